From an optimization exercise on the open Yosys and OpenROAD flow, aimed at small area, a short achievable clock period and few clock cycles; shortcuts taken in it are not production practice. Where RTL was checked, it was by simulation tests only, not by an equivalence proof against the original. The runs stand in the order in which they began. Some may have run side by side, so a run need not build on the results above it, and the first need not be the original design. Some runs may be left out. An edit can pass the tests and still lose a function that they never use. Only the layout flow was run in runs 1 to 6, 9, 11, 14 to 16, 18, 21 to 27, 29, 31, 33, 38, 42 and 43; the RTL was not checked for function there. Power figures rest on the tool's default switching activity, not on a simulated workload.

==> design/flow/design.v <==
module fsq_table_engine (
    input  wire        clk,
    input  wire        rst,
    input  wire        cmd_valid,
    output wire        cmd_ready,
    input  wire [3:0]  cmd_op,
    input  wire [7:0]  cmd_a,
    input  wire [7:0]  cmd_b,
    output reg         rsp_valid,
    output reg  [3:0]  rsp_err,
    output reg  [2:0]  rsp_sub,
    output reg  [7:0]  rsp_arg,
    output reg  [16:0] rsp_result,
    output reg         rsp_tv,
    output reg  [2:0]  rsp_k,
    output reg  [2:0]  rsp_b
);
    localparam OP_NOP    = 4'h0, OP_CLEAR  = 4'h1, OP_APUSH = 4'h2, OP_KPUSH = 4'h3,
               OP_SETPAD = 4'h4, OP_BUILD  = 4'h5, OP_ENCB  = 4'hA, OP_DECB  = 4'hB,
               OP_PACK   = 4'hC, OP_UNPACK = 4'hD;
    localparam E_NONE = 4'd0, E_ILLEGAL = 4'd1, E_STATE = 4'd2, E_ALPHA = 4'd3,
               E_KEY  = 4'd4, E_PAD     = 4'd5, E_CODE  = 4'd6;
    localparam NMAX = 16;
    localparam S_IDLE  = 4'd0, S_ACHK = 4'd1, S_HIGH = 4'd2, S_DUP  = 4'd3,
               S_PAD   = 4'd4, S_KEY  = 4'd5, S_FILL = 4'd6, S_POP  = 4'd7,
               S_INV   = 4'd8;
    reg [3:0] state;
    reg [7:0] alpha [0:NMAX-1];
    reg [7:0] key   [0:2*NMAX-1];
    reg [4:0] alen;               
    reg [5:0] klen;               
    reg [7:0] pad;
    reg       tv;
    reg [2:0] kreg, breg;
    reg [127:0] codec_v;
    reg [3:0]   codec_c [0:127];
    reg [255:0] enc_v;
    reg [7:0]   enc_d [0:255];
    reg [255:0] dec_v;
    reg [7:0]   dec_d [0:255];
    reg [5:0] idx;                
    reg [8:0] tidx;               
    reg [2:0] c1y, c1x, c2y, c2x;
    reg [2:0] bk, bb;             
    assign cmd_ready = (state == S_IDLE);
    wire accept = cmd_valid && cmd_ready;
    reg       n_square;
    reg [2:0] n_k, n_b;
    always @* begin
        n_square = 1'b1; n_k = 3'd0; n_b = 3'd0;
        case (alen)
            5'd1:  begin n_k = 3'd1; n_b = 3'd0; end
            5'd4:  begin n_k = 3'd2; n_b = 3'd2; end
            5'd9:  begin n_k = 3'd3; n_b = 3'd4; end
            5'd16: begin n_k = 3'd4; n_b = 3'd4; end
            default: n_square = 1'b0;
        endcase
    end
    wire [7:0] q_index = ({4'd0, cmd_a[3:0]} << breg) | {4'd0, cmd_b[3:0]};
    wire [7:0] q_entry = (cmd_op == OP_ENCB) ? enc_d[q_index] : dec_d[q_index];
    wire [7:0] q_o1    = q_entry >> breg;
    wire [7:0] q_o2    = q_entry & ((8'd1 << breg) - 8'd1);
    wire [4:0] p1 = c1y * bk + {2'd0, c1x};
    wire [4:0] p2 = c2y * bk + {2'd0, c2x};
    wire [4:0] ka_pos = c1y * bk + {2'd0, c2x};
    wire [4:0] kb_pos = alen + c2y * bk + {2'd0, c1x};
    wire [7:0] ka_sym = key[ka_pos];
    wire [7:0] kb_sym = key[kb_pos];
    wire [3:0] t1 = codec_c[ka_sym[6:0]];
    wire [3:0] t2 = codec_c[kb_sym[6:0]];
    wire [7:0] pop_index = ({3'd0, p1} << bb) | {3'd0, p2};
    wire [7:0] pop_value = ({4'd0, t1} << bb) | {4'd0, t2};
    wire [7:0] inv_i     = tidx[7:0];
    wire       inv_ev    = enc_v[inv_i];
    wire [7:0] inv_ed    = enc_d[inv_i];
    wire       inv_taken = dec_v[inv_ed];
    wire [8:0] inv_last  = 9'd1 << {bb, 1'b0};
    wire [7:0] a_sym = alpha[idx[3:0]];
    wire [7:0] k_sym = key[idx[4:0]];
    task respond(input [3:0] e, input [2:0] s, input [7:0] g, input [16:0] r);
        begin
            rsp_valid  <= 1'b1;
            rsp_err    <= e;
            rsp_sub    <= s;
            rsp_arg    <= g;
            rsp_result <= r;
        end
    endtask
    always @(posedge clk) begin
        rsp_valid <= 1'b0;
        if (rst) begin
            state <= S_IDLE;
            alen  <= 5'd0;
            klen  <= 6'd0;
            pad   <= 8'h20;
            tv    <= 1'b0;
            kreg  <= 3'd0;
            breg  <= 3'd0;
            rsp_err <= 4'd0; rsp_sub <= 3'd0; rsp_arg <= 8'd0; rsp_result <= 17'd0;
            rsp_tv <= 1'b0; rsp_k <= 3'd0; rsp_b <= 3'd0;
        end else begin
            case (state)
            S_IDLE: if (accept) begin
                rsp_tv <= tv; rsp_k <= kreg; rsp_b <= breg;
                case (cmd_op)
                OP_NOP: respond(E_NONE, 3'd0, 8'd0, 17'd0);
                OP_CLEAR: begin
                    alen <= 5'd0; klen <= 6'd0; pad <= 8'h20;
                    tv <= 1'b0; kreg <= 3'd0; breg <= 3'd0;
                    rsp_tv <= 1'b0; rsp_k <= 3'd0; rsp_b <= 3'd0;
                    respond(E_NONE, 3'd0, 8'd0, 17'd0);
                end
                OP_APUSH: begin
                    if (alen == NMAX) begin
                        respond(E_ALPHA, 3'd5, 8'd16, 17'd0);
                    end else begin
                        alpha[alen[3:0]] <= cmd_a;
                        alen <= alen + 5'd1;
                        tv <= 1'b0; kreg <= 3'd0; breg <= 3'd0;
                        rsp_tv <= 1'b0; rsp_k <= 3'd0; rsp_b <= 3'd0;
                        respond(E_NONE, 3'd0, 8'd0, 17'd0);
                    end
                end
                OP_KPUSH: begin
                    if (klen == 2*NMAX) begin
                        respond(E_KEY, 3'd1, 8'd32, 17'd0);
                    end else begin
                        key[klen[4:0]] <= cmd_a;
                        klen <= klen + 6'd1;
                        tv <= 1'b0; kreg <= 3'd0; breg <= 3'd0;
                        rsp_tv <= 1'b0; rsp_k <= 3'd0; rsp_b <= 3'd0;
                        respond(E_NONE, 3'd0, 8'd0, 17'd0);
                    end
                end
                OP_SETPAD: begin
                    pad <= cmd_a;
                    tv <= 1'b0; kreg <= 3'd0; breg <= 3'd0;
                    rsp_tv <= 1'b0; rsp_k <= 3'd0; rsp_b <= 3'd0;
                    respond(E_NONE, 3'd0, 8'd0, 17'd0);
                end
                OP_BUILD: begin
                    tv <= 1'b0; kreg <= 3'd0; breg <= 3'd0;
                    state <= S_ACHK;
                end
                OP_ENCB, OP_DECB: begin
                    if (!tv)
                        respond(E_STATE, 3'd0, 8'd0, 17'd0);
                    else if (cmd_a >= {3'd0, alen})
                        respond(E_CODE, 3'd1, cmd_a, 17'd0);
                    else if (cmd_b >= {3'd0, alen})
                        respond(E_CODE, 3'd2, cmd_b, 17'd0);
                    else
                        respond(E_NONE, 3'd0, 8'd0, {1'b1, q_o1, q_o2});
                end
                OP_PACK: begin
                    if (!tv)
                        respond(E_STATE, 3'd0, 8'd0, 17'd0);
                    else if (!cmd_a[7] && codec_v[cmd_a[6:0]])
                        respond(E_NONE, 3'd0, 8'd0, {1'b1, 8'd0, 4'd0, codec_c[cmd_a[6:0]]});
                    else
                        respond(E_NONE, 3'd0, 8'd0, 17'd0);
                end
                OP_UNPACK: begin
                    if (!tv)
                        respond(E_STATE, 3'd0, 8'd0, 17'd0);
                    else if (cmd_a >= {3'd0, alen})
                        respond(E_CODE, 3'd1, cmd_a, 17'd0);
                    else
                        respond(E_NONE, 3'd0, 8'd0, {1'b1, 8'd0, alpha[cmd_a[3:0]]});
                end
                default: respond(E_ILLEGAL, 3'd1, 8'd0, 17'd0);
                endcase
            end
            S_ACHK: begin
                rsp_tv <= 1'b0; rsp_k <= 3'd0; rsp_b <= 3'd0;
                if (alen == 5'd0) begin
                    respond(E_ALPHA, 3'd1, 8'd0, 17'd0);
                    state <= S_IDLE;
                end else if (!n_square) begin
                    respond(E_ALPHA, 3'd2, {3'd0, alen}, 17'd0);
                    state <= S_IDLE;
                end else begin
                    bk <= n_k; bb <= n_b;
                    idx <= 6'd0;
                    state <= S_HIGH;
                end
            end
            S_HIGH: begin
                if (a_sym[7]) begin
                    respond(E_ALPHA, 3'd3, {2'd0, idx}, 17'd0);
                    state <= S_IDLE;
                end else if (idx == {1'b0, alen} - 6'd1) begin
                    codec_v <= 128'd0;
                    idx <= 6'd0;
                    state <= S_DUP;
                end else begin
                    idx <= idx + 6'd1;
                end
            end
            S_DUP: begin
                if (codec_v[a_sym[6:0]]) begin
                    respond(E_ALPHA, 3'd4, {2'd0, idx}, 17'd0);
                    state <= S_IDLE;
                end else begin
                    codec_v[a_sym[6:0]] <= 1'b1;
                    codec_c[a_sym[6:0]] <= idx[3:0];
                    if (idx == {1'b0, alen} - 6'd1)
                        state <= S_PAD;
                    else
                        idx <= idx + 6'd1;
                end
            end
            S_PAD: begin
                if (pad[7] || !codec_v[pad[6:0]]) begin
                    respond(E_PAD, 3'd1, pad, 17'd0);
                    state <= S_IDLE;
                end else if (klen != {alen, 1'b0}) begin
                    respond(E_KEY, 3'd2, {2'd0, klen}, 17'd0);
                    state <= S_IDLE;
                end else begin
                    idx <= 6'd0;
                    state <= S_KEY;
                end
            end
            S_KEY: begin
                if (k_sym[7] || !codec_v[k_sym[6:0]]) begin
                    respond(E_KEY, 3'd3, {2'd0, idx}, 17'd0);
                    state <= S_IDLE;
                end else if (idx == klen - 6'd1) begin
                    state <= S_FILL;
                end else begin
                    idx <= idx + 6'd1;
                end
            end
            S_FILL: begin
                enc_v <= 256'd0;
                dec_v <= 256'd0;
                c1y <= 3'd0; c1x <= 3'd0; c2y <= 3'd0; c2x <= 3'd0;
                state <= S_POP;
            end
            S_POP: begin
                enc_v[pop_index] <= 1'b1;
                enc_d[pop_index] <= pop_value;
                if (c2x != bk - 3'd1) begin
                    c2x <= c2x + 3'd1;
                end else begin
                    c2x <= 3'd0;
                    if (c2y != bk - 3'd1) begin
                        c2y <= c2y + 3'd1;
                    end else begin
                        c2y <= 3'd0;
                        if (c1x != bk - 3'd1) begin
                            c1x <= c1x + 3'd1;
                        end else begin
                            c1x <= 3'd0;
                            if (c1y != bk - 3'd1) begin
                                c1y <= c1y + 3'd1;
                            end else begin
                                tidx <= 9'd0;
                                state <= S_INV;
                            end
                        end
                    end
                end
            end
            S_INV: begin
                if (tidx == inv_last) begin
                    tv <= 1'b1; kreg <= bk; breg <= bb;
                    rsp_tv <= 1'b1; rsp_k <= bk; rsp_b <= bb;
                    respond(E_NONE, 3'd0, 8'd0, 17'd0);
                    state <= S_IDLE;
                end else if (inv_ev && inv_taken) begin
                    respond(E_KEY, 3'd4, inv_i, 17'd0);
                    state <= S_IDLE;
                end else begin
                    if (inv_ev) begin
                        dec_v[inv_ed] <= 1'b1;
                        dec_d[inv_ed] <= inv_i;
                    end
                    tidx <= tidx + 9'd1;
                end
            end
            default: state <= S_IDLE;
            endcase
        end
    end
endmodule
==> design/flow/run.sh <==
#!/bin/bash
# synth_recipe.tcl (not shown) runs the flow's synth.tcl, then flattens the netlist and writes it again
# the make line also repeats each setting of config.mk as NAME=value (left out here)
make -C /OpenROAD-flow-scripts/flow DESIGN_CONFIG=/design/flow/config.mk WORK_HOME=/design/flow/orfs CLKGATE_MAP_FILE= SYNTH_SCRIPT=/design/flow/synth_recipe.tcl finish
==> design/flow/config.mk <==
export PLATFORM = sky130hd
export DESIGN_NAME = fsq_table_engine
export DESIGN_NICKNAME = fsq_table_engine
export VERILOG_FILES = /design/flow/design.v
export SDC_FILE = /design/flow/constraint.sdc
export NUM_CORES = 8
export LEC_CHECK = 0
export CAP_MARGIN = 20
export CORE_MARGIN = 2
export CORE_UTILIZATION = 45
export PLACE_DENSITY = 0.6
export SLEW_MARGIN = 20
==> design/flow/constraint.sdc <==
create_clock -name core_clock -period 10.0 [get_ports {clk}]
set_input_delay 2.0000 -clock core_clock [delete_from_list [all_inputs] [get_ports {clk}]]
set_output_delay 2.0000 -clock core_clock [all_outputs]
set_load 0.01 [all_outputs]
==> metrics.csv, run 1 <==
stage;metric;value;unit
critical_path;crit path max fanout;73;
floorplanning;DIE HEIGHT;778;um
yosys;Synth cell types;88;
min_path;Hold Path Class;reg -> reg;
clock_network;CTS clock-pin slew for the worst setup and hold paths;0.07;ns
routing;drt first pass iters;8;
critical_path;crit path DAT;10.19;ns
critical_path;critical path type;reg -> reg;
routing;DRC;0;
clock_network;Hold-fix buffers, CTS;0;
sta;max-slew violations;0;
routing;WL per Instance;34.6;um
power;Clock Power Share;45.2;%
sta;final count of hold timing violations;0;
place;RePlAce Congestion;0.950;
power;Lkg Pwr;0.0976;uW
cells_and_area;Finished Layout Cells;25700;
clock_network;CTS tree;built;
clock_network;CTS sink count;5746;
routing;via/cell ratio;6.62;
critical_path;Worst R2R Path Depth;20;
yosys;most numerous cell in the Yosys netlist;edfxtp_1;
cells_and_area;register area;0.172;mm2
sta;fmax;109;MHz
yosys;Cells after Synth;17200;
min_path;Hold EP;breg[0];
power;Comb pwr share;3.8;%
power;Pint;40200;uW
place;cell count after placement;24600;
clock_network;H-tree depth;6;
sta;Slew Limit Headroom;9.35;%
clock_network;CTS resizes;0;
yosys;Commonest cells post-synth;edfxtp_1 (5664), mux4_2 (2174), nand2_1 (1988);
power;Sequential Power Share;51.1;%
run_status;outcome;complete, no violations;
floorplanning;die footprint;0.605;mm2
critical_path;FF-to-FF setup slack;0.86;ns
min_path;min-delay src;breg[0];
sta;Final setup viols;0;
global_routing;vias in the first global route;165000;
routing;final WL;890000;um
power;total power;51200;uW
floorplanning;Site Rows;284;
global_routing;initial antenna violation count;30;
power;NetSw;11100;uW
global_routing;GRT Overall Usage;28.8;%
cells_and_area;Syn-to-layout area delta;12.7;%
yosys;post-synth top area share;63.2;%
critical_path;kind of end point of the critical path;register;
job;Max Cap Violations;0;
yosys;YS warnings;1;
yosys;Seq cells post-synth;5746;
global_routing;pin count of the biggest net entering global routing;240;
cells_and_area;Final Util;50.8;%
routing;ANT nets after route;0;
floorplanning;Die Width;778;um
sta;RSZ-0062 raised after global routing;no;
min_path;depth of the worst hold-timing path;1;
global_routing;first-pass GRT wire length;1260000;um
yosys;Synth area leader;edfxtp_1;
cells_and_area;nets@finish;17400;
cells_and_area;ratio of cells with drive above 1 in the final layout;23.7;%
clock_network;clk buf depth;4;
critical_path;Worst R2R End;rsp_err[2];
clock_network;clk latency of the worst-skew pair;1.16;ns
sta;worst-margin pin slew;1.35;ns
place;Final HPWL DP;572000;um
sta;WHS;0.502;ns
yosys;Async SR Flop Fraction;0;%
clock_network;clk root buf;clkbuf_16;
sta;Layout Skew;0.104;ns
floorplanning;IO Pins;64;
critical_path;startpoint types;register;
yosys;sequential fraction of the synthesis area;63.8;%
sta;final period utilization;91.4;%
clock_network;setup bufs post-CTS;0;
place;IO buf count;62;
sta;Tmin final;9.14;ns
yosys;EDFF count, synth;5664;
critical_path;WP data required;11.06;ns
yosys;Synth area leaders;edfxtp_1 (63%), mux4_2 (18%), nand2_1 (2.8%), nor2_1 (2.1%), mux2i_1 (1.6%);
cells_and_area;area of the multi-input gates;0.0931;mm2
sta;setup TNS;0;ns
yosys;Synth Cell Area;0.269;mm2
power;power density over cell area;169;mW/mm2
power;Peak supply drop;0.184;mV
clock_network;CTS buffer count;616;
cells_and_area;fill cell count;48700;
yosys;ys flop type;edfxtp_1;
power;switching share of total power;21.6;%
yosys;syn avg cell area;15.7;um2
routing;via count;170000;
routing;Initial DRC Count;23800;
floorplanning;core box area;0.597;mm2
global_routing;gr ovfl total;0;
floorplanning;Initial Util;45.1;%
==> critical path: stages (launching register included) <==
cell,delay (ns)
dfxtp_4,0.75
buf_12,0.37
buf_12,0.40
nor4bb_1,0.72
a22oi_1,0.21
and3_1,0.20
nand4_1,0.23
o22ai_1,0.34
nor4_2,1.04
buf_4,0.48
nand2b_4,0.32
buf_4,0.28
or3_1,0.30
nor3_1,0.11
or4_1,0.47
or4_4,0.61
nor4_4,0.52
buf_4,0.28
a21oi_4,0.19
nor2_1,0.73
o221a_2,0.30
==> flip-flops by register name, indices dropped and copies added, names as in the netlist, 4 cells and up, named ones only <==
signal      count
dec_d        2048
enc_d        2048
codec_c       512
dec_v         256
enc_v         256
key           256
alpha         128
codec_v       128
rsp_result     17
tidx            9
pad             8
rsp_arg         8
idx             6
klen            6
alen            5
state           4
==> through the flow <==
stage,worst slack (ns),area (um2)
global route,0.919,303000
global placement,-0.0482,283000
detailed placement,0.740,283000
CTS,0.990,303000
finish,0.864,303000
floorplan,0.100,269000
==> layout make-up <==
type	instances	area share (%)
inverter	78	0.0973
clock inverter	357	1.30
tap	7865	3.24
antenna	28	0.0231
timing repair buffer	875	2.69
clock buffer	761	5.36
multi-input combinational	10000	30.7
sequential	5746	56.6
==> worst max-delay path by stage <==
| stage | startpoint | to | slack (ns) | depth (start not counted) |
|---|---|---|---|---|
| floorplan | c1y[0] | enc_d[0][1] | 0.10 | 14 |
| global placement | cmd_a[1] | rsp_result[8] | -0.05 | 17 |
| detailed placement | cmd_a[1] | rsp_result[8] | 0.74 | 19 |
| CTS | register | rsp_err[2] | 0.99 | 20 |
| global route | register | rsp_err[2] | 0.92 | 20 |
| finish | register | rsp_err[2] | 0.86 | 20 |
==> cells in the final DEF (no fill, tap or decap), types with 136 or more instances in the layout <==
cell / count
buf_4: 692
mux2i_1: 411
nand3_1: 517
mux4_2: 2174
and2_1: 207
a22oi_1: 146
edfxtp_1: 5664
a31oi_1: 198
nor2_1: 1382
nor3_1: 245
clkbuf_16: 628
o211ai_1: 136
a211oi_1: 202
a21oi_1: 831
nand2_1: 1972
==> power by group through the flow <==
stage / sequential (uW) / clock [uW] / combinational [uW]
after floorplan: 26700 / 0 / 1150
after global placement: 26700 / 0 / 1890
after detailed placement: 26700 / 0 / 1900
after CTS: 26200 / 23300 / 1910
after global routing: 26200 / 24300 / 2010
final: 26200 / 23100 / 1930
==> kinds of logic (layout without fill, tap and decap cells) <==
family	after synthesis	count (layout)	synth area share, %
multiplexers	2650	2650	20.0
adder cells (fa/ha/maj)	73	73	0.373
AND/OR/NAND/NOR	4996	4996	8.08
XOR/XNOR	95	95	0.309
other	1	29	0.00139
flip-flops	5746	5746	63.8
buffers and inverters	1422	2071	2.18
AO/OA/AOI/OAI	2189	2189	5.30
==> per-layer routing <==
layer	vias up	wire length [um]	GRT usage, %
met4	16	47200	12.7
met5	-	107	0
li1	69200	-	-
met3	1863	104000	7.53
met2	10800	404000	43.8
met1	88400	335000	39.5
==> run 2: changes to the inputs <==
==> design/flow/design.v (replaced) <==
module fsq_table_engine (
    input  wire        clk,
    input  wire        rst,
    input  wire        cmd_valid,
    output wire        cmd_ready,
    input  wire [3:0]  cmd_op,
    input  wire [7:0]  cmd_a,
    input  wire [7:0]  cmd_b,
    output wire        rsp_valid,
    output wire [3:0]  rsp_err,
    output wire [2:0]  rsp_sub,
    output wire [7:0]  rsp_arg,
    output wire [16:0] rsp_result,
    output wire        rsp_tv,
    output wire [2:0]  rsp_k,
    output wire [2:0]  rsp_b
);
    localparam OP_NOP    = 4'h0, OP_CLEAR  = 4'h1, OP_APUSH = 4'h2, OP_KPUSH = 4'h3,
               OP_SETPAD = 4'h4, OP_BUILD  = 4'h5, OP_ENCB  = 4'hA, OP_DECB  = 4'hB,
               OP_PACK   = 4'hC, OP_UNPACK = 4'hD;
    localparam B_FIRST = 2'd0, B_SCAN = 2'd1, B_COL = 2'd2, B_FIN = 2'd3;
    function [3:0] rc_of(input [3:0] p, input [1:0] ks);
        begin
            case (ks)
            2'd0: rc_of = 4'd0;
            2'd1: rc_of = {1'b0, p[1], 1'b0, p[0]};
            2'd2: case (p)
                4'd0: rc_of = {2'd0, 2'd0}; 4'd1: rc_of = {2'd0, 2'd1}; 4'd2: rc_of = {2'd0, 2'd2};
                4'd3: rc_of = {2'd1, 2'd0}; 4'd4: rc_of = {2'd1, 2'd1}; 4'd5: rc_of = {2'd1, 2'd2};
                4'd6: rc_of = {2'd2, 2'd0}; 4'd7: rc_of = {2'd2, 2'd1}; 4'd8: rc_of = {2'd2, 2'd2};
                default: rc_of = 4'bxxxx;
                endcase
            default: rc_of = p;
            endcase
        end
    endfunction
    function [3:0] mk(input [1:0] r, input [1:0] c, input [1:0] ks);
        begin
            case (ks)
            2'd0: mk = 4'd0;
            2'd1: mk = {2'd0, r[0], c[0]};
            2'd2: mk = {r, 1'b0} + {2'd0, r} + {2'd0, c};
            default: mk = {r, c};
            endcase
        end
    endfunction
    function [4:0] mkb(input [1:0] r, input [1:0] c, input [1:0] ks);
        begin
            case (ks)
            2'd0: mkb = 5'd1;
            2'd1: mkb = {2'd0, 1'b1, r[0], c[0]};
            2'd2: mkb = 5'd9 + {2'd0, r, 1'b0} + {3'd0, r} + {3'd0, c};
            default: mkb = {1'b1, r, c};
            endcase
        end
    endfunction
    function [3:0] rcb_of(input [4:0] s, input [1:0] ks);
        begin
            case (ks)
            2'd0: rcb_of = 4'd0;
            2'd1: rcb_of = {1'b0, s[1], 1'b0, s[0]};
            2'd2: case (s)
                5'd9:  rcb_of = {2'd0, 2'd0}; 5'd10: rcb_of = {2'd0, 2'd1}; 5'd11: rcb_of = {2'd0, 2'd2};
                5'd12: rcb_of = {2'd1, 2'd0}; 5'd13: rcb_of = {2'd1, 2'd1}; 5'd14: rcb_of = {2'd1, 2'd2};
                5'd15: rcb_of = {2'd2, 2'd0}; 5'd16: rcb_of = {2'd2, 2'd1}; 5'd17: rcb_of = {2'd2, 2'd2};
                default: rcb_of = 4'bxxxx;
                endcase
            default: rcb_of = s[3:0];
            endcase
        end
    endfunction
    function [7:0] pack2(input [3:0] p1, input [3:0] p2, input [1:0] ks);
        begin
            case (ks)
            2'd0: pack2 = 8'd0;
            2'd1: pack2 = {4'd0, p1[1:0], p2[1:0]};
            default: pack2 = {p1, p2};
            endcase
        end
    endfunction
    reg       rdy, c_v;
    reg [3:0] c_op;
    reg [7:0] c_a, c_b;
    assign cmd_ready = rdy;
    wire bdone;                          
    always @(posedge clk) begin
        c_op <= cmd_op; c_a <= cmd_a; c_b <= cmd_b;
        if (rst) begin
            rdy <= 1'b1; c_v <= 1'b0;
        end else if (rdy) begin
            c_v <= cmd_valid;
            rdy <= !(cmd_valid && cmd_op == OP_BUILD);
        end else begin
            c_v <= !bdone;
            rdy <= bdone;
        end
    end
    wire e_cmd   = c_v && rdy;           
    wire e_build = !rdy;                 
    reg [6:0]  alpha [0:15];             
    reg [7:0]  kslot [0:31];
    reg [4:0]  alen;
    reg [5:0]  klen;
    reg [7:0]  pad;
    reg        pad_mem;                  
    reg        hi_f;  reg [3:0] hi_i;    
    reg        dup_f; reg [3:0] dup_i;   
    reg        tv;
    reg        fast_ok;                  
    reg        kdup;                     
    reg [15:0] seen_a, seen_b;
    reg [1:0]  bst;
    reg [4:0]  sidx;
    reg        dup_a, dup_b;
    reg [3:0]  min_da;
    reg [1:0]  sr, sc;
    wire [1:0] ksel = {alen[4] | alen[3], alen[4] | alen[2]};
    wire       n_sq = (alen == 5'd1) || (alen == 5'd4) || (alen == 5'd9) || (alen == 5'd16);
    assign rsp_tv = tv;
    assign rsp_k  = tv ? {alen[4], alen[3] | alen[2], alen[0]} : 3'd0;
    assign rsp_b  = tv ? {alen[4] | alen[3], alen[2], 1'b0} : 3'd0;
    reg  [7:0] prt;                      
    wire [6:0] cam_x = rdy ? c_a[6:0] : prt[6:0];
    reg  [15:0] cam_m;
    reg  [3:0]  cam_code;
    integer i;
    always @* begin
        cam_code = 4'd0;
        for (i = 0; i < 16; i = i + 1) begin
            cam_m[i] = (alpha[i] == cam_x) && (i < alen);
            if (cam_m[i]) cam_code = cam_code | i[3:0];
        end
    end
    wire cam_hit = |cam_m;
    wire [3:0] rc1 = rc_of(c_a[3:0], ksel);
    wire [3:0] rc2 = rc_of(c_b[3:0], ksel);
    wire [3:0] slot_a = mk(rc1[3:2], rc2[1:0], ksel);
    wire [4:0] slot_b = mkb(rc2[3:2], rc1[1:0], ksel);
    wire [3:0] enc_o1 = kslot[slot_a][3:0];
    wire [4:0] col_slot = mkb(sr, sc, ksel);
    wire [4:0] prt_idx = rdy ? slot_b : (bst == B_COL ? col_slot : sidx);
    always @* prt = kslot[prt_idx];
    wire [3:0] enc_o2 = prt[3:0];
    reg [3:0] dpos_a;
    reg [4:0] dslot_b;
    always @* begin
        dpos_a = 4'd0; dslot_b = 5'd0;
        for (i = 0; i < 16; i = i + 1)
            if (kslot[i][3:0] == c_a[3:0] && i < alen) dpos_a = dpos_a | i[3:0];
        for (i = 1; i < 32; i = i + 1)
            if (kslot[i][3:0] == c_b[3:0] && i >= alen && i < {alen, 1'b0}) dslot_b = dslot_b | i[4:0];
    end
    wire [3:0] rca = rc_of(dpos_a, ksel);
    wire [3:0] rcb = rcb_of(dslot_b, ksel);
    wire [3:0] dec_o1 = mk(rca[3:2], rcb[1:0], ksel);
    wire [3:0] dec_o2 = mk(rcb[3:2], rca[1:0], ksel);
    wire        k_res  = !c_a[7] && cam_hit;
    wire [7:0]  k_data = c_a[7] ? 8'h90 : (cam_hit ? {4'b1000, cam_code} : {1'b0, c_a[6:0]});
    wire        k_in_b = klen >= {1'b0, alen};
    wire [15:0] cam_oh = 16'd1 << cam_code;
    wire        s_in_b  = sidx >= alen;
    wire        s_res   = prt[7];
    wire        s_bad   = s_res ? prt[4] : !cam_hit;
    wire [3:0]  s_code  = s_res ? prt[3:0] : cam_code;
    wire        s_last  = sidx == {alen[3:0], 1'b0} - 5'd1;
    wire        s_da    = !s_in_b && seen_a[s_code];
    wire        s_db    = s_in_b && seen_b[s_code];
    wire [15:0] s_oh    = 16'd1 << s_code;
    wire [3:0]  col_code = prt[3:0];
    wire        c_last_r = sr == ksel;       
    wire [3:0] mrc   = rc_of(min_da, ksel);
    wire [3:0] cand1 = mk(mrc[3:2], 2'd0, ksel);                      
    wire [7:0] idx1  = pack2(cand1, {2'd0, mrc[1:0]}, ksel);
    wire [7:0] idx2  = pack2({2'd0, sc}, mk(sr, 2'd0, ksel), ksel);
    wire [7:0] fin_i = !dup_b ? idx1 : (!dup_a ? idx2 : (idx1 < idx2 ? idx1 : idx2));
    reg        n_v;
    reg [3:0]  n_err;
    reg [2:0]  n_sub;
    reg [7:0]  n_arg;
    reg [11:0] n_res;      
    reg        b_done;
    assign bdone = b_done;
    always @* begin
        n_v = 1'b0; n_err = 4'd0; n_sub = 3'd0; n_arg = 8'd0; n_res = 12'd0; b_done = 1'b0;
        if (e_cmd) begin
            n_v = 1'b1;
            case (c_op)
            OP_NOP, OP_CLEAR, OP_SETPAD: ;
            OP_APUSH: if (alen[4]) begin n_err = 4'd3; n_sub = 3'd5; n_arg = 8'd16; end
            OP_KPUSH: if (klen[5]) begin n_err = 4'd4; n_sub = 3'd1; n_arg = 8'd32; end
            OP_ENCB, OP_DECB, OP_UNPACK: begin
                if (!tv) begin n_err = 4'd2; end
                else if (c_a >= {3'd0, alen}) begin n_err = 4'd6; n_sub = 3'd1; n_arg = c_a; end
                else if (c_op != OP_UNPACK && c_b >= {3'd0, alen}) begin n_err = 4'd6; n_sub = 3'd2; n_arg = c_b; end
                else if (c_op == OP_ENCB)   n_res = {1'b1, enc_o1, 3'd0, enc_o2};
                else if (c_op == OP_DECB)   n_res = {1'b1, dec_o1, 3'd0, dec_o2};
                else                        n_res = {1'b1, 4'd0, alpha[c_a[3:0]]};
            end
            OP_PACK: begin
                if (!tv) n_err = 4'd2;
                else if (k_res) n_res = {1'b1, 4'd0, 3'd0, cam_code};
            end
            default: begin n_err = 4'd1; n_sub = 3'd1; end
            endcase
        end else if (e_build) begin
            case (bst)
            B_FIRST: begin
                b_done = 1'b1;
                if (alen == 5'd0)                 begin n_err = 4'd3; n_sub = 3'd1; end
                else if (!n_sq)                   begin n_err = 4'd3; n_sub = 3'd2; n_arg = {3'd0, alen}; end
                else if (hi_f)                    begin n_err = 4'd3; n_sub = 3'd3; n_arg = {4'd0, hi_i}; end
                else if (dup_f)                   begin n_err = 4'd3; n_sub = 3'd4; n_arg = {4'd0, dup_i}; end
                else if (!pad_mem)                begin n_err = 4'd5; n_sub = 3'd1; n_arg = pad; end
                else if (klen != {alen, 1'b0})    begin n_err = 4'd4; n_sub = 3'd2; n_arg = {2'd0, klen}; end
                else if (!(fast_ok && !kdup))     b_done = 1'b0;
            end
            B_SCAN: begin
                if (s_bad) begin
                    b_done = 1'b1; n_err = 4'd4; n_sub = 3'd3; n_arg = {3'd0, sidx};
                end else if (s_last && !(dup_a || s_da || dup_b || s_db)) begin
                    b_done = 1'b1;
                end
            end
            B_FIN: begin
                b_done = 1'b1; n_err = 4'd4; n_sub = 3'd4; n_arg = fin_i;
            end
            default: ;
            endcase
            n_v = b_done;
        end
    end
    reg        r_v;
    reg [3:0]  r_err;
    reg [2:0]  r_sub;
    reg [7:0]  r_arg;
    reg [11:0] r_res;
    assign rsp_valid  = r_v;
    assign rsp_err    = r_err;
    assign rsp_sub    = r_sub;
    assign rsp_arg    = r_arg;
    assign rsp_result = {r_res[11], 4'd0, r_res[10:7], 1'b0, r_res[6:0]};
    always @(posedge clk) begin
        r_err <= n_err; r_sub <= n_sub; r_arg <= n_arg; r_res <= n_res;
        if (rst) r_v <= 1'b0; else r_v <= n_v;
    end
    always @(posedge clk) begin
        if (rst) begin
            alen <= 5'd0; klen <= 6'd0; pad <= 8'h20; pad_mem <= 1'b0;
            hi_f <= 1'b0; dup_f <= 1'b0; tv <= 1'b0; bst <= B_FIRST;
        end else if (e_cmd) begin
            case (c_op)
            OP_CLEAR: begin
                alen <= 5'd0; klen <= 6'd0; pad <= 8'h20; pad_mem <= 1'b0;
                hi_f <= 1'b0; dup_f <= 1'b0; tv <= 1'b0;
            end
            OP_APUSH: if (!alen[4]) begin
                alpha[alen[3:0]] <= c_a[6:0];
                alen <= alen + 5'd1;
                tv <= 1'b0;
                if (!hi_f && c_a[7]) begin hi_f <= 1'b1; hi_i <= alen[3:0]; end
                if (!dup_f && cam_hit) begin dup_f <= 1'b1; dup_i <= alen[3:0]; end
                if (c_a == pad && !pad[7]) pad_mem <= 1'b1;
                if (klen != 6'd0) fast_ok <= 1'b0;
            end
            OP_KPUSH: if (!klen[5]) begin
                kslot[klen[4:0]] <= k_data;
                klen <= klen + 6'd1;
                tv <= 1'b0;
                if (klen == 6'd0) begin
                    fast_ok <= k_res;
                    kdup <= 1'b0;
                    seen_a <= k_in_b ? 16'd0 : cam_oh;
                    seen_b <= k_in_b ? cam_oh : 16'd0;
                end else begin
                    fast_ok <= fast_ok && k_res;
                    if (k_in_b) begin
                        if (seen_b[cam_code]) kdup <= 1'b1;
                        seen_b <= seen_b | cam_oh;
                    end else begin
                        if (seen_a[cam_code]) kdup <= 1'b1;
                        seen_a <= seen_a | cam_oh;
                    end
                end
            end
            OP_SETPAD: begin
                pad <= c_a;
                pad_mem <= !c_a[7] && cam_hit;
                tv <= 1'b0;
            end
            default: ;
            endcase
        end else if (e_build) begin
            case (bst)
            B_FIRST: begin
                tv <= 1'b0;
                if (n_sq && !hi_f && !dup_f && pad_mem && klen == {alen, 1'b0}) begin
                    if (fast_ok && !kdup) begin
                        tv <= 1'b1;
                    end else begin
                        bst <= B_SCAN; sidx <= 5'd0;
                        seen_a <= 16'd0; seen_b <= 16'd0;
                        dup_a <= 1'b0; dup_b <= 1'b0;
                        fast_ok <= 1'b0;
                    end
                end
            end
            B_SCAN: begin
                if (s_bad) begin
                    bst <= B_FIRST;
                end else begin
                    if (!prt[7]) kslot[sidx] <= {4'b1000, cam_code};
                    if (s_in_b) seen_b <= seen_b | s_oh;
                    else        seen_a <= seen_a | s_oh;
                    if (s_da && !dup_a) begin dup_a <= 1'b1; min_da <= sidx[3:0]; end
                    if (s_db) dup_b <= 1'b1;
                    sidx <= sidx + 5'd1;
                    if (s_last) begin
                        if (!(dup_a || s_da || dup_b || s_db)) begin
                            tv <= 1'b1; bst <= B_FIRST;
                        end else if (dup_b || s_db) begin
                            bst <= B_COL; sr <= 2'd0; sc <= 2'd0; seen_b <= 16'd0;
                        end else begin
                            bst <= B_FIN;
                        end
                    end
                end
            end
            B_COL: begin
                if (seen_b[col_code]) begin
                    bst <= B_FIN;
                end else begin
                    seen_b <= seen_b | (16'd1 << col_code);
                    if (c_last_r) begin sr <= 2'd0; sc <= sc + 2'd1; end
                    else sr <= sr + 2'd1;
                end
            end
            default: begin  
                bst <= B_FIRST;
            end
            endcase
        end
    end
endmodule
==> run 2 against run 1 <==
Effect of this change:
- critical endpoint is now seen_b[0]
- critical path type unchanged
- highest routed layer unchanged
- cell area shrank 88%
- sequential power shrank 91%
- clock-buffer cell count shrank 693
- utilization grew 0.22 points
- critical path depth grew 11
==> metrics.csv, run 2 <==
stage;metric;value;unit;change
run_status;outcome;complete, no violations;;
place;IO buf count;56;;-9.7%
routing;Initial DRC Count;3503;;-85%
place;Final HPWL DP;90500;um;-84%
yosys;ys flop type;edfxtp_1;;
clock_network;CTS buffer count;56;;-91%
floorplanning;core box area;0.0688;mm2;-88%
critical_path;WP data required;10.36;ns;-0.70 ns
sta;Layout Skew;0.0565;ns;-0.0471 ns
sta;final period utilization;96.4;%;+5.0 points
floorplanning;DIE HEIGHT;268;um;-66%
global_routing;met3 Usage GRT;7.83;%;+0.30 points
clock_network;clk root buf;clkbuf_16;;
routing;WL per Instance;31.4;um;-9.2%
global_routing;met2 usage;50.5;%;+6.7 points
global_routing;initial antenna violation count;2;;-93%
power;NetSw;1190;uW;-89%
critical_path;CP max stage cell;nor3_1;;
yosys;Cells after Synth;2913;;-83%
routing;ANT nets after route;0;;unchanged
yosys;Synth cell types;126;;+43%
global_routing;gr ovfl total;0;;unchanged
yosys;Simple-Gate Fraction of Synth Area;13.9;%;+5.9 points
yosys;Seq cells post-synth;511;;-91%
power;Sequential Power Share;48.6;%;-2.5 points
cells_and_area;most frequent cells in the layout;edfxtp_1 (425), nor2_1 (225), xor2_1 (201), nand2_1 (189), xnor2_1 (146);;
sta;setup TNS;0;ns;unchanged
global_routing;vias in the first global route;24700;;-85%
yosys;Async SR Flop Fraction;0;%;unchanged
yosys;EDFF count, synth;425;;-92%
sta;Final setup viols;0;;unchanged
yosys;Adder-Cell Fraction of Synth Area;3.35;%;+3.0 points
global_routing;Most Crowded Layer GR;met2;;
sta;RSZ-0062 raised after global routing;no;;
yosys;YS warnings;1;;unchanged
power;Comb pwr share;8.1;%;+4.3 points
yosys;Compound-Gate Fraction of Synth Area;14.9;%;+9.6 points
clock_network;CTS clock-pin slew for the worst setup and hold paths;0.08;ns;about the same
global_routing;GRT Overall Usage;34.2;%;+5.4 points
critical_path;startpoint types;register;;
yosys;Synth area leader;edfxtp_1;;
yosys;sequential fraction of the synthesis area;46.1;%;-18 points
sta;max-slew violations;0;;unchanged
floorplanning;Initial Util;45.6;%;+0.51 points
critical_path;crit path max fanout;41;;-44%
cells_and_area;commonest non-fill, non-tap cell in the layout;edfxtp_1;;
power;total power;4770;uW;-91%
yosys;mux contribution to synthesized area;7.93;%;-12 points
critical_path;worst path bufs/invs;5;;unchanged
critical_path;crit path DAT;9.99;ns;-0.20 ns
clock_network;CTS sink count;511;;-91%
yosys;post-synth top area share;40.6;%;-23 points
cells_and_area;nets@finish;3060;;-82%
routing;DRC;0;;unchanged
critical_path;critical path type;reg -> reg;;
cells_and_area;ratio of cells with drive above 1 in the final layout;12.7;%;-11 points
yosys;syn avg cell area;10.8;um2;-31%
clock_network;H-tree depth;2;;-4
clock_network;clk latency of the worst-skew pair;0.67;ns;-0.49 ns
job;Max Cap Violations;0;;unchanged
clock_network;CTS tree;built;;
global_routing;first-pass GRT wire length;179000;um;-86%
sta;fmax;104;MHz;-5.2%
routing;via/cell ratio;6.57;;-0.79%
yosys;xor/xnor share of the synthesized area;9.68;%;+9.4 points
routing;drt first pass iters;8;;unchanged
sta;Slew Limit Headroom;25.2;%;+16 points
power;Peak supply drop;0.126;mV;-32%
clock_network;clk buf depth;3;;-1
cells_and_area;max reg flops;256;;
power;Lkg Pwr;0.0123;uW;-87%
floorplanning;Site Rows;96;;-66%
yosys;main combinational cell family by area after synthesis;compound AO/OA/AOI/OAI gates;;
sta;Tmin final;9.64;ns;+0.499 ns
power;switching share of total power;24.9;%;+3.3 points
cells_and_area;fill cell count;6132;;-87%
floorplanning;die footprint;0.0719;mm2;-88%
routing;via count;25800;;-85%
yosys;most numerous cell in the Yosys netlist;edfxtp_1;;
place;RePlAce Congestion;1.02;;+7.2%
cells_and_area;Syn-to-layout area delta;11.9;%;
min_path;Hold Path Class;reg -> reg;;
yosys;Synth area leaders;edfxtp_1 (41%), xor2_1 (5.6%), dfxtp_1 (5.5%), mux4_2 (4.1%), xnor2_1 (4.1%);;
critical_path;Crit path largest cell delay;0.77;ns;-0.27 ns
global_routing;met1 GRT Util;48.8;%;+9.4 points
floorplanning;IO Pins;64;;unchanged
floorplanning;Die Width;268;um;-66%
yosys;Synth Cell Area;0.0314;mm2;-88%
power;power density over cell area;136;mW/mm2;-20%
power;Clock Power Share;43.3;%;-1.9 points
global_routing;pin count of the biggest net entering global routing;62;;-74%
yosys;Commonest cells post-synth;edfxtp_1 (425), nor2_1 (232), xor2_1 (201);;
critical_path;kind of cell adding the most delay to the critical path;compound AO/OA/AOI/OAI gates;;
cells_and_area;Reg with most FFs;kslot;;
sta;final count of hold timing violations;0;;unchanged
critical_path;kind of end point of the critical path;register;;
power;Pint;3580;uW;-91%
sta;worst-margin pin slew;1.11;ns;-0.244 ns
routing;final WL;124000;um;-86%
run 2: changes by cell type after synthesis, sizes merged, moves of 184 or more:
cell / before / now
nand3: 537 / 113
edfxtp: 5664 / 425
and2: 214 / 30
nor2: 1473 / 237
mux2i: 423 / 106
mux4: 2174 / 57
clkbuf: 894 / 108
buf: 450 / 98
nor3: 290 / 72
a21oi: 833 / 142
nand2: 1988 / 190
run 2: cell type report:
class | count | area, um2 | share of cell area [%]
diodes | 1 | 2.50 | 0.00712
well taps | 931 | 1160 | 3.32
inverters | 82 | 308 | 0.876
repair buffers | 188 | 1590 | 4.52
multi-input cells | 2120 | 15700 | 44.8
flip-flops and latches | 511 | 14500 | 41.3
clock buffers | 68 | 1490 | 4.24
clock inverters | 33 | 330 | 0.940
run 2: path summary, 6_finish.rpt:
| kind | slack (ns) | cells past startpoint | from | end |
|---|---|---|---|---|
| hold reg to reg | 0.56 | 2 | pad[0] | pad[0] |
| setup reg to reg | 0.36 | 31 | alen[2] | seen_b[0] |
| setup / recovery | 0.36 | 31 | alen[2] | seen_b[0] |
| hold / removal | 0.56 | 2 | pad[0] | pad[0] |
run 2: per-stage QoR:
step	hold WS, ns	utilization (%)	cell area, um2	std cells	setup WS, ns
floorplan	0.452	-	31400	2919	0.249
global placement	0.521	48.3	33200	3826	0.578
detailed placement	0.535	48.3	33200	3826	0.372
CTS	0.558	50.9	35000	3927	0.329
global route	0.572	51.0	35100	3933	0.124
finish	0.562	51.0	35100	3934	0.365
run 2: what timing repair did:
item / in CTS / in global routing
hold buffers: 0 / 0
endpoints found under the setup margin: 0 / 6
setup buffers: 0 / 6
gates resized for setup: 0 / 2
run 2: power groups by stage:
| stage | registers, uW | logic (uW) | clock network (uW) |
|---|---|---|---|
| after floorplan | 2360 | 237 | 0 |
| after global placement | 2360 | 370 | 0 |
| after detailed placement | 2360 | 371 | 0 |
| after CTS | 2320 | 372 | 2090 |
| after global routing | 2320 | 403 | 2170 |
| final | 2320 | 384 | 2070 |
run 2: worst register-to-register path: cells and delay by family, from the launching register on:
kind,cells,cell delay [ns]
AOI/OAI and AO/OA,11,3.84
xor gates and xnor gates,1,0.12
DFF,1,0.32
adders and majority gates,4,1.40
muxes,1,0.27
and+or+nand+nor,9,2.31
buffers and inverters,5,1.07
run 2: metal layers:
metal / part of all wire [%] / wire [um] / up-vias
li1: - / - / 11000
met1: 42 / 51600 / 12800
met2: 43 / 53400 / 1679
met3: 11 / 13400 / 277
met4: 4.2 / 5160 / 2
met5: 0.015 / 19 / -
run 2: logic make-up after synthesis:
family / count (synthesis)
adders and majority gates: 78
AOI/OAI and AO/OA: 641
other: 1
muxes: 172
buffers and inverters: 288
and+or+nand+nor: 875
DFF: 511
xor gates and xnor gates: 347
## Run 3: large edit since run 2, in outline
design/flow/design.v: 343 -> 391 lines; modules unchanged: 0
  fsq_table_engine: edited, 343 -> 391 lines, shown in part
==> module fsq_table_engine, changes in run 3, first 20 of 399 lines <==
@@ -40,5 +40,10 @@
             2'd0: mk = 4'd0;
             2'd1: mk = {2'd0, r[0], c[0]};
-            2'd2: mk = {r, 1'b0} + {2'd0, r} + {2'd0, c};
+            2'd2: case ({r, c})
+                4'b0000: mk = 4'd0; 4'b0001: mk = 4'd1; 4'b0010: mk = 4'd2;
+                4'b0100: mk = 4'd3; 4'b0101: mk = 4'd4; 4'b0110: mk = 4'd5;
+                4'b1000: mk = 4'd6; 4'b1001: mk = 4'd7; 4'b1010: mk = 4'd8;
+                default: mk = 4'bxxxx;
+                endcase
             default: mk = {r, c};
             endcase
@@ -50,21 +55,11 @@
             2'd0: mkb = 5'd1;
             2'd1: mkb = {2'd0, 1'b1, r[0], c[0]};
-            2'd2: mkb = 5'd9 + {2'd0, r, 1'b0} + {3'd0, r} + {3'd0, c};
-            default: mkb = {1'b1, r, c};
-            endcase
-        end
-    endfunction
--- a/design/flow/config.mk
+++ b/design/flow/config.mk
@@ -10,3 +10,4 @@
 export CORE_UTILIZATION = 45
 export PLACE_DENSITY = 0.6
+export SETUP_SLACK_MARGIN = 5
 export SLEW_MARGIN = 20
==> run 3 against run 2 <==
Effect of this change:
- cell area shrank 2.6%
- synthesized cell count shrank 14%
- maximum frequency grew 97%
- register-to-register slack gained 4.8 ns
- via count shrank 13%
- routed wire length shrank 19%
- hold slack lost 0.084 ns
- global-route usage shrank 5.5 points
- flip-flop and latch count grew 35
- critical endpoint is now kslot[5][6]
- cell count shrank 12%
- largest cell class is now registers
- die area shrank 4.1%
==> metrics.csv, run 3 <==
stage;metric;value;unit;change
run_status;outcome;complete, no violations;;
routing;WL per Instance;29.0;um;-7.7%
power;Pint;3890;uW;+8.5%
critical_path;Crit path largest cell delay;0.75;ns;-0.02 ns
cells_and_area;area of the multi-input gates;0.0142;mm2;-9.7%
global_routing;gr ovfl total;0;;unchanged
clock_network;CTS tree;built;;
clock_network;Hold-fix buffers, CTS;0;;unchanged
routing;Initial DRC Count;2825;;-19%
sta;Layout Skew;0.0285;ns;-0.0280 ns
power;switching share of total power;23.1;%;-1.8 points
floorplanning;IO Pins;64;;unchanged
sta;RSZ-0062 raised after global routing;no;;
sta;final count of hold timing violations;0;;unchanged
routing;via count;22500;;-13%
routing;DRC;0;;unchanged
yosys;Async SR Flop Fraction;0;%;unchanged
routing;ANT nets after route;0;;unchanged
cells_and_area;ratio of cells with drive above 1 in the final layout;17.6;%;+5.0 points
cells_and_area;Reg with most FFs;kslot;;
power;power density over cell area;148;mW/mm2;+8.8%
sta;Final WS setup;5.12;ns;+4.75 ns
global_routing;GRT Overall Usage;28.8;%;-5.5 points
yosys;Commonest cells post-synth;edfxtp_1 (437), xnor2_1 (205), nor2_1 (187);;
yosys;sequential fraction of the synthesis area;50.8;%;+4.7 points
floorplanning;core box area;0.0660;mm2;-4.1%
critical_path;WP data required;10.30;ns;-0.06 ns
job;Max Cap Violations;0;;unchanged
clock_network;clk latency of the worst-skew pair;0.65;ns;-0.02 ns
min_path;Hold Path Class;reg -> reg;;
power;Sequential Power Share;48.8;%;+0.2 points
clock_network;CTS sink count;546;;+6.8%
yosys;Seq cells post-synth;546;;+6.8%
sta;Slew Limit Headroom;25.6;%;+0.31 points
cells_and_area;most frequent cells in the layout;edfxtp_1 (437), xnor2_1 (205), nor2_1 (155), mux4_2 (134), nand2_1 (104);;
yosys;YS warnings;1;;unchanged
floorplanning;die footprint;0.0690;mm2;-4.1%
place;Final HPWL DP;71600;um;-21%
sta;final period utilization;48.8;%;-48 points
clock_network;clk buf depth;3;;unchanged
yosys;ys flop type;edfxtp_1;;
sta;Tmin final;4.88;ns;-4.75 ns
cells_and_area;nets@finish;2625;;-14%
floorplanning;Site Rows;94;;-2.1%
global_routing;first-pass GRT wire length;149000;um;-17%
sta;Final setup viols;0;;unchanged
routing;final WL;100000;um;-19%
power;Lkg Pwr;0.0112;uW;-9.1%
cells_and_area;Syn-to-layout area delta;13.7;%;
clock_network;CTS clock-pin slew for the worst setup and hold paths;0.06;ns;-0.02 ns
cells_and_area;fill cell count;5582;;-9.0%
critical_path;startpoint types;register;;
power;Peak supply drop;0.151;mV;+20%
critical_path;critical path type;reg -> reg;;
clock_network;H-tree depth;2;;unchanged
cells_and_area;Final Util;51.9;%;+0.83 points
critical_path;worst path bufs/invs;4;;-1
cells_and_area;max reg flops;256;;unchanged
critical_path;kind of cell adding the most delay to the critical path;simple AND/OR/NAND/NOR gates;;
global_routing;vias in the first global route;21500;;-13%
yosys;Synth Cell Area;0.0301;mm2;-4.1%
power;Clock Power Share;45.8;%;+2.5 points
sta;setup TNS;0;ns;unchanged
yosys;Synth area leader;edfxtp_1;;
place;cell count after placement;3316;;-13%
place;RePlAce Congestion;0.950;;-6.7%
yosys;Synth area leaders;edfxtp_1 (44%), mux4_2 (10%), dfxtp_1 (7.2%), xnor2_1 (6.0%), xor2_1 (2.5%);;
power;Comb pwr share;5.5;%;-2.6 points
cells_and_area;Diodes inserted;0;;-1
clock_network;clk root buf;clkbuf_16;;
cells_and_area;Finished Layout Cells;3458;;-12%
power;NetSw;1170;uW;-1.8%
yosys;EDFF count, synth;437;;+2.8%
global_routing;pin count of the biggest net entering global routing;69;;+11%
critical_path;Critical Path Most Common Cell;buf_4;;
sta;fmax;205;MHz;+97%
critical_path;crit path DAT;5.19;ns;-4.80 ns
routing;via/cell ratio;6.50;;-1.0%
place;IO buf count;56;;unchanged
yosys;syn avg cell area;12.1;um2;+12%
floorplanning;Initial Util;45.6;%;about the same
critical_path;CP max stage cell;or3_2;;
routing;drt first pass iters;6;;-2
yosys;most numerous cell in the Yosys netlist;edfxtp_1;;
yosys;post-synth top area share;43.6;%;+2.9 points
critical_path;kind of end point of the critical path;register;;
cells_and_area;register area;0.0153;mm2;+5.7%
critical_path;crit-path cells;buf_6 > mux2i_4 > buf_4 > buf_4 > xnor2_1 > nor4_2 > nand2_1 > nand4_1 > nor4_2 > buf_4 > or3_2 > nor3_1 > a31oi_4 > nor2_4;;
power;total power;5060;uW;+6.0%
place;Setup WS pre-CTS;4.23;ns;+3.86 ns
yosys;Cells after Synth;2494;;-14%
sta;max-slew violations;0;;unchanged
floorplanning;DIE HEIGHT;263;um;-2.1%
sta;worst-margin pin slew;1.12;ns;+0.00560 ns
cells_and_area;commonest non-fill, non-tap cell in the layout;edfxtp_1;;
clock_network;CTS buffer count;61;;+8.9%
global_routing;initial antenna violation count;1;;-1
critical_path;crit path max fanout;31;;-24%
yosys;Synth cell types;95;;-25%
floorplanning;Die Width;263;um;-2.1%
==> run 3: cell types whose count changed after synthesis, sizes merged, moves of 50 or more <==
cell / delta
a21oi: -50
mux2i: -75
mux4: +77
nand2: -84
nor2: -50
xnor2: +59
xor2: -114
==> run 3: final cells by class <==
class / count / area share (%)
sequential: 546 / 44.8
multi-input combinational: 1719 / 41.5
clock buffer: 66 / 4.58
timing repair buffer: 131 / 3.50
tap: 864 / 3.16
clock inverter: 49 / 1.54
inverter: 83 / 0.914
==> run 3: metal layers <==
metal / part of all wire [%] / track usage [%]
met2: 45 / 43.8
met3: 9.0 / 4.31
met4: 4.7 / 11.9
met1: 42 / 41.3
met5: 0.013 / 0
==> run 3: what timing repair did <==
action                     4_1_cts  5_1_grt
resized for setup               41       37
setup buffers                   23        2
setup endpoints to repair      397      330
pin swaps                        0        0
==> run 3: final timing paths <==
path                 end  cells after the start  slack [ns]   start
max reg2reg  kslot[5][6]                     14        5.12     rdy
max          kslot[5][6]                     14        5.12     rdy
min               r_b[1]                      2        0.48  r_b[1]
min reg2reg       r_b[1]                      2        0.48  r_b[1]
==> run 3: cell families after synthesis <==
group / count (synthesis) / share of synthesized area [%]
AND/OR/NAND/NOR: 717 / 12.3
buffers and inverters: 235 / 3.33
XOR/XNOR: 292 / 8.50
adder cells (fa/ha/maj): 61 / 2.53
multiplexers: 182 / 12.0
flip-flops: 546 / 50.8
AO/OA/AOI/OAI: 460 / 10.5
other: 1 / 0.0125
==> run 3: power by group through the flow <==
stage | Combinational (uW) | Clock [uW] | Sequential [uW]
3_3_place_gp | 254 | 0 | 2510
6_report | 276 | 2310 | 2470
3_5_place_dp | 257 | 0 | 2510
4_1_cts | 270 | 2340 | 2470
5_1_grt | 293 | 2430 | 2460
2_1_floorplan | 171 | 0 | 2510
==> run 3: stage by stage <==
step / hold WS [ns] / area [um2]
floorplan: 0.406 / 30100
global placement: 0.458 / 31500
detailed placement: 0.468 / 31500
CTS: 0.479 / 34000
global route: 0.495 / 34200
finish: 0.479 / 34200
==> run 3: tightest hold or removal path: cells and delay by family (launching register included) <==
kind          cells  cell delay (ns)
flops             1             0.31
mux               1             0.06
simple gates      1             0.06
==> run 4: changes to the inputs <==
--- a/design/flow/config.mk
+++ b/design/flow/config.mk
@@ -10,4 +10,3 @@
 export CORE_UTILIZATION = 45
 export PLACE_DENSITY = 0.6
-export SETUP_SLACK_MARGIN = 5
 export SLEW_MARGIN = 20
==> run 4 against run 3 <==
Effect of this change:
- still clean on timing, DRC and antenna
- cell count decreased by 0.72%
- routed wire length fell by 1.0%
- via count shrank 1.1%
- global-route usage fell by 0.28 points
- register-to-register slack worse by 1.1 ns
- critical path type unchanged
- largest cell class unchanged
- largest power group unchanged
- highest routed layer unchanged
==> metrics.csv, run 4 <==
stage;metric;value;unit;change
clock_network;setup bufs post-CTS;0;;-100%
yosys;Async SR Flop Fraction;0;%;unchanged
routing;final WL;99200;um;-1.0%
global_routing;met1 GRT Util;41.2;%;-0.12 points
yosys;Synth area leaders;edfxtp_1 (44%), mux4_2 (10%), dfxtp_1 (7.2%), xnor2_1 (6.0%), xor2_1 (2.5%);;
routing;ANT nets after route;0;;unchanged
sta;worst-margin pin slew;1.11;ns;-0.00182 ns
place;RePlAce Congestion;0.950;;unchanged
cells_and_area;fill cell count;5617;;+0.63%
yosys;ys flop type;edfxtp_1;;
power;Lkg Pwr;0.0110;uW;-1.4%
yosys;sequential fraction of the synthesis area;50.8;%;unchanged
yosys;EDFF count, synth;437;;unchanged
global_routing;pin count of the biggest net entering global routing;69;;unchanged
clock_network;Hold-fix buffers, CTS;0;;unchanged
routing;drt first pass iters;8;;+2
clock_network;CTS resizes;0;;-100%
clock_network;CTS buffer count;61;;unchanged
sta;WHS;0.479;ns;+0.00000500 ns
clock_network;CTS tree;built;;
critical_path;CP max stage cell;mux2i_4;;
critical_path;Critical Path Most Common Cell;buf_4;;
sta;final count of hold timing violations;0;;unchanged
critical_path;startpoint types;register;;
sta;fmax;168;MHz;-18%
routing;via count;22200;;-1.1%
yosys;Synth cell types;95;;unchanged
sta;Final WS setup;4.04;ns;-1.08 ns
yosys;post-synth top area share;43.6;%;unchanged
sta;setup TNS;0;ns;unchanged
cells_and_area;Syn-to-layout area delta;11.8;%;
critical_path;crit path DAT;6.22;ns;+1.03 ns
clock_network;H-tree depth;2;;unchanged
yosys;Synth Cell Area;0.0301;mm2;unchanged
place;cell count after placement;3316;;unchanged
floorplanning;Die Width;263;um;unchanged
global_routing;GRT Overall Usage;28.5;%;-0.28 points
critical_path;Crit path largest cell delay;0.87;ns;+0.12 ns
global_routing;met2 usage;43.4;%;-0.41 points
run_status;outcome;complete, no violations;;
critical_path;Levels on crit path;12;;-2
global_routing;initial antenna violation count;2;;+1
sta;RSZ-0062 raised after global routing;no;;
clock_network;CTS clock-pin slew for the worst setup and hold paths;0.06;ns;about the same
global_routing;first-pass GRT wire length;148000;um;-0.98%
critical_path;r2r startpoint;rdy;;
cells_and_area;nets@finish;2600;;-0.95%
sta;Slew Limit Headroom;25.7;%;+0.12 points
yosys;Synth area leader;edfxtp_1;;
critical_path;crit path launch;rdy;;
routing;Initial DRC Count;3137;;+11%
critical_path;kind of end point of the critical path;register;;
cells_and_area;Reg with most FFs;kslot;;
global_routing;vias in the first global route;21400;;-0.77%
sta;Tmin final;5.96;ns;+1.08 ns
floorplanning;core box area;0.0660;mm2;unchanged
yosys;syn avg cell area;12.1;um2;unchanged
cells_and_area;commonest non-fill, non-tap cell in the layout;edfxtp_1;;
place;Final HPWL DP;71600;um;unchanged
clock_network;clk latency of the worst-skew pair;0.65;ns;about the same
floorplanning;Initial Util;45.6;%;unchanged
cells_and_area;ratio of cells with drive above 1 in the final layout;15.0;%;-2.6 points
global_routing;met3 Usage GRT;4.11;%;-0.20 points
min_path;depth of the worst hold-timing path;2;;unchanged
power;power density over cell area;150;mW/mm2;+1.4%
yosys;Seq cells post-synth;546;;unchanged
clock_network;CTS sink count;546;;unchanged
critical_path;worst path bufs/invs;2;;-2
sta;max-slew violations;0;;unchanged
global_routing;Most Crowded Layer GR;met2;;
cells_and_area;Diodes inserted;0;;unchanged
critical_path;critical path type;reg -> reg;;
power;Peak supply drop;0.152;mV;+0.76%
sta;final period utilization;59.6;%;+11 points
routing;via/cell ratio;6.48;;-0.38%
yosys;Cells after Synth;2494;;unchanged
min_path;min-delay src;r_b[1];;
min_path;Hold Path Class;reg -> reg;;
floorplanning;Site Rows;94;;unchanged
floorplanning;DIE HEIGHT;263;um;unchanged
sta;Final setup viols;0;;unchanged
clock_network;clk root buf;clkbuf_16;;
job;Max Cap Violations;0;;unchanged
place;IO buf count;56;;unchanged
critical_path;WP data required;10.26;ns;-0.04 ns
place;Setup WS pre-CTS;4.23;ns;unchanged
routing;DRC;0;;unchanged
yosys;most numerous cell in the Yosys netlist;edfxtp_1;;
routing;WL per Instance;28.9;um;-0.31%
floorplanning;die footprint;0.0690;mm2;unchanged
clock_network;clk buf depth;3;;unchanged
cells_and_area;design area;0.0337;mm2;-1.6%
cells_and_area;most frequent cells in the layout;edfxtp_1 (437), xnor2_1 (205), nor2_1 (185), mux4_2 (134), nand2_1 (104);;
place;Placed Instance Area;0.0315;mm2;unchanged
sta;Layout Skew;0.0338;ns;+0.00534 ns
cells_and_area;Finished Layout Cells;3433;;-0.72%
cells_and_area;max reg flops;256;;unchanged
yosys;Commonest cells post-synth;edfxtp_1 (437), xnor2_1 (205), nor2_1 (187);;
critical_path;kind of cell adding the most delay to the critical path;simple AND/OR/NAND/NOR gates;;
yosys;YS warnings;1;;unchanged
critical_path;Worst R2R Path Depth;12;;-2
floorplanning;IO Pins;64;;unchanged
critical_path;crit path max fanout;31;;unchanged
critical_path;crit-path cells;buf_4 > mux2i_4 > xnor2_1 > nor4_1 > nand3_1 > nand4_1 > nor4_2 > buf_4 > or3_1 > nor3_1 > a31oi_2 > nor2_1;;
global_routing;gr ovfl total;0;;unchanged
run 4: cell counts after synthesis:
No cell type changed its count.
run 4: metal layers:
| metal | routed length (um) | up-vias |
|---|---|---|
| met3 | 8980 | 218 |
| li1 | - | 9549 |
| met5 | 13 | - |
| met2 | 44300 | 1317 |
| met4 | 4310 | 2 |
| met1 | 41700 | 11100 |
run 4: cell type report:
type,count,area (um2),area share [%]
clock inverters,49,528,1.57
flip-flops and latches,546,15300,45.5
multi-input cells,1719,13900,41.3
inverters,83,312,0.925
clock buffers,66,1570,4.65
well taps,864,1080,3.21
repair buffers,106,953,2.83
run 4: cell families (layout without fill, tap and decap cells):
family	after synthesis	in the layout	synth area share, %
AND/OR/NAND/NOR	717	717	12.3
flip-flops	546	546	50.8
AO/OA/AOI/OAI	460	460	10.5
other	1	7	0.0125
adder cells (fa/ha/maj)	61	61	2.53
multiplexers	182	182	12.0
XOR/XNOR	292	292	8.50
buffers and inverters	235	304	3.33
run 4: final timing paths:
path	end	slack, ns
hold reg to reg	r_b[1]	0.48
setup reg to reg	kslot[5][6]	4.04
hold / removal	r_b[1]	0.48
setup / recovery	kslot[5][6]	4.04
run 4: worst reg2reg max path, delay by kind of cell (launching register included):
kind,cells,cell delay [ns]
mux,1,0.90
xor+xnor,1,0.16
compound gates,1,0.26
flops,1,0.31
simple gates,7,3.30
buf+inv,2,0.65
run 4: report_power, final:
group	switching (uW)	internal [uW]
Sequential	13.3	2450
Clock	985	1330
Combinational	165	95.9
Total	1160	3880
run 4: stage by stage:
step / util, % / total power, uW
after CTS: 51.0 / 5060
after floorplan: - / 2680
after global routing: 51.0 / 5170
after detailed placement: 47.8 / 2770
after global placement: 47.8 / 2770
final: 51.0 / 5040
--- run 5: outline of the changes from run 4 ---
design/flow/design.v: 391 -> 388 lines; modules unchanged: 0
  fsq_table_engine: edited, 391 -> 388 lines, not shown
--- a/design/flow/config.mk
+++ b/design/flow/config.mk
@@ -10,3 +10,4 @@
 export CORE_UTILIZATION = 45
 export PLACE_DENSITY = 0.6
+export SETUP_SLACK_MARGIN = 5
 export SLEW_MARGIN = 20
==> run 5 against run 4 <==
Effect of this change:
- non-clock buffer count fell by 8
- critical path depth rose by 2
- synthesized cell count fell by 4.3%
- clock-buffer cell count rose by 1
- first-iteration DRC count fell by 26%
- cell area fell by 4.0%
- cell count fell by 4.4%
- sequential power barely moved
- maximum frequency rose by 27%
- clock power fell by 6%
- sequential share of layout area rose by 1.4 points
- register-to-register slack improved by 1.3 ns
==> metrics.csv, run 5 <==
stage;metric;value;unit;change
yosys;EDFF count, synth;429;;-1.8%
sta;setup TNS;0;ns;unchanged
cells_and_area;Syn-to-layout area delta;10.8;%;
floorplanning;Die Width;259;um;-1.5%
routing;drt first pass iters;5;;-3
routing;via count;20900;;-6.0%
power;NetSw;1130;uW;-2.6%
clock_network;clk root buf;clkbuf_16;;
cells_and_area;Diodes inserted;0;;unchanged
power;Sequential Power Share;50.1;%;+1.2 points
yosys;Synth area leader;edfxtp_1;;
critical_path;FF-to-FF setup slack;5.32;ns;+1.28 ns
clock_network;CTS tree;built;;
min_path;Hold Path Class;reg -> reg;;
clock_network;CTS resizes;0;;unchanged
cells_and_area;fill cell count;5627;;+0.18%
power;total power;4900;uW;-2.8%
power;Pint;3770;uW;-2.8%
yosys;Async SR Flop Fraction;0;%;unchanged
yosys;Synth area leaders;edfxtp_1 (44%), mux4_2 (10%), dfxtp_1 (7.7%), xnor2_1 (6.0%), xor2_1 (3.2%);;
clock_network;H-tree depth;2;;unchanged
sta;Tmin final;4.68;ns;-1.28 ns
clock_network;CTS buffer count;58;;-4.9%
clock_network;setup bufs post-CTS;0;;unchanged
cells_and_area;max reg flops;256;;unchanged
run_status;outcome;complete, no violations;;
clock_network;clk latency of the worst-skew pair;0.66;ns;about the same
critical_path;kind of end point of the critical path;register;;
sta;Final WS setup;5.32;ns;+1.28 ns
routing;via/cell ratio;6.37;;-1.7%
critical_path;critical path type;reg -> reg;;
sta;final period utilization;46.8;%;-13 points
clock_network;clk buf depth;3;;unchanged
place;cell count after placement;3175;;-4.3%
cells_and_area;commonest non-fill, non-tap cell in the layout;edfxtp_1;;
floorplanning;core box area;0.0642;mm2;-2.7%
cells_and_area;Reg with most FFs;kslot;;
clock_network;Hold-fix buffers, CTS;0;;unchanged
power;switching share of total power;23.1;%;+0.049 points
sta;max-slew violations;0;;unchanged
cells_and_area;Final Util;50.3;%;-0.69 points
cells_and_area;most frequent cells in the layout;edfxtp_1 (429), xnor2_1 (201), nor2_1 (199), mux4_2 (134), nand2_1 (128);;
floorplanning;DIE HEIGHT;259;um;-1.5%
floorplanning;die footprint;0.0669;mm2;-3.0%
power;Clock Power Share;44.6;%;-1.3 points
sta;Final setup viols;0;;unchanged
critical_path;CP max stage cell;buf_4;;
place;RePlAce Congestion;0.969;;+2.0%
clock_network;CTS clock-pin slew for the worst setup and hold paths;0.06;ns;about the same
cells_and_area;nets@finish;2447;;-5.9%
floorplanning;Initial Util;45.4;%;-0.19 points
yosys;YS warnings;1;;unchanged
critical_path;startpoint types;register;;
yosys;Synth cell types;95;;unchanged
routing;Initial DRC Count;2332;;-26%
yosys;syn avg cell area;12.2;um2;+1.3%
cells_and_area;Finished Layout Cells;3282;;-4.4%
sta;RSZ-0062 raised after global routing;no;;
floorplanning;Site Rows;93;;-1.1%
routing;final WL;93700;um;-5.5%
yosys;Seq cells post-synth;541;;-0.92%
place;Final HPWL DP;64400;um;-10%
critical_path;Crit path largest cell delay;0.76;ns;-0.11 ns
sta;fmax;214;MHz;+27%
critical_path;crit path max fanout;57;;+84%
yosys;Synth Cell Area;0.0292;mm2;-3.1%
power;Comb pwr share;5.4;%;+0.2 points
job;Max Cap Violations;0;;unchanged
power;power density over cell area;152;mW/mm2;+1.2%
sta;Layout Skew;0.0284;ns;-0.00547 ns
global_routing;pin count of the biggest net entering global routing;76;;+10%
global_routing;first-pass GRT wire length;138000;um;-6.3%
place;Setup WS pre-CTS;5.39;ns;+1.15 ns
yosys;sequential fraction of the synthesis area;51.8;%;+0.98 points
yosys;Commonest cells post-synth;edfxtp_1 (429), nor2_1 (202), xnor2_1 (201);;
place;IO buf count;56;;unchanged
power;Peak supply drop;0.151;mV;-0.57%
yosys;Cells after Synth;2387;;-4.3%
cells_and_area;ratio of cells with drive above 1 in the final layout;13.5;%;-1.5 points
global_routing;initial antenna violation count;3;;+1
critical_path;crit-path cells;buf_4 > xnor2_1 > o2111ai_2 > nor2_1 > or4_4 > nor4_4 > buf_4 > o21ai_2 > mux2i_1 > o311ai_2 > ha_1 > inv_1 > nor2_1 > a211o_1;;
sta;final count of hold timing violations;0;;unchanged
routing;WL per Instance;28.6;um;-1.2%
power;Lkg Pwr;0.0106;uW;-4.0%
clock_network;CTS sink count;541;;-0.92%
floorplanning;IO Pins;64;;unchanged
global_routing;GRT Overall Usage;27.8;%;-0.70 points
sta;Slew Limit Headroom;18.5;%;-7.2 points
yosys;post-synth top area share;44.1;%;+0.55 points
critical_path;WP data required;10.54;ns;+0.28 ns
critical_path;crit path DAT;5.22;ns;-1.00 ns
yosys;most numerous cell in the Yosys netlist;edfxtp_1;;
global_routing;gr ovfl total;0;;unchanged
sta;worst-margin pin slew;1.22;ns;+0.103 ns
routing;ANT nets after route;0;;unchanged
yosys;ys flop type;edfxtp_1;;
routing;DRC;0;;unchanged
global_routing;vias in the first global route;20300;;-5.0%
==> run 5: cell families after synthesis <==
family	count (synthesis)	share of synthesized area (%)
compound gates	452	11.0
xor+xnor	308	9.24
fa+ha+maj	42	1.80
buf+inv	240	3.81
flops	541	51.8
mux	169	11.6
other cells	1	0.0128
simple gates	634	10.7
==> run 5: routing by layer <==
metal / up-vias / part of all wire (%) / track usage (%)
li1: 9030 / - / -
met1: 10600 / 43 / 40.1
met2: 1076 / 46 / 43.3
met3: 197 / 7.8 / 3.61
met4: 2 / 3.7 / 9.89
met5: - / 0.014 / 0
==> run 5: final cells by class <==
cell class | instances | area (um2) | area share, %
Clock buffer | 67 | 1580 | 4.89
Clock inverter | 38 | 368 | 1.14
Inverter | 71 | 267 | 0.824
Multi-Input combinational cell | 1612 | 13000 | 40.2
Sequential cell | 541 | 15200 | 46.9
Tap cell | 855 | 1070 | 3.31
Timing Repair Buffer | 98 | 900 | 2.78
==> run 5: worst max-delay path: cells and delay by family, from the launching register on <==
kind                     cells  cell delay, ns
AO/OA/AOI/OAI                4            1.01
XOR/XNOR                     1            0.21
adder cells (fa/ha/maj)      1            0.23
buffers and inverters        3            1.03
flip-flops                   1            0.73
multiplexers                 1            0.26
AND/OR/NAND/NOR              4            0.99
==> run 5: through the flow <==
stage	instance area (um2)	hold slack, ns
final	32300	0.462
after detailed placement	30300	0.451
after floorplan	29200	0.406
after CTS	32300	0.459
after global placement	30300	0.458
after global routing	32300	0.503
==> run 5: power groups by stage <==
stage          sequential (uW)  clock [uW]  combinational [uW]
3_3_place_gp              2510           0                 249
3_5_place_dp              2510           0                 253
6_report                  2450        2190                 262
5_1_grt                   2450        2300                 279
2_1_floorplan             2490           0                 189
4_1_cts                   2460        2220                 254
==> run 5: path summary, 6_finish.rpt <==
kind | startpoint | endpoint | cells past startpoint
setup reg to reg | c_a[1] | register | 14
setup / recovery | c_a[1] | register | 14
hold reg to reg | r_b[2] | r_b[2] | 2
hold / removal | r_b[2] | r_b[2] | 2
==> run 6: changes to the inputs <==
--- a/design/flow/config.mk
+++ b/design/flow/config.mk
@@ -8,6 +8,6 @@
 export CAP_MARGIN = 20
 export CORE_MARGIN = 2
-export CORE_UTILIZATION = 45
-export PLACE_DENSITY = 0.6
+export CORE_UTILIZATION = 65
+export PLACE_DENSITY = 0.75
 export SETUP_SLACK_MARGIN = 5
 export SLEW_MARGIN = 20
==> run 6 against run 5 <==
Effect of this change:
- first-iteration DRC count rose by 36%
- routed wire length fell by 3.5%
- maximum frequency about the same
- die area decreased by 30%
==> metrics.csv, run 6 <==
stage;metric;value;unit;change
run_status;outcome;complete, no violations;;
critical_path;kind of end point of the critical path;register;;
place;Placed Instance Area;0.0299;mm2;-1.3%
critical_path;r2r startpoint;c_a[1];;
power;Comb pwr share;5.3;%;about the same
routing;Initial DRC Count;3183;;+36%
yosys;Synth area leaders;edfxtp_1 (44%), mux4_2 (10%), dfxtp_1 (7.7%), xnor2_1 (6.0%), xor2_1 (3.2%);;
clock_network;CTS tree;built;;
cells_and_area;design area;0.0318;mm2;-1.8%
power;power density over cell area;150;mW/mm2;-1.4%
sta;Final WS setup;5.32;ns;-0.000700 ns
yosys;ys flop type;edfxtp_1;;
cells_and_area;fill cell count;2933;;-48%
yosys;most numerous cell in the Yosys netlist;edfxtp_1;;
cells_and_area;nets@finish;2435;;-0.49%
cells_and_area;area of the multi-input gates;0.0130;mm2;about the same
global_routing;vias in the first global route;20800;;+2.5%
place;Setup WS pre-CTS;5.39;ns;+0.00134 ns
sta;fmax;214;MHz;about the same
critical_path;Critical Path Most Common Cell;buf_4;;
floorplanning;Die Width;216;um;-17%
sta;RSZ-0062 raised after global routing;no;;
power;NetSw;1110;uW;-2.1%
critical_path;crit-path cells;buf_4 > xor2_1 > nor4_1 > o2111ai_1 > or4b_4 > nor4_4 > buf_4 > o21ai_2 > mux2i_1 > o311ai_2 > ha_1 > inv_1 > nor2_1 > a211o_1;;
floorplanning;IO Pins;64;;unchanged
yosys;Synth area leader;edfxtp_1;;
sta;final period utilization;46.8;%;about the same
critical_path;kind of cell adding the most delay to the critical path;compound AO/OA/AOI/OAI gates;;
critical_path;crit path DAT;5.21;ns;about the same
place;IO buf count;56;;unchanged
cells_and_area;ratio of cells with drive above 1 in the final layout;13.2;%;-0.27 points
yosys;post-synth top area share;44.1;%;unchanged
floorplanning;Site Rows;77;;-17%
cells_and_area;register area;0.0152;mm2;about the same
critical_path;CP max stage cell;buf_4;;
cells_and_area;Finished Layout Cells;3008;;-8.3%
min_path;Hold EP;r_b[2];;
cells_and_area;max reg flops;256;;unchanged
critical_path;worst path bufs/invs;3;;unchanged
power;Peak supply drop;0.192;mV;+27%
yosys;Commonest cells post-synth;edfxtp_1 (429), nor2_1 (202), xnor2_1 (201);;
sta;Final setup viols;0;;unchanged
power;Sequential Power Share;51.8;%;+1.7 points
yosys;Synth Cell Area;0.0292;mm2;unchanged
power;Pint;3640;uW;-3.4%
power;total power;4750;uW;-3.1%
yosys;Async SR Flop Fraction;0;%;unchanged
yosys;EDFF count, synth;429;;unchanged
clock_network;clk latency of the worst-skew pair;0.66;ns;about the same
floorplanning;die footprint;0.0466;mm2;-30%
sta;Tmin final;4.68;ns;+0.000700 ns
sta;max-slew violations;0;;unchanged
clock_network;clk buf depth;3;;unchanged
power;Clock Power Share;42.9;%;-1.7 points
cells_and_area;commonest non-fill, non-tap cell in the layout;edfxtp_1;;
job;Max Cap Violations;0;;unchanged
cells_and_area;Syn-to-layout area delta;8.83;%;
min_path;depth of the worst hold-timing path;2;;unchanged
yosys;syn avg cell area;12.2;um2;unchanged
clock_network;H-tree depth;2;;unchanged
sta;setup TNS;0;ns;unchanged
cells_and_area;Reg with most FFs;kslot;;
routing;WL per Instance;30.1;um;+5.3%
sta;Slew Limit Headroom;21.3;%;+2.8 points
floorplanning;Initial Util;66.0;%;+21 points
global_routing;gr ovfl total;0;;unchanged
global_routing;initial antenna violation count;0;;-3
critical_path;critical path type;reg -> reg;;
yosys;Synth cell types;95;;unchanged
floorplanning;DIE HEIGHT;216;um;-17%
power;switching share of total power;23.3;%;+0.24 points
clock_network;Hold-fix buffers, CTS;0;;unchanged
critical_path;Crit path largest cell delay;0.86;ns;+0.10 ns
place;Final HPWL DP;61600;um;-4.3%
global_routing;first-pass GRT wire length;135000;um;-2.7%
critical_path;WP data required;10.53;ns;about the same
clock_network;CTS sink count;541;;unchanged
yosys;Seq cells post-synth;541;;unchanged
min_path;min-delay src;r_b[2];;
global_routing;GRT Overall Usage;39.1;%;+11 points
sta;Layout Skew;0.0269;ns;-0.00151 ns
routing;final WL;90500;um;-3.5%
routing;via/cell ratio;7.14;;+12%
cells_and_area;most frequent cells in the layout;edfxtp_1 (429), xnor2_1 (201), nor2_1 (199), mux4_2 (134), nand2_1 (127);;
routing;ANT nets after route;0;;unchanged
place;cell count after placement;2903;;-8.6%
cells_and_area;Diodes inserted;0;;unchanged
critical_path;crit path max fanout;70;;+23%
place;RePlAce Congestion;1.03;;+6.7%
clock_network;CTS buffer count;54;;-6.9%
yosys;sequential fraction of the synthesis area;51.8;%;unchanged
critical_path;startpoint types;register;;
routing;via count;21500;;+2.8%
critical_path;Worst R2R Path Depth;14;;unchanged
sta;final count of hold timing violations;0;;unchanged
sta;worst-margin pin slew;1.18;ns;-0.0422 ns
yosys;Cells after Synth;2387;;unchanged
power;Lkg Pwr;0.0105;uW;-1.3%
global_routing;pin count of the biggest net entering global routing;72;;-5.3%
routing;DRC;0;;unchanged
clock_network;CTS clock-pin slew for the worst setup and hold paths;0.07;ns;about the same
clock_network;setup bufs post-CTS;0;;unchanged
yosys;YS warnings;1;;unchanged
clock_network;CTS resizes;0;;unchanged
clock_network;clk root buf;clkbuf_16;;
floorplanning;core box area;0.0442;mm2;-31%
min_path;Hold Path Class;reg -> reg;;
routing;drt first pass iters;8;;+3
critical_path;FF-to-FF setup slack;5.32;ns;about the same
## run 6: stage by stage
step	util (%)	hold WS (ns)
final	71.8	0.481
after global routing	71.8	0.528
after CTS	71.7	0.485
after detailed placement	67.7	0.463
after global placement	67.7	0.445
after floorplan	-	0.406
## run 6: power by group through the flow
stage	clock network, uW	logic, uW	registers, uW
detailed placement	0	243	2510
global route	2120	266	2460
CTS	2040	245	2460
floorplan	0	189	2490
finish	2040	252	2460
global placement	0	240	2510
## run 6: area by class of cell
type | count | share of cell area [%]
Sequential cell | 541 | 47.7
Multi-Input combinational cell | 1612 | 40.9
Clock buffer | 65 | 4.55
Timing Repair Buffer | 90 | 2.62
Tap cell | 592 | 2.33
Clock inverter | 37 | 1.00
Inverter | 71 | 0.851
## run 6: logic make-up (layout without fill, tap and decap cells)
logic type | count (synthesis) | after routing | synth area share (%)
compound gates | 452 | 452 | 11.0
mux | 169 | 169 | 11.6
xor+xnor | 308 | 308 | 9.24
simple gates | 634 | 634 | 10.7
other cells | 1 | 7 | 0.0128
buf+inv | 240 | 263 | 3.81
fa+ha+maj | 42 | 42 | 1.80
flops | 541 | 541 | 51.8
## run 6: worst min-delay path, stage by stage, from the launching register on
cell     delay, ns
dfxtp_1       0.32
nand2_1       0.06
a21oi_1       0.06
## run 6: metal layers
layer	part of all wire, %	wire length (um)	GRT usage (%)
met5	0	0	0
met2	46	41300	60.0
met4	6.4	5830	21.1
met3	11	10400	8.17
met1	36	32900	52.7
## run 6: worst max-delay path by stage
stage | startpoint | to | slack [ns] | cells past startpoint
final | c_a[1] | register | 5.32 | 14
after global placement | c_a[1] | register | 5.45 | 14
after CTS | c_a[0] | register | 5.37 | 14
after detailed placement | c_a[0] | register | 5.39 | 14
after floorplan | c_a[0] | seen_b[0] | 6.29 | 12
after global routing | c_a[1] | register | 5.12 | 14
==> run 7: changes to the inputs <==
--- a/design/flow/design.v
+++ b/design/flow/design.v
@@ -21,6 +21,6 @@
     localparam B_FIRST = 3'd0, B_SCAN = 3'd1, B_CHK = 3'd2, B_COL = 3'd3,
                B_FIN1  = 3'd4, B_FIN2 = 3'd5, B_FIN3 = 3'd6, B_ERR = 3'd7;
-    reg [6:0]  alpha [0:15];             
-    reg [7:0]  kslot [0:31];
+    reg [111:0] alpha_f;                 
+    reg [255:0] kslot_f;                 
     reg [4:0]  alen;
     reg [5:0]  klen;
@@ -39,10 +39,8 @@
         reg [3:0] t;
         begin
-            case (p)
-            4'd0: t = {2'd0, 2'd0}; 4'd1: t = {2'd0, 2'd1}; 4'd2: t = {2'd0, 2'd2};
-            4'd3: t = {2'd1, 2'd0}; 4'd4: t = {2'd1, 2'd1}; 4'd5: t = {2'd1, 2'd2};
-            4'd6: t = {2'd2, 2'd0}; 4'd7: t = {2'd2, 2'd1}; 4'd8: t = {2'd2, 2'd2};
-            default: t = 4'bxxxx;
-            endcase
+            t[3] = p == 4'd6 || p == 4'd7 || p == 4'd8;
+            t[2] = p == 4'd3 || p == 4'd4 || p == 4'd5;
+            t[1] = p == 4'd2 || p == 4'd5 || p == 4'd8;
+            t[0] = p == 4'd1 || p == 4'd4 || p == 4'd7;
             rc_of = ({4{f4}} & p) | ({4{f3}} & t) | ({4{f2}} & {1'b0, p[1], 1'b0, p[0]});
         end
@@ -51,10 +49,8 @@
         reg [3:0] t;
         begin
-            case ({r, c})
-            4'b0000: t = 4'd0; 4'b0001: t = 4'd1; 4'b0010: t = 4'd2;
-            4'b0100: t = 4'd3; 4'b0101: t = 4'd4; 4'b0110: t = 4'd5;
-            4'b1000: t = 4'd6; 4'b1001: t = 4'd7; 4'b1010: t = 4'd8;
-            default: t = 4'bxxxx;
-            endcase
+            t[3] = r == 2'd2 && c == 2'd2;
+            t[2] = (r == 2'd1 && c != 2'd0) || (r == 2'd2 && c != 2'd2);
+            t[1] = (r == 2'd0 && c == 2'd2) || (r == 2'd1 && c == 2'd0) || (r == 2'd2 && c != 2'd2);
+            t[0] = (r == 2'd0 && c == 2'd1) || (r == 2'd1 && c != 2'd1) || (r == 2'd2 && c == 2'd1);
             mk = ({4{f4}} & {r, c}) | ({4{f3}} & t) | ({4{f2}} & {2'd0, r[0], c[0]});
         end
@@ -63,10 +59,9 @@
         reg [4:0] t;
         begin
-            case ({r, c})
-            4'b0000: t = 5'd9;  4'b0001: t = 5'd10; 4'b0010: t = 5'd11;
-            4'b0100: t = 5'd12; 4'b0101: t = 5'd13; 4'b0110: t = 5'd14;
-            4'b1000: t = 5'd15; 4'b1001: t = 5'd16; 4'b1010: t = 5'd17;
-            default: t = 5'bxxxxx;
-            endcase
+            t[4] = r == 2'd2 && c != 2'd0;
+            t[3] = !(r == 2'd2 && c != 2'd0);
+            t[2] = r == 2'd1 || (r == 2'd2 && c == 2'd0);
+            t[1] = (r == 2'd0 && c != 2'd0) || (r == 2'd1 && c == 2'd2) || (r == 2'd2 && c == 2'd0);
+            t[0] = (r != 2'd1 && c != 2'd1) || (r == 2'd1 && c == 2'd1);
             mkb = ({5{f4}} & {1'b1, r, c}) | ({5{f3}} & t) | ({5{f2}} & {3'b001, r[0], c[0]}) |
                   {4'd0, f1};
@@ -74,13 +69,15 @@
     endfunction
     function [15:0] therm(input [4:0] n);
+        integer j, b;
+        reg gt, eq;
         begin
-            case (n)
-            5'd0:  therm = 16'h0000; 5'd1:  therm = 16'h0001; 5'd2:  therm = 16'h0003;
-            5'd3:  therm = 16'h0007; 5'd4:  therm = 16'h000f; 5'd5:  therm = 16'h001f;
-            5'd6:  therm = 16'h003f; 5'd7:  therm = 16'h007f; 5'd8:  therm = 16'h00ff;
-            5'd9:  therm = 16'h01ff; 5'd10: therm = 16'h03ff; 5'd11: therm = 16'h07ff;
-            5'd12: therm = 16'h0fff; 5'd13: therm = 16'h1fff; 5'd14: therm = 16'h3fff;
-            5'd15: therm = 16'h7fff; default: therm = 16'hffff;
-            endcase
+            for (j = 0; j < 16; j = j + 1) begin
+                gt = 1'b0; eq = 1'b1;
+                for (b = 3; b >= 0; b = b - 1) begin
+                    if (!j[b]) gt = gt | (eq & n[b]);
+                    eq = eq & (n[b] == j[b]);
+                end
+                therm[j] = n[4] | gt;
+            end
         end
     endfunction
@@ -101,4 +98,6 @@
     reg [7:0] c_a;                       
     reg [7:0] c_b;
+    reg [3:0] c_ad;                      
+    reg [3:0] c_au;                      
     reg [3:0] c_sa;                      
     reg [4:0] c_sb;                      
@@ -110,4 +109,6 @@
     wire [3:0] i_rc1 = rc_of(cmd_a[3:0], k4, k3, k2);
     wire [3:0] i_rc2 = rc_of(cmd_b[3:0], k4, k3, k2);
+    wire [3:0] i_sa  = mk(i_rc1[3:2], i_rc2[1:0], k4, k3, k2);
+    wire [4:0] i_sb  = mkb(i_rc2[3:2], i_rc1[1:0], k4, k3, k2, k1);
     wire       i_bld = cmd_valid && cmd_op == OP_BUILD;
     function ge_n(input [7:0] v, input f4, input f3, input f2, input f1);
@@ -119,6 +120,8 @@
         c_op <= cmd_op; c_b <= cmd_b;
         c_a  <= rdy ? cmd_a : prt;
-        c_sa <= mk(i_rc1[3:2], i_rc2[1:0], k4, k3, k2);
-        c_sb <= rdy ? mkb(i_rc2[3:2], i_rc1[1:0], k4, k3, k2, k1) : scan_next;
+        if (rdy) c_ad <= cmd_a[3:0];
+        if (cmd_op == OP_UNPACK) c_au <= cmd_a[3:0];
+        c_sa <= i_sa;
+        c_sb <= rdy ? i_sb : scan_next;
         c_age <= ge_n(cmd_a, k4, k3, k2, k1);
         c_bge <= ge_n(cmd_b, k4, k3, k2, k1);
@@ -152,11 +155,12 @@
         cam_code = 4'd0;
         for (i = 0; i < 16; i = i + 1) begin
-            cam_m[i] = (alpha[i] == c_a[6:0]) && amask[i];
+            cam_m[i] = (alpha_f[7*i +: 7] == c_a[6:0]) && amask[i];
             if (cam_m[i]) cam_code = cam_code | i[3:0];
         end
     end
     wire cam_hit = |cam_m;
-    wire [3:0] enc_o1 = kslot[c_sa][3:0];
-    assign     prt    = kslot[c_sb];     
+    wire [7:0] kslot_a = kslot_f[8*c_sa +: 8];
+    wire [3:0] enc_o1 = kslot_a[3:0];
+    assign     prt    = kslot_f[8*c_sb +: 8];    
     wire [3:0] enc_o2 = prt[3:0];
     wire [15:0] dmask_a = {{7{k4}}, {5{k4 | k3}}, {3{k4 | k3 | k2}}, 1'b1};
@@ -168,9 +172,9 @@
         de_a = 4'd0; de_b = 4'd0;
         for (i = 0; i < 16; i = i + 1) begin
-            dm_a[i] = kslot[i][3:0] == c_a[3:0] && dmask_a[i];
+            dm_a[i] = kslot_f[8*i +: 4] == c_ad && dmask_a[i];
             if (dm_a[i]) de_a = de_a | i[3:0];
         end
         for (i = 0; i < 32; i = i + 1) begin
-            dm_b[i] = kslot[i][3:0] == c_b[3:0] && dmask_b[i];
+            dm_b[i] = kslot_f[8*i +: 4] == c_b[3:0] && dmask_b[i];
             if (dm_b[i]) de_b = de_b | i[3:0];
         end
@@ -202,4 +206,5 @@
     assign scan_next = bst == B_SCAN ? c_sb + 5'd1 :
                        bst == B_COL ? mkb(sr, sc, k4, k3, k2, k1) : 5'd0;
+    wire [3:0] min_rc = rc_of(min_da, k4, k3, k2);
     wire [3:0] i1_hi = mk(min_da[3:2], 2'd0, k4, k3, k2);
     wire [3:0] i1_lo = {2'd0, min_da[1:0]};
@@ -234,5 +239,5 @@
             if (is_encb && q_ok) n_res = {1'b1, enc_o1, 3'd0, enc_o2};
             if (is_decb && q_ok) n_res = {1'b1, dec_o1, 3'd0, dec_o2};
-            if (is_unpack && tv && !c_age) n_res = {1'b1, 4'd0, alpha[c_a[3:0]]};
+            if (is_unpack && tv && !c_age) n_res = {1'b1, 4'd0, alpha_f[7*c_au +: 7]};
             if (is_pack && tv && k_res) n_res = {1'b1, 4'd0, 3'd0, cam_code};
         end else if (e_bld) begin
@@ -281,5 +286,6 @@
     end
     always @(posedge clk) begin
-        if (kp_we || sc_we) kslot[w_idx] <= k_data;
+        for (i = 0; i < 32; i = i + 1)
+            if ((kp_we || sc_we) && w_idx == i) kslot_f[8*i +: 8] <= k_data;
     end
     always @(posedge clk) begin
@@ -293,5 +299,6 @@
             end
             if (is_apush && !alen[4]) begin
-                alpha[alen[3:0]] <= c_a[6:0];
+                for (i = 0; i < 16; i = i + 1)
+                    if (alen[3:0] == i) alpha_f[7*i +: 7] <= c_a[6:0];
                 alen <= alen + 5'd1;
                 if (!hi_f && c_a[7]) begin hi_f <= 1'b1; hi_i <= alen[3:0]; end
@@ -370,5 +377,5 @@
             end
             B_FIN1: begin
-                min_da <= rc_of(min_da, k4, k3, k2);
+                min_da <= min_rc;
                 bst <= B_FIN2;
             end
==> design/flow/flow/run.sh (new file) <==
#!/bin/bash
set -euo pipefail
bash standard.sh synth > flow_synth.log 2>&1
bash standard.sh SETUP_SLACK_MARGIN=7 finish > flow_finish.log 2>&1
==> design/flow/standard.sh (new file) <==
#!/bin/bash
# synth_recipe.tcl (not shown) runs the flow's synth.tcl, then flattens the netlist and writes it again
# the make line also repeats each setting of config.mk as NAME=value (left out here)
make -C /OpenROAD-flow-scripts/flow DESIGN_CONFIG=/design/flow/config.mk WORK_HOME=/design/flow/orfs CLKGATE_MAP_FILE= SYNTH_SCRIPT=/design/flow/synth_recipe.tcl "${@:-finish}"
--- a/design/flow/config.mk
+++ b/design/flow/config.mk
@@ -8,6 +8,5 @@
 export CAP_MARGIN = 20
 export CORE_MARGIN = 2
-export CORE_UTILIZATION = 65
-export PLACE_DENSITY = 0.75
-export SETUP_SLACK_MARGIN = 5
+export CORE_UTILIZATION = 45
+export PLACE_DENSITY = 0.6
 export SLEW_MARGIN = 20
removed: design/flow/run.sh
==> run 7 against run 6 <==
Effect of this change:
- still clean on timing, DRC and antenna
- synthesized cell count fell by 0.46%
- hold slack improved by 0.016 ns
- clock skew is 0.0069 ns higher
- non-clock buffer count up 197
- first-iteration DRC count shrank 8.1%
- sequential power shrank 2%
- area after synthesis is 1.3% lower
- global-route usage down 8.0 points
- die area is 42% higher
- critical path type is now reg -> out
- largest cell class unchanged
- highest routed layer is now met5
==> metrics.csv, run 7 <==
stage;metric;value;unit;change
clock_network;H-tree depth;2;;unchanged
clock_network;clk buf depth;3;;unchanged
floorplanning;IO Pins;64;;unchanged
yosys;ys flop type;edfxtp_1;;
yosys;Seq cells post-synth;530;;-2.0%
yosys;YS warnings;1;;unchanged
power;NetSw;1150;uW;+3.6%
place;IO buf count;56;;unchanged
yosys;Cells after Synth;2376;;-0.46%
global_routing;GRT Overall Usage;31.1;%;-8.0 points
floorplanning;DIE HEIGHT;257;um;+19%
clock_network;CTS clock-pin slew for the worst setup and hold paths;0.06;ns;about the same
yosys;sequential fraction of the synthesis area;52.0;%;+0.18 points
min_path;Hold Path Class;reg -> reg;;
yosys;Synth area leaders;edfxtp_1 (46%), mux4_2 (11%), dfxtp_1 (6.5%), xnor2_1 (5.8%), xor2_1 (2.7%);;
critical_path;Worst R2R Path Depth;14;;unchanged
sta;worst-margin pin slew;1.03;ns;-0.150 ns
critical_path;Levels on crit path;2;;-12
critical_path;Crit path largest cell delay;0.35;ns;-0.51 ns
global_routing;initial antenna violation count;4;;+4
sta;Tmin final;3.23;ns;-1.45 ns
yosys;most numerous cell in the Yosys netlist;edfxtp_1;;
power;Comb pwr share;6.8;%;+1.5 points
place;cell count after placement;3152;;+8.6%
floorplanning;Die Width;257;um;+19%
power;switching share of total power;23.0;%;-0.35 points
sta;final period utilization;32.3;%;-15 points
critical_path;startpoint types;register;;
cells_and_area;Reg with most FFs;kslot_f;;
yosys;EDFF count, synth;437;;+1.9%
cells_and_area;Finished Layout Cells;3456;;+15%
cells_and_area;ratio of cells with drive above 1 in the final layout;29.7;%;+17 points
yosys;Async SR Flop Fraction;0;%;unchanged
routing;via count;22600;;+5.0%
floorplanning;die footprint;0.0661;mm2;+42%
power;power density over cell area;140;mW/mm2;-6.2%
sta;Final WS setup;6.77;ns;+1.45 ns
place;Final HPWL DP;66800;um;+8.3%
sta;Layout Skew;0.0338;ns;+0.00692 ns
sta;Final setup viols;0;;unchanged
floorplanning;core box area;0.0632;mm2;+43%
yosys;Synth area leader;edfxtp_1;;
routing;via/cell ratio;6.53;;-8.6%
sta;Slew Limit Headroom;31.6;%;+10 points
yosys;Commonest cells post-synth;edfxtp_1 (437), xnor2_1 (191), nor2_1 (153);;
cells_and_area;max reg flops;256;;unchanged
critical_path;Worst R2R End;seen_b[9];;
sta;final count of hold timing violations;0;;unchanged
yosys;Synth Cell Area;0.0288;mm2;-1.3%
routing;DRC;0;;unchanged
cells_and_area;Syn-to-layout area delta;23.6;%;
power;Clock Power Share;45.0;%;+2.1 points
critical_path;crit path launch;rdy_o;;
critical_path;crit-path cells;buf_12 > buf_6;;
clock_network;CTS buffer count;58;;+7.4%
place;Setup WS pre-CTS;5.53;ns;+0.145 ns
critical_path;crit path max fanout;2;;-97%
critical_path;WP data required;8.00;ns;-2.53 ns
cells_and_area;design area;0.0356;mm2;+12%
global_routing;pin count of the biggest net entering global routing;61;;-15%
place;RePlAce Congestion;1.00;;-3.2%
clock_network;CTS sink count;530;;-2.0%
cells_and_area;most frequent cells in the layout;edfxtp_1 (437), xnor2_1 (184), buf_4 (162), nand2_1 (137), mux4_2 (136);;
critical_path;Setup crit end;cmd_ready;;
sta;max-slew violations;0;;unchanged
critical_path;kind of cell adding the most delay to the critical path;flip-flops;;
floorplanning;Initial Util;45.6;%;-20 points
cells_and_area;nets@finish;2615;;+7.4%
routing;ANT nets after route;0;;unchanged
global_routing;gr ovfl total;0;;unchanged
critical_path;kind of end point of the critical path;output port;;
power;Lkg Pwr;0.0120;uW;+15%
yosys;Synth cell types;86;;-9.5%
power;Pint;3850;uW;+5.6%
sta;setup TNS;0;ns;unchanged
sta;RSZ-0062 raised after global routing;yes;;
power;Sequential Power Share;48.2;%;-3.6 points
clock_network;clk latency of the worst-skew pair;0.66;ns;about the same
cells_and_area;fill cell count;5116;;+74%
routing;drt first pass iters;9;;+1
floorplanning;Site Rows;92;;+19%
sta;fmax;309;MHz;+45%
global_routing;vias in the first global route;21700;;+4.4%
clock_network;CTS tree;built;;
critical_path;worst path bufs/invs;2;;-1
yosys;syn avg cell area;12.1;um2;-0.80%
job;Max Cap Violations;0;;unchanged
cells_and_area;commonest non-fill, non-tap cell in the layout;edfxtp_1;;
yosys;post-synth top area share;45.5;%;+1.4 points
place;Placed Instance Area;0.0302;mm2;+0.78%
power;Peak supply drop;0.156;mV;-19%
routing;final WL;106000;um;+17%
critical_path;CP max stage cell;dfxtp_4;;
global_routing;first-pass GRT wire length;151000;um;+12%
critical_path;crit path DAT;1.23;ns;-3.98 ns
run_status;outcome;complete, no violations;;
routing;WL per Instance;30.5;um;+1.5%
critical_path;FF-to-FF setup slack;6.82;ns;+1.50 ns
clock_network;clk root buf;clkbuf_16;;
routing;Initial DRC Count;2924;;-8.1%
critical_path;r2r startpoint;c_a[4];;
critical_path;critical path type;reg -> out;;
-- run 7: cell type report --
type	count	area, um2	area share (%)
inverters	79	323	0.907
repair buffers	287	3110	8.72
flip-flops and latches	530	15100	42.5
clock inverters	36	449	1.26
multi-input cells	1603	14000	39.3
clock buffers	72	1560	4.37
repair inverters	1	7.51	0.0211
diodes	2	5.00	0.0141
well taps	846	1060	2.97
-- run 7: worst min-delay path by stage --
stage	cells after the start	from	slack, ns	to
5_1_grt	2	r_k[2]	0.54	r_k[2]
4_1_cts	2	r_k[2]	0.50	r_k[2]
3_3_place_gp	2	r_k[2]	0.49	r_k[2]
3_5_place_dp	2	r_k[2]	0.49	r_k[2]
2_1_floorplan	0	c_sb[3]	0.41	sdi[3]
6_report	2	r_k[2]	0.50	r_k[2]
-- run 7: power groups by stage --
stage	clock network (uW)	registers [uW]	logic [uW]
detailed placement	0	2490	211
floorplan	0	2450	181
global route	2360	2410	353
finish	2250	2410	339
CTS	2280	2410	308
global placement	0	2490	210
-- run 7: per-layer routing --
layer / wire length, um / up-vias / GRT usage, %
li1: - / 9487 / -
met1: 39300 / 11200 / 40.4
met2: 49200 / 1508 / 50.1
met3: 10500 / 337 / 5.59
met4: 6440 / 2 / 15.8
met5: 8 / - / 0
-- run 7: kinds of logic after synthesis --
| kind of cell | after synthesis | share of synthesized area [%] |
|---|---|---|
| mux | 158 | 11.5 |
| xor+xnor | 281 | 8.54 |
| flops | 530 | 52.0 |
| simple gates | 658 | 11.4 |
| other cells | 1 | 0.0130 |
| compound gates | 462 | 11.1 |
| buf+inv | 253 | 4.04 |
| fa+ha+maj | 33 | 1.42 |
-- run 7: timing repair --
| action | in CTS | in global routing |
|---|---|---|
| setup buffers | 129 | 50 |
| hold buffers | 0 | 0 |
| cloned | 11 | 4 |
| setup endpoints to repair | 676 | 602 |
| gates resized for setup | 429 | 138 |
| pin swaps | 36 | 55 |
-- run 7: worst register-to-register path, stage by stage, from the launching register on --
cell      delay [ns]
dfxtp_4         0.35
buf_12          0.15
buf_12          0.15
xnor2_1         0.15
nand4_1         0.26
a211oi_4        0.40
nor4_4          0.08
and4_4          0.23
mux2i_4         0.19
nand2b_4        0.17
nand2_2         0.08
a21oi_4         0.18
nor3b_4         0.23
buf_4           0.15
buf_12          0.12
-- run 7: stage by stage --
| stage | hold slack, ns | utilization, % | total power (uW) |
|---|---|---|---|
| 2_1_floorplan | 0.406 | - | 2630 |
| 3_3_place_gp | 0.491 | 47.7 | 2700 |
| 3_5_place_dp | 0.487 | 47.8 | 2700 |
| 4_1_cts | 0.498 | 54.7 | 4990 |
| 5_1_grt | 0.541 | 56.3 | 5120 |
| 6_report | 0.497 | 56.3 | 4990 |
Testbench counts for the RTL of run 7, summed over its fixed seeds: cycles 14,700.
==> run 8: changes to the inputs <==
--- a/design/flow/design.v
+++ b/design/flow/design.v
@@ -29,9 +29,10 @@
     reg        hi_f;  reg [3:0] hi_i;    
     reg        dup_f; reg [3:0] dup_i;   
-    reg        tv, tv_o;                 
+    reg        tv;
+    reg        tv_o;                     
     reg [2:0]  r_k, r_b;                 
     reg        fast_ok;                  
     reg        kdup;                     
-    reg [15:0] seen_a, seen_b;
+    reg [15:0] seen;                     
     wire k4 = alen[4], k3 = alen[3], k2 = alen[2], k1 = !(alen[4] | alen[3] | alen[2]);
     wire n_sq = (alen == 5'd1) || (alen == 5'd4) || (alen == 5'd9) || (alen == 5'd16);
@@ -92,5 +93,5 @@
     reg        rst_q;
     always @(posedge clk) rst_q <= rst;
-    reg       rdy, rdy_o;
+    reg       rdy;                       
     reg       e_cmd;                     
     reg       e_bld;                     
@@ -103,5 +104,5 @@
     reg [4:0] c_sb;                      
     reg       c_age, c_bge;              
-    assign cmd_ready = rdy_o;
+    assign cmd_ready = rdy;
     wire       b_done;                   
     wire [4:0] scan_next;                
@@ -119,21 +120,21 @@
     always @(posedge clk) begin
         c_op <= cmd_op; c_b <= cmd_b;
-        c_a  <= rdy ? cmd_a : prt;
-        if (rdy) c_ad <= cmd_a[3:0];
+        c_a  <= e_bld ? prt : cmd_a;
+        if (!e_bld) c_ad <= cmd_a[3:0];
         if (cmd_op == OP_UNPACK) c_au <= cmd_a[3:0];
         c_sa <= i_sa;
-        c_sb <= rdy ? i_sb : scan_next;
+        c_sb <= e_bld ? scan_next : i_sb;
         c_age <= ge_n(cmd_a, k4, k3, k2, k1);
         c_bge <= ge_n(cmd_b, k4, k3, k2, k1);
         if (rst) begin
-            rdy <= 1'b1; rdy_o <= 1'b1; e_cmd <= 1'b0; e_bld <= 1'b0;
-        end else if (rdy) begin
+            rdy <= 1'b1; e_cmd <= 1'b0; e_bld <= 1'b0;
+        end else if (!e_bld) begin
             e_cmd <= cmd_valid && !i_bld;
             e_bld <= i_bld;
-            rdy <= !i_bld; rdy_o <= !i_bld;
+            rdy <= !i_bld;
         end else begin
             e_cmd <= 1'b0;
             e_bld <= !b_done;
-            rdy <= b_done; rdy_o <= b_done;
+            rdy <= b_done;
         end
     end
@@ -190,5 +191,5 @@
     wire        k_res  = !c_a[7] && cam_hit;
     wire [7:0]  k_data = c_a[7] ? 8'h90 : (cam_hit ? {4'b1000, cam_code} : {1'b0, c_a[6:0]});
-    wire        k_in_b = klen >= {1'b0, alen};
+    wire        k_fresh = klen == 6'd0 || klen == {1'b0, alen};   
     wire        kp_we  = e_cmd && is_kpush && !klen[5];
     wire        sc_we  = e_bld && bst == B_SCAN && sv && !c_a[7];
@@ -198,6 +199,8 @@
     wire        s_bad  = s_res ? c_a[4] : !cam_hit;
     wire [15:0] s_oh   = s_res ? (16'd1 << c_a[3:0]) : cam_m;
-    wire        s_da   = !s_in_b && |(seen_a & s_oh);
-    wire        s_db   = s_in_b && |(seen_b & s_oh);
+    wire        s_fresh = sdi == 5'd0 || sdi == alen;    
+    wire        s_dup  = !s_fresh && |(seen & s_oh);
+    wire        s_da   = !s_in_b && s_dup;
+    wire        s_db   = s_in_b && s_dup;
     wire [15:0] col_oh = 16'd1 << c_a[3:0];
     wire        c_last_r = (k4 && sr == 2'd3) || (k3 && sr == 2'd2) || (k2 && sr == 2'd1) || k1;
@@ -276,12 +279,11 @@
     wire tv_clr   = (e_cmd && (is_clear || is_setpad || (is_apush && !alen[4]) || (is_kpush && !klen[5]))) ||
                     (e_bld && bst == B_FIRST);
+    wire tv_n = !rst_q && (build_ok || (tv && !tv_clr));
+    wire tv_r = tv_n && n_v;
     always @(posedge clk) begin
-        if (rst_q || (tv_clr && !build_ok)) begin
-            tv <= 1'b0; tv_o <= 1'b0; r_k <= 3'd0; r_b <= 3'd0;
-        end else if (build_ok) begin
-            tv <= 1'b1; tv_o <= 1'b1;
-            r_k <= {k4, k3 | k2, alen[0]};
-            r_b <= {k4 | k3, k2, 1'b0};
-        end
+        tv   <= tv_n;
+        tv_o <= tv_r;
+        r_k  <= tv_r ? {k4, k3 | k2, alen[0]} : 3'd0;
+        r_b  <= tv_r ? {k4 | k3, k2, 1'b0} : 3'd0;
     end
     always @(posedge clk) begin
@@ -309,18 +311,11 @@
             if (is_kpush && !klen[5]) begin
                 klen <= klen + 6'd1;
+                seen <= (k_fresh ? 16'd0 : seen) | cam_m;
                 if (klen == 6'd0) begin
                     fast_ok <= k_res;
                     kdup <= 1'b0;
-                    seen_a <= k_in_b ? 16'd0 : cam_m;
-                    seen_b <= k_in_b ? cam_m : 16'd0;
                 end else begin
                     fast_ok <= fast_ok && k_res;
-                    if (k_in_b) begin
-                        if (|(seen_b & cam_m)) kdup <= 1'b1;
-                        seen_b <= seen_b | cam_m;
-                    end else begin
-                        if (|(seen_a & cam_m)) kdup <= 1'b1;
-                        seen_a <= seen_a | cam_m;
-                    end
+                    if (!k_fresh && |(seen & cam_m)) kdup <= 1'b1;
                 end
             end
@@ -335,5 +330,4 @@
                 if (b_pass && !b_fast) begin
                     bst <= B_SCAN;
-                    seen_a <= 16'd0; seen_b <= 16'd0;
                     dup_a <= 1'b0; dup_b <= 1'b0;
                     fast_ok <= 1'b0;
@@ -347,6 +341,5 @@
                         bst <= B_ERR;            
                     end else begin
-                        if (s_in_b) seen_b <= seen_b | s_oh;
-                        else        seen_a <= seen_a | s_oh;
+                        seen <= (s_fresh ? 16'd0 : seen) | s_oh;
                         if (s_da && !dup_a) begin dup_a <= 1'b1; min_da <= sdi[3:0]; end
                         if (s_db) dup_b <= 1'b1;
@@ -358,5 +351,5 @@
                 if (dup_b) begin
                     bst <= B_COL; sr <= 2'd0; sc <= 2'd0; sph <= 2'd0;
-                    seen_b <= 16'd0;
+                    seen <= 16'd0;
                 end else if (dup_a) begin
                     bst <= B_FIN1;
@@ -368,8 +361,8 @@
                 sph <= sph == 2'd2 ? 2'd0 : sph + 2'd1;
                 if (sph == 2'd2) begin
-                    if (|(seen_b & col_oh)) begin
+                    if (|(seen & col_oh)) begin
                         bst <= B_FIN1;
                     end else begin
-                        seen_b <= seen_b | col_oh;
+                        seen <= seen | col_oh;
                         sr <= sr_n; sc <= sc_n;
                     end
==> run 8 against run 7 <==
Effect of this change:
- routed wire length decreased by 7.8%
- global-route usage decreased by 1.0 points
- flip-flop and latch count decreased by 15
- non-clock buffer count decreased by 46
- largest cell class unchanged
==> metrics.csv, run 8 <==
stage;metric;value;unit;change
run_status;outcome;complete, no violations;;
clock_network;Hold-fix buffers, CTS;0;;unchanged
global_routing;pin count of the biggest net entering global routing;69;;+13%
place;IO buf count;56;;unchanged
routing;WL per Instance;30.1;um;-1.3%
sta;max-slew violations;0;;unchanged
power;Pint;3840;uW;-0.20%
clock_network;CTS sink count;515;;-2.8%
routing;via/cell ratio;6.52;;-0.11%
cells_and_area;ratio of cells with drive above 1 in the final layout;28.8;%;-0.88 points
yosys;Synth cell types;82;;-4.7%
clock_network;CTS tree;built;;
sta;fmax;308;MHz;-0.63%
floorplanning;DIE HEIGHT;252;um;-1.9%
critical_path;FF-to-FF setup slack;6.75;ns;-0.07 ns
power;NetSw;1130;uW;-1.8%
yosys;EDFF count, synth;421;;-3.7%
yosys;Synth area leader;edfxtp_1;;
yosys;Commonest cells post-synth;edfxtp_1 (421), xor2_1 (177), nor2_1 (170);;
sta;Tmin final;3.25;ns;+0.0204 ns
global_routing;GRT Overall Usage;30.1;%;-1.0 points
clock_network;clk latency of the worst-skew pair;0.64;ns;-0.02 ns
yosys;Synth Cell Area;0.0277;mm2;-3.9%
power;Clock Power Share;45.7;%;+0.7 points
yosys;ys flop type;edfxtp_1;;
min_path;Hold EP;r_arg[6];;
routing;Initial DRC Count;2823;;-3.5%
critical_path;Critical Path Most Common Cell;buf_4;;
cells_and_area;max reg flops;256;;unchanged
job;Max Cap Violations;0;;unchanged
clock_network;H-tree depth;2;;unchanged
floorplanning;core box area;0.0606;mm2;-4.1%
yosys;syn avg cell area;12.2;um2;+0.94%
power;Lkg Pwr;0.0115;uW;-4.3%
critical_path;crit path max fanout;7;;+5
place;Placed Instance Area;0.0290;mm2;-4.0%
clock_network;clk buf depth;3;;unchanged
yosys;Seq cells post-synth;515;;-2.8%
global_routing;first-pass GRT wire length;140000;um;-7.3%
power;power density over cell area;145;mW/mm2;+3.2%
floorplanning;Initial Util;45.7;%;+0.11 points
cells_and_area;design area;0.0343;mm2;-3.6%
cells_and_area;commonest non-fill, non-tap cell in the layout;edfxtp_1;;
critical_path;kind of cell adding the most delay to the critical path;simple AND/OR/NAND/NOR gates;;
yosys;sequential fraction of the synthesis area;52.4;%;+0.45 points
routing;via count;21100;;-6.6%
yosys;YS warnings;1;;unchanged
yosys;Async SR Flop Fraction;0;%;unchanged
critical_path;Worst R2R Path Depth;12;;-2
critical_path;Worst R2R End;r_res[2];;
clock_network;clk root buf;clkbuf_16;;
global_routing;vias in the first global route;20400;;-5.9%
place;RePlAce Congestion;0.954;;-4.6%
floorplanning;IO Pins;64;;unchanged
critical_path;Crit path largest cell delay;0.53;ns;+0.18 ns
critical_path;WP data required;10.55;ns;+2.55 ns
critical_path;startpoint types;register;;
floorplanning;Site Rows;90;;-2.2%
critical_path;kind of end point of the critical path;register;;
floorplanning;die footprint;0.0635;mm2;-3.8%
global_routing;gr ovfl total;0;;unchanged
sta;setup TNS;0;ns;unchanged
yosys;most numerous cell in the Yosys netlist;edfxtp_1;;
critical_path;r2r startpoint;c_a[0];;
routing;drt first pass iters;9;;unchanged
cells_and_area;Syn-to-layout area delta;23.9;%;
clock_network;CTS buffer count;56;;-3.4%
clock_network;CTS clock-pin slew for the worst setup and hold paths;0.06;ns;about the same
power;switching share of total power;22.7;%;-0.28 points
yosys;Synth area leaders;edfxtp_1 (46%), mux4_2 (11%), dfxtp_1 (6.8%), xor2_1 (5.6%), xnor2_1 (4.5%);;
routing;DRC;0;;unchanged
routing;ANT nets after route;0;;unchanged
sta;Slew Limit Headroom;23.5;%;-8.1 points
cells_and_area;nets@finish;2453;;-6.2%
sta;worst-margin pin slew;1.15;ns;+0.122 ns
routing;final WL;97300;um;-7.8%
power;Peak supply drop;0.152;mV;-2.0%
power;Sequential Power Share;47.1;%;-1.1 points
critical_path;crit-path cells;bufbuf_16 > xor2_1 > nor4_2 > nand3_1 > nand4_1 > nor4b_4 > buf_6 > buf_4 > buf_4 > or4_4 > o221ai_2 > o21a_1;;
yosys;Cells after Synth;2262;;-4.8%
sta;Layout Skew;0.0328;ns;-0.000997 ns
place;Final HPWL DP;60800;um;-8.9%
cells_and_area;Reg with most FFs;kslot_f;;
min_path;min-delay src;c_b[6];;
cells_and_area;most frequent cells in the layout;edfxtp_1 (421), xor2_1 (167), xnor2_1 (142), mux4_2 (135), nor2_1 (130);;
power;Comb pwr share;7.3;%;+0.5 points
global_routing;initial antenna violation count;1;;-3
critical_path;worst path bufs/invs;4;;+2
critical_path;CP max stage cell;or4_4;;
critical_path;crit path DAT;3.80;ns;+2.57 ns
critical_path;critical path type;reg -> reg;;
yosys;post-synth top area share;45.7;%;+0.11 points
floorplanning;Die Width;252;um;-1.9%
sta;final period utilization;32.5;%;+0.20 points
sta;RSZ-0062 raised after global routing;yes;;
min_path;Hold Path Class;reg -> reg;;
min_path;depth of the worst hold-timing path;2;;unchanged
sta;Final setup viols;0;;unchanged
sta;final count of hold timing violations;0;;unchanged
-- run 8: worst max-delay path by stage --
stage,startpoint,to,cells after the start
global route,c_a[2],r_res[2],13
detailed placement,cmd_b[1],c_sb[0],10
finish,c_a[0],r_res[2],12
global placement,cmd_b[1],c_sb[0],10
floorplan,cmd_b[1],c_sb[0],10
CTS,bst[1],kslot_f[160],6
-- run 8: power groups by stage --
stage | Clock (uW) | Combinational, uW | Sequential (uW)
3_3_place_gp | 0 | 244 | 2390
2_1_floorplan | 0 | 177 | 2380
6_report | 2270 | 360 | 2340
4_1_cts | 2300 | 328 | 2340
5_1_grt | 2380 | 374 | 2340
3_5_place_dp | 0 | 246 | 2390
-- run 8: per-layer routing --
metal  routed length [um]  vias up  share of wire [%]  GRT usage [%]
met5                   94        -              0.097              0
met4                 5610        2                5.8           14.7
met3                 9690      303                 10           5.28
met2                44500     1383                 46           47.5
met1                37400    10500                 38           40.4
li1                     -     8923                  -              -
-- run 8: metrics by stage --
step           hold WS (ns)  cells  utilization [%]  setup WS (ns)  power, uW
4_1_cts               0.496   3180             54.5           6.69       4970
6_report              0.488   3231             56.7           6.75       4970
2_1_floorplan         0.406   2268                -           6.41       2560
3_3_place_gp          0.475   2975             47.8           5.47       2630
3_5_place_dp          0.477   2975             47.8           5.39       2640
5_1_grt               0.517   3230             56.6           6.75       5090
-- run 8: final cells by class --
cell class                      count  area, um2
Fill cell                        4921      26300
Sequential cell                   515      14600
Multi-Input combinational cell   1535      13600
Timing Repair Buffer              241       2820
Clock buffer                       72       1600
Tap cell                          782        978
Clock inverter                     31        428
Inverter                           52        221
Timing Repair inverter              2       15.0
Antenna cell                        1       2.50
-- run 8: logic make-up (layout without fill, tap and decap cells) --
family	count (synthesis)	count (layout)	synth area share, %
mux	159	159	11.9
fa+ha+maj	28	28	1.26
xor+xnor	320	320	10.1
flops	515	515	52.4
buf+inv	222	398	3.42
simple gates	610	611	10.9
other cells	1	8	0.0135
compound gates	407	410	10.0
-- run 8: worst register-to-register path: stages, from the launching register on --
cell and delay, ns:
dfxtp_4 0.39, bufbuf_16 0.30, xor2_1 0.17, nor4_2 0.30, nand3_1 0.26, nand4_1 0.28
nor4b_4 0.08, buf_6 0.15, buf_4 0.13, buf_4 0.13, or4_4 0.53, o221ai_2 0.20
o21a_1 0.26
-- run 8: what timing repair did --
action | in CTS | in global routing
setup buffers | 85 | 44
setup endpoints to repair | 646 | 453
resized for setup | 408 | 168
pin swaps | 47 | 33
cloned | 17 | 6
Testbench counts for the RTL of run 8, summed over its fixed seeds: cycles 14,700.
==> run 9: changes to the inputs <==
--- a/design/flow/design.v
+++ b/design/flow/design.v
@@ -20,5 +20,5 @@
                OP_PACK   = 4'hC, OP_UNPACK = 4'hD;
     localparam B_FIRST = 3'd0, B_SCAN = 3'd1, B_CHK = 3'd2, B_COL = 3'd3,
-               B_FIN1  = 3'd4, B_FIN2 = 3'd5, B_FIN3 = 3'd6, B_ERR = 3'd7;
+               B_FIN1  = 3'd4, B_FIN2 = 3'd5, B_ERR = 3'd7;
     reg [111:0] alpha_f;                 
     reg [255:0] kslot_f;                 
@@ -99,6 +99,4 @@
     reg [7:0] c_a;                       
     reg [7:0] c_b;
-    reg [3:0] c_ad;                      
-    reg [3:0] c_au;                      
     reg [3:0] c_sa;                      
     reg [4:0] c_sb;                      
@@ -121,6 +119,4 @@
         c_op <= cmd_op; c_b <= cmd_b;
         c_a  <= e_bld ? prt : cmd_a;
-        if (!e_bld) c_ad <= cmd_a[3:0];
-        if (cmd_op == OP_UNPACK) c_au <= cmd_a[3:0];
         c_sa <= i_sa;
         c_sb <= e_bld ? scan_next : i_sb;
@@ -173,5 +169,5 @@
         de_a = 4'd0; de_b = 4'd0;
         for (i = 0; i < 16; i = i + 1) begin
-            dm_a[i] = kslot_f[8*i +: 4] == c_ad && dmask_a[i];
+            dm_a[i] = kslot_f[8*i +: 4] == c_a[3:0] && dmask_a[i];
             if (dm_a[i]) de_a = de_a | i[3:0];
         end
@@ -214,12 +210,12 @@
     wire [3:0] i2_hi = {2'd0, sc};
     wire [3:0] i2_lo = mk(sr, 2'd0, k4, k3, k2);
-    wire       i2_lt = (i2_hi < i1_hi) || (i2_hi == i1_hi && i2_lo < i1_lo);
-    wire [3:0] f_hi  = dup_a ? i1_hi : i2_hi;
-    wire [3:0] f_lo  = dup_a ? i1_lo : i2_lo;
+    wire       use1  = dup_a && (min_da[3:2] == 2'd0 || !dup_b);
+    wire [3:0] f_hi  = use1 ? i1_hi : i2_hi;
+    wire [3:0] f_lo  = use1 ? i1_lo : i2_lo;
     wire [7:0] fin_i = k2 ? {4'd0, f_hi[1:0], f_lo[1:0]} : k1 ? 8'd0 : {f_hi, f_lo};
     wire b_pass = n_sq && !hi_f && !dup_f && pad_mem && klen == {alen, 1'b0};
     wire b_fast = fast_ok && !kdup;
     assign b_done = (bst == B_FIRST && !(b_pass && !b_fast)) ||
-                    (bst == B_CHK && !dup_a && !dup_b) || bst == B_FIN3 || bst == B_ERR;
+                    (bst == B_CHK && !dup_a && !dup_b) || bst == B_FIN2 || bst == B_ERR;
     wire q_ok  = tv && !c_age && !c_bge;
     reg        n_v;
@@ -242,5 +238,5 @@
             if (is_encb && q_ok) n_res = {1'b1, enc_o1, 3'd0, enc_o2};
             if (is_decb && q_ok) n_res = {1'b1, dec_o1, 3'd0, dec_o2};
-            if (is_unpack && tv && !c_age) n_res = {1'b1, 4'd0, alpha_f[7*c_au +: 7]};
+            if (is_unpack && tv && !c_age) n_res = {1'b1, 4'd0, alpha_f[7*c_a[3:0] +: 7]};
             if (is_pack && tv && k_res) n_res = {1'b1, 4'd0, 3'd0, cam_code};
         end else if (e_bld) begin
@@ -255,5 +251,5 @@
             end
             if (bst == B_ERR)  begin n_err = 4'd4; n_sub = 3'd3; n_arg = {3'd0, sdi - 5'd1}; end
-            if (bst == B_FIN3) begin n_err = 4'd4; n_sub = 3'd4; n_arg = fin_i; end
+            if (bst == B_FIN2) begin n_err = 4'd4; n_sub = 3'd4; n_arg = fin_i; end
         end
     end
@@ -336,5 +332,5 @@
             B_SCAN: begin
                 sv <= 1'b1; sdi <= c_sb;
-                slast <= c_sb == klen[4:0] - 5'd1;
+                slast <= scan_next == klen[4:0];
                 if (sv) begin
                     if (s_bad) begin
@@ -374,8 +370,4 @@
             end
             B_FIN2: begin
-                if (dup_b && i2_lt) dup_a <= 1'b0;
-                bst <= B_FIN3;
-            end
-            B_FIN3: begin
                 bst <= B_FIRST;
             end
==> design/flow/flow/run.sh (replaced) <==
#!/bin/bash
set -euo pipefail
bash standard.sh synth > flow_synth.log 2>&1
bash standard.sh SETUP_SLACK_MARGIN=6.85 finish > flow_finish.log 2>&1
--- a/design/flow/config.mk
+++ b/design/flow/config.mk
@@ -9,4 +9,6 @@
 export CORE_MARGIN = 2
 export CORE_UTILIZATION = 45
+export CTS_CLUSTER_DIAMETER = 100
+export CTS_CLUSTER_SIZE = 25
 export PLACE_DENSITY = 0.6
 export SLEW_MARGIN = 20
==> run 9 against run 8 <==
Effect of this change:
- non-clock buffer count is 38 higher
- clock skew up 0.0051 ns
- area after synthesis down 0.84%
- die area down 0.83%
- routed wire length rose by 1.4%
- flip-flop and latch count down 8
- cell count shrank 1.1%
==> metrics.csv, run 9 <==
stage;metric;value;unit;change
floorplanning;Initial Util;45.5;%;-0.22 points
cells_and_area;Final Util;54.4;%;-2.3 points
clock_network;clk buf depth;3;;unchanged
place;Placed Instance Area;0.0288;mm2;-0.73%
routing;drt first pass iters;8;;-1
floorplanning;Site Rows;90;;unchanged
yosys;Async SR Flop Fraction;0;%;unchanged
critical_path;crit path DAT;3.54;ns;-0.26 ns
sta;Slew Limit Headroom;26.9;%;+3.4 points
yosys;most numerous cell in the Yosys netlist;edfxtp_1;;
floorplanning;core box area;0.0604;mm2;-0.37%
sta;fmax;308;MHz;+0.19%
clock_network;CTS clock-pin slew for the worst setup and hold paths;0.10;ns;+0.04 ns
power;Lkg Pwr;0.0110;uW;-4.1%
floorplanning;DIE HEIGHT;251;um;-0.42%
power;power density over cell area;121;mW/mm2;-16%
floorplanning;IO Pins;64;;unchanged
routing;via/cell ratio;6.67;;+2.2%
routing;DRC;0;;unchanged
floorplanning;die footprint;0.0630;mm2;-0.83%
job;Max Cap Violations;0;;unchanged
routing;ANT nets after route;0;;unchanged
sta;Layout Skew;0.0379;ns;+0.00508 ns
routing;Initial DRC Count;2760;;-2.2%
sta;final period utilization;32.5;%;-0.060 points
place;Final HPWL DP;62200;um;+2.4%
cells_and_area;Syn-to-layout area delta;19.6;%;
yosys;Synth area leaders;edfxtp_1 (45%), mux4_2 (11%), dfxtp_1 (6.9%), xnor2_1 (5.8%), xor2_1 (3.9%);;
sta;final count of hold timing violations;0;;unchanged
clock_network;H-tree depth;1;;-1
global_routing;GRT Overall Usage;29.9;%;-0.18 points
power;Peak supply drop;0.144;mV;-5.3%
cells_and_area;max reg flops;256;;unchanged
global_routing;gr ovfl total;0;;unchanged
global_routing;first-pass GRT wire length;138000;um;-1.4%
cells_and_area;ratio of cells with drive above 1 in the final layout;27.3;%;-1.6 points
critical_path;WP data required;10.29;ns;-0.26 ns
yosys;Synth Cell Area;0.0275;mm2;-0.84%
cells_and_area;Diodes inserted;0;;-1
critical_path;startpoint types;register;;
routing;via count;21300;;+1.1%
cells_and_area;Reg with most FFs;kslot_f;;
floorplanning;Die Width;251;um;-0.42%
cells_and_area;Finished Layout Cells;3195;;-1.1%
global_routing;pin count of the biggest net entering global routing;61;;-12%
yosys;Cells after Synth;2229;;-1.5%
yosys;Seq cells post-synth;507;;-1.6%
sta;Final setup viols;0;;unchanged
yosys;Commonest cells post-synth;edfxtp_1 (413), xnor2_1 (181), nor2_1 (146);;
critical_path;kind of end point of the critical path;register;;
cells_and_area;most frequent cells in the layout;edfxtp_1 (413), xnor2_1 (173), buf_4 (155), mux4_2 (134), xor2_1 (120);;
sta;Tmin final;3.25;ns;-0.00601 ns
critical_path;crit path max fanout;10;;+3
yosys;Synth area leader;edfxtp_1;;
global_routing;initial antenna violation count;0;;-1
yosys;post-synth top area share;45.2;%;-0.49 points
clock_network;CTS buffer count;28;;-50%
yosys;EDFF count, synth;413;;-1.9%
sta;setup TNS;0;ns;unchanged
yosys;sequential fraction of the synthesis area;52.0;%;-0.43 points
sta;max-slew violations;0;;unchanged
critical_path;FF-to-FF setup slack;6.75;ns;about the same
place;RePlAce Congestion;0.955;;+0.13%
yosys;Synth cell types;87;;+6.1%
sta;worst-margin pin slew;1.09;ns;-0.0604 ns
cells_and_area;nets@finish;2438;;-0.61%
sta;RSZ-0062 raised after global routing;yes;;
critical_path;critical path type;reg -> reg;;
run_status;outcome;complete, no violations;;
yosys;ys flop type;edfxtp_1;;
routing;final WL;98700;um;+1.4%
min_path;Hold Path Class;reg -> reg;;
routing;WL per Instance;30.9;um;+2.5%
place;cell count after placement;2952;;-0.77%
clock_network;clk latency of the worst-skew pair;0.64;ns;about the same
yosys;YS warnings;1;;unchanged
cells_and_area;design area;0.0328;mm2;-4.3%
clock_network;CTS sink count;507;;-1.6%
clock_network;clk root buf;clkbuf_16;;
global_routing;vias in the first global route;19900;;-2.8%
cells_and_area;commonest non-fill, non-tap cell in the layout;edfxtp_1;;
clock_network;CTS tree;built;;
place;IO buf count;56;;unchanged
yosys;syn avg cell area;12.3;um2;+0.62%
[run 9: cell types whose count changed in the layout (fill, tap and decap cells not counted), sizes merged, moves of 12 or more]
cell    previous run  this run
a21o              10        22
buf              213       251
clkbuf            77        48
nand2            123       107
nor2             172       149
nor3              64        82
nor4              56        41
xnor2            143       181
xor2             177       121
[run 9: layout make-up]
| class | instances | area, um2 |
|---|---|---|
| clock buffers | 43 | 777 |
| repair inverters | 1 | 7.51 |
| repair buffers | 279 | 2920 |
| fillers | 4914 | 27500 |
| flip-flops and latches | 507 | 14300 |
| clock inverters | 9 | 154 |
| inverters | 51 | 214 |
| well taps | 782 | 978 |
| multi-input cells | 1523 | 13400 |
[run 9: power breakdown]
group / total (uW) / leakage (uW) / switching, uW / internal, uW
clock: 1330 / 0.000443 / 764 / 571
sequential: 2290 / 0.00450 / 10.3 / 2280
combinational: 362 / 0.00606 / 216 / 146
[run 9: timing repair]
item,in CTS,in global routing
resized for setup,360,119
setup endpoints to repair,630,366
gates cloned,14,10
hold endpoints to repair,0,0
hold buffers,0,0
pin swaps,53,59
setup buffers,106,60
[run 9: worst max-delay path, stage by stage (launching register included)]
cell and delay, ns:
dfxtp_1 0.62, nand2_1 0.35, nor3_1 0.22, buf_4 0.22
nand2_1 0.22, o31ai_2 0.23, nand2_2 0.50, nor2_4 0.52
[run 9: metal layers]
metal	up-vias	GRT usage [%]	part of all wire, %
met3	319	5.62	11
met1	10600	42.0	39
met2	1526	46.0	44
met4	0	12.0	5.7
met5	-	0	0
li1	8878	-	-
[run 9: through the flow]
step / hold WS [ns] / setup WS [ns] / total power [uW]
floorplan: 0.406 / 6.55 / 2530
global placement: 0.494 / 5.33 / 2600
detailed placement: 0.476 / 5.19 / 2600
CTS: 0.514 / 6.66 / 3960
global route: 0.532 / 6.72 / 4090
finish: 0.517 / 6.75 / 3990
[run 9: final timing paths]
kind,from,endpoint,cells after the start
setup reg to reg,c_op[1],kslot_f[254],7
hold / removal,e_bld,e_cmd,1
hold reg to reg,e_bld,e_cmd,1
setup / recovery,c_op[1],kslot_f[254],7
[run 9: cell families (layout without fill, tap and decap cells)]
family	after synthesis	after routing	synth area share (%)
other	1	7	0.0137
multiplexers	172	172	12.4
buffers and inverters	215	383	3.57
AND/OR/NAND/NOR	576	585	10.5
adder cells (fa/ha/maj)	25	25	1.13
AO/OA/AOI/OAI	431	432	10.7
XOR/XNOR	302	302	9.63
flip-flops	507	507	52.0
==> run 10: changes to the inputs <==
--- a/design/flow/design.v
+++ b/design/flow/design.v
@@ -99,4 +99,6 @@
     reg [7:0] c_a;                       
     reg [7:0] c_b;
+    reg [3:0] c_ad;                      
+    reg [3:0] c_au;                      
     reg [3:0] c_sa;                      
     reg [4:0] c_sb;                      
@@ -119,4 +121,6 @@
         c_op <= cmd_op; c_b <= cmd_b;
         c_a  <= e_bld ? prt : cmd_a;
+        if (!e_bld) c_ad <= cmd_a[3:0];
+        if (cmd_op == OP_UNPACK) c_au <= cmd_a[3:0];
         c_sa <= i_sa;
         c_sb <= e_bld ? scan_next : i_sb;
@@ -169,5 +173,5 @@
         de_a = 4'd0; de_b = 4'd0;
         for (i = 0; i < 16; i = i + 1) begin
-            dm_a[i] = kslot_f[8*i +: 4] == c_a[3:0] && dmask_a[i];
+            dm_a[i] = kslot_f[8*i +: 4] == c_ad && dmask_a[i];
             if (dm_a[i]) de_a = de_a | i[3:0];
         end
@@ -238,5 +242,5 @@
             if (is_encb && q_ok) n_res = {1'b1, enc_o1, 3'd0, enc_o2};
             if (is_decb && q_ok) n_res = {1'b1, dec_o1, 3'd0, dec_o2};
-            if (is_unpack && tv && !c_age) n_res = {1'b1, 4'd0, alpha_f[7*c_a[3:0] +: 7]};
+            if (is_unpack && tv && !c_age) n_res = {1'b1, 4'd0, alpha_f[7*c_au +: 7]};
             if (is_pack && tv && k_res) n_res = {1'b1, 4'd0, 3'd0, cam_code};
         end else if (e_bld) begin
==> run 10 against run 9 <==
Effect of this change:
- still clean on timing, DRC and antenna
- maximum frequency decreased by 0.63%
- via count down 0.93%
- cell count grew 0.19%
- area after synthesis rose by 1.6%
- critical endpoint is now seen[13]
==> metrics.csv, run 10 <==
stage;metric;value;unit;change
critical_path;critical path type;reg -> reg;;
clock_network;H-tree depth;1;;unchanged
yosys;Commonest cells post-synth;edfxtp_1 (421), xor2_1 (181), nor2_1 (148);;
global_routing;initial antenna violation count;2;;+2
critical_path;startpoint types;register;;
power;total power;4000;uW;+0.27%
sta;Layout Skew;0.0324;ns;-0.00546 ns
run_status;outcome;complete, no violations;;
routing;WL per Instance;31.0;um;+0.24%
cells_and_area;design area;0.0328;mm2;-0.21%
yosys;EDFF count, synth;421;;+1.9%
sta;final period utilization;32.7;%;+0.21 points
sta;RSZ-0062 raised after global routing;yes;;
cells_and_area;Finished Layout Cells;3201;;+0.19%
yosys;Seq cells post-synth;515;;+1.6%
routing;Initial DRC Count;2594;;-6.0%
yosys;post-synth top area share;45.3;%;+0.17 points
power;Comb pwr share;8.5;%;-0.6 points
cells_and_area;max reg flops;256;;unchanged
min_path;Hold Path Class;reg -> reg;;
routing;DRC;0;;unchanged
sta;fmax;306;MHz;-0.63%
place;cell count after placement;3006;;+1.8%
global_routing;pin count of the biggest net entering global routing;65;;+6.6%
yosys;Synth area leader;edfxtp_1;;
floorplanning;Die Width;253;um;+0.76%
place;RePlAce Congestion;1.01;;+6.1%
cells_and_area;ratio of cells with drive above 1 in the final layout;26.2;%;-1.1 points
yosys;Cells after Synth;2271;;+1.9%
power;switching share of total power;24.3;%;-0.49 points
sta;Final WS setup;6.73;ns;-0.0206 ns
cells_and_area;commonest non-fill, non-tap cell in the layout;edfxtp_1;;
critical_path;kind of end point of the critical path;register;;
global_routing;vias in the first global route;20600;;+3.8%
yosys;Synth cell types;94;;+8.0%
routing;ANT nets after route;0;;unchanged
routing;wl on met1;37800;um;-1.1%
routing;drt first pass iters;8;;unchanged
cells_and_area;nets@finish;2435;;-0.12%
critical_path;crit path launch;c_a[6];;
power;Clock Power Share;33.2;%;-0.3 points
routing;Top Layer Used;met4;;
cells_and_area;Syn-to-layout area delta;17.5;%;
routing;final WL;99100;um;+0.42%
clock_network;clk latency of the worst-skew pair;0.63;ns;about the same
power;Pint;3030;uW;+0.92%
power;NetSw;973;uW;-1.7%
floorplanning;IO Pins;64;;unchanged
clock_network;CTS clock-pin slew for the worst setup and hold paths;0.10;ns;about the same
job;Max Cap Violations;0;;unchanged
sta;final count of hold timing violations;0;;unchanged
power;power density over cell area;122;mW/mm2;+0.48%
clock_network;CTS buffer count;28;;unchanged
power;Sequential Power Share;58.3;%;+0.8 points
critical_path;r2r startpoint;c_a[6];;
cells_and_area;Reg with most FFs;kslot_f;;
yosys;Synth Cell Area;0.0279;mm2;+1.6%
place;Placed Instance Area;0.0291;mm2;+1.1%
critical_path;crit path max fanout;8;;-2
cells_and_area;most frequent cells in the layout;edfxtp_1 (421), xor2_1 (174), mux4_2 (135), buf_4 (134), xnor2_1 (121);;
routing;via/cell ratio;6.59;;-1.1%
global_routing;gr ovfl total;0;;unchanged
yosys;Synth area leaders;edfxtp_1 (45%), mux4_2 (11%), dfxtp_1 (6.7%), xor2_1 (5.7%), xnor2_1 (4.1%);;
yosys;sequential fraction of the synthesis area;52.1;%;+0.066 points
sta;max-slew violations;0;;unchanged
power;Lkg Pwr;0.0110;uW;-0.16%
place;IO buf count;56;;unchanged
yosys;ys flop type;edfxtp_1;;
cells_and_area;fill cell count;5188;;+5.6%
sta;worst-margin pin slew;1.11;ns;+0.0188 ns
floorplanning;Site Rows;91;;+1.1%
floorplanning;DIE HEIGHT;253;um;+0.76%
yosys;most numerous cell in the Yosys netlist;edfxtp_1;;
routing;DR WL met3;9510;um;-15%
routing;met2 WL;45700;um;+4.6%
yosys;YS warnings;1;;unchanged
place;Final HPWL DP;64400;um;+3.5%
routing;via count;21100;;-0.93%
place;Setup WS pre-CTS;5.50;ns;+0.310 ns
critical_path;WP data required;10.29;ns;about the same
clock_network;clk buf depth;3;;unchanged
global_routing;first-pass GRT wire length;144000;um;+4.1%
floorplanning;Initial Util;45.4;%;-0.14 points
clock_network;clk root buf;clkbuf_16;;
floorplanning;die footprint;0.0640;mm2;+1.5%
yosys;syn avg cell area;12.3;um2;-0.32%
sta;setup TNS;0;ns;unchanged
clock_network;CTS tree;built;;
power;Peak supply drop;0.145;mV;+0.79%
min_path;min-delay src;c_sb[1];;
yosys;Async SR Flop Fraction;0;%;unchanged
clock_network;CTS sink count;515;;+1.6%
critical_path;crit path DAT;3.55;ns;about the same
sta;Tmin final;3.27;ns;+0.0206 ns
clock_network;Hold-fix buffers, CTS;0;;unchanged
global_routing;GRT Overall Usage;30.7;%;+0.84 points
floorplanning;core box area;0.0615;mm2;+1.9%
sta;Slew Limit Headroom;25.7;%;-1.2 points
sta;Final setup viols;0;;unchanged
[run 10: cell count changes after synthesis, sizes merged, moves of 10 or more]
cell / before / now
mux2i: 29 / 15
nor3: 82 / 69
a221oi: 6 / 17
xnor2: 181 / 130
a21o: 22 / 8
nor2b: 14 / 24
xor2: 121 / 183
o21ai: 64 / 88
[run 10: per-layer routing]
layer / GRT usage, % / up-vias
met3: 5.36 / 323
li1: - / 8870
met4: 15.1 / 0
met5: 0 / -
met1: 40.5 / 10500
met2: 49.3 / 1394
[run 10: path summary, 6_finish.rpt]
check	endpoint	slack, ns	cells past startpoint
min reg2reg	sdi[1]	0.49	0
max	seen[13]	6.73	12
max reg2reg	seen[13]	6.73	12
min	sdi[1]	0.49	0
[run 10: worst max-delay path, stage by stage (launching register included)]
cell	delay (ns)
dfxtp_4	0.37
buf_12	0.15
xor2_1	0.19
nor4_4	0.50
o2111ai_2	0.26
nand4_1	0.22
nor4_4	0.07
buf_6	0.15
mux2_4	0.27
o21a_1	0.20
nor3_4	0.16
buf_6	0.17
o2bb2ai_4	0.22
[run 10: logic make-up (layout without fill, tap and decap cells)]
family | after synthesis | count (layout) | synth area share, %
xor gates and xnor gates | 313 | 313 | 9.89
adders and majority gates | 24 | 24 | 1.08
DFF | 515 | 515 | 52.1
and+or+nand+nor | 603 | 604 | 10.9
buffers and inverters | 223 | 353 | 3.80
other | 1 | 8 | 0.0134
muxes | 157 | 157 | 11.7
AOI/OAI and AO/OA | 435 | 437 | 10.5
[run 10: layout make-up]
cell class / instances / area (um2) / share of cell area [%]
multi-input cells: 1542 / 13500 / 41.1
clock inverters: 12 / 138 / 0.420
well taps: 790 / 988 / 3.02
diodes: 1 / 2.50 / 0.00764
inverters: 58 / 233 / 0.710
clock buffers: 40 / 777 / 2.37
repair inverters: 1 / 7.51 / 0.0229
flip-flops and latches: 515 / 14600 / 44.6
repair buffers: 242 / 2540 / 7.76
[run 10: stage by stage]
step                hold slack, ns  utilization [%]
floorplan                    0.406                -
global placement             0.433             47.3
detailed placement           0.434             47.3
CTS                          0.488             52.4
global route                 0.506             53.3
finish                       0.489             53.3
[run 10: what timing repair did]
action,CTS,global route
endpoints found under the setup margin,650,333
resized for setup,405,87
pin swaps,35,37
setup buffers,92,31
gates cloned,18,1
[run 10: power by group through the flow]
stage	Sequential (uW)	Clock (uW)	Combinational (uW)
after floorplan	2380	0	177
after global placement	2390	0	239
after detailed placement	2390	0	241
after CTS	2330	1340	318
after global routing	2330	1420	353
final	2330	1330	339
Testbench counts for the RTL of run 10, summed over its fixed seeds: cycles 14,700.
==> run 11: changes to the inputs <==
--- a/design/flow/design.v
+++ b/design/flow/design.v
@@ -35,6 +35,6 @@
     reg        kdup;                     
     reg [15:0] seen;                     
-    wire k4 = alen[4], k3 = alen[3], k2 = alen[2], k1 = !(alen[4] | alen[3] | alen[2]);
-    wire n_sq = (alen == 5'd1) || (alen == 5'd4) || (alen == 5'd9) || (alen == 5'd16);
+    reg  k4, k3, k2, k1;
+    wire n_sq = k1 || k2 || k3 || k4;
     function [3:0] rc_of(input [3:0] p, input f4, input f3, input f2);
         reg [3:0] t;
@@ -93,4 +93,8 @@
     reg        rst_q;
     always @(posedge clk) rst_q <= rst;
+    wire [4:0] alen_n;                   
+    always @(posedge clk) begin
+        k4 <= alen_n == 5'd16; k3 <= alen_n == 5'd9; k2 <= alen_n == 5'd4; k1 <= alen_n == 5'd1;
+    end
     reg       rdy;                       
     reg       e_cmd;                     
@@ -218,4 +222,6 @@
     wire [3:0] f_lo  = use1 ? i1_lo : i2_lo;
     wire [7:0] fin_i = k2 ? {4'd0, f_hi[1:0], f_lo[1:0]} : k1 ? 8'd0 : {f_hi, f_lo};
+    assign alen_n = (rst_q || (e_cmd && is_clear)) ? 5'd0 :
+                    (e_cmd && is_apush && !alen[4]) ? alen + 5'd1 : alen;
     wire b_pass = n_sq && !hi_f && !dup_f && pad_mem && klen == {alen, 1'b0};
     wire b_fast = fast_ok && !kdup;
@@ -338,12 +344,10 @@
                 slast <= scan_next == klen[4:0];
                 if (sv) begin
-                    if (s_bad) begin
-                        bst <= B_ERR;            
-                    end else begin
-                        seen <= (s_fresh ? 16'd0 : seen) | s_oh;
-                        if (s_da && !dup_a) begin dup_a <= 1'b1; min_da <= sdi[3:0]; end
-                        if (s_db) dup_b <= 1'b1;
-                        if (slast) bst <= B_CHK;
-                    end
+                    seen <= (s_fresh ? 16'd0 : seen) | s_oh;
+                    if (!dup_a) min_da <= sdi[3:0];
+                    dup_a <= dup_a || s_da;
+                    dup_b <= dup_b || s_db;
+                    if (s_bad) bst <= B_ERR;     
+                    else if (slast) bst <= B_CHK;
                 end
             end
==> run 11 against run 10 <==
Effect of this change:
- still clean on timing, DRC and antenna
- flip-flop and latch count grew 4
- global-route usage shrank 1.9 points
- worst setup slack gained 0.063 ns
- largest cell class unchanged
==> metrics.csv, run 11 <==
stage;metric;value;unit;change
run_status;outcome;complete, no violations;;
critical_path;worst path bufs/invs;2;;-1
sta;final period utilization;32.0;%;-0.63 points
routing;final WL;95500;um;-3.7%
global_routing;vias in the first global route;19800;;-4.1%
routing;via count;20700;;-1.9%
sta;RSZ-0062 raised after global routing;yes;;
global_routing;pin count of the biggest net entering global routing;65;;unchanged
power;Clock Power Share;32.0;%;-1.2 points
power;switching share of total power;24.2;%;-0.14 points
yosys;most numerous cell in the Yosys netlist;edfxtp_1;;
critical_path;crit path max fanout;18;;+10
floorplanning;Initial Util;45.4;%;about the same
place;RePlAce Congestion;0.971;;-4.2%
sta;final count of hold timing violations;0;;unchanged
clock_network;clk buf depth;3;;unchanged
power;power density over cell area;125;mW/mm2;+2.7%
floorplanning;Site Rows;91;;unchanged
power;Pint;3060;uW;+1.0%
sta;Final setup viols;0;;unchanged
cells_and_area;most frequent cells in the layout;edfxtp_1 (421), xnor2_1 (188), mux4_2 (135), nand2_1 (117), xor2_1 (113);;
job;Max Cap Violations;0;;unchanged
floorplanning;DIE HEIGHT;253;um;about the same
sta;max-slew violations;0;;unchanged
clock_network;CTS tree;built;;
critical_path;crit-path cells;nor2_2 > nand2_1 > inv_1 > a41o_1 > o21ai_1 > buf_4 > nor2_2;;
cells_and_area;register area;0.0147;mm2;+0.47%
cells_and_area;ratio of cells with drive above 1 in the final layout;24.4;%;-1.8 points
clock_network;clk latency of the worst-skew pair;0.63;ns;about the same
cells_and_area;Final Util;52.3;%;-0.95 points
yosys;Synth area leaders;edfxtp_1 (45%), mux4_2 (11%), dfxtp_1 (7.0%), xnor2_1 (5.9%), xor2_1 (4.0%);;
routing;drt first pass iters;7;;-1
critical_path;Crit path largest cell delay;0.53;ns;+0.03 ns
yosys;Async SR Flop Fraction;0;%;unchanged
cells_and_area;fill cell count;5266;;+1.5%
routing;DRC;0;;unchanged
yosys;Seq cells post-synth;519;;+0.78%
critical_path;startpoint types;register;;
sta;fmax;312;MHz;+2.0%
cells_and_area;Reg with most FFs;kslot_f;;
cells_and_area;nets@finish;2390;;-1.8%
yosys;sequential fraction of the synthesis area;52.4;%;+0.27 points
sta;Layout Skew;0.0547;ns;+0.0223 ns
place;Setup WS pre-CTS;5.75;ns;+0.241 ns
yosys;Synth cell types;88;;-6.4%
clock_network;Hold-fix buffers, CTS;0;;unchanged
power;Lkg Pwr;0.0106;uW;-3.7%
place;Placed Instance Area;0.0291;mm2;about the same
clock_network;CTS clock-pin slew for the worst setup and hold paths;0.10;ns;about the same
yosys;ys flop type;edfxtp_1;;
sta;Slew Limit Headroom;24.7;%;-1.0 points
power;Sequential Power Share;58.5;%;+0.2 points
yosys;post-synth top area share;45.3;%;about the same
floorplanning;IO Pins;64;;unchanged
cells_and_area;Finished Layout Cells;3152;;-1.5%
cells_and_area;commonest non-fill, non-tap cell in the layout;edfxtp_1;;
sta;setup TNS;0;ns;unchanged
cells_and_area;max reg flops;256;;unchanged
place;Final HPWL DP;61800;um;-4.0%
sta;Final WS setup;6.80;ns;+0.0627 ns
critical_path;critical path type;reg -> reg;;
floorplanning;Die Width;253;um;about the same
power;NetSw;976;uW;+0.24%
min_path;Hold Path Class;reg -> reg;;
critical_path;CP max stage cell;dfxtp_1;;
global_routing;first-pass GRT wire length;137000;um;-4.7%
critical_path;kind of cell adding the most delay to the critical path;simple AND/OR/NAND/NOR gates;;
place;cell count after placement;2987;;-0.63%
global_routing;initial antenna violation count;3;;+1
power;Peak supply drop;0.150;mV;+3.0%
critical_path;crit path DAT;3.44;ns;-0.11 ns
floorplanning;core box area;0.0615;mm2;unchanged
global_routing;GRT Overall Usage;28.9;%;-1.9 points
clock_network;clk root buf;clkbuf_16;;
routing;WL per Instance;30.3;um;-2.2%
clock_network;H-tree depth;1;;unchanged
critical_path;WP data required;10.24;ns;-0.05 ns
yosys;Cells after Synth;2257;;-0.62%
power;Comb pwr share;9.6;%;+1.1 points
floorplanning;die footprint;0.0640;mm2;about the same
yosys;Commonest cells post-synth;edfxtp_1 (421), xnor2_1 (189), mux4_2 (135);;
critical_path;kind of end point of the critical path;register;;
yosys;Synth Cell Area;0.0279;mm2;about the same
clock_network;CTS buffer count;26;;-7.1%
cells_and_area;design area;0.0322;mm2;-1.8%
global_routing;gr ovfl total;0;;unchanged
yosys;Synth area leader;edfxtp_1;;
clock_network;CTS sink count;519;;+0.78%
sta;Tmin final;3.20;ns;-0.0627 ns
yosys;syn avg cell area;12.4;um2;+0.66%
routing;Initial DRC Count;2661;;+2.6%
cells_and_area;Diodes inserted;0;;-1
critical_path;Critical Path Most Common Cell;nor2_2;;
yosys;EDFF count, synth;421;;unchanged
sta;worst-margin pin slew;1.12;ns;+0.0140 ns
cells_and_area;Syn-to-layout area delta;15.3;%;
cells_and_area;area of the multi-input gates;0.0132;mm2;-2.1%
routing;via/cell ratio;6.57;;-0.34%
place;IO buf count;56;;unchanged
yosys;YS warnings;1;;unchanged
routing;ANT nets after route;0;;unchanged
[run 11: worst paths after layout]
path,start,end,slack (ns),cells after the start
max reg2reg,bst[1],kslot_f[76],6.80,7
min reg2reg,c_sb[1],sdi[1],0.49,0
max,bst[1],kslot_f[76],6.80,7
min,c_sb[1],sdi[1],0.49,0
[run 11: layout make-up]
class | instances | share of cell area (%)
clock buffer | 41 | 2.33
clock inverter | 6 | 0.280
inverter | 62 | 0.766
multi-input combinational | 1518 | 40.9
sequential | 519 | 45.6
tap | 790 | 3.07
timing repair buffer | 215 | 6.96
timing repair inverter | 1 | 0.0233
[run 11: logic make-up (layout without fill, tap and decap cells)]
logic type	Yosys count	in the layout	synth area share, %
multiplexers	155	155	11.6
other	1	7	0.0134
AND/OR/NAND/NOR	580	582	10.4
adder cells (fa/ha/maj)	24	24	1.08
buffers and inverters	229	325	3.87
AO/OA/AOI/OAI	433	434	10.7
flip-flops	519	519	52.4
XOR/XNOR	316	316	9.95
[run 11: what timing repair did]
| action | 4_1_cts | 5_1_grt |
|---|---|---|
| endpoints found under the setup margin | 619 | 473 |
| setup buffers | 67 | 35 |
| gates cloned | 11 | 5 |
| gates resized for setup | 323 | 123 |
| pin swaps | 21 | 40 |
[run 11: metal layers]
layer / vias to the layer above / GRT usage, % / share of wire [%] / wire (um)
met1: 10400 / 39.8 / 39 / 37400
li1: 8760 / - / - / -
met2: 1281 / 46.3 / 47 / 44600
met4: 2 / 10.1 / 4.7 / 4480
met5: - / 0 / 0.0094 / 9
met3: 259 / 4.66 / 9.5 / 9030
[run 11: worst register-to-register path, cell delays in order, from the launching register on]
cell     delay, ns
dfxtp_1       0.53
nor2_2        0.35
nand2_1       0.35
inv_1         0.35
a41o_1        0.41
o21ai_1       0.13
buf_4         0.21
nor2_2        0.49
[run 11: power by group through the flow]
stage / Clock, uW / Combinational [uW] / Sequential, uW
CTS: 1310 / 352 / 2360
global route: 1370 / 403 / 2360
finish: 1290 / 385 / 2360
global placement: 0 / 273 / 2420
floorplan: 0 / 211 / 2400
detailed placement: 0 / 277 / 2420
[run 11: metrics by stage]
step | hold slack [ns] | total power (uW)
floorplan | 0.406 | 2610
global placement | 0.449 | 2700
detailed placement | 0.450 | 2700
CTS | 0.493 | 4020
global route | 0.500 | 4130
finish | 0.493 | 4030
==> run 12: changes to the inputs <==
--- a/design/flow/design.v
+++ b/design/flow/design.v
@@ -35,6 +35,6 @@
     reg        kdup;                     
     reg [15:0] seen;                     
-    reg  k4, k3, k2, k1;
-    wire n_sq = k1 || k2 || k3 || k4;
+    wire k4 = alen[4], k3 = alen[3], k2 = alen[2], k1 = !(alen[4] | alen[3] | alen[2]);
+    wire n_sq = (alen == 5'd1) || (alen == 5'd4) || (alen == 5'd9) || (alen == 5'd16);
     function [3:0] rc_of(input [3:0] p, input f4, input f3, input f2);
         reg [3:0] t;
@@ -93,8 +93,4 @@
     reg        rst_q;
     always @(posedge clk) rst_q <= rst;
-    wire [4:0] alen_n;                   
-    always @(posedge clk) begin
-        k4 <= alen_n == 5'd16; k3 <= alen_n == 5'd9; k2 <= alen_n == 5'd4; k1 <= alen_n == 5'd1;
-    end
     reg       rdy;                       
     reg       e_cmd;                     
@@ -222,6 +218,4 @@
     wire [3:0] f_lo  = use1 ? i1_lo : i2_lo;
     wire [7:0] fin_i = k2 ? {4'd0, f_hi[1:0], f_lo[1:0]} : k1 ? 8'd0 : {f_hi, f_lo};
-    assign alen_n = (rst_q || (e_cmd && is_clear)) ? 5'd0 :
-                    (e_cmd && is_apush && !alen[4]) ? alen + 5'd1 : alen;
     wire b_pass = n_sq && !hi_f && !dup_f && pad_mem && klen == {alen, 1'b0};
     wire b_fast = fast_ok && !kdup;
==> run 12 against run 11 <==
Effect of this change:
- clock-buffer cell count rose by 1
- utilization fell by 0.28 points
- cell area fell by 0.54%
- still clean
- via count fell by 0.16%
==> metrics.csv, run 12 <==
stage;metric;value;unit;change
yosys;ys flop type;edfxtp_1;;
min_path;min-delay src;pad[2];;
critical_path;Worst R2R End;kslot_f[26];;
clock_network;CTS tree;built;;
clock_network;CTS buffer count;28;;+7.7%
yosys;Synth cell types;99;;+13%
routing;ANT nets after route;0;;unchanged
critical_path;kind of end point of the critical path;register;;
cells_and_area;fill cell count;5247;;-0.36%
global_routing;initial antenna violation count;2;;-1
yosys;Synth area leader;edfxtp_1;;
yosys;Async SR Flop Fraction;0;%;unchanged
yosys;most numerous cell in the Yosys netlist;edfxtp_1;;
sta;Final WS setup;6.83;ns;+0.0366 ns
yosys;Commonest cells post-synth;edfxtp_1 (421), xor2_1 (165), nor2_1 (150);;
sta;WHS;0.546;ns;+0.0534 ns
global_routing;first-pass GRT wire length;138000;um;+1.1%
yosys;Seq cells post-synth;515;;-0.77%
yosys;post-synth top area share;45.4;%;+0.047 points
cells_and_area;Reg with most FFs;kslot_f;;
cells_and_area;commonest non-fill, non-tap cell in the layout;edfxtp_1;;
floorplanning;Initial Util;45.3;%;-0.047 points
cells_and_area;most frequent cells in the layout;edfxtp_1 (421), xor2_1 (165), xnor2_1 (139), mux4_2 (132), buf_4 (127);;
clock_network;H-tree depth;1;;unchanged
job;Max Cap Violations;0;;unchanged
global_routing;pin count of the biggest net entering global routing;68;;+4.6%
power;Lkg Pwr;0.0106;uW;-0.21%
sta;Slew Limit Headroom;23.0;%;-1.6 points
routing;via/cell ratio;6.51;;-0.86%
critical_path;r2r startpoint;e_cmd;;
sta;final count of hold timing violations;0;;unchanged
floorplanning;DIE HEIGHT;253;um;about the same
critical_path;Worst R2R Path Depth;6;;-1
floorplanning;Die Width;253;um;about the same
place;Final HPWL DP;61700;um;-0.21%
clock_network;CTS clock-pin slew for the worst setup and hold paths;0.10;ns;about the same
cells_and_area;Final Util;52.1;%;-0.28 points
global_routing;vias in the first global route;20200;;+2.2%
routing;drt first pass iters;8;;+1
sta;worst-margin pin slew;1.15;ns;+0.0337 ns
yosys;syn avg cell area;12.3;um2;-0.54%
place;Setup WS pre-CTS;5.70;ns;-0.0463 ns
clock_network;clk root buf;clkbuf_16;;
sta;Tmin final;3.17;ns;-0.0366 ns
floorplanning;die footprint;0.0639;mm2;about the same
power;power density over cell area;126;mW/mm2;+0.80%
cells_and_area;area of the multi-input gates;0.0130;mm2;-1.2%
sta;final period utilization;31.7;%;-0.37 points
cells_and_area;nets@finish;2407;;+0.71%
critical_path;critical path type;reg -> reg;;
critical_path;startpoint types;register;;
clock_network;clk latency of the worst-skew pair;0.64;ns;about the same
sta;fmax;316;MHz;+1.2%
cells_and_area;Syn-to-layout area delta;14.8;%;
clock_network;CTS sink count;515;;-0.77%
run_status;outcome;complete, no violations;;
sta;Layout Skew;0.0455;ns;-0.00918 ns
sta;max-slew violations;0;;unchanged
critical_path;WP data required;10.26;ns;+0.02 ns
yosys;YS warnings;1;;unchanged
floorplanning;core box area;0.0615;mm2;unchanged
place;RePlAce Congestion;0.977;;+0.62%
critical_path;FF-to-FF setup slack;6.83;ns;+0.04 ns
sta;setup TNS;0;ns;unchanged
critical_path;crit path max fanout;47;;+29
place;IO buf count;56;;unchanged
sta;Final setup viols;0;;unchanged
sta;RSZ-0062 raised after global routing;yes;;
min_path;Hold EP;pad[2];;
routing;WL per Instance;29.9;um;-1.3%
yosys;sequential fraction of the synthesis area;52.1;%;-0.23 points
cells_and_area;design area;0.0320;mm2;-0.54%
global_routing;gr ovfl total;0;;unchanged
yosys;Synth Cell Area;0.0279;mm2;-0.10%
min_path;Hold Path Class;reg -> reg;;
routing;final WL;94900;um;-0.63%
min_path;depth of the worst hold-timing path;1;;+1
place;Placed Instance Area;0.0289;mm2;-0.63%
critical_path;crit path DAT;3.43;ns;about the same
floorplanning;IO Pins;64;;unchanged
routing;DRC;0;;unchanged
routing;via count;20700;;-0.16%
cells_and_area;ratio of cells with drive above 1 in the final layout;24.9;%;+0.55 points
yosys;EDFF count, synth;421;;unchanged
global_routing;GRT Overall Usage;29.4;%;+0.57 points
yosys;Synth area leaders;edfxtp_1 (45%), mux4_2 (11%), dfxtp_1 (6.8%), xor2_1 (5.2%), xnor2_1 (4.4%);;
routing;Initial DRC Count;2628;;-1.2%
clock_network;clk buf depth;3;;unchanged
power;Peak supply drop;0.175;mV;+17%
cells_and_area;max reg flops;256;;unchanged
cells_and_area;register area;0.0146;mm2;-0.44%
clock_network;Hold-fix buffers, CTS;0;;unchanged
floorplanning;Site Rows;91;;unchanged
yosys;Cells after Synth;2267;;+0.44%
[run 12: changes by cell type in the layout (fill, tap and decap cells not counted), sizes merged, moves of 13 or more]
cell / before / now
buf: 187 / 204
o21ai: 74 / 91
a21oi: 113 / 100
xnor2: 189 / 141
xor2: 127 / 165
nor2: 135 / 151
[run 12: cell families after synthesis]
kind of cell | share of synthesized area (%)
flops | 52.1
buf+inv | 3.96
simple gates | 11.1
mux | 11.6
other cells | 0.0135
fa+ha+maj | 1.11
xor+xnor | 9.62
compound gates | 10.5
[run 12: area by class of cell]
class / count / area share (%)
Tap cell: 790 / 3.09
Clock inverter: 10 / 0.485
Sequential cell: 515 / 45.7
Timing Repair inverter: 1 / 0.0235
Multi-Input combinational cell: 1528 / 40.7
Timing Repair Buffer: 228 / 6.92
Inverter: 58 / 0.719
Antenna cell: 2 / 0.0156
Clock buffer: 42 / 2.42
[run 12: power by group]
part           leakage [uW]  internal, uW  switching [uW]  total [uW]
Combinational       0.00551           137             219         356
Sequential          0.00460          2320            15.1        2340
Clock              0.000448           581             768        1350
[run 12: worst max-delay path by stage]
| stage | startpoint | to | slack [ns] | cells past startpoint |
|---|---|---|---|---|
| 3_3_place_gp | cmd_b[1] | c_sb[0] | 5.78 | 10 |
| 4_1_cts | bst[0] | kslot_f[253] | 6.56 | 6 |
| 6_report | e_cmd | kslot_f[26] | 6.83 | 6 |
| 3_5_place_dp | cmd_a[0] | c_sb[1] | 5.70 | 10 |
| 5_1_grt | e_cmd | kslot_f[26] | 6.76 | 6 |
| 2_1_floorplan | cmd_a[3] | c_sb[1] | 6.60 | 10 |
[run 12: per-stage QoR]
stage	cells	power (uW)
finish	3174	4040
global route	3173	4140
CTS	3153	4050
detailed placement	2977	2670
global placement	2977	2660
floorplan	2273	2580
[run 12: repair_timing]
item / in CTS / in global routing
endpoints found under the setup margin: 684 / 200
setup buffers: 116 / 18
gates cloned: 8 / 1
pin swaps: 46 / 25
resized for setup: 303 / 99
[run 12: worst max-delay path, stage by stage, from the launching register on]
cell and delay, ns:
dfxtp_1 0.32, buf_4 0.50, nand3_1 0.26, nor3b_1 0.45, a41o_1 0.29, nand2_2 0.40
nor2_4 0.50
[run 12: per-layer routing]
| metal | GRT usage (%) | part of all wire, % | wire length (um) | up-vias |
|---|---|---|---|---|
| met2 | 47.5 | 47 | 45000 | 1200 |
| met1 | 40.4 | 40 | 37800 | 10500 |
| li1 | - | - | - | 8796 |
| met4 | 11.2 | 4.2 | 3950 | 0 |
| met5 | 0 | 0 | 0 | - |
| met3 | 4.20 | 8.5 | 8110 | 220 |
Testbench counts for the RTL of run 12, summed over its fixed seeds: cycles 14,700.
==> run 13: changes to the inputs <==
==> design/flow/flow/run.sh (replaced) <==
#!/bin/bash
set -euo pipefail
bash standard.sh synth > flow_synth.log 2>&1
bash standard.sh SETUP_SLACK_MARGIN=6.7 finish > flow_finish.log 2>&1
==> run 13 against run 12 <==
Effect of this change:
- combinational power decreased by 7.9%
- first-iteration DRC count decreased by 5.6%
- die area unchanged
- routed wire length decreased by 2.6%
- critical endpoint is now rsp_result[11]
- flip-flop and latch count unchanged
- global-route usage decreased by 0.97 points
- sequential power about the same
- maximum frequency decreased by 3.5%
- sequential share of layout area increased by 1.2 points
- clock skew increased by 0.0095 ns
- area after synthesis unchanged
==> metrics.csv, run 13 <==
stage;metric;value;unit;change
floorplanning;Initial Util;45.3;%;unchanged
yosys;syn avg cell area;12.3;um2;unchanged
sta;worst-margin pin slew;1.10;ns;-0.0518 ns
clock_network;CTS tree;built;;
floorplanning;die footprint;0.0639;mm2;unchanged
routing;via count;20300;;-1.6%
cells_and_area;Finished Layout Cells;3111;;-2.0%
clock_network;clk latency of the worst-skew pair;0.65;ns;about the same
place;IO buf count;56;;unchanged
critical_path;startpoint types;register;;
critical_path;crit path max fanout;1;;-98%
place;Final HPWL DP;61400;um;-0.53%
min_path;Hold Path Class;reg -> reg;;
floorplanning;IO Pins;64;;unchanged
yosys;post-synth top area share;45.4;%;unchanged
cells_and_area;ratio of cells with drive above 1 in the final layout;19.0;%;-5.9 points
clock_network;Hold-fix buffers, CTS;0;;unchanged
yosys;Cells after Synth;2267;;unchanged
global_routing;first-pass GRT wire length;135000;um;-2.8%
yosys;sequential fraction of the synthesis area;52.1;%;unchanged
global_routing;vias in the first global route;19500;;-3.6%
cells_and_area;Syn-to-layout area delta;11.7;%;
global_routing;pin count of the biggest net entering global routing;68;;unchanged
critical_path;Crit path largest cell delay;0.40;ns;-0.10 ns
power;Sequential Power Share;58.8;%;+1.0 points
cells_and_area;max reg flops;256;;unchanged
sta;Slew Limit Headroom;26.5;%;+3.5 points
yosys;most numerous cell in the Yosys netlist;edfxtp_1;;
place;cell count after placement;2982;;+0.17%
yosys;Synth area leader;edfxtp_1;;
clock_network;H-tree depth;1;;unchanged
critical_path;critical path type;reg -> out;;
place;RePlAce Congestion;0.975;;-0.27%
cells_and_area;most frequent cells in the layout;edfxtp_1 (421), xor2_1 (165), xnor2_1 (140), mux4_2 (132), nor2_1 (116);;
clock_network;clk root buf;clkbuf_16;;
routing;via/cell ratio;6.53;;+0.35%
cells_and_area;Reg with most FFs;kslot_f;;
yosys;EDFF count, synth;421;;unchanged
sta;fmax;305;MHz;-3.5%
yosys;Synth area leaders;edfxtp_1 (45%), mux4_2 (11%), dfxtp_1 (6.8%), xor2_1 (5.2%), xnor2_1 (4.4%);;
floorplanning;Site Rows;91;;unchanged
sta;Layout Skew;0.0550;ns;+0.00947 ns
floorplanning;core box area;0.0615;mm2;unchanged
floorplanning;Die Width;253;um;unchanged
power;NetSw;976;uW;-2.6%
sta;max-slew violations;0;;unchanged
power;Clock Power Share;32.9;%;-0.5 points
critical_path;crit path DAT;1.28;ns;-2.15 ns
run_status;outcome;complete, no violations;;
power;Peak supply drop;0.189;mV;+8.0%
critical_path;kind of end point of the critical path;output port;;
critical_path;WP data required;8.00;ns;-2.26 ns
power;switching share of total power;24.5;%;-0.26 points
yosys;Synth Cell Area;0.0279;mm2;unchanged
clock_network;CTS buffer count;27;;-3.6%
routing;final WL;92400;um;-2.6%
sta;final count of hold timing violations;0;;unchanged
global_routing;GRT Overall Usage;28.5;%;-0.97 points
yosys;ys flop type;edfxtp_1;;
sta;Tmin final;3.28;ns;+0.114 ns
sta;final period utilization;32.8;%;+1.1 points
clock_network;CTS sink count;515;;unchanged
clock_network;clk buf depth;3;;unchanged
job;Max Cap Violations;0;;unchanged
sta;Final setup viols;0;;unchanged
power;Pint;3000;uW;-1.3%
routing;drt first pass iters;6;;-2
global_routing;gr ovfl total;0;;unchanged
cells_and_area;commonest non-fill, non-tap cell in the layout;edfxtp_1;;
power;Comb pwr share;8.3;%;-0.5 points
global_routing;initial antenna violation count;2;;unchanged
critical_path;CP max stage cell;dfxtp_4;;
sta;RSZ-0062 raised after global routing;yes;;
critical_path;worst path bufs/invs;1;;unchanged
routing;DRC;0;;unchanged
power;power density over cell area;128;mW/mm2;+1.2%
sta;setup TNS;0;ns;unchanged
power;Lkg Pwr;0.0102;uW;-3.8%
routing;ANT nets after route;0;;unchanged
routing;Initial DRC Count;2481;;-5.6%
yosys;Async SR Flop Fraction;0;%;unchanged
cells_and_area;nets@finish;2346;;-2.5%
floorplanning;DIE HEIGHT;253;um;unchanged
yosys;Seq cells post-synth;515;;unchanged
critical_path;kind of cell adding the most delay to the critical path;flip-flops;;
yosys;Synth cell types;99;;unchanged
routing;WL per Instance;29.7;um;-0.65%
clock_network;CTS clock-pin slew for the worst setup and hold paths;0.12;ns;+0.02 ns
yosys;Commonest cells post-synth;edfxtp_1 (421), xor2_1 (165), nor2_1 (150);;
critical_path;crit-path cells;clkdlybuf4s15_2;;
yosys;YS warnings;1;;unchanged
## run 13: changes by cell type in the layout (fill, tap and decap cells not counted), moves of 9 or more
| cell | delta |
|---|---|
| buf_4 | -51 |
| nor2_1 | +13 |
| dfxtp_1 | +10 |
| dlygate4sd2_1 | +29 |
| nor2_2 | -9 |
| buf_2 | -34 |
## run 13: cell families (layout without fill, tap and decap cells)
| family | after synthesis | after routing | synth area share (%) |
|---|---|---|---|
| AND/OR/NAND/NOR | 602 | 603 | 11.1 |
| buffers and inverters | 232 | 276 | 3.96 |
| adder cells (fa/ha/maj) | 25 | 25 | 1.11 |
| flip-flops | 515 | 515 | 52.1 |
| multiplexers | 157 | 157 | 11.6 |
| XOR/XNOR | 306 | 306 | 9.62 |
| AO/OA/AOI/OAI | 429 | 431 | 10.5 |
| other | 1 | 8 | 0.0135 |
## run 13: what timing repair did
| item | 4_1_cts | 5_1_grt |
|---|---|---|
| setup buffers | 47 | 23 |
| pin swaps | 15 | 4 |
| endpoints found under the setup margin | 628 | 147 |
| gates resized for setup | 148 | 58 |
| cloned | 6 | 2 |
| endpoints found under the hold margin | 0 | 0 |
## run 13: metal layers
metal	part of all wire, %	global-route usage [%]	routed length (um)
met1	40	40.0	36900
met2	48	46.6	43900
met3	8.8	2.99	8100
met4	3.7	9.04	3450
met5	0	0	0
## run 13: path summary, 6_finish.rpt
kind / start / to / slack (ns) / cells past startpoint
worst min-delay path: c_b[7] / r_arg[7] / 0.48 / 2
worst max register to register: alen[0] / r_res[2] / 6.73 / 12
worst min register to register: c_b[7] / r_arg[7] / 0.48 / 2
worst max-delay path: r_res[10] / rsp_result[11] / 6.72 / 1
## run 13: through the flow
stage	utilization, %	area [um2]	hold slack, ns	setup WS (ns)	total power (uW)
2_1_floorplan	-	28000	0.406	6.59	2580
6_report	50.6	31100	0.478	6.72	3980
3_3_place_gp	47.1	28900	0.463	5.82	2660
5_1_grt	50.6	31100	0.519	6.68	4080
3_5_place_dp	47.1	29000	0.447	5.77	2670
4_1_cts	50.0	30700	0.478	6.70	3970
## run 13: worst min-delay path: cells and delay by family, from the launching register on
| family | cells | cell delay (ns) |
|---|---|---|
| flops | 1 | 0.34 |
| simple gates | 1 | 0.05 |
| compound gates | 1 | 0.06 |
## run 13: power groups by stage
stage	Clock, uW	Combinational (uW)	Sequential (uW)
after floorplan	0	194	2380
after CTS	1320	306	2340
final	1310	328	2340
after detailed placement	0	261	2400
after global routing	1390	344	2340
after global placement	0	259	2400
## run 13: final cells by class
cell class                      count  area, um2
Fill cell                        5332      30400
Sequential cell                   515      14600
Multi-Input combinational cell   1529      12700
Timing Repair Buffer              167       1700
Tap cell                          790        988
Clock buffer                       40        746
Inverter                           58        228
Clock inverter                     10        126
Timing Repair inverter              1       7.51
Antenna cell                        1       2.50
==> run 14: changes to the inputs <==
--- a/design/flow/design.v
+++ b/design/flow/design.v
@@ -94,4 +94,7 @@
     always @(posedge clk) rst_q <= rst;
     reg       rdy;                       
+    reg       pf;                        
+    wire      pred_fast;                 
+    wire      hold = e_bld && !pf;       
     reg       e_cmd;                     
     reg       e_bld;                     
@@ -120,21 +123,23 @@
     always @(posedge clk) begin
         c_op <= cmd_op; c_b <= cmd_b;
-        c_a  <= e_bld ? prt : cmd_a;
-        if (!e_bld) c_ad <= cmd_a[3:0];
+        c_a  <= hold ? prt : cmd_a;
+        if (!hold) c_ad <= cmd_a[3:0];
         if (cmd_op == OP_UNPACK) c_au <= cmd_a[3:0];
         c_sa <= i_sa;
-        c_sb <= e_bld ? scan_next : i_sb;
+        c_sb <= hold ? scan_next : i_sb;
         c_age <= ge_n(cmd_a, k4, k3, k2, k1);
         c_bge <= ge_n(cmd_b, k4, k3, k2, k1);
         if (rst) begin
-            rdy <= 1'b1; e_cmd <= 1'b0; e_bld <= 1'b0;
-        end else if (!e_bld) begin
+            rdy <= 1'b1; e_cmd <= 1'b0; e_bld <= 1'b0; pf <= 1'b0;
+        end else if (!hold) begin
             e_cmd <= cmd_valid && !i_bld;
             e_bld <= i_bld;
-            rdy <= !i_bld;
+            pf    <= i_bld && pred_fast;
+            rdy   <= !i_bld || pred_fast;
         end else begin
             e_cmd <= 1'b0;
             e_bld <= !b_done;
-            rdy <= b_done;
+            pf    <= 1'b0;
+            rdy   <= b_done;
         end
     end
@@ -220,4 +225,5 @@
     wire b_pass = n_sq && !hi_f && !dup_f && pad_mem && klen == {alen, 1'b0};
     wire b_fast = fast_ok && !kdup;
+    assign pred_fast = b_fast && !(e_cmd && (is_kpush || is_apush));
     assign b_done = (bst == B_FIRST && !(b_pass && !b_fast)) ||
                     (bst == B_CHK && !dup_a && !dup_b) || bst == B_FIN2 || bst == B_ERR;
@@ -294,5 +300,5 @@
         if (rst_q) begin
             alen <= 5'd0; klen <= 6'd0; pad <= 8'h20; pad_mem <= 1'b0;
-            hi_f <= 1'b0; dup_f <= 1'b0; bst <= B_FIRST;
+            hi_f <= 1'b0; dup_f <= 1'b0; bst <= B_FIRST; fast_ok <= 1'b0; kdup <= 1'b0;
         end else if (e_cmd) begin
             if (is_clear) begin
==> design/flow/flow/run.sh (replaced) <==
#!/bin/bash
set -euo pipefail
bash standard.sh synth > flow_synth.log 2>&1
bash standard.sh SETUP_SLACK_MARGIN=6.85 finish > flow_finish.log 2>&1
==> run 14 against run 13 <==
Effect of this change:
- largest cell class unchanged
- highest routed layer unchanged
- hold slack better by 0.035 ns
- die area is 0.55% higher
- critical path depth is 10 higher
- register-to-register slack hardly changed
==> metrics.csv, run 14 <==
stage;metric;value;unit;change
floorplanning;Initial Util;45.5;%;+0.17 points
routing;final WL;94500;um;+2.3%
yosys;Synth area leaders;edfxtp_1 (45%), mux4_2 (11%), dfxtp_1 (6.9%), xor2_1 (5.0%), xnor2_1 (3.9%);;
routing;ANT nets after route;0;;unchanged
sta;max-slew violations;0;;unchanged
clock_network;clk latency of the worst-skew pair;0.64;ns;about the same
sta;worst-margin pin slew;1.26;ns;+0.153 ns
yosys;Cells after Synth;2312;;+2.0%
yosys;Async SR Flop Fraction;0;%;unchanged
routing;Initial DRC Count;2903;;+17%
critical_path;Crit path largest cell delay;0.54;ns;+0.14 ns
global_routing;initial antenna violation count;0;;-2
global_routing;vias in the first global route;19700;;+1.2%
power;Sequential Power Share;58.3;%;-0.5 points
clock_network;H-tree depth;1;;unchanged
power;Peak supply drop;0.120;mV;-36%
yosys;ys flop type;edfxtp_1;;
power;Clock Power Share;34.2;%;+1.3 points
critical_path;Levels on crit path;11;;+10
sta;Tmin final;3.27;ns;-0.0149 ns
cells_and_area;most frequent cells in the layout;edfxtp_1 (419), xor2_1 (159), buf_4 (154), mux4_2 (136), nand2_1 (124);;
routing;via count;21300;;+4.6%
clock_network;CTS sink count;516;;+0.19%
run_status;outcome;complete, no violations;;
clock_network;clk root buf;clkbuf_16;;
cells_and_area;commonest non-fill, non-tap cell in the layout;edfxtp_1;;
power;total power;4010;uW;+0.77%
cells_and_area;Reg with most FFs;kslot_f;;
min_path;Hold Path Class;reg -> reg;;
yosys;Synth Cell Area;0.0280;mm2;+0.57%
yosys;Synth cell types;85;;-14%
power;Comb pwr share;7.6;%;-0.7 points
cells_and_area;design area;0.0329;mm2;+5.7%
floorplanning;DIE HEIGHT;254;um;+0.28%
routing;DRC;0;;unchanged
cells_and_area;Syn-to-layout area delta;17.4;%;
critical_path;WP data required;10.54;ns;+2.54 ns
power;switching share of total power;24.1;%;-0.41 points
global_routing;gr ovfl total;0;;unchanged
critical_path;crit path max fanout;13;;+12
critical_path;kind of end point of the critical path;register;;
power;Lkg Pwr;0.0109;uW;+7.6%
yosys;Synth area leader;edfxtp_1;;
critical_path;critical path type;reg -> reg;;
place;RePlAce Congestion;0.975;;about the same
routing;drt first pass iters;8;;+2
yosys;post-synth top area share;44.9;%;-0.47 points
global_routing;first-pass GRT wire length;130000;um;-3.4%
clock_network;clk buf depth;3;;unchanged
sta;Slew Limit Headroom;16.3;%;-10 points
job;Max Cap Violations;0;;unchanged
yosys;sequential fraction of the synthesis area;51.8;%;-0.29 points
routing;WL per Instance;28.6;um;-3.7%
critical_path;Worst R2R Path Depth;11;;-1
place;Placed Instance Area;0.0292;mm2;+0.78%
floorplanning;core box area;0.0616;mm2;+0.19%
floorplanning;IO Pins;64;;unchanged
floorplanning;Site Rows;91;;unchanged
critical_path;kind of cell adding the most delay to the critical path;simple AND/OR/NAND/NOR gates;;
routing;via/cell ratio;6.44;;-1.5%
clock_network;CTS tree;built;;
floorplanning;Die Width;254;um;+0.28%
sta;WHS;0.513;ns;+0.0352 ns
yosys;EDFF count, synth;419;;-0.48%
power;power density over cell area;122;mW/mm2;-4.7%
floorplanning;die footprint;0.0643;mm2;+0.55%
yosys;Seq cells post-synth;516;;+0.19%
sta;final period utilization;32.7;%;-0.15 points
yosys;syn avg cell area;12.1;um2;-1.4%
sta;fmax;306;MHz;+0.46%
critical_path;CP max stage cell;or4_4;;
cells_and_area;max reg flops;256;;unchanged
yosys;most numerous cell in the Yosys netlist;edfxtp_1;;
sta;setup TNS;0;ns;unchanged
clock_network;CTS clock-pin slew for the worst setup and hold paths;0.11;ns;about the same
sta;RSZ-0062 raised after global routing;yes;;
clock_network;Hold-fix buffers, CTS;0;;unchanged
global_routing;GRT Overall Usage;27.3;%;-1.1 points
sta;Final setup viols;0;;unchanged
place;IO buf count;56;;unchanged
critical_path;crit path DAT;3.81;ns;+2.53 ns
cells_and_area;Final Util;53.4;%;+2.8 points
critical_path;crit-path cells;buf_12 > xor2_1 > nor4_2 > nand4_1 > nand4_2 > nor4_4 > buf_6 > or4_4 > or3b_4 > o311a_1 > a221oi_2;;
min_path;depth of the worst hold-timing path;2;;unchanged
global_routing;pin count of the biggest net entering global routing;55;;-19%
power;NetSw;967;uW;-0.92%
power;Pint;3040;uW;+1.3%
critical_path;FF-to-FF setup slack;6.73;ns;about the same
yosys;Commonest cells post-synth;edfxtp_1 (419), xor2_1 (159), nor2_1 (143);;
place;Final HPWL DP;61500;um;+0.22%
critical_path;startpoint types;register;;
clock_network;CTS buffer count;28;;+3.7%
sta;Layout Skew;0.0348;ns;-0.0202 ns
sta;final count of hold timing violations;0;;unchanged
cells_and_area;ratio of cells with drive above 1 in the final layout;25.5;%;+6.5 points
cells_and_area;nets@finish;2491;;+6.2%
yosys;YS warnings;1;;unchanged
critical_path;worst path bufs/invs;2;;+1
## run 14: changes by cell type after synthesis, moves of 7 or more
cell / change
a31oi_1: +21
nand2_1: +20
nor4_1: -7
xnor2_1: -16
a222oi_1: -9
inv_1: +12
a22o_1: +7
nor2_1: -7
a21oi_1: -11
o21ai_0: +20
nand3_1: +7
## run 14: metrics by stage
stage               setup slack (ns)  instances
floorplan                       6.45       2318
global placement                5.61       3076
detailed placement              5.57       3076
CTS                             6.56       3165
global route                    6.69       3303
finish                          6.73       3304
## run 14: worst paths after layout
path | start | to
setup / recovery | c_a[3] | r_res[3]
hold / removal | c_b[7] | r_arg[7]
setup reg to reg | c_a[3] | r_res[3]
hold reg to reg | c_b[7] | r_arg[7]
## run 14: cell type report
cell class / count / area, um2
Tap cell: 837 / 1050
Multi-Input combinational cell: 1564 / 13200
Sequential cell: 516 / 14600
Fill cell: 5155 / 28700
Inverter: 65 / 251
Timing Repair Buffer: 268 / 2830
Clock inverter: 11 / 195
Antenna cell: 1 / 2.50
Clock buffer: 41 / 749
Timing Repair inverter: 1 / 7.51
## run 14: timing repair
item	4_1_cts	5_1_grt
gates cloned	2	14
pin swaps	12	64
setup buffers	35	124
gates resized for setup	320	130
setup endpoints to repair	631	480
## run 14: metal layers
metal  vias up  share of wire [%]  global-route usage [%]  wire length [um]
met5         -                  0                       0                 0
met1     10700                 39                    37.3             36800
met3       234                9.4                    3.49              8900
li1       9073                  -                       -                 -
met2      1278                 47                    44.9             44500
met4         0                4.5                    9.64              4280
## run 14: worst register-to-register path, delay by kind of cell, from the launching register on
| kind | cells | cell delay (ns) |
|---|---|---|
| buffers and inverters | 2 | 0.30 |
| flip-flops | 1 | 0.37 |
| XOR/XNOR | 1 | 0.19 |
| AO/OA/AOI/OAI | 2 | 0.36 |
| AND/OR/NAND/NOR | 6 | 1.97 |
## run 14: power groups by stage
stage	Sequential [uW]	Clock, uW	Combinational, uW
after CTS	2340	1380	251
after floorplan	2380	0	173
final	2340	1370	303
after global placement	2390	0	229
after global routing	2340	1450	317
after detailed placement	2390	0	232
## run 14: logic make-up after synthesis
family / Yosys count / synth area share, %
XOR/XNOR: 284 / 8.88
flip-flops: 516 / 51.8
AO/OA/AOI/OAI: 463 / 11.1
buffers and inverters: 238 / 4.04
AND/OR/NAND/NOR: 627 / 11.3
multiplexers: 159 / 11.8
adder cells (fa/ha/maj): 24 / 1.07
other: 1 / 0.0134
==> run 15: changes to the inputs <==
--- a/design/flow/design.v
+++ b/design/flow/design.v
@@ -99,5 +99,5 @@
     reg       e_cmd;                     
     reg       e_bld;                     
-    reg [3:0] c_op;
+    reg       e_clear, e_apush, e_kpush, e_setpad, e_encb, e_decb, e_pack, e_unpack, e_ill;
     reg [7:0] c_a;                       
     reg [7:0] c_b;
@@ -122,5 +122,5 @@
     endfunction
     always @(posedge clk) begin
-        c_op <= cmd_op; c_b <= cmd_b;
+        c_b <= cmd_b;
         c_a  <= hold ? prt : cmd_a;
         if (!hold) c_ad <= cmd_a[3:0];
@@ -132,11 +132,22 @@
         if (rst) begin
             rdy <= 1'b1; e_cmd <= 1'b0; e_bld <= 1'b0; pf <= 1'b0;
+            {e_clear, e_apush, e_kpush, e_setpad, e_encb, e_decb, e_pack, e_unpack, e_ill} <= 9'd0;
         end else if (!hold) begin
             e_cmd <= cmd_valid && !i_bld;
             e_bld <= i_bld;
+            e_clear  <= cmd_valid && cmd_op == OP_CLEAR;
+            e_apush  <= cmd_valid && cmd_op == OP_APUSH;
+            e_kpush  <= cmd_valid && cmd_op == OP_KPUSH;
+            e_setpad <= cmd_valid && cmd_op == OP_SETPAD;
+            e_encb   <= cmd_valid && cmd_op == OP_ENCB;
+            e_decb   <= cmd_valid && cmd_op == OP_DECB;
+            e_pack   <= cmd_valid && cmd_op == OP_PACK;
+            e_unpack <= cmd_valid && cmd_op == OP_UNPACK;
+            e_ill    <= cmd_valid && !(cmd_op <= OP_BUILD || (cmd_op >= OP_ENCB && cmd_op <= OP_UNPACK));
             pf    <= i_bld && pred_fast;
             rdy   <= !i_bld || pred_fast;
         end else begin
             e_cmd <= 1'b0;
+            {e_clear, e_apush, e_kpush, e_setpad, e_encb, e_decb, e_pack, e_unpack, e_ill} <= 9'd0;
             e_bld <= !b_done;
             pf    <= 1'b0;
@@ -144,14 +155,13 @@
         end
     end
-    wire is_clear  = c_op == OP_CLEAR;
-    wire is_apush  = c_op == OP_APUSH;
-    wire is_kpush  = c_op == OP_KPUSH;
-    wire is_setpad = c_op == OP_SETPAD;
-    wire is_encb   = c_op == OP_ENCB;
-    wire is_decb   = c_op == OP_DECB;
-    wire is_pack   = c_op == OP_PACK;
-    wire is_unpack = c_op == OP_UNPACK;
-    wire is_ill    = !(c_op == OP_NOP || is_clear || is_apush || is_kpush || is_setpad ||
-                       is_encb || is_decb || is_pack || is_unpack);
+    wire is_clear  = e_clear;
+    wire is_apush  = e_apush;
+    wire is_kpush  = e_kpush;
+    wire is_setpad = e_setpad;
+    wire is_encb   = e_encb;
+    wire is_decb   = e_decb;
+    wire is_pack   = e_pack;
+    wire is_unpack = e_unpack;
+    wire is_ill    = e_ill;
     wire [15:0] amask = therm(alen);
     reg  [15:0] cam_m;
==> run 15 against run 14 <==
Effect of this change:
- still clean on timing, DRC and antenna
- total power decreased by 2.1%
- flip-flop and latch count is 5 higher
- clock skew decreased by 0.0095 ns
- area after synthesis is 0.13% lower
- die area shrank 0.13%
- maximum frequency down 0.45%
- clock-buffer cell count rose by 1
- clock power decreased by 8%
- sequential share of layout area increased by 1.4 points
- routed wire length grew 0.24%
- cell count down 2.5%
- utilization down 1.4 points
==> metrics.csv, run 15 <==
stage;metric;value;unit;change
yosys;Simple-Gate Fraction of Synth Area;11.4;%;+0.14 points
global_routing;vias in the first global route;20000;;+1.6%
global_routing;gr ovfl total;0;;unchanged
cells_and_area;area of the multi-input gates;0.0131;mm2;-0.96%
critical_path;WP data required;10.24;ns;-0.30 ns
sta;RSZ-0062 raised after global routing;yes;;
clock_network;CTS sink count;521;;+0.97%
yosys;Commonest cells post-synth;edfxtp_1 (419), xor2_1 (190), nor2_1 (163);;
min_path;depth of the worst hold-timing path;0;;-2
sta;setup TNS;0;ns;unchanged
routing;DRC;0;;unchanged
place;Final HPWL DP;61800;um;+0.41%
routing;ANT nets after route;0;;unchanged
cells_and_area;nets@finish;2410;;-3.3%
critical_path;r2r startpoint;e_cmd;;
floorplanning;Site Rows;91;;unchanged
clock_network;clk buf depth;3;;unchanged
cells_and_area;max reg flops;256;;unchanged
global_routing;pin count of the biggest net entering global routing;65;;+18%
routing;drt first pass iters;9;;+1
yosys;EDFF count, synth;419;;unchanged
yosys;Async SR Flop Fraction;0;%;unchanged
routing;final WL;94700;um;+0.24%
min_path;Hold EP;sdi[1];;
clock_network;Hold-fix buffers, CTS;0;;unchanged
yosys;Seq cells post-synth;521;;+0.97%
yosys;post-synth top area share;45.0;%;+0.060 points
place;cell count after placement;3063;;-0.42%
clock_network;CTS buffer count;26;;-7.1%
yosys;YS warnings;1;;unchanged
yosys;sequential fraction of the synthesis area;52.3;%;+0.43 points
sta;fmax;305;MHz;-0.45%
clock_network;clk root buf;clkbuf_16;;
cells_and_area;fill cell count;5263;;+2.1%
power;total power;3920;uW;-2.1%
cells_and_area;Finished Layout Cells;3220;;-2.5%
routing;Initial DRC Count;2695;;-7.2%
floorplanning;core box area;0.0616;mm2;unchanged
global_routing;first-pass GRT wire length;135000;um;+4.2%
cells_and_area;Syn-to-layout area delta;14.6;%;
sta;Slew Limit Headroom;9.98;%;-6.3 points
critical_path;crit path max fanout;59;;+46
sta;final count of hold timing violations;0;;unchanged
yosys;Synth area leaders;edfxtp_1 (45%), mux4_2 (11%), dfxtp_1 (7.3%), xor2_1 (5.9%), xnor2_1 (3.7%);;
place;IO buf count;56;;unchanged
job;Max Cap Violations;0;;unchanged
global_routing;initial antenna violation count;1;;+1
critical_path;crit path DAT;3.52;ns;-0.29 ns
floorplanning;IO Pins;64;;unchanged
floorplanning;DIE HEIGHT;253;um;about the same
cells_and_area;most frequent cells in the layout;edfxtp_1 (419), xor2_1 (187), mux4_2 (135), nor2_1 (127), nand2_1 (125);;
min_path;Hold Path Class;reg -> reg;;
yosys;syn avg cell area;12.2;um2;+0.87%
cells_and_area;register area;0.0147;mm2;+0.59%
place;RePlAce Congestion;0.968;;-0.66%
cells_and_area;ratio of cells with drive above 1 in the final layout;23.2;%;-2.3 points
yosys;Cells after Synth;2289;;-0.99%
routing;WL per Instance;29.4;um;+2.9%
floorplanning;Initial Util;45.4;%;-0.061 points
yosys;most numerous cell in the Yosys netlist;edfxtp_1;;
floorplanning;die footprint;0.0642;mm2;-0.13%
yosys;mux contribution to synthesized area;11.9;%;+0.10 points
critical_path;critical path type;reg -> reg;;
power;Lkg Pwr;0.0107;uW;-2.5%
yosys;Compound-Gate Fraction of Synth Area;10.0;%;-1.1 points
yosys;Synth cell types;90;;+5.9%
sta;final period utilization;32.8;%;+0.15 points
critical_path;startpoint types;register;;
routing;via count;20700;;-2.7%
yosys;main combinational cell family by area after synthesis;multiplexers;;
global_routing;GRT Overall Usage;28.8;%;+1.5 points
yosys;xor/xnor share of the synthesized area;9.61;%;+0.73 points
power;power density over cell area;122;mW/mm2;+0.42%
min_path;min-delay src;c_sb[1];;
yosys;Synth area leader;edfxtp_1;;
run_status;outcome;complete, no violations;;
clock_network;CTS clock-pin slew for the worst setup and hold paths;0.10;ns;about the same
critical_path;Worst R2R Path Depth;5;;-6
power;Peak supply drop;0.192;mV;+60%
yosys;Synth Cell Area;0.0280;mm2;-0.13%
sta;worst-margin pin slew;1.34;ns;+0.0858 ns
cells_and_area;Reg with most FFs;kslot_f;;
sta;Final setup viols;0;;unchanged
yosys;Adder-Cell Fraction of Synth Area;1.11;%;+0.037 points
routing;via/cell ratio;6.43;;-0.18%
sta;max-slew violations;0;;unchanged
clock_network;clk latency of the worst-skew pair;0.62;ns;-0.02 ns
critical_path;kind of end point of the critical path;register;;
cells_and_area;commonest non-fill, non-tap cell in the layout;edfxtp_1;;
yosys;ys flop type;edfxtp_1;;
floorplanning;Die Width;253;um;about the same
clock_network;CTS tree;built;;
clock_network;H-tree depth;1;;unchanged
sta;Tmin final;3.28;ns;+0.0147 ns
sta;Layout Skew;0.0253;ns;-0.00953 ns
critical_path;FF-to-FF setup slack;6.72;ns;about the same
critical_path;Worst R2R End;kslot_f[13];;
==> run 15: cell types whose count changed after synthesis, moves of 9 or more <==
cell	previous run	this run
a22o_1	17	6
nand3_1	74	49
o21ai_0	96	105
buf_4	15	32
nor4_1	34	50
nor2_1	143	163
inv_1	63	53
a31oi_1	40	28
o22ai_1	22	11
buf_6	17	5
xor2_1	159	190
clkbuf_1	95	85
==> run 15: power breakdown <==
part / internal, uW / switching, uW / total (uW)
clock network: 546 / 717 / 1260
registers: 2340 / 13.1 / 2350
logic: 120 / 186 / 306
==> run 15: critical path, cell delays in order, from the launching register on <==
cell	delay, ns
dfxtp_2	0.32
buf_4	0.58
and2_1	0.53
a41o_1	0.24
o21ai_1	0.45
nor2_2	0.76
==> run 15: final cells by class <==
class / count / area share (%)
multi-input cells: 1556 / 40.8
flip-flops and latches: 521 / 45.9
well taps: 837 / 3.27
inverters: 56 / 0.722
clock buffers: 42 / 2.35
repair inverters: 1 / 0.0234
repair buffers: 201 / 6.79
clock inverters: 5 / 0.219
diodes: 1 / 0.00780
==> run 15: kinds of logic after synthesis <==
group | count (synthesis)
adders and majority gates | 25
xor gates and xnor gates | 307
buffers and inverters | 222
and+or+nand+nor | 629
DFF | 521
muxes | 162
other | 1
AOI/OAI and AO/OA | 422
==> run 15: through the flow <==
step	setup slack, ns	hold slack, ns	utilization [%]	area, um2
after floorplan	6.45	0.406	-	28200
after global placement	5.42	0.470	47.5	29200
after detailed placement	5.18	0.474	47.5	29300
after CTS	6.69	0.507	50.9	31400
after global routing	6.66	0.515	52.0	32100
final	6.72	0.520	52.1	32100
==> run 15: metal layers <==
layer  global-route usage [%]  vias to the layer above  wire length [um]
li1                         -                     8798                 -
met1                     38.8                    10400             36700
met2                     46.2                     1266             44300
met3                     4.03                      250              8560
met4                     13.7                        2              5200
met5                        0                        -                13
==> run 15: repair_timing <==
action	CTS	global route
setup endpoints to repair	571	351
setup buffers	65	25
gates resized for setup	311	83
pin swaps	24	22
cloned	13	6
==> run 15: how the worst max path moves through the flow <==
stage	end	slack [ns]	startpoint	cells after the start
6_report	kslot_f[13]	6.72	e_cmd	5
4_1_cts	kslot_f[205]	6.69	e_cmd	5
5_1_grt	kslot_f[35]	6.66	e_cmd	5
2_1_floorplan	c_sb[1]	6.45	cmd_a[3]	10
3_5_place_dp	kslot_f[214]	5.18	alen[3]	8
3_3_place_gp	kslot_f[53]	5.42	alen[3]	8
==> run 16: changes to the inputs <==
==> design/flow/design.v: back to that of run 14 <==
==> design/flow/flow/run.sh (replaced) <==
#!/bin/bash
set -euo pipefail
bash standard.sh synth > flow_synth.log 2>&1
bash standard.sh SETUP_SLACK_MARGIN=7.0 finish > flow_finish.log 2>&1
==> run 16 against run 15 <==
Effect of this change:
- combinational power grew 5%
- die area grew 0.13%
- cell count increased by 2.5%
- area after synthesis rose by 0.13%
- critical path depth rose by 7
- cell area increased by 3.6%
- synthesized cell count up 1.0%
- sequential share of layout area decreased by 1.8 points
- clock skew shrank 0.0093 ns
- critical endpoint is now r_res[3]
- hold slack got worse by 0.026 ns
==> metrics.csv, run 16 <==
stage;metric;value;unit;change
run_status;outcome;complete, no violations;;
critical_path;CP max stage cell;or3_4;;
power;power density over cell area;118;mW/mm2;-3.5%
routing;via/cell ratio;6.44;;+0.22%
cells_and_area;most frequent cells in the layout;edfxtp_1 (419), xor2_1 (158), buf_4 (151), mux4_2 (136), nand2_1 (123);;
yosys;Seq cells post-synth;516;;-0.96%
clock_network;CTS buffer count;26;;unchanged
routing;DRC;0;;unchanged
critical_path;crit-path cells;buf_12 > buf_6 > xnor2_2 > nand4_1 > or3_4 > nand4_1 > nor4_2 > buf_6 > or4_4 > or3b_4 > o311a_1 > a221oi_2;;
floorplanning;Initial Util;45.5;%;+0.061 points
routing;ANT nets after route;0;;unchanged
sta;setup TNS;0;ns;unchanged
cells_and_area;commonest non-fill, non-tap cell in the layout;edfxtp_1;;
yosys;Synth Cell Area;0.0280;mm2;+0.13%
floorplanning;die footprint;0.0643;mm2;+0.13%
clock_network;clk buf depth;3;;unchanged
sta;fmax;316;MHz;+3.6%
cells_and_area;Syn-to-layout area delta;18.5;%;
yosys;syn avg cell area;12.1;um2;-0.86%
floorplanning;DIE HEIGHT;254;um;about the same
cells_and_area;Final Util;53.9;%;+1.9 points
global_routing;vias in the first global route;20500;;+2.4%
routing;via count;21300;;+2.7%
critical_path;kind of end point of the critical path;register;;
yosys;YS warnings;1;;unchanged
global_routing;gr ovfl total;0;;unchanged
sta;Slew Limit Headroom;26.4;%;+16 points
place;Placed Instance Area;0.0292;mm2;-0.27%
cells_and_area;fill cell count;5126;;-2.6%
routing;WL per Instance;29.1;um;-0.99%
clock_network;CTS sink count;516;;-0.96%
critical_path;startpoint types;register;;
floorplanning;core box area;0.0616;mm2;unchanged
clock_network;CTS clock-pin slew for the worst setup and hold paths;0.10;ns;about the same
cells_and_area;ratio of cells with drive above 1 in the final layout;27.4;%;+4.2 points
min_path;Hold Path Class;reg -> reg;;
job;Max Cap Violations;0;;unchanged
place;RePlAce Congestion;0.970;;+0.18%
cells_and_area;max reg flops;256;;unchanged
global_routing;first-pass GRT wire length;138000;um;+1.6%
clock_network;clk root buf;clkbuf_16;;
critical_path;kind of cell adding the most delay to the critical path;simple AND/OR/NAND/NOR gates;;
cells_and_area;design area;0.0332;mm2;+3.6%
sta;Final WS setup;6.83;ns;+0.114 ns
critical_path;crit path max fanout;8;;-86%
clock_network;CTS tree;built;;
place;Setup WS pre-CTS;5.57;ns;+0.394 ns
critical_path;WP data required;10.52;ns;+0.28 ns
sta;Layout Skew;0.0160;ns;-0.00932 ns
global_routing;pin count of the biggest net entering global routing;55;;-15%
critical_path;crit path DAT;3.69;ns;+0.17 ns
yosys;Synth area leaders;edfxtp_1 (45%), mux4_2 (11%), dfxtp_1 (6.9%), xor2_1 (5.0%), xnor2_1 (3.9%);;
critical_path;worst path bufs/invs;3;;+2
yosys;post-synth top area share;44.9;%;-0.060 points
yosys;Commonest cells post-synth;edfxtp_1 (419), xor2_1 (159), nor2_1 (143);;
cells_and_area;Reg with most FFs;kslot_f;;
global_routing;GRT Overall Usage;29.1;%;+0.31 points
routing;Initial DRC Count;2849;;+5.7%
cells_and_area;nets@finish;2490;;+3.3%
floorplanning;Site Rows;91;;unchanged
yosys;Cells after Synth;2312;;+1.0%
sta;final count of hold timing violations;0;;unchanged
yosys;Synth cell types;85;;-5.6%
clock_network;Hold-fix buffers, CTS;0;;unchanged
place;IO buf count;56;;unchanged
routing;final WL;96100;um;+1.5%
sta;worst-margin pin slew;1.10;ns;-0.237 ns
yosys;sequential fraction of the synthesis area;51.8;%;-0.43 points
critical_path;Crit path largest cell delay;0.48;ns;-0.28 ns
sta;final period utilization;31.7;%;-1.1 points
sta;RSZ-0062 raised after global routing;yes;;
routing;drt first pass iters;6;;-3
floorplanning;IO Pins;64;;unchanged
yosys;Synth area leader;edfxtp_1;;
yosys;ys flop type;edfxtp_1;;
sta;max-slew violations;0;;unchanged
floorplanning;Die Width;254;um;about the same
global_routing;initial antenna violation count;2;;+1
critical_path;critical path type;reg -> reg;;
yosys;Async SR Flop Fraction;0;%;unchanged
place;Final HPWL DP;61600;um;-0.26%
clock_network;clk latency of the worst-skew pair;0.61;ns;about the same
sta;Tmin final;3.17;ns;-0.114 ns
power;Lkg Pwr;0.0110;uW;+3.7%
yosys;EDFF count, synth;419;;unchanged
sta;Final setup viols;0;;unchanged
power;Peak supply drop;0.142;mV;-26%
yosys;most numerous cell in the Yosys netlist;edfxtp_1;;
clock_network;H-tree depth;1;;unchanged
[run 16: cell types whose count changed after synthesis, moves of 9 or more]
cell      previous run  this run
xor2_1             190       159
buf_6                5        17
o22ai_1             11        22
buf_4               32        15
nor2_1             163       143
o21ai_0            105        96
clkbuf_1            85        95
inv_1               53        63
a31oi_1             28        40
a22o_1               6        17
nand3_1             49        74
nor4_1              50        34
[run 16: worst reg2reg max path: stages, from the launching register on]
cell      delay (ns)
dfxtp_4         0.40
buf_12          0.16
buf_6           0.13
xnor2_2         0.13
nand4_1         0.21
or3_4           0.49
nand4_1         0.15
nor4_2          0.08
buf_6           0.14
or4_4           0.46
or3b_4          0.41
o311a_1         0.12
a221oi_2        0.21
[run 16: power breakdown]
part | internal [uW] | total (uW) | switching (uW)
sequential | 2320 | 2340 | 14.8
combinational | 129 | 320 | 190
clock | 549 | 1270 | 718
[run 16: area by class of cell]
cell class	count	area [um2]	share of cell area, %
Sequential cell	516	14600	44.1
Inverter	65	251	0.757
Timing Repair inverter	1	7.51	0.0226
Timing Repair Buffer	269	3090	9.30
Clock buffer	39	731	2.20
Clock inverter	8	93.8	0.283
Multi-Input combinational cell	1564	13400	40.2
Antenna cell	1	2.50	0.00754
Tap cell	837	1050	3.15
[run 16: logic make-up after synthesis]
group | synth area share [%]
buffers and inverters | 4.04
flip-flops | 51.8
AO/OA/AOI/OAI | 11.1
AND/OR/NAND/NOR | 11.3
multiplexers | 11.8
XOR/XNOR | 8.88
adder cells (fa/ha/maj) | 1.07
other | 0.0134
[run 16: metal layers]
metal | share of wire (%) | track usage (%)
met2 | 47 | 47.1
met4 | 4.7 | 11.3
met3 | 9.2 | 4.73
met5 | 0.019 | 0
met1 | 39 | 39.5
[run 16: metrics by stage]
stage	cells	power (uW)	hold slack, ns
2_1_floorplan	2318	2560	0.406
3_3_place_gp	3077	2620	0.492
3_5_place_dp	3077	2630	0.459
4_1_cts	3251	3910	0.492
5_1_grt	3300	4020	0.564
6_report	3300	3920	0.494
[run 16: final timing paths]
check          from  endpoint  slack (ns)  depth (start not counted)
max reg2reg  c_a[6]  r_res[3]        6.83                         12
min reg2reg  c_b[7]  r_arg[7]        0.49                          2
max          c_a[6]  r_res[3]        6.83                         12
min          c_b[7]  r_arg[7]        0.49                          2
[run 16: what timing repair did]
item / 4_1_cts / 5_1_grt
gates cloned: 14 / 5
setup endpoints to repair: 659 / 498
setup buffers: 113 / 43
gates resized for setup: 422 / 112
pin swaps: 55 / 34
==> run 17: changes to the inputs <==
--- a/design/flow/design.v
+++ b/design/flow/design.v
@@ -94,7 +94,4 @@
     always @(posedge clk) rst_q <= rst;
     reg       rdy;                       
-    reg       pf;                        
-    wire      pred_fast;                 
-    wire      hold = e_bld && !pf;       
     reg       e_cmd;                     
     reg       e_bld;                     
@@ -123,23 +120,21 @@
     always @(posedge clk) begin
         c_op <= cmd_op; c_b <= cmd_b;
-        c_a  <= hold ? prt : cmd_a;
-        if (!hold) c_ad <= cmd_a[3:0];
+        c_a  <= e_bld ? prt : cmd_a;
+        if (!e_bld) c_ad <= cmd_a[3:0];
         if (cmd_op == OP_UNPACK) c_au <= cmd_a[3:0];
         c_sa <= i_sa;
-        c_sb <= hold ? scan_next : i_sb;
+        c_sb <= e_bld ? scan_next : i_sb;
         c_age <= ge_n(cmd_a, k4, k3, k2, k1);
         c_bge <= ge_n(cmd_b, k4, k3, k2, k1);
         if (rst) begin
-            rdy <= 1'b1; e_cmd <= 1'b0; e_bld <= 1'b0; pf <= 1'b0;
-        end else if (!hold) begin
+            rdy <= 1'b1; e_cmd <= 1'b0; e_bld <= 1'b0;
+        end else if (!e_bld) begin
             e_cmd <= cmd_valid && !i_bld;
             e_bld <= i_bld;
-            pf    <= i_bld && pred_fast;
-            rdy   <= !i_bld || pred_fast;
+            rdy <= !i_bld;
         end else begin
             e_cmd <= 1'b0;
             e_bld <= !b_done;
-            pf    <= 1'b0;
-            rdy   <= b_done;
+            rdy <= b_done;
         end
     end
@@ -225,5 +220,4 @@
     wire b_pass = n_sq && !hi_f && !dup_f && pad_mem && klen == {alen, 1'b0};
     wire b_fast = fast_ok && !kdup;
-    assign pred_fast = b_fast && !(e_cmd && (is_kpush || is_apush));
     assign b_done = (bst == B_FIRST && !(b_pass && !b_fast)) ||
                     (bst == B_CHK && !dup_a && !dup_b) || bst == B_FIN2 || bst == B_ERR;
@@ -300,5 +294,5 @@
         if (rst_q) begin
             alen <= 5'd0; klen <= 6'd0; pad <= 8'h20; pad_mem <= 1'b0;
-            hi_f <= 1'b0; dup_f <= 1'b0; bst <= B_FIRST; fast_ok <= 1'b0; kdup <= 1'b0;
+            hi_f <= 1'b0; dup_f <= 1'b0; bst <= B_FIRST;
         end else if (e_cmd) begin
             if (is_clear) begin
--- a/design/flow/config.mk
+++ b/design/flow/config.mk
@@ -11,4 +11,4 @@
 export CTS_CLUSTER_DIAMETER = 100
 export CTS_CLUSTER_SIZE = 25
-export PLACE_DENSITY = 0.6
+export PLACE_DENSITY = 0.7
 export SLEW_MARGIN = 20
==> run 17 against run 16 <==
Effect of this change:
- critical path depth is 11 lower
- cell count is 4.0% lower
- worst setup slack better by 0.033 ns
- cell area is 2.8% lower
- utilization is 1.4 points lower
- via count is 0.48% lower
- largest cell class unchanged
==> metrics.csv, run 17 <==
stage;metric;value;unit;change
critical_path;CP max stage cell;dfxtp_4;;
power;Lkg Pwr;0.0106;uW;-4.1%
critical_path;WP data required;8.00;ns;-2.52 ns
yosys;Synth Cell Area;0.0279;mm2;-0.56%
floorplanning;IO Pins;64;;unchanged
clock_network;CTS tree;built;;
run_status;outcome;complete, no violations;;
critical_path;crit path max fanout;1;;-7
sta;fmax;319;MHz;+1.1%
floorplanning;Initial Util;45.3;%;-0.17 points
global_routing;vias in the first global route;20300;;-0.94%
sta;setup TNS;0;ns;unchanged
sta;worst-margin pin slew;1.11;ns;+0.00338 ns
routing;via/cell ratio;6.67;;+3.6%
yosys;Async SR Flop Fraction;0;%;unchanged
cells_and_area;Final Util;52.5;%;-1.4 points
power;Pint;2980;uW;-0.71%
place;IO buf count;56;;unchanged
yosys;sequential fraction of the synthesis area;52.1;%;+0.29 points
power;power density over cell area;122;mW/mm2;+3.1%
power;Comb pwr share;9.0;%;+0.9 points
floorplanning;die footprint;0.0639;mm2;-0.55%
yosys;post-synth top area share;45.4;%;+0.47 points
power;Clock Power Share;31.5;%;-0.8 points
routing;WL per Instance;29.2;um;+0.32%
floorplanning;Die Width;253;um;-0.28%
routing;wl on met1;34100;um;-9.4%
sta;final count of hold timing violations;0;;unchanged
clock_network;Hold-fix buffers, CTS;0;;unchanged
min_path;Hold Path Class;reg -> reg;;
yosys;EDFF count, synth;421;;+0.48%
power;Sequential Power Share;59.5;%;about the same
clock_network;CTS clock-pin slew for the worst setup and hold paths;0.10;ns;about the same
sta;Tmin final;3.13;ns;-0.0335 ns
global_routing;first-pass GRT wire length;135000;um;-2.1%
floorplanning;Site Rows;91;;unchanged
routing;met2 WL;42300;um;-6.2%
floorplanning;core box area;0.0615;mm2;-0.18%
yosys;ys flop type;edfxtp_1;;
sta;Layout Skew;0.0466;ns;+0.0306 ns
power;Peak supply drop;0.141;mV;-0.50%
sta;final period utilization;31.3;%;-0.33 points
cells_and_area;commonest non-fill, non-tap cell in the layout;edfxtp_1;;
routing;ANT nets after route;0;;unchanged
cells_and_area;nets@finish;2407;;-3.3%
clock_network;clk buf depth;3;;unchanged
yosys;Synth area leaders;edfxtp_1 (45%), mux4_2 (11%), dfxtp_1 (6.8%), xor2_1 (5.2%), xnor2_1 (4.4%);;
cells_and_area;Reg with most FFs;kslot_f;;
power;switching share of total power;24.2;%;+0.70 points
critical_path;Crit path largest cell delay;0.40;ns;-0.08 ns
yosys;Synth cell types;99;;+16%
floorplanning;DIE HEIGHT;253;um;-0.28%
clock_network;CTS sink count;515;;-0.19%
place;RePlAce Congestion;0.990;;+2.1%
job;Max Cap Violations;0;;unchanged
yosys;syn avg cell area;12.3;um2;+1.4%
clock_network;clk root buf;clkbuf_16;;
global_routing;gr ovfl total;0;;unchanged
routing;DRC;0;;unchanged
clock_network;clk latency of the worst-skew pair;0.63;ns;+0.02 ns
sta;Final setup viols;0;;unchanged
global_routing;initial antenna violation count;1;;-1
yosys;most numerous cell in the Yosys netlist;edfxtp_1;;
yosys;Synth area leader;edfxtp_1;;
routing;drt first pass iters;7;;+1
critical_path;kind of cell adding the most delay to the critical path;flip-flops;;
critical_path;crit-path cells;buf_6;;
clock_network;H-tree depth;1;;unchanged
place;Final HPWL DP;58500;um;-5.0%
routing;Initial DRC Count;2765;;-2.9%
global_routing;pin count of the biggest net entering global routing;68;;+24%
yosys;Cells after Synth;2267;;-1.9%
critical_path;critical path type;reg -> out;;
clock_network;CTS buffer count;26;;unchanged
yosys;Commonest cells post-synth;edfxtp_1 (421), xor2_1 (165), nor2_1 (150);;
sta;RSZ-0062 raised after global routing;yes;;
critical_path;worst path bufs/invs;1;;-2
cells_and_area;ratio of cells with drive above 1 in the final layout;25.9;%;-1.4 points
cells_and_area;Diodes inserted;0;;-1
cells_and_area;most frequent cells in the layout;edfxtp_1 (421), xor2_1 (165), xnor2_1 (138), mux4_2 (132), buf_4 (119);;
critical_path;kind of end point of the critical path;output port;;
yosys;YS warnings;1;;unchanged
routing;via count;21200;;-0.48%
cells_and_area;Syn-to-layout area delta;15.8;%;
sta;Slew Limit Headroom;25.1;%;-1.3 points
critical_path;crit path DAT;1.13;ns;-2.56 ns
routing;final WL;92600;um;-3.7%
yosys;Seq cells post-synth;515;;-0.19%
critical_path;startpoint types;register;;
power;NetSw;952;uW;+3.2%
cells_and_area;max reg flops;256;;unchanged
routing;DR WL met3;10100;um;+14%
routing;Top Layer Used;met5;;
global_routing;GRT Overall Usage;28.3;%;-0.88 points
sta;max-slew violations;0;;unchanged
[run 17: final cells by class]
class	count	area, um2
clock buffers	39	721
clock inverters	8	73.8
fillers	5073	29200
inverters	58	228
multi-input cells	1527	13200
flip-flops and latches	515	14600
well taps	790	988
repair buffers	231	2470
repair inverters	1	7.51
[run 17: per-layer routing]
layer	track usage [%]	up-vias
met3	5.25	347
met5	0	-
met4	14.4	2
li1	-	8789
met2	44.5	1587
met1	37.5	10400
[run 17: what timing repair did]
action,CTS,global route
endpoints found under the setup margin,682,450
gates resized for setup,361,122
pin swaps,46,39
endpoints found under the hold margin,0,0
setup buffers,105,30
cloned,7,4
[run 17: cell families after synthesis]
| logic type | synth area share (%) |
|---|---|
| compound gates | 10.5 |
| xor+xnor | 9.62 |
| fa+ha+maj | 1.11 |
| buf+inv | 3.96 |
| flops | 52.1 |
| mux | 11.6 |
| other cells | 0.0135 |
| simple gates | 11.1 |
[run 17: path summary, 6_finish.rpt]
kind	start	end	slack [ns]	cells after the start
worst min-delay path	c_b[7]	r_arg[7]	0.49	2
worst min register to register	c_b[7]	r_arg[7]	0.49	2
worst max register to register	c_a[1]	seen[4]	6.94	13
worst max-delay path	r_res[9]	rsp_result[10]	6.87	1
[run 17: stage by stage]
| stage | cell area [um2] | cells | power, uW | setup WS (ns) | hold WS (ns) |
|---|---|---|---|---|---|
| 3_5_place_dp | 28900 | 2975 | 2660 | 5.74 | 0.448 |
| 2_1_floorplan | 28100 | 2273 | 2580 | 6.60 | 0.406 |
| 3_3_place_gp | 28900 | 2974 | 2650 | 5.83 | 0.452 |
| 5_1_grt | 32300 | 3169 | 4030 | 6.85 | 0.519 |
| 4_1_cts | 31500 | 3134 | 3920 | 6.74 | 0.488 |
| 6_report | 32300 | 3169 | 3930 | 6.87 | 0.494 |
[run 17: power groups by stage]
stage	Combinational, uW	Clock, uW	Sequential (uW)
final	353	1240	2340
after global routing	368	1320	2340
after CTS	324	1250	2340
after detailed placement	238	0	2420
after global placement	234	0	2420
after floorplan	197	0	2380
Testbench counts for the RTL of run 17, summed over its fixed seeds: cycles 14,700.
==> run 18: changes to the inputs <==
==> design/flow/design.v: back to that of run 15 <==
--- a/design/flow/config.mk
+++ b/design/flow/config.mk
@@ -11,4 +11,4 @@
 export CTS_CLUSTER_DIAMETER = 100
 export CTS_CLUSTER_SIZE = 25
-export PLACE_DENSITY = 0.7
+export PLACE_DENSITY = 0.6
 export SLEW_MARGIN = 20
==> run 18 against run 17 <==
Effect of this change:
- maximum frequency decreased by 0.88%
- register-to-register slack got worse by 0.10 ns
- first-iteration DRC count decreased by 8.9%
- clock-buffer cell count unchanged
- cell area increased by 4.7%
- area after synthesis increased by 0.43%
- critical path depth increased by 13
- critical endpoint is now kslot_f[181]
- flip-flop and latch count increased by 6
- clock skew decreased by 0.0018 ns
- synthesized cell count increased by 0.97%
- die area increased by 0.42%
- sequential share of layout area decreased by 1.7 points
- largest power group unchanged
==> metrics.csv, run 18 <==
stage;metric;value;unit;change
routing;drt first pass iters;6;;-1
cells_and_area;most frequent cells in the layout;edfxtp_1 (419), xor2_1 (184), buf_4 (159), mux4_2 (135), nand2_1 (122);;
global_routing;pin count of the biggest net entering global routing;68;;unchanged
critical_path;Worst R2R End;kslot_f[181];;
global_routing;vias in the first global route;20200;;-0.35%
job;Max Cap Violations;0;;unchanged
yosys;EDFF count, synth;419;;-0.48%
floorplanning;Site Rows;91;;unchanged
yosys;Synth area leader;edfxtp_1;;
floorplanning;die footprint;0.0642;mm2;+0.42%
clock_network;clk latency of the worst-skew pair;0.63;ns;about the same
cells_and_area;Finished Layout Cells;3314;;+4.6%
clock_network;CTS buffer count;26;;unchanged
cells_and_area;max reg flops;256;;unchanged
power;NetSw;939;uW;-1.4%
sta;Slew Limit Headroom;30.5;%;+5.4 points
floorplanning;IO Pins;64;;unchanged
clock_network;CTS clock-pin slew for the worst setup and hold paths;0.10;ns;about the same
place;RePlAce Congestion;0.987;;-0.25%
yosys;ys flop type;edfxtp_1;;
place;Final HPWL DP;62400;um;+6.5%
routing;via count;21300;;+0.51%
cells_and_area;Reg with most FFs;kslot_f;;
sta;final count of hold timing violations;0;;unchanged
global_routing;initial antenna violation count;2;;+1
routing;Initial DRC Count;2520;;-8.9%
yosys;most numerous cell in the Yosys netlist;edfxtp_1;;
critical_path;startpoint types;register;;
yosys;Async SR Flop Fraction;0;%;unchanged
critical_path;WP data required;10.46;ns;+2.46 ns
cells_and_area;register area;0.0147;mm2;+0.74%
global_routing;first-pass GRT wire length;139000;um;+3.5%
sta;setup TNS;0;ns;unchanged
yosys;Seq cells post-synth;521;;+1.2%
routing;ANT nets after route;0;;unchanged
yosys;syn avg cell area;12.2;um2;-0.53%
cells_and_area;Final Util;54.8;%;+2.4 points
sta;worst-margin pin slew;1.03;ns;-0.0735 ns
sta;fmax;316;MHz;-0.88%
min_path;Hold EP;fast_ok;;
power;Pint;3030;uW;+1.7%
critical_path;r2r startpoint;c_a[3];;
yosys;sequential fraction of the synthesis area;52.3;%;+0.13 points
min_path;min-delay src;fast_ok;;
critical_path;critical path type;reg -> reg;;
sta;Final setup viols;0;;unchanged
place;IO buf count;56;;unchanged
power;Clock Power Share;31.8;%;+0.3 points
yosys;Synth area leaders;edfxtp_1 (45%), mux4_2 (11%), dfxtp_1 (7.3%), xor2_1 (5.9%), xnor2_1 (3.7%);;
power;switching share of total power;23.7;%;-0.57 points
routing;final WL;98200;um;+6.0%
critical_path;kind of end point of the critical path;register;;
yosys;Commonest cells post-synth;edfxtp_1 (419), xor2_1 (190), nor2_1 (163);;
critical_path;FF-to-FF setup slack;6.84;ns;-0.10 ns
yosys;Adder-Cell Fraction of Synth Area;1.11;%;-0.0048 points
clock_network;CTS sink count;521;;+1.2%
yosys;Simple-Gate Fraction of Synth Area;11.4;%;+0.32 points
yosys;Synth cell types;90;;-9.1%
routing;DRC;0;;unchanged
clock_network;clk buf depth;3;;unchanged
routing;via/cell ratio;6.41;;-3.9%
yosys;xor/xnor share of the synthesized area;9.61;%;-0.010 points
yosys;main combinational cell family by area after synthesis;multiplexers;;
floorplanning;core box area;0.0616;mm2;+0.19%
critical_path;crit path DAT;3.62;ns;+2.49 ns
cells_and_area;fill cell count;5057;;-0.32%
cells_and_area;ratio of cells with drive above 1 in the final layout;28.8;%;+2.9 points
place;cell count after placement;3057;;+2.8%
global_routing;gr ovfl total;0;;unchanged
yosys;Compound-Gate Fraction of Synth Area;10.0;%;-0.42 points
sta;RSZ-0062 raised after global routing;yes;;
clock_network;CTS tree;built;;
clock_network;H-tree depth;1;;unchanged
yosys;Synth Cell Area;0.0280;mm2;+0.43%
global_routing;GRT Overall Usage;29.7;%;+1.4 points
yosys;Cells after Synth;2289;;+0.97%
min_path;Hold Path Class;reg -> reg;;
sta;final period utilization;31.6;%;+0.28 points
cells_and_area;area of the multi-input gates;0.0136;mm2;+3.3%
sta;Layout Skew;0.0448;ns;-0.00181 ns
min_path;depth of the worst hold-timing path;2;;unchanged
cells_and_area;commonest non-fill, non-tap cell in the layout;edfxtp_1;;
clock_network;Hold-fix buffers, CTS;0;;unchanged
power;Peak supply drop;0.128;mV;-8.9%
sta;max-slew violations;0;;unchanged
cells_and_area;nets@finish;2503;;+4.0%
yosys;mux contribution to synthesized area;11.9;%;+0.28 points
power;Lkg Pwr;0.0114;uW;+7.4%
critical_path;Worst R2R Path Depth;14;;+1
power;Sequential Power Share;59.3;%;-0.2 points
floorplanning;Initial Util;45.4;%;+0.11 points
power;power density over cell area;117;mW/mm2;-3.5%
yosys;YS warnings;1;;unchanged
routing;WL per Instance;29.6;um;+1.4%
clock_network;clk root buf;clkbuf_16;;
sta;WHS;0.530;ns;+0.0354 ns
critical_path;crit path max fanout;8;;+7
run_status;outcome;complete, no violations;;
cells_and_area;Syn-to-layout area delta;20.7;%;
yosys;post-synth top area share;45.0;%;-0.41 points
power;Comb pwr share;8.9;%;about the same
floorplanning;DIE HEIGHT;253;um;+0.21%
floorplanning;Die Width;253;um;+0.21%
sta;Tmin final;3.16;ns;+0.0277 ns
==> run 18: cell count changes after synthesis, moves of 12 or more <==
| cell | delta |
|---|---|
| o21ai_0 | +29 |
| xor2_1 | +25 |
| xnor2_1 | -24 |
| nand2_1 | +19 |
| nand3_1 | -18 |
| buf_4 | +17 |
| a211oi_1 | -14 |
| a22oi_1 | +14 |
| clkbuf_1 | -13 |
| nor2_1 | +13 |
| a21oi_1 | -12 |
| buf_6 | -12 |
==> run 18: power groups by stage <==
| stage | Clock, uW | Combinational [uW] | Sequential, uW |
|---|---|---|---|
| global route | 1350 | 368 | 2350 |
| global placement | 0 | 206 | 2430 |
| detailed placement | 0 | 209 | 2430 |
| finish | 1260 | 353 | 2350 |
| floorplan | 0 | 166 | 2400 |
| CTS | 1280 | 298 | 2350 |
==> run 18: worst max path at each step <==
stage,startpoint,end
floorplan,cmd_a[3],c_sb[1]
global placement,alen[3],kslot_f[117]
detailed placement,alen[3],kslot_f[77]
CTS,r_res[7],rsp_result[8]
global route,c_a[0],dup_b
finish,c_a[3],kslot_f[181]
==> run 18: routing by layer <==
metal | track usage [%] | wire [um] | vias to the layer above
li1 | - | - | 9002
met1 | 39.8 | 37600 | 10700
met2 | 48.1 | 46300 | 1335
met3 | 4.50 | 9060 | 253
met4 | 12.7 | 5300 | 0
met5 | 0 | 0 | -
==> run 18: layout make-up <==
type                    count  share of cell area [%]
diodes                      1                 0.00741
clock buffers              39                    2.13
clock inverters             9                   0.278
inverters                  56                   0.722
multi-input cells        1555                    40.2
flip-flops and latches    521                    43.6
well taps                 837                    3.10
repair buffers            295                    9.89
repair inverters            1                  0.0222
==> run 18: metrics by stage <==
| step | total power [uW] | setup slack (ns) | area (um2) |
|---|---|---|---|
| floorplan | 2570 | 6.45 | 28200 |
| global route | 4070 | 6.78 | 33800 |
| global placement | 2630 | 5.17 | 29200 |
| detailed placement | 2640 | 4.94 | 29200 |
| CTS | 3930 | 6.86 | 32100 |
| finish | 3970 | 6.84 | 33800 |
==> run 18: worst max-delay path, cell delays in order (launching register included) <==
cell and delay, ns:
dfxtp_4 0.39, buf_12 0.14, buf_12 0.13, xnor2_4 0.11
nand4_1 0.23, a211oi_4 0.07, or4b_4 0.58, nor4_4 0.24
buf_6 0.15, buf_8 0.13, and2_4 0.17, clkinvlp_4 0.09
buf_12 0.14, nor2_4 0.21, clkbuf_16 0.20
==> run 18: timing repair <==
action,4_1_cts,5_1_grt
gates cloned,10,7
gates resized for setup,416,153
hold endpoints to repair,0,0
setup buffers,113,78
pin swaps,40,49
endpoints found under the setup margin,648,304
==> run 18: cells by family after synthesis <==
kind of cell               Yosys count
xor gates and xnor gates           307
muxes                              162
and+or+nand+nor                    629
DFF                                521
AOI/OAI and AO/OA                  422
other                                1
adders and majority gates           25
buffers and inverters              222
==> run 19: changes to the inputs <==
==> design/flow/design.v: back to that of run 12 <==
==> run 19 against run 18 <==
Effect of this change:
- flip-flop and latch count shrank 6
- clock power about the same
- combinational power up 5%
- clock skew decreased by 0.022 ns
- utilization shrank 1.9 points
- clock-buffer cell count down 1
- critical endpoint is now rsp_result[1]
==> metrics.csv, run 19 <==
stage;metric;value;unit;change
place;IO buf count;56;;unchanged
yosys;xor/xnor share of the synthesized area;9.62;%;+0.010 points
cells_and_area;max reg flops;256;;unchanged
global_routing;vias in the first global route;20200;;-0.28%
global_routing;GRT Overall Usage;29.5;%;-0.20 points
critical_path;crit path DAT;1.14;ns;-2.48 ns
cells_and_area;ratio of cells with drive above 1 in the final layout;26.1;%;-2.7 points
clock_network;clk buf depth;3;;unchanged
cells_and_area;fill cell count;5148;;+1.8%
yosys;YS warnings;1;;unchanged
floorplanning;Die Width;253;um;-0.21%
clock_network;CTS buffer count;26;;unchanged
critical_path;crit-path cells;buf_6;;
yosys;Commonest cells post-synth;edfxtp_1 (421), xor2_1 (165), nor2_1 (150);;
sta;setup TNS;0;ns;unchanged
sta;Final WS setup;6.86;ns;+0.0242 ns
routing;WL per Instance;30.0;um;+1.4%
sta;Tmin final;3.14;ns;-0.0242 ns
yosys;most numerous cell in the Yosys netlist;edfxtp_1;;
cells_and_area;Reg with most FFs;kslot_f;;
floorplanning;core box area;0.0615;mm2;-0.18%
cells_and_area;Finished Layout Cells;3175;;-4.2%
clock_network;CTS sink count;515;;-1.2%
cells_and_area;most frequent cells in the layout;edfxtp_1 (421), xor2_1 (163), xnor2_1 (135), mux4_2 (132), buf_4 (117);;
sta;Layout Skew;0.0228;ns;-0.0220 ns
routing;via/cell ratio;6.52;;+1.7%
yosys;Cells after Synth;2267;;-0.96%
cells_and_area;nets@finish;2410;;-3.7%
routing;ANT nets after route;0;;unchanged
global_routing;pin count of the biggest net entering global routing;68;;unchanged
cells_and_area;Syn-to-layout area delta;16.7;%;
clock_network;clk latency of the worst-skew pair;0.63;ns;about the same
clock_network;CTS clock-pin slew for the worst setup and hold paths;0.11;ns;about the same
sta;fmax;319;MHz;+0.77%
global_routing;first-pass GRT wire length;139000;um;about the same
yosys;Simple-Gate Fraction of Synth Area;11.1;%;-0.32 points
critical_path;CP max stage cell;dfxtp_4;;
routing;Initial DRC Count;2314;;-8.2%
yosys;Async SR Flop Fraction;0;%;unchanged
power;Peak supply drop;0.193;mV;+50%
yosys;Synth area leaders;edfxtp_1 (45%), mux4_2 (11%), dfxtp_1 (6.8%), xor2_1 (5.2%), xnor2_1 (4.4%);;
yosys;EDFF count, synth;421;;+0.48%
sta;final count of hold timing violations;0;;unchanged
critical_path;Crit path largest cell delay;0.41;ns;-0.17 ns
yosys;Compound-Gate Fraction of Synth Area;10.5;%;+0.42 points
critical_path;critical path type;reg -> out;;
critical_path;crit path max fanout;1;;-7
sta;RSZ-0062 raised after global routing;yes;;
routing;final WL;95400;um;-2.9%
yosys;Seq cells post-synth;515;;-1.2%
yosys;Synth Cell Area;0.0279;mm2;-0.43%
place;Setup WS pre-CTS;5.67;ns;+0.737 ns
yosys;syn avg cell area;12.3;um2;+0.54%
sta;final period utilization;31.4;%;-0.24 points
sta;worst-margin pin slew;1.11;ns;+0.0736 ns
routing;DRC;0;;unchanged
critical_path;worst path bufs/invs;1;;-6
routing;drt first pass iters;9;;+3
cells_and_area;commonest non-fill, non-tap cell in the layout;edfxtp_1;;
place;Final HPWL DP;61000;um;-2.2%
yosys;ys flop type;edfxtp_1;;
sta;Slew Limit Headroom;26.1;%;-4.4 points
global_routing;initial antenna violation count;2;;unchanged
sta;max-slew violations;0;;unchanged
power;Lkg Pwr;0.0107;uW;-6.0%
yosys;Adder-Cell Fraction of Synth Area;1.11;%;+0.0048 points
clock_network;clk root buf;clkbuf_16;;
yosys;mux contribution to synthesized area;11.6;%;-0.28 points
power;total power;3980;uW;+0.37%
clock_network;H-tree depth;1;;unchanged
place;cell count after placement;2985;;-2.4%
critical_path;kind of end point of the critical path;output port;;
place;RePlAce Congestion;0.951;;-3.7%
routing;via count;20700;;-2.6%
yosys;Synth cell types;99;;+10%
yosys;Synth area leader;edfxtp_1;;
critical_path;startpoint types;register;;
floorplanning;Initial Util;45.3;%;-0.11 points
floorplanning;IO Pins;64;;unchanged
yosys;main combinational cell family by area after synthesis;multiplexers;;
critical_path;kind of cell adding the most delay to the critical path;flip-flops;;
global_routing;gr ovfl total;0;;unchanged
power;power density over cell area;122;mW/mm2;+4.2%
floorplanning;die footprint;0.0639;mm2;-0.42%
sta;WHS;0.475;ns;-0.0547 ns
min_path;Hold Path Class;reg -> reg;;
floorplanning;Site Rows;91;;unchanged
job;Max Cap Violations;0;;unchanged
critical_path;WP data required;8.00;ns;-2.46 ns
floorplanning;DIE HEIGHT;253;um;-0.21%
run_status;outcome;complete, no violations;;
clock_network;CTS tree;built;;
yosys;post-synth top area share;45.4;%;+0.41 points
yosys;sequential fraction of the synthesis area;52.1;%;-0.13 points
sta;Final setup viols;0;;unchanged
==> run 19: worst paths after layout <==
path / startpoint / endpoint / slack (ns) / cells past startpoint
setup / recovery: r_res[1] / rsp_result[1] / 6.86 / 1
hold / removal: c_b[7] / r_arg[7] / 0.47 / 2
setup reg to reg: alen[1] / dup_b / 6.96 / 9
hold reg to reg: c_b[7] / r_arg[7] / 0.47 / 2
==> run 19: per-layer routing <==
metal | wire, um | global-route usage, % | vias up
met4 | 4470 | 12.0 | 0
met5 | 0 | 0 | -
li1 | - | - | 8819
met1 | 37800 | 40.2 | 10500
met3 | 8080 | 4.06 | 219
met2 | 45000 | 47.8 | 1163
==> run 19: area by class of cell <==
| class | instances | area, um2 | share of cell area [%] |
|---|---|---|---|
| timing repair inverter | 1 | 7.51 | 0.0231 |
| multi-input combinational | 1528 | 13200 | 40.7 |
| clock inverter | 10 | 111 | 0.342 |
| sequential | 515 | 14600 | 45.0 |
| tap | 790 | 988 | 3.04 |
| timing repair buffer | 233 | 2620 | 8.05 |
| inverter | 58 | 223 | 0.685 |
| clock buffer | 38 | 706 | 2.17 |
| antenna | 2 | 5.00 | 0.0154 |
==> run 19: cells by family after synthesis <==
| group | count (synthesis) |
|---|---|
| xor+xnor | 306 |
| flops | 515 |
| simple gates | 602 |
| buf+inv | 232 |
| mux | 157 |
| compound gates | 429 |
| fa+ha+maj | 25 |
| other cells | 1 |
==> run 19: power breakdown <==
| group | total (uW) | switching, uW | leakage, uW | internal [uW] |
|---|---|---|---|---|
| clock network | 1270 | 739 | 0.000391 | 535 |
| logic | 370 | 221 | 0.00570 | 149 |
| registers | 2340 | 16.3 | 0.00461 | 2320 |
==> run 19: timing repair <==
action | in CTS | in global routing
gates cloned | 9 | 4
pin swaps | 22 | 41
hold buffers | 0 | 0
setup buffers | 88 | 39
resized for setup | 358 | 147
endpoints found under the setup margin | 649 | 474
==> run 19: worst register-to-register path, delay by kind of cell (launching register included) <==
kind | cells | cell delay [ns]
and+or+nand+nor | 3 | 0.74
buffers and inverters | 1 | 0.25
DFF | 1 | 0.37
AOI/OAI and AO/OA | 5 | 1.55
==> run 19: per-stage QoR <==
step,utilization [%],instance area (um2)
6_report,52.9,32500
2_1_floorplan,-,28100
3_5_place_dp,47.2,29000
3_3_place_gp,47.2,29000
4_1_cts,51.2,31500
5_1_grt,52.9,32500
Testbench counts for the RTL of run 19, summed over its fixed seeds: cycles 14,700.
==> run 20: changes to the inputs <==
--- a/design/flow/config.mk
+++ b/design/flow/config.mk
@@ -6,4 +6,5 @@
 export NUM_CORES = 8
 export LEC_CHECK = 0
+export ABC_AREA = 1
 export CAP_MARGIN = 20
 export CORE_MARGIN = 2
==> run 20 against run 19 <==
Effect of this change:
- die area rose by 4.0%
- still clean
- maximum frequency barely moved
- cell area rose by 1.5%
- cell count rose by 38%
- register-to-register slack improved by 0.07 ns
- largest cell class unchanged
==> metrics.csv, run 20 <==
stage;metric;value;unit;change
run_status;outcome;complete, no violations;;
cells_and_area;commonest non-fill, non-tap cell in the layout;nand2_1;;
sta;Slew Limit Headroom;30.7;%;+4.5 points
yosys;Synth Cell Area;0.0290;mm2;+4.1%
place;IO buf count;56;;unchanged
floorplanning;Site Rows;93;;+2.2%
power;power density over cell area;124;mW/mm2;+1.3%
power;Lkg Pwr;0.0122;uW;+14%
yosys;Cells after Synth;3473;;+53%
critical_path;kind of cell adding the most delay to the critical path;flip-flops;;
routing;via/cell ratio;6.12;;-6.2%
sta;RSZ-0062 raised after global routing;yes;;
power;Clock Power Share;34.2;%;+2.2 points
critical_path;crit path DAT;1.14;ns;about the same
critical_path;Worst R2R Path Depth;9;;unchanged
yosys;syn avg cell area;8.35;um2;-32%
critical_path;worst path bufs/invs;1;;unchanged
routing;DRC;0;;unchanged
critical_path;FF-to-FF setup slack;7.03;ns;+0.07 ns
sta;max-slew violations;0;;unchanged
cells_and_area;Syn-to-layout area delta;13.9;%;
clock_network;CTS sink count;515;;unchanged
routing;final WL;113000;um;+18%
clock_network;clk buf depth;3;;unchanged
global_routing;initial antenna violation count;1;;-1
critical_path;crit path max fanout;1;;unchanged
floorplanning;Die Width;258;um;+2.0%
floorplanning;die footprint;0.0665;mm2;+4.0%
critical_path;r2r startpoint;e_cmd;;
yosys;Async SR Flop Fraction;0;%;unchanged
clock_network;clk latency of the worst-skew pair;0.66;ns;+0.03 ns
yosys;Synth cell types;66;;-33%
sta;fmax;319;MHz;about the same
cells_and_area;fill cell count;5966;;+16%
critical_path;Worst R2R End;kslot_f[76];;
clock_network;H-tree depth;1;;unchanged
cells_and_area;Reg with most FFs;kslot_f;;
min_path;Hold Path Class;reg -> reg;;
sta;Final setup viols;0;;unchanged
critical_path;WP data required;8.00;ns;about the same
clock_network;CTS tree;built;;
sta;final count of hold timing violations;0;;unchanged
power;Comb pwr share;8.8;%;-0.5 points
sta;final period utilization;31.4;%;about the same
sta;worst-margin pin slew;1.04;ns;-0.0679 ns
yosys;most numerous cell in the Yosys netlist;nand2_1;;
min_path;depth of the worst hold-timing path;0;;-2
cells_and_area;Finished Layout Cells;4378;;+38%
global_routing;vias in the first global route;24500;;+21%
sta;Layout Skew;0.0392;ns;+0.0164 ns
power;Peak supply drop;0.139;mV;-28%
sta;Tmin final;3.14;ns;+0.000660 ns
power;Pint;3040;uW;+0.95%
critical_path;crit-path cells;buf_6;;
clock_network;CTS buffer count;29;;+12%
sta;WHS;0.512;ns;+0.0371 ns
routing;ANT nets after route;0;;unchanged
yosys;Synth area leader;edfxtp_1;;
power;Sequential Power Share;57.0;%;-1.7 points
global_routing;GRT Overall Usage;32.4;%;+2.9 points
yosys;ys flop type;edfxtp_1;;
routing;drt first pass iters;9;;unchanged
cells_and_area;ratio of cells with drive above 1 in the final layout;12.6;%;-14 points
yosys;EDFF count, synth;421;;unchanged
place;Setup WS pre-CTS;5.67;ns;+0.000830 ns
global_routing;pin count of the biggest net entering global routing;84;;+24%
critical_path;startpoint types;register;;
job;Max Cap Violations;0;;unchanged
yosys;Synth area leaders;edfxtp_1 (44%), nand2_1 (7.9%), o21ai_0 (7.0%), dfxtp_1 (6.5%), nor2_1 (6.5%);;
critical_path;kind of end point of the critical path;output port;;
floorplanning;core box area;0.0641;mm2;+4.3%
floorplanning;DIE HEIGHT;258;um;+2.0%
place;cell count after placement;4246;;+42%
power;NetSw;1060;uW;+8.8%
clock_network;clk root buf;clkbuf_16;;
critical_path;CP max stage cell;dfxtp_4;;
floorplanning;Initial Util;45.2;%;-0.096 points
routing;WL per Instance;25.8;um;-14%
sta;setup TNS;0;ns;unchanged
cells_and_area;most frequent cells in the layout;nand2_1 (600), nor2_1 (445), edfxtp_1 (421), o21ai_0 (382), inv_1 (283);;
critical_path;critical path type;reg -> out;;
yosys;post-synth top area share;43.6;%;-1.8 points
min_path;min-delay src;c_sb[0];;
min_path;Hold EP;sdi[0];;
power;switching share of total power;25.9;%;+1.4 points
sta;Final WS setup;6.86;ns;-0.000660 ns
routing;Initial DRC Count;3589;;+55%
cells_and_area;max reg flops;256;;unchanged
clock_network;Hold-fix buffers, CTS;0;;unchanged
global_routing;first-pass GRT wire length;162000;um;+17%
yosys;Commonest cells post-synth;nand2_1 (607), nor2_1 (501), edfxtp_1 (421);;
place;RePlAce Congestion;1.02;;+7.5%
cells_and_area;nets@finish;3546;;+47%
routing;via count;26800;;+29%
place;Final HPWL DP;74500;um;+22%
clock_network;CTS clock-pin slew for the worst setup and hold paths;0.10;ns;about the same
yosys;YS warnings;1;;unchanged
critical_path;Crit path largest cell delay;0.38;ns;-0.03 ns
floorplanning;IO Pins;64;;unchanged
global_routing;gr ovfl total;0;;unchanged
yosys;sequential fraction of the synthesis area;50.1;%;-2.0 points
yosys;Seq cells post-synth;515;;unchanged
run 20: cell types whose count changed after synthesis, sizes merged, moves of 80 or more:
cell and change:
a21oi +83, inv +267, mux4 -132, nand2 +503, nand3 +80, nor2 +360, o21ai +344, xor2 -89
run 20: cell families after synthesis:
family | count (synthesis) | synth area share [%]
and+or+nand+nor | 1410 | 20.3
buffers and inverters | 520 | 7.32
muxes | 3 | 0.104
other | 1 | 0.0129
DFF | 515 | 50.1
adders and majority gates | 24 | 1.04
xor gates and xnor gates | 138 | 4.17
AOI/OAI and AO/OA | 862 | 17.0
run 20: through the flow:
step | total power (uW) | utilization, % | instance area, um2
final | 4100 | 51.5 | 33000
after floorplan | 2560 | - | 29100
after global placement | 2670 | 47.1 | 30200
after detailed placement | 2670 | 47.2 | 30200
after CTS | 4070 | 50.2 | 32200
after global routing | 4190 | 51.5 | 33000
run 20: area by class of cell:
cell class / instances / area [um2] / share of cell area [%]
Clock buffer: 37 / 756 / 2.29
Timing Repair inverter: 2 / 16.3 / 0.0493
Multi-Input combinational cell: 2448 / 13000 / 39.5
Sequential cell: 515 / 14600 / 44.2
Tap cell: 855 / 1070 / 3.24
Timing Repair Buffer: 177 / 1940 / 5.86
Inverter: 326 / 1390 / 4.22
Antenna cell: 2 / 5.00 / 0.0152
Clock inverter: 16 / 210 / 0.637
run 20: worst max path at each step:
stage | cells past startpoint | slack, ns | endpoint | start
2_1_floorplan | 14 | 6.85 | kslot_f[101] | c_a[0]
3_3_place_gp | 14 | 5.92 | c_sb[0] | cmd_a[2]
3_5_place_dp | 12 | 5.67 | kslot_f[245] | alen[2]
4_1_cts | 1 | 6.85 | rsp_result[3] | r_res[3]
5_1_grt | 1 | 6.85 | rsp_result[3] | r_res[3]
6_report | 1 | 6.86 | rsp_result[3] | r_res[3]
run 20: worst register-to-register path: stages (launching register included):
cell     delay, ns
dfxtp_1       0.32
buf_4         0.32
inv_1         0.10
buf_6         0.23
nor2_2        0.35
a41oi_2       0.21
nor3_2        0.37
nand2_1       0.18
nor2_2        0.39
buf_4         0.24
run 20: power groups by stage:
stage                     combinational, uW  clock (uW)  sequential [uW]
after CTS                               322        1410             2330
after detailed placement                282           0             2390
after floorplan                         181           0             2380
after global routing                    379        1480             2340
final                                   361        1400             2340
after global placement                  280           0             2390
run 20: per-layer routing:
metal | wire (um) | share of wire [%] | global-route usage (%)
met1 | 45000 | 40 | 44.0
met2 | 50600 | 45 | 50.6
met3 | 11300 | 10 | 5.61
met4 | 6060 | 5.4 | 15.0
met5 | 0 | 0 | 0
run 20: timing repair:
| item | CTS | global route |
|---|---|---|
| cloned | 9 | 6 |
| pin swaps | 10 | 15 |
| resized for setup | 343 | 139 |
| setup endpoints to repair | 628 | 430 |
| setup buffers | 30 | 32 |
==> run 21: changes to the inputs <==
--- a/design/flow/design.v
+++ b/design/flow/design.v
@@ -94,4 +94,7 @@
     always @(posedge clk) rst_q <= rst;
     reg       rdy;                       
+    reg       pf;                        
+    wire      pred_fast;                 
+    wire      hold = e_bld && !pf;       
     reg       e_cmd;                     
     reg       e_bld;                     
@@ -120,21 +123,23 @@
     always @(posedge clk) begin
         c_op <= cmd_op; c_b <= cmd_b;
-        c_a  <= e_bld ? prt : cmd_a;
-        if (!e_bld) c_ad <= cmd_a[3:0];
+        c_a  <= hold ? prt : cmd_a;
+        if (!hold) c_ad <= cmd_a[3:0];
         if (cmd_op == OP_UNPACK) c_au <= cmd_a[3:0];
         c_sa <= i_sa;
-        c_sb <= e_bld ? scan_next : i_sb;
+        c_sb <= hold ? scan_next : i_sb;
         c_age <= ge_n(cmd_a, k4, k3, k2, k1);
         c_bge <= ge_n(cmd_b, k4, k3, k2, k1);
         if (rst) begin
-            rdy <= 1'b1; e_cmd <= 1'b0; e_bld <= 1'b0;
-        end else if (!e_bld) begin
+            rdy <= 1'b1; e_cmd <= 1'b0; e_bld <= 1'b0; pf <= 1'b0;
+        end else if (!hold) begin
             e_cmd <= cmd_valid && !i_bld;
             e_bld <= i_bld;
-            rdy <= !i_bld;
+            pf    <= i_bld && pred_fast;
+            rdy   <= !i_bld || pred_fast;
         end else begin
             e_cmd <= 1'b0;
             e_bld <= !b_done;
-            rdy <= b_done;
+            pf    <= 1'b0;
+            rdy   <= b_done;
         end
     end
@@ -220,4 +225,5 @@
     wire b_pass = n_sq && !hi_f && !dup_f && pad_mem && klen == {alen, 1'b0};
     wire b_fast = fast_ok && !kdup;
+    assign pred_fast = b_fast && !(e_cmd && (is_kpush || is_apush));
     assign b_done = (bst == B_FIRST && !(b_pass && !b_fast)) ||
                     (bst == B_CHK && !dup_a && !dup_b) || bst == B_FIN2 || bst == B_ERR;
@@ -294,5 +300,5 @@
         if (rst_q) begin
             alen <= 5'd0; klen <= 6'd0; pad <= 8'h20; pad_mem <= 1'b0;
-            hi_f <= 1'b0; dup_f <= 1'b0; bst <= B_FIRST;
+            hi_f <= 1'b0; dup_f <= 1'b0; bst <= B_FIRST; fast_ok <= 1'b0; kdup <= 1'b0;
         end else if (e_cmd) begin
             if (is_clear) begin
--- a/design/flow/config.mk
+++ b/design/flow/config.mk
@@ -6,5 +6,4 @@
 export NUM_CORES = 8
 export LEC_CHECK = 0
-export ABC_AREA = 1
 export CAP_MARGIN = 20
 export CORE_MARGIN = 2
@@ -12,4 +11,4 @@
 export CTS_CLUSTER_DIAMETER = 100
 export CTS_CLUSTER_SIZE = 25
-export PLACE_DENSITY = 0.6
+export PLACE_DENSITY = 0.7
 export SLEW_MARGIN = 20
==> run 21 against run 20 <==
Effect of this change:
- via count is 19% lower
- combinational power is 18% lower
- synthesized cell count is 33% lower
- worst setup slack worse by 0.14 ns
- global-route usage is 5.3 points lower
- non-clock buffer count is 75 higher
- critical path depth is 10 higher
- hold slack worse by 0.0025 ns
- sequential power hardly changed
- utilization is 1.9 points higher
==> metrics.csv, run 21 <==
stage;metric;value;unit;change
run_status;outcome;complete, no violations;;
yosys;ys flop type;edfxtp_1;;
power;Sequential Power Share;60.7;%;+3.7 points
sta;final period utilization;32.8;%;+1.4 points
sta;Final setup viols;0;;unchanged
power;Clock Power Share;31.7;%;-2.5 points
sta;max-slew violations;0;;unchanged
critical_path;r2r startpoint;c_a[3];;
clock_network;CTS clock-pin slew for the worst setup and hold paths;0.10;ns;about the same
floorplanning;Initial Util;45.5;%;+0.27 points
critical_path;crit path launch;c_a[3];;
yosys;Synth cell types;85;;+29%
sta;fmax;305;MHz;-4.3%
power;total power;3850;uW;-5.9%
floorplanning;IO Pins;64;;unchanged
min_path;Hold EP;r_arg[7];;
cells_and_area;Diodes inserted;0;;-2
sta;setup TNS;0;ns;unchanged
power;power density over cell area;117;mW/mm2;-5.6%
routing;via/cell ratio;6.59;;+7.8%
clock_network;clk root buf;clkbuf_16;;
routing;DRC;0;;unchanged
global_routing;first-pass GRT wire length;131000;um;-19%
place;Placed Instance Area;0.0292;mm2;-3.6%
power;switching share of total power;23.5;%;-2.4 points
critical_path;critical path type;reg -> reg;;
cells_and_area;ratio of cells with drive above 1 in the final layout;27.1;%;+15 points
yosys;most numerous cell in the Yosys netlist;edfxtp_1;;
yosys;Async SR Flop Fraction;0;%;unchanged
sta;Tmin final;3.28;ns;+0.141 ns
place;IO buf count;56;;unchanged
yosys;Cells after Synth;2312;;-33%
place;Setup WS pre-CTS;5.61;ns;-0.0674 ns
yosys;Synth area leader;edfxtp_1;;
power;Comb pwr share;7.6;%;-1.2 points
global_routing;initial antenna violation count;2;;+1
global_routing;GRT Overall Usage;27.1;%;-5.3 points
cells_and_area;Syn-to-layout area delta;17.4;%;
critical_path;crit path DAT;3.78;ns;+2.64 ns
power;Peak supply drop;0.142;mV;+2.1%
cells_and_area;most frequent cells in the layout;edfxtp_1 (419), xor2_1 (158), buf_4 (148), mux4_2 (136), nand2_1 (124);;
sta;Layout Skew;0.0373;ns;-0.00190 ns
clock_network;CTS sink count;516;;+0.19%
routing;final WL;93100;um;-18%
min_path;depth of the worst hold-timing path;2;;+2
sta;Final WS setup;6.72;ns;-0.141 ns
critical_path;WP data required;10.50;ns;+2.50 ns
routing;ANT nets after route;0;;unchanged
clock_network;clk latency of the worst-skew pair;0.63;ns;-0.03 ns
floorplanning;Site Rows;91;;-2.2%
floorplanning;core box area;0.0616;mm2;-3.9%
sta;RSZ-0062 raised after global routing;yes;;
yosys;Synth Cell Area;0.0280;mm2;-3.4%
cells_and_area;max reg flops;256;;unchanged
routing;WL per Instance;28.4;um;+10%
global_routing;gr ovfl total;0;;unchanged
critical_path;kind of end point of the critical path;register;;
clock_network;clk buf depth;3;;unchanged
clock_network;CTS tree;built;;
power;Lkg Pwr;0.0108;uW;-11%
power;NetSw;907;uW;-15%
job;Max Cap Violations;0;;unchanged
sta;Slew Limit Headroom;26.4;%;-4.3 points
yosys;syn avg cell area;12.1;um2;+45%
min_path;min-delay src;c_b[7];;
min_path;Hold Path Class;reg -> reg;;
floorplanning;DIE HEIGHT;254;um;-1.7%
cells_and_area;commonest non-fill, non-tap cell in the layout;edfxtp_1;;
critical_path;Worst R2R Path Depth;11;;+2
clock_network;H-tree depth;1;;unchanged
yosys;Commonest cells post-synth;edfxtp_1 (419), xor2_1 (159), nor2_1 (143);;
sta;worst-margin pin slew;1.09;ns;+0.0543 ns
clock_network;Hold-fix buffers, CTS;0;;unchanged
yosys;Synth area leaders;edfxtp_1 (45%), mux4_2 (11%), dfxtp_1 (6.9%), xor2_1 (5.0%), xnor2_1 (3.9%);;
cells_and_area;design area;0.0329;mm2;-0.38%
routing;drt first pass iters;8;;-1
power;Pint;2950;uW;-2.9%
critical_path;Worst R2R End;r_res[3];;
sta;final count of hold timing violations;0;;unchanged
yosys;sequential fraction of the synthesis area;51.8;%;+1.7 points
yosys;EDFF count, synth;419;;-0.48%
critical_path;startpoint types;register;;
global_routing;vias in the first global route;20400;;-17%
critical_path;FF-to-FF setup slack;6.72;ns;-0.31 ns
floorplanning;Die Width;254;um;-1.7%
clock_network;CTS buffer count;25;;-14%
global_routing;pin count of the biggest net entering global routing;55;;-35%
cells_and_area;Reg with most FFs;kslot_f;;
cells_and_area;nets@finish;2472;;-30%
place;RePlAce Congestion;0.985;;-3.7%
floorplanning;die footprint;0.0643;mm2;-3.3%
critical_path;crit path max fanout;34;;+33
routing;Initial DRC Count;3130;;-13%
yosys;post-synth top area share;44.9;%;+1.3 points
place;Final HPWL DP;59400;um;-20%
yosys;YS warnings;1;;unchanged
routing;via count;21600;;-19%
yosys;Seq cells post-synth;516;;+0.19%
==> run 21: cell count changes after synthesis, sizes merged, moves of 74 or more <==
cell	before	now
nand2	613	130
o21ai	435	105
nand3	148	74
xor2	76	159
inv	323	64
mux4	0	136
nor2	511	145
a21oi	181	89
==> run 21: logic make-up (layout without fill, tap and decap cells) <==
kind of cell / count (synthesis) / count (layout) / synth area share (%)
flip-flops: 516 / 516 / 51.8
adder cells (fa/ha/maj): 24 / 24 / 1.07
multiplexers: 159 / 159 / 11.8
buffers and inverters: 238 / 364 / 4.04
other: 1 / 7 / 0.0134
XOR/XNOR: 284 / 284 / 8.88
AO/OA/AOI/OAI: 463 / 463 / 11.1
AND/OR/NAND/NOR: 627 / 627 / 11.3
==> run 21: metrics by stage <==
stage          hold WS, ns  utilization (%)  instances
2_1_floorplan        0.406                -       2318
3_5_place_dp         0.479             47.3       3075
3_3_place_gp         0.519             47.3       3075
4_1_cts              0.484             51.0       3217
6_report             0.509             53.4       3281
5_1_grt              0.583             53.4       3281
==> run 21: final cells by class <==
| cell class | instances | area, um2 |
|---|---|---|
| Timing Repair inverter | 1 | 7.51 |
| Multi-Input combinational cell | 1564 | 13400 |
| Tap cell | 837 | 1050 |
| Clock buffer | 40 | 703 |
| Timing Repair Buffer | 252 | 2730 |
| Sequential cell | 516 | 14600 |
| Fill cell | 5024 | 28700 |
| Inverter | 65 | 258 |
| Clock inverter | 6 | 73.8 |
==> run 21: power groups by stage <==
stage | Sequential (uW) | Clock (uW) | Combinational [uW]
after floorplan | 2380 | 0 | 173
after global placement | 2400 | 0 | 221
after detailed placement | 2400 | 0 | 226
after CTS | 2340 | 1230 | 255
after global routing | 2340 | 1300 | 309
final | 2340 | 1220 | 295
==> run 21: repair_timing <==
action | 4_1_cts | 5_1_grt
cloned | 4 | 10
endpoints found under the setup margin | 646 | 656
pin swaps | 41 | 48
setup buffers | 92 | 54
gates resized for setup | 400 | 153
==> run 21: per-layer routing <==
metal / up-vias / share of wire, % / track usage, %
met5: - / 0.023 / 0
met4: 4 / 5.3 / 11.7
met3: 302 / 11 / 4.52
met2: 1558 / 47 / 43.7
met1: 10700 / 37 / 36.3
li1: 9032 / - / -
==> run 21: worst max-delay path by stage <==
stage                     endpoint  slack, ns  cells past startpoint
after floorplan            c_sb[1]       6.45                     10
after global placement     c_sb[1]       5.68                     10
after global routing      r_res[3]       6.61                     11
after detailed placement   c_sb[1]       5.61                     10
after CTS                 r_res[3]       6.70                     11
final                     r_res[3]       6.72                     11
==> run 21: worst max-delay path: stages, from the launching register on <==
cell and delay, ns:
dfxtp_4 0.38, buf_12 0.17, xor2_1 0.20, nor4_2 0.45
nand4_1 0.19, nand4_1 0.22, nor4_2 0.07, buf_4 0.17
or4_4 0.47, or3b_4 0.42, o311a_1 0.14, a221oi_2 0.29
==> run 22: changes to the inputs <==
--- a/design/flow/design.v
+++ b/design/flow/design.v
@@ -94,7 +94,4 @@
     always @(posedge clk) rst_q <= rst;
     reg       rdy;                       
-    reg       pf;                        
-    wire      pred_fast;                 
-    wire      hold = e_bld && !pf;       
     reg       e_cmd;                     
     reg       e_bld;                     
@@ -123,23 +120,21 @@
     always @(posedge clk) begin
         c_op <= cmd_op; c_b <= cmd_b;
-        c_a  <= hold ? prt : cmd_a;
-        if (!hold) c_ad <= cmd_a[3:0];
+        c_a  <= e_bld ? prt : cmd_a;
+        if (!e_bld) c_ad <= cmd_a[3:0];
         if (cmd_op == OP_UNPACK) c_au <= cmd_a[3:0];
         c_sa <= i_sa;
-        c_sb <= hold ? scan_next : i_sb;
+        c_sb <= e_bld ? scan_next : i_sb;
         c_age <= ge_n(cmd_a, k4, k3, k2, k1);
         c_bge <= ge_n(cmd_b, k4, k3, k2, k1);
         if (rst) begin
-            rdy <= 1'b1; e_cmd <= 1'b0; e_bld <= 1'b0; pf <= 1'b0;
-        end else if (!hold) begin
+            rdy <= 1'b1; e_cmd <= 1'b0; e_bld <= 1'b0;
+        end else if (!e_bld) begin
             e_cmd <= cmd_valid && !i_bld;
             e_bld <= i_bld;
-            pf    <= i_bld && pred_fast;
-            rdy   <= !i_bld || pred_fast;
+            rdy <= !i_bld;
         end else begin
             e_cmd <= 1'b0;
             e_bld <= !b_done;
-            pf    <= 1'b0;
-            rdy   <= b_done;
+            rdy <= b_done;
         end
     end
@@ -225,5 +220,4 @@
     wire b_pass = n_sq && !hi_f && !dup_f && pad_mem && klen == {alen, 1'b0};
     wire b_fast = fast_ok && !kdup;
-    assign pred_fast = b_fast && !(e_cmd && (is_kpush || is_apush));
     assign b_done = (bst == B_FIRST && !(b_pass && !b_fast)) ||
                     (bst == B_CHK && !dup_a && !dup_b) || bst == B_FIN2 || bst == B_ERR;
@@ -233,7 +227,6 @@
     reg [2:0]  n_sub;
     reg [7:0]  n_arg;
-    reg [11:0] n_res;      
     always @* begin
-        n_v = 1'b0; n_err = 4'd0; n_sub = 3'd0; n_arg = 8'd0; n_res = 12'd0;
+        n_v = 1'b0; n_err = 4'd0; n_sub = 3'd0; n_arg = 8'd0;
         if (e_cmd) begin
             n_v = 1'b1;
@@ -246,8 +239,4 @@
                 else if ((is_encb || is_decb) && c_bge) begin n_err = 4'd6; n_sub = 3'd2; n_arg = c_b; end
             end
-            if (is_encb && q_ok) n_res = {1'b1, enc_o1, 3'd0, enc_o2};
-            if (is_decb && q_ok) n_res = {1'b1, dec_o1, 3'd0, dec_o2};
-            if (is_unpack && tv && !c_age) n_res = {1'b1, 4'd0, alpha_f[7*c_au +: 7]};
-            if (is_pack && tv && k_res) n_res = {1'b1, 4'd0, 3'd0, cam_code};
         end else if (e_bld) begin
             n_v = b_done;
@@ -264,9 +253,17 @@
         end
     end
+    wire sel_enc  = e_cmd && is_encb && q_ok;
+    wire sel_dec  = e_cmd && is_decb && q_ok;
+    wire sel_unp  = e_cmd && is_unpack && tv && !c_age;
+    wire sel_pack = e_cmd && is_pack && tv && !c_a[7];
+    wire [11:0] q_res = ({12{sel_enc}} & {1'b1, enc_o1, 3'd0, enc_o2}) |
+                        ({12{sel_dec}} & {1'b1, dec_o1, 3'd0, dec_o2}) |
+                        ({12{sel_unp}} & {1'b1, 4'd0, alpha_f[7*c_au +: 7]}) |
+                        ({12{sel_pack}} & {cam_hit, 4'd0, 3'd0, cam_code});
     reg        r_v;
     reg [3:0]  r_err;
     reg [2:0]  r_sub;
     reg [7:0]  r_arg;
-    reg [11:0] r_res;
+    reg [11:0] r_res;      
     assign rsp_valid  = r_v;
     assign rsp_err    = r_err;
@@ -278,5 +275,5 @@
     assign rsp_b      = r_b;
     always @(posedge clk) begin
-        r_err <= n_err; r_sub <= n_sub; r_arg <= n_arg; r_res <= n_res;
+        r_err <= n_err; r_sub <= n_sub; r_arg <= n_arg; r_res <= q_res;
         if (rst) r_v <= 1'b0; else r_v <= n_v;
     end
@@ -300,5 +297,5 @@
         if (rst_q) begin
             alen <= 5'd0; klen <= 6'd0; pad <= 8'h20; pad_mem <= 1'b0;
-            hi_f <= 1'b0; dup_f <= 1'b0; bst <= B_FIRST; fast_ok <= 1'b0; kdup <= 1'b0;
+            hi_f <= 1'b0; dup_f <= 1'b0; bst <= B_FIRST;
         end else if (e_cmd) begin
             if (is_clear) begin
--- a/design/flow/config.mk
+++ b/design/flow/config.mk
@@ -11,4 +11,4 @@
 export CTS_CLUSTER_DIAMETER = 100
 export CTS_CLUSTER_SIZE = 25
-export PLACE_DENSITY = 0.7
+export PLACE_DENSITY = 0.6
 export SLEW_MARGIN = 20
==> run 22 against run 21 <==
Effect of this change:
- area after synthesis fell by 0.69%
- clock skew up 0.0067 ns
- hold slack improved by 0.039 ns
- via count shrank 1.6%
- critical endpoint is now rsp_result[3]
- first-iteration DRC count shrank 13%
- clock power increased by 6%
- clock-buffer cell count increased by 2
==> metrics.csv, run 22 <==
stage;metric;value;unit;change
power;switching share of total power;24.1;%;+0.58 points
global_routing;gr ovfl total;0;;unchanged
clock_network;clk root buf;clkbuf_16;;
clock_network;CTS sink count;515;;-0.19%
yosys;Synth area leaders;edfxtp_1 (45%), mux4_2 (7.0%), dfxtp_1 (6.8%), xor2_1 (5.4%), xnor2_1 (4.6%);;
sta;final period utilization;31.4;%;-1.4 points
cells_and_area;most frequent cells in the layout;edfxtp_1 (421), xor2_1 (167), xnor2_1 (144), nand2_1 (125);;
min_path;Hold EP;pad[7];;
global_routing;met2 usage;46.2;%;+2.4 points
global_routing;vias in the first global route;20300;;-0.25%
yosys;Compound-Gate Fraction of Synth Area;11.8;%;+0.71 points
critical_path;FF-to-FF setup slack;6.93;ns;+0.21 ns
global_routing;initial antenna violation count;0;;-2
yosys;Simple-Gate Fraction of Synth Area;11.0;%;-0.34 points
cells_and_area;Diodes inserted;0;;unchanged
power;Comb pwr share;9.0;%;+1.4 points
floorplanning;core box area;0.0614;mm2;-0.37%
global_routing;first-pass GRT wire length;137000;um;+4.2%
min_path;depth of the worst hold-timing path;1;;-1
global_routing;Most Crowded Layer GR;met2;;
power;Pint;3030;uW;+2.7%
power;NetSw;962;uW;+6.0%
floorplanning;Initial Util;45.3;%;-0.15 points
sta;Tmin final;3.14;ns;-0.136 ns
critical_path;r2r startpoint;c_a[1];;
routing;via/cell ratio;6.54;;-0.79%
cells_and_area;Syn-to-layout area delta;17.1;%;
place;Final HPWL DP;60500;um;+1.8%
min_path;min-delay src;pad[7];;
yosys;xor/xnor share of the synthesized area;10.0;%;+1.1 points
yosys;Seq cells post-synth;515;;-0.19%
critical_path;WP data required;8.00;ns;-2.50 ns
critical_path;crit path max fanout;1;;-97%
yosys;Async SR Flop Fraction;0;%;unchanged
cells_and_area;max reg flops;256;;unchanged
yosys;EDFF count, synth;421;;+0.48%
power;Clock Power Share;32.3;%;+0.6 points
critical_path;critical path type;reg -> out;;
global_routing;met1 GRT Util;39.0;%;+2.7 points
power;Peak supply drop;0.107;mV;-25%
critical_path;Crit path largest cell delay;0.39;ns;-0.08 ns
yosys;post-synth top area share;45.4;%;+0.53 points
critical_path;kind of cell adding the most delay to the critical path;flip-flops;;
routing;via count;21300;;-1.6%
floorplanning;IO Pins;64;;unchanged
yosys;sequential fraction of the synthesis area;52.2;%;+0.36 points
sta;Slew Limit Headroom;28.2;%;+1.8 points
sta;max-slew violations;0;;unchanged
routing;DRC;0;;unchanged
yosys;Synth Cell Area;0.0278;mm2;-0.69%
cells_and_area;nets@finish;2491;;+0.77%
critical_path;Worst R2R End;seen[13];;
sta;final count of hold timing violations;0;;unchanged
clock_network;clk latency of the worst-skew pair;0.64;ns;about the same
sta;WHS;0.548;ns;+0.0385 ns
global_routing;GRT Overall Usage;28.7;%;+1.6 points
power;power density over cell area;122;mW/mm2;+4.4%
floorplanning;die footprint;0.0638;mm2;-0.68%
yosys;ys flop type;edfxtp_1;;
yosys;YS warnings;1;;unchanged
critical_path;kind of end point of the critical path;output port;;
floorplanning;DIE HEIGHT;253;um;-0.34%
global_routing;met3 Usage GRT;4.59;%;+0.076 points
cells_and_area;ratio of cells with drive above 1 in the final layout;23.5;%;-3.6 points
power;Sequential Power Share;58.7;%;-2.0 points
critical_path;worst path bufs/invs;1;;-1
sta;RSZ-0062 raised after global routing;yes;;
critical_path;startpoint types;register;;
critical_path;crit-path cells;buf_6;;
sta;worst-margin pin slew;1.07;ns;-0.0196 ns
routing;Initial DRC Count;2728;;-13%
global_routing;pin count of the biggest net entering global routing;48;;-13%
cells_and_area;Reg with most FFs;kslot_f;;
min_path;Hold Path Class;reg -> reg;;
clock_network;CTS tree;built;;
yosys;main combinational cell family by area after synthesis;compound AO/OA/AOI/OAI gates;;
place;RePlAce Congestion;0.947;;-3.8%
clock_network;CTS clock-pin slew for the worst setup and hold paths;0.11;ns;about the same
routing;drt first pass iters;7;;-1
cells_and_area;commonest non-fill, non-tap cell in the layout;edfxtp_1;;
floorplanning;Die Width;253;um;-0.34%
run_status;outcome;complete, no violations;;
yosys;Synth area leader;edfxtp_1;;
clock_network;H-tree depth;1;;unchanged
floorplanning;Site Rows;91;;unchanged
yosys;Synth cell types;92;;+8.2%
routing;ANT nets after route;0;;unchanged
yosys;mux contribution to synthesized area;9.97;%;-1.8 points
job;Max Cap Violations;0;;unchanged
yosys;Adder-Cell Fraction of Synth Area;1.08;%;+0.0074 points
critical_path;crit path DAT;1.14;ns;-2.64 ns
yosys;syn avg cell area;11.8;um2;-2.5%
critical_path;Worst R2R Path Depth;11;;unchanged
yosys;Cells after Synth;2354;;+1.8%
sta;fmax;318;MHz;+4.3%
power;Lkg Pwr;0.0112;uW;+3.3%
yosys;most numerous cell in the Yosys netlist;edfxtp_1;;
clock_network;clk buf depth;3;;unchanged
place;IO buf count;56;;unchanged
clock_network;CTS buffer count;26;;+4.0%
sta;setup TNS;0;ns;unchanged
routing;WL per Instance;29.0;um;+2.0%
critical_path;CP max stage cell;dfxtp_4;;
yosys;Commonest cells post-synth;edfxtp_1 (421), xor2_1 (172), nor2_1 (156);;
routing;final WL;94200;um;+1.2%
sta;Layout Skew;0.0440;ns;+0.00668 ns
sta;Final setup viols;0;;unchanged
[run 22: cell count changes after synthesis, sizes merged, moves of 12 or more]
cell    delta
mux2i     +59
mux4      -49
o221ai    +27
a21oi     +25
a31oi     -23
xnor2     +21
xor2      +13
o21ai     -12
[run 22: worst max path at each step]
stage | to | depth (start not counted) | startpoint | slack (ns)
detailed placement | c_sb[1] | 10 | cmd_a[1] | 5.70
finish | rsp_result[3] | 1 | r_res[3] | 6.86
CTS | rsp_result[3] | 1 | r_res[3] | 6.85
global placement | c_sb[1] | 10 | cmd_a[0] | 5.75
floorplan | c_sb[1] | 10 | cmd_a[3] | 6.59
global route | rsp_result[8] | 1 | r_res[7] | 6.85
[run 22: logic make-up (layout without fill, tap and decap cells)]
kind of cell             after synthesis  in the layout
AND/OR/NAND/NOR                      610            611
flip-flops                           515            515
AO/OA/AOI/OAI                        484            486
XOR/XNOR                             318            318
buffers and inverters                234            335
multiplexers                         168            168
adder cells (fa/ha/maj)               24             24
other                                  1              7
[run 22: worst reg2reg max path, delay by kind of cell (launching register included)]
family                 cells  cell delay [ns]
AND/OR/NAND/NOR            3             0.38
buffers and inverters      2             0.44
AO/OA/AOI/OAI              6             1.58
flip-flops                 1             0.41
[run 22: routing by layer]
layer | up-vias | part of all wire, % | routed length (um)
li1 | 9098 | - | -
met1 | 10600 | 39 | 37000
met2 | 1318 | 46 | 43500
met3 | 276 | 9.4 | 8860
met4 | 0 | 5.1 | 4810
met5 | - | 0 | 0
[run 22: cell type report]
| type | instances | area [um2] |
|---|---|---|
| clock inverters | 6 | 60.1 |
| inverters | 60 | 250 |
| repair buffers | 226 | 2530 |
| flip-flops and latches | 515 | 14600 |
| well taps | 790 | 988 |
| repair inverters | 1 | 7.51 |
| fillers | 5140 | 28800 |
| clock buffers | 42 | 793 |
| multi-input cells | 1614 | 13300 |
[run 22: power groups by stage]
stage | clock (uW) | combinational [uW] | sequential (uW)
detailed placement | 0 | 244 | 2420
finish | 1290 | 361 | 2340
CTS | 1300 | 328 | 2340
global route | 1380 | 377 | 2340
floorplan | 0 | 203 | 2380
global placement | 0 | 240 | 2420
[run 22: timing repair]
action	CTS	global route
setup buffers	80	47
gates resized for setup	395	121
pin swaps	31	47
hold endpoints to repair	0	0
hold buffers	0	0
endpoints found under the setup margin	725	529
gates cloned	8	5
[run 22: metrics by stage]
| step | power (uW) | setup WS (ns) | area [um2] | cells | util, % |
|---|---|---|---|---|---|
| after global routing | 4090 | 6.85 | 32600 | 3254 | 53.1 |
| after global placement | 2660 | 5.75 | 28900 | 3066 | 47.2 |
| after CTS | 3970 | 6.85 | 31600 | 3202 | 51.5 |
| after detailed placement | 2660 | 5.70 | 29000 | 3066 | 47.2 |
| after floorplan | 2590 | 6.59 | 28100 | 2360 | - |
| final | 3990 | 6.86 | 32600 | 3254 | 53.1 |
==> run 23: changes to the inputs <==
--- a/design/flow/design.v
+++ b/design/flow/design.v
@@ -94,4 +94,7 @@
     always @(posedge clk) rst_q <= rst;
     reg       rdy;                       
+    reg       pf;                        
+    wire      pred_fast;                 
+    wire      hold = e_bld && !pf;       
     reg       e_cmd;                     
     reg       e_bld;                     
@@ -120,21 +123,23 @@
     always @(posedge clk) begin
         c_op <= cmd_op; c_b <= cmd_b;
-        c_a  <= e_bld ? prt : cmd_a;
-        if (!e_bld) c_ad <= cmd_a[3:0];
+        c_a  <= hold ? prt : cmd_a;
+        if (!hold) c_ad <= cmd_a[3:0];
         if (cmd_op == OP_UNPACK) c_au <= cmd_a[3:0];
         c_sa <= i_sa;
-        c_sb <= e_bld ? scan_next : i_sb;
+        c_sb <= hold ? scan_next : i_sb;
         c_age <= ge_n(cmd_a, k4, k3, k2, k1);
         c_bge <= ge_n(cmd_b, k4, k3, k2, k1);
         if (rst) begin
-            rdy <= 1'b1; e_cmd <= 1'b0; e_bld <= 1'b0;
-        end else if (!e_bld) begin
+            rdy <= 1'b1; e_cmd <= 1'b0; e_bld <= 1'b0; pf <= 1'b0;
+        end else if (!hold) begin
             e_cmd <= cmd_valid && !i_bld;
             e_bld <= i_bld;
-            rdy <= !i_bld;
+            pf    <= i_bld && pred_fast;
+            rdy   <= !i_bld || pred_fast;
         end else begin
             e_cmd <= 1'b0;
             e_bld <= !b_done;
-            rdy <= b_done;
+            pf    <= 1'b0;
+            rdy   <= b_done;
         end
     end
@@ -220,4 +225,5 @@
     wire b_pass = n_sq && !hi_f && !dup_f && pad_mem && klen == {alen, 1'b0};
     wire b_fast = fast_ok && !kdup;
+    assign pred_fast = b_fast && !(e_cmd && (is_kpush || is_apush));
     assign b_done = (bst == B_FIRST && !(b_pass && !b_fast)) ||
                     (bst == B_CHK && !dup_a && !dup_b) || bst == B_FIN2 || bst == B_ERR;
@@ -297,5 +303,5 @@
         if (rst_q) begin
             alen <= 5'd0; klen <= 6'd0; pad <= 8'h20; pad_mem <= 1'b0;
-            hi_f <= 1'b0; dup_f <= 1'b0; bst <= B_FIRST;
+            hi_f <= 1'b0; dup_f <= 1'b0; bst <= B_FIRST; fast_ok <= 1'b0; kdup <= 1'b0;
         end else if (e_cmd) begin
             if (is_clear) begin
==> run 23 against run 22 <==
Effect of this change:
- still clean
- sequential share of layout area shrank 0.90 points
- critical path depth is the same
- sequential power is essentially flat
- combinational power shrank 8.0%
- first-iteration DRC count grew 5.6%
- die area grew 0.59%
- critical endpoint unchanged
==> metrics.csv, run 23 <==
stage;metric;value;unit;change
yosys;Async SR Flop Fraction;0;%;unchanged
global_routing;pin count of the biggest net entering global routing;58;;+21%
yosys;post-synth top area share;44.9;%;-0.48 points
floorplanning;Initial Util;45.4;%;+0.10 points
power;power density over cell area;119;mW/mm2;-2.5%
routing;ANT nets after route;0;;unchanged
floorplanning;Die Width;253;um;+0.29%
global_routing;initial antenna violation count;1;;+1
yosys;YS warnings;1;;unchanged
place;IO buf count;56;;unchanged
clock_network;CTS sink count;516;;+0.19%
yosys;mux contribution to synthesized area;10.1;%;+0.11 points
critical_path;WP data required;8.00;ns;about the same
routing;via/cell ratio;6.51;;-0.39%
critical_path;startpoint types;register;;
power;Peak supply drop;0.142;mV;+33%
yosys;Compound-Gate Fraction of Synth Area;12.1;%;+0.28 points
place;RePlAce Congestion;0.977;;+3.2%
global_routing;gr ovfl total;0;;unchanged
sta;final period utilization;31.3;%;-0.093 points
cells_and_area;most frequent cells in the layout;edfxtp_1 (419), xnor2_1 (210), buf_4 (158), nand2_1 (136), a21oi_1 (113);;
clock_network;clk buf depth;3;;unchanged
cells_and_area;nets@finish;2557;;+2.6%
cells_and_area;Reg with most FFs;kslot_f;;
clock_network;CTS buffer count;27;;+3.8%
critical_path;Levels on crit path;1;;unchanged
critical_path;FF-to-FF setup slack;6.96;ns;+0.03 ns
cells_and_area;Finished Layout Cells;3368;;+3.5%
power;total power;3960;uW;-0.66%
critical_path;kind of end point of the critical path;output port;;
cells_and_area;Final Util;53.9;%;+0.82 points
yosys;Cells after Synth;2366;;+0.51%
yosys;ys flop type;edfxtp_1;;
floorplanning;IO Pins;64;;unchanged
routing;final WL;101000;um;+7.2%
cells_and_area;ratio of cells with drive above 1 in the final layout;24.0;%;+0.45 points
critical_path;Crit path largest cell delay;0.38;ns;about the same
sta;final count of hold timing violations;0;;unchanged
routing;drt first pass iters;12;;+5
place;Final HPWL DP;62900;um;+4.0%
yosys;Adder-Cell Fraction of Synth Area;1.07;%;-0.0064 points
yosys;Synth cell types;89;;-3.3%
critical_path;crit path max fanout;1;;unchanged
sta;worst-margin pin slew;1.12;ns;+0.0453 ns
critical_path;crit path DAT;1.13;ns;about the same
global_routing;GRT Overall Usage;29.7;%;+0.99 points
sta;Slew Limit Headroom;25.2;%;-3.0 points
floorplanning;DIE HEIGHT;253;um;+0.29%
min_path;depth of the worst hold-timing path;2;;+1
cells_and_area;Syn-to-layout area delta;18.6;%;
cells_and_area;max reg flops;256;;unchanged
floorplanning;core box area;0.0616;mm2;+0.37%
clock_network;CTS clock-pin slew for the worst setup and hold paths;0.10;ns;about the same
sta;Tmin final;3.13;ns;-0.00934 ns
yosys;Synth Cell Area;0.0280;mm2;+0.59%
sta;max-slew violations;0;;unchanged
cells_and_area;commonest non-fill, non-tap cell in the layout;edfxtp_1;;
power;Lkg Pwr;0.0115;uW;+2.3%
yosys;main combinational cell family by area after synthesis;compound AO/OA/AOI/OAI gates;;
yosys;Seq cells post-synth;516;;+0.19%
sta;setup TNS;0;ns;unchanged
global_routing;vias in the first global route;21000;;+3.1%
yosys;EDFF count, synth;419;;-0.48%
run_status;outcome;complete, no violations;;
clock_network;CTS tree;built;;
clock_network;H-tree depth;1;;unchanged
cells_and_area;fill cell count;5211;;+1.4%
floorplanning;Site Rows;91;;unchanged
yosys;Synth area leaders;edfxtp_1 (45%), mux4_2 (7.2%), dfxtp_1 (6.9%), xnor2_1 (6.6%), xor2_1 (3.4%);;
routing;via count;21900;;+3.1%
min_path;Hold Path Class;reg -> reg;;
sta;fmax;319;MHz;+0.30%
floorplanning;die footprint;0.0642;mm2;+0.59%
yosys;xor/xnor share of the synthesized area;10.0;%;about the same
sta;Layout Skew;0.0402;ns;-0.00383 ns
yosys;Commonest cells post-synth;edfxtp_1 (419), xnor2_1 (211), nand2_1 (145);;
routing;WL per Instance;30.0;um;+3.6%
routing;Initial DRC Count;2880;;+5.6%
sta;WHS;0.502;ns;-0.0458 ns
yosys;Synth area leader;edfxtp_1;;
sta;Final setup viols;0;;unchanged
critical_path;worst path bufs/invs;1;;unchanged
job;Max Cap Violations;0;;unchanged
clock_network;clk latency of the worst-skew pair;0.64;ns;about the same
critical_path;Worst R2R Path Depth;11;;unchanged
yosys;syn avg cell area;11.8;um2;about the same
critical_path;crit-path cells;buf_6;;
critical_path;crit path launch;r_res[3];;
global_routing;first-pass GRT wire length;141000;um;+3.2%
clock_network;Hold-fix buffers, CTS;0;;unchanged
yosys;Simple-Gate Fraction of Synth Area;11.0;%;+0.043 points
sta;RSZ-0062 raised after global routing;yes;;
critical_path;CP max stage cell;dfxtp_4;;
routing;DRC;0;;unchanged
yosys;sequential fraction of the synthesis area;51.9;%;-0.31 points
yosys;most numerous cell in the Yosys netlist;edfxtp_1;;
min_path;min-delay src;kdup;;
place;cell count after placement;3138;;+2.3%
critical_path;kind of cell adding the most delay to the critical path;flip-flops;;
clock_network;clk root buf;clkbuf_16;;
critical_path;r2r startpoint;c_a[1];;
critical_path;critical path type;reg -> out;;
-- run 23: per-layer routing --
layer / track usage (%) / up-vias / wire [um]
li1: - / 9292 / -
met1: 40.3 / 11000 / 38800
met2: 48.0 / 1397 / 47100
met3: 4.41 / 277 / 9840
met4: 12.3 / 2 / 5250
met5: 0 / - / 7
-- run 23: final timing paths --
path | to
max | rsp_result[3]
min | kdup
min reg2reg | kdup
max reg2reg | dup_b
-- run 23: cells by family (layout without fill, tap and decap cells) --
family          count (synthesis)  count (layout)
compound gates                492             493
simple gates                  615             622
buf+inv                       229             379
mux                           169             169
fa+ha+maj                      24              24
other cells                     1               8
flops                         516             516
xor+xnor                      320             320
-- run 23: where the power goes --
part	internal [uW]	switching, uW
combinational	133	200
clock	541	751
sequential	2320	15.7
-- run 23: metrics by stage --
step	worst slack (ns)	cell area (um2)
2_1_floorplan	6.47	28200
3_3_place_gp	5.57	29200
3_5_place_dp	5.54	29200
4_1_cts	6.85	31900
5_1_grt	6.85	33200
6_report	6.87	33200
-- run 23: timing repair --
action                     CTS  global route
resized for setup          397            89
setup buffers               92            65
cloned                       9            14
pin swaps                   47            53
setup endpoints to repair  713           483
-- run 23: area by class of cell --
cell class / instances / area (um2) / share of cell area [%]
clock inverters: 11 / 140 / 0.422
clock buffers: 38 / 717 / 2.16
flip-flops and latches: 516 / 14600 / 44.0
well taps: 837 / 1050 / 3.15
repair buffers: 276 / 3030 / 9.12
inverters: 54 / 219 / 0.659
multi-input cells: 1635 / 13400 / 40.5
diodes: 1 / 2.50 / 0.00754
==> run 24: changes to the inputs <==
--- a/design/flow/design.v
+++ b/design/flow/design.v
@@ -94,7 +94,4 @@
     always @(posedge clk) rst_q <= rst;
     reg       rdy;                       
-    reg       pf;                        
-    wire      pred_fast;                 
-    wire      hold = e_bld && !pf;       
     reg       e_cmd;                     
     reg       e_bld;                     
@@ -123,23 +120,21 @@
     always @(posedge clk) begin
         c_op <= cmd_op; c_b <= cmd_b;
-        c_a  <= hold ? prt : cmd_a;
-        if (!hold) c_ad <= cmd_a[3:0];
+        c_a  <= e_bld ? prt : cmd_a;
+        if (!e_bld) c_ad <= cmd_a[3:0];
         if (cmd_op == OP_UNPACK) c_au <= cmd_a[3:0];
         c_sa <= i_sa;
-        c_sb <= hold ? scan_next : i_sb;
+        c_sb <= e_bld ? scan_next : i_sb;
         c_age <= ge_n(cmd_a, k4, k3, k2, k1);
         c_bge <= ge_n(cmd_b, k4, k3, k2, k1);
         if (rst) begin
-            rdy <= 1'b1; e_cmd <= 1'b0; e_bld <= 1'b0; pf <= 1'b0;
-        end else if (!hold) begin
+            rdy <= 1'b1; e_cmd <= 1'b0; e_bld <= 1'b0;
+        end else if (!e_bld) begin
             e_cmd <= cmd_valid && !i_bld;
             e_bld <= i_bld;
-            pf    <= i_bld && pred_fast;
-            rdy   <= !i_bld || pred_fast;
+            rdy <= !i_bld;
         end else begin
             e_cmd <= 1'b0;
             e_bld <= !b_done;
-            pf    <= 1'b0;
-            rdy   <= b_done;
+            rdy <= b_done;
         end
     end
@@ -225,5 +220,4 @@
     wire b_pass = n_sq && !hi_f && !dup_f && pad_mem && klen == {alen, 1'b0};
     wire b_fast = fast_ok && !kdup;
-    assign pred_fast = b_fast && !(e_cmd && (is_kpush || is_apush));
     assign b_done = (bst == B_FIRST && !(b_pass && !b_fast)) ||
                     (bst == B_CHK && !dup_a && !dup_b) || bst == B_FIN2 || bst == B_ERR;
@@ -303,5 +297,5 @@
         if (rst_q) begin
             alen <= 5'd0; klen <= 6'd0; pad <= 8'h20; pad_mem <= 1'b0;
-            hi_f <= 1'b0; dup_f <= 1'b0; bst <= B_FIRST; fast_ok <= 1'b0; kdup <= 1'b0;
+            hi_f <= 1'b0; dup_f <= 1'b0; bst <= B_FIRST;
         end else if (e_cmd) begin
             if (is_clear) begin
--- a/design/flow/config.mk
+++ b/design/flow/config.mk
@@ -6,5 +6,5 @@
 export NUM_CORES = 8
 export LEC_CHECK = 0
-export CAP_MARGIN = 20
+export CAP_MARGIN = 0
 export CORE_MARGIN = 2
 export CORE_UTILIZATION = 45
@@ -12,3 +12,3 @@
 export CTS_CLUSTER_SIZE = 25
 export PLACE_DENSITY = 0.6
-export SLEW_MARGIN = 20
+export SLEW_MARGIN = 0
==> run 24 against run 23 <==
Effect of this change:
- first-iteration DRC count up 3.3%
- clock-buffer cell count rose by 2
- critical path type unchanged
- clock skew shrank 0.012 ns
- via count down 1.2%
- highest routed layer is now met4
- die area shrank 0.58%
- synthesized cell count down 0.51%
- hold slack better by 0.0080 ns
- maximum frequency rose by 0.43%
- flip-flop and latch count down 1
- sequential power hardly changed
==> metrics.csv, run 24 <==
stage;metric;value;unit;change
job;Max Cap Violations;0;;unchanged
place;IO buf count;56;;unchanged
critical_path;kind of end point of the critical path;output port;;
critical_path;critical path type;reg -> out;;
cells_and_area;Finished Layout Cells;3295;;-2.2%
sta;Final setup viols;0;;unchanged
floorplanning;Initial Util;45.3;%;-0.10 points
yosys;ys flop type;edfxtp_1;;
global_routing;initial antenna violation count;2;;+1
yosys;syn avg cell area;11.8;um2;about the same
yosys;Synth area leader;edfxtp_1;;
clock_network;Hold-fix buffers, CTS;0;;unchanged
sta;max-slew violations;0;;unchanged
floorplanning;core box area;0.0614;mm2;-0.37%
routing;via/cell ratio;6.58;;+1.0%
yosys;post-synth top area share;45.4;%;+0.48 points
power;Lkg Pwr;0.0115;uW;+0.59%
clock_network;H-tree depth;1;;unchanged
yosys;Synth Cell Area;0.0278;mm2;-0.59%
sta;Layout Skew;0.0280;ns;-0.0122 ns
power;power density over cell area;121;mW/mm2;+1.1%
clock_network;CTS sink count;515;;-0.19%
yosys;Async SR Flop Fraction;0;%;unchanged
floorplanning;Die Width;253;um;-0.29%
routing;drt first pass iters;8;;-4
yosys;Synth area leaders;edfxtp_1 (45%), mux4_2 (7.0%), dfxtp_1 (6.8%), xor2_1 (5.4%), xnor2_1 (4.6%);;
power;total power;4010;uW;+1.3%
clock_network;CTS clock-pin slew for the worst setup and hold paths;0.11;ns;about the same
critical_path;Crit path largest cell delay;0.38;ns;about the same
cells_and_area;ratio of cells with drive above 1 in the final layout;25.3;%;+1.3 points
place;cell count after placement;3066;;-2.3%
min_path;min-delay src;c_b[6];;
min_path;Hold Path Class;reg -> reg;;
yosys;Commonest cells post-synth;edfxtp_1 (421), xor2_1 (172), nor2_1 (156);;
sta;Slew Limit Headroom;23.8;%;-1.4 points
routing;via count;21700;;-1.2%
critical_path;crit-path cells;buf_6;;
critical_path;CP max stage cell;dfxtp_4;;
clock_network;clk buf depth;3;;unchanged
place;RePlAce Congestion;0.947;;-3.1%
global_routing;first-pass GRT wire length;136000;um;-3.5%
cells_and_area;max reg flops;256;;unchanged
cells_and_area;commonest non-fill, non-tap cell in the layout;edfxtp_1;;
clock_network;clk root buf;clkbuf_16;;
routing;Initial DRC Count;2974;;+3.3%
critical_path;r2r startpoint;alen[3];;
routing;WL per Instance;29.3;um;-2.4%
cells_and_area;Syn-to-layout area delta;19.6;%;
critical_path;crit path max fanout;1;;unchanged
yosys;EDFF count, synth;421;;+0.48%
floorplanning;IO Pins;64;;unchanged
clock_network;clk latency of the worst-skew pair;0.62;ns;-0.02 ns
routing;DRC;0;;unchanged
critical_path;worst path bufs/invs;1;;unchanged
clock_network;CTS buffer count;26;;-3.7%
sta;fmax;321;MHz;+0.43%
sta;final count of hold timing violations;0;;unchanged
floorplanning;Site Rows;91;;unchanged
sta;Final WS setup;6.88;ns;+0.0133 ns
sta;RSZ-0062 raised after global routing;yes;;
global_routing;GRT Overall Usage;28.6;%;-1.1 points
global_routing;pin count of the biggest net entering global routing;48;;-17%
cells_and_area;Reg with most FFs;kslot_f;;
critical_path;crit path DAT;1.12;ns;about the same
run_status;outcome;complete, no violations;;
critical_path;FF-to-FF setup slack;6.97;ns;about the same
yosys;YS warnings;1;;unchanged
critical_path;kind of cell adding the most delay to the critical path;flip-flops;;
global_routing;gr ovfl total;0;;unchanged
place;Final HPWL DP;60400;um;-4.0%
floorplanning;die footprint;0.0638;mm2;-0.58%
critical_path;startpoint types;register;;
sta;final period utilization;31.2;%;-0.13 points
power;Peak supply drop;0.143;mV;+0.23%
routing;final WL;96400;um;-4.5%
routing;ANT nets after route;0;;unchanged
sta;Tmin final;3.12;ns;-0.0133 ns
cells_and_area;most frequent cells in the layout;edfxtp_1 (421), xor2_1 (163), xnor2_1 (144), buf_4 (136), nand2_1 (124);;
floorplanning;DIE HEIGHT;253;um;-0.29%
global_routing;vias in the first global route;20300;;-3.0%
critical_path;WP data required;8.00;ns;about the same
sta;setup TNS;0;ns;unchanged
critical_path;crit path launch;r_res[9];;
cells_and_area;design area;0.0333;mm2;+0.21%
clock_network;CTS tree;built;;
yosys;Seq cells post-synth;515;;-0.19%
place;Setup WS pre-CTS;5.69;ns;+0.150 ns
yosys;most numerous cell in the Yosys netlist;edfxtp_1;;
sta;worst-margin pin slew;1.14;ns;+0.0198 ns
cells_and_area;nets@finish;2533;;-0.94%
yosys;sequential fraction of the synthesis area;52.2;%;+0.31 points
cells_and_area;fill cell count;5077;;-2.6%
yosys;Synth cell types;92;;+3.4%
yosys;Cells after Synth;2354;;-0.51%
place;Placed Instance Area;0.0289;mm2;-1.0%
run 24: cell count changes in the layout (fill, tap and decap cells not counted), moves of 9 or more:
cell	before	now
xor2_1	109	163
a211oi_1	23	35
nor2_4	26	35
buf_4	158	136
buf_2	21	10
dfxtp_1	60	44
buf_12	38	47
buf_6	21	37
nand2_1	136	124
dfxtp_2	21	30
xnor2_1	210	144
nor2_1	96	111
run 24: area by class of cell:
type | instances | area (um2) | share of cell area [%]
timing repair buffer | 267 | 3060 | 9.21
inverter | 60 | 246 | 0.741
clock inverter | 6 | 85.1 | 0.256
tap | 790 | 988 | 2.97
sequential | 515 | 14600 | 44.0
clock buffer | 40 | 788 | 2.37
antenna | 1 | 2.50 | 0.00752
timing repair inverter | 1 | 7.51 | 0.0226
multi-input combinational | 1615 | 13500 | 40.4
run 24: worst paths after layout:
path                                  endpoint  cells after the start
worst max-delay path            rsp_result[10]                      1
worst min register to register        r_arg[6]                      2
worst min-delay path                  r_arg[6]                      2
worst max register to register    kslot_f[114]                     12
run 24: metrics by stage:
step | hold slack (ns) | utilization, %
4_1_cts | 0.514 | 51.8
3_5_place_dp | 0.487 | 47.2
5_1_grt | 0.552 | 54.2
3_3_place_gp | 0.509 | 47.2
6_report | 0.510 | 54.2
2_1_floorplan | 0.406 | -
run 24: cells by family (layout without fill, tap and decap cells):
logic type	count (synthesis)	count (layout)	share of synthesized area, %
mux	168	168	9.97
simple gates	610	612	11.0
buf+inv	234	374	3.98
other cells	1	8	0.0135
compound gates	484	486	11.8
flops	515	515	52.2
fa+ha+maj	24	24	1.08
xor+xnor	318	318	10.0
run 24: routing by layer:
| metal | track usage (%) | up-vias | share of wire, % |
|---|---|---|---|
| li1 | - | 9186 | - |
| met1 | 38.3 | 10900 | 38 |
| met2 | 46.2 | 1347 | 46 |
| met3 | 5.29 | 281 | 10 |
| met4 | 11.3 | 0 | 5.0 |
| met5 | 0 | - | 0 |
run 24: repair_timing:
item,CTS,global route
setup endpoints to repair,734,487
setup buffers,89,75
cloned,8,10
pin swaps,37,43
gates resized for setup,402,151
run 24: power by group:
| part | total, uW | leakage (uW) | switching (uW) | internal, uW |
|---|---|---|---|---|
| logic | 372 | 0.00650 | 224 | 148 |
| clock network | 1300 | 0.000428 | 718 | 585 |
| registers | 2340 | 0.00459 | 17.4 | 2320 |
| total | 4010 | 0.0115 | 959 | 3050 |
==> run 25: changes to the inputs <==
--- a/design/flow/config.mk
+++ b/design/flow/config.mk
@@ -11,4 +11,4 @@
 export CTS_CLUSTER_DIAMETER = 100
 export CTS_CLUSTER_SIZE = 25
-export PLACE_DENSITY = 0.6
+export PLACE_DENSITY = 0.7
 export SLEW_MARGIN = 0
==> run 25 against run 24 <==
Effect of this change:
- non-clock buffer count decreased by 26
- sequential share of layout area increased by 0.68 points
- routed wire length shrank 4.3%
- first-iteration DRC count up 7.0%
- maximum frequency hardly changed
- utilization decreased by 0.90 points
- largest cell class unchanged
==> metrics.csv, run 25 <==
stage;metric;value;unit;change
clock_network;H-tree depth;1;;unchanged
yosys;YS warnings;1;;unchanged
floorplanning;core box area;0.0614;mm2;unchanged
global_routing;first-pass GRT wire length;132000;um;-3.1%
yosys;most numerous cell in the Yosys netlist;edfxtp_1;;
global_routing;gr ovfl total;0;;unchanged
sta;setup TNS;0;ns;unchanged
power;power density over cell area;122;mW/mm2;+0.74%
yosys;Synth area leader;edfxtp_1;;
sta;max-slew violations;0;;unchanged
yosys;Synth Cell Area;0.0278;mm2;unchanged
sta;worst-margin pin slew;1.31;ns;+0.166 ns
global_routing;vias in the first global route;20200;;-0.65%
yosys;post-synth top area share;45.4;%;unchanged
global_routing;GRT Overall Usage;27.4;%;-1.2 points
routing;ANT nets after route;0;;unchanged
min_path;Hold Path Class;reg -> reg;;
critical_path;kind of cell adding the most delay to the critical path;flip-flops;;
place;Final HPWL DP;57900;um;-4.2%
run_status;outcome;complete, no violations;;
clock_network;clk latency of the worst-skew pair;0.62;ns;about the same
yosys;sequential fraction of the synthesis area;52.2;%;unchanged
clock_network;CTS buffer count;26;;unchanged
clock_network;CTS clock-pin slew for the worst setup and hold paths;0.10;ns;about the same
sta;RSZ-0062 raised after global routing;yes;;
sta;final count of hold timing violations;0;;unchanged
critical_path;WP data required;8.00;ns;about the same
routing;drt first pass iters;8;;unchanged
yosys;EDFF count, synth;421;;unchanged
cells_and_area;commonest non-fill, non-tap cell in the layout;edfxtp_1;;
min_path;min-delay src;pad[7];;
yosys;Synth cell types;92;;unchanged
floorplanning;Die Width;253;um;unchanged
global_routing;initial antenna violation count;3;;+1
power;Lkg Pwr;0.0113;uW;-2.2%
critical_path;crit-path cells;buf_6;;
yosys;syn avg cell area;11.8;um2;unchanged
cells_and_area;Finished Layout Cells;3272;;-0.70%
sta;fmax;321;MHz;about the same
cells_and_area;Final Util;53.3;%;-0.90 points
place;cell count after placement;3066;;unchanged
yosys;Seq cells post-synth;515;;unchanged
yosys;Cells after Synth;2354;;unchanged
floorplanning;DIE HEIGHT;253;um;unchanged
cells_and_area;ratio of cells with drive above 1 in the final layout;23.9;%;-1.4 points
cells_and_area;max reg flops;256;;unchanged
critical_path;crit path launch;r_res[3];;
routing;Initial DRC Count;3182;;+7.0%
floorplanning;IO Pins;64;;unchanged
critical_path;CP max stage cell;dfxtp_4;;
yosys;Async SR Flop Fraction;0;%;unchanged
place;RePlAce Congestion;0.952;;+0.50%
yosys;ys flop type;edfxtp_1;;
clock_network;Hold-fix buffers, CTS;0;;unchanged
cells_and_area;Reg with most FFs;kslot_f;;
clock_network;clk root buf;clkbuf_16;;
job;Max Cap Violations;0;;unchanged
routing;final WL;92300;um;-4.3%
clock_network;CTS sink count;515;;unchanged
cells_and_area;nets@finish;2508;;-0.99%
sta;Slew Limit Headroom;13.0;%;-11 points
sta;Layout Skew;0.0283;ns;+0.000238 ns
critical_path;crit path DAT;1.12;ns;about the same
floorplanning;Site Rows;91;;unchanged
yosys;Synth area leaders;edfxtp_1 (45%), mux4_2 (7.0%), dfxtp_1 (6.8%), xor2_1 (5.4%), xnor2_1 (4.6%);;
cells_and_area;most frequent cells in the layout;edfxtp_1 (421), xor2_1 (163), xnor2_1 (145), buf_4 (131), nand2_1 (127);;
critical_path;Crit path largest cell delay;0.38;ns;about the same
place;Setup WS pre-CTS;5.66;ns;-0.0354 ns
floorplanning;die footprint;0.0638;mm2;unchanged
critical_path;worst path bufs/invs;1;;unchanged
routing;via count;21400;;-1.3%
global_routing;pin count of the biggest net entering global routing;54;;+13%
cells_and_area;Syn-to-layout area delta;17.6;%;
routing;WL per Instance;28.2;um;-3.6%
yosys;Commonest cells post-synth;edfxtp_1 (421), xor2_1 (172), nor2_1 (156);;
power;Peak supply drop;0.129;mV;-9.7%
critical_path;startpoint types;register;;
sta;Final WS setup;6.88;ns;+0.000500 ns
routing;via/cell ratio;6.54;;-0.56%
clock_network;CTS tree;built;;
routing;DRC;0;;unchanged
place;IO buf count;56;;unchanged
critical_path;r2r startpoint;alen[4];;
clock_network;clk buf depth;3;;unchanged
critical_path;critical path type;reg -> out;;
floorplanning;Initial Util;45.3;%;unchanged
sta;Final setup viols;0;;unchanged
sta;Tmin final;3.12;ns;-0.000500 ns
sta;final period utilization;31.2;%;about the same
critical_path;crit path max fanout;1;;unchanged
critical_path;kind of end point of the critical path;output port;;
run 25: cell counts after synthesis:
No cell type changed its count.
run 25: path summary, 6_finish.rpt:
check / end / slack [ns] / cells past startpoint
worst min-delay path: pad[7] / 0.55 / 1
worst max-delay path: rsp_result[3] / 6.88 / 1
worst max register to register: kslot_f[106] / 6.95 / 11
worst min register to register: pad[7] / 0.55 / 1
run 25: per-layer routing:
metal	track usage, %	vias up	part of all wire (%)
li1	-	9128	-
met1	37.7	10500	38
met2	42.6	1512	45
met3	5.30	278	12
met4	11.3	4	4.9
met5	0	-	0.026
run 25: cell families (layout without fill, tap and decap cells):
| kind of cell | after synthesis | count (layout) | share of synthesized area, % |
|---|---|---|---|
| AO/OA/AOI/OAI | 484 | 486 | 11.8 |
| XOR/XNOR | 318 | 318 | 10.0 |
| adder cells (fa/ha/maj) | 24 | 24 | 1.08 |
| buffers and inverters | 234 | 351 | 3.98 |
| flip-flops | 515 | 515 | 52.2 |
| multiplexers | 168 | 168 | 9.97 |
| other | 1 | 8 | 0.0135 |
| AND/OR/NAND/NOR | 610 | 612 | 11.0 |
run 25: final cells by class:
class,instances,area (um2)
Multi-Input combinational cell,1615,13400
Antenna cell,1,2.50
Tap cell,790,988
Clock inverter,6,68.8
Clock buffer,42,753
Sequential cell,515,14600
Inverter,60,240
Timing Repair Buffer,241,2600
Fill cell,4988,28600
Timing Repair inverter,2,12.5
run 25: stage by stage:
stage	total power [uW]	hold WS, ns	instance area [um2]
after detailed placement	2660	0.518	28900
after global routing	4060	0.572	32700
after CTS	3920	0.543	31300
after global placement	2650	0.509	28900
final	3980	0.555	32700
after floorplan	2590	0.406	28100
run 25: power breakdown:
part           switching [uW]  internal, uW  total, uW  leakage (uW)
logic                     220           148        369       0.00629
registers                23.2          2320       2350       0.00459
clock network             726           535       1260      0.000396
run 25: timing repair:
action,CTS,global route
setup endpoints to repair,721,631
gates cloned,6,8
gates resized for setup,390,116
setup buffers,64,79
pin swaps,33,32
==> run 26: changes to the inputs <==
--- a/design/flow/design.v
+++ b/design/flow/design.v
@@ -22,5 +22,8 @@
                B_FIN1  = 3'd4, B_FIN2 = 3'd5, B_ERR = 3'd7;
     reg [111:0] alpha_f;                 
-    reg [255:0] kslot_f;                 
+    reg [223:0] kslot_f;                 
+    reg [5:0]   rp;                      
+    reg         dd_v;                    
+    reg [4:0]   dd_i;                    
     reg [4:0]  alen;
     reg [5:0]  klen;
@@ -161,7 +164,7 @@
     end
     wire cam_hit = |cam_m;
-    wire [7:0] kslot_a = kslot_f[8*c_sa +: 8];
+    wire [6:0] kslot_a = kslot_f[7*c_sa +: 7];
     wire [3:0] enc_o1 = kslot_a[3:0];
-    assign     prt    = kslot_f[8*c_sb +: 8];    
+    assign     prt    = {1'b0, kslot_f[7*c_sb +: 7]};    
     wire [3:0] enc_o2 = prt[3:0];
     wire [15:0] dmask_a = {{7{k4}}, {5{k4 | k3}}, {3{k4 | k3 | k2}}, 1'b1};
@@ -173,9 +176,9 @@
         de_a = 4'd0; de_b = 4'd0;
         for (i = 0; i < 16; i = i + 1) begin
-            dm_a[i] = kslot_f[8*i +: 4] == c_ad && dmask_a[i];
+            dm_a[i] = kslot_f[7*i +: 4] == c_ad && dmask_a[i];
             if (dm_a[i]) de_a = de_a | i[3:0];
         end
         for (i = 0; i < 32; i = i + 1) begin
-            dm_b[i] = kslot_f[8*i +: 4] == c_b[3:0] && dmask_b[i];
+            dm_b[i] = kslot_f[7*i +: 4] == c_b[3:0] && dmask_b[i];
             if (dm_b[i]) de_b = de_b | i[3:0];
         end
@@ -189,13 +192,14 @@
     wire [3:0] dec_o1 = mk(rca[3:2], rcb[1:0], k4, k3, k2);
     wire [3:0] dec_o2 = mk(rcb[3:2], rca[1:0], k4, k3, k2);
-    wire        k_res  = !c_a[7] && cam_hit;
-    wire [7:0]  k_data = c_a[7] ? 8'h90 : (cam_hit ? {4'b1000, cam_code} : {1'b0, c_a[6:0]});
+    wire        k_res  = !c_a[7] && cam_hit && klen == rp;   
+    wire [6:0]  k_data = (!c_a[7] && cam_hit && (e_bld || klen == rp)) ? {3'b000, cam_code} : c_a[6:0];
     wire        k_fresh = klen == 6'd0 || klen == {1'b0, alen};   
     wire        kp_we  = e_cmd && is_kpush && !klen[5];
-    wire        sc_we  = e_bld && bst == B_SCAN && sv && !c_a[7];
+    wire        s_res;
+    wire        sc_we  = e_bld && bst == B_SCAN && sv && !s_res;
     wire [4:0]  w_idx  = e_bld ? sdi : klen[4:0];
     wire        s_in_b = sdi >= alen;
-    wire        s_res  = c_a[7];
-    wire        s_bad  = s_res ? c_a[4] : !cam_hit;
+    assign      s_res  = {1'b0, sdi} < rp;
+    wire        s_bad  = !s_res && (!cam_hit || (dd_v && sdi == dd_i));
     wire [15:0] s_oh   = s_res ? (16'd1 << c_a[3:0]) : cam_m;
     wire        s_fresh = sdi == 5'd0 || sdi == alen;    
@@ -292,14 +296,14 @@
     always @(posedge clk) begin
         for (i = 0; i < 32; i = i + 1)
-            if ((kp_we || sc_we) && w_idx == i) kslot_f[8*i +: 8] <= k_data;
+            if ((kp_we || sc_we) && w_idx == i) kslot_f[7*i +: 7] <= k_data;
     end
     always @(posedge clk) begin
         if (rst_q) begin
             alen <= 5'd0; klen <= 6'd0; pad <= 8'h20; pad_mem <= 1'b0;
-            hi_f <= 1'b0; dup_f <= 1'b0; bst <= B_FIRST;
+            hi_f <= 1'b0; dup_f <= 1'b0; bst <= B_FIRST; rp <= 6'd0; dd_v <= 1'b0;
         end else if (e_cmd) begin
             if (is_clear) begin
                 alen <= 5'd0; klen <= 6'd0; pad <= 8'h20; pad_mem <= 1'b0;
-                hi_f <= 1'b0; dup_f <= 1'b0;
+                hi_f <= 1'b0; dup_f <= 1'b0; rp <= 6'd0; dd_v <= 1'b0;
             end
             if (is_apush && !alen[4]) begin
@@ -314,4 +318,6 @@
             if (is_kpush && !klen[5]) begin
                 klen <= klen + 6'd1;
+                if (k_res) rp <= rp + 6'd1;
+                if (c_a[7] && !dd_v) begin dd_v <= 1'b1; dd_i <= klen[4:0]; end
                 seen <= (k_fresh ? 16'd0 : seen) | cam_m;
                 if (klen == 6'd0) begin
@@ -341,4 +347,5 @@
                 slast <= scan_next == klen[4:0];
                 if (sv) begin
+                    if (!s_res && !s_bad) rp <= {1'b0, sdi} + 6'd1;
                     seen <= (s_fresh ? 16'd0 : seen) | s_oh;
                     if (!dup_a) min_da <= sdi[3:0];
--- a/design/flow/config.mk
+++ b/design/flow/config.mk
@@ -6,5 +6,5 @@
 export NUM_CORES = 8
 export LEC_CHECK = 0
-export CAP_MARGIN = 0
+export CAP_MARGIN = 20
 export CORE_MARGIN = 2
 export CORE_UTILIZATION = 45
@@ -12,3 +12,3 @@
 export CTS_CLUSTER_SIZE = 25
 export PLACE_DENSITY = 0.7
-export SLEW_MARGIN = 0
+export SLEW_MARGIN = 20
==> run 26 against run 25 <==
Effect of this change:
- still clean
- hold slack worse by 0.052 ns
- critical path depth stayed put
- synthesized cell count is 1.4% higher
- utilization is 1.2 points higher
- sequential share of layout area is 2.3 points lower
- clock-buffer cell count is 4 lower
- total power is 3.4% lower
- non-clock buffer count is 20 higher
- cell area is 0.53% higher
- die area is 1.3% lower
- critical endpoint unchanged
- largest cell class is now multi-input gates
- highest routed layer unchanged
==> metrics.csv, run 26 <==
stage;metric;value;unit;change
global_routing;initial antenna violation count;5;;+2
floorplanning;core box area;0.0604;mm2;-1.6%
yosys;most numerous cell in the Yosys netlist;edfxtp_1;;
sta;final period utilization;31.1;%;-0.14 points
critical_path;Crit path largest cell delay;0.38;ns;about the same
sta;fmax;322;MHz;+0.44%
floorplanning;die footprint;0.0630;mm2;-1.3%
job;Max Cap Violations;0;;unchanged
cells_and_area;ratio of cells with drive above 1 in the final layout;25.1;%;+1.2 points
yosys;Cells after Synth;2388;;+1.4%
clock_network;Hold-fix buffers, CTS;0;;unchanged
floorplanning;DIE HEIGHT;251;um;-0.65%
cells_and_area;Diodes inserted;0;;-1
cells_and_area;nets@finish;2574;;+2.6%
clock_network;CTS clock-pin slew for the worst setup and hold paths;0.10;ns;about the same
global_routing;first-pass GRT wire length;139000;um;+5.3%
global_routing;vias in the first global route;20800;;+3.1%
global_routing;pin count of the biggest net entering global routing;44;;-19%
sta;max-slew violations;0;;unchanged
power;Lkg Pwr;0.0112;uW;-0.42%
cells_and_area;Reg with most FFs;kslot_f;;
clock_network;clk buf depth;3;;unchanged
floorplanning;IO Pins;64;;unchanged
critical_path;worst path bufs/invs;1;;unchanged
critical_path;kind of cell adding the most delay to the critical path;flip-flops;;
clock_network;CTS buffer count;26;;unchanged
critical_path;crit path DAT;1.11;ns;about the same
clock_network;clk root buf;clkbuf_16;;
yosys;ys flop type;edfxtp_1;;
yosys;Synth area leader;edfxtp_1;;
floorplanning;Die Width;251;um;-0.65%
cells_and_area;Finished Layout Cells;3323;;+1.6%
critical_path;WP data required;8.00;ns;about the same
critical_path;crit-path cells;buf_6;;
floorplanning;Initial Util;45.5;%;+0.16 points
yosys;YS warnings;1;;unchanged
yosys;Seq cells post-synth;495;;-3.9%
cells_and_area;commonest non-fill, non-tap cell in the layout;edfxtp_1;;
routing;via count;22100;;+3.2%
clock_network;H-tree depth;1;;unchanged
critical_path;crit path max fanout;1;;unchanged
place;IO buf count;56;;unchanged
power;power density over cell area;117;mW/mm2;-4.0%
yosys;Synth cell types;84;;-8.7%
routing;final WL;97000;um;+5.1%
critical_path;kind of end point of the critical path;output port;;
place;RePlAce Congestion;0.973;;+2.2%
sta;Slew Limit Headroom;18.1;%;+5.1 points
clock_network;clk latency of the worst-skew pair;0.63;ns;about the same
clock_network;CTS tree;built;;
yosys;Synth area leaders;edfxtp_1 (43%), xnor2_1 (7.4%), dfxtp_1 (7.4%), mux4_2 (6.6%), xor2_1 (3.2%);;
place;Final HPWL DP;59400;um;+2.6%
cells_and_area;fill cell count;4869;;-2.4%
critical_path;critical path type;reg -> out;;
routing;DRC;0;;unchanged
yosys;Commonest cells post-synth;edfxtp_1 (394), xnor2_1 (231), nor2_1 (171);;
sta;final count of hold timing violations;0;;unchanged
yosys;Async SR Flop Fraction;0;%;unchanged
place;cell count after placement;3098;;+1.0%
sta;RSZ-0062 raised after global routing;yes;;
routing;WL per Instance;29.2;um;+3.5%
routing;ANT nets after route;0;;unchanged
clock_network;CTS sink count;495;;-3.9%
yosys;syn avg cell area;11.5;um2;-2.7%
cells_and_area;Syn-to-layout area delta;19.8;%;
critical_path;startpoint types;register;;
routing;via/cell ratio;6.65;;+1.7%
sta;Tmin final;3.11;ns;-0.0136 ns
sta;worst-margin pin slew;1.22;ns;-0.0850 ns
routing;Initial DRC Count;3271;;+2.8%
yosys;EDFF count, synth;394;;-6.4%
critical_path;CP max stage cell;dfxtp_4;;
sta;Layout Skew;0.0361;ns;+0.00783 ns
run_status;outcome;complete, no violations;;
floorplanning;Site Rows;90;;-1.1%
min_path;Hold Path Class;reg -> reg;;
global_routing;GRT Overall Usage;29.5;%;+2.1 points
routing;drt first pass iters;5;;-3
sta;Final setup viols;0;;unchanged
sta;setup TNS;0;ns;unchanged
yosys;Synth Cell Area;0.0275;mm2;-1.3%
cells_and_area;most frequent cells in the layout;edfxtp_1 (394), xnor2_1 (229), buf_4 (143), a21oi_1 (126), nand2_1 (121);;
yosys;post-synth top area share;43.1;%;-2.3 points
yosys;sequential fraction of the synthesis area;50.4;%;-1.7 points
cells_and_area;max reg flops;224;;-13%
power;Peak supply drop;0.113;mV;-12%
global_routing;gr ovfl total;0;;unchanged
-- run 26: changes by cell type after synthesis, moves of 17 or more --
cell and change:
edfxtp_1 -27, a21oi_1 +18, xnor2_1 +85, xor2_1 -71, o21ai_0 -17
-- run 26: power by group --
group | switching (uW) | internal [uW] | total (uW)
Sequential | 17.2 | 2230 | 2240
Combinational | 218 | 154 | 372
Clock | 715 | 510 | 1220
Total | 951 | 2890 | 3840
-- run 26: worst paths after layout --
path,start,end,slack [ns],cells after the start
max,r_res[3],rsp_result[3],6.89,1
min,dd_v,dd_v,0.50,1
max reg2reg,alen[3],r_res[2],6.92,9
min reg2reg,dd_v,dd_v,0.50,1
-- run 26: metal layers --
layer | global-route usage, % | wire, um
met1 | 38.3 | 35600
met2 | 47.3 | 44300
met4 | 13.8 | 5910
met3 | 6.42 | 11200
met5 | 0 | 53
-- run 26: worst register-to-register path, stage by stage, from the launching register on --
cell and delay (ns):
dfxtp_4 0.41, clkinv_1 0.21, buf_8 0.26, nor3_2 0.17
a311o_1 0.38, or4b_4 0.54, a221o_2 0.48, buf_4 0.17
a41oi_2 0.23, o21ai_4 0.11
-- run 26: layout make-up --
| cell class | instances | area [um2] | area share [%] |
|---|---|---|---|
| multi-input combinational | 1686 | 14000 | 42.6 |
| clock buffer | 38 | 696 | 2.11 |
| tap | 782 | 978 | 2.97 |
| sequential | 495 | 13900 | 42.4 |
| inverter | 51 | 209 | 0.635 |
| clock inverter | 10 | 115 | 0.350 |
| timing repair buffer | 261 | 2950 | 8.96 |
-- run 26: what timing repair did --
item,in CTS,in global routing
gates resized for setup,472,118
pin swaps,49,43
cloned,26,6
endpoints found under the setup margin,612,570
setup buffers,96,49
-- run 26: kinds of logic (layout without fill, tap and decap cells) --
logic type	after synthesis	in the layout	share of synthesized area (%)
other cells	1	7	0.0137
buf+inv	226	360	3.95
compound gates	492	493	12.0
flops	495	495	50.4
fa+ha+maj	31	31	1.40
simple gates	642	645	11.6
xor+xnor	332	332	10.6
mux	169	178	9.94
-- run 26: through the flow --
stage	hold WS [ns]	total power, uW	utilization, %	setup WS [ns]	instance area (um2)
finish	0.503	3840	54.5	6.89	32900
global placement	0.467	2550	47.4	5.05	28600
global route	0.528	3920	54.5	6.88	32900
floorplan	0.406	2480	-	6.59	27700
CTS	0.491	3810	52.8	6.89	31900
detailed placement	0.468	2560	47.4	4.78	28600
==> run 27: changes to the inputs <==
--- a/design/flow/config.mk
+++ b/design/flow/config.mk
@@ -11,4 +11,4 @@
 export CTS_CLUSTER_DIAMETER = 100
 export CTS_CLUSTER_SIZE = 25
-export PLACE_DENSITY = 0.7
+export PLACE_DENSITY = 0.6
 export SLEW_MARGIN = 20
==> run 27 against run 26 <==
Effect of this change:
- sequential share of layout area down 0.67 points
- routed wire length up 4.0%
- clock power about the same
- area after synthesis unchanged
- clock skew down 0.0020 ns
- first-iteration DRC count down 7.9%
- via count down 0.21%
- synthesized cell count unchanged
- non-clock buffer count up 33
- cell area up 1.6%
- flip-flop and latch count unchanged
==> metrics.csv, run 27 <==
stage;metric;value;unit;change
power;Peak supply drop;0.183;mV;+62%
global_routing;GRT Overall Usage;30.6;%;+1.1 points
floorplanning;Site Rows;90;;unchanged
place;IO buf count;56;;unchanged
job;Max Cap Violations;0;;unchanged
sta;Final setup viols;0;;unchanged
routing;DRC;0;;unchanged
cells_and_area;register area;0.0139;mm2;unchanged
critical_path;Critical Path Most Common Cell;nor3_1;;
yosys;sequential fraction of the synthesis area;50.4;%;unchanged
critical_path;WP data required;10.47;ns;+2.47 ns
yosys;Cells after Synth;2388;;unchanged
place;Final HPWL DP;60600;um;+2.1%
critical_path;crit-path cells;buf_12 > inv_4 > nor3_1 > a311o_1 > or4b_4 > a221o_2 > nor3_1 > o2111ai_1 > o211ai_1;;
global_routing;gr ovfl total;0;;unchanged
sta;RSZ-0062 raised after global routing;yes;;
critical_path;Crit path largest cell delay;0.53;ns;+0.15 ns
critical_path;Worst R2R End;r_res[3];;
sta;setup TNS;0;ns;unchanged
routing;WL per Instance;30.0;um;+2.9%
sta;Layout Skew;0.0341;ns;-0.00199 ns
clock_network;CTS sink count;495;;unchanged
cells_and_area;area of the multi-input gates;0.0141;mm2;+0.62%
yosys;Seq cells post-synth;495;;unchanged
cells_and_area;nets@finish;2607;;+1.3%
critical_path;startpoint types;register;;
global_routing;vias in the first global route;20900;;+0.54%
yosys;EDFF count, synth;394;;unchanged
routing;via/cell ratio;6.57;;-1.2%
clock_network;clk buf depth;3;;unchanged
floorplanning;DIE HEIGHT;251;um;unchanged
cells_and_area;Syn-to-layout area delta;21.7;%;
global_routing;pin count of the biggest net entering global routing;49;;+11%
sta;final count of hold timing violations;0;;unchanged
clock_network;clk latency of the worst-skew pair;0.63;ns;about the same
cells_and_area;fill cell count;4978;;+2.2%
routing;final WL;101000;um;+4.0%
cells_and_area;Reg with most FFs;kslot_f;;
yosys;ys flop type;edfxtp_1;;
floorplanning;core box area;0.0604;mm2;unchanged
yosys;Synth area leaders;edfxtp_1 (43%), xnor2_1 (7.4%), dfxtp_1 (7.4%), mux4_2 (6.6%), xor2_1 (3.2%);;
cells_and_area;ratio of cells with drive above 1 in the final layout;26.0;%;+0.96 points
critical_path;crit path max fanout;25;;+24
clock_network;CTS clock-pin slew for the worst setup and hold paths;0.11;ns;about the same
sta;worst-margin pin slew;1.11;ns;-0.113 ns
clock_network;CTS buffer count;26;;unchanged
power;Lkg Pwr;0.0115;uW;+2.6%
sta;final period utilization;31.3;%;+0.23 points
sta;Tmin final;3.13;ns;+0.0226 ns
routing;via count;22100;;-0.21%
critical_path;r2r startpoint;alen[4];;
place;RePlAce Congestion;0.969;;-0.45%
min_path;Hold EP;dd_v;;
cells_and_area;commonest non-fill, non-tap cell in the layout;edfxtp_1;;
yosys;post-synth top area share;43.1;%;unchanged
floorplanning;Die Width;251;um;unchanged
floorplanning;die footprint;0.0630;mm2;unchanged
global_routing;first-pass GRT wire length;143000;um;+3.2%
critical_path;FF-to-FF setup slack;6.87;ns;-0.05 ns
critical_path;kind of end point of the critical path;register;;
cells_and_area;max reg flops;224;;unchanged
floorplanning;IO Pins;64;;unchanged
clock_network;CTS tree;built;;
floorplanning;Initial Util;45.5;%;unchanged
critical_path;CP max stage cell;or4b_4;;
yosys;Commonest cells post-synth;edfxtp_1 (394), xnor2_1 (231), nor2_1 (171);;
sta;Slew Limit Headroom;25.6;%;+7.5 points
yosys;most numerous cell in the Yosys netlist;edfxtp_1;;
yosys;Synth cell types;84;;unchanged
power;power density over cell area;116;mW/mm2;-1.0%
routing;Initial DRC Count;3014;;-7.9%
yosys;syn avg cell area;11.5;um2;unchanged
critical_path;Worst R2R Path Depth;9;;unchanged
sta;WHS;0.485;ns;-0.0174 ns
yosys;Synth area leader;edfxtp_1;;
min_path;min-delay src;dd_v;;
min_path;Hold Path Class;reg -> reg;;
clock_network;Hold-fix buffers, CTS;0;;unchanged
routing;ANT nets after route;0;;unchanged
run_status;outcome;complete, no violations;;
critical_path;critical path type;reg -> reg;;
cells_and_area;most frequent cells in the layout;edfxtp_1 (394), xnor2_1 (222), buf_4 (165), a21oi_1 (126);;
critical_path;crit path DAT;3.60;ns;+2.49 ns
global_routing;initial antenna violation count;6;;+1
routing;drt first pass iters;6;;+1
clock_network;clk root buf;clkbuf_16;;
yosys;Async SR Flop Fraction;0;%;unchanged
yosys;YS warnings;1;;unchanged
sta;max-slew violations;0;;unchanged
min_path;depth of the worst hold-timing path;1;;unchanged
sta;fmax;320;MHz;-0.72%
clock_network;H-tree depth;1;;unchanged
yosys;Synth Cell Area;0.0275;mm2;unchanged
==> run 27: cell count changes in the layout (fill, tap and decap cells not counted), sizes merged <==
cell / previous run / this run
mux2: 28 / 27
nand2b: 31 / 32
bufbuf: 12 / 15
diode: 0 / 2
clkinv: 8 / 9
buf: 227 / 260
clkinvlp: 1 / 5
clkbuf: 46 / 41
inv: 52 / 49
==> run 27: critical path, delay by kind of cell (launching register included) <==
family | cells | cell delay [ns]
and+or+nand+nor | 3 | 0.88
DFF | 1 | 0.38
buffers and inverters | 2 | 0.47
AOI/OAI and AO/OA | 4 | 1.23
==> run 27: area by class of cell <==
cell class	count	share of cell area, %
multi-input cells	1686	42.2
flip-flops and latches	495	41.7
repair buffers	294	10.1
well taps	782	2.93
clock buffers	36	2.06
inverters	51	0.629
clock inverters	12	0.359
diodes	2	0.0150
==> run 27: metal layers <==
layer | vias up | wire length (um) | track usage (%)
li1 | 9348 | - | -
met1 | 10900 | 38500 | 41.8
met2 | 1528 | 45800 | 48.3
met3 | 314 | 10800 | 5.34
met4 | 8 | 5760 | 13.1
met5 | - | 56 | 0
==> run 27: worst max-delay path by stage <==
stage / startpoint / to / slack [ns] / depth (start not counted)
3_5_place_dp: alen[4] / kslot_f[206] / 5.11 / 9
5_1_grt: c_b[1] / r_res[3] / 6.85 / 10
6_report: alen[4] / r_res[3] / 6.87 / 9
4_1_cts: r_res[2] / rsp_result[2] / 6.90 / 1
3_3_place_gp: alen[4] / kslot_f[199] / 5.28 / 9
2_1_floorplan: cmd_a[3] / c_sb[1] / 6.59 / 10
==> run 27: logic make-up after synthesis <==
| family | synth area share [%] |
|---|---|
| other | 0.0137 |
| XOR/XNOR | 10.6 |
| AO/OA/AOI/OAI | 12.0 |
| adder cells (fa/ha/maj) | 1.40 |
| flip-flops | 50.4 |
| buffers and inverters | 3.95 |
| AND/OR/NAND/NOR | 11.6 |
| multiplexers | 9.94 |
==> run 27: repair_timing <==
item	CTS	global route
pin swaps	54	43
endpoints found under the setup margin	633	576
cloned	25	8
resized for setup	462	111
setup buffers	124	53
==> run 27: metrics by stage <==
stage | setup WS [ns] | power [uW] | area, um2 | std cells | utilization, %
5_1_grt | 6.85 | 3960 | 33400 | 3356 | 55.4
3_3_place_gp | 5.28 | 2560 | 28600 | 3096 | 47.4
2_1_floorplan | 6.59 | 2480 | 27700 | 2394 | -
3_5_place_dp | 5.11 | 2560 | 28600 | 3097 | 47.4
4_1_cts | 6.90 | 3830 | 32300 | 3294 | 53.6
6_report | 6.87 | 3860 | 33400 | 3358 | 55.4
==> run 27: report_power, final <==
part | leakage [uW] | internal [uW] | switching, uW | total (uW)
clock network | 0.000381 | 505 | 717 | 1220
logic | 0.00674 | 171 | 228 | 399
registers | 0.00440 | 2230 | 15.8 | 2240
==> run 28: changes to the inputs <==
==> design/flow/design.v: back to that of run 12 <==
--- a/design/flow/config.mk
+++ b/design/flow/config.mk
@@ -6,5 +6,5 @@
 export NUM_CORES = 8
 export LEC_CHECK = 0
-export CAP_MARGIN = 20
+export CAP_MARGIN = 0
 export CORE_MARGIN = 2
 export CORE_UTILIZATION = 45
@@ -12,3 +12,3 @@
 export CTS_CLUSTER_SIZE = 25
 export PLACE_DENSITY = 0.6
-export SLEW_MARGIN = 20
+export SLEW_MARGIN = 0
==> run 28 against run 27 <==
Effect of this change:
- flip-flop and latch count increased by 20
- first-iteration DRC count is 20% lower
- routed wire length is 5.8% lower
- clock power rose by 4%
- utilization down 2.6 points
- still clean
- area after synthesis increased by 1.5%
- via count decreased by 5.7%
- critical path depth decreased by 8
- total power up 2.9%
- register-to-register slack better by 0.11 ns
==> metrics.csv, run 28 <==
stage;metric;value;unit;change
run_status;outcome;complete, no violations;;
sta;max-slew violations;0;;unchanged
floorplanning;die footprint;0.0639;mm2;+1.4%
critical_path;crit-path cells;buf_6;;
critical_path;kind of end point of the critical path;output port;;
floorplanning;IO Pins;64;;unchanged
yosys;post-synth top area share;45.4;%;+2.3 points
routing;Initial DRC Count;2402;;-20%
clock_network;CTS buffer count;27;;+3.8%
yosys;Async SR Flop Fraction;0;%;unchanged
critical_path;WP data required;8.00;ns;-2.47 ns
cells_and_area;most frequent cells in the layout;edfxtp_1 (421), xor2_1 (162), xnor2_1 (135), mux4_2 (132), buf_4 (122);;
cells_and_area;commonest non-fill, non-tap cell in the layout;edfxtp_1;;
yosys;most numerous cell in the Yosys netlist;edfxtp_1;;
cells_and_area;ratio of cells with drive above 1 in the final layout;26.2;%;+0.18 points
yosys;Cells after Synth;2267;;-5.1%
power;Peak supply drop;0.173;mV;-5.4%
power;Comb pwr share;9.3;%;-1.0 points
sta;Final setup viols;0;;unchanged
power;power density over cell area;123;mW/mm2;+6.1%
clock_network;CTS clock-pin slew for the worst setup and hold paths;0.10;ns;about the same
critical_path;crit path max fanout;1;;-96%
cells_and_area;Final Util;52.8;%;-2.6 points
critical_path;Crit path largest cell delay;0.41;ns;-0.12 ns
sta;Slew Limit Headroom;25.9;%;+0.32 points
place;Placed Instance Area;0.0290;mm2;+1.3%
yosys;syn avg cell area;12.3;um2;+6.9%
place;Final HPWL DP;60900;um;+0.51%
clock_network;clk buf depth;3;;unchanged
global_routing;GRT Overall Usage;29.2;%;-1.4 points
floorplanning;core box area;0.0615;mm2;+1.9%
clock_network;CTS sink count;515;;+4.0%
routing;DRC;0;;unchanged
global_routing;first-pass GRT wire length;138000;um;-3.9%
floorplanning;Die Width;253;um;+0.71%
routing;final WL;95000;um;-5.8%
yosys;Synth Cell Area;0.0279;mm2;+1.5%
yosys;sequential fraction of the synthesis area;52.1;%;+1.7 points
sta;Tmin final;3.13;ns;+0.000640 ns
yosys;Synth area leader;edfxtp_1;;
clock_network;CTS tree;built;;
power;switching share of total power;24.6;%;-0.30 points
min_path;Hold Path Class;reg -> reg;;
cells_and_area;nets@finish;2407;;-7.7%
yosys;ys flop type;edfxtp_1;;
power;Clock Power Share;31.9;%;+0.3 points
job;Max Cap Violations;0;;unchanged
cells_and_area;Reg with most FFs;kslot_f;;
routing;via/cell ratio;6.55;;-0.28%
routing;ANT nets after route;0;;unchanged
critical_path;startpoint types;register;;
power;Lkg Pwr;0.0107;uW;-7.5%
routing;drt first pass iters;10;;+4
cells_and_area;design area;0.0324;mm2;-3.0%
critical_path;kind of cell adding the most delay to the critical path;flip-flops;;
power;total power;3980;uW;+2.9%
power;NetSw;977;uW;+1.7%
sta;Layout Skew;0.0273;ns;-0.00679 ns
sta;final period utilization;31.3;%;about the same
yosys;YS warnings;1;;unchanged
place;RePlAce Congestion;0.951;;-1.9%
yosys;EDFF count, synth;421;;+6.9%
yosys;Synth cell types;99;;+18%
critical_path;critical path type;reg -> out;;
clock_network;clk root buf;clkbuf_16;;
routing;via count;20800;;-5.7%
sta;final count of hold timing violations;0;;unchanged
place;IO buf count;56;;unchanged
clock_network;H-tree depth;1;;unchanged
power;Sequential Power Share;58.8;%;+0.8 points
cells_and_area;Syn-to-layout area delta;16.4;%;
global_routing;gr ovfl total;0;;unchanged
global_routing;vias in the first global route;20100;;-4.2%
power;Pint;3000;uW;+3.4%
global_routing;pin count of the biggest net entering global routing;68;;+39%
yosys;Synth area leaders;edfxtp_1 (45%), mux4_2 (11%), dfxtp_1 (6.8%), xor2_1 (5.2%), xnor2_1 (4.4%);;
sta;RSZ-0062 raised after global routing;yes;;
critical_path;crit path DAT;1.13;ns;-2.47 ns
yosys;Seq cells post-synth;515;;+4.0%
sta;setup TNS;0;ns;unchanged
global_routing;initial antenna violation count;2;;-4
floorplanning;DIE HEIGHT;253;um;+0.71%
critical_path;CP max stage cell;dfxtp_4;;
routing;WL per Instance;29.9;um;-0.39%
yosys;Commonest cells post-synth;edfxtp_1 (421), xor2_1 (165), nor2_1 (150);;
floorplanning;Initial Util;45.3;%;-0.18 points
critical_path;worst path bufs/invs;1;;-1
clock_network;clk latency of the worst-skew pair;0.62;ns;about the same
floorplanning;Site Rows;91;;+1.1%
sta;worst-margin pin slew;1.11;ns;+0.00446 ns
sta;fmax;320;MHz;about the same
cells_and_area;max reg flops;256;;+14%
==> run 28: area by class of cell <==
class | count | area, um2
Antenna cell | 3 | 7.51
Clock buffer | 39 | 721
Clock inverter | 11 | 114
Fill cell | 5218 | 29000
Inverter | 58 | 223
Multi-Input combinational cell | 1528 | 13200
Sequential cell | 515 | 14600
Tap cell | 790 | 988
Timing Repair Buffer | 229 | 2550
Timing Repair inverter | 1 | 7.51
==> run 28: worst paths after layout <==
check	endpoint	startpoint	slack (ns)	cells after the start
max reg2reg	r_res[1]	c_b[0]	6.98	9
min reg2reg	r_arg[7]	c_b[7]	0.48	2
min	r_arg[7]	c_b[7]	0.48	2
max	rsp_result[1]	r_res[1]	6.87	1
==> run 28: cell families (layout without fill, tap and decap cells) <==
group                    count (synthesis)  in the layout  share of synthesized area, %
AND/OR/NAND/NOR                        602            603                          11.1
flip-flops                             515            515                          52.1
AO/OA/AOI/OAI                          429            430                          10.5
XOR/XNOR                               306            306                          9.62
buffers and inverters                  232            338                          3.96
multiplexers                           157            157                          11.6
adder cells (fa/ha/maj)                 25             25                          1.11
other                                    1             10                        0.0135
==> run 28: routing by layer <==
| layer | up-vias | GRT usage [%] | share of wire, % |
|---|---|---|---|
| li1 | 8806 | - | - |
| met1 | 10500 | 39.8 | 39 |
| met2 | 1244 | 47.5 | 47 |
| met3 | 229 | 4.31 | 9.1 |
| met4 | 0 | 11.1 | 4.7 |
| met5 | - | 0 | 0 |
==> run 28: power groups by stage <==
stage                     clock [uW]  combinational, uW  sequential (uW)
after global placement             0                247             2410
after global routing            1350                387             2340
final                           1270                371             2340
after CTS                       1280                349             2340
after floorplan                    0                197             2380
after detailed placement           0                250             2410
==> run 28: timing repair <==
action / CTS / global route
setup endpoints to repair: 647 / 532
setup buffers: 101 / 23
resized for setup: 356 / 137
gates cloned: 10 / 2
pin swaps: 29 / 35
hold buffers: 0 / 0
==> run 28: stage by stage <==
stage	hold slack (ns)	std cells	setup WS (ns)
global placement	0.447	2985	5.81
finish	0.480	3174	6.87
global route	0.516	3172	6.86
detailed placement	0.448	2985	5.69
CTS	0.479	3146	6.86
floorplan	0.406	2273	6.60
==> run 28: worst register-to-register path: cells and delay by family, from the launching register on <==
kind            cells  cell delay, ns
compound gates      5            1.45
simple gates        1            0.48
buf+inv             1            0.34
flops               1            0.33
xor+xnor            2            0.33
Testbench counts for the RTL of run 28, summed over its fixed seeds: cycles 14,700.
==> run 29: changes to the inputs <==
==> design/flow/design.v: back to that of run 26 <==
==> run 29 against run 28 <==
Effect of this change:
- critical endpoint is now r_res[8]
- worst setup slack better by 0.064 ns
- first-iteration DRC count is 37% higher
- cell count is 5.3% higher
- sequential power is 4% lower
- critical path depth is 9 higher
- clock skew is 0.0078 ns higher
- global-route usage is 2.1 points higher
- utilization is 2.5 points higher
- still clean
- synthesized cell count is 5.3% higher
- hold slack better by 0.013 ns
- sequential share of layout area is 3.3 points lower
- largest power group unchanged
==> metrics.csv, run 29 <==
stage;metric;value;unit;change
clock_network;clk root buf;clkbuf_16;;
sta;worst-margin pin slew;1.27;ns;+0.161 ns
routing;WL per Instance;30.2;um;+1.0%
global_routing;GRT Overall Usage;31.3;%;+2.1 points
yosys;sequential fraction of the synthesis area;50.4;%;-1.7 points
yosys;ys flop type;edfxtp_1;;
sta;RSZ-0062 raised after global routing;yes;;
run_status;outcome;complete, no violations;;
critical_path;kind of cell adding the most delay to the critical path;compound AO/OA/AOI/OAI gates;;
critical_path;kind of end point of the critical path;register;;
place;Setup WS pre-CTS;5.17;ns;-0.525 ns
yosys;Synth area leaders;edfxtp_1 (43%), xnor2_1 (7.4%), dfxtp_1 (7.4%), mux4_2 (6.6%), xor2_1 (3.2%);;
place;IO buf count;56;;unchanged
yosys;Async SR Flop Fraction;0;%;unchanged
power;power density over cell area;116;mW/mm2;-5.1%
critical_path;WP data required;10.48;ns;+2.48 ns
place;RePlAce Congestion;0.969;;+1.9%
sta;final period utilization;30.6;%;-0.64 points
sta;fmax;326;MHz;+2.1%
global_routing;gr ovfl total;0;;unchanged
cells_and_area;Final Util;55.3;%;+2.5 points
clock_network;H-tree depth;1;;unchanged
sta;Layout Skew;0.0351;ns;+0.00776 ns
critical_path;crit-path cells;buf_12 > inv_4 > nor3_1 > a311o_1 > or4b_4 > buf_4 > a21oi_4 > o221ai_1 > a311oi_1 > nor2_1;;
floorplanning;DIE HEIGHT;251;um;-0.71%
clock_network;clk buf depth;3;;unchanged
critical_path;crit path DAT;3.54;ns;+2.41 ns
clock_network;CTS tree;built;;
yosys;syn avg cell area;11.5;um2;-6.4%
global_routing;first-pass GRT wire length;146000;um;+6.2%
routing;final WL;101000;um;+6.4%
global_routing;vias in the first global route;21200;;+5.8%
sta;final count of hold timing violations;0;;unchanged
yosys;YS warnings;1;;unchanged
yosys;Seq cells post-synth;495;;-3.9%
yosys;Commonest cells post-synth;edfxtp_1 (394), xnor2_1 (231), nor2_1 (171);;
floorplanning;core box area;0.0604;mm2;-1.8%
yosys;Synth area leader;edfxtp_1;;
floorplanning;Die Width;251;um;-0.71%
global_routing;initial antenna violation count;2;;unchanged
yosys;Cells after Synth;2388;;+5.3%
job;Max Cap Violations;0;;unchanged
floorplanning;Site Rows;90;;-1.1%
cells_and_area;ratio of cells with drive above 1 in the final layout;26.0;%;-0.19 points
power;Peak supply drop;0.147;mV;-15%
yosys;most numerous cell in the Yosys netlist;edfxtp_1;;
critical_path;CP max stage cell;or4b_4;;
cells_and_area;nets@finish;2593;;+7.7%
routing;drt first pass iters;6;;-4
yosys;Synth cell types;84;;-15%
yosys;EDFF count, synth;394;;-6.4%
critical_path;critical path type;reg -> reg;;
clock_network;CTS buffer count;26;;-3.7%
cells_and_area;max reg flops;224;;-13%
critical_path;startpoint types;register;;
cells_and_area;Reg with most FFs;kslot_f;;
clock_network;CTS clock-pin slew for the worst setup and hold paths;0.10;ns;about the same
min_path;Hold Path Class;reg -> reg;;
global_routing;pin count of the biggest net entering global routing;49;;-28%
routing;DRC;0;;unchanged
clock_network;CTS sink count;495;;-3.9%
cells_and_area;Syn-to-layout area delta;21.5;%;
critical_path;Crit path largest cell delay;0.53;ns;+0.12 ns
sta;max-slew violations;0;;unchanged
cells_and_area;fill cell count;4958;;-5.0%
critical_path;crit path max fanout;25;;+24
place;Final HPWL DP;60800;um;-0.22%
routing;Initial DRC Count;3287;;+37%
sta;Final setup viols;0;;unchanged
clock_network;Hold-fix buffers, CTS;0;;unchanged
routing;via/cell ratio;6.62;;+1.0%
clock_network;clk latency of the worst-skew pair;0.63;ns;about the same
sta;Final WS setup;6.94;ns;+0.0640 ns
routing;ANT nets after route;0;;unchanged
power;Lkg Pwr;0.0114;uW;+7.0%
cells_and_area;most frequent cells in the layout;edfxtp_1 (394), xnor2_1 (223), buf_4 (150), a21oi_1 (127);;
routing;via count;22100;;+6.4%
yosys;Synth Cell Area;0.0275;mm2;-1.4%
sta;setup TNS;0;ns;unchanged
critical_path;worst path bufs/invs;3;;+2
sta;Slew Limit Headroom;14.4;%;-12 points
cells_and_area;commonest non-fill, non-tap cell in the layout;edfxtp_1;;
floorplanning;die footprint;0.0630;mm2;-1.4%
sta;Tmin final;3.06;ns;-0.0640 ns
floorplanning;Initial Util;45.5;%;+0.18 points
yosys;post-synth top area share;43.1;%;-2.3 points
floorplanning;IO Pins;64;;unchanged
-- run 29: cell type report --
cell class              instances  area, um2  share of cell area [%]
diodes                          1       2.50                 0.00750
clock buffers                  36        688                    2.06
clock inverters                12        141                   0.424
inverters                      51        213                   0.637
multi-input cells            1687      14100                    42.3
flip-flops and latches        495      14000                    41.8
well taps                     782        978                    2.93
repair buffers                279       3280                    9.83
-- run 29: per-layer routing --
| metal | up-vias | track usage (%) | routed length, um |
|---|---|---|---|
| met4 | 4 | 14.8 | 5880 |
| met1 | 10900 | 42.7 | 38400 |
| met2 | 1537 | 48.7 | 45700 |
| met5 | - | 0 | 30 |
| met3 | 339 | 5.53 | 11000 |
| li1 | 9331 | - | - |
-- run 29: final timing paths --
kind              startpoint       end  slack, ns  cells past startpoint
setup reg to reg     alen[4]  r_res[8]       6.94                     10
setup / recovery     alen[4]  r_res[8]       6.94                     10
hold reg to reg         dd_v      dd_v       0.49                      1
hold / removal          dd_v      dd_v       0.49                      1
-- run 29: through the flow --
stage	power, uW	instance area (um2)	hold WS (ns)	cells
2_1_floorplan	2480	27700	0.406	2394
3_3_place_gp	2560	28600	0.448	3096
3_5_place_dp	2560	28600	0.469	3096
4_1_cts	3860	32500	0.493	3296
5_1_grt	3980	33400	0.510	3343
6_report	3880	33400	0.494	3343
-- run 29: cells by family after synthesis --
kind of cell,share of synthesized area (%)
flops,50.4
compound gates,12.0
fa+ha+maj,1.40
mux,9.94
simple gates,11.6
xor+xnor,10.6
other cells,0.0137
buf+inv,3.95
-- run 29: where the power goes --
part	internal, uW	total [uW]	switching (uW)	leakage [uW]
logic	164	393	229	0.00661
registers	2230	2240	14.2	0.00440
clock network	531	1250	720	0.000395
total	2920	3880	963	0.0114
-- run 29: repair_timing --
item                       in CTS  in global routing
pin swaps                      56                 45
setup endpoints to repair     640                516
resized for setup             482                113
setup buffers                 121                 43
cloned                         31                  3
==> run 30: changes to the inputs <==
==> design/flow/design.v: back to that of run 12 <==
==> design/flow/flow/run.sh (replaced) <==
#!/bin/bash
set -euo pipefail
bash standard.sh synth > flow_synth.log 2>&1
bash standard.sh SETUP_SLACK_MARGIN=7.0 SKIP_GATE_CLONING=1 finish > flow_finish.log 2>&1
==> run 30 against run 29 <==
Effect of this change:
- register-to-register slack improved by 0.06 ns
- clock skew down 0.0074 ns
- cell area is 3.6% lower
- clock power barely moved
- cell count shrank 5.5%
- critical path type is now reg -> out
- critical endpoint is now rsp_result[1]
- largest cell class is now registers
==> metrics.csv, run 30 <==
stage;metric;value;unit;change
critical_path;kind of end point of the critical path;output port;;
power;Clock Power Share;32.0;%;-0.2 points
critical_path;Levels on crit path;1;;-9
global_routing;first-pass GRT wire length;137000;um;-6.1%
yosys;Commonest cells post-synth;edfxtp_1 (421), xor2_1 (165), nor2_1 (150);;
floorplanning;core box area;0.0615;mm2;+1.9%
sta;Final setup viols;0;;unchanged
routing;Initial DRC Count;2503;;-24%
yosys;Synth cell types;99;;+18%
global_routing;met2 usage;48.0;%;-0.68 points
yosys;YS warnings;1;;unchanged
critical_path;crit-path cells;buf_6;;
routing;via/cell ratio;6.49;;-1.9%
yosys;Synth Cell Area;0.0279;mm2;+1.5%
floorplanning;Die Width;253;um;+0.71%
global_routing;pin count of the biggest net entering global routing;68;;+39%
job;Max Cap Violations;0;;unchanged
min_path;Hold Path Class;reg -> reg;;
critical_path;WP data required;8.00;ns;-2.48 ns
yosys;EDFF count, synth;421;;+6.9%
critical_path;crit path DAT;1.13;ns;-2.41 ns
yosys;Seq cells post-synth;515;;+4.0%
cells_and_area;commonest non-fill, non-tap cell in the layout;edfxtp_1;;
yosys;Cells after Synth;2267;;-5.1%
clock_network;H-tree depth;1;;unchanged
sta;setup TNS;0;ns;unchanged
cells_and_area;ratio of cells with drive above 1 in the final layout;24.8;%;-1.2 points
floorplanning;DIE HEIGHT;253;um;+0.71%
sta;Layout Skew;0.0277;ns;-0.00737 ns
global_routing;vias in the first global route;20100;;-5.4%
critical_path;CP max stage cell;dfxtp_4;;
critical_path;worst path bufs/invs;1;;-2
power;Comb pwr share;9.0;%;-1.1 points
sta;Slew Limit Headroom;25.0;%;+11 points
floorplanning;IO Pins;64;;unchanged
power;Sequential Power Share;59.0;%;+1.3 points
global_routing;initial antenna violation count;4;;+2
cells_and_area;fill cell count;5227;;+5.4%
sta;Tmin final;3.13;ns;+0.0631 ns
sta;fmax;320;MHz;-2.0%
power;switching share of total power;24.5;%;-0.27 points
cells_and_area;most frequent cells in the layout;edfxtp_1 (421), xor2_1 (165), xnor2_1 (139), mux4_2 (132), nand2_1 (108);;
critical_path;crit path max fanout;1;;-96%
global_routing;gr ovfl total;0;;unchanged
sta;final period utilization;31.3;%;+0.63 points
place;RePlAce Congestion;0.951;;-1.9%
place;cell count after placement;2985;;-3.6%
routing;WL per Instance;29.9;um;-0.97%
floorplanning;die footprint;0.0639;mm2;+1.4%
critical_path;kind of cell adding the most delay to the critical path;flip-flops;;
clock_network;CTS tree;built;;
routing;final WL;94500;um;-6.5%
sta;WHS;0.481;ns;-0.0130 ns
clock_network;CTS buffer count;27;;+3.8%
clock_network;clk buf depth;3;;unchanged
global_routing;met1 GRT Util;39.1;%;-3.6 points
yosys;Async SR Flop Fraction;0;%;unchanged
clock_network;CTS clock-pin slew for the worst setup and hold paths;0.10;ns;about the same
routing;DRC;0;;unchanged
critical_path;Worst R2R Path Depth;11;;+1
global_routing;met3 Usage GRT;4.58;%;-0.94 points
power;Lkg Pwr;0.0105;uW;-7.9%
place;Placed Instance Area;0.0290;mm2;+1.4%
critical_path;startpoint types;register;;
yosys;most numerous cell in the Yosys netlist;edfxtp_1;;
sta;worst-margin pin slew;1.12;ns;-0.148 ns
yosys;ys flop type;edfxtp_1;;
sta;RSZ-0062 raised after global routing;yes;;
place;IO buf count;56;;unchanged
power;Peak supply drop;0.171;mV;+16%
clock_network;CTS sink count;515;;+4.0%
yosys;post-synth top area share;45.4;%;+2.3 points
yosys;Synth area leader;edfxtp_1;;
run_status;outcome;complete, no violations;;
sta;max-slew violations;0;;unchanged
routing;drt first pass iters;8;;+2
clock_network;clk root buf;clkbuf_16;;
global_routing;GRT Overall Usage;29.1;%;-2.2 points
critical_path;critical path type;reg -> out;;
floorplanning;Site Rows;91;;+1.1%
critical_path;Crit path largest cell delay;0.40;ns;-0.13 ns
yosys;Synth area leaders;edfxtp_1 (45%), mux4_2 (11%), dfxtp_1 (6.8%), xor2_1 (5.2%), xnor2_1 (4.4%);;
global_routing;Most Crowded Layer GR;met2;;
min_path;depth of the worst hold-timing path;2;;+1
cells_and_area;max reg flops;256;;+14%
cells_and_area;design area;0.0322;mm2;-3.6%
place;Setup WS pre-CTS;5.69;ns;+0.525 ns
place;Final HPWL DP;60900;um;+0.22%
routing;via count;20500;;-7.3%
cells_and_area;Finished Layout Cells;3158;;-5.5%
routing;ANT nets after route;0;;unchanged
cells_and_area;Syn-to-layout area delta;15.4;%;
sta;Final WS setup;6.87;ns;-0.0631 ns
power;NetSw;972;uW;+0.96%
power;power density over cell area;123;mW/mm2;+5.9%
clock_network;clk latency of the worst-skew pair;0.62;ns;about the same
cells_and_area;Reg with most FFs;kslot_f;;
yosys;sequential fraction of the synthesis area;52.1;%;+1.7 points
floorplanning;Initial Util;45.3;%;-0.18 points
cells_and_area;nets@finish;2392;;-7.8%
sta;final count of hold timing violations;0;;unchanged
yosys;syn avg cell area;12.3;um2;+6.9%
power;Pint;2990;uW;+2.4%
-- run 30: cell count changes in the layout (fill, tap and decap cells not counted), sizes merged, moves of 25 or more --
cell    previous run  this run
a21oi            132        98
buf              249       202
edfxtp           394       421
mux2              28         3
mux2i             69        22
mux4              81       132
o221ai            51         8
xnor2            231       141
xor2             101       165
-- run 30: path summary, 6_finish.rpt --
path	startpoint	endpoint	slack [ns]
worst min-delay path	c_b[7]	r_arg[7]	0.48
worst max register to register	alen[3]	bst[1]	7.00
worst min register to register	c_b[7]	r_arg[7]	0.48
worst max-delay path	r_res[1]	rsp_result[1]	6.87
-- run 30: logic make-up (layout without fill, tap and decap cells) --
group                    after synthesis  in the layout  share of synthesized area, %
flip-flops                           515            515                          52.1
AND/OR/NAND/NOR                      602            602                          11.1
buffers and inverters                232            325                          3.96
other                                  1              9                        0.0135
adder cells (fa/ha/maj)               25             25                          1.11
XOR/XNOR                             306            306                          9.62
AO/OA/AOI/OAI                        429            429                          10.5
multiplexers                         157            157                          11.6
-- run 30: power by group through the flow --
stage | Clock (uW) | Combinational, uW | Sequential (uW)
CTS | 1280 | 335 | 2340
finish | 1270 | 358 | 2340
global placement | 0 | 247 | 2410
floorplan | 0 | 197 | 2380
global route | 1350 | 374 | 2340
detailed placement | 0 | 250 | 2410
-- run 30: what timing repair did --
action	4_1_cts	5_1_grt
hold buffers	0	0
endpoints found under the setup margin	647	603
endpoints found under the hold margin	0	0
gates resized for setup	355	115
setup buffers	91	30
pin swaps	23	35
-- run 30: layer usage --
layer  up-vias  share of wire (%)
met3       227                8.8
met4         2                4.4
met2      1163                 48
met1     10300                 39
li1       8775                  -
met5         -              0.013
-- run 30: area by class of cell --
type	count	area, um2	share of cell area [%]
multi-input cells	1526	13000	40.5
clock inverters	11	114	0.354
diodes	2	5.00	0.0156
flip-flops and latches	515	14600	45.5
clock buffers	39	721	2.24
inverters	58	223	0.692
well taps	790	988	3.07
repair buffers	217	2450	7.63
-- run 30: through the flow --
stage,utilization (%),total power [uW]
floorplan,-,2580
global placement,47.2,2660
detailed placement,47.2,2660
CTS,51.1,3960
global route,52.3,4060
finish,52.3,3960
Testbench counts for the RTL of run 30, summed over its fixed seeds: cycles 14,700.
==> run 31: changes to the inputs <==
--- a/design/flow/design.v
+++ b/design/flow/design.v
@@ -227,7 +227,6 @@
     reg [2:0]  n_sub;
     reg [7:0]  n_arg;
-    reg [11:0] n_res;      
     always @* begin
-        n_v = 1'b0; n_err = 4'd0; n_sub = 3'd0; n_arg = 8'd0; n_res = 12'd0;
+        n_v = 1'b0; n_err = 4'd0; n_sub = 3'd0; n_arg = 8'd0;
         if (e_cmd) begin
             n_v = 1'b1;
@@ -240,8 +239,4 @@
                 else if ((is_encb || is_decb) && c_bge) begin n_err = 4'd6; n_sub = 3'd2; n_arg = c_b; end
             end
-            if (is_encb && q_ok) n_res = {1'b1, enc_o1, 3'd0, enc_o2};
-            if (is_decb && q_ok) n_res = {1'b1, dec_o1, 3'd0, dec_o2};
-            if (is_unpack && tv && !c_age) n_res = {1'b1, 4'd0, alpha_f[7*c_au +: 7]};
-            if (is_pack && tv && k_res) n_res = {1'b1, 4'd0, 3'd0, cam_code};
         end else if (e_bld) begin
             n_v = b_done;
@@ -258,9 +253,17 @@
         end
     end
+    wire sel_enc  = e_cmd && is_encb && q_ok;
+    wire sel_dec  = e_cmd && is_decb && q_ok;
+    wire sel_unp  = e_cmd && is_unpack && tv && !c_age;
+    wire sel_pack = e_cmd && is_pack && tv && !c_a[7];
+    wire [11:0] q_res = ({12{sel_enc}} & {1'b1, enc_o1, 3'd0, enc_o2}) |
+                        ({12{sel_dec}} & {1'b1, dec_o1, 3'd0, dec_o2}) |
+                        ({12{sel_unp}} & {1'b1, 4'd0, alpha_f[7*c_au +: 7]}) |
+                        ({12{sel_pack}} & {cam_hit, 4'd0, 3'd0, cam_code});
     reg        r_v;
     reg [3:0]  r_err;
     reg [2:0]  r_sub;
     reg [7:0]  r_arg;
-    reg [11:0] r_res;
+    reg [11:0] r_res;      
     assign rsp_valid  = r_v;
     assign rsp_err    = r_err;
@@ -272,5 +275,5 @@
     assign rsp_b      = r_b;
     always @(posedge clk) begin
-        r_err <= n_err; r_sub <= n_sub; r_arg <= n_arg; r_res <= n_res;
+        r_err <= n_err; r_sub <= n_sub; r_arg <= n_arg; r_res <= q_res;
         if (rst) r_v <= 1'b0; else r_v <= n_v;
     end
==> run 31 against run 30 <==
Effect of this change:
- register-to-register slack got worse by 0.04 ns
- global-route usage decreased by 0.72 points
- non-clock buffer count increased by 38
- synthesized cell count increased by 3.8%
- largest cell class unchanged
==> metrics.csv, run 31 <==
stage;metric;value;unit;change
clock_network;H-tree depth;1;;unchanged
floorplanning;DIE HEIGHT;253;um;about the same
yosys;Cells after Synth;2354;;+3.8%
critical_path;Crit path largest cell delay;0.38;ns;-0.02 ns
sta;setup TNS;0;ns;unchanged
place;Final HPWL DP;60400;um;-0.88%
global_routing;met1 GRT Util;38.5;%;-0.64 points
sta;RSZ-0062 raised after global routing;yes;;
cells_and_area;Syn-to-layout area delta;18.5;%;
global_routing;met3 Usage GRT;4.57;%;-0.012 points
yosys;sequential fraction of the synthesis area;52.2;%;+0.066 points
floorplanning;Initial Util;45.3;%;about the same
cells_and_area;ratio of cells with drive above 1 in the final layout;24.6;%;-0.16 points
global_routing;vias in the first global route;20100;;+0.33%
clock_network;clk root buf;clkbuf_16;;
routing;Initial DRC Count;2928;;+17%
yosys;Synth cell types;92;;-7.1%
cells_and_area;max reg flops;256;;unchanged
cells_and_area;nets@finish;2516;;+5.2%
cells_and_area;area of the multi-input gates;0.0134;mm2;+2.6%
routing;via count;21500;;+4.8%
clock_network;CTS tree;built;;
cells_and_area;register area;0.0146;mm2;about the same
critical_path;crit path DAT;1.12;ns;about the same
place;IO buf count;56;;unchanged
routing;drt first pass iters;6;;-2
global_routing;gr ovfl total;0;;unchanged
critical_path;crit-path cells;buf_6;;
yosys;ys flop type;edfxtp_1;;
cells_and_area;Final Util;53.7;%;+1.4 points
critical_path;critical path type;reg -> out;;
cells_and_area;commonest non-fill, non-tap cell in the layout;edfxtp_1;;
clock_network;CTS clock-pin slew for the worst setup and hold paths;0.10;ns;about the same
floorplanning;IO Pins;64;;unchanged
sta;Slew Limit Headroom;27.6;%;+2.6 points
critical_path;startpoint types;register;;
yosys;most numerous cell in the Yosys netlist;edfxtp_1;;
floorplanning;core box area;0.0614;mm2;-0.19%
global_routing;Most Crowded Layer GR;met2;;
power;Lkg Pwr;0.0114;uW;+8.1%
yosys;Commonest cells post-synth;edfxtp_1 (421), xor2_1 (172), nor2_1 (156);;
critical_path;CP max stage cell;dfxtp_4;;
job;Max Cap Violations;0;;unchanged
global_routing;met2 usage;46.1;%;-1.9 points
critical_path;crit path max fanout;1;;unchanged
yosys;Async SR Flop Fraction;0;%;unchanged
clock_network;Hold-fix buffers, CTS;0;;unchanged
yosys;EDFF count, synth;421;;unchanged
floorplanning;die footprint;0.0638;mm2;-0.13%
critical_path;kind of cell adding the most delay to the critical path;flip-flops;;
critical_path;WP data required;8.00;ns;about the same
yosys;YS warnings;1;;unchanged
sta;fmax;321;MHz;+0.31%
routing;DRC;0;;unchanged
yosys;Synth Cell Area;0.0278;mm2;-0.13%
yosys;Seq cells post-synth;515;;unchanged
min_path;Hold Path Class;reg -> reg;;
place;RePlAce Congestion;0.947;;-0.37%
routing;ANT nets after route;0;;unchanged
power;power density over cell area;122;mW/mm2;-1.1%
sta;Layout Skew;0.0223;ns;-0.00547 ns
sta;max-slew violations;0;;unchanged
global_routing;pin count of the biggest net entering global routing;45;;-34%
clock_network;CTS sink count;515;;unchanged
cells_and_area;most frequent cells in the layout;edfxtp_1 (421), xor2_1 (162), xnor2_1 (142), nand2_1 (128), buf_4 (125);;
yosys;post-synth top area share;45.4;%;+0.057 points
cells_and_area;fill cell count;5128;;-1.9%
routing;via/cell ratio;6.55;;+0.97%
routing;WL per Instance;29.2;um;-2.5%
clock_network;clk latency of the worst-skew pair;0.62;ns;about the same
cells_and_area;design area;0.0330;mm2;+2.5%
cells_and_area;Reg with most FFs;kslot_f;;
critical_path;worst path bufs/invs;1;;unchanged
clock_network;CTS buffer count;26;;-3.7%
floorplanning;Die Width;253;um;about the same
sta;final period utilization;31.2;%;-0.096 points
run_status;outcome;complete, no violations;;
critical_path;kind of end point of the critical path;output port;;
power;Peak supply drop;0.143;mV;-17%
yosys;Synth area leader;edfxtp_1;;
sta;worst-margin pin slew;1.08;ns;-0.0413 ns
sta;final count of hold timing violations;0;;unchanged
sta;Tmin final;3.12;ns;-0.00956 ns
global_routing;first-pass GRT wire length;135000;um;-1.7%
routing;final WL;95700;um;+1.2%
global_routing;GRT Overall Usage;28.4;%;-0.72 points
place;Placed Instance Area;0.0289;mm2;-0.16%
yosys;syn avg cell area;11.8;um2;-3.8%
floorplanning;Site Rows;91;;unchanged
sta;Final setup viols;0;;unchanged
clock_network;clk buf depth;3;;unchanged
yosys;Synth area leaders;edfxtp_1 (45%), mux4_2 (7.0%), dfxtp_1 (6.8%), xor2_1 (5.4%), xnor2_1 (4.6%);;
global_routing;initial antenna violation count;0;;-4
==> run 31: changes by cell type in the layout (fill, tap and decap cells not counted), moves of 16 or more <==
cell,delta
buf_4,+19
nand2_1,+20
o221ai_1,+30
nor2_2,-17
mux2i_1,+57
mux4_2,-45
a21oi_1,+16
buf_12,+23
==> run 31: worst paths after layout <==
path / start / to / slack (ns) / cells after the start
setup / recovery: r_res[9] / rsp_result[10] / 6.88 / 1
hold reg to reg: c_b[6] / r_arg[6] / 0.52 / 2
setup reg to reg: c_b[0] / r_res[2] / 6.96 / 12
hold / removal: c_b[6] / r_arg[6] / 0.52 / 2
==> run 31: logic make-up (layout without fill, tap and decap cells) <==
family	after synthesis	after routing	share of synthesized area, %
xor+xnor	318	318	10.0
simple gates	610	610	11.0
mux	168	168	9.97
fa+ha+maj	24	24	1.08
flops	515	515	52.2
other cells	1	8	0.0135
compound gates	484	484	11.8
buf+inv	234	361	3.98
==> run 31: final cells by class <==
class                   instances  area share, %
diodes                          1        0.00759
clock buffers                  40           2.39
clock inverters                 6          0.258
inverters                      60          0.736
multi-input cells            1611           40.6
flip-flops and latches        515           44.4
well taps                     790           3.00
repair buffers                255           8.69
==> run 31: timing repair <==
action,4_1_cts,5_1_grt
endpoints found under the setup margin,734,470
setup buffers,93,72
cloned,0,0
pin swaps,35,40
gates resized for setup,393,142
==> run 31: worst min-delay path: stages, from the launching register on <==
cell and delay (ns):
dfxtp_1 0.35, a22oi_1 0.08, o21ai_0 0.07
==> run 31: through the flow <==
stage	hold WS [ns]	power [uW]	setup slack, ns	instances
finish	0.517	4020	6.88	3278
global route	0.553	4120	6.85	3277
CTS	0.514	3980	6.87	3205
detailed placement	0.487	2660	5.69	3066
global placement	0.509	2660	5.75	3066
floorplan	0.406	2590	6.59	2360
==> run 31: metal layers <==
layer  share of wire (%)  vias to the layer above
met2                  46                     1391
met5                   0                        -
met4                 4.6                        0
met1                  39                    10700
met3                  10                      252
li1                    -                     9142
==> run 31: where the power goes <==
| group | total (uW) | leakage [uW] | internal [uW] | switching, uW |
|---|---|---|---|---|
| clock | 1300 | 0.000428 | 584 | 718 |
| sequential | 2340 | 0.00459 | 2320 | 14.9 |
| combinational | 377 | 0.00634 | 150 | 227 |
==> run 32: changes to the inputs <==
--- a/design/flow/design.v
+++ b/design/flow/design.v
@@ -227,6 +227,7 @@
     reg [2:0]  n_sub;
     reg [7:0]  n_arg;
+    reg [11:0] n_res;      
     always @* begin
-        n_v = 1'b0; n_err = 4'd0; n_sub = 3'd0; n_arg = 8'd0;
+        n_v = 1'b0; n_err = 4'd0; n_sub = 3'd0; n_arg = 8'd0; n_res = 12'd0;
         if (e_cmd) begin
             n_v = 1'b1;
@@ -239,4 +240,8 @@
                 else if ((is_encb || is_decb) && c_bge) begin n_err = 4'd6; n_sub = 3'd2; n_arg = c_b; end
             end
+            if (is_encb && q_ok) n_res = {1'b1, enc_o1, 3'd0, enc_o2};
+            if (is_decb && q_ok) n_res = {1'b1, dec_o1, 3'd0, dec_o2};
+            if (is_unpack && tv && !c_age) n_res = {1'b1, 4'd0, alpha_f[7*c_au +: 7]};
+            if (is_pack && tv && k_res) n_res = {1'b1, 4'd0, 3'd0, cam_code};
         end else if (e_bld) begin
             n_v = b_done;
@@ -253,17 +258,9 @@
         end
     end
-    wire sel_enc  = e_cmd && is_encb && q_ok;
-    wire sel_dec  = e_cmd && is_decb && q_ok;
-    wire sel_unp  = e_cmd && is_unpack && tv && !c_age;
-    wire sel_pack = e_cmd && is_pack && tv && !c_a[7];
-    wire [11:0] q_res = ({12{sel_enc}} & {1'b1, enc_o1, 3'd0, enc_o2}) |
-                        ({12{sel_dec}} & {1'b1, dec_o1, 3'd0, dec_o2}) |
-                        ({12{sel_unp}} & {1'b1, 4'd0, alpha_f[7*c_au +: 7]}) |
-                        ({12{sel_pack}} & {cam_hit, 4'd0, 3'd0, cam_code});
     reg        r_v;
     reg [3:0]  r_err;
     reg [2:0]  r_sub;
     reg [7:0]  r_arg;
-    reg [11:0] r_res;      
+    reg [11:0] r_res;
     assign rsp_valid  = r_v;
     assign rsp_err    = r_err;
@@ -275,5 +272,5 @@
     assign rsp_b      = r_b;
     always @(posedge clk) begin
-        r_err <= n_err; r_sub <= n_sub; r_arg <= n_arg; r_res <= q_res;
+        r_err <= n_err; r_sub <= n_sub; r_arg <= n_arg; r_res <= n_res;
         if (rst) r_v <= 1'b0; else r_v <= n_v;
     end
==> design/flow/flow/run.sh (replaced) <==
#!/bin/bash
set -euo pipefail
bash standard.sh synth > flow_synth.log 2>&1
bash standard.sh SETUP_SLACK_MARGIN=7.1 SKIP_GATE_CLONING=1 finish > flow_finish.log 2>&1
==> run 32 against run 31 <==
Effect of this change:
- still clean
- via count decreased by 1.8%
- worst setup slack got worse by 0.022 ns
- register-to-register slack got worse by 0.05 ns
- flip-flop and latch count unchanged
- synthesized cell count decreased by 3.7%
- combinational power increased by 14%
==> metrics.csv, run 32 <==
stage;metric;value;unit;change
clock_network;clk buf depth;3;;unchanged
min_path;min-delay src;c_b[7];;
critical_path;Levels on crit path;1;;unchanged
cells_and_area;Syn-to-layout area delta;21.3;%;
clock_network;clk root buf;clkbuf_16;;
power;power density over cell area;120;mW/mm2;-1.9%
sta;Final setup viols;0;;unchanged
cells_and_area;fill cell count;4949;;-3.5%
sta;Layout Skew;0.0549;ns;+0.0326 ns
yosys;post-synth top area share;45.4;%;-0.057 points
floorplanning;core box area;0.0615;mm2;+0.19%
critical_path;crit path DAT;1.14;ns;+0.02 ns
clock_network;CTS buffer count;26;;unchanged
floorplanning;Initial Util;45.3;%;about the same
critical_path;crit path max fanout;1;;unchanged
floorplanning;die footprint;0.0639;mm2;+0.13%
clock_network;CTS tree;built;;
sta;setup TNS;0;ns;unchanged
routing;DRC;0;;unchanged
global_routing;gr ovfl total;0;;unchanged
yosys;syn avg cell area;12.3;um2;+4.0%
cells_and_area;Finished Layout Cells;3229;;-1.5%
sta;final period utilization;31.4;%;+0.22 points
place;IO buf count;56;;unchanged
cells_and_area;design area;0.0338;mm2;+2.5%
critical_path;CP max stage cell;dfxtp_4;;
sta;fmax;318;MHz;-0.70%
cells_and_area;most frequent cells in the layout;edfxtp_1 (421), xor2_1 (156), xnor2_1 (135), buf_4 (134), mux4_2 (132);;
routing;drt first pass iters;9;;+3
critical_path;kind of cell adding the most delay to the critical path;flip-flops;;
cells_and_area;ratio of cells with drive above 1 in the final layout;29.9;%;+5.3 points
clock_network;Hold-fix buffers, CTS;0;;unchanged
min_path;Hold EP;r_arg[7];;
sta;Tmin final;3.14;ns;+0.0221 ns
min_path;Hold Path Class;reg -> reg;;
critical_path;Crit path largest cell delay;0.40;ns;+0.02 ns
cells_and_area;nets@finish;2471;;-1.8%
yosys;Synth Cell Area;0.0279;mm2;+0.13%
yosys;Seq cells post-synth;515;;unchanged
yosys;Async SR Flop Fraction;0;%;unchanged
global_routing;pin count of the biggest net entering global routing;68;;+51%
place;Placed Instance Area;0.0290;mm2;about the same
critical_path;startpoint types;register;;
critical_path;WP data required;8.00;ns;about the same
critical_path;FF-to-FF setup slack;6.91;ns;-0.05 ns
critical_path;critical path type;reg -> out;;
global_routing;first-pass GRT wire length;137000;um;+1.6%
routing;via count;21100;;-1.8%
clock_network;CTS sink count;515;;unchanged
routing;Initial DRC Count;2791;;-4.7%
yosys;sequential fraction of the synthesis area;52.1;%;-0.066 points
power;Lkg Pwr;0.0112;uW;-1.2%
yosys;Cells after Synth;2267;;-3.7%
critical_path;crit path launch;tv_o;;
min_path;depth of the worst hold-timing path;2;;unchanged
floorplanning;DIE HEIGHT;253;um;about the same
routing;WL per Instance;30.4;um;+4.2%
floorplanning;Die Width;253;um;about the same
routing;final WL;98200;um;+2.6%
place;Final HPWL DP;59400;um;-1.6%
floorplanning;Site Rows;91;;unchanged
critical_path;crit-path cells;buf_6;;
sta;max-slew violations;0;;unchanged
critical_path;r2r startpoint;c_a[3];;
yosys;Synth area leader;edfxtp_1;;
run_status;outcome;complete, no violations;;
global_routing;GRT Overall Usage;29.1;%;+0.68 points
clock_network;clk latency of the worst-skew pair;0.63;ns;about the same
power;Peak supply drop;0.126;mV;-12%
yosys;Commonest cells post-synth;edfxtp_1 (421), xor2_1 (165), nor2_1 (150);;
yosys;ys flop type;edfxtp_1;;
yosys;most numerous cell in the Yosys netlist;edfxtp_1;;
cells_and_area;commonest non-fill, non-tap cell in the layout;edfxtp_1;;
global_routing;initial antenna violation count;1;;+1
critical_path;Worst R2R Path Depth;14;;+2
place;cell count after placement;2982;;-2.7%
yosys;Synth cell types;99;;+7.6%
yosys;YS warnings;1;;unchanged
routing;ANT nets after route;0;;unchanged
sta;RSZ-0062 raised after global routing;yes;;
place;RePlAce Congestion;0.955;;+0.84%
global_routing;vias in the first global route;20200;;+0.050%
cells_and_area;Reg with most FFs;kslot_f;;
critical_path;kind of end point of the critical path;output port;;
critical_path;worst path bufs/invs;1;;unchanged
sta;worst-margin pin slew;1.08;ns;-0.00334 ns
clock_network;H-tree depth;1;;unchanged
sta;Slew Limit Headroom;28.0;%;+0.38 points
sta;final count of hold timing violations;0;;unchanged
routing;via/cell ratio;6.53;;-0.34%
cells_and_area;max reg flops;256;;unchanged
job;Max Cap Violations;0;;unchanged
yosys;Synth area leaders;edfxtp_1 (45%), mux4_2 (11%), dfxtp_1 (6.8%), xor2_1 (5.2%), xnor2_1 (4.4%);;
critical_path;Worst R2R End;kslot_f[246];;
floorplanning;IO Pins;64;;unchanged
yosys;EDFF count, synth;421;;unchanged
clock_network;CTS clock-pin slew for the worst setup and hold paths;0.10;ns;about the same
-- run 32: changes by cell type after synthesis, sizes merged, moves of 6 or more --
cell / change
clkbuf: +7
mux2i: -55
nor2b: +9
o221ai: -30
nand4: -6
mux4: +45
xor2: -7
buf: -7
a21oi: -16
or2: +6
o22ai: -14
and3: +12
nand2: -23
-- run 32: cells by family after synthesis --
logic type | after synthesis | share of synthesized area, %
xor gates and xnor gates | 306 | 9.62
DFF | 515 | 52.1
AOI/OAI and AO/OA | 429 | 10.5
and+or+nand+nor | 602 | 11.1
adders and majority gates | 25 | 1.11
buffers and inverters | 232 | 3.96
other | 1 | 0.0135
muxes | 157 | 11.6
-- run 32: repair_timing --
| action | 4_1_cts | 5_1_grt |
|---|---|---|
| endpoints found under the setup margin | 676 | 641 |
| pin swaps | 41 | 82 |
| cloned | 0 | 0 |
| gates resized for setup | 414 | 224 |
| setup buffers | 121 | 83 |
-- run 32: metal layers --
metal | wire length, um | track usage (%)
met1 | 37700 | 39.3
met2 | 46200 | 47.8
met3 | 9450 | 3.95
met4 | 4790 | 11.2
met5 | 0 | 0
-- run 32: worst max path at each step --
stage | endpoint
finish | rsp_tv
global route | rsp_tv
CTS | rsp_tv
detailed placement | c_sb[0]
global placement | c_sb[0]
floorplan | c_sb[1]
-- run 32: power breakdown --
group | total [uW] | leakage (uW) | internal (uW) | switching, uW
logic | 428 | 0.00621 | 186 | 243
registers | 2340 | 0.00461 | 2320 | 16.2
clock network | 1270 | 0.000408 | 554 | 721
total | 4040 | 0.0112 | 3060 | 979
-- run 32: layout make-up --
type	instances	area [um2]	share of cell area (%)
inverters	58	236	0.699
well taps	790	988	2.92
clock inverters	8	118	0.348
clock buffers	34	712	2.11
repair buffers	297	3520	10.4
diodes	1	2.50	0.00740
flip-flops and latches	515	14600	43.2
multi-input cells	1526	13600	40.3
-- run 32: per-stage QoR --
stage / setup WS, ns / hold slack [ns] / power, uW / util [%]
floorplan: 6.60 / 0.406 / 2580 / -
global placement: 5.75 / 0.454 / 2660 / 47.1
detailed placement: 5.69 / 0.427 / 2660 / 47.1
CTS: 6.83 / 0.460 / 3970 / 51.8
global route: 6.84 / 0.511 / 4130 / 55.0
finish: 6.86 / 0.464 / 4040 / 55.0
Testbench counts for the RTL of run 32, summed over its fixed seeds: cycles 14,700.
==> run 33: changes to the inputs <==
--- a/design/flow/design.v
+++ b/design/flow/design.v
@@ -94,4 +94,7 @@
     always @(posedge clk) rst_q <= rst;
     reg       rdy;                       
+    reg       pf;                        
+    wire      pred_fast;                 
+    wire      hold = e_bld && !pf;       
     reg       e_cmd;                     
     reg       e_bld;                     
@@ -120,21 +123,23 @@
     always @(posedge clk) begin
         c_op <= cmd_op; c_b <= cmd_b;
-        c_a  <= e_bld ? prt : cmd_a;
-        if (!e_bld) c_ad <= cmd_a[3:0];
+        c_a  <= hold ? prt : cmd_a;
+        if (!hold) c_ad <= cmd_a[3:0];
         if (cmd_op == OP_UNPACK) c_au <= cmd_a[3:0];
         c_sa <= i_sa;
-        c_sb <= e_bld ? scan_next : i_sb;
+        c_sb <= hold ? scan_next : i_sb;
         c_age <= ge_n(cmd_a, k4, k3, k2, k1);
         c_bge <= ge_n(cmd_b, k4, k3, k2, k1);
         if (rst) begin
-            rdy <= 1'b1; e_cmd <= 1'b0; e_bld <= 1'b0;
-        end else if (!e_bld) begin
+            rdy <= 1'b1; e_cmd <= 1'b0; e_bld <= 1'b0; pf <= 1'b0;
+        end else if (!hold) begin
             e_cmd <= cmd_valid && !i_bld;
             e_bld <= i_bld;
-            rdy <= !i_bld;
+            pf    <= i_bld && pred_fast;
+            rdy   <= !i_bld || pred_fast;
         end else begin
             e_cmd <= 1'b0;
             e_bld <= !b_done;
-            rdy <= b_done;
+            pf    <= 1'b0;
+            rdy   <= b_done;
         end
     end
@@ -220,4 +225,5 @@
     wire b_pass = n_sq && !hi_f && !dup_f && pad_mem && klen == {alen, 1'b0};
     wire b_fast = fast_ok && !kdup;
+    assign pred_fast = b_fast && !(e_cmd && (is_kpush || is_apush));
     assign b_done = (bst == B_FIRST && !(b_pass && !b_fast)) ||
                     (bst == B_CHK && !dup_a && !dup_b) || bst == B_FIN2 || bst == B_ERR;
@@ -294,5 +300,5 @@
         if (rst_q) begin
             alen <= 5'd0; klen <= 6'd0; pad <= 8'h20; pad_mem <= 1'b0;
-            hi_f <= 1'b0; dup_f <= 1'b0; bst <= B_FIRST;
+            hi_f <= 1'b0; dup_f <= 1'b0; bst <= B_FIRST; fast_ok <= 1'b0; kdup <= 1'b0;
         end else if (e_cmd) begin
             if (is_clear) begin
==> design/flow/flow/run.sh (replaced) <==
#!/bin/bash
set -euo pipefail
bash standard.sh synth > flow_synth.log 2>&1
bash standard.sh SETUP_SLACK_MARGIN=7.0 SKIP_GATE_CLONING=1 finish > flow_finish.log 2>&1
==> run 33 against run 32 <==
Effect of this change:
- still clean on timing, DRC and antenna
- hold slack better by 0.031 ns
- critical path depth unchanged
- worst setup slack improved by 0.014 ns
- largest power group unchanged
- largest cell class unchanged
==> metrics.csv, run 33 <==
stage;metric;value;unit;change
floorplanning;Site Rows;91;;unchanged
global_routing;GRT Overall Usage;28.9;%;-0.19 points
power;power density over cell area;119;mW/mm2;-0.36%
cells_and_area;ratio of cells with drive above 1 in the final layout;27.0;%;-2.9 points
job;Max Cap Violations;0;;unchanged
yosys;Synth cell types;85;;-14%
place;Final HPWL DP;61600;um;+3.6%
cells_and_area;Diodes inserted;0;;-1
sta;max-slew violations;0;;unchanged
floorplanning;Initial Util;45.5;%;+0.17 points
floorplanning;Die Width;254;um;+0.28%
sta;fmax;320;MHz;+0.45%
power;Lkg Pwr;0.0108;uW;-3.4%
routing;Initial DRC Count;2585;;-7.4%
global_routing;first-pass GRT wire length;136000;um;-0.53%
sta;worst-margin pin slew;1.19;ns;+0.113 ns
clock_network;clk root buf;clkbuf_16;;
run_status;outcome;complete, no violations;;
critical_path;crit-path cells;buf_6;;
yosys;Seq cells post-synth;516;;+0.19%
clock_network;CTS sink count;516;;+0.19%
critical_path;kind of end point of the critical path;output port;;
cells_and_area;most frequent cells in the layout;edfxtp_1 (419), xor2_1 (159), buf_4 (137), mux4_2 (136), nand2_1 (123);;
critical_path;Crit path largest cell delay;0.40;ns;about the same
cells_and_area;Finished Layout Cells;3284;;+1.7%
yosys;ys flop type;edfxtp_1;;
min_path;Hold Path Class;reg -> reg;;
floorplanning;DIE HEIGHT;254;um;+0.28%
critical_path;crit path max fanout;1;;unchanged
routing;WL per Instance;28.9;um;-5.0%
sta;Final setup viols;0;;unchanged
floorplanning;die footprint;0.0643;mm2;+0.55%
routing;via count;21200;;+0.29%
sta;final count of hold timing violations;0;;unchanged
yosys;syn avg cell area;12.1;um2;-1.4%
yosys;most numerous cell in the Yosys netlist;edfxtp_1;;
global_routing;pin count of the biggest net entering global routing;55;;-19%
floorplanning;core box area;0.0616;mm2;+0.19%
yosys;sequential fraction of the synthesis area;51.8;%;-0.29 points
sta;Final WS setup;6.87;ns;+0.0141 ns
sta;Tmin final;3.13;ns;-0.0141 ns
yosys;post-synth top area share;44.9;%;-0.47 points
routing;drt first pass iters;5;;-4
cells_and_area;nets@finish;2475;;+0.16%
routing;ANT nets after route;0;;unchanged
yosys;Synth area leaders;edfxtp_1 (45%), mux4_2 (11%), dfxtp_1 (6.9%), xor2_1 (5.0%), xnor2_1 (3.9%);;
critical_path;startpoint types;register;;
global_routing;gr ovfl total;0;;unchanged
yosys;EDFF count, synth;419;;-0.48%
floorplanning;IO Pins;64;;unchanged
clock_network;H-tree depth;1;;unchanged
cells_and_area;Reg with most FFs;kslot_f;;
power;Peak supply drop;0.141;mV;+12%
place;Setup WS pre-CTS;5.57;ns;-0.119 ns
global_routing;initial antenna violation count;0;;-1
sta;setup TNS;0;ns;unchanged
sta;final period utilization;31.3;%;-0.14 points
place;RePlAce Congestion;0.970;;+1.5%
yosys;Async SR Flop Fraction;0;%;unchanged
sta;Layout Skew;0.0287;ns;-0.0262 ns
critical_path;worst path bufs/invs;1;;unchanged
routing;final WL;94900;um;-3.3%
critical_path;WP data required;8.00;ns;about the same
cells_and_area;max reg flops;256;;unchanged
critical_path;CP max stage cell;dfxtp_4;;
critical_path;critical path type;reg -> out;;
clock_network;CTS clock-pin slew for the worst setup and hold paths;0.10;ns;about the same
cells_and_area;commonest non-fill, non-tap cell in the layout;edfxtp_1;;
sta;WHS;0.495;ns;+0.0309 ns
routing;via/cell ratio;6.44;;-1.4%
critical_path;kind of cell adding the most delay to the critical path;flip-flops;;
yosys;YS warnings;1;;unchanged
clock_network;CTS tree;built;;
clock_network;clk latency of the worst-skew pair;0.62;ns;about the same
yosys;Cells after Synth;2312;;+2.0%
sta;RSZ-0062 raised after global routing;yes;;
critical_path;crit path DAT;1.13;ns;about the same
yosys;Commonest cells post-synth;edfxtp_1 (419), xor2_1 (159), nor2_1 (143);;
place;IO buf count;56;;unchanged
yosys;Synth area leader;edfxtp_1;;
sta;Slew Limit Headroom;19.7;%;-8.3 points
clock_network;CTS buffer count;26;;unchanged
yosys;Synth Cell Area;0.0280;mm2;+0.57%
global_routing;vias in the first global route;20400;;+1.1%
cells_and_area;Syn-to-layout area delta;17.0;%;
cells_and_area;Final Util;53.2;%;-1.7 points
place;cell count after placement;3077;;+3.2%
clock_network;clk buf depth;3;;unchanged
routing;DRC;0;;unchanged
==> run 33: area by class of cell <==
class | instances | area (um2)
Clock inverter | 8 | 93.8
Fill cell | 5178 | 28800
Tap cell | 837 | 1050
Multi-Input combinational cell | 1564 | 13300
Timing Repair Buffer | 255 | 2770
Inverter | 65 | 255
Sequential cell | 516 | 14600
Clock buffer | 39 | 731
==> run 33: stage by stage <==
step / instance area [um2] / power [uW]
after floorplan: 28200 / 2560
after global placement: 29200 / 2620
after detailed placement: 29200 / 2630
after CTS: 31900 / 3900
after global routing: 32800 / 4000
final: 32800 / 3910
==> run 33: report_power, final <==
group | total [uW] | internal (uW) | leakage, uW | switching (uW)
Combinational | 307 | 119 | 0.00581 | 188
Clock | 1260 | 548 | 0.000403 | 716
Sequential | 2340 | 2320 | 0.00462 | 13.4
==> run 33: worst paths after layout <==
| kind | from | to | slack [ns] | cells after the start |
|---|---|---|---|---|
| max reg2reg | c_a[1] | r_res[3] | 6.91 | 11 |
| max | r_res[8] | rsp_result[9] | 6.87 | 1 |
| min reg2reg | c_b[7] | r_arg[7] | 0.49 | 2 |
| min | c_b[7] | r_arg[7] | 0.49 | 2 |
==> run 33: tightest hold or removal path, stage by stage (launching register included) <==
cell and delay (ns):
dfxtp_1 0.33, a22oi_1 0.07, o21ai_0 0.07
==> run 33: layer usage <==
| layer | vias up | wire [um] | GRT usage (%) |
|---|---|---|---|
| li1 | 9036 | - | - |
| met4 | 0 | 4920 | 12.3 |
| met3 | 233 | 8980 | 4.91 |
| met1 | 10700 | 36700 | 38.8 |
| met5 | - | 0 | 0 |
| met2 | 1228 | 44400 | 46.4 |
==> run 33: timing repair <==
item | 4_1_cts | 5_1_grt
resized for setup | 408 | 115
setup buffers | 116 | 44
cloned | 0 | 0
hold buffers | 0 | 0
endpoints found under the hold margin | 0 | 0
setup endpoints to repair | 659 | 484
pin swaps | 52 | 34
==> run 33: logic make-up after synthesis <==
family | count (synthesis) | share of synthesized area, %
simple gates | 627 | 11.3
flops | 516 | 51.8
compound gates | 463 | 11.1
xor+xnor | 284 | 8.88
buf+inv | 238 | 4.04
mux | 159 | 11.8
fa+ha+maj | 24 | 1.07
other cells | 1 | 0.0134
==> run 34: changes to the inputs <==
--- a/design/flow/design.v
+++ b/design/flow/design.v
@@ -94,7 +94,4 @@
     always @(posedge clk) rst_q <= rst;
     reg       rdy;                       
-    reg       pf;                        
-    wire      pred_fast;                 
-    wire      hold = e_bld && !pf;       
     reg       e_cmd;                     
     reg       e_bld;                     
@@ -123,23 +120,21 @@
     always @(posedge clk) begin
         c_op <= cmd_op; c_b <= cmd_b;
-        c_a  <= hold ? prt : cmd_a;
-        if (!hold) c_ad <= cmd_a[3:0];
+        c_a  <= e_bld ? prt : cmd_a;
+        if (!e_bld) c_ad <= cmd_a[3:0];
         if (cmd_op == OP_UNPACK) c_au <= cmd_a[3:0];
         c_sa <= i_sa;
-        c_sb <= hold ? scan_next : i_sb;
+        c_sb <= e_bld ? scan_next : i_sb;
         c_age <= ge_n(cmd_a, k4, k3, k2, k1);
         c_bge <= ge_n(cmd_b, k4, k3, k2, k1);
         if (rst) begin
-            rdy <= 1'b1; e_cmd <= 1'b0; e_bld <= 1'b0; pf <= 1'b0;
-        end else if (!hold) begin
+            rdy <= 1'b1; e_cmd <= 1'b0; e_bld <= 1'b0;
+        end else if (!e_bld) begin
             e_cmd <= cmd_valid && !i_bld;
             e_bld <= i_bld;
-            pf    <= i_bld && pred_fast;
-            rdy   <= !i_bld || pred_fast;
+            rdy <= !i_bld;
         end else begin
             e_cmd <= 1'b0;
             e_bld <= !b_done;
-            pf    <= 1'b0;
-            rdy   <= b_done;
+            rdy <= b_done;
         end
     end
@@ -225,5 +220,4 @@
     wire b_pass = n_sq && !hi_f && !dup_f && pad_mem && klen == {alen, 1'b0};
     wire b_fast = fast_ok && !kdup;
-    assign pred_fast = b_fast && !(e_cmd && (is_kpush || is_apush));
     assign b_done = (bst == B_FIRST && !(b_pass && !b_fast)) ||
                     (bst == B_CHK && !dup_a && !dup_b) || bst == B_FIN2 || bst == B_ERR;
@@ -300,5 +294,5 @@
         if (rst_q) begin
             alen <= 5'd0; klen <= 6'd0; pad <= 8'h20; pad_mem <= 1'b0;
-            hi_f <= 1'b0; dup_f <= 1'b0; bst <= B_FIRST; fast_ok <= 1'b0; kdup <= 1'b0;
+            hi_f <= 1'b0; dup_f <= 1'b0; bst <= B_FIRST;
         end else if (e_cmd) begin
             if (is_clear) begin
--- a/design/flow/config.mk
+++ b/design/flow/config.mk
@@ -11,4 +11,4 @@
 export CTS_CLUSTER_DIAMETER = 100
 export CTS_CLUSTER_SIZE = 25
-export PLACE_DENSITY = 0.6
+export PLACE_DENSITY = 0.65
 export SLEW_MARGIN = 0
==> run 34 against run 33 <==
Effect of this change:
- still clean on timing, DRC and antenna
- global-route usage is 0.53 points higher
- register-to-register slack worse by 0.20 ns
- sequential power hardly changed
- utilization is 0.17 points higher
- combinational power is 24% higher
- critical path depth is 14 higher
- cell count is 2.3% lower
==> metrics.csv, run 34 <==
stage;metric;value;unit;change
critical_path;Worst R2R Path Depth;15;;+4
sta;final period utilization;32.9;%;+1.6 points
yosys;syn avg cell area;12.3;um2;+1.4%
floorplanning;Site Rows;91;;unchanged
yosys;Commonest cells post-synth;edfxtp_1 (421), xor2_1 (165), nor2_1 (150);;
routing;ANT nets after route;0;;unchanged
routing;drt first pass iters;9;;+4
min_path;Hold Path Class;reg -> reg;;
yosys;post-synth top area share;45.4;%;+0.47 points
sta;Tmin final;3.29;ns;+0.160 ns
floorplanning;die footprint;0.0639;mm2;-0.55%
floorplanning;IO Pins;64;;unchanged
critical_path;Worst R2R End;r_res[2];;
sta;worst-margin pin slew;1.13;ns;-0.0652 ns
clock_network;H-tree depth;1;;unchanged
power;Peak supply drop;0.166;mV;+18%
critical_path;kind of end point of the critical path;register;;
power;Lkg Pwr;0.0109;uW;+0.33%
power;total power;3960;uW;+1.5%
yosys;Seq cells post-synth;515;;-0.19%
routing;WL per Instance;29.8;um;+3.1%
clock_network;clk buf depth;3;;unchanged
min_path;Hold EP;r_arg[7];;
routing;Initial DRC Count;3145;;+22%
cells_and_area;fill cell count;5062;;-2.2%
global_routing;GRT Overall Usage;29.4;%;+0.53 points
critical_path;crit path max fanout;8;;+7
cells_and_area;Finished Layout Cells;3207;;-2.3%
min_path;depth of the worst hold-timing path;2;;unchanged
routing;final WL;95600;um;+0.66%
clock_network;CTS sink count;515;;-0.19%
clock_network;CTS buffer count;26;;unchanged
sta;fmax;304;MHz;-4.9%
clock_network;clk latency of the worst-skew pair;0.63;ns;about the same
critical_path;FF-to-FF setup slack;6.71;ns;-0.20 ns
yosys;YS warnings;1;;unchanged
yosys;Synth area leader;edfxtp_1;;
place;cell count after placement;2972;;-3.4%
global_routing;vias in the first global route;20700;;+1.4%
cells_and_area;Reg with most FFs;kslot_f;;
place;Final HPWL DP;59700;um;-3.1%
cells_and_area;Syn-to-layout area delta;17.9;%;
sta;max-slew violations;0;;unchanged
global_routing;met1 GRT Util;39.1;%;+0.34 points
routing;DRC;0;;unchanged
clock_network;Hold-fix buffers, CTS;0;;unchanged
cells_and_area;area of the multi-input gates;0.0133;mm2;about the same
yosys;Cells after Synth;2267;;-1.9%
yosys;Synth cell types;99;;+16%
global_routing;Most Crowded Layer GR;met2;;
sta;Slew Limit Headroom;24.6;%;+4.9 points
critical_path;WP data required;10.51;ns;+2.51 ns
critical_path;critical path type;reg -> reg;;
yosys;ys flop type;edfxtp_1;;
min_path;min-delay src;c_b[7];;
run_status;outcome;complete, no violations;;
routing;via count;21100;;-0.033%
routing;via/cell ratio;6.59;;+2.4%
sta;Layout Skew;0.0261;ns;-0.00258 ns
clock_network;clk root buf;clkbuf_16;;
cells_and_area;most frequent cells in the layout;edfxtp_1 (421), xor2_1 (162), xnor2_1 (137), buf_4 (137), mux4_2 (132);;
floorplanning;Die Width;253;um;-0.28%
critical_path;r2r startpoint;c_a[1];;
yosys;most numerous cell in the Yosys netlist;edfxtp_1;;
place;RePlAce Congestion;0.954;;-1.6%
global_routing;gr ovfl total;0;;unchanged
sta;WHS;0.478;ns;-0.0174 ns
critical_path;startpoint types;register;;
global_routing;pin count of the biggest net entering global routing;68;;+24%
global_routing;met3 Usage GRT;5.02;%;+0.11 points
cells_and_area;max reg flops;256;;unchanged
sta;setup TNS;0;ns;unchanged
sta;final count of hold timing violations;0;;unchanged
yosys;Synth area leaders;edfxtp_1 (45%), mux4_2 (11%), dfxtp_1 (6.8%), xor2_1 (5.2%), xnor2_1 (4.4%);;
cells_and_area;register area;0.0146;mm2;about the same
clock_network;CTS tree;built;;
yosys;Async SR Flop Fraction;0;%;unchanged
yosys;sequential fraction of the synthesis area;52.1;%;+0.29 points
job;Max Cap Violations;0;;unchanged
sta;Final setup viols;0;;unchanged
cells_and_area;ratio of cells with drive above 1 in the final layout;27.2;%;+0.21 points
power;power density over cell area;121;mW/mm2;+1.3%
cells_and_area;commonest non-fill, non-tap cell in the layout;edfxtp_1;;
global_routing;first-pass GRT wire length;139000;um;+2.1%
yosys;Synth Cell Area;0.0279;mm2;-0.56%
global_routing;met2 usage;47.1;%;+0.66 points
global_routing;initial antenna violation count;1;;+1
cells_and_area;nets@finish;2444;;-1.3%
critical_path;crit path DAT;3.79;ns;+2.66 ns
cells_and_area;Diodes inserted;0;;unchanged
sta;RSZ-0062 raised after global routing;yes;;
floorplanning;DIE HEIGHT;253;um;-0.28%
place;IO buf count;56;;unchanged
floorplanning;core box area;0.0615;mm2;-0.18%
yosys;EDFF count, synth;421;;+0.48%
floorplanning;Initial Util;45.3;%;-0.17 points
clock_network;CTS clock-pin slew for the worst setup and hold paths;0.11;ns;about the same
run 34: where the power goes:
group / total (uW) / switching (uW) / internal, uW
Sequential: 2340 / 17.3 / 2320
Clock: 1240 / 733 / 508
Combinational: 382 / 225 / 157
run 34: layout make-up:
cell class / count / area share, %
sequential: 515 / 44.5
multi-input combinational: 1526 / 40.4
timing repair buffer: 270 / 8.95
tap: 790 / 3.01
clock buffer: 40 / 2.14
inverter: 58 / 0.689
clock inverter: 8 / 0.282
run 34: kinds of logic (layout without fill, tap and decap cells):
logic type,Yosys count,after routing,synth area share [%]
DFF,515,515,52.1
adders and majority gates,25,25,1.11
other,1,7,0.0135
xor gates and xnor gates,306,306,9.62
and+or+nand+nor,602,602,11.1
muxes,157,157,11.6
AOI/OAI and AO/OA,429,429,10.5
buffers and inverters,232,376,3.96
run 34: worst max-delay path by stage:
| stage | from | to | slack (ns) | depth (start not counted) |
|---|---|---|---|---|
| global placement | c_a[4] | kslot_f[130] | 5.79 | 7 |
| floorplan | cmd_a[3] | c_sb[1] | 6.60 | 10 |
| detailed placement | c_a[4] | kslot_f[130] | 5.70 | 7 |
| global route | c_a[3] | r_res[2] | 6.69 | 13 |
| finish | c_a[1] | r_res[2] | 6.71 | 15 |
| CTS | e_cmd | kslot_f[167] | 6.79 | 7 |
run 34: through the flow:
step / setup slack, ns / area, um2 / util (%)
6_report: 6.71 / 32800 / 53.4
5_1_grt: 6.69 / 32800 / 53.4
4_1_cts: 6.79 / 31900 / 51.9
3_5_place_dp: 5.70 / 28900 / 47.0
3_3_place_gp: 5.79 / 28900 / 47.0
2_1_floorplan: 6.60 / 28100 / -
run 34: worst max-delay path, cell delays in order (launching register included):
cell and delay, ns:
dfxtp_4 0.36, buf_12 0.15, buf_12 0.15, buf_6 0.12, xor2_2 0.18, nor4_4 0.25
nand4_1 0.30, nand4_4 0.20, nor4_4 0.05, buf_4 0.15, buf_12 0.12, buf_8 0.11
or4_4 0.53, and3_4 0.23, a22oi_2 0.15, nand2_2 0.11
run 34: routing by layer:
layer	vias to the layer above	wire, um	share of wire (%)
met2	1463	43700	46
met4	0	5710	6.0
met1	10500	36200	38
met3	311	9960	10
li1	8859	-	-
met5	-	0	0
run 34: timing repair:
action                     in CTS  in global routing
setup buffers                 134                 53
gates resized for setup       401                109
setup endpoints to repair     751                443
hold endpoints to repair        0                  0
pin swaps                      46                 50
Testbench counts for the RTL of run 34, summed over its fixed seeds: cycles 14,700.
==> run 35: changes to the inputs <==
--- a/design/flow/config.mk
+++ b/design/flow/config.mk
@@ -8,7 +8,7 @@
 export CAP_MARGIN = 0
 export CORE_MARGIN = 2
-export CORE_UTILIZATION = 45
+export CORE_UTILIZATION = 50
 export CTS_CLUSTER_DIAMETER = 100
 export CTS_CLUSTER_SIZE = 25
-export PLACE_DENSITY = 0.65
+export PLACE_DENSITY = 0.6
 export SLEW_MARGIN = 0
==> run 35 against run 34 <==
Effect of this change:
- cell area is 3.2% lower
- clock skew is 0.0028 ns lower
- critical endpoint is now rsp_result[9]
- routed wire length is 1.8% lower
- still clean
==> metrics.csv, run 35 <==
stage;metric;value;unit;change
floorplanning;IO Pins;64;;unchanged
critical_path;Crit path largest cell delay;0.40;ns;-0.13 ns
cells_and_area;area of the multi-input gates;0.0131;mm2;-1.7%
power;power density over cell area;124;mW/mm2;+2.5%
yosys;Synth area leader;edfxtp_1;;
sta;final count of hold timing violations;0;;unchanged
yosys;Async SR Flop Fraction;0;%;unchanged
sta;setup TNS;0;ns;unchanged
yosys;Synth area leaders;edfxtp_1 (45%), mux4_2 (11%), dfxtp_1 (6.8%), xor2_1 (5.2%), xnor2_1 (4.4%);;
place;IO buf count;56;;unchanged
place;Placed Instance Area;0.0290;mm2;+0.17%
yosys;Synth Cell Area;0.0279;mm2;unchanged
floorplanning;core box area;0.0551;mm2;-10%
critical_path;critical path type;reg -> out;;
routing;via count;20400;;-3.3%
cells_and_area;commonest non-fill, non-tap cell in the layout;edfxtp_1;;
yosys;most numerous cell in the Yosys netlist;edfxtp_1;;
routing;DRC;0;;unchanged
yosys;Seq cells post-synth;515;;unchanged
routing;Initial DRC Count;2482;;-21%
yosys;sequential fraction of the synthesis area;52.1;%;unchanged
routing;final WL;93800;um;-1.8%
critical_path;crit-path cells;buf_6;;
critical_path;crit path max fanout;1;;-7
sta;Final setup viols;0;;unchanged
global_routing;vias in the first global route;19600;;-4.9%
global_routing;first-pass GRT wire length;134000;um;-3.4%
cells_and_area;nets@finish;2376;;-2.8%
clock_network;CTS buffer count;26;;unchanged
yosys;Cells after Synth;2267;;unchanged
cells_and_area;Reg with most FFs;kslot_f;;
sta;Tmin final;3.13;ns;-0.153 ns
cells_and_area;Diodes inserted;0;;unchanged
sta;worst-margin pin slew;1.13;ns;+0.00336 ns
power;Lkg Pwr;0.0104;uW;-4.1%
routing;drt first pass iters;7;;-2
min_path;Hold Path Class;reg -> reg;;
place;Setup WS pre-CTS;5.72;ns;+0.0144 ns
cells_and_area;fill cell count;4557;;-10%
clock_network;clk buf depth;3;;unchanged
clock_network;CTS tree;built;;
global_routing;pin count of the biggest net entering global routing;61;;-10%
floorplanning;Initial Util;50.6;%;+5.3 points
yosys;Synth cell types;99;;unchanged
sta;Slew Limit Headroom;24.6;%;-0.061 points
critical_path;worst path bufs/invs;1;;-5
floorplanning;Site Rows;86;;-5.5%
floorplanning;Die Width;240;um;-5.1%
yosys;ys flop type;edfxtp_1;;
routing;WL per Instance;30.3;um;+1.7%
sta;Final WS setup;6.87;ns;+0.153 ns
routing;wl on met1;36200;um;-0.12%
clock_network;CTS sink count;515;;unchanged
cells_and_area;most frequent cells in the layout;edfxtp_1 (421), xor2_1 (165), xnor2_1 (139), mux4_2 (132), nor2_1 (109);;
power;Sequential Power Share;59.5;%;+0.5 points
power;switching share of total power;24.3;%;-0.27 points
cells_and_area;max reg flops;256;;unchanged
clock_network;CTS clock-pin slew for the worst setup and hold paths;0.11;ns;about the same
cells_and_area;ratio of cells with drive above 1 in the final layout;23.7;%;-3.5 points
cells_and_area;register area;0.0146;mm2;about the same
sta;final period utilization;31.3;%;-1.5 points
cells_and_area;design area;0.0318;mm2;-3.2%
clock_network;clk root buf;clkbuf_16;;
sta;fmax;319;MHz;+4.9%
place;cell count after placement;2945;;-0.91%
yosys;syn avg cell area;12.3;um2;unchanged
place;Final HPWL DP;61400;um;+2.8%
yosys;post-synth top area share;45.4;%;unchanged
routing;via/cell ratio;6.60;;+0.13%
routing;DR WL met3;8140;um;-18%
critical_path;CP max stage cell;dfxtp_2;;
routing;Top Layer Used;met4;;
routing;met2 WL;45000;um;+3.1%
global_routing;GRT Overall Usage;32.1;%;+2.6 points
critical_path;kind of cell adding the most delay to the critical path;flip-flops;;
clock_network;clk latency of the worst-skew pair;0.62;ns;about the same
power;Pint;2980;uW;-0.41%
routing;ANT nets after route;0;;unchanged
sta;RSZ-0062 raised after global routing;yes;;
power;Comb pwr share;8.6;%;-1.0 points
critical_path;kind of end point of the critical path;output port;;
sta;max-slew violations;0;;unchanged
cells_and_area;Syn-to-layout area delta;14.1;%;
place;RePlAce Congestion;0.963;;+0.99%
critical_path;startpoint types;register;;
cells_and_area;Finished Layout Cells;3097;;-3.4%
yosys;EDFF count, synth;421;;unchanged
yosys;YS warnings;1;;unchanged
sta;WHS;0.562;ns;+0.0847 ns
power;NetSw;957;uW;-1.9%
power;Clock Power Share;31.8;%;+0.5 points
floorplanning;DIE HEIGHT;240;um;-5.1%
sta;Layout Skew;0.0233;ns;-0.00279 ns
power;Peak supply drop;0.177;mV;+6.3%
global_routing;initial antenna violation count;0;;-1
yosys;Commonest cells post-synth;edfxtp_1 (421), xor2_1 (165), nor2_1 (150);;
run_status;outcome;complete, no violations;;
critical_path;WP data required;8.00;ns;-2.51 ns
global_routing;gr ovfl total;0;;unchanged
job;Max Cap Violations;0;;unchanged
floorplanning;die footprint;0.0576;mm2;-9.8%
clock_network;H-tree depth;1;;unchanged
critical_path;crit path DAT;1.13;ns;-2.66 ns
run 35: cell count changes in the layout (fill, tap and decap cells not counted), moves of 5 or more:
cell,delta
nor3_2,-6
buf_12,-15
o21ai_2,-5
buf_4,-36
o21ai_1,+7
buf_6,-16
buf_8,-5
run 35: final timing paths:
path             from       endpoint  slack (ns)  cells past startpoint
max          r_res[8]  rsp_result[9]        6.87                      1
max reg2reg    c_a[1]    kslot_f[10]        6.99                     11
min           c_sb[2]         sdi[2]        0.56                      0
min reg2reg   c_sb[2]         sdi[2]        0.56                      0
run 35: kinds of logic after synthesis:
group                      share of synthesized area [%]
DFF                                                 52.1
AOI/OAI and AO/OA                                   10.5
adders and majority gates                           1.11
xor gates and xnor gates                            9.62
and+or+nand+nor                                     11.1
buffers and inverters                               3.96
muxes                                               11.6
other                                             0.0135
run 35: power by group through the flow:
stage               sequential [uW]  combinational [uW]  clock (uW)
floorplan                      2380                 197           0
global placement               2410                 252           0
detailed placement             2410                 254           0
CTS                            2340                 313        1270
global route                   2340                 356        1330
finish                         2340                 340        1250
run 35: layout make-up:
type	instances	share of cell area, %
repair buffers	202	6.84
inverters	58	0.700
flip-flops and latches	515	45.9
clock buffers	42	2.30
clock inverters	6	0.228
multi-input cells	1526	41.1
well taps	748	2.94
run 35: metrics by stage:
stage | util [%] | total power (uW)
after detailed placement | 52.5 | 2660
after CTS | 56.4 | 3920
after global placement | 52.5 | 2660
after floorplan | - | 2580
after global routing | 57.7 | 4030
final | 57.7 | 3930
run 35: what timing repair did:
item / CTS / global route
setup buffers: 71 / 33
endpoints found under the hold margin: 0 / 0
pin swaps: 21 / 26
gates resized for setup: 340 / 108
hold buffers: 0 / 0
endpoints found under the setup margin: 734 / 395
cloned: 0 / 0
run 35: routing by layer:
layer,up-vias,GRT usage (%)
met5,-,0
met1,10300,42.8
li1,8734,-
met2,1151,53.2
met3,238,4.67
met4,0,12.3
==> run 36: changes to the inputs <==
--- a/design/flow/config.mk
+++ b/design/flow/config.mk
@@ -8,5 +8,5 @@
 export CAP_MARGIN = 0
 export CORE_MARGIN = 2
-export CORE_UTILIZATION = 50
+export CORE_UTILIZATION = 55
 export CTS_CLUSTER_DIAMETER = 100
 export CTS_CLUSTER_SIZE = 25
==> run 36 against run 35 <==
Effect of this change:
- clock power barely moved
- synthesized cell count did not move
- critical path depth did not move
- flip-flop and latch count did not move
- largest power group unchanged
==> metrics.csv, run 36 <==
stage;metric;value;unit;change
run_status;outcome;complete, no violations;;
cells_and_area;commonest non-fill, non-tap cell in the layout;edfxtp_1;;
place;RePlAce Congestion;0.967;;+0.36%
min_path;min-delay src;c_b[7];;
yosys;Synth area leaders;edfxtp_1 (45%), mux4_2 (11%), dfxtp_1 (6.8%), xor2_1 (5.2%), xnor2_1 (4.4%);;
critical_path;WP data required;8.00;ns;about the same
critical_path;worst path bufs/invs;1;;unchanged
clock_network;CTS buffer count;26;;unchanged
critical_path;kind of cell adding the most delay to the critical path;flip-flops;;
critical_path;kind of end point of the critical path;output port;;
power;power density over cell area;123;mW/mm2;-0.50%
power;Comb pwr share;8.8;%;+0.2 points
cells_and_area;design area;0.0319;mm2;+0.43%
sta;Layout Skew;0.0162;ns;-0.00715 ns
routing;WL per Instance;30.6;um;+1.2%
critical_path;critical path type;reg -> out;;
power;Lkg Pwr;0.0106;uW;+1.3%
min_path;Hold Path Class;reg -> reg;;
critical_path;Worst R2R End;seen[6];;
yosys;Commonest cells post-synth;edfxtp_1 (421), xor2_1 (165), nor2_1 (150);;
critical_path;r2r startpoint;c_a[1];;
power;NetSw;950;uW;-0.74%
yosys;syn avg cell area;12.3;um2;unchanged
sta;fmax;320;MHz;+0.17%
place;Placed Instance Area;0.0288;mm2;-0.54%
power;switching share of total power;24.2;%;-0.16 points
place;IO buf count;56;;unchanged
floorplanning;die footprint;0.0525;mm2;-8.9%
routing;via count;20600;;+0.62%
cells_and_area;nets@finish;2406;;+1.3%
critical_path;startpoint types;register;;
routing;via/cell ratio;6.74;;+2.1%
routing;Initial DRC Count;2850;;+15%
global_routing;GRT Overall Usage;34.7;%;+2.6 points
global_routing;gr ovfl total;0;;unchanged
sta;setup TNS;0;ns;unchanged
min_path;Hold EP;r_arg[7];;
yosys;post-synth top area share;45.4;%;unchanged
clock_network;clk buf depth;3;;unchanged
cells_and_area;Diodes inserted;0;;unchanged
power;Sequential Power Share;59.5;%;about the same
critical_path;crit path max fanout;1;;unchanged
critical_path;crit-path cells;buf_6;;
cells_and_area;max reg flops;256;;unchanged
power;Pint;2980;uW;+0.14%
sta;final period utilization;31.3;%;-0.053 points
critical_path;CP max stage cell;dfxtp_4;;
routing;drt first pass iters;9;;+2
yosys;Synth Cell Area;0.0279;mm2;unchanged
global_routing;pin count of the biggest net entering global routing;48;;-21%
global_routing;first-pass GRT wire length;134000;um;about the same
yosys;Async SR Flop Fraction;0;%;unchanged
sta;Final setup viols;0;;unchanged
sta;worst-margin pin slew;1.12;ns;-0.0128 ns
yosys;Seq cells post-synth;515;;unchanged
critical_path;FF-to-FF setup slack;7.02;ns;+0.03 ns
yosys;YS warnings;1;;unchanged
cells_and_area;Reg with most FFs;kslot_f;;
yosys;Synth area leader;edfxtp_1;;
job;Max Cap Violations;0;;unchanged
floorplanning;DIE HEIGHT;229;um;-4.6%
clock_network;H-tree depth;1;;unchanged
sta;RSZ-0062 raised after global routing;yes;;
clock_network;clk root buf;clkbuf_16;;
yosys;EDFF count, synth;421;;unchanged
place;Final HPWL DP;59900;um;-2.4%
clock_network;CTS clock-pin slew for the worst setup and hold paths;0.11;ns;about the same
floorplanning;Initial Util;55.7;%;+5.1 points
yosys;Cells after Synth;2267;;unchanged
sta;max-slew violations;0;;unchanged
min_path;depth of the worst hold-timing path;2;;+2
clock_network;CTS tree;built;;
cells_and_area;Syn-to-layout area delta;14.6;%;
floorplanning;IO Pins;64;;unchanged
critical_path;Worst R2R Path Depth;11;;unchanged
yosys;sequential fraction of the synthesis area;52.1;%;unchanged
clock_network;clk latency of the worst-skew pair;0.61;ns;about the same
sta;Slew Limit Headroom;25.3;%;+0.69 points
critical_path;Crit path largest cell delay;0.41;ns;about the same
floorplanning;Die Width;229;um;-4.6%
floorplanning;Site Rows;82;;-4.7%
yosys;ys flop type;edfxtp_1;;
yosys;Synth cell types;99;;unchanged
floorplanning;core box area;0.0501;mm2;-9.1%
routing;final WL;93500;um;-0.33%
routing;DRC;0;;unchanged
routing;ANT nets after route;0;;unchanged
yosys;most numerous cell in the Yosys netlist;edfxtp_1;;
cells_and_area;most frequent cells in the layout;edfxtp_1 (421), xor2_1 (164), xnor2_1 (137), mux4_2 (132), buf_4 (127);;
clock_network;CTS sink count;515;;unchanged
sta;final count of hold timing violations;0;;unchanged
power;Clock Power Share;31.7;%;about the same
cells_and_area;fill cell count;3842;;-16%
power;Peak supply drop;0.180;mV;+1.9%
critical_path;crit path DAT;1.13;ns;about the same
global_routing;vias in the first global route;19800;;+0.56%
sta;Tmin final;3.13;ns;-0.00525 ns
global_routing;initial antenna violation count;0;;unchanged
cells_and_area;ratio of cells with drive above 1 in the final layout;25.8;%;+2.1 points
-- run 36: cell counts after synthesis --
Identical to the previous run, type by type.
-- run 36: cells by family after synthesis --
family,share of synthesized area [%]
AND/OR/NAND/NOR,11.1
adder cells (fa/ha/maj),1.11
XOR/XNOR,9.62
buffers and inverters,3.96
other,0.0135
AO/OA/AOI/OAI,10.5
flip-flops,52.1
multiplexers,11.6
-- run 36: metrics by stage --
stage          power, uW  hold slack [ns]  setup slack (ns)  cells  util, %
2_1_floorplan       2580            0.406              6.60   2273        -
3_3_place_gp        2660            0.492              5.79   2862     57.5
3_5_place_dp        2660            0.485              5.77   2862     57.5
4_1_cts             3920            0.509              6.73   2997     61.9
5_1_grt             4030            0.547              6.86   3051     63.8
6_report            3930            0.517              6.87   3051     63.8
-- run 36: how the worst max path moves through the flow --
stage	depth (start not counted)	to	start	slack [ns]
finish	1	rsp_b[2]	r_b[2]	6.87
detailed placement	10	c_sb[0]	cmd_b[1]	5.77
CTS	6	kslot_f[18]	e_cmd	6.73
floorplan	10	c_sb[1]	cmd_a[3]	6.60
global placement	10	c_sb[0]	cmd_b[1]	5.79
global route	1	rsp_b[2]	r_b[2]	6.86
-- run 36: power groups by stage --
stage | registers [uW] | clock network [uW] | logic (uW)
after floorplan | 2380 | 0 | 197
after global placement | 2410 | 0 | 249
after detailed placement | 2410 | 0 | 251
after CTS | 2340 | 1260 | 323
after global routing | 2340 | 1330 | 361
final | 2340 | 1250 | 347
-- run 36: timing repair --
action	4_1_cts	5_1_grt
hold buffers	0	0
resized for setup	339	128
pin swaps	27	40
setup buffers	87	54
setup endpoints to repair	762	545
-- run 36: metal layers --
layer | share of wire, % | vias up | track usage [%]
li1 | - | 8788 | -
met1 | 39 | 10300 | 47.6
met2 | 47 | 1194 | 55.8
met3 | 9.3 | 254 | 5.57
met4 | 4.9 | 0 | 13.4
met5 | 0 | - | 0
-- run 36: final cells by class --
type / instances / area [um2] / area share (%)
Clock buffer: 41 / 738 / 2.31
Clock inverter: 7 / 72.6 / 0.227
Inverter: 58 / 228 / 0.713
Multi-Input combinational cell: 1526 / 13000 / 40.9
Sequential cell: 515 / 14600 / 45.8
Tap cell: 672 / 841 / 2.63
Timing Repair Buffer: 232 / 2390 / 7.47
==> run 37: changes to the inputs <==
--- a/design/flow/config.mk
+++ b/design/flow/config.mk
@@ -8,5 +8,5 @@
 export CAP_MARGIN = 0
 export CORE_MARGIN = 2
-export CORE_UTILIZATION = 55
+export CORE_UTILIZATION = 60
 export CTS_CLUSTER_DIAMETER = 100
 export CTS_CLUSTER_SIZE = 25
==> run 37 against run 36 <==
Effect of this change:
- global-route usage grew 2.7 points
- cell area shrank 0.83%
- critical path depth is the same
- largest power group unchanged
- routed wire length shrank 2.8%
- combinational power is essentially flat
- non-clock buffer count shrank 26
- still clean
- first-iteration DRC count grew 19%
- clock-buffer cell count is the same
==> metrics.csv, run 37 <==
stage;metric;value;unit;change
yosys;Seq cells post-synth;515;;unchanged
floorplanning;die footprint;0.0482;mm2;-8.2%
yosys;post-synth top area share;45.4;%;unchanged
yosys;syn avg cell area;12.3;um2;unchanged
place;RePlAce Congestion;1.01;;+4.9%
clock_network;H-tree depth;1;;unchanged
cells_and_area;area of the multi-input gates;0.0131;mm2;+0.36%
routing;DRC;0;;unchanged
sta;Layout Skew;0.0219;ns;+0.00575 ns
yosys;Synth area leader;edfxtp_1;;
clock_network;clk buf depth;3;;unchanged
cells_and_area;most frequent cells in the layout;edfxtp_1 (421), xor2_1 (164), xnor2_1 (139), mux4_2 (132), nand2_1 (109);;
run_status;outcome;complete, no violations;;
critical_path;worst path bufs/invs;1;;unchanged
critical_path;crit-path cells;buf_6;;
yosys;EDFF count, synth;421;;unchanged
routing;Initial DRC Count;3404;;+19%
global_routing;GRT Overall Usage;37.4;%;+2.7 points
critical_path;kind of cell adding the most delay to the critical path;flip-flops;;
floorplanning;Site Rows;78;;-4.9%
clock_network;CTS tree;built;;
place;IO buf count;56;;unchanged
yosys;main combinational cell family by area after synthesis;multiplexers;;
cells_and_area;register area;0.0146;mm2;about the same
power;total power;3900;uW;-0.86%
clock_network;CTS clock-pin slew for the worst setup and hold paths;0.11;ns;about the same
yosys;Synth area leaders;edfxtp_1 (45%), mux4_2 (11%), dfxtp_1 (6.8%), xor2_1 (5.2%), xnor2_1 (4.4%);;
critical_path;Crit path largest cell delay;0.41;ns;about the same
sta;Final setup viols;0;;unchanged
cells_and_area;fill cell count;3180;;-17%
global_routing;gr ovfl total;0;;unchanged
critical_path;startpoint types;register;;
global_routing;initial antenna violation count;1;;+1
routing;WL per Instance;30.8;um;+0.50%
yosys;sequential fraction of the synthesis area;52.1;%;unchanged
yosys;most numerous cell in the Yosys netlist;edfxtp_1;;
floorplanning;Initial Util;61.1;%;+5.5 points
yosys;ys flop type;edfxtp_1;;
yosys;Synth cell types;99;;unchanged
sta;worst-margin pin slew;1.17;ns;+0.0503 ns
place;Placed Instance Area;0.0287;mm2;-0.22%
power;Peak supply drop;0.169;mV;-6.2%
global_routing;first-pass GRT wire length;132000;um;-1.9%
critical_path;CP max stage cell;dfxtp_4;;
place;Final HPWL DP;58000;um;-3.2%
floorplanning;core box area;0.0456;mm2;-9.0%
cells_and_area;ratio of cells with drive above 1 in the final layout;24.0;%;-1.7 points
sta;setup TNS;0;ns;unchanged
floorplanning;Die Width;220;um;-4.2%
critical_path;crit path DAT;1.14;ns;about the same
critical_path;WP data required;8.00;ns;about the same
routing;final WL;90900;um;-2.8%
sta;max-slew violations;0;;unchanged
cells_and_area;nets@finish;2379;;-1.1%
min_path;Hold Path Class;reg -> reg;;
yosys;Adder-Cell Fraction of Synth Area;1.11;%;unchanged
yosys;Cells after Synth;2267;;unchanged
clock_network;CTS sink count;515;;unchanged
critical_path;kind of end point of the critical path;output port;;
routing;via/cell ratio;7.07;;+4.9%
power;power density over cell area;123;mW/mm2;about the same
floorplanning;IO Pins;64;;unchanged
clock_network;clk root buf;clkbuf_16;;
floorplanning;DIE HEIGHT;220;um;-4.2%
sta;RSZ-0062 raised after global routing;yes;;
global_routing;vias in the first global route;19700;;-0.29%
cells_and_area;design area;0.0317;mm2;-0.83%
yosys;mux contribution to synthesized area;11.6;%;unchanged
cells_and_area;max reg flops;256;;unchanged
sta;fmax;319;MHz;-0.31%
yosys;Async SR Flop Fraction;0;%;unchanged
cells_and_area;commonest non-fill, non-tap cell in the layout;edfxtp_1;;
power;Lkg Pwr;0.0104;uW;-1.5%
yosys;xor/xnor share of the synthesized area;9.62;%;unchanged
critical_path;crit path max fanout;1;;unchanged
cells_and_area;Reg with most FFs;kslot_f;;
job;Max Cap Violations;0;;unchanged
yosys;Commonest cells post-synth;edfxtp_1 (421), xor2_1 (165), nor2_1 (150);;
clock_network;clk latency of the worst-skew pair;0.63;ns;+0.02 ns
cells_and_area;Syn-to-layout area delta;13.7;%;
yosys;Simple-Gate Fraction of Synth Area;11.1;%;unchanged
global_routing;pin count of the biggest net entering global routing;54;;+13%
sta;Tmin final;3.14;ns;+0.00975 ns
clock_network;CTS buffer count;25;;-3.8%
sta;final period utilization;31.4;%;+0.098 points
routing;drt first pass iters;6;;-3
routing;via count;20900;;+1.5%
sta;Slew Limit Headroom;21.9;%;-3.4 points
sta;final count of hold timing violations;0;;unchanged
yosys;Synth Cell Area;0.0279;mm2;unchanged
yosys;Compound-Gate Fraction of Synth Area;10.5;%;unchanged
critical_path;critical path type;reg -> out;;
routing;ANT nets after route;0;;unchanged
clock_network;Hold-fix buffers, CTS;0;;unchanged
yosys;YS warnings;1;;unchanged
## run 37: per-stage QoR
stage | instances | setup slack, ns | util (%) | hold slack [ns]
6_report | 2952 | 6.86 | 69.5 | 0.540
5_1_grt | 2952 | 6.84 | 69.5 | 0.525
4_1_cts | 2919 | 6.86 | 67.7 | 0.537
3_5_place_dp | 2792 | 5.73 | 63.0 | 0.516
3_3_place_gp | 2792 | 5.80 | 63.0 | 0.507
2_1_floorplan | 2273 | 6.60 | - | 0.406
## run 37: what timing repair did
action,in CTS,in global routing
pin swaps,33,30
gates resized for setup,339,127
endpoints found under the hold margin,0,0
setup buffers,81,32
gates cloned,0,0
endpoints found under the setup margin,725,391
## run 37: routing by layer
metal	track usage [%]	vias to the layer above	share of wire [%]
li1	-	8738	-
met1	52.5	10400	38
met2	58.0	1448	46
met3	6.53	282	11
met4	15.8	0	5.5
met5	0	-	0
## run 37: power by group
group / switching [uW] / internal (uW)
Clock: 723 / 487
Combinational: 214 / 134
Sequential: 15.9 / 2320
## run 37: path summary, 6_finish.rpt
check	from	endpoint	slack [ns]	cells after the start
worst min-delay path	c_b[7]	r_arg[7]	0.54	2
worst max register to register	c_a[0]	seen[6]	7.02	11
worst max-delay path	r_res[2]	rsp_result[2]	6.86	1
worst min register to register	c_b[7]	r_arg[7]	0.54	2
## run 37: kinds of logic (layout without fill, tap and decap cells)
kind of cell,count (synthesis),in the layout
buf+inv,232,310
xor+xnor,306,306
mux,157,157
fa+ha+maj,25,25
flops,515,515
compound gates,429,429
simple gates,602,602
other cells,1,8
## run 37: final cells by class
type                       count  area share, %
antenna                        1        0.00790
clock buffer                  41           2.16
clock inverter                 5          0.194
multi-input combinational   1526           41.3
timing repair buffer         206           7.05
inverter                      58          0.715
tap                          600           2.37
sequential                   515           46.1
==> run 38: changes to the inputs <==
--- a/design/flow/design.v
+++ b/design/flow/design.v
@@ -94,4 +94,7 @@
     always @(posedge clk) rst_q <= rst;
     reg       rdy;                       
+    reg       pf;                        
+    wire      pred_fast;                 
+    wire      hold = e_bld && !pf;       
     reg       e_cmd;                     
     reg       e_bld;                     
@@ -120,21 +123,23 @@
     always @(posedge clk) begin
         c_op <= cmd_op; c_b <= cmd_b;
-        c_a  <= e_bld ? prt : cmd_a;
-        if (!e_bld) c_ad <= cmd_a[3:0];
+        c_a  <= hold ? prt : cmd_a;
+        if (!hold) c_ad <= cmd_a[3:0];
         if (cmd_op == OP_UNPACK) c_au <= cmd_a[3:0];
         c_sa <= i_sa;
-        c_sb <= e_bld ? scan_next : i_sb;
+        c_sb <= hold ? scan_next : i_sb;
         c_age <= ge_n(cmd_a, k4, k3, k2, k1);
         c_bge <= ge_n(cmd_b, k4, k3, k2, k1);
         if (rst) begin
-            rdy <= 1'b1; e_cmd <= 1'b0; e_bld <= 1'b0;
-        end else if (!e_bld) begin
+            rdy <= 1'b1; e_cmd <= 1'b0; e_bld <= 1'b0; pf <= 1'b0;
+        end else if (!hold) begin
             e_cmd <= cmd_valid && !i_bld;
             e_bld <= i_bld;
-            rdy <= !i_bld;
+            pf    <= i_bld && pred_fast;
+            rdy   <= !i_bld || pred_fast;
         end else begin
             e_cmd <= 1'b0;
             e_bld <= !b_done;
-            rdy <= b_done;
+            pf    <= 1'b0;
+            rdy   <= b_done;
         end
     end
@@ -220,4 +225,5 @@
     wire b_pass = n_sq && !hi_f && !dup_f && pad_mem && klen == {alen, 1'b0};
     wire b_fast = fast_ok && !kdup;
+    assign pred_fast = b_fast && !(e_cmd && (is_kpush || is_apush));
     assign b_done = (bst == B_FIRST && !(b_pass && !b_fast)) ||
                     (bst == B_CHK && !dup_a && !dup_b) || bst == B_FIN2 || bst == B_ERR;
@@ -294,5 +300,5 @@
         if (rst_q) begin
             alen <= 5'd0; klen <= 6'd0; pad <= 8'h20; pad_mem <= 1'b0;
-            hi_f <= 1'b0; dup_f <= 1'b0; bst <= B_FIRST;
+            hi_f <= 1'b0; dup_f <= 1'b0; bst <= B_FIRST; fast_ok <= 1'b0; kdup <= 1'b0;
         end else if (e_cmd) begin
             if (is_clear) begin
--- a/design/flow/config.mk
+++ b/design/flow/config.mk
@@ -8,5 +8,5 @@
 export CAP_MARGIN = 0
 export CORE_MARGIN = 2
-export CORE_UTILIZATION = 60
+export CORE_UTILIZATION = 50
 export CTS_CLUSTER_DIAMETER = 100
 export CTS_CLUSTER_SIZE = 25
==> run 38 against run 37 <==
Effect of this change:
- critical path depth rose by 10
- clock skew increased by 0.0072 ns
- utilization is 11 points lower
- flip-flop and latch count is 1 higher
- via count up 1.3%
- critical path type is now reg -> reg
- critical endpoint is now r_res[3]
- still clean on timing, DRC and antenna
==> metrics.csv, run 38 <==
stage;metric;value;unit;change
run_status;outcome;complete, no violations;;
clock_network;clk latency of the worst-skew pair;0.63;ns;about the same
routing;Initial DRC Count;2672;;-22%
critical_path;Critical Path Most Common Cell;or4_4;;
min_path;depth of the worst hold-timing path;0;;-2
sta;Final setup viols;0;;unchanged
global_routing;GRT Overall Usage;31.8;%;-5.6 points
sta;setup TNS;0;ns;unchanged
cells_and_area;commonest non-fill, non-tap cell in the layout;edfxtp_1;;
power;power density over cell area;123;mW/mm2;-0.12%
routing;drt first pass iters;8;;+2
clock_network;CTS buffer count;29;;+16%
yosys;mux contribution to synthesized area;11.8;%;+0.18 points
sta;Tmin final;3.19;ns;+0.0568 ns
critical_path;Worst R2R End;r_res[3];;
critical_path;startpoint types;register;;
clock_network;CTS tree;built;;
critical_path;critical path type;reg -> reg;;
critical_path;CP max stage cell;or4_4;;
yosys;post-synth top area share;44.9;%;-0.47 points
clock_network;clk root buf;clkbuf_16;;
cells_and_area;Reg with most FFs;kslot_f;;
yosys;ys flop type;edfxtp_1;;
routing;ANT nets after route;0;;unchanged
min_path;Hold EP;alpha_f[72];;
yosys;EDFF count, synth;419;;-0.48%
critical_path;r2r startpoint;alen[3];;
min_path;Hold Path Class;reg -> reg;;
yosys;Commonest cells post-synth;edfxtp_1 (419), xor2_1 (159), nor2_1 (143);;
floorplanning;IO Pins;64;;unchanged
sta;max-slew violations;0;;unchanged
power;Lkg Pwr;0.0108;uW;+4.2%
routing;WL per Instance;29.7;um;-3.5%
critical_path;crit path launch;alen[3];;
sta;worst-margin pin slew;1.11;ns;-0.0623 ns
place;IO buf count;56;;unchanged
sta;final period utilization;31.9;%;+0.57 points
clock_network;CTS clock-pin slew for the worst setup and hold paths;0.10;ns;about the same
yosys;Synth area leaders;edfxtp_1 (45%), mux4_2 (11%), dfxtp_1 (6.9%), xor2_1 (5.0%), xnor2_1 (3.9%);;
cells_and_area;Syn-to-layout area delta;16.4;%;
critical_path;Crit path largest cell delay;0.57;ns;+0.16 ns
yosys;most numerous cell in the Yosys netlist;edfxtp_1;;
yosys;main combinational cell family by area after synthesis;multiplexers;;
yosys;Simple-Gate Fraction of Synth Area;11.3;%;+0.18 points
yosys;Adder-Cell Fraction of Synth Area;1.07;%;-0.042 points
yosys;Synth cell types;85;;-14%
global_routing;first-pass GRT wire length;135000;um;+2.1%
critical_path;crit-path cells;buf_12 > and2_4 > o21ai_1 > or4_4 > nand4_2 > nor4_2 > buf_4 > or4_4 > or3b_4 > o311a_1 > a221oi_2;;
critical_path;crit path max fanout;18;;+17
critical_path;worst path bufs/invs;2;;+1
clock_network;clk buf depth;3;;unchanged
sta;final count of hold timing violations;0;;unchanged
global_routing;pin count of the biggest net entering global routing;55;;+1.9%
cells_and_area;most frequent cells in the layout;edfxtp_1 (419), xor2_1 (157), mux4_2 (136);;
global_routing;initial antenna violation count;2;;+1
routing;via/cell ratio;6.64;;-6.1%
floorplanning;DIE HEIGHT;241;um;+9.7%
clock_network;Hold-fix buffers, CTS;0;;unchanged
routing;final WL;94600;um;+4.1%
sta;fmax;313;MHz;-1.8%
floorplanning;Die Width;241;um;+9.7%
yosys;Cells after Synth;2312;;+2.0%
critical_path;crit path DAT;3.73;ns;+2.59 ns
routing;DRC;0;;unchanged
floorplanning;die footprint;0.0580;mm2;+20%
yosys;YS warnings;1;;unchanged
floorplanning;Initial Util;50.7;%;-10 points
clock_network;H-tree depth;1;;unchanged
global_routing;vias in the first global route;20000;;+1.7%
critical_path;Worst R2R Path Depth;11;;unchanged
yosys;Compound-Gate Fraction of Synth Area;11.1;%;+0.64 points
yosys;Seq cells post-synth;516;;+0.19%
sta;WHS;0.521;ns;-0.0188 ns
yosys;Synth Cell Area;0.0280;mm2;+0.57%
cells_and_area;nets@finish;2460;;+3.4%
cells_and_area;max reg flops;256;;unchanged
place;Final HPWL DP;61300;um;+5.8%
sta;Slew Limit Headroom;25.5;%;+3.6 points
critical_path;kind of cell adding the most delay to the critical path;simple AND/OR/NAND/NOR gates;;
critical_path;kind of end point of the critical path;register;;
critical_path;WP data required;10.54;ns;+2.54 ns
clock_network;CTS sink count;516;;+0.19%
cells_and_area;ratio of cells with drive above 1 in the final layout;26.3;%;+2.3 points
yosys;syn avg cell area;12.1;um2;-1.4%
yosys;Synth area leader;edfxtp_1;;
yosys;sequential fraction of the synthesis area;51.8;%;-0.29 points
yosys;xor/xnor share of the synthesized area;8.88;%;-0.74 points
sta;Layout Skew;0.0291;ns;+0.00718 ns
routing;via count;21200;;+1.3%
global_routing;gr ovfl total;0;;unchanged
power;Peak supply drop;0.177;mV;+5.0%
yosys;Async SR Flop Fraction;0;%;unchanged
floorplanning;core box area;0.0553;mm2;+21%
place;RePlAce Congestion;1.03;;+1.4%
min_path;min-delay src;c_a[2];;
sta;RSZ-0062 raised after global routing;yes;;
critical_path;FF-to-FF setup slack;6.81;ns;-0.21 ns
floorplanning;Site Rows;86;;+10%
job;Max Cap Violations;0;;unchanged
-- run 38: cell types whose count changed after synthesis, sizes merged, moves of 8 or more --
cell,previous run,this run
nand2,110,130
o21ai,91,105
a222oi,13,4
a21oi,98,89
xnor2,141,125
a31oi,19,40
inv,56,64
-- run 38: metrics by stage --
stage               cell area [um2]  setup slack [ns]  power [uW]  utilization [%]  std cells
finish                        32600              6.81        4010             59.0       3184
global route                  32600              6.74        4120             59.0       3184
CTS                           31400              6.76        3990             56.8       3111
detailed placement            29100              5.57        2630             52.6       2992
global placement              29100              5.67        2630             52.6       2992
floorplan                     28200              6.45        2560                -       2318
-- run 38: metal layers --
metal / track usage (%) / vias up / routed length, um
li1: - / 9006 / -
met1: 43.8 / 10500 / 37100
met2: 49.9 / 1335 / 43100
met3: 4.78 / 286 / 8830
met4: 14.9 / 0 / 5610
met5: 0 / - / 0
-- run 38: cell families (layout without fill, tap and decap cells) --
kind of cell | after synthesis | count (layout)
muxes | 159 | 159
and+or+nand+nor | 627 | 627
adders and majority gates | 24 | 24
other | 1 | 8
buffers and inverters | 238 | 355
DFF | 516 | 516
xor gates and xnor gates | 284 | 284
AOI/OAI and AO/OA | 463 | 463
-- run 38: area by class of cell --
cell class	count	area, um2
Clock inverter	10	146
Sequential cell	516	14600
Fill cell	4508	22700
Clock buffer	43	778
Inverter	65	248
Multi-Input combinational cell	1564	13400
Timing Repair Buffer	237	2560
Tap cell	748	936
Antenna cell	1	2.50
-- run 38: where the power goes --
| group | internal, uW | switching [uW] |
|---|---|---|
| clock | 576 | 776 |
| sequential | 2320 | 11.7 |
| combinational | 123 | 200 |
-- run 38: how the worst max path moves through the flow --
stage / cells past startpoint / endpoint / slack, ns
4_1_cts: 11 / r_res[3] / 6.76
2_1_floorplan: 10 / c_sb[1] / 6.45
5_1_grt: 11 / r_res[3] / 6.74
3_5_place_dp: 10 / c_sb[1] / 5.57
3_3_place_gp: 10 / c_sb[1] / 5.67
6_report: 11 / r_res[3] / 6.81
-- run 38: what timing repair did --
item                                    4_1_cts  5_1_grt
pin swaps                                    34       50
endpoints found under the setup margin      778      491
gates resized for setup                     392      134
setup buffers                                66       72
==> run 39: changes to the inputs <==
--- a/design/flow/design.v
+++ b/design/flow/design.v
@@ -94,7 +94,4 @@
     always @(posedge clk) rst_q <= rst;
     reg       rdy;                       
-    reg       pf;                        
-    wire      pred_fast;                 
-    wire      hold = e_bld && !pf;       
     reg       e_cmd;                     
     reg       e_bld;                     
@@ -123,23 +120,21 @@
     always @(posedge clk) begin
         c_op <= cmd_op; c_b <= cmd_b;
-        c_a  <= hold ? prt : cmd_a;
-        if (!hold) c_ad <= cmd_a[3:0];
+        c_a  <= e_bld ? prt : cmd_a;
+        if (!e_bld) c_ad <= cmd_a[3:0];
         if (cmd_op == OP_UNPACK) c_au <= cmd_a[3:0];
         c_sa <= i_sa;
-        c_sb <= hold ? scan_next : i_sb;
+        c_sb <= e_bld ? scan_next : i_sb;
         c_age <= ge_n(cmd_a, k4, k3, k2, k1);
         c_bge <= ge_n(cmd_b, k4, k3, k2, k1);
         if (rst) begin
-            rdy <= 1'b1; e_cmd <= 1'b0; e_bld <= 1'b0; pf <= 1'b0;
-        end else if (!hold) begin
+            rdy <= 1'b1; e_cmd <= 1'b0; e_bld <= 1'b0;
+        end else if (!e_bld) begin
             e_cmd <= cmd_valid && !i_bld;
             e_bld <= i_bld;
-            pf    <= i_bld && pred_fast;
-            rdy   <= !i_bld || pred_fast;
+            rdy <= !i_bld;
         end else begin
             e_cmd <= 1'b0;
             e_bld <= !b_done;
-            pf    <= 1'b0;
-            rdy   <= b_done;
+            rdy <= b_done;
         end
     end
@@ -225,5 +220,4 @@
     wire b_pass = n_sq && !hi_f && !dup_f && pad_mem && klen == {alen, 1'b0};
     wire b_fast = fast_ok && !kdup;
-    assign pred_fast = b_fast && !(e_cmd && (is_kpush || is_apush));
     assign b_done = (bst == B_FIRST && !(b_pass && !b_fast)) ||
                     (bst == B_CHK && !dup_a && !dup_b) || bst == B_FIN2 || bst == B_ERR;
@@ -300,5 +294,5 @@
         if (rst_q) begin
             alen <= 5'd0; klen <= 6'd0; pad <= 8'h20; pad_mem <= 1'b0;
-            hi_f <= 1'b0; dup_f <= 1'b0; bst <= B_FIRST; fast_ok <= 1'b0; kdup <= 1'b0;
+            hi_f <= 1'b0; dup_f <= 1'b0; bst <= B_FIRST;
         end else if (e_cmd) begin
             if (is_clear) begin
--- a/design/flow/config.mk
+++ b/design/flow/config.mk
@@ -9,6 +9,7 @@
 export CORE_MARGIN = 2
 export CORE_UTILIZATION = 50
-export CTS_CLUSTER_DIAMETER = 100
-export CTS_CLUSTER_SIZE = 25
+export CTS_BUF_LIST = sky130_fd_sc_hd__clkbuf_8
+export CTS_CLUSTER_DIAMETER = 60
+export CTS_CLUSTER_SIZE = 15
 export PLACE_DENSITY = 0.6
 export SLEW_MARGIN = 0
==> run 39 against run 38 <==
Effect of this change:
- non-clock buffer count decreased by 20
- critical path depth is 10 lower
- cell count shrank 1.2%
- cell area fell by 1.5%
- still clean on timing, DRC and antenna
- routed wire length up 0.22%
==> metrics.csv, run 39 <==
stage;metric;value;unit;change
clock_network;H-tree depth;2;;+1
clock_network;clk buf depth;3;;unchanged
clock_network;Hold-fix buffers, CTS;0;;unchanged
critical_path;WP data required;8.00;ns;-2.54 ns
min_path;depth of the worst hold-timing path;1;;+1
global_routing;met1 GRT Util;42.1;%;-1.7 points
routing;WL per Instance;30.1;um;+1.5%
yosys;sequential fraction of the synthesis area;52.1;%;+0.29 points
cells_and_area;Reg with most FFs;kslot_f;;
clock_network;CTS tree;built;;
floorplanning;die footprint;0.0576;mm2;-0.55%
clock_network;CTS sink count;515;;-0.19%
critical_path;Worst R2R Path Depth;7;;-4
sta;Tmin final;3.19;ns;-0.00605 ns
critical_path;critical path type;reg -> out;;
place;RePlAce Congestion;0.963;;-6.3%
clock_network;clk root buf;clkbuf_8;;
global_routing;GRT Overall Usage;32.4;%;+0.63 points
yosys;Cells after Synth;2267;;-1.9%
sta;max-slew violations;0;;unchanged
sta;final count of hold timing violations;0;;unchanged
global_routing;Most Crowded Layer GR;met2;;
job;Max Cap Violations;0;;unchanged
cells_and_area;Finished Layout Cells;3145;;-1.2%
routing;final WL;94800;um;+0.22%
routing;drt first pass iters;7;;-1
floorplanning;core box area;0.0551;mm2;-0.39%
critical_path;kind of end point of the critical path;output port;;
global_routing;met3 Usage GRT;5.67;%;+0.89 points
global_routing;first-pass GRT wire length;135000;um;+0.42%
yosys;YS warnings;1;;unchanged
yosys;Synth cell types;99;;+16%
clock_network;CTS clock-pin slew for the worst setup and hold paths;0.09;ns;about the same
sta;fmax;314;MHz;+0.19%
clock_network;clk latency of the worst-skew pair;0.70;ns;+0.07 ns
cells_and_area;commonest non-fill, non-tap cell in the layout;edfxtp_1;;
power;Peak supply drop;0.127;mV;-28%
critical_path;Crit path largest cell delay;0.38;ns;-0.19 ns
place;Setup WS pre-CTS;5.72;ns;+0.148 ns
floorplanning;Die Width;240;um;-0.28%
critical_path;Levels on crit path;1;;-10
sta;Final WS setup;6.81;ns;+0.00605 ns
yosys;syn avg cell area;12.3;um2;+1.4%
cells_and_area;max reg flops;256;;unchanged
sta;Slew Limit Headroom;23.9;%;-1.6 points
place;IO buf count;56;;unchanged
critical_path;worst path bufs/invs;1;;-1
cells_and_area;fill cell count;4532;;+0.53%
sta;Layout Skew;0.0430;ns;+0.0139 ns
yosys;Seq cells post-synth;515;;-0.19%
yosys;ys flop type;edfxtp_1;;
cells_and_area;Syn-to-layout area delta;15.4;%;
routing;Initial DRC Count;2312;;-13%
cells_and_area;Final Util;58.3;%;-0.65 points
critical_path;crit-path cells;buf_6;;
sta;RSZ-0062 raised after global routing;yes;;
yosys;Synth area leader;edfxtp_1;;
global_routing;met2 usage;53.2;%;+3.2 points
place;cell count after placement;2945;;-1.6%
yosys;EDFF count, synth;421;;+0.48%
cells_and_area;ratio of cells with drive above 1 in the final layout;26.0;%;-0.28 points
yosys;most numerous cell in the Yosys netlist;edfxtp_1;;
sta;worst-margin pin slew;1.14;ns;+0.0347 ns
yosys;Commonest cells post-synth;edfxtp_1 (421), xor2_1 (165), nor2_1 (150);;
global_routing;pin count of the biggest net entering global routing;61;;+11%
yosys;Async SR Flop Fraction;0;%;unchanged
routing;DRC;0;;unchanged
cells_and_area;most frequent cells in the layout;edfxtp_1 (421), xor2_1 (164), xnor2_1 (141), mux4_2 (132), nand2_1 (108);;
min_path;Hold Path Class;reg -> reg;;
global_routing;gr ovfl total;0;;unchanged
critical_path;CP max stage cell;dfxtp_2;;
sta;setup TNS;0;ns;unchanged
sta;Final setup viols;0;;unchanged
routing;via/cell ratio;6.54;;-1.5%
critical_path;startpoint types;register;;
cells_and_area;nets@finish;2413;;-1.9%
global_routing;vias in the first global route;19800;;-1.0%
global_routing;initial antenna violation count;2;;unchanged
sta;WHS;0.492;ns;-0.0288 ns
power;Lkg Pwr;0.0106;uW;-1.9%
floorplanning;DIE HEIGHT;240;um;-0.28%
floorplanning;Site Rows;86;;unchanged
run_status;outcome;complete, no violations;;
floorplanning;Initial Util;50.6;%;-0.088 points
routing;via count;20600;;-2.7%
sta;final period utilization;31.9;%;-0.061 points
critical_path;crit path DAT;1.19;ns;-2.54 ns
yosys;post-synth top area share;45.4;%;+0.47 points
yosys;Synth area leaders;edfxtp_1 (45%), mux4_2 (11%), dfxtp_1 (6.8%), xor2_1 (5.2%), xnor2_1 (4.4%);;
place;Final HPWL DP;61400;um;about the same
critical_path;crit path max fanout;1;;-17
critical_path;kind of cell adding the most delay to the critical path;flip-flops;;
routing;ANT nets after route;0;;unchanged
yosys;Synth Cell Area;0.0279;mm2;-0.56%
floorplanning;IO Pins;64;;unchanged
clock_network;CTS buffer count;48;;+66%
power;power density over cell area;125;mW/mm2;+2.1%
run 39: cell count changes after synthesis, moves of 7 or more:
| cell | change |
|---|---|
| a31oi_1 | -21 |
| nand2_1 | -20 |
| o21ai_0 | -20 |
| xnor2_1 | +16 |
| inv_1 | -12 |
| a21oi_1 | +11 |
| a222oi_1 | +9 |
| a22o_1 | -7 |
| nand3_1 | -7 |
| nor2_1 | +7 |
| nor4_1 | +7 |
run 39: per-layer routing:
metal	vias to the layer above	share of wire (%)	routed length [um]
li1	8813	-	-
met1	10400	38	36100
met2	1131	47	45000
met3	282	9.0	8550
met4	2	5.5	5180
met5	-	0.014	13
run 39: final cells by class:
type	count	area (um2)	area share, %
well taps	748	936	2.91
clock inverters	31	293	0.911
clock buffers	49	674	2.10
flip-flops and latches	515	14600	45.5
inverters	58	223	0.693
repair buffers	217	2310	7.19
multi-input cells	1526	13100	40.7
diodes	1	2.50	0.00778
run 39: per-stage QoR:
step | instance area (um2) | power (uW)
after floorplan | 28100 | 2580
final | 32100 | 4030
after global placement | 29000 | 2660
after CTS | 31100 | 4030
after detailed placement | 29000 | 2660
after global routing | 32100 | 4150
run 39: where the power goes:
group | total (uW) | switching [uW] | internal (uW)
combinational | 350 | 214 | 136
sequential | 2340 | 15.2 | 2320
clock | 1350 | 791 | 555
run 39: worst paths after layout:
path	startpoint	end	slack [ns]
worst min-delay path	alen[2]	alen[2]	0.49
worst max register to register	e_cmd	kslot_f[167]	6.98
worst max-delay path	r_res[8]	rsp_result[9]	6.81
worst min register to register	alen[2]	alen[2]	0.49
run 39: cells by family after synthesis:
logic type / count (synthesis) / share of synthesized area, %
compound gates: 429 / 10.5
fa+ha+maj: 25 / 1.11
xor+xnor: 306 / 9.62
flops: 515 / 52.1
mux: 157 / 11.6
buf+inv: 232 / 3.96
simple gates: 602 / 11.1
other cells: 1 / 0.0135
run 39: timing repair:
item | in CTS | in global routing
setup endpoints to repair | 736 | 434
pin swaps | 15 | 26
setup buffers | 59 | 60
gates resized for setup | 341 | 115
Testbench counts for the RTL of run 39, summed over its fixed seeds: cycles 14,700.
==> run 40: changes to the inputs <==
==> design/flow/flow/run.sh (replaced) <==
#!/bin/bash
set -euo pipefail
bash standard.sh synth > flow_synth.log 2>&1
bash standard.sh SETUP_SLACK_MARGIN=6.95 SKIP_GATE_CLONING=1 finish > flow_finish.log 2>&1
--- a/design/flow/config.mk
+++ b/design/flow/config.mk
@@ -9,7 +9,6 @@
 export CORE_MARGIN = 2
 export CORE_UTILIZATION = 50
-export CTS_BUF_LIST = sky130_fd_sc_hd__clkbuf_8
-export CTS_CLUSTER_DIAMETER = 60
-export CTS_CLUSTER_SIZE = 15
+export CTS_CLUSTER_DIAMETER = 100
+export CTS_CLUSTER_SIZE = 25
 export PLACE_DENSITY = 0.6
 export SLEW_MARGIN = 0
==> run 40 against run 39 <==
Effect of this change:
- still clean
- via count down 2.1%
- hold slack better by 0.058 ns
- clock skew down 0.013 ns
- sequential share of layout area up 1.2 points
- area after synthesis unchanged
- cell area down 2.5%
- routed wire length down 1.3%
- sequential power about the same
- global-route usage down 0.20 points
- critical endpoint is now rsp_tv
==> metrics.csv, run 40 <==
stage;metric;value;unit;change
yosys;post-synth top area share;45.4;%;unchanged
clock_network;CTS tree;built;;
power;Comb pwr share;8.7;%;about the same
sta;fmax;318;MHz;+1.4%
clock_network;clk buf depth;3;;unchanged
job;Max Cap Violations;0;;unchanged
yosys;sequential fraction of the synthesis area;52.1;%;unchanged
power;total power;3860;uW;-4.4%
critical_path;FF-to-FF setup slack;6.93;ns;-0.05 ns
sta;final count of hold timing violations;0;;unchanged
clock_network;CTS buffer count;25;;-48%
clock_network;clk root buf;clkbuf_16;;
clock_network;CTS sink count;515;;unchanged
place;RePlAce Congestion;0.971;;+0.76%
yosys;main combinational cell family by area after synthesis;multiplexers;;
floorplanning;die footprint;0.0576;mm2;unchanged
sta;RSZ-0062 raised after global routing;yes;;
yosys;EDFF count, synth;421;;unchanged
sta;worst-margin pin slew;1.13;ns;-0.0136 ns
yosys;Simple-Gate Fraction of Synth Area;11.1;%;unchanged
power;Sequential Power Share;60.6;%;+2.6 points
place;IO buf count;56;;unchanged
global_routing;first-pass GRT wire length;135000;um;-0.17%
routing;WL per Instance;30.6;um;+1.4%
sta;Final WS setup;6.86;ns;+0.0444 ns
yosys;ys flop type;edfxtp_1;;
floorplanning;IO Pins;64;;unchanged
critical_path;WP data required;8.00;ns;about the same
cells_and_area;Syn-to-layout area delta;12.4;%;
critical_path;crit path DAT;1.14;ns;-0.05 ns
routing;ANT nets after route;0;;unchanged
power;switching share of total power;24.0;%;-1.2 points
global_routing;GRT Overall Usage;32.2;%;-0.20 points
yosys;Synth area leader;edfxtp_1;;
cells_and_area;fill cell count;4650;;+2.6%
yosys;Synth cell types;99;;unchanged
yosys;most numerous cell in the Yosys netlist;edfxtp_1;;
global_routing;pin count of the biggest net entering global routing;61;;unchanged
floorplanning;Die Width;240;um;unchanged
cells_and_area;Finished Layout Cells;3062;;-2.6%
floorplanning;core box area;0.0551;mm2;unchanged
power;Lkg Pwr;0.0101;uW;-4.5%
sta;Final setup viols;0;;unchanged
power;Peak supply drop;0.176;mV;+39%
critical_path;Crit path largest cell delay;0.42;ns;+0.04 ns
place;Final HPWL DP;62000;um;+1.0%
power;power density over cell area;123;mW/mm2;-1.9%
sta;final period utilization;31.4;%;-0.44 points
yosys;Cells after Synth;2267;;unchanged
yosys;Adder-Cell Fraction of Synth Area;1.11;%;unchanged
routing;drt first pass iters;6;;-1
yosys;Compound-Gate Fraction of Synth Area;10.5;%;unchanged
yosys;Synth area leaders;edfxtp_1 (45%), mux4_2 (11%), dfxtp_1 (6.8%), xor2_1 (5.2%), xnor2_1 (4.4%);;
place;Setup WS pre-CTS;5.70;ns;-0.0193 ns
cells_and_area;most frequent cells in the layout;edfxtp_1 (421), xor2_1 (165), xnor2_1 (141), mux4_2 (132), nor2_1 (109);;
yosys;mux contribution to synthesized area;11.6;%;unchanged
yosys;YS warnings;1;;unchanged
critical_path;kind of end point of the critical path;output port;;
critical_path;worst path bufs/invs;1;;unchanged
routing;via/cell ratio;6.58;;+0.60%
cells_and_area;commonest non-fill, non-tap cell in the layout;edfxtp_1;;
yosys;Seq cells post-synth;515;;unchanged
clock_network;clk latency of the worst-skew pair;0.62;ns;-0.08 ns
critical_path;crit-path cells;buf_6;;
critical_path;crit path max fanout;1;;unchanged
sta;Slew Limit Headroom;24.8;%;+0.91 points
power;NetSw;927;uW;-9.0%
global_routing;initial antenna violation count;0;;-2
floorplanning;Initial Util;50.6;%;unchanged
sta;Layout Skew;0.0296;ns;-0.0134 ns
critical_path;startpoint types;register;;
global_routing;gr ovfl total;0;;unchanged
cells_and_area;nets@finish;2342;;-2.9%
sta;setup TNS;0;ns;unchanged
routing;final WL;93600;um;-1.3%
run_status;outcome;complete, no violations;;
routing;DRC;0;;unchanged
floorplanning;DIE HEIGHT;240;um;unchanged
yosys;Synth Cell Area;0.0279;mm2;unchanged
power;Clock Power Share;30.7;%;-2.7 points
floorplanning;Site Rows;86;;unchanged
critical_path;kind of cell adding the most delay to the critical path;flip-flops;;
yosys;Commonest cells post-synth;edfxtp_1 (421), xor2_1 (165), nor2_1 (150);;
sta;max-slew violations;0;;unchanged
critical_path;CP max stage cell;dfxtp_4;;
place;cell count after placement;2947;;+0.068%
yosys;xor/xnor share of the synthesized area;9.62;%;unchanged
min_path;Hold Path Class;reg -> reg;;
routing;via count;20200;;-2.1%
critical_path;critical path type;reg -> out;;
cells_and_area;ratio of cells with drive above 1 in the final layout;22.4;%;-3.6 points
yosys;Async SR Flop Fraction;0;%;unchanged
global_routing;vias in the first global route;19700;;-0.60%
power;Pint;2930;uW;-2.8%
yosys;syn avg cell area;12.3;um2;unchanged
sta;Tmin final;3.14;ns;-0.0444 ns
clock_network;H-tree depth;1;;-1
cells_and_area;max reg flops;256;;unchanged
cells_and_area;Reg with most FFs;kslot_f;;
routing;Initial DRC Count;2553;;+10%
clock_network;CTS clock-pin slew for the worst setup and hold paths;0.11;ns;+0.02 ns
## run 40: cell type report
cell class	count	area [um2]	area share (%)
Sequential cell	515	14600	46.7
Multi-Input combinational cell	1526	13000	41.4
Timing Repair Buffer	169	1830	5.84
Tap cell	748	936	2.99
Clock buffer	39	678	2.16
Inverter	58	223	0.711
Clock inverter	6	58.8	0.188
Antenna cell	1	2.50	0.00799
## run 40: worst paths after layout
kind,start,to,cells after the start
max,tv_o,rsp_tv,1
min,alen[4],r_k[2],1
max reg2reg,alen[3],bst[1],11
min reg2reg,alen[4],r_k[2],1
## run 40: cell families after synthesis
family,count (synthesis)
DFF,515
other,1
xor gates and xnor gates,306
and+or+nand+nor,602
buffers and inverters,232
AOI/OAI and AO/OA,429
adders and majority gates,25
muxes,157
## run 40: routing by layer
metal / vias to the layer above / GRT usage, % / wire length, um
li1: 8658 / - / -
met1: 10300 / 42.5 / 36700
met2: 1054 / 53.6 / 45000
met3: 199 / 4.10 / 7150
met4: 0 / 14.1 / 4720
met5: - / 0 / 0
## run 40: per-stage QoR
step           util, %  instance area [um2]  hold slack [ns]
2_1_floorplan        -                28100            0.406
3_3_place_gp      52.6                29000            0.508
3_5_place_dp      52.6                29000            0.516
4_1_cts           55.8                30800            0.548
5_1_grt           56.9                31300            0.542
6_report          56.9                31300            0.551
## run 40: power groups by stage
stage,logic (uW),clock network (uW),registers (uW)
2_1_floorplan,197,0,2380
3_3_place_gp,253,0,2410
3_5_place_dp,254,0,2410
4_1_cts,319,1200,2340
5_1_grt,349,1270,2340
6_report,334,1180,2340
## run 40: what timing repair did
| item | CTS | global route |
|---|---|---|
| setup buffers | 54 | 15 |
| setup endpoints to repair | 707 | 320 |
| pin swaps | 19 | 26 |
| hold buffers | 0 | 0 |
| endpoints found under the hold margin | 0 | 0 |
| resized for setup | 327 | 109 |
## run 40: worst reg2reg max path, stage by stage (launching register included)
cell      delay [ns]
dfxtp_4         0.37
buf_12          0.17
or3_4           0.49
a21oi_2         0.16
or3_4           0.15
nand4_1         0.21
nor4_4          0.22
buf_6           0.18
mux2i_2         0.12
a2111o_1        0.53
or2_0           0.23
a21oi_1         0.16
==> run 41: changes to the inputs <==
==> design/flow/flow/run.sh (replaced) <==
#!/bin/bash
set -euo pipefail
bash standard.sh synth > flow_synth.log 2>&1
bash standard.sh SETUP_SLACK_MARGIN=6.9 SKIP_GATE_CLONING=1 finish > flow_finish.log 2>&1
==> run 41 against run 40 <==
Effect of this change:
- synthesized cell count stayed put
- largest power group unchanged
- largest cell class unchanged
- maximum frequency barely moved
- worst setup slack improved by 0.00083 ns
- global-route usage fell by 0.28 points
- flip-flop and latch count stayed put
==> metrics.csv, run 41 <==
stage;metric;value;unit;change
yosys;Cells after Synth;2267;;unchanged
critical_path;crit-path cells;buf_12 > or3_4 > a21oi_2 > or3_4 > nand4_1 > nor4_4 > buf_6 > buf_4 > buf_4 > and2_1 > clkinvlp_4 > buf_6;;
routing;final WL;93000;um;-0.59%
sta;worst-margin pin slew;1.14;ns;+0.0103 ns
routing;Initial DRC Count;2641;;+3.4%
clock_network;CTS tree;built;;
routing;WL per Instance;30.2;um;-1.0%
global_routing;gr ovfl total;0;;unchanged
floorplanning;Site Rows;86;;unchanged
routing;ANT nets after route;0;;unchanged
routing;via count;20200;;+0.17%
floorplanning;core box area;0.0551;mm2;unchanged
min_path;Hold Path Class;reg -> reg;;
cells_and_area;nets@finish;2355;;+0.56%
floorplanning;Die Width;240;um;unchanged
cells_and_area;Syn-to-layout area delta;12.7;%;
clock_network;clk buf depth;3;;unchanged
yosys;Synth area leaders;edfxtp_1 (45%), mux4_2 (11%), dfxtp_1 (6.8%), xor2_1 (5.2%), xnor2_1 (4.4%);;
global_routing;initial antenna violation count;1;;+1
sta;Tmin final;3.14;ns;-0.000830 ns
critical_path;kind of cell adding the most delay to the critical path;simple AND/OR/NAND/NOR gates;;
sta;setup TNS;0;ns;unchanged
yosys;ys flop type;edfxtp_1;;
cells_and_area;Finished Layout Cells;3076;;+0.46%
power;Lkg Pwr;0.0102;uW;+1.0%
yosys;sequential fraction of the synthesis area;52.1;%;unchanged
floorplanning;IO Pins;64;;unchanged
sta;final period utilization;31.4;%;about the same
sta;final count of hold timing violations;0;;unchanged
place;Final HPWL DP;61700;um;-0.42%
critical_path;crit path max fanout;16;;+15
sta;Slew Limit Headroom;24.1;%;-0.69 points
critical_path;startpoint types;register;;
clock_network;Hold-fix buffers, CTS;0;;unchanged
cells_and_area;max reg flops;256;;unchanged
power;power density over cell area;126;mW/mm2;+2.0%
power;Peak supply drop;0.182;mV;+3.2%
yosys;post-synth top area share;45.4;%;unchanged
critical_path;FF-to-FF setup slack;6.86;ns;-0.07 ns
global_routing;GRT Overall Usage;31.9;%;-0.28 points
clock_network;CTS sink count;515;;unchanged
place;RePlAce Congestion;0.971;;about the same
sta;max-slew violations;0;;unchanged
floorplanning;DIE HEIGHT;240;um;unchanged
clock_network;clk root buf;clkbuf_16;;
sta;RSZ-0062 raised after global routing;yes;;
yosys;Synth cell types;99;;unchanged
critical_path;crit path DAT;3.50;ns;+2.36 ns
clock_network;CTS buffer count;26;;+4.0%
job;Max Cap Violations;0;;unchanged
global_routing;vias in the first global route;19300;;-2.2%
cells_and_area;ratio of cells with drive above 1 in the final layout;22.5;%;+0.070 points
yosys;Seq cells post-synth;515;;unchanged
yosys;syn avg cell area;12.3;um2;unchanged
critical_path;Crit path largest cell delay;0.47;ns;+0.05 ns
place;IO buf count;56;;unchanged
cells_and_area;Diodes inserted;0;;-1
critical_path;worst path bufs/invs;6;;+5
yosys;most numerous cell in the Yosys netlist;edfxtp_1;;
sta;Layout Skew;0.0222;ns;-0.00745 ns
floorplanning;Initial Util;50.6;%;unchanged
place;cell count after placement;2945;;-0.068%
cells_and_area;Reg with most FFs;kslot_f;;
critical_path;critical path type;reg -> reg;;
sta;Final setup viols;0;;unchanged
cells_and_area;commonest non-fill, non-tap cell in the layout;edfxtp_1;;
run_status;outcome;complete, no violations;;
yosys;YS warnings;1;;unchanged
yosys;Synth Cell Area;0.0279;mm2;unchanged
critical_path;CP max stage cell;or3_4;;
critical_path;WP data required;10.36;ns;+2.36 ns
routing;DRC;0;;unchanged
routing;via/cell ratio;6.57;;-0.29%
yosys;EDFF count, synth;421;;unchanged
cells_and_area;most frequent cells in the layout;edfxtp_1 (421), xor2_1 (165), xnor2_1 (140), mux4_2 (132), nor2_1 (110);;
global_routing;pin count of the biggest net entering global routing;57;;-6.6%
global_routing;first-pass GRT wire length;134000;um;-0.83%
critical_path;kind of end point of the critical path;register;;
sta;fmax;318;MHz;about the same
clock_network;CTS clock-pin slew for the worst setup and hold paths;0.10;ns;about the same
clock_network;H-tree depth;1;;unchanged
clock_network;clk latency of the worst-skew pair;0.63;ns;about the same
yosys;Commonest cells post-synth;edfxtp_1 (421), xor2_1 (165), nor2_1 (150);;
floorplanning;die footprint;0.0576;mm2;unchanged
routing;drt first pass iters;8;;+2
yosys;Synth area leader;edfxtp_1;;
yosys;Async SR Flop Fraction;0;%;unchanged
-- run 41: cell counts after synthesis --
No cell type changed its count.
-- run 41: worst paths after layout --
check / start / end / cells past startpoint
hold reg to reg: alen[2] / r_b[1] / 1
hold / removal: alen[2] / r_b[1] / 1
setup / recovery: alen[2] / kslot_f[191] / 12
setup reg to reg: alen[2] / kslot_f[191] / 12
-- run 41: cells by family after synthesis --
group	after synthesis	synth area share (%)
mux	157	11.6
compound gates	429	10.5
simple gates	602	11.1
buf+inv	232	3.96
other cells	1	0.0135
xor+xnor	306	9.62
fa+ha+maj	25	1.11
flops	515	52.1
-- run 41: report_power, final --
part	switching [uW]	total, uW	leakage, uW	internal, uW
clock network	732	1280	0.000396	546
logic	207	331	0.00525	124
registers	14.0	2340	0.00460	2320
total	952	3950	0.0102	2990
-- run 41: timing repair --
| item | in CTS | in global routing |
|---|---|---|
| endpoints found under the setup margin | 635 | 330 |
| gates resized for setup | 304 | 93 |
| setup buffers | 56 | 27 |
| pin swaps | 14 | 21 |
| cloned | 0 | 0 |
-- run 41: worst reg2reg max path, delay by kind of cell (launching register included) --
family                 cells  cell delay [ns]
DFF                        1             0.37
AOI/OAI and AO/OA          1             0.17
buffers and inverters      6             0.97
and+or+nand+nor            5             1.37
-- run 41: per-stage QoR --
stage                     util, %  setup WS (ns)  power, uW  hold WS, ns  area [um2]
after floorplan                 -           6.60       2580        0.406       28000
after detailed placement     52.5           5.67       2660        0.534       28900
final                        57.0           6.86       3950        0.551       31400
after global placement       52.5           5.78       2660        0.533       28900
after global routing         57.0           6.82       4050        0.542       31400
after CTS                    55.9           6.81       3950        0.543       30800
-- run 41: layout make-up --
cell class              count  area (um2)
fillers                  4551       23700
flip-flops and latches    515       14600
multi-input cells        1526       12900
repair buffers            181        1890
well taps                 748         936
clock buffers              42         732
inverters                  58         225
clock inverters             6        95.1
-- run 41: per-layer routing --
layer	up-vias	GRT usage (%)	wire (um)
li1	8700	-	-
met1	10300	43.6	37000
met2	1038	53.2	44900
met3	204	3.75	7260
met4	0	10.8	3900
met5	-	0	0
==> run 42: changes to the inputs <==
--- a/design/flow/design.v
+++ b/design/flow/design.v
@@ -227,7 +227,6 @@
     reg [2:0]  n_sub;
     reg [7:0]  n_arg;
-    reg [11:0] n_res;      
     always @* begin
-        n_v = 1'b0; n_err = 4'd0; n_sub = 3'd0; n_arg = 8'd0; n_res = 12'd0;
+        n_v = 1'b0; n_err = 4'd0; n_sub = 3'd0; n_arg = 8'd0;
         if (e_cmd) begin
             n_v = 1'b1;
@@ -240,8 +239,4 @@
                 else if ((is_encb || is_decb) && c_bge) begin n_err = 4'd6; n_sub = 3'd2; n_arg = c_b; end
             end
-            if (is_encb && q_ok) n_res = {1'b1, enc_o1, 3'd0, enc_o2};
-            if (is_decb && q_ok) n_res = {1'b1, dec_o1, 3'd0, dec_o2};
-            if (is_unpack && tv && !c_age) n_res = {1'b1, 4'd0, alpha_f[7*c_au +: 7]};
-            if (is_pack && tv && k_res) n_res = {1'b1, 4'd0, 3'd0, cam_code};
         end else if (e_bld) begin
             n_v = b_done;
@@ -258,9 +253,17 @@
         end
     end
+    wire sel_enc  = e_cmd && is_encb && q_ok;
+    wire sel_dec  = e_cmd && is_decb && q_ok;
+    wire sel_unp  = e_cmd && is_unpack && tv && !c_age;
+    wire sel_pack = e_cmd && is_pack && tv && !c_a[7];
+    wire [11:0] q_res = ({12{sel_enc}} & {1'b1, enc_o1, 3'd0, enc_o2}) |
+                        ({12{sel_dec}} & {1'b1, dec_o1, 3'd0, dec_o2}) |
+                        ({12{sel_unp}} & {1'b1, 4'd0, alpha_f[7*c_au +: 7]}) |
+                        ({12{sel_pack}} & {cam_hit, 4'd0, 3'd0, cam_code});
     reg        r_v;
     reg [3:0]  r_err;
     reg [2:0]  r_sub;
     reg [7:0]  r_arg;
-    reg [11:0] r_res;
+    reg [11:0] r_res;      
     assign rsp_valid  = r_v;
     assign rsp_err    = r_err;
@@ -272,5 +275,5 @@
     assign rsp_b      = r_b;
     always @(posedge clk) begin
-        r_err <= n_err; r_sub <= n_sub; r_arg <= n_arg; r_res <= n_res;
+        r_err <= n_err; r_sub <= n_sub; r_arg <= n_arg; r_res <= q_res;
         if (rst) r_v <= 1'b0; else r_v <= n_v;
     end
==> design/flow/flow/run.sh (replaced) <==
#!/bin/bash
set -euo pipefail
bash standard.sh synth > flow_synth.log 2>&1
bash standard.sh SETUP_SLACK_MARGIN=6.95 SKIP_GATE_CLONING=1 finish > flow_finish.log 2>&1
==> run 42 against run 41 <==
Effect of this change:
- register-to-register slack improved by 0.10 ns
- area after synthesis decreased by 0.13%
- sequential share of layout area decreased by 1.1 points
- highest routed layer is now met5
==> metrics.csv, run 42 <==
stage;metric;value;unit;change
cells_and_area;Reg with most FFs;kslot_f;;
run_status;outcome;complete, no violations;;
place;Final HPWL DP;61800;um;about the same
floorplanning;core box area;0.0551;mm2;unchanged
routing;final WL;95500;um;+2.7%
yosys;Synth area leaders;edfxtp_1 (45%), mux4_2 (7.0%), dfxtp_1 (6.8%), xor2_1 (5.4%), xnor2_1 (4.6%);;
global_routing;initial antenna violation count;2;;+1
global_routing;GRT Overall Usage;32.3;%;+0.42 points
critical_path;crit path DAT;1.13;ns;-2.37 ns
cells_and_area;Syn-to-layout area delta;15.6;%;
clock_network;H-tree depth;1;;unchanged
sta;Layout Skew;0.0367;ns;+0.0145 ns
routing;WL per Instance;29.8;um;-1.4%
floorplanning;Site Rows;86;;unchanged
power;NetSw;961;uW;+0.87%
yosys;Cells after Synth;2354;;+3.8%
floorplanning;Initial Util;50.5;%;-0.064 points
power;Pint;3020;uW;+0.84%
sta;setup TNS;0;ns;unchanged
power;power density over cell area;124;mW/mm2;-1.5%
critical_path;FF-to-FF setup slack;6.96;ns;+0.10 ns
critical_path;critical path type;reg -> out;;
yosys;Async SR Flop Fraction;0;%;unchanged
place;IO buf count;56;;unchanged
power;Sequential Power Share;58.7;%;-0.5 points
global_routing;first-pass GRT wire length;136000;um;+1.9%
routing;via count;21200;;+5.1%
yosys;Synth Cell Area;0.0278;mm2;-0.13%
cells_and_area;most frequent cells in the layout;edfxtp_1 (421), xor2_1 (167), xnor2_1 (145), nand2_1 (128), a21oi_1 (108);;
clock_network;clk latency of the worst-skew pair;0.63;ns;about the same
sta;fmax;319;MHz;+0.34%
routing;Initial DRC Count;2830;;+7.2%
yosys;sequential fraction of the synthesis area;52.2;%;+0.066 points
critical_path;worst path bufs/invs;1;;-5
critical_path;startpoint types;register;;
yosys;Commonest cells post-synth;edfxtp_1 (421), xor2_1 (172), nor2_1 (156);;
place;RePlAce Congestion;0.988;;+1.8%
clock_network;clk root buf;clkbuf_16;;
floorplanning;DIE HEIGHT;240;um;about the same
yosys;most numerous cell in the Yosys netlist;edfxtp_1;;
yosys;Seq cells post-synth;515;;unchanged
cells_and_area;Final Util;58.4;%;+1.4 points
power;total power;3980;uW;+0.85%
clock_network;CTS buffer count;26;;unchanged
power;Clock Power Share;32.1;%;-0.3 points
critical_path;crit-path cells;buf_6;;
sta;Final setup viols;0;;unchanged
sta;max-slew violations;0;;unchanged
sta;final count of hold timing violations;0;;unchanged
cells_and_area;max reg flops;256;;unchanged
power;switching share of total power;24.1;%;about the same
floorplanning;Die Width;240;um;about the same
critical_path;kind of end point of the critical path;output port;;
cells_and_area;nets@finish;2481;;+5.4%
yosys;EDFF count, synth;421;;unchanged
yosys;Synth cell types;92;;-7.1%
routing;DRC;0;;unchanged
critical_path;WP data required;8.00;ns;-2.36 ns
global_routing;vias in the first global route;20400;;+5.7%
yosys;ys flop type;edfxtp_1;;
sta;Slew Limit Headroom;36.4;%;+12 points
global_routing;gr ovfl total;0;;unchanged
yosys;Synth area leader;edfxtp_1;;
global_routing;pin count of the biggest net entering global routing;64;;+12%
critical_path;crit path max fanout;1;;-15
critical_path;CP max stage cell;dfxtp_4;;
routing;drt first pass iters;6;;-2
yosys;syn avg cell area;11.8;um2;-3.8%
clock_network;CTS clock-pin slew for the worst setup and hold paths;0.11;ns;about the same
routing;via/cell ratio;6.63;;+0.91%
power;Comb pwr share;9.2;%;+0.8 points
clock_network;clk buf depth;3;;unchanged
cells_and_area;commonest non-fill, non-tap cell in the layout;edfxtp_1;;
yosys;post-synth top area share;45.4;%;+0.057 points
clock_network;CTS sink count;515;;unchanged
power;Peak supply drop;0.176;mV;-3.1%
job;Max Cap Violations;0;;unchanged
sta;worst-margin pin slew;0.947;ns;-0.191 ns
cells_and_area;ratio of cells with drive above 1 in the final layout;22.0;%;-0.54 points
critical_path;Crit path largest cell delay;0.39;ns;-0.08 ns
power;Lkg Pwr;0.0111;uW;+8.0%
min_path;Hold Path Class;reg -> reg;;
sta;RSZ-0062 raised after global routing;yes;;
yosys;YS warnings;1;;unchanged
critical_path;kind of cell adding the most delay to the critical path;flip-flops;;
floorplanning;die footprint;0.0576;mm2;-0.12%
clock_network;CTS tree;built;;
sta;final period utilization;31.3;%;-0.11 points
sta;Tmin final;3.13;ns;-0.0105 ns
floorplanning;IO Pins;64;;unchanged
routing;ANT nets after route;0;;unchanged
-- run 42: changes by cell type in the layout (fill, tap and decap cells not counted), moves of 13 or more --
cell	change
mux2i_1	+56
mux4_2	-45
o221ai_1	+30
buf_4	+25
nand2_1	+19
a21oi_1	+16
buf_12	+14
o22ai_1	+14
and3_1	-13
nor2_4	+13
-- run 42: power by group through the flow --
stage	registers (uW)	clock network [uW]	logic [uW]
after global placement	2410	0	250
after global routing	2340	1360	380
after CTS	2340	1300	334
after detailed placement	2410	0	253
final	2340	1280	365
after floorplan	2380	0	203
-- run 42: path summary, 6_finish.rpt --
check	startpoint	endpoint	cells past startpoint
max	r_res[7]	rsp_result[8]	1
min	c_a[3]	alpha_f[66]	0
max reg2reg	c_b[1]	r_res[0]	12
min reg2reg	c_a[3]	alpha_f[66]	0
-- run 42: what timing repair did --
| item | 4_1_cts | 5_1_grt |
|---|---|---|
| setup buffers | 77 | 48 |
| pin swaps | 29 | 23 |
| hold buffers | 0 | 0 |
| setup endpoints to repair | 760 | 560 |
| gates resized for setup | 374 | 94 |
| endpoints found under the hold margin | 0 | 0 |
-- run 42: layout make-up --
type,count,area (um2)
Tap cell,748,936
Sequential cell,515,14600
Antenna cell,2,5.00
Inverter,60,238
Clock inverter,5,91.3
Multi-Input combinational cell,1611,13200
Fill cell,4558,22900
Timing Repair Buffer,220,2390
Clock buffer,43,746
-- run 42: logic make-up (layout without fill, tap and decap cells) --
| logic type | count (synthesis) | in the layout | share of synthesized area (%) |
|---|---|---|---|
| other | 1 | 9 | 0.0135 |
| multiplexers | 168 | 168 | 9.97 |
| adder cells (fa/ha/maj) | 24 | 24 | 1.08 |
| XOR/XNOR | 318 | 318 | 10.0 |
| AO/OA/AOI/OAI | 484 | 484 | 11.8 |
| buffers and inverters | 234 | 328 | 3.98 |
| flip-flops | 515 | 515 | 52.2 |
| AND/OR/NAND/NOR | 610 | 610 | 11.0 |
-- run 42: through the flow --
step           std cells  hold WS, ns  cell area [um2]  worst slack (ns)
2_1_floorplan       2360        0.406            28100              6.59
3_3_place_gp        3029        0.430            28900              5.72
3_5_place_dp        3029        0.441            28900              5.67
4_1_cts             3154        0.478            31300              6.87
5_1_grt             3204        0.470            32200              6.86
6_report            3204        0.472            32200              6.87
-- run 42: metal layers --
layer	up-vias	routed length [um]	global-route usage, %	part of all wire, %
met4	2	5330	15.3	5.6
met5	-	13	0	0.014
met1	10600	36400	42.7	38
li1	9067	-	-	-
met2	1242	45600	53.1	48
met3	269	8240	4.44	8.6
==> run 43: changes to the inputs <==
==> design/flow/design.v: back to that of run 26 <==
==> run 43 against run 42 <==
Effect of this change:
- area after synthesis decreased by 1.3%
- largest cell class unchanged
- die area down 1.3%
- sequential share of layout area shrank 2.3 points
- register-to-register slack worse by 0.04 ns
- routed wire length is 0.33% higher
- clock-buffer cell count shrank 4
==> metrics.csv, run 43 <==
stage;metric;value;unit;change
floorplanning;Site Rows;85;;-1.2%
cells_and_area;fill cell count;4348;;-4.6%
critical_path;r2r startpoint;e_cmd;;
sta;fmax;320;MHz;+0.19%
clock_network;clk root buf;clkbuf_16;;
sta;max-slew violations;0;;unchanged
yosys;most numerous cell in the Yosys netlist;edfxtp_1;;
cells_and_area;ratio of cells with drive above 1 in the final layout;23.6;%;+1.6 points
routing;DRC;0;;unchanged
cells_and_area;commonest non-fill, non-tap cell in the layout;edfxtp_1;;
yosys;Commonest cells post-synth;edfxtp_1 (394), xnor2_1 (231), nor2_1 (171);;
sta;final count of hold timing violations;0;;unchanged
yosys;Simple-Gate Fraction of Synth Area;11.6;%;+0.67 points
yosys;Compound-Gate Fraction of Synth Area;12.0;%;+0.23 points
floorplanning;die footprint;0.0568;mm2;-1.3%
place;Final HPWL DP;62900;um;+1.9%
cells_and_area;Reg with most FFs;kslot_f;;
critical_path;crit-path cells;buf_6;;
sta;final period utilization;31.3;%;-0.061 points
routing;Initial DRC Count;2793;;-1.3%
sta;Final setup viols;0;;unchanged
yosys;syn avg cell area;11.5;um2;-2.7%
yosys;sequential fraction of the synthesis area;50.4;%;-1.7 points
yosys;Async SR Flop Fraction;0;%;unchanged
floorplanning;core box area;0.0540;mm2;-1.9%
critical_path;crit path DAT;1.13;ns;about the same
critical_path;crit path launch;r_res[2];;
power;power density over cell area;120;mW/mm2;-3.4%
global_routing;vias in the first global route;20500;;+0.79%
global_routing;GRT Overall Usage;33.2;%;+0.85 points
critical_path;kind of end point of the critical path;output port;;
global_routing;pin count of the biggest net entering global routing;44;;-31%
yosys;Synth Cell Area;0.0275;mm2;-1.3%
yosys;mux contribution to synthesized area;9.94;%;-0.036 points
routing;drt first pass iters;8;;+2
yosys;Synth area leaders;edfxtp_1 (43%), xnor2_1 (7.4%), dfxtp_1 (7.4%), mux4_2 (6.6%), xor2_1 (3.2%);;
clock_network;clk buf depth;3;;unchanged
cells_and_area;Syn-to-layout area delta;17.8;%;
critical_path;FF-to-FF setup slack;6.92;ns;-0.04 ns
cells_and_area;most frequent cells in the layout;edfxtp_1 (394), xnor2_1 (226), buf_4 (138), nor2_1 (125), a21oi_1 (124);;
routing;WL per Instance;29.7;um;-0.35%
floorplanning;Die Width;238;um;-0.65%
critical_path;critical path type;reg -> out;;
global_routing;gr ovfl total;0;;unchanged
cells_and_area;max reg flops;224;;-13%
yosys;EDFF count, synth;394;;-6.4%
routing;ANT nets after route;0;;unchanged
routing;final WL;95800;um;+0.33%
run_status;outcome;complete, no violations;;
min_path;min-delay src;dd_v;;
critical_path;kind of cell adding the most delay to the critical path;flip-flops;;
min_path;Hold Path Class;reg -> reg;;
power;total power;3870;uW;-2.8%
sta;RSZ-0062 raised after global routing;yes;;
power;Peak supply drop;0.199;mV;+13%
clock_network;CTS tree;built;;
yosys;ys flop type;edfxtp_1;;
critical_path;Crit path largest cell delay;0.40;ns;about the same
critical_path;crit path max fanout;1;;unchanged
yosys;main combinational cell family by area after synthesis;compound AO/OA/AOI/OAI gates;;
sta;Layout Skew;0.0278;ns;-0.00885 ns
global_routing;first-pass GRT wire length;139000;um;+1.7%
job;Max Cap Violations;0;;unchanged
floorplanning;Initial Util;50.8;%;+0.32 points
place;RePlAce Congestion;0.955;;-3.3%
clock_network;clk latency of the worst-skew pair;0.63;ns;about the same
global_routing;initial antenna violation count;4;;+2
yosys;Synth area leader;edfxtp_1;;
sta;Slew Limit Headroom;14.4;%;-22 points
yosys;xor/xnor share of the synthesized area;10.6;%;+0.58 points
routing;via/cell ratio;6.66;;+0.47%
yosys;YS warnings;1;;unchanged
sta;Tmin final;3.13;ns;-0.00606 ns
yosys;Cells after Synth;2388;;+1.4%
power;Lkg Pwr;0.0110;uW;-0.65%
clock_network;CTS buffer count;26;;unchanged
yosys;Synth cell types;84;;-8.7%
critical_path;CP max stage cell;dfxtp_4;;
sta;setup TNS;0;ns;unchanged
yosys;post-synth top area share;43.1;%;-2.3 points
critical_path;worst path bufs/invs;1;;unchanged
routing;via count;21500;;+1.2%
critical_path;startpoint types;register;;
yosys;Adder-Cell Fraction of Synth Area;1.40;%;+0.32 points
cells_and_area;nets@finish;2562;;+3.3%
clock_network;CTS clock-pin slew for the worst setup and hold paths;0.10;ns;about the same
floorplanning;IO Pins;64;;unchanged
floorplanning;DIE HEIGHT;238;um;-0.65%
place;IO buf count;56;;unchanged
clock_network;H-tree depth;1;;unchanged
sta;worst-margin pin slew;1.27;ns;+0.327 ns
yosys;Seq cells post-synth;495;;-3.9%
clock_network;CTS sink count;495;;-3.9%
critical_path;WP data required;8.00;ns;about the same
[run 43: changes by cell type in the layout (fill, tap and decap cells not counted), moves of 11 or more]
cell	before	now
a21oi_1	108	124
a22oi_1	25	37
buf_4	103	138
edfxtp_1	421	394
mux2_2	4	16
nor2_1	107	125
nor2_2	22	9
nor2_4	27	38
o21ai_0	79	62
o221ai_1	38	51
xnor2_1	145	226
xor2_1	167	97
[run 43: per-layer routing]
metal	up-vias	global-route usage (%)	routed length, um
met1	10700	44.7	37900
met3	275	4.82	8300
met5	-	0	26
li1	9221	-	-
met4	4	15.4	5680
met2	1308	53.4	44000
[run 43: per-stage QoR]
step | worst slack, ns | cell area (um2) | hold WS, ns | instances | utilization (%)
2_1_floorplan | 6.59 | 27700 | 0.406 | 2394 | -
4_1_cts | 6.81 | 31500 | 0.489 | 3177 | 58.3
3_5_place_dp | 5.13 | 28500 | 0.464 | 3012 | 52.8
3_3_place_gp | 5.28 | 28500 | 0.450 | 3012 | 52.8
6_report | 6.87 | 32400 | 0.496 | 3226 | 59.9
5_1_grt | 6.84 | 32300 | 0.513 | 3225 | 59.9
[run 43: kinds of logic (layout without fill, tap and decap cells)]
logic type	after synthesis	count (layout)
compound gates	492	492
xor+xnor	332	332
fa+ha+maj	31	31
buf+inv	226	361
flops	495	495
mux	169	169
other cells	1	8
simple gates	642	642
[run 43: final timing paths]
kind	cells past startpoint	end
setup / recovery	1	rsp_result[2]
hold reg to reg	1	dd_v
hold / removal	1	dd_v
setup reg to reg	5	alpha_f[94]
[run 43: final cells by class]
class / instances / area [um2] / area share [%]
antenna: 1 / 2.50 / 0.00774
clock buffer: 39 / 721 / 2.23
clock inverter: 9 / 130 / 0.402
inverter: 51 / 213 / 0.657
multi-input combinational: 1673 / 13700 / 42.4
sequential: 495 / 13900 / 43.1
tap: 696 / 871 / 2.69
timing repair buffer: 262 / 2770 / 8.56
[run 43: what timing repair did]
action                     CTS  global route
setup buffers              117            48
resized for setup          401           106
pin swaps                   40            28
hold buffers                 0             0
setup endpoints to repair  627           545
[run 43: report_power, final]
group	switching, uW	internal, uW	total, uW
clock network	720	548	1270
logic	214	145	358
registers	14.4	2230	2240
==> run 44: changes to the inputs <==
==> design/flow/design.v: back to that of run 12 <==
--- a/design/flow/config.mk
+++ b/design/flow/config.mk
@@ -8,5 +8,5 @@
 export CAP_MARGIN = 0
 export CORE_MARGIN = 2
-export CORE_UTILIZATION = 50
+export CORE_UTILIZATION = 53
 export CTS_CLUSTER_DIAMETER = 100
 export CTS_CLUSTER_SIZE = 25
==> run 44 against run 43 <==
Effect of this change:
- cell area is 2.7% lower
- sequential share of layout area is 3.4 points higher
- hold slack better by 0.018 ns
- still clean
- critical path type unchanged
==> metrics.csv, run 44 <==
stage;metric;value;unit;change
clock_network;CTS tree;built;;
cells_and_area;commonest non-fill, non-tap cell in the layout;edfxtp_1;;
floorplanning;IO Pins;64;;unchanged
critical_path;kind of end point of the critical path;output port;;
critical_path;Crit path largest cell delay;0.38;ns;-0.02 ns
sta;Tmin final;3.13;ns;+0.00409 ns
clock_network;H-tree depth;1;;unchanged
place;Final HPWL DP;60600;um;-3.8%
critical_path;critical path type;reg -> out;;
sta;setup TNS;0;ns;unchanged
power;power density over cell area;125;mW/mm2;+4.6%
clock_network;clk root buf;clkbuf_16;;
clock_network;CTS sink count;515;;+4.0%
power;total power;3930;uW;+1.7%
critical_path;crit path max fanout;1;;unchanged
cells_and_area;nets@finish;2361;;-7.8%
sta;Final setup viols;0;;unchanged
critical_path;crit-path cells;buf_6;;
sta;Slew Limit Headroom;24.0;%;+9.5 points
sta;Final WS setup;6.87;ns;-0.00409 ns
critical_path;kind of cell adding the most delay to the critical path;flip-flops;;
floorplanning;Die Width;233;um;-2.1%
place;IO buf count;56;;unchanged
power;switching share of total power;24.1;%;-0.38 points
critical_path;CP max stage cell;dfxtp_4;;
routing;WL per Instance;30.6;um;+3.1%
routing;DR WL met3;7810;um;-5.9%
global_routing;GRT Overall Usage;33.2;%;-0.036 points
yosys;Synth area leader;edfxtp_1;;
routing;wl on met1;36200;um;-4.4%
floorplanning;Site Rows;84;;-1.2%
sta;fmax;319;MHz;-0.13%
cells_and_area;most frequent cells in the layout;edfxtp_1 (421), xor2_1 (165), xnor2_1 (138), mux4_2 (132), nor2_1 (107);;
global_routing;initial antenna violation count;0;;-4
min_path;Hold Path Class;reg -> reg;;
place;RePlAce Congestion;0.967;;+1.2%
routing;ANT nets after route;0;;unchanged
yosys;EDFF count, synth;421;;+6.9%
clock_network;clk latency of the worst-skew pair;0.62;ns;about the same
sta;WHS;0.515;ns;+0.0184 ns
yosys;Commonest cells post-synth;edfxtp_1 (421), xor2_1 (165), nor2_1 (150);;
floorplanning;Initial Util;53.3;%;+2.5 points
power;Clock Power Share;31.8;%;-1.0 points
yosys;syn avg cell area;12.3;um2;+6.9%
clock_network;clk buf depth;3;;unchanged
sta;max-slew violations;0;;unchanged
global_routing;pin count of the biggest net entering global routing;64;;+45%
yosys;Cells after Synth;2267;;-5.1%
clock_network;Hold-fix buffers, CTS;0;;unchanged
routing;via count;20200;;-5.7%
min_path;depth of the worst hold-timing path;2;;+1
critical_path;crit path DAT;1.13;ns;about the same
yosys;YS warnings;1;;unchanged
cells_and_area;Reg with most FFs;kslot_f;;
cells_and_area;Diodes inserted;0;;-1
routing;final WL;92500;um;-3.5%
run_status;outcome;complete, no violations;;
clock_network;CTS clock-pin slew for the worst setup and hold paths;0.11;ns;about the same
critical_path;Levels on crit path;1;;unchanged
sta;final count of hold timing violations;0;;unchanged
sta;Layout Skew;0.0563;ns;+0.0285 ns
cells_and_area;max reg flops;256;;+14%
clock_network;CTS buffer count;26;;unchanged
sta;final period utilization;31.3;%;+0.041 points
yosys;Seq cells post-synth;515;;+4.0%
routing;via/cell ratio;6.70;;+0.62%
critical_path;Worst R2R Path Depth;12;;+7
routing;DRC;0;;unchanged
critical_path;worst path bufs/invs;1;;unchanged
global_routing;first-pass GRT wire length;131000;um;-5.2%
floorplanning;die footprint;0.0544;mm2;-4.2%
power;NetSw;950;uW;+0.13%
power;Comb pwr share;8.7;%;-0.6 points
critical_path;WP data required;8.00;ns;about the same
cells_and_area;Syn-to-layout area delta;12.9;%;
global_routing;gr ovfl total;0;;unchanged
power;Peak supply drop;0.171;mV;-14%
job;Max Cap Violations;0;;unchanged
power;Lkg Pwr;0.0103;uW;-6.5%
critical_path;startpoint types;register;;
sta;RSZ-0062 raised after global routing;yes;;
cells_and_area;ratio of cells with drive above 1 in the final layout;23.4;%;-0.17 points
yosys;Synth area leaders;edfxtp_1 (45%), mux4_2 (11%), dfxtp_1 (6.8%), xor2_1 (5.2%), xnor2_1 (4.4%);;
sta;worst-margin pin slew;1.14;ns;-0.136 ns
place;cell count after placement;2882;;-4.3%
yosys;most numerous cell in the Yosys netlist;edfxtp_1;;
global_routing;vias in the first global route;19100;;-6.9%
floorplanning;DIE HEIGHT;233;um;-2.1%
yosys;Synth cell types;99;;+18%
routing;Top Layer Used;met4;;
cells_and_area;Finished Layout Cells;3022;;-6.3%
place;Setup WS pre-CTS;5.73;ns;+0.593 ns
yosys;post-synth top area share;45.4;%;+2.3 points
power;Sequential Power Share;59.4;%;+1.5 points
yosys;ys flop type;edfxtp_1;;
power;Pint;2980;uW;+2.2%
routing;Initial DRC Count;2944;;+5.4%
yosys;sequential fraction of the synthesis area;52.1;%;+1.7 points
routing;drt first pass iters;10;;+2
yosys;Synth Cell Area;0.0279;mm2;+1.5%
routing;met2 WL;44500;um;+1.2%
floorplanning;core box area;0.0522;mm2;-3.3%
yosys;Async SR Flop Fraction;0;%;unchanged
[run 44: layout make-up]
cell class,instances,area (um2)
clock buffers,41,748
clock inverters,7,76.3
fillers,4098,20800
inverters,58,225
multi-input cells,1526,13000
flip-flops and latches,515,14600
well taps,688,861
repair buffers,187,1970
[run 44: worst paths after layout]
path	from	to	slack, ns
hold / removal	c_b[7]	r_arg[7]	0.51
setup / recovery	r_b[2]	rsp_b[2]	6.87
hold reg to reg	c_b[7]	r_arg[7]	0.51
setup reg to reg	c_a[6]	r_res[2]	6.97
[run 44: metal layers]
layer / track usage (%) / vias up
met5: 0 / -
li1: - / 8705
met1: 45.1 / 10200
met2: 55.2 / 1079
met3: 4.64 / 208
met4: 10.4 / 0
[run 44: logic make-up after synthesis]
family / Yosys count / synth area share (%)
compound gates: 429 / 10.5
other cells: 1 / 0.0135
fa+ha+maj: 25 / 1.11
simple gates: 602 / 11.1
mux: 157 / 11.6
xor+xnor: 306 / 9.62
flops: 515 / 52.1
buf+inv: 232 / 3.96
[run 44: power by group through the flow]
stage	combinational (uW)	sequential [uW]	clock, uW
global placement	249	2410	0
finish	343	2340	1250
global route	358	2340	1330
floorplan	197	2380	0
detailed placement	251	2410	0
CTS	310	2340	1270
[run 44: per-stage QoR]
step	utilization, %	cell area [um2]
final	60.2	31500
after CTS	58.8	30700
after global placement	55.2	28800
after global routing	60.2	31500
after detailed placement	55.2	28800
after floorplan	-	28100
[run 44: repair_timing]
item                                   CTS  global route
gates resized for setup                325           120
setup endpoints to repair              753           431
setup buffers                           59            33
pin swaps                               10            30
endpoints found under the hold margin    0             0
Testbench counts for the RTL of run 44, summed over its fixed seeds: cycles 14,700.
==> run 45: changes to the inputs <==
--- a/design/flow/config.mk
+++ b/design/flow/config.mk
@@ -8,5 +8,5 @@
 export CAP_MARGIN = 0
 export CORE_MARGIN = 2
-export CORE_UTILIZATION = 53
+export CORE_UTILIZATION = 48
 export CTS_CLUSTER_DIAMETER = 100
 export CTS_CLUSTER_SIZE = 25
==> run 45 against run 44 <==
Effect of this change:
- hold slack better by 0.028 ns
- area after synthesis unchanged
- total power down 0.48%
- die area up 10%
- clock skew down 0.035 ns
==> metrics.csv, run 45 <==
stage;metric;value;unit;change
cells_and_area;register area;0.0146;mm2;-0.18%
yosys;YS warnings;1;;unchanged
place;Setup WS pre-CTS;5.68;ns;-0.0444 ns
cells_and_area;Syn-to-layout area delta;13.1;%;
sta;Slew Limit Headroom;25.8;%;+1.8 points
sta;Final WS setup;6.87;ns;+0.00226 ns
routing;via/cell ratio;6.51;;-2.8%
power;power density over cell area;124;mW/mm2;-0.64%
clock_network;clk root buf;clkbuf_16;;
cells_and_area;commonest non-fill, non-tap cell in the layout;edfxtp_1;;
clock_network;CTS sink count;515;;unchanged
routing;final WL;91500;um;-1.1%
sta;final count of hold timing violations;0;;unchanged
sta;Layout Skew;0.0217;ns;-0.0346 ns
critical_path;crit-path cells;clkbuf_8 > xor2_1 > nor3_2 > a32o_1 > a31oi_1 > a41oi_1 > o31ai_1 > nand3_1 > a211o_1 > a31o_1;;
floorplanning;DIE HEIGHT;245;um;+5.0%
place;IO buf count;56;;unchanged
floorplanning;IO Pins;64;;unchanged
sta;RSZ-0062 raised after global routing;yes;;
yosys;Synth area leaders;edfxtp_1 (45%), mux4_2 (11%), dfxtp_1 (6.8%), xor2_1 (5.2%), xnor2_1 (4.4%);;
yosys;most numerous cell in the Yosys netlist;edfxtp_1;;
clock_network;clk latency of the worst-skew pair;0.62;ns;about the same
clock_network;CTS tree;built;;
yosys;post-synth top area share;45.4;%;unchanged
clock_network;H-tree depth;1;;unchanged
cells_and_area;fill cell count;4841;;+18%
routing;via count;20100;;-0.46%
critical_path;crit path launch;c_b[0];;
critical_path;kind of end point of the critical path;register;;
sta;Final setup viols;0;;unchanged
place;RePlAce Congestion;0.967;;about the same
floorplanning;Die Width;245;um;+5.0%
critical_path;critical path type;reg -> reg;;
yosys;Cells after Synth;2267;;unchanged
power;Peak supply drop;0.176;mV;+3.0%
sta;setup TNS;0;ns;unchanged
clock_network;CTS buffer count;26;;unchanged
yosys;Commonest cells post-synth;edfxtp_1 (421), xor2_1 (165), nor2_1 (150);;
cells_and_area;Reg with most FFs;kslot_f;;
global_routing;vias in the first global route;19500;;+2.1%
yosys;Async SR Flop Fraction;0;%;unchanged
global_routing;initial antenna violation count;1;;+1
routing;Initial DRC Count;2441;;-17%
critical_path;r2r startpoint;c_b[0];;
floorplanning;core box area;0.0576;mm2;+10%
yosys;Synth cell types;99;;unchanged
cells_and_area;nets@finish;2357;;-0.17%
global_routing;first-pass GRT wire length;133000;um;+1.2%
clock_network;Hold-fix buffers, CTS;0;;unchanged
cells_and_area;most frequent cells in the layout;edfxtp_1 (421), xor2_1 (164), xnor2_1 (139), mux4_2 (132);;
global_routing;GRT Overall Usage;30.0;%;-3.2 points
run_status;outcome;complete, no violations;;
global_routing;gr ovfl total;0;;unchanged
floorplanning;Site Rows;88;;+4.8%
job;Max Cap Violations;0;;unchanged
cells_and_area;ratio of cells with drive above 1 in the final layout;23.0;%;-0.42 points
sta;worst-margin pin slew;1.11;ns;-0.0275 ns
critical_path;startpoint types;register;;
min_path;min-delay src;pad[1];;
clock_network;clk buf depth;3;;unchanged
routing;ANT nets after route;0;;unchanged
yosys;syn avg cell area;12.3;um2;unchanged
critical_path;Crit path largest cell delay;0.51;ns;+0.13 ns
critical_path;worst path bufs/invs;1;;unchanged
critical_path;crit path max fanout;28;;+27
yosys;ys flop type;edfxtp_1;;
clock_network;CTS clock-pin slew for the worst setup and hold paths;0.10;ns;about the same
routing;WL per Instance;29.6;um;-3.4%
yosys;Synth Cell Area;0.0279;mm2;unchanged
critical_path;crit path DAT;3.63;ns;+2.50 ns
floorplanning;Initial Util;48.4;%;-5.0 points
routing;drt first pass iters;6;;-4
critical_path;kind of cell adding the most delay to the critical path;compound AO/OA/AOI/OAI gates;;
sta;final period utilization;31.3;%;about the same
cells_and_area;area of the multi-input gates;0.0130;mm2;+0.71%
yosys;Synth area leader;edfxtp_1;;
routing;DRC;0;;unchanged
sta;Tmin final;3.13;ns;-0.00226 ns
yosys;EDFF count, synth;421;;unchanged
critical_path;WP data required;10.50;ns;+2.50 ns
place;Final HPWL DP;60500;um;about the same
yosys;sequential fraction of the synthesis area;52.1;%;unchanged
yosys;Seq cells post-synth;515;;unchanged
global_routing;pin count of the biggest net entering global routing;64;;unchanged
min_path;Hold Path Class;reg -> reg;;
sta;fmax;320;MHz;about the same
sta;max-slew violations;0;;unchanged
cells_and_area;max reg flops;256;;unchanged
critical_path;CP max stage cell;o31ai_1;;
floorplanning;die footprint;0.0600;mm2;+10%
power;Lkg Pwr;0.0102;uW;-0.39%
## run 45: cell counts after synthesis
No cell type changed its count.
## run 45: worst paths after layout
check | slack (ns) | to | depth (start not counted)
worst max-delay path | 6.87 | r_res[1] | 10
worst min-delay path | 0.54 | pad[1] | 1
worst max register to register | 6.87 | r_res[1] | 10
worst min register to register | 0.54 | pad[1] | 1
## run 45: cell families after synthesis
logic type,Yosys count,share of synthesized area [%]
AOI/OAI and AO/OA,429,10.5
and+or+nand+nor,602,11.1
buffers and inverters,232,3.96
other,1,0.0135
muxes,157,11.6
xor gates and xnor gates,306,9.62
DFF,515,52.1
adders and majority gates,25,1.11
## run 45: cell type report
type	instances	share of cell area, %
sequential	515	46.3
multi-input combinational	1526	41.4
timing repair buffer	183	5.94
tap	765	3.04
clock buffer	40	2.26
inverter	58	0.723
clock inverter	7	0.290
antenna	1	0.00794
## run 45: per-stage QoR
stage	util (%)	hold slack [ns]	cells	total power [uW]	instance area [um2]
2_1_floorplan	-	0.406	2273	2580	28100
3_3_place_gp	50.3	0.517	2963	2660	29000
3_5_place_dp	50.3	0.513	2963	2660	29000
4_1_cts	53.4	0.542	3057	3910	30800
5_1_grt	54.7	0.555	3094	4020	31500
6_report	54.7	0.543	3095	3910	31500
## run 45: metal layers
layer | vias up | share of wire, % | GRT usage (%)
met4 | 0 | 4.1 | 10.3
met3 | 182 | 8.3 | 3.78
li1 | 8694 | - | -
met1 | 10200 | 39 | 40.9
met5 | - | 0 | 0
met2 | 1082 | 48 | 49.8
## run 45: power breakdown
group / leakage, uW / switching, uW / internal [uW]
combinational: 0.00525 / 208 / 124
sequential: 0.00461 / 13.8 / 2320
clock: 0.000388 / 731 / 514
## run 45: what timing repair did
action,CTS,global route
pin swaps,11,27
setup buffers,47,37
resized for setup,332,100
setup endpoints to repair,644,488
==> run 46: changes to the inputs <==
--- a/design/flow/config.mk
+++ b/design/flow/config.mk
@@ -8,7 +8,8 @@
 export CAP_MARGIN = 0
 export CORE_MARGIN = 2
-export CORE_UTILIZATION = 48
+export CORE_UTILIZATION = 50
 export CTS_CLUSTER_DIAMETER = 100
 export CTS_CLUSTER_SIZE = 25
 export PLACE_DENSITY = 0.6
 export SLEW_MARGIN = 0
+export TNS_END_PERCENT = 50
==> run 46 against run 45 <==
Effect of this change:
- still clean on timing, DRC and antenna
- via count is 0.37% higher
- non-clock buffer count is 23 lower
- cell count is 1.3% lower
- utilization is 1.9 points higher
- clock power barely moved
- synthesized cell count stayed put
- maximum frequency down 1.4%
- first-iteration DRC count is 0.94% lower
- hold slack gained 0.0014 ns
- cell area shrank 0.96%
- flip-flop and latch count is the same
- worst setup slack got worse by 0.045 ns
- critical path type is now reg -> out
==> metrics.csv, run 46 <==
stage;metric;value;unit;change
sta;final period utilization;31.7;%;+0.45 points
clock_network;clk latency of the worst-skew pair;0.62;ns;about the same
clock_network;Hold-fix buffers, CTS;0;;unchanged
routing;final WL;92100;um;+0.66%
routing;drt first pass iters;7;;+1
yosys;Cells after Synth;2267;;unchanged
global_routing;vias in the first global route;19600;;+0.19%
clock_network;clk root buf;clkbuf_16;;
sta;Layout Skew;0.0373;ns;+0.0156 ns
critical_path;kind of end point of the critical path;output port;;
place;IO buf count;56;;unchanged
critical_path;critical path type;reg -> out;;
power;Lkg Pwr;0.0101;uW;-1.3%
critical_path;Worst R2R Path Depth;11;;+1
global_routing;pin count of the biggest net entering global routing;68;;+6.3%
yosys;Synth cell types;99;;unchanged
critical_path;WP data required;8.00;ns;-2.50 ns
clock_network;H-tree depth;1;;unchanged
clock_network;CTS tree;built;;
critical_path;worst path bufs/invs;1;;unchanged
cells_and_area;nets@finish;2334;;-0.98%
critical_path;startpoint types;register;;
sta;max-slew violations;0;;unchanged
yosys;Commonest cells post-synth;edfxtp_1 (421), xor2_1 (165), nor2_1 (150);;
routing;DRC;0;;unchanged
cells_and_area;most frequent cells in the layout;edfxtp_1 (421), xor2_1 (165), xnor2_1 (139), mux4_2 (132), nor2_1 (114);;
clock_network;CTS sink count;515;;unchanged
global_routing;met3 Usage GRT;4.26;%;+0.48 points
sta;Tmin final;3.17;ns;+0.0450 ns
place;Final HPWL DP;61200;um;+1.1%
run_status;outcome;complete, no violations;;
floorplanning;DIE HEIGHT;240;um;-2.0%
cells_and_area;ratio of cells with drive above 1 in the final layout;21.6;%;-1.4 points
floorplanning;IO Pins;64;;unchanged
critical_path;crit-path cells;buf_6;;
global_routing;gr ovfl total;0;;unchanged
power;power density over cell area;125;mW/mm2;+0.81%
critical_path;r2r startpoint;alen[4];;
routing;ANT nets after route;0;;unchanged
floorplanning;Site Rows;86;;-2.3%
yosys;sequential fraction of the synthesis area;52.1;%;unchanged
critical_path;Levels on crit path;1;;-9
yosys;Synth area leaders;edfxtp_1 (45%), mux4_2 (11%), dfxtp_1 (6.8%), xor2_1 (5.2%), xnor2_1 (4.4%);;
job;Max Cap Violations;0;;unchanged
sta;final count of hold timing violations;0;;unchanged
sta;Slew Limit Headroom;20.6;%;-5.2 points
min_path;Hold Path Class;reg -> reg;;
floorplanning;core box area;0.0551;mm2;-4.3%
floorplanning;Die Width;240;um;-2.0%
global_routing;initial antenna violation count;0;;-1
clock_network;CTS clock-pin slew for the worst setup and hold paths;0.10;ns;about the same
routing;Initial DRC Count;2418;;-0.94%
critical_path;crit path DAT;1.17;ns;-2.46 ns
sta;setup TNS;0;ns;unchanged
yosys;most numerous cell in the Yosys netlist;edfxtp_1;;
global_routing;Most Crowded Layer GR;met2;;
yosys;EDFF count, synth;421;;unchanged
clock_network;clk buf depth;3;;unchanged
yosys;YS warnings;1;;unchanged
global_routing;met2 usage;51.7;%;+1.9 points
yosys;Seq cells post-synth;515;;unchanged
cells_and_area;Syn-to-layout area delta;12.0;%;
sta;Final setup viols;0;;unchanged
floorplanning;Initial Util;50.6;%;+2.2 points
yosys;Async SR Flop Fraction;0;%;unchanged
place;RePlAce Congestion;0.986;;+2.0%
critical_path;crit path max fanout;1;;-96%
routing;via/cell ratio;6.62;;+1.7%
critical_path;CP max stage cell;dfxtp_4;;
critical_path;crit path launch;r_k[0];;
critical_path;Crit path largest cell delay;0.43;ns;-0.08 ns
cells_and_area;fill cell count;4588;;-5.2%
routing;via count;20200;;+0.37%
sta;worst-margin pin slew;1.19;ns;+0.0783 ns
sta;fmax;315;MHz;-1.4%
critical_path;Setup crit end;rsp_k[0];;
floorplanning;die footprint;0.0576;mm2;-3.9%
critical_path;kind of cell adding the most delay to the critical path;flip-flops;;
routing;WL per Instance;30.1;um;+1.9%
yosys;post-synth top area share;45.4;%;unchanged
global_routing;first-pass GRT wire length;133000;um;-0.17%
critical_path;Worst R2R End;r_res[1];;
cells_and_area;commonest non-fill, non-tap cell in the layout;edfxtp_1;;
critical_path;FF-to-FF setup slack;6.88;ns;about the same
yosys;Synth Cell Area;0.0279;mm2;unchanged
power;Peak supply drop;0.177;mV;+0.89%
cells_and_area;max reg flops;256;;unchanged
clock_network;CTS buffer count;26;;unchanged
sta;RSZ-0062 raised after global routing;yes;;
yosys;syn avg cell area;12.3;um2;unchanged
yosys;Synth area leader;edfxtp_1;;
cells_and_area;Reg with most FFs;kslot_f;;
power;total power;3910;uW;-0.16%
global_routing;met1 GRT Util;42.3;%;+1.4 points
global_routing;GRT Overall Usage;31.6;%;+1.6 points
yosys;ys flop type;edfxtp_1;;
run 46: changes by cell type in the layout (fill, tap and decap cells not counted), moves of 4 or more:
| cell | previous run | this run |
|---|---|---|
| nor3_1 | 48 | 52 |
| dfxtp_4 | 12 | 16 |
| nor2_2 | 22 | 15 |
| buf_6 | 30 | 26 |
| nor2_1 | 108 | 114 |
| nor3_2 | 10 | 6 |
| buf_4 | 86 | 65 |
run 46: cells by family after synthesis:
logic type	synth area share, %
adders and majority gates	1.11
xor gates and xnor gates	9.62
DFF	52.1
AOI/OAI and AO/OA	10.5
and+or+nand+nor	11.1
other	0.0135
muxes	11.6
buffers and inverters	3.96
run 46: what timing repair did:
item                                    CTS  global route
setup buffers                            36            27
pin swaps                                10            17
gates resized for setup                 238           170
endpoints found under the setup margin  739           515
run 46: final cells by class:
class / count / area, um2 / area share, %
Antenna cell: 1 / 2.50 / 0.00802
Clock buffer: 41 / 728 / 2.33
Clock inverter: 7 / 76.3 / 0.245
Inverter: 58 / 223 / 0.714
Multi-Input combinational cell: 1526 / 12900 / 41.4
Sequential cell: 515 / 14600 / 46.8
Tap cell: 748 / 936 / 3.00
Timing Repair Buffer: 160 / 1700 / 5.46
run 46: layer usage:
layer  share of wire, %  wire [um]
met1                 39      35800
met2                 47      43500
met4                5.5       5030
met5                  0          0
met3                8.4       7740
run 46: worst min-delay path by stage:
stage                       start     end  cells past startpoint
after detailed placement   pad[4]  pad[4]                      1
after global routing       pad[4]  pad[4]                      1
after CTS                  pad[4]  pad[4]                      1
after floorplan           c_sb[2]  sdi[2]                      0
after global placement     pad[4]  pad[4]                      1
final                      pad[4]  pad[4]                      1
run 46: metrics by stage:
step / hold slack [ns] / instances / utilization [%] / cell area, um2 / setup WS, ns
2_1_floorplan: 0.406 / 2273 / - / 28100 / 6.60
3_3_place_gp: 0.505 / 2944 / 52.5 / 28900 / 5.75
3_5_place_dp: 0.511 / 2944 / 52.5 / 28900 / 5.72
4_1_cts: 0.541 / 3028 / 55.7 / 30700 / 6.78
5_1_grt: 0.562 / 3055 / 56.6 / 31200 / 6.80
6_report: 0.544 / 3056 / 56.6 / 31200 / 6.83
run 46: where the power goes:
group | switching, uW | total, uW | internal, uW
sequential | 16.4 | 2340 | 2320
clock | 723 | 1240 | 521
combinational | 205 | 324 | 120
==> run 47: changes to the inputs <==
--- a/design/flow/config.mk
+++ b/design/flow/config.mk
@@ -6,4 +6,5 @@
 export NUM_CORES = 8
 export LEC_CHECK = 0
+export ABC_AREA = 1
 export CAP_MARGIN = 0
 export CORE_MARGIN = 2
@@ -13,3 +14,2 @@
 export PLACE_DENSITY = 0.6
 export SLEW_MARGIN = 0
-export TNS_END_PERCENT = 50
==> run 47 against run 46 <==
Effect of this change:
- critical endpoint is now rsp_arg[7]
- clock-buffer cell count did not move
- worst setup slack improved by 0.079 ns
- utilization fell by 0.21 points
- die area rose by 4.0%
- global-route usage rose by 4.0 points
- area after synthesis rose by 4.1%
- sequential power barely moved
- hold slack got worse by 0.025 ns
- register-to-register slack improved by 0.14 ns
- flip-flop and latch count did not move
==> metrics.csv, run 47 <==
stage;metric;value;unit;change
run_status;outcome;complete, no violations;;
cells_and_area;Finished Layout Cells;4268;;+40%
power;Pint;2980;uW;+0.66%
yosys;sequential fraction of the synthesis area;50.1;%;-2.0 points
routing;DRC;0;;unchanged
routing;drt first pass iters;10;;+3
critical_path;critical path type;reg -> out;;
sta;max-slew violations;0;;unchanged
place;Final HPWL DP;73600;um;+20%
floorplanning;Initial Util;50.5;%;-0.13 points
floorplanning;core box area;0.0575;mm2;+4.3%
global_routing;first-pass GRT wire length;160000;um;+20%
yosys;Commonest cells post-synth;nand2_1 (607), nor2_1 (501), edfxtp_1 (421);;
clock_network;H-tree depth;1;;unchanged
sta;WHS;0.519;ns;-0.0250 ns
sta;final period utilization;30.9;%;-0.79 points
sta;RSZ-0062 raised after global routing;yes;;
yosys;post-synth top area share;43.6;%;-1.8 points
cells_and_area;commonest non-fill, non-tap cell in the layout;nand2_1;;
clock_network;clk root buf;clkbuf_16;;
sta;Slew Limit Headroom;14.5;%;-6.1 points
sta;Tmin final;3.09;ns;-0.0785 ns
place;RePlAce Congestion;1.01;;+2.2%
clock_network;CTS tree;built;;
yosys;EDFF count, synth;421;;unchanged
cells_and_area;Syn-to-layout area delta;11.9;%;
power;Peak supply drop;0.172;mV;-3.1%
cells_and_area;Reg with most FFs;kslot_f;;
critical_path;crit path DAT;1.09;ns;-0.08 ns
critical_path;CP max stage cell;dfxtp_1;;
routing;Initial DRC Count;3573;;+48%
routing;via/cell ratio;6.25;;-5.5%
critical_path;crit-path cells;buf_2;;
power;switching share of total power;25.9;%;+1.8 points
global_routing;pin count of the biggest net entering global routing;90;;+32%
sta;Final setup viols;0;;unchanged
sta;Final WS setup;6.91;ns;+0.0785 ns
floorplanning;IO Pins;64;;unchanged
critical_path;worst path bufs/invs;1;;unchanged
sta;final count of hold timing violations;0;;unchanged
critical_path;WP data required;8.00;ns;about the same
sta;worst-margin pin slew;1.27;ns;+0.0805 ns
yosys;Synth area leaders;edfxtp_1 (44%), nand2_1 (7.9%), o21ai_0 (7.0%), dfxtp_1 (6.5%), nor2_1 (6.5%);;
power;Sequential Power Share;58.0;%;-1.9 points
job;Max Cap Violations;0;;unchanged
cells_and_area;ratio of cells with drive above 1 in the final layout;11.4;%;-10 points
clock_network;clk latency of the worst-skew pair;0.65;ns;+0.03 ns
clock_network;clk buf depth;3;;unchanged
clock_network;CTS buffer count;28;;+7.7%
critical_path;crit path max fanout;1;;unchanged
yosys;Seq cells post-synth;515;;unchanged
sta;fmax;323;MHz;+2.5%
cells_and_area;Final Util;56.4;%;-0.21 points
global_routing;initial antenna violation count;2;;+2
power;Clock Power Share;33.2;%;+1.4 points
yosys;YS warnings;1;;unchanged
cells_and_area;fill cell count;5243;;+14%
yosys;Synth area leader;edfxtp_1;;
global_routing;vias in the first global route;24600;;+26%
place;IO buf count;56;;unchanged
floorplanning;die footprint;0.0599;mm2;+4.0%
place;cell count after placement;4150;;+41%
cells_and_area;most frequent cells in the layout;nand2_1 (601), nor2_1 (445), edfxtp_1 (421), o21ai_0 (390), inv_1 (284);;
clock_network;CTS clock-pin slew for the worst setup and hold paths;0.11;ns;about the same
yosys;ys flop type;edfxtp_1;;
floorplanning;Site Rows;88;;+2.3%
global_routing;GRT Overall Usage;35.6;%;+4.0 points
floorplanning;DIE HEIGHT;245;um;+2.0%
critical_path;kind of cell adding the most delay to the critical path;flip-flops;;
power;Lkg Pwr;0.0121;uW;+19%
yosys;Synth cell types;66;;-33%
yosys;Cells after Synth;3473;;+53%
yosys;syn avg cell area;8.35;um2;-32%
cells_and_area;max reg flops;256;;unchanged
routing;via count;26700;;+32%
routing;final WL;111000;um;+21%
yosys;most numerous cell in the Yosys netlist;nand2_1;;
min_path;Hold Path Class;reg -> reg;;
critical_path;Crit path largest cell delay;0.33;ns;-0.10 ns
sta;Layout Skew;0.0315;ns;-0.00583 ns
sta;setup TNS;0;ns;unchanged
cells_and_area;nets@finish;3528;;+51%
routing;WL per Instance;26.1;um;-13%
yosys;Synth Cell Area;0.0290;mm2;+4.1%
yosys;Async SR Flop Fraction;0;%;unchanged
power;power density over cell area;124;mW/mm2;-0.83%
power;NetSw;1040;uW;+11%
critical_path;startpoint types;register;;
place;Setup WS pre-CTS;5.83;ns;+0.112 ns
routing;ANT nets after route;0;;unchanged
clock_network;CTS sink count;515;;unchanged
global_routing;gr ovfl total;0;;unchanged
floorplanning;Die Width;245;um;+2.0%
cells_and_area;Diodes inserted;0;;-1
critical_path;kind of end point of the critical path;output port;;
power;Comb pwr share;8.7;%;+0.4 points
[run 47: cell types whose count changed after synthesis, moves of 59 or more]
cell / previous run / this run
mux4_2: 132 / 0
xor2_1: 165 / 76
o22ai_1: 18 / 77
o21ai_0: 76 / 408
a21oi_1: 97 / 175
nor2_1: 150 / 501
nand2_1: 110 / 607
inv_1: 51 / 301
xnor2_1: 141 / 62
nand3_1: 67 / 148
[run 47: cells by family (layout without fill, tap and decap cells)]
logic type,Yosys count,count (layout),synth area share (%)
mux,3,3,0.104
other cells,1,7,0.0129
buf+inv,520,544,7.32
fa+ha+maj,24,24,1.04
xor+xnor,138,138,4.17
compound gates,862,862,17.0
simple gates,1410,1410,20.3
flops,515,515,50.1
[run 47: final timing paths]
| kind | start | to | slack [ns] | cells after the start |
|---|---|---|---|---|
| setup / recovery | r_arg[7] | rsp_arg[7] | 6.91 | 1 |
| hold / removal | pad[0] | pad[0] | 0.52 | 2 |
| setup reg to reg | alen[3] | kslot_f[240] | 7.02 | 18 |
| hold reg to reg | pad[0] | pad[0] | 0.52 | 2 |
[run 47: repair_timing]
action	CTS	global route
gates resized for setup	302	134
setup endpoints to repair	600	548
hold buffers	0	0
pin swaps	3	19
setup buffers	25	41
[run 47: layer usage]
layer	track usage, %	vias up	share of wire (%)
li1	-	12000	-
met1	47.6	12800	40
met2	56.3	1645	45
met3	5.92	303	9.8
met4	17.3	4	5.6
met5	0	-	0.024
[run 47: layout make-up]
cell class | instances | area [um2] | share of cell area, %
clock buffers | 41 | 749 | 2.31
clock inverters | 11 | 148 | 0.455
inverters | 326 | 1350 | 4.17
multi-input cells | 2444 | 12900 | 39.8
flip-flops and latches | 515 | 14600 | 44.9
well taps | 765 | 957 | 2.95
repair buffers | 166 | 1730 | 5.33
[run 47: through the flow]
step	area [um2]	power, uW
finish	32400	4030
global route	32400	4130
CTS	31600	4000
detailed placement	30100	2680
global placement	30100	2670
floorplan	29100	2560
[run 47: power groups by stage]
stage / sequential [uW] / clock, uW / combinational (uW)
after global placement: 2400 / 0 / 279
final: 2340 / 1340 / 352
after global routing: 2340 / 1420 / 369
after CTS: 2340 / 1340 / 314
after floorplan: 2380 / 0 / 181
after detailed placement: 2390 / 0 / 280

-- afterwards: timing with drivers on the ports --
Ports are ideal in the flow. The routed layouts listed here were re-timed in OpenROAD. Step 1: set_driving_cell puts a clkbuf_16 on clk and a buf_2 on each other input, an assumption about the parent block. Step 2 times the ports against the registers' clock, not the clock port: input delays grow and output delays shrink by t, the midpoint of the rising clock arrivals with the driver on. a / b / c = ideal / step 1 / step 2; a / b = the first two.
run | t (ns) | setup slack, ns | worst hold slack (ns) | latest minus earliest clock arrival (ns) | worst register clock-pin slew, ns
run 1 | 1.227 | 0.864 / 0.864 / 0.630 | 0.502 / 0.502 / 0.502 | 0.103 / 0.103 | 0.07 / 0.07
run 2 | 0.702 | 0.365 / 0.365 / 0.365 | 0.562 / 0.562 / 0.562 | 0.056 / 0.056 | 0.08 / 0.08
run 3 | 0.697 | 5.116 / 5.116 / 4.742 | 0.479 / 0.479 / 0.479 | 0.029 / 0.029 | 0.07 / 0.07
run 4 | 0.701 | 4.038 / 4.038 / 4.038 | 0.479 / 0.479 / 0.479 | 0.034 / 0.034 | 0.07 / 0.07
run 5 | 0.715 | 5.318 / 5.318 / 5.318 | 0.462 / 0.462 / 0.462 | 0.030 / 0.030 | 0.07 / 0.07
run 6 | 0.703 | 5.318 / 5.318 / 5.318 | 0.481 / 0.481 / 0.481 | 0.027 / 0.028 | 0.07 / 0.07
run 7 | 0.704 | 6.768 / 6.705 / 6.326 | 0.497 / 0.497 / 0.497 | 0.033 / 0.034 | 0.07 / 0.07
run 8 | 0.691 | 6.748 / 6.748 / 6.261 | 0.488 / 0.488 / 0.488 | 0.032 / 0.033 | 0.07 / 0.07
run 9 | 0.692 | 6.754 / 6.754 / 6.220 | 0.517 / 0.517 / 0.517 | 0.038 / 0.038 | 0.12 / 0.12
run 10 | 0.679 | 6.733 / 6.733 / 6.260 | 0.489 / 0.489 / 0.489 | 0.033 / 0.032 | 0.11 / 0.11
run 11 | 0.670 | 6.796 / 6.796 / 6.304 | 0.493 / 0.493 / 0.493 | 0.054 / 0.055 | 0.11 / 0.11
run 12 | 0.677 | 6.833 / 6.803 / 6.235 | 0.546 / 0.546 / 0.546 | 0.047 / 0.046 | 0.11 / 0.11
run 13 | 0.681 | 6.719 / 6.659 / 6.177 | 0.478 / 0.478 / 0.478 | 0.055 / 0.055 | 0.12 / 0.12
run 14 | 0.686 | 6.734 / 6.734 / 6.220 | 0.513 / 0.513 / 0.513 | 0.035 / 0.035 | 0.11 / 0.11
run 15 | 0.661 | 6.719 / 6.719 / 6.289 | 0.520 / 0.520 / 0.520 | 0.025 / 0.025 | 0.11 / 0.11
run 16 | 0.662 | 6.834 / 6.825 / 6.251 | 0.494 / 0.494 / 0.494 | 0.016 / 0.016 | 0.11 / 0.11
run 17 | 0.666 | 6.867 / 6.809 / 6.343 | 0.494 / 0.494 / 0.494 | 0.047 / 0.047 | 0.11 / 0.11
run 18 | 0.663 | 6.839 / 6.818 / 6.272 | 0.530 / 0.530 / 0.530 | 0.045 / 0.045 | 0.11 / 0.11
run 19 | 0.673 | 6.864 / 6.804 / 6.423 | 0.475 / 0.475 / 0.475 | 0.024 / 0.024 | 0.12 / 0.12
run 20 | 0.701 | 6.863 / 6.801 / 6.340 | 0.512 / 0.512 / 0.512 | 0.040 / 0.039 | 0.11 / 0.11
run 21 | 0.671 | 6.722 / 6.722 / 6.313 | 0.509 / 0.509 / 0.509 | 0.037 / 0.037 | 0.11 / 0.11
run 22 | 0.677 | 6.858 / 6.795 / 6.396 | 0.548 / 0.548 / 0.548 | 0.044 / 0.044 | 0.11 / 0.11
run 23 | 0.687 | 6.867 / 6.803 / 6.286 | 0.502 / 0.502 / 0.502 | 0.040 / 0.040 | 0.11 / 0.11
run 24 | 0.665 | 6.880 / 6.818 / 6.400 | 0.510 / 0.510 / 0.510 | 0.028 / 0.028 | 0.11 / 0.11
run 25 | 0.665 | 6.881 / 6.823 / 6.286 | 0.555 / 0.555 / 0.555 | 0.029 / 0.029 | 0.11 / 0.11
run 26 | 0.677 | 6.894 / 6.827 / 6.286 | 0.503 / 0.503 / 0.503 | 0.039 / 0.039 | 0.11 / 0.11
run 27 | 0.677 | 6.872 / 6.867 / 6.278 | 0.485 / 0.485 / 0.485 | 0.034 / 0.035 | 0.11 / 0.11
run 28 | 0.668 | 6.871 / 6.810 / 6.412 | 0.480 / 0.480 / 0.480 | 0.027 / 0.028 | 0.10 / 0.10
run 29 | 0.671 | 6.935 / 6.880 / 6.277 | 0.494 / 0.494 / 0.494 | 0.037 / 0.037 | 0.11 / 0.11
run 30 | 0.666 | 6.872 / 6.815 / 6.350 | 0.481 / 0.481 / 0.481 | 0.028 / 0.028 | 0.11 / 0.11
run 31 | 0.669 | 6.882 / 6.819 / 6.399 | 0.517 / 0.517 / 0.517 | 0.023 / 0.023 | 0.10 / 0.10
run 32 | 0.659 | 6.860 / 6.803 / 6.322 | 0.464 / 0.464 / 0.464 | 0.055 / 0.055 | 0.11 / 0.11
run 33 | 0.667 | 6.874 / 6.813 / 6.300 | 0.495 / 0.495 / 0.495 | 0.029 / 0.028 | 0.11 / 0.11
run 34 | 0.673 | 6.714 / 6.714 / 6.372 | 0.478 / 0.478 / 0.478 | 0.027 / 0.027 | 0.11 / 0.11
run 35 | 0.661 | 6.867 / 6.810 / 6.352 | 0.562 / 0.562 / 0.562 | 0.023 / 0.023 | 0.11 / 0.11
run 36 | 0.665 | 6.872 / 6.810 / 6.392 | 0.517 / 0.517 / 0.517 | 0.016 / 0.016 | 0.11 / 0.11
run 37 | 0.674 | 6.862 / 6.804 / 6.233 | 0.540 / 0.540 / 0.540 | 0.023 / 0.022 | 0.12 / 0.12
run 38 | 0.676 | 6.806 / 6.806 / 6.254 | 0.521 / 0.521 / 0.521 | 0.029 / 0.029 | 0.11 / 0.11
run 39 | 0.734 | 6.812 / 6.754 / 6.338 | 0.492 / 0.492 / 0.492 | 0.047 / 0.047 | 0.11 / 0.11
run 40 | 0.663 | 6.856 / 6.793 / 6.378 | 0.551 / 0.551 / 0.551 | 0.029 / 0.030 | 0.11 / 0.11
run 41 | 0.680 | 6.857 / 6.800 / 6.276 | 0.551 / 0.551 / 0.551 | 0.022 / 0.022 | 0.11 / 0.11
run 42 | 0.671 | 6.867 / 6.806 / 6.333 | 0.472 / 0.472 / 0.472 | 0.037 / 0.037 | 0.12 / 0.12
run 43 | 0.673 | 6.873 / 6.812 / 6.340 | 0.496 / 0.496 / 0.496 | 0.029 / 0.029 | 0.10 / 0.10
run 44 | 0.653 | 6.869 / 6.811 / 6.353 | 0.515 / 0.515 / 0.515 | 0.057 / 0.056 | 0.11 / 0.11
run 45 | 0.671 | 6.872 / 6.820 / 6.255 | 0.543 / 0.543 / 0.543 | 0.023 / 0.023 | 0.11 / 0.11
run 46 | 0.657 | 6.826 / 6.766 / 6.371 | 0.544 / 0.544 / 0.544 | 0.038 / 0.038 | 0.11 / 0.11
run 47 | 0.700 | 6.905 / 6.841 / 6.422 | 0.519 / 0.519 / 0.519 | 0.040 / 0.040 | 0.11 / 0.11
After both steps every run listed still meets setup and hold. The setup slack of run 29, which loses most, moves by -0.055 ns with the drivers and by -0.658 ns with both steps.
